Context: an optimization exercise on an open-source flow, tuned for small area, a short achievable clock period and few clock cycles per item. The choices shown serve that exercise and are no tape-out recipe. RTL that was checked went through simulation tests only; none was proved equivalent to the original. Runs are listed by start time; runs that overlapped did not see each other's results, and the first one shown may already differ from the original design. Not every run is shown, and edits may drop behaviour that the tests do not exercise. Only the layout flow was run in runs 2 to 6, 11 to 18, 21, 22, 25 and 30 to 33; the RTL was not checked for function there. No activity file was given, so power comes from the tool's default toggle rates.

==> flow/design.v <==
module cptv_decoder (
    input  wire        clk,
    input  wire        rst,           
    input  wire        cmd_valid,
    output wire        cmd_ready,
    input  wire [4:0]  cmd_width,     
    input  wire [15:0] cmd_count,     
    input  wire        cmd_hist,      
    output reg         cmd_err,       
    input  wire        in_valid,
    output wire        in_ready,
    input  wire [31:0] in_data,
    input  wire        h_valid,
    output wire        h_ready,
    input  wire [15:0] h_data,
    output reg         out_valid,
    input  wire        out_ready,
    output reg  [15:0] out_data,
    output reg         out_last
);
    reg        busy;
    reg [4:0]  width;
    reg        hist;
    reg [15:0] samples_left;
    reg [15:0] words_left;
    reg [15:0] acc;           
    reg [47:0] buf_q;
    reg [5:0]  nbits;
    assign cmd_ready = !busy;
    wire cmd_fire = cmd_valid && cmd_ready;
    wire cmd_ok   = (cmd_width >= 5'd1) && (cmd_width <= 5'd16) &&
                    (cmd_count != 16'd0);
    wire [20:0] frame_bits  = cmd_count * cmd_width;
    wire [15:0] frame_words = (frame_bits + 21'd31) >> 5;
    wire slot_free = !out_valid || out_ready;
    wire can_emit  = busy && (samples_left != 16'd0) &&
                     (nbits >= {1'b0, width}) && slot_free;
    wire emit      = can_emit && (!hist || h_valid);
    assign h_ready = can_emit && hist;
    wire [15:0] code     = buf_q[47:32] >> (5'd16 - width);
    wire [15:0] sign_ext = ~16'd0 << width;
    wire [15:0] residual = code[width - 5'd1] ? (code | sign_ext) : code;
    wire [15:0] acc_next = acc + residual;
    wire [15:0] base     = hist ? h_data : 16'd0;
    wire [15:0] sample   = base + acc_next;
    wire [5:0] used   = emit ? {1'b0, width} : 6'd0;
    wire [5:0] remain = nbits - used;
    assign in_ready = busy && (words_left != 16'd0) && (nbits <= 6'd16);
    wire load = in_valid && in_ready;
    wire [47:0] kept     = buf_q << used;
    wire [47:0] incoming = {in_data, 16'd0} >> remain;
    wire [47:0] buf_next = load ? (kept | incoming) : kept;
    wire [5:0]  nbits_next = load ? remain + 6'd32 : remain;
    always @(posedge clk) begin
        if (rst) begin
            busy         <= 1'b0;
            width        <= 5'd0;
            hist         <= 1'b0;
            samples_left <= 16'd0;
            words_left   <= 16'd0;
            acc          <= 16'd0;
            buf_q        <= 48'd0;
            nbits        <= 6'd0;
            cmd_err      <= 1'b0;
            out_valid    <= 1'b0;
            out_data     <= 16'd0;
            out_last     <= 1'b0;
        end else begin
            cmd_err <= 1'b0;
            if (out_valid && out_ready)
                out_valid <= 1'b0;
            if (cmd_fire) begin
                if (cmd_ok) begin
                    busy         <= 1'b1;
                    width        <= cmd_width;
                    hist         <= cmd_hist;
                    samples_left <= cmd_count;
                    words_left   <= frame_words;
                    acc          <= 16'd0;
                    buf_q        <= 48'd0;
                    nbits        <= 6'd0;
                end else begin
                    cmd_err <= 1'b1;
                end
            end else if (busy) begin
                buf_q <= buf_next;
                nbits <= nbits_next;
                if (load)
                    words_left <= words_left - 16'd1;
                if (emit) begin
                    acc          <= acc_next;
                    samples_left <= samples_left - 16'd1;
                    out_valid    <= 1'b1;
                    out_data     <= sample;
                    out_last     <= (samples_left == 16'd1);
                    if (samples_left == 16'd1)
                        busy <= 1'b0;
                end
            end
        end
    end
endmodule
==> flow/run.sh <==
#!/bin/bash
# synth_recipe.tcl (not shown) runs the flow's synth.tcl, then flattens the netlist and writes it again
# the make line also repeats each setting of config.mk as NAME=value (left out here)
make -C /OpenROAD-flow-scripts/flow DESIGN_CONFIG=/design/flow/config.mk WORK_HOME=/design/flow/orfs CLKGATE_MAP_FILE= SYNTH_SCRIPT=/design/flow/synth_recipe.tcl finish
==> flow/config.mk <==
export PLATFORM = sky130hd
export DESIGN_NAME = cptv_decoder
export DESIGN_NICKNAME = cptv_decoder
export VERILOG_FILES = /design/flow/design.v
export SDC_FILE = /design/flow/constraint.sdc
export NUM_CORES = 4
export LEC_CHECK = 0
export CAP_MARGIN = 20
export CORE_MARGIN = 2
export CORE_UTILIZATION = 40
export SLEW_MARGIN = 20
==> flow/constraint.sdc <==
create_clock -name core_clock -period 7.0 [get_ports {clk}]
set_input_delay 1.4000 -clock core_clock [delete_from_list [all_inputs] [get_ports {clk}]]
set_output_delay 1.4000 -clock core_clock [all_outputs]
set_load 0.01 [all_outputs]
==> results.toml, run 1 <==
[outcome]
outcome = "timing/DRC/antenna clean"

[setup_path]
max_stage_delay_ns = 0.40
critical_path_required_ns = 7.35
timing.critical_path.buf_inv = 3
ff2ff_setup_slack_ns = 0.36
path_max_fanout = 7
critical-path-top-delay-family = "compound AO/OA/AOI/OAI gates"
reg2reg_to = "out_data[15]"
critical_path.reg2reg.startpoint = "width[0]"
start_kind = "register"
critical_path_class = "reg -> reg"
critical-path-top-cell-by-count = "sky130_fd_sc_hd__a21oi_1"
rr_worst_depth = 34
cp_slowest_cell = "sky130_fd_sc_hd__xnor3_1"
arrival_ns = 6.99
endpoint_kind = "register"

[die]
core.rowCount = 71
die_boundary_width_um = 200.1
die_h_um = 200.1
die_area_um2 = 40020
core_area_um2 = 37760
start_util = 0.4072
ios = 98

[logic_synthesis]
ys_async_sr_fraction = 0
yosys.area.top_type = "sky130_fd_sc_hd__dfxtp_1"
count_leader_synth = "sky130_fd_sc_hd__nand2_1"
synth-seq-area-share = 0.1667
synth_enable_flop_cells = 0
synth-warning-count = 1
synthesis.nets = 2277
postSynthAreaPerCell_um2 = 7.435
ys_seq_elements = 128
ys_types = 82
synth.top_cells.by_count = "sky130_fd_sc_hd__nand2_1 (315), sky130_fd_sc_hd__a21oi_1 (191), sky130_fd_sc_hd__nor2_1 (152)"
synth-main-ff-cell = "sky130_fd_sc_hd__dfxtp_1"
synthesis.instances = 2068
synth_top_cell_area_share = 0.1667
synth_area_leaders = "sky130_fd_sc_hd__dfxtp_1 (17%), sky130_fd_sc_hd__mux2i_1 (9.2%), sky130_fd_sc_hd__nand2_1 (7.7%), sky130_fd_sc_hd__ha_1 (6.9%), sky130_fd_sc_hd__fa_1 (6.3%)"
synth_area_um2 = 15370

[cts]
cts-hold-fix-buffers = 0
htree_num_levels = 4
clock_sinks = 128
clk_path_buf_depth = 2
clock_latency_ns = 0.45
tritoncts = "built"
cts-buffers-inserted = 17
clockRootBuffer = "sky130_fd_sc_hd__clkbuf_16"
clk_transition_reported_paths_ns = 0.06

[sta]
post-route-min-period_ns = 6.637
rsz0062_at_grt = "no"
maximum_frequency_from_static_timing_analysis_ghz = 0.1507
fin_ws_ns = 0.3632
maxSlewViolCount = 0
finClkSkew_ns = 0.01965
setup_viol = 0
slew-limit-headroom = 0.3019
finalCritPeriodShare = 0.9481
tightest_slew_ns = 1.036
totalNegativeSetupSlack_ns = 0
final_hold_viol_count = 0

[detailed_routing]
via_count = 16080
drc = 0
vias_per_cell = 6.085
routed_wire_length_per_instance_um = 21.03
drt_first_iter_violations = 1508
detail_route.first_pass.iterations = 8
routed_wirelength_um = 55580
antenna_violating_nets_post_route = 0

[finish]
syn_to_final_growth_pct = 16.06
antennaDiodeCount = 0
nNetsFinal = 2328
post_route_cells_drive_above_1_share = 0.09991
postLayoutCoreUtil = 0.4726

[placement]
place.detailed.hpwl_um = 41990
dp_worst_setup_slack_ns = -0.03554
buffer_ports.inserted = 97
place.gp.congestion = 0.9780

[power]
clock_power_share = 0.310
p_leak_uw = 0.007605
power.net_switching_uw = 1290
pwr-share-seq = 0.254
power_density_cells_nw_per_um2 = 182.1
p_int_uw = 1960
swShare = 0.3969
vdd.ir_drop.worst_v = 0.0001222
power.combinational.fraction = 0.436
report.power.total_uw = 3250

[grt]
first_pass_grt_wire_length_um = 87490
maximum_number_of_pins_on_one_net_before_global_route_repair = 85
grt_overflow_total = 0
initial_antenna_violation_count = 0
via_count_of_the_first_global_routing_pass = 15310
track_usage = 0.2818

[hold_path]
worstHoldPathCells = 2
min_to = "out_data[12]"
holdCritStartpoint = "out_data[12]"
hp-class = "reg -> reg"

[flow_run]
drv_cap = 0
placed cells by master, fill, tap and decap left out, types with 28 or more instances in the layout:
cell	count
sky130_fd_sc_hd__nand2_1	315
sky130_fd_sc_hd__mux2i_1	142
sky130_fd_sc_hd__inv_1	80
sky130_fd_sc_hd__fa_1	47
sky130_fd_sc_hd__buf_4	82
sky130_fd_sc_hd__mux4_2	28
sky130_fd_sc_hd__nand3_1	60
sky130_fd_sc_hd__nor2_1	149
sky130_fd_sc_hd__o22ai_1	31
sky130_fd_sc_hd__nor3_1	65
sky130_fd_sc_hd__a211oi_1	37
sky130_fd_sc_hd__and2_1	56
sky130_fd_sc_hd__dfxtp_1	127
sky130_fd_sc_hd__ha_1	82
sky130_fd_sc_hd__clkdlybuf4s50_1	96
sky130_fd_sc_hd__o21ai_0	102
sky130_fd_sc_hd__a21oi_1	190
sky130_fd_sc_hd__a22oi_1	52
worst max path at each step:
stage	from	end	cells past startpoint
global placement	width[0]	out_data[15]	33
floorplan	width[0]	out_data[15]	35
detailed placement	width[0]	out_data[15]	33
CTS	width[0]	out_data[15]	34
global route	width[0]	out_data[15]	34
finish	width[0]	out_data[15]	34
timing repair:
action,in CTS,in global routing
endpoints found under the setup margin,1,1
setup buffers,0,4
resized for setup,3,13
endpoints found under the hold margin,0,0
pin swaps,0,7
registers in the layout, indices dropped and copies added (netlist names):
| register | count |
|---|---|
| hist | 1 |
| buf_q | 48 |
| samples_left | 16 |
| nbits | 6 |
| busy | 1 |
| acc | 16 |
| cmd_err | 1 |
| out_last | 1 |
| out_data | 16 |
| width | 5 |
| words_left | 16 |
| out_valid | 1 |
worst min-delay path, delay by kind of cell (launching register included):
kind | cells | cell delay [ns]
flip-flops | 1 | 0.31
AO/OA/AOI/OAI | 1 | 0.05
AND/OR/NAND/NOR | 1 | 0.05
metrics by stage:
step	hold slack (ns)	cells	cell area [µm²]
2_1_floorplan	0.4362	2068	15420
3_3_place_gp	0.4392	2607	17110
3_5_place_dp	0.4446	2607	17110
4_1_cts	0.4514	2639	17760
5_1_grt	0.4705	2643	17840
6_report	0.4495	2643	17840
power by group through the flow:
stage / Clock (µW) / Combinational [µW] / Sequential [µW]
after floorplan: 0 / 987 / 825
after global placement: 0 / 1370 / 839
after detailed placement: 0 / 1380 / 841
after CTS: 1020 / 1390 / 824
after global routing: 1050 / 1570 / 832
final: 1010 / 1420 / 826
cell type report:
cell class	count	area (µm²)
fill	3837	19910
multi-input combinational	1706	12070
sequential	128	2564
timing repair buffer	181	1619
tap	511	639.4
clock buffer	20	456.7
inverter	85	319.1
clock inverter	12	181.4
kinds of logic (layout without fill, tap and decap cells):
logic type,after synthesis,in the layout,synth area share
buffers and inverters,234,298,0.05990
adders and majority gates,133,133,0.1317
xor gates and xnor gates,43,43,0.02539
muxes,188,188,0.1466
AOI/OAI and AO/OA,598,598,0.2496
and+or+nand+nor,744,744,0.2201
DFF,128,128,0.1667
layer usage:
metal,share of wire,routed length [µm],global-route usage,up-vias
met4,0.027,1495,0.09465,0
met2,0.45,25230,0.4523,641
met3,0.071,3928,0.04419,98
li1,-,-,-,7633
met5,0,0,0,-
met1,0.45,24920,0.3858,7711
Testbench counts, summed over its fixed seeds: cycles 270,237, samples 246,004.
==> run 2: changes to the inputs <==
==> flow/design.v (replaced) <==
module cptv_decoder (
    input  wire        clk,
    input  wire        rst,           
    input  wire        cmd_valid,
    output wire        cmd_ready,
    input  wire [4:0]  cmd_width,     
    input  wire [15:0] cmd_count,     
    input  wire        cmd_hist,      
    output reg         cmd_err,       
    input  wire        in_valid,
    output wire        in_ready,
    input  wire [31:0] in_data,
    input  wire        h_valid,
    output wire        h_ready,
    input  wire [15:0] h_data,
    output reg         out_valid,
    input  wire        out_ready,
    output reg  [15:0] out_data,
    output reg         out_last
);
    reg        idle;          
    reg        hist;
    reg [3:0]  wm1;           
    reg [15:0] sl;            
    reg [31:0] w0, w1;        
    reg        v0, v1;
    reg [4:0]  p;             
    reg        in_rdy;
    reg [15:0] acc;           
    reg        a_valid, a_last;
    reg [15:0] hb;            
    reg        hbv;
    reg        h_rdy;
    reg        sk_valid;      
    reg [15:0] sk_data;
    reg        sk_last;
    assign cmd_ready = idle;
    assign in_ready  = in_rdy;
    assign h_ready   = h_rdy;
    wire cmd_fire = cmd_valid && idle;
    wire cmd_ok   = (cmd_width != 5'd0) && (!cmd_width[4] || cmd_width[3:0] == 4'd0) &&
                    (cmd_count != 16'd0);
    wire [5:0]  pw    = {1'b0, p} + {2'b0, wm1};        
    wire        xing = pw[5];                          
    wire [5:0]  pn    = pw + 6'd1;                      
    wire        have  = v0 && (!xing || v1);
    wire        sl_ge2 = |sl[15:1];
    wire        sl_nz  = sl_ge2 | sl[0];
    wire s2;
    wire s1 = !idle && sl_nz && have && (!a_valid || s2);
    wire [47:0] cat    = {w0, w1[31:16]};
    wire [47:0] shl    = cat << p;
    wire [15:0] window = shl[47:32];
    wire [15:0] resid  = $signed(window) >>> (~wm1);
    assign s2 = a_valid && (!hist || hbv) && !sk_valid;
    wire [15:0] sample = acc + (hb & {16{hist}});
    wire out_free = !out_valid || out_ready;
    wire push  = in_valid && in_rdy;
    wire pop   = s1 && pn[5];
    wire lastc = s1 && !sl_ge2;                         
    reg        v0_n, v1_n;
    reg [4:0]  p_n;
    reg [15:0] sl_n;
    reg        a_valid_n, hbv_n, sk_valid_n, idle_n;
    always @(*) begin
        p_n  = s1 ? pn[4:0] : p;
        sl_n = s1 ? sl - 16'd1 : sl;
        if (lastc) begin
            v0_n = 1'b0;
            v1_n = 1'b0;
        end else if (pop) begin
            v0_n = v1 || push;
            v1_n = v1 && push;
        end else begin
            v0_n = v0 || push;
            v1_n = v1 || (v0 && push);
        end
        a_valid_n  = s1 || (a_valid && !s2);
        hbv_n      = (h_valid && h_rdy) || (hbv && !(s2 && hist));
        sk_valid_n = sk_valid ? !out_free : (s2 && !out_free);
        idle_n     = idle ? 1'b1 : (s2 && a_last);
    end
    wire [5:0] pw_n  = {1'b0, p_n} + {2'b0, wm1};           
    wire [6:0] pw2_n = {2'b0, p_n} + {2'b0, wm1, 1'b0};     
    wire sl_n_ge2 = s1 ? (|sl[15:2] || (sl[1] && sl[0])) : sl_ge2;
    wire sl_n_nz  = s1 ? sl_ge2 : sl_nz;
    wire in_rdy_n = !idle_n && (v0_n ? (!v1_n && (pw_n[5] || (sl_n_ge2 && pw2_n >= 7'd31)))
                                     : sl_n_nz);
    wire h_rdy_n  = !idle_n && hist &&
                    (hbv_n ? (a_valid_n && !sk_valid_n && sl_n_nz)
                           : (a_valid_n || sl_n_nz));
    always @(posedge clk) begin
        if (rst) begin
            idle      <= 1'b1;
            v0        <= 1'b0;
            v1        <= 1'b0;
            in_rdy    <= 1'b0;
            a_valid   <= 1'b0;
            hbv       <= 1'b0;
            h_rdy     <= 1'b0;
            sk_valid  <= 1'b0;
            out_valid <= 1'b0;
            cmd_err   <= 1'b0;
        end else begin
            cmd_err  <= cmd_fire && !cmd_ok;
            v0       <= v0_n;
            v1       <= v1_n;
            a_valid  <= a_valid_n;
            hbv      <= hbv_n;
            sk_valid <= sk_valid_n;
            if (cmd_fire && cmd_ok) begin
                idle   <= 1'b0;
                in_rdy <= 1'b0;
                h_rdy  <= 1'b0;
            end else begin
                idle   <= idle_n;
                in_rdy <= in_rdy_n;
                h_rdy  <= h_rdy_n;
            end
            if (out_free)
                out_valid <= sk_valid || s2;
        end
    end
    always @(posedge clk) begin
        if (cmd_fire && cmd_ok) begin
            hist <= cmd_hist;
            wm1  <= cmd_width[3:0] - 4'd1;
            sl   <= cmd_count;
            p    <= 5'd0;
            acc  <= 16'd0;
        end else begin
            sl <= sl_n;
            p  <= p_n;
            if (s1)
                acc <= acc + resid;
        end
        if (s1)
            a_last <= !sl_ge2;
        if (push && (!v0 || (pop && !v1)))
            w0 <= in_data;
        else if (pop)
            w0 <= w1;
        if (push && v0 && !(pop && !v1))
            w1 <= in_data;
        if (h_valid && h_rdy)
            hb <= h_data;
        if (out_free) begin
            if (sk_valid) begin
                out_data <= sk_data;
                out_last <= sk_last;
            end else if (s2) begin
                out_data <= sample;
                out_last <= a_last;
            end
        end else if (s2) begin
            sk_data <= sample;
            sk_last <= a_last;
        end
    end
endmodule
==> run 2 against run 1 <==
Net effect:
- synthesized cell count is 55% lower
- flip-flop and latch count is 39 higher
- via count is 52% lower
- first-iteration DRC count is 55% lower
- clock power is 6% lower
- global-route usage is 10 points lower
- clock skew hardly changed
- maximum frequency is 25% higher
- sequential share of layout area is 23 points higher
- worst setup slack better by 1.3 ns
==> results.toml, run 2 <==
[logic_synthesis]
yosys.area.top_type = "sky130_fd_sc_hd__edfxtp_1"
synthesis.instances = 925
synth-main-ff-cell = "sky130_fd_sc_hd__edfxtp_1"
ys_types = 62
synth-warning-count = 1
postSynthAreaPerCell_um2 = 11.78
ys_seq_elements = 167
synth_area_um2 = 10900
synth_top_cell_area_share = 0.3748
count_leader_synth = "sky130_fd_sc_hd__edfxtp_1"
synth_enable_flop_cells = 136
synth-seq-area-share = 0.4317
synth_area_leaders = "sky130_fd_sc_hd__edfxtp_1 (37%), sky130_fd_sc_hd__mux4_2 (13%), sky130_fd_sc_hd__mux2_2 (6.5%), sky130_fd_sc_hd__dfxtp_1 (5.7%), sky130_fd_sc_hd__ha_1 (5.3%)"
synth.top_cells.by_count = "sky130_fd_sc_hd__edfxtp_1 (136), sky130_fd_sc_hd__nand2_1 (67), sky130_fd_sc_hd__mux2_2 (63), sky130_fd_sc_hd__mux4_2 (63), sky130_fd_sc_hd__nor2_1 (61)"
synthesis.nets = 1051
ys_async_sr_fraction = 0

[setup_path]
rr_worst_depth = 20
max_stage_delay_ns = 0.64
critical_path.cell_chain = "buf_4 > mux4_2 > mux4_2 > mux2_2 > nor2_1 > o21bai_1 > mux2_2 > mux2i_1 > o211a_1 > ha_1 > inv_1 > fa_1 > inv_1 > a21o_1 > a21oi_1 > o21ai_0 > o2111ai_1 > a31oi_1 > a211o_1 > nand3_1"
cp_slowest_cell = "sky130_fd_sc_hd__mux4_2"
crit_cells = 20
critical_path_required_ns = 7.37
endpoint_kind = "register"
timing.critical_path.buf_inv = 3
critical-path-top-delay-family = "multiplexers"
path_max_fanout = 44
ff2ff_setup_slack_ns = 1.69
start_kind = "register"
arrival_ns = 5.67
critical_path_class = "reg -> reg"

[cts]
cts-hold-fix-buffers = 0
cts_post_setup_buffers_inserted = 0
tritoncts = "built"
clk_path_buf_depth = 2
resize_count_post_cts = 0
clock_sinks = 167
htree_num_levels = 4
clock_latency_ns = 0.43
clk_transition_reported_paths_ns = 0.07
cts-buffers-inserted = 17
clockRootBuffer = "sky130_fd_sc_hd__clkbuf_16"

[sta]
maximum_frequency_from_static_timing_analysis_ghz = 0.1884
slew-limit-headroom = 0.2831
finClkSkew_ns = 0.02015
finalCritPeriodShare = 0.7583
totalNegativeSetupSlack_ns = 0
maxSlewViolCount = 0
tightest_slew_ns = 1.075
rsz0062_at_grt = "no"
final_hold_viol_count = 0
setup_viol = 0
fin_ws_ns = 1.692
post-route-min-period_ns = 5.308

[detailed_routing]
routed_wirelength_um = 24960
antenna_violating_nets_post_route = 0
drt_first_iter_violations = 672
vias_per_cell = 5.632
via_count = 7660
detail_route.first_pass.iterations = 5
routed_wire_length_per_instance_um = 18.35
drc = 0

[power]
p_leak_uw = 0.004544
vdd.ir_drop.worst_v = 0.0001978
power_density_cells_nw_per_um2 = 193.1
report.power.total_uw = 2464

[grt]
via_count_of_the_first_global_routing_pass = 7527
grt_overflow_total = 0
track_usage = 0.1794
first_pass_grt_wire_length_um = 40780
initial_antenna_violation_count = 0
maximum_number_of_pins_on_one_net_before_global_route_repair = 54

[die]
core.rowCount = 60
die_area_um2 = 28580
die_h_um = 169.1
start_util = 0.4054
core_area_um2 = 26880
ios = 98
die_boundary_width_um = 169.1

[hold_path]
worstHoldPathCells = 2
hp-class = "reg -> reg"

[outcome]
outcome = "timing/DRC/antenna clean"

[placement]
dp_worst_setup_slack_ns = 1.708
buffer_ports.inserted = 97
placed_cell_area_um2 = 12180
place.detailed.hpwl_um = 18260
place.gp.congestion = 0.8839

[finish]
final_cell_area_um2 = 12760
nNetsFinal = 1132
post_route_cells_drive_above_1_share = 0.1776
final_common_cell = "sky130_fd_sc_hd__edfxtp_1"
syn_to_final_growth_pct = 17.07
antennaDiodeCount = 0
postLayoutCoreUtil = 0.4747
layout_top_registers = "w0: 32 flops, w1: 32 flops"
mostFrequentLayoutCells = "sky130_fd_sc_hd__edfxtp_1 (136), sky130_fd_sc_hd__clkdlybuf4s50_1 (97), sky130_fd_sc_hd__nand2_1 (67)"

[flow_run]
drv_cap = 0
[run 2: cell count changes after synthesis, sizes merged, moves of 54 or more]
| cell | previous run | this run |
|---|---|---|
| nor2 | 154 | 61 |
| nand2 | 317 | 67 |
| mux2i | 142 | 29 |
| a21oi | 191 | 43 |
| a22oi | 55 | 1 |
| o21ai | 112 | 45 |
| edfxtp | 0 | 136 |
| dfxtp | 128 | 31 |
| clkbuf | 111 | 28 |
| nor3 | 69 | 15 |
| mux2 | 18 | 72 |
[run 2: report_power, final]
group / switching, µW / total (µW) / internal [µW]
clock: 466 / 945 / 479
combinational: 191 / 388 / 196
sequential: 31.9 / 1130 / 1100
total: 689 / 2460 / 1770
[run 2: worst paths after layout]
kind,from,to
min reg2reg,acc[3],acc[3]
max,p[0],acc[14]
max reg2reg,p[0],acc[14]
min,acc[3],acc[3]
[run 2: worst register-to-register path, cell delays in order, from the launching register on]
cell and delay, ns:
sky130_fd_sc_hd__dfxtp_2 0.36, sky130_fd_sc_hd__buf_4 0.61, sky130_fd_sc_hd__mux4_2 0.66, sky130_fd_sc_hd__mux4_2 0.49, sky130_fd_sc_hd__mux2_2 0.38, sky130_fd_sc_hd__nor2_1 0.19
sky130_fd_sc_hd__o21bai_1 0.13, sky130_fd_sc_hd__mux2_2 0.18, sky130_fd_sc_hd__mux2i_1 0.07, sky130_fd_sc_hd__o211a_1 0.22, sky130_fd_sc_hd__ha_1 0.20, sky130_fd_sc_hd__inv_1 0.07
sky130_fd_sc_hd__fa_1 0.20, sky130_fd_sc_hd__inv_1 0.05, sky130_fd_sc_hd__a21o_1 0.17, sky130_fd_sc_hd__a21oi_1 0.21, sky130_fd_sc_hd__o21ai_0 0.22, sky130_fd_sc_hd__o2111ai_1 0.29
sky130_fd_sc_hd__a31oi_1 0.17, sky130_fd_sc_hd__a211o_1 0.31, sky130_fd_sc_hd__nand3_1 0.07
[run 2: logic make-up (layout without fill, tap and decap cells)]
family,after synthesis,count (layout),synth area share
AO/OA/AOI/OAI,173,173,0.1009
XOR/XNOR,47,47,0.03778
adder cells (fa/ha/maj),50,50,0.06017
buffers and inverters,82,176,0.03227
flip-flops,167,167,0.4317
multiplexers,164,164,0.2313
AND/OR/NAND/NOR,242,242,0.1059
[run 2: area by class of cell]
class                   count  area, µm²
clock inverters            15      156.4
inverters                  35      131.4
flip-flops and latches    167       4708
well taps                 341      426.7
multi-input cells         676       5848
clock buffers              17      425.4
repair buffers            109       1061
fillers                  2425      14120
[run 2: layer usage]
| metal | GRT usage | share of wire |
|---|---|---|
| met5 | 0 | 0 |
| met4 | 0.04459 | 0.011 |
| met3 | 0.03250 | 0.046 |
| met2 | 0.2840 | 0.47 |
| met1 | 0.2565 | 0.47 |
[run 2: metrics by stage]
stage / hold slack [ns] / cells
2_1_floorplan: 0.4471 / 925
3_3_place_gp: 0.4757 / 1328
3_5_place_dp: 0.4827 / 1328
4_1_cts: 0.4915 / 1360
5_1_grt: 0.5320 / 1360
6_report: 0.4965 / 1360
==> run 3: changes to the inputs <==
--- a/flow/config.mk
+++ b/flow/config.mk
@@ -7,2 +7,3 @@
 export LEC_CHECK = 0
+export ABC_CLOCK_PERIOD_IN_PS = 2500
 export CAP_MARGIN = 20
@@ -10,2 +11,3 @@
 export CORE_UTILIZATION = 40
+export SETUP_SLACK_MARGIN = 4.5
 export SLEW_MARGIN = 20
==> run 3 against run 2 <==
Net effect:
- combinational power grew 43%
- still clean
- clock-buffer cell count is the same
- clock skew decreased by 0.0099 ns
- sequential share of layout area fell by 5.5 points
- synthesized area unchanged
- largest cell class unchanged
- maximum frequency up 18%
- critical path type unchanged
- sequential power about the same
- register-to-register slack gained 0.81 ns
==> results.toml, run 3 <==
[logic_synthesis]
synth-main-ff-cell = "sky130_fd_sc_hd__edfxtp_1"
synth_top_cell_area_share = 0.3748
postSynthAreaPerCell_um2 = 11.78
synth.top_cells.by_count = "sky130_fd_sc_hd__edfxtp_1 (136), sky130_fd_sc_hd__nand2_1 (67), sky130_fd_sc_hd__mux2_2 (63), sky130_fd_sc_hd__mux4_2 (63), sky130_fd_sc_hd__nor2_1 (61)"
synth-warning-count = 1
synth_area_um2 = 10900
ys_types = 62
yosys.area.top_type = "sky130_fd_sc_hd__edfxtp_1"
ys_seq_elements = 167
synth-seq-area-share = 0.4317
count_leader_synth = "sky130_fd_sc_hd__edfxtp_1"
synthesis.instances = 925
ys_async_sr_fraction = 0
synth_enable_flop_cells = 136
synthesis.nets = 1051
synth_area_leaders = "sky130_fd_sc_hd__edfxtp_1 (37%), sky130_fd_sc_hd__mux4_2 (13%), sky130_fd_sc_hd__mux2_2 (6.5%), sky130_fd_sc_hd__dfxtp_1 (5.7%), sky130_fd_sc_hd__ha_1 (5.3%)"

[die]
core_area_um2 = 26880
die_h_um = 169.1
core.rowCount = 60
die_area_um2 = 28580
die_boundary_width_um = 169.1
start_util = 0.4054
ios = 98

[detailed_routing]
routed_wirelength_um = 30340
detail_route.first_pass.iterations = 5
routed_wire_length_per_instance_um = 20.75
via_count = 8559
drt_first_iter_violations = 596
drc = 0
vias_per_cell = 5.854
antenna_violating_nets_post_route = 0

[finish]
layout_top_registers = "w0: 32 flops, w1: 32 flops"
antennaDiodeCount = 0
syn_to_final_growth_pct = 37.90
final_common_cell = "sky130_fd_sc_hd__edfxtp_1"
nNetsFinal = 1234
mostFrequentLayoutCells = "sky130_fd_sc_hd__edfxtp_1 (136), sky130_fd_sc_hd__mux4_2 (63), sky130_fd_sc_hd__nand2_1 (63)"
post_route_cells_drive_above_1_share = 0.3979

[setup_path]
reg2reg_to = "acc[15]"
endpoint = "acc[15]"
path_max_fanout = 11
rr_worst_depth = 17
critical_path_class = "reg -> reg"
cp_slowest_cell = "sky130_fd_sc_hd__mux4_2"
startpoint = "p[0]"
start_kind = "register"
crit_cells = 17
timing.critical_path.buf_inv = 1
ff2ff_setup_slack_ns = 2.51
arrival_ns = 4.86
critical_path.cell_chain = "buf_12 > mux4_2 > mux2_2 > mux4_2 > mux2i_2 > mux2_4 > nor2_1 > a211o_1 > ha_4 > o21ai_2 > o21ai_2 > nand2_1 > o31a_1 > a21oi_2 > a31oi_1 > mux2i_1 > mux2i_1"
critical-path-top-delay-family = "multiplexers"
critical_path_required_ns = 7.37
max_stage_delay_ns = 0.56
critical_path.reg2reg.startpoint = "p[0]"
endpoint_kind = "register"

[sta]
setup_viol = 0
post-route-min-period_ns = 4.494
tightest_slew_ns = 0.8445
maximum_frequency_from_static_timing_analysis_ghz = 0.2225
maxSlewViolCount = 0
worst_hold_slack_across_all_endpoints_ns = 0.4960
fin_ws_ns = 2.506
totalNegativeSetupSlack_ns = 0
finClkSkew_ns = 0.01022
slew-limit-headroom = 0.4318
finalCritPeriodShare = 0.6419
rsz0062_at_grt = "yes"
final_hold_viol_count = 0

[outcome]
outcome = "timing/DRC/antenna clean"

[grt]
via_count_of_the_first_global_routing_pass = 8436
initial_antenna_violation_count = 1
track_usage = 0.2131
grt_overflow_total = 0
maximum_number_of_pins_on_one_net_before_global_route_repair = 25
first_pass_grt_wire_length_um = 46930

[cts]
htree_num_levels = 4
cts-buffers-inserted = 17
clock_latency_ns = 0.45
clk_transition_reported_paths_ns = 0.07
clock_sinks = 167
clk_path_buf_depth = 2
cts-hold-fix-buffers = 0
tritoncts = "built"
clockRootBuffer = "sky130_fd_sc_hd__clkbuf_16"

[power]
power_density_cells_nw_per_um2 = 173.8
vdd.ir_drop.worst_v = 0.0001776
p_leak_uw = 0.005493

[placement]
place.gp.congestion = 0.9029
place.detailed.hpwl_um = 18440
buffer_ports.inserted = 97
dp_worst_setup_slack_ns = 1.750

[flow_run]
drv_cap = 0

[hold_path]
holdCritStartpoint = "acc[13]"
hp-class = "reg -> reg"
## run 3: changes by cell type in the layout (fill, tap and decap cells not counted), sizes merged, moves of 4 or more
| cell | previous run | this run |
|---|---|---|
| buf | 12 | 122 |
| clkdlybuf4s15 | 0 | 17 |
| clkdlybuf4s50 | 97 | 54 |
| dlygate4sd2 | 0 | 4 |
| inv | 43 | 38 |
| clkbuf | 17 | 22 |
## run 3: through the flow
stage                     utilization  cell area [µm²]  power [µW]  cells
final                          0.5591            15030        2612   1462
after global routing           0.5591            15030        2716   1462
after CTS                      0.5382            14470        2576   1439
after detailed placement       0.4612            12400        1559   1323
after global placement         0.4612            12400        1558   1323
after floorplan                     -            11290        1440    925
## run 3: how the worst min path moves through the flow
stage	end	slack, ns	depth (start not counted)
5_1_grt	sk_last	0.51	0
2_1_floorplan	sk_last	0.45	0
3_5_place_dp	acc[3]	0.48	2
3_3_place_gp	sk_last	0.47	0
4_1_cts	acc[13]	0.50	2
6_report	acc[13]	0.50	2
## run 3: kinds of logic (layout without fill, tap and decap cells)
| logic type | after synthesis | in the layout | share of synthesized area |
|---|---|---|---|
| xor gates and xnor gates | 47 | 47 | 0.03778 |
| AOI/OAI and AO/OA | 173 | 173 | 0.1009 |
| DFF | 167 | 167 | 0.4317 |
| adders and majority gates | 50 | 50 | 0.06017 |
| muxes | 164 | 164 | 0.2313 |
| and+or+nand+nor | 242 | 247 | 0.1059 |
| buffers and inverters | 82 | 273 | 0.03227 |
## run 3: layout make-up
class,instances,area (µm²)
fillers,2210,11850
flip-flops and latches,167,4722
inverters,35,175.2
repair inverters,1,7.507
well taps,341,426.7
multi-input cells,681,6799
repair buffers,205,2326
clock inverters,15,145.1
clock buffers,17,425.4
## run 3: timing repair
item                       in CTS  in global routing
pin swaps                      55                 44
resized for setup             238                103
setup endpoints to repair     237                190
gates cloned                   16                  2
setup buffers                  68                 21
## run 3: tightest hold or removal path, cell delays in order (launching register included)
cell and delay (ns):
sky130_fd_sc_hd__dfxtp_1 0.33, sky130_fd_sc_hd__nand3_1 0.07, sky130_fd_sc_hd__o21ai_1 0.05
## run 3: power by group
group	internal, µW	switching [µW]
Clock	498	433
Combinational	291	264
Sequential	1100	27.4
Total	1890	724
## run 3: routing by layer
layer,wire length (µm),GRT usage,part of all wire,vias up
li1,-,-,-,3941
met1,13000,0.2840,0.43,4225
met2,14570,0.3448,0.48,334
met3,1851,0.04325,0.061,59
met4,919,0.08101,0.030,0
met5,0,0,0,-
==> run 4: changes to the inputs <==
--- a/flow/config.mk
+++ b/flow/config.mk
@@ -7,3 +7,3 @@
 export LEC_CHECK = 0
-export ABC_CLOCK_PERIOD_IN_PS = 2500
+export ABC_CLOCK_PERIOD_IN_PS = 3000
 export CAP_MARGIN = 20
@@ -11,3 +11,3 @@
 export CORE_UTILIZATION = 40
-export SETUP_SLACK_MARGIN = 4.5
+export SETUP_SLACK_MARGIN = 4.0
 export SLEW_MARGIN = 20
==> run 4 against run 3 <==
Net effect:
- clock skew up 0.0091 ns
- sequential share of layout area is 0.43 points lower
- critical path depth up 2
- via count grew 2.3%
- sequential power about the same
- wire length rose by 4.6%
- total power rose by 3.7%
- synthesized area is the same
- cell count is 2.4% higher
- global-route usage down 0.19 points
- utilization is 0.71 points higher
- synthesized cell count stayed put
- largest cell class unchanged
- largest power group unchanged
==> results.toml, run 4 <==
[outcome]
outcome = "timing/DRC/antenna clean"

[finish]
syn_to_final_growth_pct = 39.65
post_route_cells_drive_above_1_share = 0.3754
nNetsFinal = 1269
layoutNonFillerInstCount = 1497
final_common_cell = "sky130_fd_sc_hd__edfxtp_1"
layout_top_registers = "w0: 32 flops, w1: 32 flops"
mostFrequentLayoutCells = "sky130_fd_sc_hd__edfxtp_1 (136), sky130_fd_sc_hd__buf_4 (94), sky130_fd_sc_hd__clkdlybuf4s50_1 (91)"
antennaDiodeCount = 0

[setup_path]
start_kind = "register"
critical_path_class = "reg -> reg"
critical_path_required_ns = 7.37
arrival_ns = 4.87
path_max_fanout = 5
endpoint_kind = "register"

[grt]
grt_overflow_total = 0
initial_antenna_violation_count = 0
via_count_of_the_first_global_routing_pass = 8619
maximum_number_of_pins_on_one_net_before_global_route_repair = 42
track_usage = 0.2112
first_pass_grt_wire_length_um = 47300

[die]
die_boundary_width_um = 169.1
core_area_um2 = 26880
die_h_um = 169.1
ios = 98
start_util = 0.4054
core.rowCount = 60
die_area_um2 = 28580

[power]
vdd.ir_drop.worst_v = 0.0001692
report.power.total_uw = 2709
power.combinational.fraction = 0.202
pwr-share-seq = 0.415
p_leak_uw = 0.005663
power_density_cells_nw_per_um2 = 178.0
p_int_uw = 1937
power.net_switching_uw = 772.2
swShare = 0.2850
clock_power_share = 0.382

[placement]
placed_cells = 1327
place.gp.congestion = 0.8625
buffer_ports.inserted = 97
dp_worst_setup_slack_ns = 1.725
place.detailed.hpwl_um = 18210

[logic_synthesis]
synth-seq-area-share = 0.4317
count_leader_synth = "sky130_fd_sc_hd__edfxtp_1"
ys_seq_elements = 167
synthesis.nets = 1051
postSynthAreaPerCell_um2 = 11.78
ys_types = 62
synth-main-ff-cell = "sky130_fd_sc_hd__edfxtp_1"
synth_top_cell_area_share = 0.3748
ys_async_sr_fraction = 0
synth_area_um2 = 10900
synth.top_cells.by_count = "sky130_fd_sc_hd__edfxtp_1 (136), sky130_fd_sc_hd__nand2_1 (67), sky130_fd_sc_hd__mux2_2 (63), sky130_fd_sc_hd__mux4_2 (63), sky130_fd_sc_hd__nor2_1 (61)"
synth-warning-count = 1
yosys.area.top_type = "sky130_fd_sc_hd__edfxtp_1"
synthesis.instances = 925
synth_enable_flop_cells = 136
synth_area_leaders = "sky130_fd_sc_hd__edfxtp_1 (37%), sky130_fd_sc_hd__mux4_2 (13%), sky130_fd_sc_hd__mux2_2 (6.5%), sky130_fd_sc_hd__dfxtp_1 (5.7%), sky130_fd_sc_hd__ha_1 (5.3%)"

[cts]
clk_path_buf_depth = 2
clk_transition_reported_paths_ns = 0.08
htree_num_levels = 4
tritoncts = "built"
clockRootBuffer = "sky130_fd_sc_hd__clkbuf_16"
clock_latency_ns = 0.44
clock_sinks = 167
cts-buffers-inserted = 17

[sta]
finalCritPeriodShare = 0.6432
final_hold_viol_count = 0
rsz0062_at_grt = "yes"
totalNegativeSetupSlack_ns = 0
slew-limit-headroom = 0.4445
tightest_slew_ns = 0.8332
setup_viol = 0
maximum_frequency_from_static_timing_analysis_ghz = 0.2221
fin_ws_ns = 2.497
post-route-min-period_ns = 4.503
maxSlewViolCount = 0
finClkSkew_ns = 0.01929

[detailed_routing]
detail_route.first_pass.iterations = 5
drt_first_iter_violations = 679
antenna_violating_nets_post_route = 0
routed_wirelength_um = 31740
vias_per_cell = 5.852
routed_wire_length_per_instance_um = 21.20
via_count = 8760
drc = 0

[flow_run]
drv_cap = 0

[hold_path]
hp-class = "reg -> reg"
[run 4: final cells by class]
class | count | area (µm²)
clock buffers | 17 | 425.4
well taps | 341 | 426.7
flip-flops and latches | 167 | 4717
clock inverters | 15 | 206.4
repair buffers | 243 | 2663
multi-input cells | 679 | 6640
fillers | 2158 | 11660
inverters | 35 | 138.9
[run 4: power groups by stage]
stage	Sequential [µW]	Combinational, µW	Clock [µW]
after floorplan	1140	295	0
after global placement	1160	390	0
after global routing	1130	588	1080
final	1130	548	1040
after CTS	1130	473	1050
after detailed placement	1160	390	0
[run 4: per-stage QoR]
| stage | utilization | cell area (µm²) | hold slack [ns] |
|---|---|---|---|
| 2_1_floorplan | - | 11100 | 0.4471 |
| 3_3_place_gp | 0.4574 | 12290 | 0.4746 |
| 3_5_place_dp | 0.4574 | 12290 | 0.4861 |
| 4_1_cts | 0.5345 | 14370 | 0.4967 |
| 5_1_grt | 0.5662 | 15220 | 0.5224 |
| 6_report | 0.5662 | 15220 | 0.4988 |
[run 4: path summary, 6_finish.rpt]
| check | from | to | slack, ns | depth (start not counted) |
|---|---|---|---|---|
| worst max register to register | p[0] | acc[15] | 2.50 | 19 |
| worst max-delay path | p[0] | acc[15] | 2.50 | 19 |
| worst min-delay path | acc[13] | acc[13] | 0.50 | 2 |
| worst min register to register | acc[13] | acc[13] | 0.50 | 2 |
[run 4: critical path, stage by stage (launching register included)]
cell and delay, ns:
sky130_fd_sc_hd__dfxtp_4 0.38, sky130_fd_sc_hd__buf_6 0.10, sky130_fd_sc_hd__buf_12 0.12, sky130_fd_sc_hd__buf_4 0.12, sky130_fd_sc_hd__mux4_2 0.52, sky130_fd_sc_hd__mux2_4 0.30
sky130_fd_sc_hd__mux4_2 0.54, sky130_fd_sc_hd__mux2i_4 0.20, sky130_fd_sc_hd__mux2i_2 0.12, sky130_fd_sc_hd__nand3_1 0.10, sky130_fd_sc_hd__o211ai_1 0.12, sky130_fd_sc_hd__ha_1 0.36
sky130_fd_sc_hd__and2_4 0.16, sky130_fd_sc_hd__and3_4 0.17, sky130_fd_sc_hd__o31ai_2 0.17, sky130_fd_sc_hd__o31a_1 0.22, sky130_fd_sc_hd__a21oi_2 0.09, sky130_fd_sc_hd__a31oi_2 0.22
sky130_fd_sc_hd__mux2i_1 0.24, sky130_fd_sc_hd__mux2i_1 0.19
[run 4: kinds of logic (layout without fill, tap and decap cells)]
logic type                 count (synthesis)  in the layout  share of synthesized area
muxes                                    164            164                     0.2313
DFF                                      167            167                     0.4317
AOI/OAI and AO/OA                        173            173                     0.1009
and+or+nand+nor                          242            245                     0.1059
buffers and inverters                     82            310                    0.03227
adders and majority gates                 50             50                    0.06017
xor gates and xnor gates                  47             47                    0.03778
[run 4: timing repair]
action                     4_1_cts  5_1_grt
setup endpoints to repair      172      162
hold buffers                     0        0
gates cloned                    10        7
resized for setup              109      107
pin swaps                       40       56
setup buffers                   95       26
[run 4: metal layers]
metal	up-vias	routed length, µm	GRT usage
met5	-	0	0
li1	3984	-	-
met3	65	2289	0.04583
met2	393	15690	0.3557
met4	0	834	0.06540
met1	4318	12920	0.2736
==> run 5: changes to the inputs <==
--- a/flow/design.v
+++ b/flow/design.v
@@ -28,2 +28,4 @@
     reg        in_rdy;
+    reg [15:0] rr;            
+    reg        r_valid, r_last;
     reg [15:0] acc;           
@@ -39,7 +41,7 @@
     assign h_ready   = h_rdy;
-    wire cmd_fire = cmd_valid && idle;
     wire cmd_ok   = (cmd_width != 5'd0) && (!cmd_width[4] || cmd_width[3:0] == 4'd0) &&
                     (cmd_count != 16'd0);
+    wire cmd_take = cmd_valid && idle && cmd_ok;
     wire [5:0]  pw    = {1'b0, p} + {2'b0, wm1};        
-    wire        xing = pw[5];                          
+    wire        xing  = pw[5];                          
     wire [5:0]  pn    = pw + 6'd1;                      
@@ -48,4 +50,5 @@
     wire        sl_nz  = sl_ge2 | sl[0];
-    wire s2;
-    wire s1 = !idle && sl_nz && have && (!a_valid || s2);
+    wire s2 = a_valid && (!hist || hbv) && !sk_valid;   
+    wire s1 = r_valid && (!a_valid || s2);              
+    wire s0 = !idle && sl_nz && have && (!r_valid || s1);
     wire [47:0] cat    = {w0, w1[31:16]};
@@ -54,3 +57,2 @@
     wire [15:0] resid  = $signed(window) >>> (~wm1);
-    assign s2 = a_valid && (!hist || hbv) && !sk_valid;
     wire [15:0] sample = acc + (hb & {16{hist}});
@@ -58,11 +60,9 @@
     wire push  = in_valid && in_rdy;
-    wire pop   = s1 && pn[5];
-    wire lastc = s1 && !sl_ge2;                         
+    wire pop   = s0 && pn[5];
+    wire lastc = s0 && !sl_ge2;                         
     reg        v0_n, v1_n;
     reg [4:0]  p_n;
-    reg [15:0] sl_n;
-    reg        a_valid_n, hbv_n, sk_valid_n, idle_n;
+    reg        r_valid_n, a_valid_n, hbv_n, sk_valid_n, idle_n;
     always @(*) begin
-        p_n  = s1 ? pn[4:0] : p;
-        sl_n = s1 ? sl - 16'd1 : sl;
+        p_n = s0 ? pn[4:0] : p;
         if (lastc) begin
@@ -77,2 +77,3 @@
         end
+        r_valid_n  = s0 || (r_valid && !s1);
         a_valid_n  = s1 || (a_valid && !s2);
@@ -80,3 +81,3 @@
         sk_valid_n = sk_valid ? !out_free : (s2 && !out_free);
-        idle_n     = idle ? 1'b1 : (s2 && a_last);
+        idle_n     = idle || (s2 && a_last);
     end
@@ -84,4 +85,4 @@
     wire [6:0] pw2_n = {2'b0, p_n} + {2'b0, wm1, 1'b0};     
-    wire sl_n_ge2 = s1 ? (|sl[15:2] || (sl[1] && sl[0])) : sl_ge2;
-    wire sl_n_nz  = s1 ? sl_ge2 : sl_nz;
+    wire sl_n_ge2 = s0 ? (|sl[15:2] || (sl[1] && sl[0])) : sl_ge2;
+    wire sl_n_nz  = s0 ? sl_ge2 : sl_nz;
     wire in_rdy_n = !idle_n && (v0_n ? (!v1_n && (pw_n[5] || (sl_n_ge2 && pw2_n >= 7'd31)))
@@ -89,4 +90,4 @@
     wire h_rdy_n  = !idle_n && hist &&
-                    (hbv_n ? (a_valid_n && !sk_valid_n && sl_n_nz)
-                           : (a_valid_n || sl_n_nz));
+                    (hbv_n ? (a_valid_n && !sk_valid_n && (r_valid_n || sl_n_nz))
+                           : (a_valid_n || r_valid_n || sl_n_nz));
     always @(posedge clk) begin
@@ -97,2 +98,3 @@
             in_rdy    <= 1'b0;
+            r_valid   <= 1'b0;
             a_valid   <= 1'b0;
@@ -104,9 +106,10 @@
         end else begin
-            cmd_err  <= cmd_fire && !cmd_ok;
-            v0       <= v0_n;
-            v1       <= v1_n;
-            a_valid  <= a_valid_n;
-            hbv      <= hbv_n;
-            sk_valid <= sk_valid_n;
-            if (cmd_fire && cmd_ok) begin
+            cmd_err   <= cmd_valid && idle && !cmd_ok;
+            v0        <= v0_n;
+            v1        <= v1_n;
+            r_valid   <= r_valid_n;
+            a_valid   <= a_valid_n;
+            hbv       <= hbv_n;
+            sk_valid  <= sk_valid_n;
+            if (cmd_take) begin
                 idle   <= 1'b0;
@@ -124,3 +127,3 @@
     always @(posedge clk) begin
-        if (cmd_fire && cmd_ok) begin
+        if (idle) begin
             hist <= cmd_hist;
@@ -129,18 +132,22 @@
             p    <= 5'd0;
-            acc  <= 16'd0;
         end else begin
-            sl <= sl_n;
-            p  <= p_n;
-            if (s1)
-                acc <= acc + resid;
+            if (s0)
+                sl <= sl - 16'd1;
+            p <= p_n;
         end
+        if (!v0 || pop)
+            w0 <= v1 ? w1 : in_data;
+        if (!v1)
+            w1 <= in_data;
+        if (s0) begin
+            rr     <= resid;
+            r_last <= !sl_ge2;
+        end
+        if (idle)
+            acc <= 16'd0;
+        else if (s1)
+            acc <= acc + rr;
         if (s1)
-            a_last <= !sl_ge2;
-        if (push && (!v0 || (pop && !v1)))
-            w0 <= in_data;
-        else if (pop)
-            w0 <= w1;
-        if (push && v0 && !(pop && !v1))
-            w1 <= in_data;
-        if (h_valid && h_rdy)
+            a_last <= r_last;
+        if (!hbv || (s2 && hist))
             hb <= h_data;
@@ -150,3 +157,3 @@
                 out_last <= sk_last;
-            end else if (s2) begin
+            end else begin
                 out_data <= sample;
@@ -154,3 +161,3 @@
             end
-        end else if (s2) begin
+        end else if (!sk_valid) begin
             sk_data <= sample;
--- a/flow/config.mk
+++ b/flow/config.mk
@@ -7,3 +7,2 @@
 export LEC_CHECK = 0
-export ABC_CLOCK_PERIOD_IN_PS = 3000
 export CAP_MARGIN = 20
@@ -11,3 +10,3 @@
 export CORE_UTILIZATION = 40
-export SETUP_SLACK_MARGIN = 4.0
+export SETUP_SLACK_MARGIN = 4.2
 export SLEW_MARGIN = 20
==> run 5 against run 4 <==
Net effect:
- hold slack got worse by 0.073 ns
- clock-buffer cell count rose by 1
- clock skew about the same
- die area rose by 3.4%
- utilization is 4.4 points lower
- wire length shrank 9.8%
- first-iteration DRC count is 4.7% higher
- total power increased by 1.3%
- synthesized area is 3.5% higher
- design area decreased by 4.7%
- worst setup slack improved by 1.0 ns
- critical endpoint is now in_rdy
==> results.toml, run 5 <==
[detailed_routing]
drt_first_iter_violations = 711
routed_wire_length_per_instance_um = 18.83
detail_route.first_pass.iterations = 6
routed_wirelength_um = 28630
via_count = 8650
drc = 0
vias_per_cell = 5.691
antenna_violating_nets_post_route = 0

[logic_synthesis]
ys_types = 67
synth.top_cells.by_count = "sky130_fd_sc_hd__edfxtp_1 (121), sky130_fd_sc_hd__nand2_1 (89), sky130_fd_sc_hd__mux4_2 (65)"
synth_area_um2 = 11280
synthesis.nets = 1111
synthesis.instances = 986
synth_area_leaders = "sky130_fd_sc_hd__edfxtp_1 (32%), sky130_fd_sc_hd__mux4_2 (13%), sky130_fd_sc_hd__dfxtp_1 (11%), sky130_fd_sc_hd__mux2_2 (5.1%), sky130_fd_sc_hd__ha_1 (5.0%)"
synth-warning-count = 1
postSynthAreaPerCell_um2 = 11.44
count_leader_synth = "sky130_fd_sc_hd__edfxtp_1"
synth_enable_flop_cells = 121
ys_async_sr_fraction = 0
yosys.area.top_type = "sky130_fd_sc_hd__edfxtp_1"
ys_seq_elements = 185
synth-main-ff-cell = "sky130_fd_sc_hd__edfxtp_1"
synth-seq-area-share = 0.4358
synth_top_cell_area_share = 0.3222

[setup_path]
reg2reg_to = "in_rdy"
rr_worst_depth = 16
endpoint_kind = "register"
arrival_ns = 3.85
critical_path.reg2reg.startpoint = "wm1[1]"
path_max_fanout = 11
critical_path_required_ns = 7.37
start_kind = "register"
ff2ff_setup_slack_ns = 3.52
critical_path_class = "reg -> reg"

[sta]
final_hold_viol_count = 0
totalNegativeSetupSlack_ns = 0
tightest_slew_ns = 0.7957
maxSlewViolCount = 0
fin_ws_ns = 3.521
finClkSkew_ns = 0.01945
slew-limit-headroom = 0.4682
finalCritPeriodShare = 0.4971
setup_viol = 0
maximum_frequency_from_static_timing_analysis_ghz = 0.2874
rsz0062_at_grt = "yes"
post-route-min-period_ns = 3.479

[placement]
place.detailed.hpwl_um = 18550
dp_worst_setup_slack_ns = 2.341
buffer_ports.inserted = 97
place.gp.congestion = 0.8958
placed_cell_area_um2 = 12660

[grt]
maximum_number_of_pins_on_one_net_before_global_route_repair = 41
via_count_of_the_first_global_routing_pass = 8417
global_route.peak_usage_layer = "met2"
met2_track_utilization_from_global_routing = 0.3243
initial_antenna_violation_count = 0
first_pass_grt_wire_length_um = 44950
met3_layer_usage_reported_by_global_route = 0.03113
grt_overflow_total = 0
grt.met1_usage = 0.2659
track_usage = 0.1954

[cts]
clock_latency_ns = 0.44
clk_path_buf_depth = 2
cts-buffers-inserted = 17
cts-hold-fix-buffers = 0
clock_sinks = 185
tritoncts = "built"
clockRootBuffer = "sky130_fd_sc_hd__clkbuf_16"
htree_num_levels = 4
clk_transition_reported_paths_ns = 0.07

[die]
core_area_um2 = 27780
start_util = 0.4060
die_boundary_width_um = 171.9
core.rowCount = 61
die_area_um2 = 29550
die_h_um = 171.9
ios = 98

[outcome]
outcome = "timing/DRC/antenna clean"

[finish]
final_cell_area_um2 = 14500
postLayoutCoreUtil = 0.5218
syn_to_final_growth_pct = 28.52
mostFrequentLayoutCells = "sky130_fd_sc_hd__edfxtp_1 (121), sky130_fd_sc_hd__clkdlybuf4s50_1 (95), sky130_fd_sc_hd__nand2_1 (85)"
post_route_cells_drive_above_1_share = 0.2767
layout_top_registers = "w0: 32 flops, w1: 32 flops"
antennaDiodeCount = 0
final_common_cell = "sky130_fd_sc_hd__edfxtp_1"
nNetsFinal = 1254

[hold_path]
min_to = "a_last"
hp-class = "reg -> reg"
worstHoldPathCells = 0
holdCritStartpoint = "r_last"

[power]
vdd.ir_drop.worst_v = 0.0001640
power_density_cells_nw_per_um2 = 189.3
report.power.total_uw = 2744
p_leak_uw = 0.005359

[flow_run]
drv_cap = 0
## run 5: changes by cell type after synthesis, sizes merged, moves of 6 or more
cell,previous run,this run
and2,24,17
nor3,15,21
a21oi,43,57
a21o,9,16
mux2,72,54
dfxtp,31,64
clkbuf,28,39
nand2,67,89
edfxtp,136,121
a31oi,13,3
a22o,0,8
## run 5: area by class of cell
cell class / instances / area (µm²)
Fill cell: 2428 / 13290
Multi-Input combinational cell: 712 / 6476
Sequential cell: 185 / 4928
Timing Repair Buffer: 176 / 1856
Tap cell: 378 / 473.0
Clock buffer: 18 / 429.2
Inverter: 37 / 177.7
Clock inverter: 14 / 155.1
## run 5: metal layers
layer,wire (µm),up-vias,part of all wire
met2,14120,270,0.49
met5,0,-,0
met1,12590,4290,0.44
met4,422,0,0.015
met3,1490,39,0.052
li1,-,4051,-
## run 5: how the worst max path moves through the flow
stage	endpoint	slack (ns)	cells after the start	startpoint
2_1_floorplan	in_rdy	3.32	14	sl[10]
3_3_place_gp	in_rdy	2.52	16	wm1[3]
3_5_place_dp	in_rdy	2.34	16	wm1[3]
4_1_cts	in_rdy	3.57	16	sl[10]
5_1_grt	in_rdy	3.29	17	p[0]
6_report	in_rdy	3.52	16	wm1[1]
## run 5: critical path, stage by stage (launching register included)
cell and delay, ns:
sky130_fd_sc_hd__edfxtp_1 0.43, sky130_fd_sc_hd__buf_4 0.18, sky130_fd_sc_hd__inv_6 0.07, sky130_fd_sc_hd__fa_2 0.44, sky130_fd_sc_hd__xnor2_2 0.19, sky130_fd_sc_hd__a22oi_1 0.10, sky130_fd_sc_hd__o22ai_1 0.20, sky130_fd_sc_hd__a21oi_1 0.09
sky130_fd_sc_hd__nand3b_1 0.20, sky130_fd_sc_hd__xnor2_2 0.20, sky130_fd_sc_hd__inv_1 0.07, sky130_fd_sc_hd__ha_1 0.33, sky130_fd_sc_hd__xor2_2 0.21, sky130_fd_sc_hd__nor4b_4 0.25, sky130_fd_sc_hd__a221oi_2 0.11, sky130_fd_sc_hd__o22a_1 0.22
sky130_fd_sc_hd__o21ai_1 0.11
## run 5: power by group
part	switching, µW	internal, µW	total [µW]
Combinational	232	250	482
Sequential	52.7	1230	1290
Clock	494	480	974
## run 5: metrics by stage
step,instances,hold WS [ns]
3_5_place_dp,1415,0.4162
4_1_cts,1501,0.4266
2_1_floorplan,986,0.4003
3_3_place_gp,1415,0.4068
6_report,1520,0.4263
5_1_grt,1520,0.4449
## run 5: timing repair
action                                  CTS  global route
endpoints found under the setup margin  104            67
resized for setup                        83            42
endpoints found under the hold margin     0             0
pin swaps                                31            31
cloned                                    8             1
setup buffers                            46            18
## run 5: cells by family (layout without fill, tap and decap cells)
| family | count (synthesis) | count (layout) | synth area share |
|---|---|---|---|
| XOR/XNOR | 42 | 42 | 0.03262 |
| multiplexers | 152 | 152 | 0.2133 |
| flip-flops | 185 | 185 | 0.4358 |
| buffers and inverters | 90 | 245 | 0.03262 |
| AO/OA/AOI/OAI | 199 | 200 | 0.1154 |
| adder cells (fa/ha/maj) | 50 | 50 | 0.05791 |
| AND/OR/NAND/NOR | 268 | 268 | 0.1124 |
==> run 6: changes to the inputs <==
--- a/flow/config.mk
+++ b/flow/config.mk
@@ -7,2 +7,3 @@
 export LEC_CHECK = 0
+export ABC_CLOCK_PERIOD_IN_PS = 2500
 export CAP_MARGIN = 20
@@ -10,3 +11,3 @@
 export CORE_UTILIZATION = 40
-export SETUP_SLACK_MARGIN = 4.2
+export SETUP_SLACK_MARGIN = 4.5
 export SLEW_MARGIN = 20
==> run 6 against run 5 <==
Net effect:
- still clean
- synthesized area is the same
- total power grew 1.8%
- critical path depth grew 1
- sequential share of layout area shrank 1.1 points
- hold slack gained 0.0068 ns
- non-clock buffer count grew 27
- highest routed layer unchanged
==> results.toml, run 6 <==
[die]
core_area_um2 = 27780
ios = 98
start_util = 0.4060
die_h_um = 171.9
core.rowCount = 61
die_area_um2 = 29550
die_boundary_width_um = 171.9

[setup_path]
rr_worst_depth = 17
critical_path_class = "reg -> reg"
path_max_fanout = 5
ff2ff_setup_slack_ns = 3.50
endpoint_kind = "register"
reg2reg_to = "in_rdy"
critical_path.reg2reg.startpoint = "wm1[1]"
critical_path_required_ns = 7.32
start_kind = "register"
arrival_ns = 3.82

[finish]
mostFrequentLayoutCells = "sky130_fd_sc_hd__edfxtp_1 (121), sky130_fd_sc_hd__nand2_1 (84), sky130_fd_sc_hd__clkdlybuf4s50_1 (75), sky130_fd_sc_hd__buf_4 (75), sky130_fd_sc_hd__mux4_2 (65)"
postLayoutCoreUtil = 0.5396
post_route_cells_drive_above_1_share = 0.3325
syn_to_final_growth_pct = 32.92
nNetsFinal = 1282
final_common_cell = "sky130_fd_sc_hd__edfxtp_1"
layout_top_registers = "w0: 32 flops, w1: 32 flops"
antennaDiodeCount = 0

[logic_synthesis]
ys_seq_elements = 185
synthesis.nets = 1111
synth-warning-count = 1
synth-main-ff-cell = "sky130_fd_sc_hd__edfxtp_1"
synth_area_leaders = "sky130_fd_sc_hd__edfxtp_1 (32%), sky130_fd_sc_hd__mux4_2 (13%), sky130_fd_sc_hd__dfxtp_1 (11%), sky130_fd_sc_hd__mux2_2 (5.1%), sky130_fd_sc_hd__ha_1 (5.0%)"
synth_area_um2 = 11280
ys_async_sr_fraction = 0
synth_enable_flop_cells = 121
ys_types = 67
yosys.area.top_type = "sky130_fd_sc_hd__edfxtp_1"
synth_top_cell_area_share = 0.3222
synth.top_cells.by_count = "sky130_fd_sc_hd__edfxtp_1 (121), sky130_fd_sc_hd__nand2_1 (89), sky130_fd_sc_hd__mux4_2 (65)"
synth-seq-area-share = 0.4358
synthesis.instances = 986
count_leader_synth = "sky130_fd_sc_hd__edfxtp_1"
postSynthAreaPerCell_um2 = 11.44

[sta]
totalNegativeSetupSlack_ns = 0
rsz0062_at_grt = "yes"
finalCritPeriodShare = 0.4993
tightest_slew_ns = 0.7981
slew-limit-headroom = 0.4666
final_hold_viol_count = 0
finClkSkew_ns = 0.02009
post-route-min-period_ns = 3.495
maximum_frequency_from_static_timing_analysis_ghz = 0.2861
maxSlewViolCount = 0
setup_viol = 0

[hold_path]
hp-class = "reg -> reg"
worstHoldPathCells = 0
min_to = "a_last"
holdCritStartpoint = "r_last"

[power]
power.combinational.fraction = 0.181
swShare = 0.2874
p_int_uw = 1990
power_density_cells_nw_per_um2 = 186.3
p_leak_uw = 0.005563
power.net_switching_uw = 802.5
vdd.ir_drop.worst_v = 0.0001644
pwr-share-seq = 0.460
clock_power_share = 0.359

[cts]
clock_sinks = 185
htree_num_levels = 4
cts-hold-fix-buffers = 0
cts-buffers-inserted = 17
tritoncts = "built"
clk_transition_reported_paths_ns = 0.08
clockRootBuffer = "sky130_fd_sc_hd__clkbuf_16"
clock_latency_ns = 0.45
clk_path_buf_depth = 2

[placement]
buffer_ports.inserted = 97
place.gp.congestion = 0.8607
place.detailed.hpwl_um = 18550

[detailed_routing]
vias_per_cell = 5.599
detail_route.first_pass.iterations = 5
drt_first_iter_violations = 755
routed_wirelength_um = 29080
via_count = 8667
antenna_violating_nets_post_route = 0
drc = 0
routed_wire_length_per_instance_um = 18.79

[grt]
maximum_number_of_pins_on_one_net_before_global_route_repair = 41
initial_antenna_violation_count = 1
via_count_of_the_first_global_routing_pass = 8567
grt_overflow_total = 0
first_pass_grt_wire_length_um = 45720
track_usage = 0.1982

[outcome]
outcome = "timing/DRC/antenna clean"

[flow_run]
drv_cap = 0
==> run 6: cell families after synthesis <==
kind of cell	count (synthesis)	share of synthesized area
buffers and inverters	90	0.03262
XOR/XNOR	42	0.03262
multiplexers	152	0.2133
flip-flops	185	0.4358
AND/OR/NAND/NOR	268	0.1124
adder cells (fa/ha/maj)	50	0.05791
AO/OA/AOI/OAI	199	0.1154
==> run 6: per-stage QoR <==
step	hold slack (ns)	worst slack (ns)	total power, µW	cell area [µm²]	cells
global route	0.4422	3.419	2902	14990	1548
global placement	0.4270	2.412	1701	12720	1413
detailed placement	0.4171	2.274	1704	12720	1413
finish	0.4331	3.505	2792	14990	1548
CTS	0.4277	3.596	2776	14580	1531
floorplan	0.4003	3.324	1561	11560	986
==> run 6: worst max path at each step <==
stage / from / slack (ns) / endpoint
6_report: wm1[1] / 3.50 / in_rdy
3_3_place_gp: p[1] / 2.41 / in_rdy
5_1_grt: wm1[0] / 3.42 / in_rdy
4_1_cts: sl[11] / 3.60 / in_rdy
2_1_floorplan: sl[10] / 3.32 / in_rdy
3_5_place_dp: p[1] / 2.27 / in_rdy
==> run 6: critical path, cell delays in order (launching register included) <==
cell and delay (ns):
sky130_fd_sc_hd__edfxtp_1 0.44, sky130_fd_sc_hd__ha_1 0.35, sky130_fd_sc_hd__a21oi_2 0.22, sky130_fd_sc_hd__o211ai_1 0.15, sky130_fd_sc_hd__nand2_1 0.12, sky130_fd_sc_hd__nand4_1 0.14, sky130_fd_sc_hd__buf_6 0.18, sky130_fd_sc_hd__buf_4 0.14
sky130_fd_sc_hd__a21oi_2 0.16, sky130_fd_sc_hd__inv_1 0.09, sky130_fd_sc_hd__ha_1 0.27, sky130_fd_sc_hd__a21o_1 0.19, sky130_fd_sc_hd__a21oi_2 0.17, sky130_fd_sc_hd__xor2_1 0.22, sky130_fd_sc_hd__nor4b_2 0.08, sky130_fd_sc_hd__a221oi_2 0.23
sky130_fd_sc_hd__o22a_1 0.18, sky130_fd_sc_hd__o21ai_1 0.05
==> run 6: layout make-up <==
class                      count  area, µm²
timing repair buffer         203       2064
clock buffer                  17      425.4
tap                          378      473.0
sequential                   185       4938
inverter                      37      175.2
clock inverter                15      188.9
timing repair inverter         1      8.758
fill                        2373      12790
multi-input combinational    712       6716
==> run 6: power by group through the flow <==
stage | registers [µW] | clock network, µW | logic (µW)
2_1_floorplan | 1300 | 0 | 263
6_report | 1280 | 1000 | 505
4_1_cts | 1280 | 1020 | 471
5_1_grt | 1290 | 1070 | 544
3_5_place_dp | 1320 | 0 | 384
3_3_place_gp | 1320 | 0 | 383
==> run 6: layer usage <==
| layer | global-route usage | vias up | share of wire |
|---|---|---|---|
| met4 | 0.05115 | 0 | 0.015 |
| li1 | - | 4113 | - |
| met2 | 0.3250 | 288 | 0.48 |
| met3 | 0.04028 | 40 | 0.056 |
| met1 | 0.2687 | 4226 | 0.44 |
| met5 | 0.008696 | - | 0 |
==> run 6: repair_timing <==
item,in CTS,in global routing
pin swaps,49,37
setup buffers,77,16
gates cloned,9,1
resized for setup,142,74
endpoints found under the setup margin,164,131
==> run 7: changes to the inputs <==
--- a/flow/design.v
+++ b/flow/design.v
@@ -21,2 +21,3 @@
     reg        idle;          
+    reg        dec;           
     reg        hist;
@@ -24,2 +25,3 @@
     reg [15:0] sl;            
+    reg        last_q;        
     reg [31:0] w0, w1;        
@@ -27,2 +29,5 @@
     reg [4:0]  p;             
+    reg [5:0]  e;             
+    reg        pop_q;         
+    reg        c2;            
     reg        in_rdy;
@@ -44,25 +49,28 @@
     wire cmd_take = cmd_valid && idle && cmd_ok;
-    wire [5:0]  pw    = {1'b0, p} + {2'b0, wm1};        
-    wire        xing  = pw[5];                          
-    wire [5:0]  pn    = pw + 6'd1;                      
-    wire        have  = v0 && (!xing || v1);
-    wire        sl_ge2 = |sl[15:1];
-    wire        sl_nz  = sl_ge2 | sl[0];
+    wire have = v0 && (!e[5] || v1);
     wire s2 = a_valid && (!hist || hbv) && !sk_valid;   
     wire s1 = r_valid && (!a_valid || s2);              
-    wire s0 = !idle && sl_nz && have && (!r_valid || s1);
-    wire [47:0] cat    = {w0, w1[31:16]};
-    wire [47:0] shl    = cat << p;
-    wire [15:0] window = shl[47:32];
-    wire [15:0] resid  = $signed(window) >>> (~wm1);
-    wire [15:0] sample = acc + (hb & {16{hist}});
+    wire s0 = dec && have && (!r_valid || s1);          
+    wire [47:0] cat  = {w0, w1[31:16]};                 
+    wire [62:0] catx = {15'd0, cat} << e;
+    wire [15:0] raw  = catx[62:47];                     
+    wire        sign = w0[~p];                          
+    reg  [15:0] resid;
+    integer j;
+    always @(*)
+        for (j = 0; j < 16; j = j + 1)
+            resid[j] = (j <= wm1) ? raw[j] : sign;
+    wire [15:0] sample = acc + hb;
     wire out_free = !out_valid || out_ready;
-    wire push  = in_valid && in_rdy;
-    wire pop   = s0 && pn[5];
-    wire lastc = s0 && !sl_ge2;                         
+    wire       push  = in_valid && in_rdy;
+    wire       pop   = s0 && pop_q;
+    wire       lastc = s0 && last_q;
+    wire       sl_is2 = (sl == 16'd2);
+    wire [6:0] u     = {1'b0, e} + {3'b0, wm1} + 7'd1;             
+    wire [6:0] t     = {1'b0, e} + {2'b0, wm1, 1'b0} + 7'd1;       
+    wire [5:0] e1    = pop_q ? {1'b0, u[4:0]} : u[5:0];
+    wire       pop1  = !pop_q && (u >= 7'd31);
+    wire       c21   = pop_q ? (t >= 7'd63) : (t >= 7'd31);
     reg        v0_n, v1_n;
-    reg [4:0]  p_n;
-    reg        r_valid_n, a_valid_n, hbv_n, sk_valid_n, idle_n;
     always @(*) begin
-        p_n = s0 ? pn[4:0] : p;
         if (lastc) begin
@@ -77,17 +85,15 @@
         end
-        r_valid_n  = s0 || (r_valid && !s1);
-        a_valid_n  = s1 || (a_valid && !s2);
-        hbv_n      = (h_valid && h_rdy) || (hbv && !(s2 && hist));
-        sk_valid_n = sk_valid ? !out_free : (s2 && !out_free);
-        idle_n     = idle || (s2 && a_last);
     end
-    wire [5:0] pw_n  = {1'b0, p_n} + {2'b0, wm1};           
-    wire [6:0] pw2_n = {2'b0, p_n} + {2'b0, wm1, 1'b0};     
-    wire sl_n_ge2 = s0 ? (|sl[15:2] || (sl[1] && sl[0])) : sl_ge2;
-    wire sl_n_nz  = s0 ? sl_ge2 : sl_nz;
-    wire in_rdy_n = !idle_n && (v0_n ? (!v1_n && (pw_n[5] || (sl_n_ge2 && pw2_n >= 7'd31)))
-                                     : sl_n_nz);
-    wire h_rdy_n  = !idle_n && hist &&
-                    (hbv_n ? (a_valid_n && !sk_valid_n && (r_valid_n || sl_n_nz))
-                           : (a_valid_n || r_valid_n || sl_n_nz));
+    wire dec_n     = dec && !lastc;
+    wire xing_n    = s0 ? e1[5] : e[5];
+    wire c2_n      = s0 ? c21 : c2;
+    wire last_n    = s0 ? sl_is2 : last_q;
+    wire r_valid_n = s0 || (r_valid && !s1);
+    wire a_valid_n = s1 || (a_valid && !s2);
+    wire hbv_n     = (h_valid && h_rdy) || (hbv && !(s2 && hist));
+    wire sk_valid_n = sk_valid ? !out_free : (s2 && !out_free);
+    wire in_rdy_n = dec_n && (!v0_n || (!v1_n && (xing_n || (c2_n && !last_n))));
+    wire h_rdy_n  = hist &&
+                    (hbv_n ? (a_valid_n && !sk_valid_n && (r_valid_n || dec_n))
+                           : (a_valid_n || r_valid_n || dec_n));
     always @(posedge clk) begin
@@ -95,2 +101,3 @@
             idle      <= 1'b1;
+            dec       <= 1'b0;
             v0        <= 1'b0;
@@ -113,4 +120,5 @@
             sk_valid  <= sk_valid_n;
-            if (cmd_take) begin
-                idle   <= 1'b0;
+            if (idle) begin
+                idle   <= !cmd_take;
+                dec    <= cmd_take;
                 in_rdy <= 1'b0;
@@ -118,3 +126,4 @@
             end else begin
-                idle   <= idle_n;
+                idle   <= s2 && a_last;
+                dec    <= dec_n;
                 in_rdy <= in_rdy_n;
@@ -128,10 +137,17 @@
         if (idle) begin
-            hist <= cmd_hist;
-            wm1  <= cmd_width[3:0] - 4'd1;
-            sl   <= cmd_count;
-            p    <= 5'd0;
-        end else begin
-            if (s0)
-                sl <= sl - 16'd1;
-            p <= p_n;
+            hist   <= cmd_hist;
+            wm1    <= cmd_width[3:0] - 4'd1;
+            sl     <= cmd_count;
+            last_q <= (cmd_count == 16'd1);
+            p      <= 5'd0;
+            e      <= {2'b0, cmd_width[3:0] - 4'd1};
+            pop_q  <= 1'b0;
+            c2     <= 1'b0;
+        end else if (s0) begin
+            sl     <= sl - 16'd1;
+            last_q <= sl_is2;
+            p      <= e[4:0] + 5'd1;
+            e      <= e1;
+            pop_q  <= pop1;
+            c2     <= c21;
         end
@@ -143,3 +159,3 @@
             rr     <= resid;
-            r_last <= !sl_ge2;
+            r_last <= last_q;
         end
@@ -152,3 +168,3 @@
         if (!hbv || (s2 && hist))
-            hb <= h_data;
+            hb <= h_data & {16{hist}};
         if (out_free) begin
--- a/flow/config.mk
+++ b/flow/config.mk
@@ -7,3 +7,2 @@
 export LEC_CHECK = 0
-export ABC_CLOCK_PERIOD_IN_PS = 2500
 export CAP_MARGIN = 20
@@ -11,3 +10,3 @@
 export CORE_UTILIZATION = 40
-export SETUP_SLACK_MARGIN = 4.5
+export SETUP_SLACK_MARGIN = 4.6
 export SLEW_MARGIN = 20
==> run 7 against run 6 <==
Net effect:
- clock skew shrank 0.0067 ns
- critical endpoint is now rr[11]
- clock power hardly changed
- largest power group is now combinational cells
- worst setup slack improved by 0.98 ns
- total power increased by 39%
- maximum frequency grew 39%
- highest routed layer unchanged
- register-to-register slack gained 0.98 ns
==> results.toml, run 7 <==
[logic_synthesis]
synth.top_cells.by_count = "sky130_fd_sc_hd__edfxtp_1 (125), sky130_fd_sc_hd__nand2_1 (123), sky130_fd_sc_hd__nor2_1 (85)"
ys_types = 82
ys_async_sr_fraction = 0
ys_seq_elements = 195
yosys.area.top_type = "sky130_fd_sc_hd__edfxtp_1"
synth-seq-area-share = 0.3923
synth_area_um2 = 13140
synth_top_cell_area_share = 0.2856
synth_enable_flop_cells = 125
postSynthAreaPerCell_um2 = 10.48
synthesis.nets = 1377
synth-warning-count = 1
synth_area_leaders = "sky130_fd_sc_hd__edfxtp_1 (29%), sky130_fd_sc_hd__dfxtp_1 (11%), sky130_fd_sc_hd__mux4_2 (8.7%), sky130_fd_sc_hd__mux2i_1 (5.3%), sky130_fd_sc_hd__mux2_2 (4.7%)"
synth-main-ff-cell = "sky130_fd_sc_hd__edfxtp_1"
synthesis.instances = 1254
count_leader_synth = "sky130_fd_sc_hd__edfxtp_1"

[finish]
layout_top_registers = "w0: 32 flops, w1: 32 flops"
final_common_cell = "sky130_fd_sc_hd__edfxtp_1"
mostFrequentLayoutCells = "sky130_fd_sc_hd__edfxtp_1 (125), sky130_fd_sc_hd__nand2_1 (118), sky130_fd_sc_hd__buf_4 (82)"
multi_input_comb_area_um2 = 8033
post_route_cells_drive_above_1_share = 0.2732
regArea_um2 = 5176
postLayoutCoreUtil = 0.5170
filler_cell_count = 2831
antennaDiodeCount = 0
syn_to_final_growth_pct = 27.69
nNetsFinal = 1534

[die]
core_area_um2 = 32450
die_area_um2 = 34320
ios = 98
die_h_um = 185.3
die_boundary_width_um = 185.3
core.rowCount = 66
start_util = 0.4049

[cts]
clk_path_buf_depth = 2
clock_latency_ns = 0.46
tritoncts = "built"
cts-hold-fix-buffers = 0
htree_num_levels = 4
clock_sinks = 195
clockRootBuffer = "sky130_fd_sc_hd__clkbuf_16"
cts-buffers-inserted = 17
clk_transition_reported_paths_ns = 0.08

[power]
power.combinational.fraction = 0.386
pwr-share-seq = 0.352
p_leak_uw = 0.006398
clock_power_share = 0.262
power.net_switching_uw = 1313
power_density_cells_nw_per_um2 = 230.6
p_int_uw = 2556
swShare = 0.3393
vdd.ir_drop.worst_v = 0.0002000

[sta]
totalNegativeSetupSlack_ns = 0
rsz0062_at_grt = "yes"
post-route-min-period_ns = 2.516
slew-limit-headroom = 0.5279
final_hold_viol_count = 0
setup_viol = 0
tightest_slew_ns = 0.7066
finalCritPeriodShare = 0.3594
maximum_frequency_from_static_timing_analysis_ghz = 0.3975
finClkSkew_ns = 0.01342
maxSlewViolCount = 0

[placement]
buffer_ports.inserted = 97
place.detailed.hpwl_um = 25800
place.gp.congestion = 0.9417

[setup_path]
start_kind = "register"
startpoint = "e[0]"
critical_path_required_ns = 7.19
ff2ff_setup_slack_ns = 4.48
critical_path_class = "reg -> reg"
path_max_fanout = 7
endpoint = "rr[11]"
endpoint_kind = "register"
rr_worst_depth = 9
arrival_ns = 2.71
critical_path.reg2reg.startpoint = "e[0]"
reg2reg_to = "rr[11]"

[hold_path]
hp-class = "reg -> reg"

[grt]
maximum_number_of_pins_on_one_net_before_global_route_repair = 70
track_usage = 0.2283
initial_antenna_violation_count = 0
first_pass_grt_wire_length_um = 60090
via_count_of_the_first_global_routing_pass = 10520
grt_overflow_total = 0

[flow_run]
drv_cap = 0

[outcome]
outcome = "timing/DRC/antenna clean"

[detailed_routing]
vias_per_cell = 6.057
drt_first_iter_violations = 1303
routed_wirelength_um = 41250
antenna_violating_nets_post_route = 0
routed_wire_length_per_instance_um = 22.11
met2_layer_wire_length_in_the_routed_design_um = 19080
highest_metal_used = "met4"
via_count = 11300
detail_route.first_pass.iterations = 6
drc = 0
wl_met1_um = 16830
detailed_routed_wire_length_on_met3_um = 2955
run 7: cell count changes in the layout (fill, tap and decap cells not counted), sizes merged, moves of 12 or more:
cell           before  now
a31oi               3   15
buf               104  126
clkdlybuf4s50      75   55
mux2i              33   71
nand2              89  123
nand2b              9   22
nor2               62   85
o211ai              7   22
o21ai              49   71
run 7: logic make-up (layout without fill, tap and decap cells):
kind of cell	Yosys count	after routing	share of synthesized area
AOI/OAI and AO/OA	310	310	0.1580
DFF	195	195	0.3923
and+or+nand+nor	366	366	0.1333
xor gates and xnor gates	39	39	0.02599
buffers and inverters	111	281	0.03999
muxes	185	185	0.2027
adders and majority gates	48	48	0.04780
run 7: layer usage:
| layer | GRT usage | up-vias |
|---|---|---|
| li1 | - | 5138 |
| met4 | 0.1225 | 0 |
| met5 | 0 | - |
| met2 | 0.3669 | 619 |
| met3 | 0.04149 | 164 |
| met1 | 0.2919 | 5381 |
run 7: per-stage QoR:
stage	power, µW	setup WS, ns	std cells	hold WS [ns]	cell area (µm²)
3_5_place_dp	2436	3.354	1731	0.4063	14400
6_report	3869	4.484	1866	0.4137	16780
2_1_floorplan	2153	4.605	1254	0.4003	13180
3_3_place_gp	2433	3.484	1731	0.4113	14400
4_1_cts	3648	4.553	1812	0.4137	15830
5_1_grt	4004	4.427	1866	0.4331	16780
run 7: worst max-delay path, stage by stage (launching register included):
cell and delay (ns):
sky130_fd_sc_hd__edfxtp_1 0.36, sky130_fd_sc_hd__buf_8 0.16, sky130_fd_sc_hd__buf_12 0.14, sky130_fd_sc_hd__mux4_2 0.52, sky130_fd_sc_hd__a222oi_1 0.36, sky130_fd_sc_hd__buf_4 0.20
sky130_fd_sc_hd__a21oi_2 0.05, sky130_fd_sc_hd__a221oi_2 0.28, sky130_fd_sc_hd__a21o_1 0.11, sky130_fd_sc_hd__mux2i_1 0.06
run 7: power groups by stage:
| stage | Clock [µW] | Combinational (µW) | Sequential (µW) |
|---|---|---|---|
| 3_3_place_gp | 0 | 1050 | 1390 |
| 6_report | 1020 | 1490 | 1360 |
| 2_1_floorplan | 0 | 789 | 1360 |
| 5_1_grt | 1080 | 1560 | 1370 |
| 4_1_cts | 1040 | 1250 | 1360 |
| 3_5_place_dp | 0 | 1050 | 1390 |
run 7: worst min path at each step:
stage | start | endpoint | slack, ns | cells past startpoint
4_1_cts | r_last | a_last | 0.41 | 0
2_1_floorplan | r_last | a_last | 0.40 | 0
6_report | r_last | a_last | 0.41 | 0
5_1_grt | r_last | a_last | 0.43 | 0
3_3_place_gp | r_last | a_last | 0.41 | 0
3_5_place_dp | r_last | a_last | 0.41 | 0
run 7: final cells by class:
cell class | instances | area share
Multi-Input combinational cell | 948 | 0.4787
Clock inverter | 15 | 0.01029
Clock buffer | 17 | 0.02535
Tap cell | 442 | 0.03296
Timing Repair Buffer | 211 | 0.1323
Inverter | 36 | 0.01118
Timing Repair inverter | 2 | 0.0007457
Sequential cell | 195 | 0.3085
run 7: timing repair:
| item | in CTS | in global routing |
|---|---|---|
| pin swaps | 22 | 44 |
| setup buffers | 38 | 49 |
| gates resized for setup | 189 | 105 |
| setup endpoints to repair | 162 | 71 |
| gates cloned | 11 | 5 |
Testbench counts for the RTL of run 7, summed over its fixed seeds: cycles 246,500, samples 246,004.
==> run 8: changes to the inputs <==
--- a/flow/config.mk
+++ b/flow/config.mk
@@ -10,3 +10,3 @@
 export CORE_UTILIZATION = 40
-export SETUP_SLACK_MARGIN = 4.6
+export SETUP_SLACK_MARGIN = 4.3
 export SLEW_MARGIN = 20
==> run 8 against run 7 <==
Net effect:
- sequential power about the same
- sequential share of layout area up 3.0 points
- critical endpoint is now rr[6]
- critical path type unchanged
- global-route usage down 1.8 points
- still clean
- clock power down 7%
- via count down 6.8%
==> results.toml, run 8 <==
[power]
swShare = 0.3384
pwr-share-seq = 0.398
clock_power_share = 0.275
vdd.ir_drop.worst_v = 0.0002011
power.combinational.fraction = 0.327
power.net_switching_uw = 1163
p_int_uw = 2273
p_leak_uw = 0.005724
power_density_cells_nw_per_um2 = 224.9

[logic_synthesis]
ys_seq_elements = 195
synthesis.nets = 1377
synth_enable_flop_cells = 125
synthesis.instances = 1254
yosys.area.top_type = "sky130_fd_sc_hd__edfxtp_1"
synth_top_cell_area_share = 0.2856
ys_async_sr_fraction = 0
ys_types = 82
synth-warning-count = 1
synth_area_um2 = 13140
count_leader_synth = "sky130_fd_sc_hd__edfxtp_1"
synth.top_cells.by_count = "sky130_fd_sc_hd__edfxtp_1 (125), sky130_fd_sc_hd__nand2_1 (123), sky130_fd_sc_hd__nor2_1 (85)"
postSynthAreaPerCell_um2 = 10.48
synth-main-ff-cell = "sky130_fd_sc_hd__edfxtp_1"
synth_area_leaders = "sky130_fd_sc_hd__edfxtp_1 (29%), sky130_fd_sc_hd__dfxtp_1 (11%), sky130_fd_sc_hd__mux4_2 (8.7%), sky130_fd_sc_hd__mux2i_1 (5.3%), sky130_fd_sc_hd__mux2_2 (4.7%)"
synth-seq-area-share = 0.3923

[detailed_routing]
vias_per_cell = 5.921
antenna_violating_nets_post_route = 0
via_count = 10540
routed_wirelength_um = 35930
routed_wire_length_per_instance_um = 20.18
drt_first_iter_violations = 992
drc = 0
detail_route.first_pass.iterations = 6

[sta]
final_hold_viol_count = 0
finClkSkew_ns = 0.01350
post-route-min-period_ns = 2.666
totalNegativeSetupSlack_ns = 0
rsz0062_at_grt = "yes"
setup_viol = 0
finalCritPeriodShare = 0.3808
maxSlewViolCount = 0
tightest_slew_ns = 0.6703
maximum_frequency_from_static_timing_analysis_ghz = 0.3751
slew-limit-headroom = 0.5521

[setup_path]
start_kind = "register"
arrival_ns = 2.85
critical_path_required_ns = 7.19
ff2ff_setup_slack_ns = 4.33
rr_worst_depth = 6
endpoint_kind = "register"
reg2reg_to = "rr[6]"
critical_path.reg2reg.startpoint = "e[0]"
path_max_fanout = 29
critical_path_class = "reg -> reg"

[die]
ios = 98
start_util = 0.4049
die_area_um2 = 34320
core_area_um2 = 32450
die_h_um = 185.3
die_boundary_width_um = 185.3
core.rowCount = 66

[cts]
clk_transition_reported_paths_ns = 0.07
cts-buffers-inserted = 17
tritoncts = "built"
htree_num_levels = 4
clock_sinks = 195
cts-hold-fix-buffers = 0
clk_path_buf_depth = 2
clockRootBuffer = "sky130_fd_sc_hd__clkbuf_16"
clock_latency_ns = 0.45

[hold_path]
holdCritStartpoint = "r_last"
min_to = "a_last"
hp-class = "reg -> reg"
worstHoldPathCells = 0

[finish]
nNetsFinal = 1448
mostFrequentLayoutCells = "sky130_fd_sc_hd__edfxtp_1 (125), sky130_fd_sc_hd__nand2_1 (121), sky130_fd_sc_hd__nor2_1 (85)"
layout_top_registers = "w0: 32 flops, w1: 32 flops"
post_route_cells_drive_above_1_share = 0.1487
syn_to_final_growth_pct = 16.24
antennaDiodeCount = 0
postLayoutCoreUtil = 0.4707
final_common_cell = "sky130_fd_sc_hd__edfxtp_1"

[grt]
track_usage = 0.2103
maximum_number_of_pins_on_one_net_before_global_route_repair = 67
via_count_of_the_first_global_routing_pass = 10190
grt_overflow_total = 0
initial_antenna_violation_count = 0
first_pass_grt_wire_length_um = 56280

[flow_run]
drv_cap = 0

[placement]
place.gp.congestion = 0.9607
buffer_ports.inserted = 97
place.detailed.hpwl_um = 25590

[outcome]
outcome = "timing/DRC/antenna clean"
## run 8: cell counts after synthesis
No cell type changed its count.
## run 8: cells by family after synthesis
logic type,share of synthesized area
AND/OR/NAND/NOR,0.1333
AO/OA/AOI/OAI,0.1580
buffers and inverters,0.03999
flip-flops,0.3923
adder cells (fa/ha/maj),0.04780
XOR/XNOR,0.02599
multiplexers,0.2027
## run 8: power by group through the flow
stage | sequential, µW | combinational [µW] | clock [µW]
after floorplan | 1360 | 782 | 0
after global placement | 1390 | 1040 | 0
after detailed placement | 1390 | 1040 | 0
after CTS | 1360 | 1080 | 967
after global routing | 1370 | 1200 | 1010
final | 1370 | 1130 | 944
## run 8: stage by stage
stage	worst slack, ns	cells	cell area [µm²]	total power [µW]	hold slack [ns]
after floorplan	4.312	1254	13150	2146	0.4003
after global placement	3.567	1730	14370	2425	0.4153
after detailed placement	3.454	1730	14370	2430	0.4125
after CTS	4.054	1774	15140	3407	0.4304
after global routing	4.269	1780	15280	3583	0.4331
final	4.334	1780	15280	3436	0.4344
## run 8: how the worst max path moves through the flow
stage / start / to / slack (ns)
6_report: e[0] / rr[6] / 4.33
3_5_place_dp: v1 / w0[16] / 3.45
4_1_cts: idle / cmd_ready / 4.05
3_3_place_gp: v1 / w0[16] / 3.57
2_1_floorplan: e[1] / in_rdy / 4.31
5_1_grt: e[0] / rr[6] / 4.27
## run 8: final cells by class
type                            count  area, µm²
Sequential cell                   195       5164
Clock inverter                     14      126.4
Inverter                           36      152.6
Fill cell                        3074      17180
Timing Repair Buffer              126       1324
Tap cell                          442      553.0
Timing Repair inverter              1      7.507
Multi-Input combinational cell    948       7520
Clock buffer                       18      429.2
## run 8: metal layers
metal / vias to the layer above / GRT usage / share of wire
met5: - / 0 / 0
met4: 0 / 0.08000 / 0.031
met3: 82 / 0.03166 / 0.060
met2: 457 / 0.3473 / 0.47
met1: 5044 / 0.2784 / 0.44
li1: 4956 / - / -
## run 8: repair_timing
action | CTS | global route
endpoints found under the hold margin | 0 | 0
gates cloned | 3 | 1
setup buffers | 9 | 5
gates resized for setup | 48 | 19
pin swaps | 1 | 3
endpoints found under the setup margin | 139 | 69
## run 8: critical path, stage by stage, from the launching register on
cell and delay [ns]:
sky130_fd_sc_hd__edfxtp_1 0.40, sky130_fd_sc_hd__buf_6 0.34, sky130_fd_sc_hd__mux4_2 0.57, sky130_fd_sc_hd__mux4_2 0.52
sky130_fd_sc_hd__a21o_1 0.22, sky130_fd_sc_hd__mux2i_1 0.24, sky130_fd_sc_hd__mux2i_1 0.11
==> run 9: changes to the inputs <==
--- a/flow/config.mk
+++ b/flow/config.mk
@@ -9,3 +9,4 @@
 export CORE_MARGIN = 2
-export CORE_UTILIZATION = 40
+export CORE_UTILIZATION = 65
+export PLACE_DENSITY = 0.75
 export SETUP_SLACK_MARGIN = 4.3
==> run 9 against run 8 <==
Net effect:
- still clean on timing, DRC and antenna
- non-clock buffer count grew 5
- sequential power about the same
- first-iteration DRC count grew 31%
- worst setup slack lost 0.0051 ns
- maximum frequency down 0.19%
- wire length is 2.0% higher
- via count up 4.6%
==> results.toml, run 9 <==
[die]
ios = 98
core_area_um2 = 20040
die_area_um2 = 21370
start_util = 0.6558
die_boundary_width_um = 146.2
die_h_um = 146.2
core.rowCount = 52

[grt]
met2_track_utilization_from_global_routing = 0.5700
via_count_of_the_first_global_routing_pass = 10560
maximum_number_of_pins_on_one_net_before_global_route_repair = 70
initial_antenna_violation_count = 0
global_route.peak_usage_layer = "met2"
grt.met1_usage = 0.4398
track_usage = 0.3401
met3_layer_usage_reported_by_global_route = 0.05469
first_pass_grt_wire_length_um = 57300
grt_overflow_total = 0

[detailed_routing]
drt_first_iter_violations = 1299
detail_route.first_pass.iterations = 6
routed_wirelength_um = 36660
routed_wire_length_per_instance_um = 22.73
via_count = 11030
vias_per_cell = 6.836
drc = 0
antenna_violating_nets_post_route = 0

[setup_path]
start_kind = "register"
critical_path_class = "reg -> reg"
arrival_ns = 2.85
critical-path-top-delay-family = "compound AO/OA/AOI/OAI gates"
critical_path.cell_chain = "clkbuf_8 > inv_1 > buf_4 > nor2_1 > a221oi_2 > o21ai_0 > o31ai_1 > o22ai_2"
max_stage_delay_ns = 0.40
endpoint_kind = "register"
critical_path_required_ns = 7.18
timing.critical_path.buf_inv = 3
cp_slowest_cell = "sky130_fd_sc_hd__buf_4"
path_max_fanout = 63

[finish]
nNetsFinal = 1453
final_cell_area_um2 = 15120
post_route_cells_drive_above_1_share = 0.1556
final_common_cell = "sky130_fd_sc_hd__edfxtp_1"
antennaDiodeCount = 0
filler_cell_count = 1433
mostFrequentLayoutCells = "sky130_fd_sc_hd__edfxtp_1 (125), sky130_fd_sc_hd__nand2_1 (120), sky130_fd_sc_hd__nor2_1 (84)"
syn_to_final_growth_pct = 15.08
layout_top_registers = "w0: 32 flops, w1: 32 flops"

[placement]
placed_cell_area_um2 = 14170
dp_worst_setup_slack_ns = 3.554
place.detailed.hpwl_um = 25550
buffer_ports.inserted = 97
place.gp.congestion = 0.9943

[cts]
clock_latency_ns = 0.45
htree_num_levels = 4
cts-buffers-inserted = 17
clk_transition_reported_paths_ns = 0.08
tritoncts = "built"
clk_path_buf_depth = 2
clockRootBuffer = "sky130_fd_sc_hd__clkbuf_16"
clock_sinks = 195
cts-hold-fix-buffers = 0

[power]
p_leak_uw = 0.005785
power_density_cells_nw_per_um2 = 234.1
vdd.ir_drop.worst_v = 0.0001954
report.power.total_uw = 3541

[sta]
finClkSkew_ns = 0.01435
final_hold_viol_count = 0
maximum_frequency_from_static_timing_analysis_ghz = 0.3744
finalCritPeriodShare = 0.3815
slew-limit-headroom = 0.5403
maxSlewViolCount = 0
post-route-min-period_ns = 2.671
fin_ws_ns = 4.329
setup_viol = 0
worst_hold_slack_across_all_endpoints_ns = 0.4241
tightest_slew_ns = 0.6896
totalNegativeSetupSlack_ns = 0
rsz0062_at_grt = "no"

[logic_synthesis]
synthesis.instances = 1254
synth-main-ff-cell = "sky130_fd_sc_hd__edfxtp_1"
yosys.area.top_type = "sky130_fd_sc_hd__edfxtp_1"
ys_types = 82
synth_top_cell_area_share = 0.2856
synthesis.nets = 1377
count_leader_synth = "sky130_fd_sc_hd__edfxtp_1"
ys_seq_elements = 195
synth.top_cells.by_count = "sky130_fd_sc_hd__edfxtp_1 (125), sky130_fd_sc_hd__nand2_1 (123), sky130_fd_sc_hd__nor2_1 (85)"
ys_async_sr_fraction = 0
synth-seq-area-share = 0.3923
postSynthAreaPerCell_um2 = 10.48
synth_area_um2 = 13140
synth_enable_flop_cells = 125
synth-warning-count = 1
synth_area_leaders = "sky130_fd_sc_hd__edfxtp_1 (29%), sky130_fd_sc_hd__dfxtp_1 (11%), sky130_fd_sc_hd__mux4_2 (8.7%), sky130_fd_sc_hd__mux2i_1 (5.3%), sky130_fd_sc_hd__mux2_2 (4.7%)"

[outcome]
outcome = "timing/DRC/antenna clean"

[hold_path]
hp-class = "reg -> reg"

[flow_run]
drv_cap = 0
run 9: routing by layer:
metal / share of wire / vias to the layer above
met5: 0 / -
met4: 0.051 / 0
met3: 0.081 / 170
met2: 0.49 / 667
met1: 0.38 / 5235
li1: - / 4955
run 9: cells by family (layout without fill, tap and decap cells):
group	Yosys count	count (layout)	share of synthesized area
buffers and inverters	111	200	0.03999
DFF	195	195	0.3923
xor gates and xnor gates	39	39	0.02599
muxes	185	185	0.2027
AOI/OAI and AO/OA	310	310	0.1580
adders and majority gates	48	48	0.04780
and+or+nand+nor	366	366	0.1333
run 9: path summary, 6_finish.rpt:
check | startpoint | endpoint | slack (ns) | cells past startpoint
hold reg to reg | r_last | a_last | 0.42 | 0
setup / recovery | e[2] | rr[4] | 4.33 | 8
setup reg to reg | e[2] | rr[4] | 4.33 | 8
hold / removal | r_last | a_last | 0.42 | 0
run 9: layout make-up:
| cell class | instances | area, µm² | area share |
|---|---|---|---|
| Clock buffer | 17 | 425.4 | 0.02813 |
| Clock inverter | 15 | 192.7 | 0.01274 |
| Inverter | 36 | 146.4 | 0.009680 |
| Multi-Input combinational cell | 948 | 7540 | 0.4986 |
| Sequential cell | 195 | 5159 | 0.3411 |
| Tap cell | 270 | 337.8 | 0.02234 |
| Timing Repair Buffer | 131 | 1315 | 0.08695 |
| Timing Repair inverter | 1 | 7.507 | 0.0004964 |
run 9: power breakdown:
| part | total [µW] | switching, µW | leakage [µW] | internal, µW |
|---|---|---|---|---|
| logic | 1140 | 633 | 0.00361 | 503 |
| registers | 1370 | 69.2 | 0.00188 | 1300 |
| clock network | 1040 | 493 | 0.000297 | 545 |
| total | 3540 | 1200 | 0.00578 | 2350 |
run 9: worst reg2reg max path, cell delays in order, from the launching register on:
cell and delay, ns:
sky130_fd_sc_hd__edfxtp_1 0.38, sky130_fd_sc_hd__clkbuf_8 0.31, sky130_fd_sc_hd__inv_1 0.13, sky130_fd_sc_hd__buf_4 0.40, sky130_fd_sc_hd__nor2_1 0.19, sky130_fd_sc_hd__a221oi_2 0.38, sky130_fd_sc_hd__o21ai_0 0.13, sky130_fd_sc_hd__o31ai_1 0.34
sky130_fd_sc_hd__o22ai_2 0.14
run 9: repair_timing:
item,4_1_cts,5_1_grt
setup buffers,9,9
pin swaps,1,3
gates resized for setup,39,25
endpoints found under the setup margin,114,77
cloned,1,2
run 9: stage by stage:
stage          std cells    util
4_1_cts             1602  0.7443
3_3_place_gp        1560  0.7072
3_5_place_dp        1560  0.7072
5_1_grt             1613  0.7547
6_report            1613  0.7547
2_1_floorplan       1254       -
==> run 10: changes to the inputs <==
--- a/flow/design.v
+++ b/flow/design.v
@@ -21,2 +21,3 @@
     reg        idle;          
+    reg        chk;           
     reg        dec;           
@@ -48,3 +49,3 @@
                     (cmd_count != 16'd0);
-    wire cmd_take = cmd_valid && idle && cmd_ok;
+    wire cmd_fire = cmd_valid && idle;
     wire have = v0 && (!e[5] || v1);
@@ -73,15 +74,17 @@
     wire       c21   = pop_q ? (t >= 7'd63) : (t >= 7'd31);
-    reg        v0_n, v1_n;
+    reg        v0_0, v1_0, v0_1, v1_1;
     always @(*) begin
         if (lastc) begin
-            v0_n = 1'b0;
-            v1_n = 1'b0;
+            v0_0 = 1'b0;  v1_0 = 1'b0;
+            v0_1 = 1'b0;  v1_1 = 1'b0;
         end else if (pop) begin
-            v0_n = v1 || push;
-            v1_n = v1 && push;
+            v0_0 = v1;    v1_0 = 1'b0;
+            v0_1 = 1'b1;  v1_1 = v1;
         end else begin
-            v0_n = v0 || push;
-            v1_n = v1 || (v0 && push);
+            v0_0 = v0;    v1_0 = v1;
+            v0_1 = 1'b1;  v1_1 = v1 || v0;
         end
     end
+    wire v0_n = push ? v0_1 : v0_0;
+    wire v1_n = push ? v1_1 : v1_0;
     wire dec_n     = dec && !lastc;
@@ -94,6 +97,10 @@
     wire sk_valid_n = sk_valid ? !out_free : (s2 && !out_free);
-    wire in_rdy_n = dec_n && (!v0_n || (!v1_n && (xing_n || (c2_n && !last_n))));
+    wire need_n   = xing_n || (c2_n && !last_n);
+    wire in_rdy_0 = dec_n && (!v0_0 || (!v1_0 && need_n));
+    wire in_rdy_1 = dec_n && (!v0_1 || (!v1_1 && need_n));
+    wire in_rdy_n = push ? in_rdy_1 : in_rdy_0;
+    wire owed_a   = a_valid_n || r_valid_n || dec_n;     
+    wire owed_b   = r_valid_n || dec_n;                   
     wire h_rdy_n  = hist &&
-                    (hbv_n ? (a_valid_n && !sk_valid_n && (r_valid_n || dec_n))
-                           : (a_valid_n || r_valid_n || dec_n));
+                    (hbv_n ? (a_valid_n && !sk_valid_n && owed_b) : owed_a);
     always @(posedge clk) begin
@@ -101,2 +108,3 @@
             idle      <= 1'b1;
+            chk       <= 1'b0;
             dec       <= 1'b0;
@@ -113,3 +121,4 @@
         end else begin
-            cmd_err   <= cmd_valid && idle && !cmd_ok;
+            cmd_err   <= cmd_fire && !cmd_ok;
+            chk       <= cmd_fire;
             v0        <= v0_n;
@@ -121,6 +130,10 @@
             if (idle) begin
-                idle   <= !cmd_take;
-                dec    <= cmd_take;
+                idle   <= !cmd_valid;
                 in_rdy <= 1'b0;
                 h_rdy  <= 1'b0;
+            end else if (chk) begin
+                idle   <= cmd_err;
+                dec    <= !cmd_err;
+                in_rdy <= !cmd_err;
+                h_rdy  <= !cmd_err && hist;
             end else begin
@@ -136,3 +149,3 @@
     always @(posedge clk) begin
-        if (idle) begin
+        if (cmd_fire) begin
             hist   <= cmd_hist;
@@ -161,3 +174,3 @@
         end
-        if (idle)
+        if (chk)
             acc <= 16'd0;
--- a/flow/config.mk
+++ b/flow/config.mk
@@ -9,5 +9,4 @@
 export CORE_MARGIN = 2
-export CORE_UTILIZATION = 65
-export PLACE_DENSITY = 0.75
-export SETUP_SLACK_MARGIN = 4.3
+export CORE_UTILIZATION = 40
+export SETUP_SLACK_MARGIN = 4.45
 export SLEW_MARGIN = 20
==> run 10 against run 9 <==
Net effect:
- still clean on timing, DRC and antenna
- first-iteration DRC count shrank 35%
- synthesized cell count shrank 11%
- clock skew rose by 0.0031 ns
- critical endpoint is now rr[3]
==> results.toml, run 10 <==
[logic_synthesis]
synth_enable_flop_cells = 125
ys_async_sr_fraction = 0
synth-seq-area-share = 0.4254
postSynthAreaPerCell_um2 = 10.94
synth.top_cells.by_count = "sky130_fd_sc_hd__edfxtp_1 (125), sky130_fd_sc_hd__nand2_1 (117), sky130_fd_sc_hd__a21oi_1 (71), sky130_fd_sc_hd__dfxtp_1 (71), sky130_fd_sc_hd__nor2_1 (69)"
synth_top_cell_area_share = 0.3086
ys_types = 76
synthesis.instances = 1112
ys_seq_elements = 196
yosys.area.top_type = "sky130_fd_sc_hd__edfxtp_1"
synth-warning-count = 1
synth_area_leaders = "sky130_fd_sc_hd__edfxtp_1 (31%), sky130_fd_sc_hd__dfxtp_1 (12%), sky130_fd_sc_hd__mux4_2 (8.0%), sky130_fd_sc_hd__mux2i_1 (4.6%), sky130_fd_sc_hd__mux2_2 (4.5%)"
synthesis.nets = 1235
synth-main-ff-cell = "sky130_fd_sc_hd__edfxtp_1"
synth_area_um2 = 12160
count_leader_synth = "sky130_fd_sc_hd__edfxtp_1"

[finish]
filler_cell_count = 2697
regArea_um2 = 5186
mostFrequentLayoutCells = "sky130_fd_sc_hd__edfxtp_1 (125), sky130_fd_sc_hd__nand2_1 (112), sky130_fd_sc_hd__clkdlybuf4s50_1 (74)"
final_common_cell = "sky130_fd_sc_hd__edfxtp_1"
syn_to_final_growth_pct = 21.17
layout_top_registers = "w0: 32 flops, w1: 32 flops"
postLayoutCoreUtil = 0.4947
antennaDiodeCount = 0
multi_input_comb_area_um2 = 6809
nNetsFinal = 1331
post_route_cells_drive_above_1_share = 0.2072

[setup_path]
max_stage_delay_ns = 0.52
critical_path.reg2reg.startpoint = "e[0]"
ff2ff_setup_slack_ns = 4.38
start_kind = "register"
timing.critical_path.buf_inv = 3
endpoint_kind = "register"
cp_slowest_cell = "sky130_fd_sc_hd__mux4_2"
critical_path_required_ns = 7.18
arrival_ns = 2.79
critical_path_class = "reg -> reg"
path_max_fanout = 8
critical_path.cell_chain = "buf_6 > buf_12 > buf_6 > mux4_2 > mux2_4 > mux4_2 > o22ai_2 > mux2i_1"
reg2reg_to = "rr[3]"
rr_worst_depth = 8
critical-path-top-delay-family = "multiplexers"

[sta]
tightest_slew_ns = 0.6658
maxSlewViolCount = 0
rsz0062_at_grt = "yes"
setup_viol = 0
finClkSkew_ns = 0.01743
slew-limit-headroom = 0.5520
totalNegativeSetupSlack_ns = 0
post-route-min-period_ns = 2.616
final_hold_viol_count = 0
maximum_frequency_from_static_timing_analysis_ghz = 0.3823
finalCritPeriodShare = 0.3737

[grt]
first_pass_grt_wire_length_um = 47620
maximum_number_of_pins_on_one_net_before_global_route_repair = 47
via_count_of_the_first_global_routing_pass = 8849
track_usage = 0.1911
grt_overflow_total = 0
initial_antenna_violation_count = 0

[hold_path]
min_to = "a_last"
hp-class = "reg -> reg"
worstHoldPathCells = 0
holdCritStartpoint = "r_last"

[power]
vdd.ir_drop.worst_v = 0.0001870
power_density_cells_nw_per_um2 = 218.4
p_leak_uw = 0.005549

[cts]
clk_transition_reported_paths_ns = 0.07
cts-hold-fix-buffers = 0
clockRootBuffer = "sky130_fd_sc_hd__clkbuf_16"
clk_path_buf_depth = 2
htree_num_levels = 4
clock_latency_ns = 0.44
clock_sinks = 196
tritoncts = "built"
cts-buffers-inserted = 17

[die]
die_area_um2 = 31820
core_area_um2 = 29800
ios = 98
die_h_um = 178.4
core.rowCount = 63
start_util = 0.4082
die_boundary_width_um = 178.4

[placement]
place.gp.congestion = 0.9109
buffer_ports.inserted = 97
place.detailed.hpwl_um = 20800

[detailed_routing]
via_count = 9337
routed_wire_length_per_instance_um = 18.98
antenna_violating_nets_post_route = 0
drt_first_iter_violations = 850
vias_per_cell = 5.796
routed_wirelength_um = 30580
detail_route.first_pass.iterations = 5
drc = 0

[flow_run]
drv_cap = 0

[outcome]
outcome = "timing/DRC/antenna clean"
## run 10: repair_timing
item                                    4_1_cts  5_1_grt
pin swaps                                     1       15
endpoints found under the setup margin      165      106
setup buffers                                13       12
gates resized for setup                      77       70
cloned                                        5        4
## run 10: cells by family after synthesis
kind of cell | count (synthesis) | synth area share
AO/OA/AOI/OAI | 258 | 0.1344
XOR/XNOR | 42 | 0.03024
adder cells (fa/ha/maj) | 48 | 0.05164
buffers and inverters | 99 | 0.03559
flip-flops | 196 | 0.4254
multiplexers | 165 | 0.2067
AND/OR/NAND/NOR | 304 | 0.1159
## run 10: cell type report
| cell class | instances | area share |
|---|---|---|
| Sequential cell | 196 | 0.3519 |
| Timing Repair Buffer | 140 | 0.1017 |
| Multi-Input combinational cell | 817 | 0.4620 |
| Clock inverter | 14 | 0.01112 |
| Clock buffer | 18 | 0.02912 |
| Timing Repair inverter | 1 | 0.0003396 |
| Inverter | 35 | 0.01078 |
| Tap cell | 390 | 0.03311 |
## run 10: how the worst max path moves through the flow
| stage | start | endpoint | slack [ns] | cells past startpoint |
|---|---|---|---|---|
| floorplan | out_ready | h_rdy | 4.40 | 7 |
| global placement | sk_valid | in_rdy | 3.32 | 7 |
| detailed placement | sk_valid | in_rdy | 3.16 | 7 |
| CTS | e[0] | in_rdy | 4.32 | 11 |
| global route | e[0] | rr[3] | 4.34 | 8 |
| finish | e[0] | rr[3] | 4.38 | 8 |
## run 10: power breakdown
part / leakage [µW] / switching, µW / internal [µW] / total, µW
Sequential: 0.00186 / 60.0 / 1300 / 1360
Combinational: 0.00340 / 432 / 421 / 853
Clock: 0.000290 / 497 / 512 / 1010
## run 10: metrics by stage
stage               total power, µW  setup WS [ns]  hold WS (ns)  std cells  instance area, µm²
finish                         3219          4.384        0.4345       1611               14740
global route                   3351          4.338        0.4381       1611               14740
CTS                            3158          4.319        0.4253       1595               14310
detailed placement             2103          3.164        0.4180       1545               13420
global placement               2094          3.319        0.4072       1545               13420
floorplan                      1892          4.401        0.4003       1112               12180
## run 10: per-layer routing
metal | track usage | up-vias | part of all wire
li1 | - | 4423 | -
met1 | 0.2693 | 4571 | 0.45
met2 | 0.3045 | 295 | 0.47
met3 | 0.02707 | 48 | 0.053
met4 | 0.05996 | 0 | 0.021
met5 | 0 | - | 0
Testbench counts for the RTL of run 10, summed over its fixed seeds: cycles 246,500, samples 246,004.
==> run 11: changes to the inputs <==
--- a/flow/design.v
+++ b/flow/design.v
@@ -27,8 +27,8 @@
     reg        last_q;        
-    reg [31:0] w0, w1;        
-    reg        v0, v1;
-    reg [4:0]  p;             
-    reg [5:0]  e;             
+    reg [15:0] hq0, hq1, hq2, hq3;    
+    reg [2:0]  hc;                    
+    reg [3:0]  q;             
+    reg [4:0]  e;             
     reg        pop_q;         
-    reg        c2;            
+    reg [1:0]  k2;            
     reg        in_rdy;
@@ -50,3 +50,3 @@
     wire cmd_fire = cmd_valid && idle;
-    wire have = v0 && (!e[5] || v1);
+    wire have = (hc != 3'd0) && (!e[4] || hc[2] || hc[1]);
     wire s2 = a_valid && (!hist || hbv) && !sk_valid;   
@@ -54,6 +54,6 @@
     wire s0 = dec && have && (!r_valid || s1);          
-    wire [47:0] cat  = {w0, w1[31:16]};                 
-    wire [62:0] catx = {15'd0, cat} << e;
-    wire [15:0] raw  = catx[62:47];                     
-    wire        sign = w0[~p];                          
+    wire [30:0] cat  = {hq0, hq1[15:1]};                
+    wire [45:0] catx = {15'd0, cat} << e;
+    wire [15:0] raw  = catx[45:30];                     
+    wire        sign = hq0[~q];                         
     reg  [15:0] resid;
@@ -65,3 +65,2 @@
     wire out_free = !out_valid || out_ready;
-    wire       push  = in_valid && in_rdy;
     wire       pop   = s0 && pop_q;
@@ -69,26 +68,17 @@
     wire       sl_is2 = (sl == 16'd2);
-    wire [6:0] u     = {1'b0, e} + {3'b0, wm1} + 7'd1;             
-    wire [6:0] t     = {1'b0, e} + {2'b0, wm1, 1'b0} + 7'd1;       
-    wire [5:0] e1    = pop_q ? {1'b0, u[4:0]} : u[5:0];
-    wire       pop1  = !pop_q && (u >= 7'd31);
-    wire       c21   = pop_q ? (t >= 7'd63) : (t >= 7'd31);
-    reg        v0_0, v1_0, v0_1, v1_1;
-    always @(*) begin
-        if (lastc) begin
-            v0_0 = 1'b0;  v1_0 = 1'b0;
-            v0_1 = 1'b0;  v1_1 = 1'b0;
-        end else if (pop) begin
-            v0_0 = v1;    v1_0 = 1'b0;
-            v0_1 = 1'b1;  v1_1 = v1;
-        end else begin
-            v0_0 = v0;    v1_0 = v1;
-            v0_1 = 1'b1;  v1_1 = v1 || v0;
-        end
-    end
-    wire v0_n = push ? v0_1 : v0_0;
-    wire v1_n = push ? v1_1 : v1_0;
-    wire dec_n     = dec && !lastc;
-    wire xing_n    = s0 ? e1[5] : e[5];
-    wire c2_n      = s0 ? c21 : c2;
-    wire last_n    = s0 ? sl_is2 : last_q;
+    wire [5:0] u    = {1'b0, e} + {2'b0, wm1} + 6'd1;              
+    wire [4:0] e1   = pop_q ? u[4:0] - 5'd16 : u[4:0];
+    wire [6:0] v    = {2'b0, e} + {2'b0, wm1, 1'b0} + 7'd2;        
+    wire [6:0] v1   = pop_q ? v - 7'd16 : v;                       
+    wire [1:0] k21  = v1[5:4];
+    wire       pop1 = (e1 >= 5'd15);
+    wire       push = in_valid && in_rdy;
+    wire [2:0] hcp  = hc - {2'b0, pop};                 
+    wire [2:0] hc_n = lastc ? 3'd0 : hcp + {1'b0, push, 1'b0};
+    wire       dec_n  = dec && !lastc;
+    wire [4:0] e_n    = s0 ? e1 : e;
+    wire [1:0] k2_n   = s0 ? k21 : k2;
+    wire       last_n = s0 ? sl_is2 : last_q;
+    wire [1:0] reach  = last_n ? {1'b0, e_n[4]} : k2_n;    
+    wire in_rdy_n = dec_n && (hc_n <= {1'b0, reach});
     wire r_valid_n = s0 || (r_valid && !s1);
@@ -97,6 +87,2 @@
     wire sk_valid_n = sk_valid ? !out_free : (s2 && !out_free);
-    wire need_n   = xing_n || (c2_n && !last_n);
-    wire in_rdy_0 = dec_n && (!v0_0 || (!v1_0 && need_n));
-    wire in_rdy_1 = dec_n && (!v0_1 || (!v1_1 && need_n));
-    wire in_rdy_n = push ? in_rdy_1 : in_rdy_0;
     wire owed_a   = a_valid_n || r_valid_n || dec_n;     
@@ -110,4 +96,3 @@
             dec       <= 1'b0;
-            v0        <= 1'b0;
-            v1        <= 1'b0;
+            hc        <= 3'd0;
             in_rdy    <= 1'b0;
@@ -123,4 +108,3 @@
             chk       <= cmd_fire;
-            v0        <= v0_n;
-            v1        <= v1_n;
+            hc        <= hc_n;
             r_valid   <= r_valid_n;
@@ -154,6 +138,2 @@
             last_q <= (cmd_count == 16'd1);
-            p      <= 5'd0;
-            e      <= {2'b0, cmd_width[3:0] - 4'd1};
-            pop_q  <= 1'b0;
-            c2     <= 1'b0;
         end else if (s0) begin
@@ -161,11 +141,22 @@
             last_q <= sl_is2;
-            p      <= e[4:0] + 5'd1;
-            e      <= e1;
-            pop_q  <= pop1;
-            c2     <= c21;
         end
-        if (!v0 || pop)
-            w0 <= v1 ? w1 : in_data;
-        if (!v1)
-            w1 <= in_data;
+        if (chk) begin
+            q     <= 4'd0;
+            e     <= {1'b0, wm1};
+            pop_q <= (wm1 == 4'd15);
+            k2    <= {1'b0, wm1[3]};                    
+        end else if (s0) begin
+            q     <= e[3:0] + 4'd1;
+            e     <= e1;
+            pop_q <= pop1;
+            k2    <= k21;
+        end
+        if (pop || hc == 3'd0)
+            hq0 <= (hcp != 3'd0) ? hq1 : in_data[31:16];
+        if (pop || hc <= 3'd1)
+            hq1 <= (hcp >= 3'd2) ? hq2 : (hcp == 3'd1) ? in_data[31:16] : in_data[15:0];
+        if (pop || hc <= 3'd2)
+            hq2 <= (hcp >= 3'd3) ? hq3 : (hcp == 3'd2) ? in_data[31:16] : in_data[15:0];
+        if (pop || hc <= 3'd3)
+            hq3 <= in_data[15:0];
         if (s0) begin
--- a/flow/config.mk
+++ b/flow/config.mk
@@ -10,3 +10,3 @@
 export CORE_UTILIZATION = 40
-export SETUP_SLACK_MARGIN = 4.45
+export SETUP_SLACK_MARGIN = 4.55
 export SLEW_MARGIN = 20
==> run 11 against run 10 <==
Net effect:
- still clean on timing, DRC and antenna
- wire length decreased by 6.3%
- clock skew decreased by 0.0048 ns
- clock power about the same
- highest routed layer unchanged
==> results.toml, run 11 <==
[outcome]
outcome = "timing/DRC/antenna clean"

[cts]
htree_num_levels = 4
clk_transition_reported_paths_ns = 0.08
cts-hold-fix-buffers = 0
clockRootBuffer = "sky130_fd_sc_hd__clkbuf_16"
clock_latency_ns = 0.45
tritoncts = "built"
clk_path_buf_depth = 2
cts-buffers-inserted = 17
clock_sinks = 196

[detailed_routing]
drt_first_iter_violations = 596
routed_wirelength_um = 28640
routed_wire_length_per_instance_um = 17.68
detail_route.first_pass.iterations = 7
antenna_violating_nets_post_route = 0
via_count = 8982
drc = 0
vias_per_cell = 5.544

[logic_synthesis]
post_synth_and_or_nand_nor_area_fraction = 0.1357
synth_area_um2 = 11640
ys_types = 74
count_leader_synth = "sky130_fd_sc_hd__edfxtp_1"
post_synth_fa_ha_maj_area_fraction = 0.05759
synthesis.instances = 1091
synth.top_cells.by_count = "sky130_fd_sc_hd__edfxtp_1 (158), sky130_fd_sc_hd__nand2_1 (109), sky130_fd_sc_hd__o21ai_0 (81)"
synth_xor_area_frac = 0.03084
ys_seq_elements = 196
synth-seq-area-share = 0.4728
synth_top_cell_area_share = 0.4074
mux_contribution_to_synthesized_area = 0.1156
yosys.area.top_type = "sky130_fd_sc_hd__edfxtp_1"
synth-warning-count = 1
synth-compound-area-share = 0.1574
main_combinational_cell_family_by_area_after_synthesis = "compound AO/OA/AOI/OAI gates"
synth_enable_flop_cells = 158
synth-main-ff-cell = "sky130_fd_sc_hd__edfxtp_1"
synth_area_leaders = "sky130_fd_sc_hd__edfxtp_1 (41%), sky130_fd_sc_hd__dfxtp_1 (6.5%), sky130_fd_sc_hd__ha_1 (5.2%), sky130_fd_sc_hd__mux4_2 (4.8%), sky130_fd_sc_hd__nand2_1 (3.5%)"
ys_async_sr_fraction = 0
synthesis.nets = 1218
postSynthAreaPerCell_um2 = 10.67

[setup_path]
critical_path_required_ns = 7.38
start_kind = "register"
critical_path_class = "reg -> reg"
critical-path-top-delay-family = "adder cells"
max_stage_delay_ns = 0.44
cp_slowest_cell = "sky130_fd_sc_hd__edfxtp_1"
critical_path.cell_chain = "ha_1 > ha_1 > o211a_1 > o22ai_2 > o311ai_2 > xor2_1 > mux2_4 > nand2_1 > ha_1 > nor2b_1 > o21ai_1 > nand4_1 > a21boi_1"
timing.critical_path.buf_inv = 0
path_max_fanout = 3
arrival_ns = 3.19
critical-path-top-cell-by-count = "sky130_fd_sc_hd__ha_1"
endpoint_kind = "register"

[die]
die_area_um2 = 30490
die_h_um = 174.6
start_util = 0.4057
ios = 98
core_area_um2 = 28700
die_boundary_width_um = 174.6
core.rowCount = 62

[grt]
first_pass_grt_wire_length_um = 45740
via_count_of_the_first_global_routing_pass = 8562
grt_overflow_total = 0
initial_antenna_violation_count = 0
maximum_number_of_pins_on_one_net_before_global_route_repair = 43
track_usage = 0.1885

[finish]
antennaDiodeCount = 0
final_common_cell = "sky130_fd_sc_hd__edfxtp_1"
post_route_cells_drive_above_1_share = 0.2330
nNetsFinal = 1350
mostFrequentLayoutCells = "sky130_fd_sc_hd__edfxtp_1 (158), sky130_fd_sc_hd__nand2_1 (103), sky130_fd_sc_hd__nor2_1 (75), sky130_fd_sc_hd__clkdlybuf4s50_1 (75), sky130_fd_sc_hd__o21ai_0 (63)"
syn_to_final_growth_pct = 26.40

[sta]
slew-limit-headroom = 0.4661
maxSlewViolCount = 0
tightest_slew_ns = 0.8009
maximum_frequency_from_static_timing_analysis_ghz = 0.3561
rsz0062_at_grt = "yes"
worst_hold_slack_across_all_endpoints_ns = 0.4337
finalCritPeriodShare = 0.4011
final_hold_viol_count = 0
post-route-min-period_ns = 2.808
setup_viol = 0
finClkSkew_ns = 0.01263
totalNegativeSetupSlack_ns = 0

[flow_run]
drv_cap = 0

[placement]
place.detailed.hpwl_um = 19020
buffer_ports.inserted = 97
place.gp.congestion = 0.8411

[power]
p_leak_uw = 0.005570
power_density_cells_nw_per_um2 = 186.7
vdd.ir_drop.worst_v = 0.0001858

[hold_path]
hp-class = "reg -> reg"
## run 11: changes by cell type in the layout (fill, tap and decap cells not counted), moves of 19 or more
cell                            delta
sky130_fd_sc_hd__dfxtp_1          -35
sky130_fd_sc_hd__dlygate4sd2_1    -22
sky130_fd_sc_hd__mux2_2           -25
sky130_fd_sc_hd__a31oi_1          +19
sky130_fd_sc_hd__buf_4            +35
sky130_fd_sc_hd__mux4_2           -30
sky130_fd_sc_hd__nor2b_1          +19
sky130_fd_sc_hd__buf_2            +19
sky130_fd_sc_hd__edfxtp_1         +33
## run 11: cell type report
class                           count  area, µm²
Sequential cell                   196       5527
Tap cell                          384      480.5
Multi-Input combinational cell    807       6389
Timing Repair Buffer              166       1587
Clock buffer                       17      425.4
Timing Repair inverter              1      7.507
Fill cell                        2570      13980
Clock inverter                     15      142.6
Inverter                           34      161.4
## run 11: worst paths after layout
check	start	endpoint	slack, ns	cells past startpoint
min	r_last	a_last	0.43	0
max reg2reg	e[3]	in_rdy	4.19	13
min reg2reg	r_last	a_last	0.43	0
max	e[3]	in_rdy	4.19	13
## run 11: cells by family (layout without fill, tap and decap cells)
family          after synthesis  count (layout)
simple gates                325             326
mux                          99              99
compound gates              289             289
flops                       196             196
fa+ha+maj                    52              52
buf+inv                      89             233
xor+xnor                     41              41
## run 11: worst register-to-register path, delay by kind of cell, from the launching register on
kind | cells | cell delay (ns)
fa+ha+maj | 3 | 0.85
compound gates | 5 | 0.69
flops | 1 | 0.44
simple gates | 3 | 0.30
mux | 1 | 0.27
xor+xnor | 1 | 0.18
## run 11: stage by stage
stage / total power (µW) / utilization / setup WS, ns / std cells / cell area [µm²]
after floorplan: 1620 / - / 4.246 / 1091 / 11910
after global placement: 1748 / 0.4585 / 3.471 / 1529 / 13160
after detailed placement: 1753 / 0.4585 / 3.352 / 1529 / 13160
after CTS: 2755 / 0.5007 / 4.168 / 1598 / 14370
after global routing: 2851 / 0.5128 / 4.033 / 1620 / 14720
final: 2749 / 0.5128 / 4.192 / 1620 / 14720
## run 11: power by group
part	internal [µW]	switching [µW]	leakage, µW	total, µW
sequential	1320	41.8	0.00193	1370
clock	501	478	0.000277	979
combinational	213	191	0.00336	403
## run 11: repair_timing
item                       in CTS  in global routing
pin swaps                      22                 39
resized for setup             151                 58
cloned                          6                  0
setup endpoints to repair     159                 92
setup buffers                  31                 22
## run 11: layer usage
layer | part of all wire | GRT usage | vias up | wire (µm)
met1 | 0.46 | 0.2527 | 4335 | 13060
met3 | 0.043 | 0.03003 | 20 | 1238
li1 | - | - | 4371 | -
met2 | 0.49 | 0.3183 | 256 | 13970
met4 | 0.013 | 0.05174 | 0 | 373
met5 | 0 | 0 | - | 0
==> run 12: changes to the inputs <==
--- a/flow/config.mk
+++ b/flow/config.mk
@@ -10,3 +10,3 @@
 export CORE_UTILIZATION = 40
-export SETUP_SLACK_MARGIN = 4.55
+export SETUP_SLACK_MARGIN = 4.4
 export SLEW_MARGIN = 20
==> run 12 against run 11 <==
Net effect:
- clock-buffer cell count stayed put
- flip-flop and latch count unchanged
- critical endpoint unchanged
- global-route usage about the same
- via count down 0.95%
- non-clock buffer count shrank 18
- still clean
==> results.toml, run 12 <==
[detailed_routing]
routed_wirelength_um = 28440
routed_wire_length_per_instance_um = 17.72
antenna_violating_nets_post_route = 0
via_count = 8897
drc = 0
detail_route.first_pass.iterations = 5
vias_per_cell = 5.543
drt_first_iter_violations = 519

[logic_synthesis]
synth_enable_flop_cells = 158
ys_seq_elements = 196
count_leader_synth = "sky130_fd_sc_hd__edfxtp_1"
synth_area_um2 = 11640
ys_async_sr_fraction = 0
synth_area_leaders = "sky130_fd_sc_hd__edfxtp_1 (41%), sky130_fd_sc_hd__dfxtp_1 (6.5%), sky130_fd_sc_hd__ha_1 (5.2%), sky130_fd_sc_hd__mux4_2 (4.8%), sky130_fd_sc_hd__nand2_1 (3.5%)"
main_combinational_cell_family_by_area_after_synthesis = "compound AO/OA/AOI/OAI gates"
synth-main-ff-cell = "sky130_fd_sc_hd__edfxtp_1"
synth-seq-area-share = 0.4728
synth.top_cells.by_count = "sky130_fd_sc_hd__edfxtp_1 (158), sky130_fd_sc_hd__nand2_1 (109), sky130_fd_sc_hd__o21ai_0 (81)"
post_synth_fa_ha_maj_area_fraction = 0.05759
synth-compound-area-share = 0.1574
synth-warning-count = 1
ys_types = 74
postSynthAreaPerCell_um2 = 10.67
synth_top_cell_area_share = 0.4074
synthesis.nets = 1218
mux_contribution_to_synthesized_area = 0.1156
post_synth_and_or_nand_nor_area_fraction = 0.1357
synthesis.instances = 1091
synth_xor_area_frac = 0.03084
yosys.area.top_type = "sky130_fd_sc_hd__edfxtp_1"

[power]
clock_power_share = 0.348
pwr-share-seq = 0.509
p_int_uw = 1991
power.combinational.fraction = 0.143
vdd.ir_drop.worst_v = 0.0001550
power_density_cells_nw_per_um2 = 187.3
power.net_switching_uw = 699.4
swShare = 0.2600
p_leak_uw = 0.005423

[finish]
syn_to_final_growth_pct = 23.34
nNetsFinal = 1335
post_route_cells_drive_above_1_share = 0.1802
mostFrequentLayoutCells = "sky130_fd_sc_hd__edfxtp_1 (158), sky130_fd_sc_hd__nand2_1 (106), sky130_fd_sc_hd__nor2_1 (77), sky130_fd_sc_hd__o21ai_0 (77), sky130_fd_sc_hd__clkdlybuf4s50_1 (75)"
layoutNonFillerInstCount = 1605
antennaDiodeCount = 0
filler_cell_count = 2627
final_common_cell = "sky130_fd_sc_hd__edfxtp_1"
final_cell_area_um2 = 14360

[sta]
totalNegativeSetupSlack_ns = 0
setup_viol = 0
post-route-min-period_ns = 2.893
tightest_slew_ns = 0.7916
maximum_frequency_from_static_timing_analysis_ghz = 0.3457
finClkSkew_ns = 0.01050
rsz0062_at_grt = "yes"
final_hold_viol_count = 0
slew-limit-headroom = 0.4710
maxSlewViolCount = 0
finalCritPeriodShare = 0.4133

[cts]
tritoncts = "built"
clk_path_buf_depth = 2
clock_latency_ns = 0.44
cts-buffers-inserted = 17
clockRootBuffer = "sky130_fd_sc_hd__clkbuf_16"
cts-hold-fix-buffers = 0
clock_sinks = 196
htree_num_levels = 4
clk_transition_reported_paths_ns = 0.07

[setup_path]
critical_path_required_ns = 7.36
arrival_ns = 3.25
start_kind = "register"
path_max_fanout = 2
rr_worst_depth = 16
startpoint = "e[0]"
critical_path.reg2reg.startpoint = "e[0]"
critical_path_class = "reg -> reg"
endpoint_kind = "register"

[die]
die_h_um = 174.6
core.rowCount = 62
die_area_um2 = 30490
ios = 98
start_util = 0.4057
die_boundary_width_um = 174.6
core_area_um2 = 28700

[hold_path]
holdCritStartpoint = "r_last"
worstHoldPathCells = 0
hp-class = "reg -> reg"

[grt]
initial_antenna_violation_count = 0
first_pass_grt_wire_length_um = 45700
track_usage = 0.1881
via_count_of_the_first_global_routing_pass = 8595
maximum_number_of_pins_on_one_net_before_global_route_repair = 43
grt_overflow_total = 0

[placement]
placed_cells = 1528
buffer_ports.inserted = 97
place.detailed.hpwl_um = 19330
place.gp.congestion = 0.8372
placed_cell_area_um2 = 13130

[flow_run]
drv_cap = 0

[outcome]
outcome = "timing/DRC/antenna clean"
==> run 12: cell counts after synthesis <==
Identical to the previous run, type by type.
==> run 12: critical path: stages (launching register included) <==
cell                       delay, ns
sky130_fd_sc_hd__edfxtp_1       0.43
sky130_fd_sc_hd__buf_12         0.17
sky130_fd_sc_hd__inv_12         0.05
sky130_fd_sc_hd__ha_4           0.11
sky130_fd_sc_hd__inv_2          0.04
sky130_fd_sc_hd__fa_2           0.33
sky130_fd_sc_hd__a21o_1         0.19
sky130_fd_sc_hd__a21oi_2        0.18
sky130_fd_sc_hd__xnor2_2        0.14
sky130_fd_sc_hd__nand2_1        0.11
sky130_fd_sc_hd__xnor2_2        0.23
sky130_fd_sc_hd__mux2i_1        0.12
sky130_fd_sc_hd__ha_1           0.29
sky130_fd_sc_hd__nand2_1        0.05
sky130_fd_sc_hd__o21ai_1        0.07
sky130_fd_sc_hd__nand4_1        0.12
sky130_fd_sc_hd__a21boi_2       0.19
==> run 12: stage by stage <==
stage,setup slack (ns),power [µW],hold WS (ns),util
2_1_floorplan,4.246,1618,0.4003,-
4_1_cts,4.096,2709,0.4366,0.4933
5_1_grt,3.942,2801,0.4542,0.5004
6_report,4.107,2690,0.4322,0.5004
3_5_place_dp,2.984,1754,0.4177,0.4574
3_3_place_gp,3.049,1747,0.4031,0.4574
==> run 12: repair_timing <==
| item | in CTS | in global routing |
|---|---|---|
| setup buffers | 32 | 6 |
| pin swaps | 20 | 15 |
| cloned | 6 | 1 |
| endpoints found under the setup margin | 150 | 103 |
| endpoints found under the hold margin | 0 | 0 |
| resized for setup | 59 | 24 |
==> run 12: logic make-up after synthesis <==
family,count (synthesis)
AND/OR/NAND/NOR,325
buffers and inverters,89
flip-flops,196
AO/OA/AOI/OAI,289
multiplexers,99
XOR/XNOR,41
adder cells (fa/ha/maj),52
==> run 12: final cells by class <==
cell class                 instances  area (µm²)  area share
clock inverter                    15       120.1    0.008363
tap                              384       480.5     0.03345
sequential                       196        5512      0.3837
timing repair buffer             148        1414     0.09844
inverter                          34       151.4     0.01054
timing repair inverter             1       7.507   0.0005227
multi-input combinational        810        6252      0.4353
clock buffer                      17       425.4     0.02962
==> run 12: power groups by stage <==
stage | logic (µW) | clock network (µW) | registers (µW)
floorplan | 233 | 0 | 1390
global placement | 346 | 0 | 1400
detailed placement | 351 | 0 | 1400
CTS | 381 | 960 | 1370
global route | 423 | 1000 | 1380
finish | 385 | 937 | 1370
==> run 12: path summary, 6_finish.rpt <==
check	slack (ns)	endpoint
setup / recovery	4.11	in_rdy
hold reg to reg	0.43	a_last
hold / removal	0.43	a_last
setup reg to reg	4.11	in_rdy
==> run 12: layer usage <==
| metal | global-route usage | up-vias | wire [µm] |
|---|---|---|---|
| li1 | - | 4348 | - |
| met1 | 0.2553 | 4304 | 13170 |
| met2 | 0.3122 | 218 | 13650 |
| met3 | 0.03046 | 27 | 1201 |
| met4 | 0.05382 | 0 | 417 |
| met5 | 0 | - | 0 |
==> run 13: changes to the inputs <==
--- a/flow/design.v
+++ b/flow/design.v
@@ -33,2 +33,5 @@
     reg [1:0]  k2;            
+    reg [4:0]  eb;            
+    reg        popb;
+    reg [1:0]  k2b;
     reg        in_rdy;
@@ -68,6 +71,8 @@
     wire       sl_is2 = (sl == 16'd2);
-    wire [5:0] u    = {1'b0, e} + {2'b0, wm1} + 6'd1;              
-    wire [4:0] e1   = pop_q ? u[4:0] - 5'd16 : u[4:0];
-    wire [6:0] v    = {2'b0, e} + {2'b0, wm1, 1'b0} + 7'd2;        
-    wire [6:0] v1   = pop_q ? v - 7'd16 : v;                       
+    wire [4:0] ea   = chk ? {1'b0, wm1} : eb;
+    wire       pa   = chk ? (wm1 == 4'd15) : popb;
+    wire [5:0] u    = {1'b0, ea} + {2'b0, wm1} + 6'd1;             
+    wire [4:0] e1   = pa ? u[4:0] - 5'd16 : u[4:0];
+    wire [6:0] v    = {2'b0, ea} + {2'b0, wm1, 1'b0} + 7'd2;       
+    wire [6:0] v1   = pa ? v - 7'd16 : v;                          
     wire [1:0] k21  = v1[5:4];
@@ -78,4 +83,4 @@
     wire       dec_n  = dec && !lastc;
-    wire [4:0] e_n    = s0 ? e1 : e;
-    wire [1:0] k2_n   = s0 ? k21 : k2;
+    wire [4:0] e_n    = s0 ? eb : e;
+    wire [1:0] k2_n   = s0 ? k2b : k2;
     wire       last_n = s0 ? sl_is2 : last_q;
@@ -149,5 +154,10 @@
             q     <= e[3:0] + 4'd1;
-            e     <= e1;
-            pop_q <= pop1;
-            k2    <= k21;
+            e     <= eb;
+            pop_q <= popb;
+            k2    <= k2b;
+        end
+        if (chk || s0) begin
+            eb    <= e1;
+            popb  <= pop1;
+            k2b   <= k21;
         end
==> run 13 against run 12 <==
Net effect:
- critical path depth shrank 7
- wire length is 2.0% higher
- utilization increased by 0.36 points
- clock skew increased by 0.0058 ns
- worst setup slack better by 0.22 ns
- design area is 3.7% higher
==> results.toml, run 13 <==
[sta]
finClkSkew_ns = 0.01628
slew-limit-headroom = 0.4789
setup_viol = 0
maximum_frequency_from_static_timing_analysis_ghz = 0.3736
final_hold_viol_count = 0
maxSlewViolCount = 0
post-route-min-period_ns = 2.677
tightest_slew_ns = 0.7797
totalNegativeSetupSlack_ns = 0
finalCritPeriodShare = 0.3824
rsz0062_at_grt = "yes"
worst_hold_slack_across_all_endpoints_ns = 0.4439

[logic_synthesis]
synth-seq-area-share = 0.4790
synth-main-ff-cell = "sky130_fd_sc_hd__edfxtp_1"
yosys.area.top_type = "sky130_fd_sc_hd__edfxtp_1"
synth-warning-count = 1
synth_area_um2 = 11990
synth_enable_flop_cells = 166
count_leader_synth = "sky130_fd_sc_hd__edfxtp_1"
synthesis.instances = 1084
synth_top_cell_area_share = 0.4156
synth_area_leaders = "sky130_fd_sc_hd__edfxtp_1 (42%), sky130_fd_sc_hd__dfxtp_1 (6.3%), sky130_fd_sc_hd__ha_1 (5.0%), sky130_fd_sc_hd__mux4_2 (4.5%), sky130_fd_sc_hd__mux2i_1 (3.8%)"
synth.top_cells.by_count = "sky130_fd_sc_hd__edfxtp_1 (166), sky130_fd_sc_hd__nand2_1 (87), sky130_fd_sc_hd__nor2_1 (79)"
ys_async_sr_fraction = 0
synthesis.nets = 1211
ys_types = 69
postSynthAreaPerCell_um2 = 11.06
ys_seq_elements = 204

[setup_path]
start_kind = "input port"
critical_path_class = "in -> reg"
path_max_fanout = 2
critical_path_required_ns = 7.47
arrival_ns = 3.14
endpoint_kind = "register"

[cts]
htree_num_levels = 1
cts-buffers-inserted = 25
clk_path_buf_depth = 3
cts-hold-fix-buffers = 0
clk_transition_reported_paths_ns = 0.06
clockRootBuffer = "sky130_fd_sc_hd__clkbuf_16"
clock_sinks = 204
clock_latency_ns = 0.54
tritoncts = "built"

[finish]
final_common_cell = "sky130_fd_sc_hd__edfxtp_1"
mostFrequentLayoutCells = "sky130_fd_sc_hd__edfxtp_1 (166), sky130_fd_sc_hd__nand2_1 (84), sky130_fd_sc_hd__nor2_1 (78)"
nNetsFinal = 1331
syn_to_final_growth_pct = 24.21
filler_cell_count = 2648
post_route_cells_drive_above_1_share = 0.1758
postLayoutCoreUtil = 0.5040
antennaDiodeCount = 0
final_cell_area_um2 = 14900

[outcome]
outcome = "timing/DRC/antenna clean"

[power]
power.net_switching_uw = 747.0
clock_power_share = 0.420
p_leak_uw = 0.005698
report.power.total_uw = 3141
p_int_uw = 2394
power.combinational.fraction = 0.124
power_density_cells_nw_per_um2 = 210.8
vdd.ir_drop.worst_v = 0.0001738
pwr-share-seq = 0.456
swShare = 0.2378

[detailed_routing]
detail_route.first_pass.iterations = 5
vias_per_cell = 5.552
antenna_violating_nets_post_route = 0
via_count = 8956
routed_wirelength_um = 29000
drt_first_iter_violations = 617
drc = 0
routed_wire_length_per_instance_um = 17.98

[die]
die_area_um2 = 31390
die_h_um = 177.2
ios = 98
die_boundary_width_um = 177.2
core_area_um2 = 29560
start_util = 0.4058
core.rowCount = 63

[grt]
maximum_number_of_pins_on_one_net_before_global_route_repair = 52
via_count_of_the_first_global_routing_pass = 8446
first_pass_grt_wire_length_um = 45630
track_usage = 0.1823
grt_overflow_total = 0
initial_antenna_violation_count = 0

[placement]
buffer_ports.inserted = 97
place.detailed.hpwl_um = 19820
placed_cell_area_um2 = 13370
place.gp.congestion = 0.8387

[flow_run]
drv_cap = 0

[hold_path]
hp-class = "reg -> reg"
run 13: changes by cell type in the layout (fill, tap and decap cells not counted), moves of 9 or more:
cell and delta:
sky130_fd_sc_hd__dlygate4sd2_1 -19, sky130_fd_sc_hd__ha_4 -9, sky130_fd_sc_hd__o21ai_0 -16, sky130_fd_sc_hd__clkbuf_16 +12, sky130_fd_sc_hd__o21ai_1 +10, sky130_fd_sc_hd__mux2_2 +9, sky130_fd_sc_hd__clkdlybuf4s15_1 +17, sky130_fd_sc_hd__nand2_1 -22
run 13: metal layers:
| metal | global-route usage | vias up | routed length, µm |
|---|---|---|---|
| met4 | 0.04373 | 0 | 512 |
| met2 | 0.2936 | 225 | 13930 |
| li1 | - | 4340 | - |
| met3 | 0.02363 | 40 | 1272 |
| met1 | 0.2607 | 4351 | 13290 |
| met5 | 0 | - | 0 |
run 13: repair_timing:
item / in CTS / in global routing
resized for setup: 67 / 47
setup endpoints to repair: 157 / 55
gates cloned: 4 / 2
setup buffers: 12 / 22
pin swaps: 4 / 20
run 13: per-stage QoR:
stage / setup slack (ns) / cells
after detailed placement: 3.238 / 1527
after global routing: 4.187 / 1613
final: 4.323 / 1613
after floorplan: 4.237 / 1084
after global placement: 3.313 / 1527
after CTS: 4.312 / 1589
run 13: cell families (layout without fill, tap and decap cells):
logic type / after synthesis / after routing / share of synthesized area
adder cells (fa/ha/maj): 52 / 52 / 0.05592
flip-flops: 204 / 204 / 0.4790
AO/OA/AOI/OAI: 281 / 281 / 0.1490
buffers and inverters: 94 / 233 / 0.03526
AND/OR/NAND/NOR: 298 / 298 / 0.1194
multiplexers: 111 / 111 / 0.1293
XOR/XNOR: 44 / 44 / 0.03213
run 13: layout make-up:
class,instances,area [µm²],area share
multi-input cells,786,6103,0.4097
flip-flops and latches,204,5757,0.3864
repair buffers,148,1508,0.1012
clock buffers,38,777.0,0.05215
well taps,390,488.0,0.03275
inverters,38,172.7,0.01159
clock inverters,8,85.08,0.005711
repair inverters,1,7.507,0.0005039
run 13: worst paths after layout:
check	startpoint	endpoint	slack [ns]	depth (start not counted)
worst max-delay path	in_valid	in_rdy	4.32	9
worst min-delay path	r_last	a_last	0.44	0
worst max register to register	hist	in_rdy	4.32	15
worst min register to register	r_last	a_last	0.44	0
run 13: power groups by stage:
stage | combinational, µW | clock [µW] | sequential, µW
after floorplan | 244 | 0 | 1440
after global placement | 360 | 0 | 1460
after detailed placement | 363 | 0 | 1460
after CTS | 376 | 1350 | 1430
after global routing | 426 | 1410 | 1440
final | 388 | 1320 | 1430
run 13: worst max-delay path, cell delays in order:
cell and delay [ns]:
sky130_fd_sc_hd__clkdlybuf4s50_1 0.45, sky130_fd_sc_hd__and2_4 0.15, sky130_fd_sc_hd__ha_4 0.20, sky130_fd_sc_hd__a21boi_2 0.15
sky130_fd_sc_hd__ha_1 0.32, sky130_fd_sc_hd__nor2b_4 0.13, sky130_fd_sc_hd__o21ai_1 0.10, sky130_fd_sc_hd__nand4_1 0.08
sky130_fd_sc_hd__a21boi_1 0.16
==> run 14: changes to the inputs <==
--- a/flow/config.mk
+++ b/flow/config.mk
@@ -10,3 +10,3 @@
 export CORE_UTILIZATION = 40
-export SETUP_SLACK_MARGIN = 4.4
+export SETUP_SLACK_MARGIN = 4.55
 export SLEW_MARGIN = 20
==> run 14 against run 13 <==
Net effect:
- still clean
- utilization increased by 1.5 points
- design area increased by 3.0%
- wire length increased by 4.7%
- die area unchanged
- register-to-register slack better by 0.02 ns
- flip-flop and latch count is the same
- synthesized cell count is the same
- synthesized area is the same
- critical path type is now reg -> reg
- highest routed layer unchanged
==> results.toml, run 14 <==
[logic_synthesis]
ys_async_sr_fraction = 0
synth_top_cell_area_share = 0.4156
synth-warning-count = 1
postSynthAreaPerCell_um2 = 11.06
synthesis.nets = 1211
synth_area_um2 = 11990
synth_enable_flop_cells = 166
yosys.area.top_type = "sky130_fd_sc_hd__edfxtp_1"
ys_types = 69
count_leader_synth = "sky130_fd_sc_hd__edfxtp_1"
ys_seq_elements = 204
synthesis.instances = 1084
synth-main-ff-cell = "sky130_fd_sc_hd__edfxtp_1"
synth.top_cells.by_count = "sky130_fd_sc_hd__edfxtp_1 (166), sky130_fd_sc_hd__nand2_1 (87), sky130_fd_sc_hd__nor2_1 (79)"
synth_area_leaders = "sky130_fd_sc_hd__edfxtp_1 (42%), sky130_fd_sc_hd__dfxtp_1 (6.3%), sky130_fd_sc_hd__ha_1 (5.0%), sky130_fd_sc_hd__mux4_2 (4.5%), sky130_fd_sc_hd__mux2i_1 (3.8%)"
synth-seq-area-share = 0.4790

[setup_path]
reg2reg_to = "in_rdy"
critical_path.reg2reg.startpoint = "sl[7]"
arrival_ns = 3.12
ff2ff_setup_slack_ns = 4.34
endpoint_kind = "register"
path_max_fanout = 3
critical_path_required_ns = 7.46
critical_path_class = "reg -> reg"
start_kind = "register"
rr_worst_depth = 11

[cts]
clock_latency_ns = 0.54
htree_num_levels = 1
tritoncts = "built"
clk_transition_reported_paths_ns = 0.06
clock_sinks = 204
cts-buffers-inserted = 25
clk_path_buf_depth = 3
clockRootBuffer = "sky130_fd_sc_hd__clkbuf_16"

[flow_run]
drv_cap = 0

[die]
core.rowCount = 63
core_area_um2 = 29560
die_area_um2 = 31390
start_util = 0.4058
die_h_um = 177.2
ios = 98
die_boundary_width_um = 177.2

[grt]
via_count_of_the_first_global_routing_pass = 8648
maximum_number_of_pins_on_one_net_before_global_route_repair = 52
grt_overflow_total = 0
initial_antenna_violation_count = 0
first_pass_grt_wire_length_um = 46060
track_usage = 0.1832

[power]
power_density_cells_nw_per_um2 = 205.9
p_leak_uw = 0.005936
vdd.ir_drop.worst_v = 0.0001848

[detailed_routing]
routed_wire_length_per_instance_um = 18.37
routed_wirelength_um = 30350
antenna_violating_nets_post_route = 0
via_count = 9124
drt_first_iter_violations = 682
detail_route.first_pass.iterations = 4
vias_per_cell = 5.523
drc = 0

[finish]
post_route_cells_drive_above_1_share = 0.2448
syn_to_final_growth_pct = 27.91
filler_cell_count = 2639
nNetsFinal = 1370
mostFrequentLayoutCells = "sky130_fd_sc_hd__edfxtp_1 (166), sky130_fd_sc_hd__nand2_1 (83), sky130_fd_sc_hd__nor2_1 (75)"
antennaDiodeCount = 0
final_common_cell = "sky130_fd_sc_hd__edfxtp_1"
layoutNonFillerInstCount = 1652
postLayoutCoreUtil = 0.5190

[hold_path]
min_to = "a_last"
worstHoldPathCells = 0
holdCritStartpoint = "r_last"
hp-class = "reg -> reg"

[sta]
rsz0062_at_grt = "yes"
setup_viol = 0
tightest_slew_ns = 0.7173
maximum_frequency_from_static_timing_analysis_ghz = 0.3763
finClkSkew_ns = 0.02255
slew-limit-headroom = 0.5081
final_hold_viol_count = 0
maxSlewViolCount = 0
post-route-min-period_ns = 2.657
finalCritPeriodShare = 0.3796
totalNegativeSetupSlack_ns = 0

[placement]
buffer_ports.inserted = 97
place.detailed.hpwl_um = 19660
placed_cells = 1526
place.gp.congestion = 0.8302

[outcome]
outcome = "timing/DRC/antenna clean"
==> run 14: cell families after synthesis <==
family | after synthesis | share of synthesized area
buf+inv | 94 | 0.03526
fa+ha+maj | 52 | 0.05592
compound gates | 281 | 0.1490
mux | 111 | 0.1293
flops | 204 | 0.4790
xor+xnor | 44 | 0.03213
simple gates | 298 | 0.1194
==> run 14: worst max path at each step <==
stage / from / depth (start not counted) / to / slack [ns]
global route: sl[7] / 11 / in_rdy / 4.20
detailed placement: hist / 12 / hq0[11] / 3.28
finish: sl[7] / 11 / in_rdy / 4.34
global placement: hist / 12 / hq0[11] / 3.35
CTS: hist / 15 / in_rdy / 4.32
floorplan: hist / 16 / in_rdy / 4.24
==> run 14: layout make-up <==
type                    count  area (µm²)  share of cell area
clock buffers              33       705.7             0.04600
multi-input cells         787        6272              0.4089
inverters                  38       178.9             0.01166
clock inverters            13       138.9            0.009053
repair inverters            1       7.507           0.0004894
flip-flops and latches    204        5763              0.3757
repair buffers            186        1787              0.1165
well taps                 390       488.0             0.03181
==> run 14: report_power, final <==
group	total, µW	switching [µW]	internal (µW)
Combinational	418	200	218
Clock	1310	517	788
Sequential	1440	46.8	1390
Total	3160	764	2400
==> run 14: per-layer routing <==
| layer | GRT usage | up-vias | part of all wire |
|---|---|---|---|
| li1 | - | 4428 | - |
| met1 | 0.2543 | 4442 | 0.46 |
| met2 | 0.3033 | 209 | 0.48 |
| met3 | 0.02448 | 45 | 0.042 |
| met4 | 0.04408 | 0 | 0.020 |
| met5 | 0 | - | 0 |
==> run 14: per-stage QoR <==
step           hold WS [ns]  worst slack, ns  power (µW)  area [µm²]
2_1_floorplan        0.4003            4.237        1689       12120
3_3_place_gp         0.4461            3.347        1821       13370
3_5_place_dp         0.4327            3.280        1825       13370
4_1_cts              0.4730            4.317        3156       14760
5_1_grt              0.4716            4.204        3280       15340
6_report             0.4673            4.343        3159       15340
==> run 14: worst max-delay path, stage by stage (launching register included) <==
cell and delay, ns:
sky130_fd_sc_hd__edfxtp_1 0.41, sky130_fd_sc_hd__or3_4 0.41, sky130_fd_sc_hd__or4_4 0.58, sky130_fd_sc_hd__nor3_4 0.17, sky130_fd_sc_hd__mux2i_4 0.11, sky130_fd_sc_hd__mux2i_1 0.17, sky130_fd_sc_hd__a21oi_1 0.09, sky130_fd_sc_hd__ha_1 0.28
sky130_fd_sc_hd__nand2_1 0.05, sky130_fd_sc_hd__o21ai_1 0.07, sky130_fd_sc_hd__nand4_1 0.09, sky130_fd_sc_hd__a21boi_1 0.15
==> run 14: repair_timing <==
action	in CTS	in global routing
setup endpoints to repair	180	85
gates cloned	4	5
hold buffers	0	0
pin swaps	22	29
setup buffers	42	29
resized for setup	154	60
==> run 15: changes to the inputs <==
--- a/flow/design.v
+++ b/flow/design.v
@@ -81,3 +81,2 @@
     wire [2:0] hcp  = hc - {2'b0, pop};                 
-    wire [2:0] hc_n = lastc ? 3'd0 : hcp + {1'b0, push, 1'b0};
     wire       dec_n  = dec && !lastc;
@@ -87,3 +86,7 @@
     wire [1:0] reach  = last_n ? {1'b0, e_n[4]} : k2_n;    
-    wire in_rdy_n = dec_n && (hc_n <= {1'b0, reach});
+    wire [2:0] hc_0   = lastc ? 3'd0 : hcp;               
+    wire [2:0] hc_1   = lastc ? 3'd0 : hcp + 3'd2;        
+    wire in_rdy_0 = dec_n && (hc_0 <= {1'b0, reach});
+    wire in_rdy_1 = dec_n && (hc_1 <= {1'b0, reach});
+    wire in_rdy_n = push ? in_rdy_1 : in_rdy_0;
     wire r_valid_n = s0 || (r_valid && !s1);
@@ -113,3 +116,3 @@
             chk       <= cmd_fire;
-            hc        <= hc_n;
+            hc        <= push ? hc_1 : hc_0;
             r_valid   <= r_valid_n;
--- a/flow/config.mk
+++ b/flow/config.mk
@@ -10,3 +10,3 @@
 export CORE_UTILIZATION = 40
-export SETUP_SLACK_MARGIN = 4.55
+export SETUP_SLACK_MARGIN = 4.4
 export SLEW_MARGIN = 20
==> run 15 against run 14 <==
Net effect:
- cell count fell by 1.3%
- clock-buffer cell count decreased by 4
- combinational power increased by 2%
- maximum frequency down 8.0%
- critical path depth increased by 2
- sequential power is essentially flat
- flip-flop and latch count stayed put
- total power down 0.15%
- critical path type unchanged
- critical endpoint unchanged
- highest routed layer unchanged
==> results.toml, run 15 <==
[logic_synthesis]
synth.top_cells.by_count = "sky130_fd_sc_hd__edfxtp_1 (166), sky130_fd_sc_hd__nand2_1 (101), sky130_fd_sc_hd__nor2_1 (81)"
synthesis.nets = 1232
synth_enable_flop_cells = 166
synth_area_leaders = "sky130_fd_sc_hd__edfxtp_1 (42%), sky130_fd_sc_hd__dfxtp_1 (6.4%), sky130_fd_sc_hd__mux4_2 (5.5%), sky130_fd_sc_hd__ha_1 (5.0%), sky130_fd_sc_hd__nand2_1 (3.2%)"
synth_xor_area_frac = 0.03139
ys_types = 71
synthesis.instances = 1105
main_combinational_cell_family_by_area_after_synthesis = "compound AO/OA/AOI/OAI gates"
synth-warning-count = 1
postSynthAreaPerCell_um2 = 10.82
post_synth_fa_ha_maj_area_fraction = 0.05609
synth-seq-area-share = 0.4805
yosys.area.top_type = "sky130_fd_sc_hd__edfxtp_1"
synth_top_cell_area_share = 0.4169
mux_contribution_to_synthesized_area = 0.1201
post_synth_and_or_nand_nor_area_fraction = 0.1301
synth_area_um2 = 11960
ys_seq_elements = 204
synth-main-ff-cell = "sky130_fd_sc_hd__edfxtp_1"
ys_async_sr_fraction = 0
synth-compound-area-share = 0.1495
count_leader_synth = "sky130_fd_sc_hd__edfxtp_1"

[hold_path]
holdCritStartpoint = "r_last"
hp-class = "reg -> reg"
min_to = "a_last"
worstHoldPathCells = 0

[finish]
postLayoutCoreUtil = 0.4967
mostFrequentLayoutCells = "sky130_fd_sc_hd__edfxtp_1 (166), sky130_fd_sc_hd__nand2_1 (98), sky130_fd_sc_hd__nor2_1 (81)"
syn_to_final_growth_pct = 22.80
nNetsFinal = 1352
final_common_cell = "sky130_fd_sc_hd__edfxtp_1"
antennaDiodeCount = 0
filler_cell_count = 2703
post_route_cells_drive_above_1_share = 0.1595

[grt]
first_pass_grt_wire_length_um = 46660
grt_overflow_total = 0
initial_antenna_violation_count = 0
track_usage = 0.1857
via_count_of_the_first_global_routing_pass = 8753
maximum_number_of_pins_on_one_net_before_global_route_repair = 41

[die]
die_area_um2 = 31290
start_util = 0.4045
core.rowCount = 63
die_h_um = 176.9
core_area_um2 = 29560
ios = 98
die_boundary_width_um = 176.9

[cts]
clock_sinks = 204
clk_transition_reported_paths_ns = 0.06
tritoncts = "built"
clockRootBuffer = "sky130_fd_sc_hd__clkbuf_16"
clock_latency_ns = 0.53
clk_path_buf_depth = 3
htree_num_levels = 1
cts-buffers-inserted = 24

[setup_path]
max_stage_delay_ns = 0.55
critical-path-top-delay-family = "simple AND/OR/NAND/NOR gates"
critical_path.cell_chain = "or3_4 > or4b_4 > nor4_4 > mux2_4 > mux2i_1 > a21oi_1 > ha_1 > nand2_1 > o21ai_1 > o21ai_1 > o21ai_2 > nand3_1 > a21boi_1"
start_kind = "register"
endpoint_kind = "register"
critical-path-top-cell-by-count = "sky130_fd_sc_hd__o21ai_1"
cp_slowest_cell = "sky130_fd_sc_hd__or4b_4"
critical_path.reg2reg.startpoint = "sl[5]"
path_max_fanout = 3
timing.critical_path.buf_inv = 0
arrival_ns = 3.35
ff2ff_setup_slack_ns = 4.11
rr_worst_depth = 13
critical_path_required_ns = 7.46
reg2reg_to = "in_rdy"
critical_path_class = "reg -> reg"

[detailed_routing]
routed_wire_length_per_instance_um = 18.12
vias_per_cell = 5.577
via_count = 9096
drt_first_iter_violations = 733
antenna_violating_nets_post_route = 0
drc = 0
detail_route.first_pass.iterations = 6
routed_wirelength_um = 29550

[sta]
slew-limit-headroom = 0.4868
setup_viol = 0
tightest_slew_ns = 0.7680
totalNegativeSetupSlack_ns = 0
maximum_frequency_from_static_timing_analysis_ghz = 0.3461
finClkSkew_ns = 0.02380
maxSlewViolCount = 0
final_hold_viol_count = 0
finalCritPeriodShare = 0.4127
post-route-min-period_ns = 2.889
rsz0062_at_grt = "yes"

[outcome]
outcome = "timing/DRC/antenna clean"

[power]
power_density_cells_nw_per_um2 = 214.8
vdd.ir_drop.worst_v = 0.0001575
p_leak_uw = 0.005550

[flow_run]
drv_cap = 0

[placement]
buffer_ports.inserted = 97
place.gp.congestion = 0.8650
place.detailed.hpwl_um = 19730
run 15: cell types whose count changed in the layout (fill, tap and decap cells not counted), moves of 7 or more:
cell	before	now
sky130_fd_sc_hd__mux2_4	14	1
sky130_fd_sc_hd__a21o_1	19	12
sky130_fd_sc_hd__nand3_1	14	22
sky130_fd_sc_hd__o21ai_1	10	20
sky130_fd_sc_hd__buf_2	21	0
sky130_fd_sc_hd__nand2_1	83	98
sky130_fd_sc_hd__buf_4	69	42
sky130_fd_sc_hd__clkdlybuf4s15_1	0	12
sky130_fd_sc_hd__dlygate4sd2_1	1	8
sky130_fd_sc_hd__a21oi_1	56	64
run 15: layout make-up:
type	count	area, µm²	area share
inverter	39	157.7	0.01074
timing repair buffer	146	1415	0.09638
clock buffer	29	619.3	0.04218
clock inverter	13	176.4	0.01202
tap	390	488.0	0.03323
timing repair inverter	1	7.507	0.0005113
multi-input combinational	809	6062	0.4129
sequential	204	5757	0.3921
run 15: timing repair:
| item | 4_1_cts | 5_1_grt |
|---|---|---|
| hold buffers | 0 | 0 |
| endpoints found under the hold margin | 0 | 0 |
| resized for setup | 51 | 31 |
| setup endpoints to repair | 195 | 84 |
| pin swaps | 12 | 4 |
| setup buffers | 24 | 14 |
| gates cloned | 4 | 2 |
run 15: worst max-delay path by stage:
stage                         from  endpoint  slack, ns  cells after the start
after floorplan               hist    in_rdy       4.16                     18
after global placement    sk_valid   hq0[10]       2.56                     11
after detailed placement  sk_valid   hq0[12]       2.47                     11
after CTS                    sl[8]    in_rdy       4.05                     13
after global routing         sl[5]    in_rdy       3.94                     13
final                        sl[5]    in_rdy       4.11                     13
run 15: worst reg2reg max path, cell delays in order, from the launching register on:
cell and delay, ns:
sky130_fd_sc_hd__edfxtp_1 0.39, sky130_fd_sc_hd__or3_4 0.41, sky130_fd_sc_hd__or4b_4 0.55, sky130_fd_sc_hd__nor4_4 0.14
sky130_fd_sc_hd__mux2_4 0.20, sky130_fd_sc_hd__mux2i_1 0.20, sky130_fd_sc_hd__a21oi_1 0.09, sky130_fd_sc_hd__ha_1 0.29
sky130_fd_sc_hd__nand2_1 0.05, sky130_fd_sc_hd__o21ai_1 0.07, sky130_fd_sc_hd__o21ai_1 0.09, sky130_fd_sc_hd__o21ai_2 0.13
sky130_fd_sc_hd__nand3_1 0.08, sky130_fd_sc_hd__a21boi_1 0.12
run 15: per-layer routing:
| metal | global-route usage | routed length [µm] | up-vias |
|---|---|---|---|
| li1 | - | - | 4403 |
| met1 | 0.2547 | 13300 | 4394 |
| met2 | 0.3070 | 14160 | 246 |
| met3 | 0.02642 | 1430 | 53 |
| met4 | 0.05269 | 656 | 0 |
| met5 | 0 | 0 | - |
run 15: stage by stage:
step / instances / total power (µW) / hold WS (ns) / setup slack, ns / cell area [µm²]
after CTS: 1615 / 3159 / 0.4382 / 4.052 / 14450
after floorplan: 1105 / 1720 / 0.4003 / 4.162 / 12130
after global placement: 1545 / 1858 / 0.4319 / 2.557 / 13340
after global routing: 1631 / 3278 / 0.4539 / 3.943 / 14680
after detailed placement: 1545 / 1865 / 0.4226 / 2.466 / 13340
final: 1631 / 3154 / 0.4414 / 4.111 / 14680
run 15: cells by family after synthesis:
| logic type | count (synthesis) |
|---|---|
| AND/OR/NAND/NOR | 324 |
| AO/OA/AOI/OAI | 286 |
| flip-flops | 204 |
| multiplexers | 102 |
| buffers and inverters | 95 |
| adder cells (fa/ha/maj) | 52 |
| XOR/XNOR | 42 |
run 15: where the power goes:
| part | switching [µW] | internal (µW) |
|---|---|---|
| Clock | 504 | 777 |
| Sequential | 52.3 | 1400 |
| Combinational | 207 | 219 |
| Total | 763 | 2390 |
==> run 16: changes to the inputs <==
--- a/flow/config.mk
+++ b/flow/config.mk
@@ -10,2 +10,4 @@
 export CORE_UTILIZATION = 40
+export CTS_CLUSTER_DIAMETER = 80
+export CTS_CLUSTER_SIZE = 40
 export SETUP_SLACK_MARGIN = 4.4
==> run 16 against run 15 <==
Net effect:
- hold slack better by 0.0052 ns
- clock-buffer cell count is 14 lower
- synthesized cell count stayed put
- cell count is 1.3% lower
- total power is 13% lower
- utilization is 1.2 points lower
- register-to-register slack hardly changed
==> results.toml, run 16 <==
[outcome]
outcome = "timing/DRC/antenna clean"

[setup_path]
critical-path-top-delay-family = "simple AND/OR/NAND/NOR gates"
cp_slowest_cell = "sky130_fd_sc_hd__or4b_4"
path_max_fanout = 3
max_stage_delay_ns = 0.55
timing.critical_path.buf_inv = 0
crit_cells = 13
critical-path-top-cell-by-count = "sky130_fd_sc_hd__o21ai_1"
arrival_ns = 3.33
critical_path.reg2reg.startpoint = "sl[5]"
critical_path_class = "reg -> reg"
ff2ff_setup_slack_ns = 4.11
endpoint_kind = "register"
reg2reg_to = "in_rdy"
rr_worst_depth = 13
critical_path.cell_chain = "or3_4 > or4b_4 > nor4_4 > mux2_4 > mux2i_1 > a21oi_1 > ha_1 > nand2_1 > o21ai_1 > o21ai_1 > o21ai_2 > nand3_1 > a21boi_1"
critical_path_required_ns = 7.45
start_kind = "register"

[logic_synthesis]
ys_types = 71
mux_contribution_to_synthesized_area = 0.1201
synth.top_cells.by_count = "sky130_fd_sc_hd__edfxtp_1 (166), sky130_fd_sc_hd__nand2_1 (101), sky130_fd_sc_hd__nor2_1 (81)"
synth_area_leaders = "sky130_fd_sc_hd__edfxtp_1 (42%), sky130_fd_sc_hd__dfxtp_1 (6.4%), sky130_fd_sc_hd__mux4_2 (5.5%), sky130_fd_sc_hd__ha_1 (5.0%), sky130_fd_sc_hd__nand2_1 (3.2%)"
synth-seq-area-share = 0.4805
synth_area_um2 = 11960
ys_async_sr_fraction = 0
ys_seq_elements = 204
synth_xor_area_frac = 0.03139
synth-main-ff-cell = "sky130_fd_sc_hd__edfxtp_1"
synthesis.instances = 1105
yosys.area.top_type = "sky130_fd_sc_hd__edfxtp_1"
synth_enable_flop_cells = 166
postSynthAreaPerCell_um2 = 10.82
synthesis.nets = 1232
synth-warning-count = 1
synth-compound-area-share = 0.1495
main_combinational_cell_family_by_area_after_synthesis = "compound AO/OA/AOI/OAI gates"
synth_top_cell_area_share = 0.4169
post_synth_fa_ha_maj_area_fraction = 0.05609
count_leader_synth = "sky130_fd_sc_hd__edfxtp_1"
post_synth_and_or_nand_nor_area_fraction = 0.1301

[detailed_routing]
drc = 0
antenna_violating_nets_post_route = 0
wl_met1_um = 13440
detailed_routed_wire_length_on_met3_um = 1075
via_count = 8966
met2_layer_wire_length_in_the_routed_design_um = 13910
detail_route.first_pass.iterations = 5
routed_wire_length_per_instance_um = 18.03
routed_wirelength_um = 29010
vias_per_cell = 5.572
highest_metal_used = "met4"
drt_first_iter_violations = 713

[flow_run]
drv_cap = 0

[sta]
finClkSkew_ns = 0.03421
totalNegativeSetupSlack_ns = 0
finalCritPeriodShare = 0.4125
slew-limit-headroom = 0.4821
tightest_slew_ns = 0.7750
maxSlewViolCount = 0
setup_viol = 0
post-route-min-period_ns = 2.887
maximum_frequency_from_static_timing_analysis_ghz = 0.3464
final_hold_viol_count = 0
rsz0062_at_grt = "yes"

[cts]
tritoncts = "built"
clockRootBuffer = "sky130_fd_sc_hd__clkbuf_16"
htree_num_levels = 1
clk_transition_reported_paths_ns = 0.10
clk_path_buf_depth = 3
cts-buffers-inserted = 13
clock_sinks = 204
cts-hold-fix-buffers = 0
clock_latency_ns = 0.50

[grt]
track_usage = 0.1838
first_pass_grt_wire_length_um = 46200
grt_overflow_total = 0
maximum_number_of_pins_on_one_net_before_global_route_repair = 41
initial_antenna_violation_count = 0
via_count_of_the_first_global_routing_pass = 8622

[power]
report.power.total_uw = 2728
power_density_cells_nw_per_um2 = 190.5
p_leak_uw = 0.005408
vdd.ir_drop.worst_v = 0.0001856

[finish]
syn_to_final_growth_pct = 19.82
regArea_um2 = 5762
filler_cell_count = 2732
post_route_cells_drive_above_1_share = 0.1477
layoutNonFillerInstCount = 1609
antennaDiodeCount = 0
mostFrequentLayoutCells = "sky130_fd_sc_hd__edfxtp_1 (166), sky130_fd_sc_hd__nand2_1 (98), sky130_fd_sc_hd__nor2_1 (81)"
multi_input_comb_area_um2 = 6060
nNetsFinal = 1339
final_common_cell = "sky130_fd_sc_hd__edfxtp_1"

[die]
die_boundary_width_um = 176.9
core_area_um2 = 29560
core.rowCount = 63
ios = 98
die_h_um = 176.9
start_util = 0.4045
die_area_um2 = 31290

[hold_path]
min_to = "a_last"
holdCritStartpoint = "r_last"
worstHoldPathCells = 0
hp-class = "reg -> reg"

[placement]
place.gp.congestion = 0.8650
buffer_ports.inserted = 97
placed_cells = 1545
place.detailed.hpwl_um = 19730
## run 16: cell count changes in the layout (fill, tap and decap cells not counted), moves of 3 or more
cell and delta:
sky130_fd_sc_hd__clkdlybuf4s15_1 -9, sky130_fd_sc_hd__clkbuf_16 -11, sky130_fd_sc_hd__dlygate4sd2_1 +11, sky130_fd_sc_hd__clkbuf_1 -4
sky130_fd_sc_hd__bufinv_16 -3, sky130_fd_sc_hd__clkinv_2 -5
## run 16: how the worst max path moves through the flow
stage,from,endpoint
floorplan,hist,in_rdy
detailed placement,sk_valid,hq0[12]
global route,sl[6],in_rdy
global placement,sk_valid,hq0[10]
CTS,sl[8],in_rdy
finish,sl[5],in_rdy
## run 16: cell families (layout without fill, tap and decap cells)
| family | count (synthesis) | in the layout |
|---|---|---|
| xor gates and xnor gates | 42 | 43 |
| AOI/OAI and AO/OA | 286 | 286 |
| and+or+nand+nor | 324 | 326 |
| muxes | 102 | 102 |
| adders and majority gates | 52 | 52 |
| DFF | 204 | 204 |
| buffers and inverters | 95 | 206 |
## run 16: worst register-to-register path, cell delays in order, from the launching register on
cell and delay, ns:
sky130_fd_sc_hd__edfxtp_1 0.41, sky130_fd_sc_hd__or3_4 0.41, sky130_fd_sc_hd__or4b_4 0.55, sky130_fd_sc_hd__nor4_4 0.14, sky130_fd_sc_hd__mux2_4 0.20, sky130_fd_sc_hd__mux2i_1 0.20, sky130_fd_sc_hd__a21oi_1 0.09, sky130_fd_sc_hd__ha_1 0.29
sky130_fd_sc_hd__nand2_1 0.05, sky130_fd_sc_hd__o21ai_1 0.07, sky130_fd_sc_hd__o21ai_1 0.09, sky130_fd_sc_hd__o21ai_2 0.13, sky130_fd_sc_hd__nand3_1 0.08, sky130_fd_sc_hd__a21boi_1 0.12
## run 16: layout make-up
type,instances,share of cell area
clock inverters,7,0.006812
repair inverters,1,0.0005240
flip-flops and latches,204,0.4022
inverters,39,0.01074
well taps,390,0.03406
clock buffers,15,0.02472
multi-input cells,809,0.4230
repair buffers,144,0.09799
## run 16: report_power, final
part           internal [µW]  switching, µW  total [µW]
Clock                    419            439         858
Sequential              1390           51.6        1440
Combinational            219            207         426
Total                   2030            698        2730
## run 16: what timing repair did
action                                  4_1_cts  5_1_grt
endpoints found under the setup margin      197       58
resized for setup                            50       21
pin swaps                                    12        4
setup buffers                                27        9
gates cloned                                  5        1
## run 16: per-layer routing
layer,up-vias,GRT usage
met5,-,0
met4,0,0.04718
met3,37,0.02234
met2,223,0.3044
met1,4340,0.2560
li1,4366,-
## run 16: metrics by stage
step | util | setup WS, ns | hold WS (ns) | area, µm²
after floorplan | - | 4.162 | 0.4003 | 12130
after global placement | 0.4514 | 2.557 | 0.4319 | 13340
after detailed placement | 0.4514 | 2.466 | 0.4226 | 13340
after CTS | 0.4790 | 4.039 | 0.4455 | 14160
after global routing | 0.4847 | 3.960 | 0.4636 | 14330
final | 0.4847 | 4.113 | 0.4466 | 14330
==> run 17: changes to the inputs <==
--- a/flow/design.v
+++ b/flow/design.v
@@ -27,2 +27,3 @@
     reg        last_q;        
+    reg        last2_q;       
     reg [15:0] hq0, hq1, hq2, hq3;    
@@ -70,3 +71,3 @@
     wire       lastc = s0 && last_q;
-    wire       sl_is2 = (sl == 16'd2);
+    wire       sl_is3 = (sl == 16'd3);
     wire [4:0] ea   = chk ? {1'b0, wm1} : eb;
@@ -84,3 +85,3 @@
     wire [1:0] k2_n   = s0 ? k2b : k2;
-    wire       last_n = s0 ? sl_is2 : last_q;
+    wire       last_n = s0 ? last2_q : last_q;
     wire [1:0] reach  = last_n ? {1'b0, e_n[4]} : k2_n;    
@@ -146,5 +147,7 @@
             last_q <= (cmd_count == 16'd1);
+            last2_q <= (cmd_count == 16'd2);
         end else if (s0) begin
             sl     <= sl - 16'd1;
-            last_q <= sl_is2;
+            last_q <= last2_q;
+            last2_q <= sl_is3;
         end
--- a/flow/config.mk
+++ b/flow/config.mk
@@ -12,3 +12,3 @@
 export CTS_CLUSTER_SIZE = 40
-export SETUP_SLACK_MARGIN = 4.4
+export SETUP_SLACK_MARGIN = 4.5
 export SLEW_MARGIN = 20
==> run 17 against run 16 <==
Net effect:
- non-clock buffer count rose by 28
- critical path type unchanged
- global-route usage rose by 0.40 points
- utilization rose by 1.5 points
- critical endpoint unchanged
- maximum frequency rose by 11%
==> results.toml, run 17 <==
[cts]
clockRootBuffer = "sky130_fd_sc_hd__clkbuf_16"
tritoncts = "built"
clk_transition_reported_paths_ns = 0.10
clk_path_buf_depth = 3
htree_num_levels = 1
cts-buffers-inserted = 13
clock_latency_ns = 0.49
clock_sinks = 205

[grt]
maximum_number_of_pins_on_one_net_before_global_route_repair = 37
initial_antenna_violation_count = 0
track_usage = 0.1878
via_count_of_the_first_global_routing_pass = 8815
first_pass_grt_wire_length_um = 47370
grt_overflow_total = 0

[placement]
placed_cells = 1554
place.gp.congestion = 0.8663
buffer_ports.inserted = 97
place.detailed.hpwl_um = 19810
dp_worst_setup_slack_ns = 2.900

[setup_path]
arrival_ns = 3.01
endpoint_kind = "register"
ff2ff_setup_slack_ns = 4.39
critical_path_class = "reg -> reg"
start_kind = "register"
critical_path.reg2reg.startpoint = "sk_valid"
reg2reg_to = "in_rdy"
critical_path_required_ns = 7.40
rr_worst_depth = 16
path_max_fanout = 4

[sta]
rsz0062_at_grt = "yes"
maxSlewViolCount = 0
final_hold_viol_count = 0
fin_ws_ns = 4.394
setup_viol = 0
slew-limit-headroom = 0.4799
maximum_frequency_from_static_timing_analysis_ghz = 0.3837
finalCritPeriodShare = 0.3723
finClkSkew_ns = 0.02411
post-route-min-period_ns = 2.606
totalNegativeSetupSlack_ns = 0
tightest_slew_ns = 0.7782

[detailed_routing]
via_count = 9081
drc = 0
antenna_violating_nets_post_route = 0
routed_wirelength_um = 30190
vias_per_cell = 5.527
routed_wire_length_per_instance_um = 18.37
detail_route.first_pass.iterations = 5
drt_first_iter_violations = 632

[finish]
post_route_cells_drive_above_1_share = 0.2059
layoutNonFillerInstCount = 1643
mostFrequentLayoutCells = "sky130_fd_sc_hd__edfxtp_1 (167), sky130_fd_sc_hd__nor2_1 (89), sky130_fd_sc_hd__nand2_1 (86)"
nNetsFinal = 1374
final_common_cell = "sky130_fd_sc_hd__edfxtp_1"
antennaDiodeCount = 0
syn_to_final_growth_pct = 23.00

[logic_synthesis]
synth-seq-area-share = 0.4801
postSynthAreaPerCell_um2 = 10.82
count_leader_synth = "sky130_fd_sc_hd__edfxtp_1"
synth.top_cells.by_count = "sky130_fd_sc_hd__edfxtp_1 (167), sky130_fd_sc_hd__nand2_1 (89), sky130_fd_sc_hd__nor2_1 (89)"
synth-main-ff-cell = "sky130_fd_sc_hd__edfxtp_1"
synthesis.instances = 1112
synth_enable_flop_cells = 167
synth-warning-count = 1
synthesis.nets = 1239
ys_seq_elements = 205
synth_top_cell_area_share = 0.4168
ys_types = 74
ys_async_sr_fraction = 0
yosys.area.top_type = "sky130_fd_sc_hd__edfxtp_1"
synth_area_um2 = 12030
synth_area_leaders = "sky130_fd_sc_hd__edfxtp_1 (42%), sky130_fd_sc_hd__dfxtp_1 (6.3%), sky130_fd_sc_hd__mux4_2 (5.4%), sky130_fd_sc_hd__ha_1 (5.0%), sky130_fd_sc_hd__mux2_2 (3.3%)"

[hold_path]
min_to = "acc[0]"
holdCritStartpoint = "acc[0]"
hp-class = "reg -> reg"
worstHoldPathCells = 2

[die]
die_area_um2 = 31480
die_boundary_width_um = 177.4
die_h_um = 177.4
core.rowCount = 63
ios = 98
core_area_um2 = 29640
start_util = 0.4059

[power]
power_density_cells_nw_per_um2 = 183.9
p_leak_uw = 0.005549
vdd.ir_drop.worst_v = 0.0001253

[flow_run]
drv_cap = 0

[outcome]
outcome = "timing/DRC/antenna clean"
run 17: cell families (layout without fill, tap and decap cells):
| kind of cell | count (synthesis) | in the layout | share of synthesized area |
|---|---|---|---|
| compound gates | 279 | 279 | 0.1442 |
| xor+xnor | 44 | 45 | 0.03266 |
| fa+ha+maj | 52 | 52 | 0.05575 |
| buf+inv | 99 | 235 | 0.03401 |
| flops | 205 | 205 | 0.4801 |
| mux | 103 | 103 | 0.1199 |
| simple gates | 330 | 334 | 0.1334 |
run 17: worst max path at each step:
stage                  start       to  depth (start not counted)
CTS                 sk_valid   in_rdy                         16
global placement        hist  hq0[10]                         11
detailed placement      hist  hq0[11]                         11
global route        sk_valid   in_rdy                         16
finish              sk_valid   in_rdy                         16
floorplan               hist  hq0[10]                         15
run 17: final cells by class:
cell class                      instances  area, µm²
Clock buffer                           13      325.3
Tap cell                              390      488.0
Multi-Input combinational cell        813       6264
Sequential cell                       205       5801
Timing Repair Buffer                  172       1654
Fill cell                            2666      14840
Clock inverter                          8      96.34
Inverter                               42      168.9
run 17: worst max-delay path, stage by stage, from the launching register on:
cell	delay, ns
sky130_fd_sc_hd__dfxtp_4	0.37
sky130_fd_sc_hd__buf_12	0.10
sky130_fd_sc_hd__clkinvlp_4	0.09
sky130_fd_sc_hd__a21boi_4	0.24
sky130_fd_sc_hd__a21oi_4	0.10
sky130_fd_sc_hd__nand2_4	0.07
sky130_fd_sc_hd__inv_2	0.04
sky130_fd_sc_hd__ha_4	0.15
sky130_fd_sc_hd__ha_4	0.28
sky130_fd_sc_hd__nor2b_4	0.16
sky130_fd_sc_hd__ha_4	0.21
sky130_fd_sc_hd__nor2b_4	0.12
sky130_fd_sc_hd__o21ai_2	0.11
sky130_fd_sc_hd__o21ai_1	0.07
sky130_fd_sc_hd__o21ai_1	0.13
sky130_fd_sc_hd__a31oi_1	0.09
sky130_fd_sc_hd__nor3_1	0.18
run 17: through the flow:
step	hold WS [ns]	util	area, µm²	total power (µW)
global placement	0.4572	0.4533	13430	1869
CTS	0.4819	0.4841	14350	2712
detailed placement	0.4491	0.4533	13430	1874
floorplan	0.4003	-	12220	1730
finish	0.4843	0.4992	14800	2720
global route	0.4891	0.4992	14800	2830
run 17: metal layers:
layer,vias up,GRT usage,part of all wire
li1,4457,-,-
met3,37,0.01821,0.036
met1,4394,0.2591,0.46
met5,-,0,0
met2,193,0.3185,0.49
met4,0,0.04508,0.020
run 17: timing repair:
action,CTS,global route
endpoints found under the setup margin,143,70
cloned,7,3
pin swaps,8,22
resized for setup,104,66
hold buffers,0,0
setup buffers,34,24
run 17: where the power goes:
| group | internal, µW | total [µW] | leakage (µW) | switching, µW |
|---|---|---|---|---|
| clock network | 370 | 830 | 0.000204 | 460 |
| logic | 228 | 441 | 0.00333 | 213 |
| registers | 1400 | 1450 | 0.00202 | 50.3 |
==> run 18: changes to the inputs <==
--- a/flow/config.mk
+++ b/flow/config.mk
@@ -12,3 +12,3 @@
 export CTS_CLUSTER_SIZE = 40
-export SETUP_SLACK_MARGIN = 4.5
+export SETUP_SLACK_MARGIN = 4.4
 export SLEW_MARGIN = 20
==> run 18 against run 17 <==
Net effect:
- critical endpoint unchanged
- design area fell by 1.7%
- clock-buffer cell count is 2 higher
- global-route usage is essentially flat
- utilization shrank 0.84 points
- wire length decreased by 2.0%
- clock skew down 0.0046 ns
==> results.toml, run 18 <==
[sta]
setup_viol = 0
final_hold_viol_count = 0
totalNegativeSetupSlack_ns = 0
maximum_frequency_from_static_timing_analysis_ghz = 0.3816
slew-limit-headroom = 0.4859
maxSlewViolCount = 0
worst_hold_slack_across_all_endpoints_ns = 0.4389
finalCritPeriodShare = 0.3744
tightest_slew_ns = 0.7693
post-route-min-period_ns = 2.621
rsz0062_at_grt = "yes"
finClkSkew_ns = 0.01946

[finish]
post_route_cells_drive_above_1_share = 0.1545
final_cell_area_um2 = 14550
mostFrequentLayoutCells = "sky130_fd_sc_hd__edfxtp_1 (167), sky130_fd_sc_hd__nor2_1 (88), sky130_fd_sc_hd__nand2_1 (86)"
syn_to_final_growth_pct = 20.93
final_common_cell = "sky130_fd_sc_hd__edfxtp_1"
antennaDiodeCount = 0
nNetsFinal = 1349
filler_cell_count = 2707

[die]
die_h_um = 177.4
ios = 98
core_area_um2 = 29640
core.rowCount = 63
die_boundary_width_um = 177.4
start_util = 0.4059
die_area_um2 = 31480

[logic_synthesis]
synth.top_cells.by_count = "sky130_fd_sc_hd__edfxtp_1 (167), sky130_fd_sc_hd__nand2_1 (89), sky130_fd_sc_hd__nor2_1 (89)"
synth-main-ff-cell = "sky130_fd_sc_hd__edfxtp_1"
synthesis.nets = 1239
synthesis.instances = 1112
synth-seq-area-share = 0.4801
synth_area_um2 = 12030
ys_types = 74
postSynthAreaPerCell_um2 = 10.82
ys_async_sr_fraction = 0
synth_enable_flop_cells = 167
synth-warning-count = 1
count_leader_synth = "sky130_fd_sc_hd__edfxtp_1"
synth_area_leaders = "sky130_fd_sc_hd__edfxtp_1 (42%), sky130_fd_sc_hd__dfxtp_1 (6.3%), sky130_fd_sc_hd__mux4_2 (5.4%), sky130_fd_sc_hd__ha_1 (5.0%), sky130_fd_sc_hd__mux2_2 (3.3%)"
synth_top_cell_area_share = 0.4168
ys_seq_elements = 205
yosys.area.top_type = "sky130_fd_sc_hd__edfxtp_1"

[grt]
global_route.peak_usage_layer = "met2"
first_pass_grt_wire_length_um = 47310
via_count_of_the_first_global_routing_pass = 8820
grt.met1_usage = 0.2616
track_usage = 0.1882
grt_overflow_total = 0
met2_track_utilization_from_global_routing = 0.3185
maximum_number_of_pins_on_one_net_before_global_route_repair = 41
met3_layer_usage_reported_by_global_route = 0.02185
initial_antenna_violation_count = 0

[cts]
tritoncts = "built"
clockRootBuffer = "sky130_fd_sc_hd__clkbuf_16"
clk_transition_reported_paths_ns = 0.10
clock_latency_ns = 0.50
cts-hold-fix-buffers = 0
htree_num_levels = 1
cts-buffers-inserted = 14
clock_sinks = 205
clk_path_buf_depth = 3

[setup_path]
arrival_ns = 3.02
critical_path_class = "reg -> reg"
start_kind = "register"
path_max_fanout = 3
critical_path_required_ns = 7.40
endpoint_kind = "register"

[outcome]
outcome = "timing/DRC/antenna clean"

[detailed_routing]
vias_per_cell = 5.529
routed_wire_length_per_instance_um = 18.25
drt_first_iter_violations = 641
antenna_violating_nets_post_route = 0
routed_wirelength_um = 29570
detail_route.first_pass.iterations = 5
drc = 0
via_count = 8957

[placement]
place.detailed.hpwl_um = 19890
buffer_ports.inserted = 97
place.gp.congestion = 0.8398
placed_cell_area_um2 = 13440

[power]
report.power.total_uw = 2766
p_leak_uw = 0.005441
power_density_cells_nw_per_um2 = 190.1
vdd.ir_drop.worst_v = 0.0001280

[flow_run]
drv_cap = 0

[hold_path]
hp-class = "reg -> reg"
[run 18: cell counts after synthesis]
Identical to the previous run, type by type.
[run 18: critical path, cell delays in order (launching register included)]
cell and delay, ns:
sky130_fd_sc_hd__edfxtp_1 0.41, sky130_fd_sc_hd__nand2b_1 0.13, sky130_fd_sc_hd__a21boi_4 0.18, sky130_fd_sc_hd__a21oi_4 0.08, sky130_fd_sc_hd__buf_12 0.15, sky130_fd_sc_hd__nand2_8 0.05, sky130_fd_sc_hd__inv_4 0.03, sky130_fd_sc_hd__ha_4 0.15
sky130_fd_sc_hd__ha_4 0.28, sky130_fd_sc_hd__nor2b_4 0.16, sky130_fd_sc_hd__ha_4 0.21, sky130_fd_sc_hd__nor2b_1 0.12, sky130_fd_sc_hd__o21ai_1 0.11, sky130_fd_sc_hd__o21ai_1 0.09, sky130_fd_sc_hd__o21ai_2 0.13, sky130_fd_sc_hd__a31oi_1 0.09
sky130_fd_sc_hd__nor3_1 0.14
[run 18: timing repair]
item | CTS | global route
setup buffers | 27 | 6
endpoints found under the setup margin | 148 | 74
gates cloned | 6 | 2
pin swaps | 12 | 16
resized for setup | 65 | 31
[run 18: layout make-up]
type	count	area [µm²]	area share
Tap cell	390	488.0	0.03354
Clock buffer	15	375.4	0.02580
Multi-Input combinational cell	813	6167	0.4239
Sequential cell	205	5793	0.3982
Timing Repair Buffer	146	1451	0.09977
Inverter	42	167.7	0.01152
Clock inverter	9	105.1	0.007225
[run 18: final timing paths]
path / cells after the start / end / slack (ns) / startpoint
max: 16 / in_rdy / 4.38 / hist
min: 0 / a_last / 0.44 / r_last
max reg2reg: 16 / in_rdy / 4.38 / hist
min reg2reg: 0 / a_last / 0.44 / r_last
[run 18: power breakdown]
part	total (µW)	switching, µW	internal, µW
clock	898	475	424
sequential	1450	51.7	1400
combinational	417	201	215
[run 18: logic make-up (layout without fill, tap and decap cells)]
kind of cell	after synthesis	count (layout)	synth area share
muxes	103	103	0.1199
buffers and inverters	99	212	0.03401
xor gates and xnor gates	44	45	0.03266
adders and majority gates	52	52	0.05575
AOI/OAI and AO/OA	279	279	0.1442
DFF	205	205	0.4801
and+or+nand+nor	330	334	0.1334
[run 18: metal layers]
layer / vias to the layer above / part of all wire / wire length, µm
met5: - / 0 / 0
met4: 0 / 0.014 / 423
met3: 31 / 0.050 / 1474
met2: 221 / 0.48 / 14340
met1: 4309 / 0.45 / 13340
li1: 4396 / - / -
[run 18: metrics by stage]
step,worst slack [ns],cells,utilization
2_1_floorplan,4.082,1112,-
3_3_place_gp,2.783,1555,0.4534
3_5_place_dp,2.606,1555,0.4534
4_1_cts,4.272,1612,0.4852
5_1_grt,4.270,1620,0.4908
6_report,4.379,1620,0.4908
==> run 19: changes to the inputs <==
==> flow/design.v: back to that of run 10 <==
--- a/flow/config.mk
+++ b/flow/config.mk
@@ -10,5 +10,3 @@
 export CORE_UTILIZATION = 40
-export CTS_CLUSTER_DIAMETER = 80
-export CTS_CLUSTER_SIZE = 40
-export SETUP_SLACK_MARGIN = 4.4
+export SETUP_SLACK_MARGIN = 4.3
 export SLEW_MARGIN = 20
==> run 19 against run 18 <==
Net effect:
- critical path type unchanged
- first-iteration DRC count increased by 27%
- still clean on timing, DRC and antenna
- hold slack got worse by 0.016 ns
- clock-buffer cell count increased by 5
- global-route usage increased by 0.31 points
- die area increased by 1.1%
- critical endpoint is now rr[3]
- wire length increased by 1.5%
- clock power increased by 8.4%
- utilization decreased by 0.65 points
==> results.toml, run 19 <==
[grt]
grt.met1_usage = 0.2628
via_count_of_the_first_global_routing_pass = 8920
met2_track_utilization_from_global_routing = 0.3045
grt_overflow_total = 0
first_pass_grt_wire_length_um = 47440
met3_layer_usage_reported_by_global_route = 0.04007
track_usage = 0.1912
global_route.peak_usage_layer = "met2"
initial_antenna_violation_count = 0
maximum_number_of_pins_on_one_net_before_global_route_repair = 47

[finish]
layout_top_registers = "w0: 32 flops, w1: 32 flops"
syn_to_final_growth_pct = 18.64
mostFrequentLayoutCells = "sky130_fd_sc_hd__edfxtp_1 (125), sky130_fd_sc_hd__nand2_1 (113), sky130_fd_sc_hd__clkdlybuf4s50_1 (74)"
antennaDiodeCount = 0
final_cell_area_um2 = 14430
post_route_cells_drive_above_1_share = 0.1716
final_common_cell = "sky130_fd_sc_hd__edfxtp_1"
nNetsFinal = 1322

[sta]
slew-limit-headroom = 0.6253
tightest_slew_ns = 0.5612
totalNegativeSetupSlack_ns = 0
final_hold_viol_count = 0
setup_viol = 0
maxSlewViolCount = 0
post-route-min-period_ns = 2.637
finClkSkew_ns = 0.01467
rsz0062_at_grt = "yes"
finalCritPeriodShare = 0.3767
maximum_frequency_from_static_timing_analysis_ghz = 0.3792

[outcome]
outcome = "timing/DRC/antenna clean"

[die]
core.rowCount = 63
die_boundary_width_um = 178.4
start_util = 0.4082
die_h_um = 178.4
core_area_um2 = 29800
ios = 98
die_area_um2 = 31820

[setup_path]
critical_path_required_ns = 7.18
endpoint_kind = "register"
cp_slowest_cell = "sky130_fd_sc_hd__mux4_1"
critical_path_class = "reg -> reg"
critical_path.cell_chain = "buf_12 > buf_4 > mux4_1 > mux2_2 > mux4_2 > o22ai_2 > mux2i_1"
arrival_ns = 2.82
start_kind = "register"
path_max_fanout = 10
max_stage_delay_ns = 0.57

[detailed_routing]
routed_wire_length_per_instance_um = 18.73
via_count = 9172
drc = 0
routed_wirelength_um = 30010
antenna_violating_nets_post_route = 0
drt_first_iter_violations = 812
vias_per_cell = 5.725
detail_route.first_pass.iterations = 6

[logic_synthesis]
count_leader_synth = "sky130_fd_sc_hd__edfxtp_1"
postSynthAreaPerCell_um2 = 10.94
ys_types = 76
synth-seq-area-share = 0.4254
synth.top_cells.by_count = "sky130_fd_sc_hd__edfxtp_1 (125), sky130_fd_sc_hd__nand2_1 (117), sky130_fd_sc_hd__a21oi_1 (71), sky130_fd_sc_hd__dfxtp_1 (71), sky130_fd_sc_hd__nor2_1 (69)"
yosys.area.top_type = "sky130_fd_sc_hd__edfxtp_1"
synthesis.instances = 1112
synth-main-ff-cell = "sky130_fd_sc_hd__edfxtp_1"
synth_area_leaders = "sky130_fd_sc_hd__edfxtp_1 (31%), sky130_fd_sc_hd__dfxtp_1 (12%), sky130_fd_sc_hd__mux4_2 (8.0%), sky130_fd_sc_hd__mux2i_1 (4.6%), sky130_fd_sc_hd__mux2_2 (4.5%)"
ys_seq_elements = 196
synth_area_um2 = 12160
synth_top_cell_area_share = 0.3086
synthesis.nets = 1235
synth-warning-count = 1
ys_async_sr_fraction = 0
synth_enable_flop_cells = 125

[flow_run]
drv_cap = 0

[placement]
placed_cell_area_um2 = 13410
place.detailed.hpwl_um = 20830
place.gp.congestion = 0.9180
buffer_ports.inserted = 97

[cts]
clk_transition_reported_paths_ns = 0.07
cts-buffers-inserted = 17
clock_latency_ns = 0.45
clockRootBuffer = "sky130_fd_sc_hd__clkbuf_16"
htree_num_levels = 4
tritoncts = "built"
clk_path_buf_depth = 2
clock_sinks = 196

[hold_path]
hp-class = "reg -> reg"

[power]
vdd.ir_drop.worst_v = 0.0001636
p_leak_uw = 0.005465
power_density_cells_nw_per_um2 = 216.2
[run 19: layout make-up]
class,instances,area (µm²)
clock buffers,20,466.7
clock inverters,12,108.9
fillers,2734,15360
inverters,35,161.4
multi-input cells,817,6675
flip-flops and latches,196,5186
well taps,390,488.0
repair buffers,132,1345
[run 19: report_power, final]
group | switching, µW | internal [µW]
combinational | 408 | 381
sequential | 59.6 | 1300
clock | 476 | 496
total | 944 | 2180
[run 19: kinds of logic after synthesis]
logic type	synth area share
and+or+nand+nor	0.1159
AOI/OAI and AO/OA	0.1344
DFF	0.4254
muxes	0.2067
buffers and inverters	0.03559
adders and majority gates	0.05164
xor gates and xnor gates	0.03024
[run 19: metrics by stage]
step	instances	hold slack [ns]	setup WS, ns	utilization	power, µW
2_1_floorplan	1112	0.4003	4.372	-	1892
3_3_place_gp	1545	0.4064	3.367	0.4502	2094
3_5_place_dp	1545	0.4167	3.273	0.4502	2101
4_1_cts	1585	0.4249	4.264	0.4748	3087
5_1_grt	1602	0.4336	4.258	0.4843	3251
6_report	1602	0.4224	4.363	0.4843	3119
[run 19: layer usage]
layer / vias to the layer above / routed length, µm / part of all wire
li1: 4395 / - / -
met1: 4455 / 13630 / 0.45
met2: 283 / 14050 / 0.47
met3: 39 / 1800 / 0.060
met4: 0 / 529 / 0.018
met5: - / 0 / 0
[run 19: worst paths after layout]
| check | startpoint | end | slack, ns | cells after the start |
|---|---|---|---|---|
| min | r_last | a_last | 0.42 | 0 |
| max | e[0] | rr[3] | 4.36 | 7 |
| min reg2reg | r_last | a_last | 0.42 | 0 |
| max reg2reg | e[0] | rr[3] | 4.36 | 7 |
[run 19: worst max-delay path, delay by kind of cell, from the launching register on]
kind | cells | cell delay, ns
multiplexers | 4 | 1.47
flip-flops | 1 | 0.42
buffers and inverters | 2 | 0.29
AO/OA/AOI/OAI | 1 | 0.20
[run 19: timing repair]
| action | CTS | global route |
|---|---|---|
| hold buffers | 0 | 0 |
| setup buffers | 6 | 15 |
| gates cloned | 2 | 2 |
| pin swaps | 0 | 4 |
| endpoints found under the setup margin | 142 | 96 |
| gates resized for setup | 42 | 43 |
Testbench counts for the RTL of run 19, summed over its fixed seeds: cycles 246,500, samples 246,004.
==> run 20: changes to the inputs <==
--- a/flow/design.v
+++ b/flow/design.v
@@ -27,8 +27,12 @@
     reg        last_q;        
-    reg [31:0] w0, w1;        
-    reg        v0, v1;
-    reg [4:0]  p;             
-    reg [5:0]  e;             
+    reg        last2_q;       
+    reg [15:0] hq0, hq1, hq2, hq3;    
+    reg [2:0]  hc;                    
+    reg [3:0]  q;             
+    reg [4:0]  e;             
     reg        pop_q;         
-    reg        c2;            
+    reg [1:0]  k2;            
+    reg [4:0]  eb;            
+    reg        popb;
+    reg [1:0]  k2b;
     reg        in_rdy;
@@ -50,3 +54,3 @@
     wire cmd_fire = cmd_valid && idle;
-    wire have = v0 && (!e[5] || v1);
+    wire have = (hc != 3'd0) && (!e[4] || hc[2] || hc[1]);
     wire s2 = a_valid && (!hist || hbv) && !sk_valid;   
@@ -54,6 +58,6 @@
     wire s0 = dec && have && (!r_valid || s1);          
-    wire [47:0] cat  = {w0, w1[31:16]};                 
-    wire [62:0] catx = {15'd0, cat} << e;
-    wire [15:0] raw  = catx[62:47];                     
-    wire        sign = w0[~p];                          
+    wire [30:0] cat  = {hq0, hq1[15:1]};                
+    wire [45:0] catx = {15'd0, cat} << e;
+    wire [15:0] raw  = catx[45:30];                     
+    wire        sign = hq0[~q];                         
     reg  [15:0] resid;
@@ -65,30 +69,26 @@
     wire out_free = !out_valid || out_ready;
-    wire       push  = in_valid && in_rdy;
     wire       pop   = s0 && pop_q;
     wire       lastc = s0 && last_q;
-    wire       sl_is2 = (sl == 16'd2);
-    wire [6:0] u     = {1'b0, e} + {3'b0, wm1} + 7'd1;             
-    wire [6:0] t     = {1'b0, e} + {2'b0, wm1, 1'b0} + 7'd1;       
-    wire [5:0] e1    = pop_q ? {1'b0, u[4:0]} : u[5:0];
-    wire       pop1  = !pop_q && (u >= 7'd31);
-    wire       c21   = pop_q ? (t >= 7'd63) : (t >= 7'd31);
-    reg        v0_0, v1_0, v0_1, v1_1;
-    always @(*) begin
-        if (lastc) begin
-            v0_0 = 1'b0;  v1_0 = 1'b0;
-            v0_1 = 1'b0;  v1_1 = 1'b0;
-        end else if (pop) begin
-            v0_0 = v1;    v1_0 = 1'b0;
-            v0_1 = 1'b1;  v1_1 = v1;
-        end else begin
-            v0_0 = v0;    v1_0 = v1;
-            v0_1 = 1'b1;  v1_1 = v1 || v0;
-        end
-    end
-    wire v0_n = push ? v0_1 : v0_0;
-    wire v1_n = push ? v1_1 : v1_0;
-    wire dec_n     = dec && !lastc;
-    wire xing_n    = s0 ? e1[5] : e[5];
-    wire c2_n      = s0 ? c21 : c2;
-    wire last_n    = s0 ? sl_is2 : last_q;
+    wire       sl_is3 = (sl == 16'd3);
+    wire [4:0] ea   = chk ? {1'b0, wm1} : eb;
+    wire       pa   = chk ? (wm1 == 4'd15) : popb;
+    wire [5:0] u    = {1'b0, ea} + {2'b0, wm1} + 6'd1;             
+    wire [4:0] e1   = pa ? u[4:0] - 5'd16 : u[4:0];
+    wire [6:0] v    = {2'b0, ea} + {2'b0, wm1, 1'b0} + 7'd2;       
+    wire [6:0] v1   = pa ? v - 7'd16 : v;                          
+    wire [1:0] k21  = v1[5:4];
+    wire       pop1 = (e1 >= 5'd15);
+    wire       push = in_valid && in_rdy;
+    wire [2:0] hcp  = hc - {2'b0, pop};                 
+    wire       dec_n  = dec && !lastc;
+    wire [2:0] hc_0   = lastc ? 3'd0 : hcp;               
+    wire [2:0] hc_1   = lastc ? 3'd0 : hcp + 3'd2;        
+    wire [1:0] reach_s = last2_q ? {1'b0, eb[4]} : k2b;    
+    wire [1:0] reach_h = last_q  ? {1'b0, e[4]}  : k2;     
+    wire [2:0] hc_s    = hc - {2'b0, pop_q};
+    wire in_rdy_s0 = dec && !last_q && (hc_s <= {1'b0, reach_s});
+    wire in_rdy_s1 = dec && !last_q && (hc_s + 3'd2 <= {1'b0, reach_s});
+    wire in_rdy_h0 = dec && (hc <= {1'b0, reach_h});
+    wire in_rdy_h1 = dec && (hc + 3'd2 <= {1'b0, reach_h});
+    wire in_rdy_n = s0 ? (push ? in_rdy_s1 : in_rdy_s0) : (push ? in_rdy_h1 : in_rdy_h0);
     wire r_valid_n = s0 || (r_valid && !s1);
@@ -97,6 +97,2 @@
     wire sk_valid_n = sk_valid ? !out_free : (s2 && !out_free);
-    wire need_n   = xing_n || (c2_n && !last_n);
-    wire in_rdy_0 = dec_n && (!v0_0 || (!v1_0 && need_n));
-    wire in_rdy_1 = dec_n && (!v0_1 || (!v1_1 && need_n));
-    wire in_rdy_n = push ? in_rdy_1 : in_rdy_0;
     wire owed_a   = a_valid_n || r_valid_n || dec_n;     
@@ -110,4 +106,3 @@
             dec       <= 1'b0;
-            v0        <= 1'b0;
-            v1        <= 1'b0;
+            hc        <= 3'd0;
             in_rdy    <= 1'b0;
@@ -123,4 +118,3 @@
             chk       <= cmd_fire;
-            v0        <= v0_n;
-            v1        <= v1_n;
+            hc        <= push ? hc_1 : hc_0;
             r_valid   <= r_valid_n;
@@ -154,18 +148,34 @@
             last_q <= (cmd_count == 16'd1);
-            p      <= 5'd0;
-            e      <= {2'b0, cmd_width[3:0] - 4'd1};
-            pop_q  <= 1'b0;
-            c2     <= 1'b0;
+            last2_q <= (cmd_count == 16'd2);
         end else if (s0) begin
             sl     <= sl - 16'd1;
-            last_q <= sl_is2;
-            p      <= e[4:0] + 5'd1;
-            e      <= e1;
-            pop_q  <= pop1;
-            c2     <= c21;
-        end
-        if (!v0 || pop)
-            w0 <= v1 ? w1 : in_data;
-        if (!v1)
-            w1 <= in_data;
+            last_q <= last2_q;
+            last2_q <= sl_is3;
+        end
+        if (chk) begin
+            q     <= 4'd0;
+            e     <= {1'b0, wm1};
+            pop_q <= (wm1 == 4'd15);
+            k2    <= {1'b0, wm1[3]};                    
+        end else if (s0) begin
+            q     <= e[3:0] + 4'd1;
+            e     <= eb;
+            pop_q <= popb;
+            k2    <= k2b;
+        end
+        if (chk || s0) begin
+            eb    <= e1;
+            popb  <= pop1;
+            k2b   <= k21;
+        end
+        if (pop || hc == 3'd0)
+            hq0 <= (hc >= 3'd2) ? hq1 : in_data[31:16];
+        if (pop || hc <= 3'd1)
+            hq1 <= (hc >= 3'd3) ? hq2 :
+                   (hc == 3'd2 || (hc == 3'd1 && !pop)) ? in_data[31:16] : in_data[15:0];
+        if (pop || hc <= 3'd2)
+            hq2 <= (hc >= 3'd4) ? hq3 :
+                   (hc == 3'd3 || (hc == 3'd2 && !pop)) ? in_data[31:16] : in_data[15:0];
+        if (pop || hc <= 3'd3)
+            hq3 <= in_data[15:0];
         if (s0) begin
--- a/flow/config.mk
+++ b/flow/config.mk
@@ -10,3 +10,5 @@
 export CORE_UTILIZATION = 40
-export SETUP_SLACK_MARGIN = 4.3
+export CTS_CLUSTER_DIAMETER = 80
+export CTS_CLUSTER_SIZE = 40
+export SETUP_SLACK_MARGIN = 4.4
 export SLEW_MARGIN = 20
==> run 20 against run 19 <==
Net effect:
- design area fell by 1.3%
- wire length shrank 10%
- die area rose by 1.1%
- critical endpoint is now out_data[11]
==> results.toml, run 20 <==
[grt]
track_usage = 0.1674
via_count_of_the_first_global_routing_pass = 8327
maximum_number_of_pins_on_one_net_before_global_route_repair = 46
grt_overflow_total = 0
initial_antenna_violation_count = 0
first_pass_grt_wire_length_um = 43440

[placement]
buffer_ports.inserted = 97
dp_worst_setup_slack_ns = 3.774
place.detailed.hpwl_um = 19470
place.gp.congestion = 0.8220

[cts]
tritoncts = "built"
clock_sinks = 205
clock_latency_ns = 0.49
cts-hold-fix-buffers = 0
clk_path_buf_depth = 3
clockRootBuffer = "sky130_fd_sc_hd__clkbuf_16"
htree_num_levels = 1
clk_transition_reported_paths_ns = 0.12
cts-buffers-inserted = 12

[detailed_routing]
drt_first_iter_violations = 519
drc = 0
vias_per_cell = 5.401
antenna_violating_nets_post_route = 0
via_count = 8647
routed_wirelength_um = 26880
detail_route.first_pass.iterations = 5
routed_wire_length_per_instance_um = 16.79

[logic_synthesis]
postSynthAreaPerCell_um2 = 10.97
yosys.area.top_type = "sky130_fd_sc_hd__edfxtp_1"
synth_area_leaders = "sky130_fd_sc_hd__edfxtp_1 (41%), sky130_fd_sc_hd__mux4_2 (6.0%), sky130_fd_sc_hd__dfxtp_1 (5.9%), sky130_fd_sc_hd__ha_1 (5.8%), sky130_fd_sc_hd__mux2i_1 (5.1%)"
synthesis.instances = 1121
ys_seq_elements = 205
ys_types = 74
synth_top_cell_area_share = 0.4127
ys_async_sr_fraction = 0
synth_area_um2 = 12300
synth-seq-area-share = 0.4713
count_leader_synth = "sky130_fd_sc_hd__edfxtp_1"
synth-main-ff-cell = "sky130_fd_sc_hd__edfxtp_1"
synth-warning-count = 1
synthesis.nets = 1257
synth.top_cells.by_count = "sky130_fd_sc_hd__edfxtp_1 (169), sky130_fd_sc_hd__nor2_1 (111), sky130_fd_sc_hd__a21oi_1 (106)"
synth_enable_flop_cells = 169

[sta]
rsz0062_at_grt = "yes"
final_hold_viol_count = 0
totalNegativeSetupSlack_ns = 0
maximum_frequency_from_static_timing_analysis_ghz = 0.3922
finalCritPeriodShare = 0.3642
tightest_slew_ns = 0.7702
setup_viol = 0
slew-limit-headroom = 0.4865
fin_ws_ns = 4.450
maxSlewViolCount = 0
finClkSkew_ns = 0.03401
post-route-min-period_ns = 2.550

[setup_path]
reg2reg_to = "out_data[15]"
endpoint_kind = "output pin"
critical_path.reg2reg.startpoint = "hb[1]"
timing.critical_path.buf_inv = 1
cp_slowest_cell = "sky130_fd_sc_hd__edfxtp_1"
critical_path_required_ns = 5.60
start_kind = "register"
critical_path.cell_chain = "dlygate4sd2_1"
rr_worst_depth = 7
critical-path-top-delay-family = "flip-flops"
arrival_ns = 1.15
ff2ff_setup_slack_ns = 4.51
critical_path_class = "reg -> out"
max_stage_delay_ns = 0.38
path_max_fanout = 1

[finish]
final_common_cell = "sky130_fd_sc_hd__edfxtp_1"
syn_to_final_growth_pct = 15.78
mostFrequentLayoutCells = "sky130_fd_sc_hd__edfxtp_1 (169), sky130_fd_sc_hd__nor2_1 (109), sky130_fd_sc_hd__a21oi_1 (104)"
nNetsFinal = 1335
antennaDiodeCount = 0
post_route_cells_drive_above_1_share = 0.1195

[hold_path]
worstHoldPathCells = 0
hp-class = "reg -> reg"
min_to = "a_last"
holdCritStartpoint = "r_last"

[die]
ios = 98
die_h_um = 179.3
core_area_um2 = 30430
die_boundary_width_um = 179.3
die_area_um2 = 32160
start_util = 0.4041
core.rowCount = 64

[power]
power_density_cells_nw_per_um2 = 188.1
p_leak_uw = 0.005431
vdd.ir_drop.worst_v = 0.0001500

[outcome]
outcome = "timing/DRC/antenna clean"

[flow_run]
drv_cap = 0
## run 20: kinds of logic after synthesis
kind of cell	Yosys count	synth area share
mux	130	0.1432
compound gates	272	0.1378
fa+ha+maj	61	0.06370
flops	205	0.4713
simple gates	316	0.1187
buf+inv	95	0.03541
xor+xnor	42	0.02991
## run 20: routing by layer
layer / track usage / wire length [µm] / share of wire
met5: 0 / 0 / 0
met4: 0.04469 / 624 / 0.023
met3: 0.01983 / 1035 / 0.039
met2: 0.2794 / 12710 / 0.47
met1: 0.2316 / 12510 / 0.47
## run 20: repair_timing
item,CTS,global route
setup buffers,6,3
hold endpoints to repair,0,0
endpoints found under the setup margin,173,82
gates cloned,0,2
pin swaps,2,2
resized for setup,39,25
## run 20: layout make-up
class / count / area (µm²)
fill: 2787 / 16190
clock buffer: 13 / 325.3
timing repair buffer: 120 / 1207
sequential: 205 / 5806
clock inverter: 7 / 108.9
tap: 396 / 495.5
inverter: 39 / 150.1
multi-input combinational: 821 / 6145
## run 20: through the flow
step	cell area, µm²	hold WS (ns)	total power (µW)	std cells	utilization
final	14240	0.4902	2679	1601	0.4679
after global routing	14240	0.4907	2799	1601	0.4679
after CTS	14080	0.4858	2696	1596	0.4628
after detailed placement	13580	0.4560	1874	1570	0.4463
after global placement	13580	0.4491	1867	1570	0.4463
after floorplan	12310	0.4003	1731	1121	-
## run 20: how the worst max path moves through the flow
stage	from	endpoint	slack, ns	cells past startpoint
after CTS	sk_valid	hc[1]	4.38	10
after detailed placement	hist	hq1[9]	3.77	6
after global placement	out_ready	sk_data[15]	3.81	3
after floorplan	chk	k2b[1]	4.27	12
after global routing	hist	hc[1]	4.36	10
final	out_data[11]	out_data[11]	4.45	1
## run 20: where the power goes
part,leakage [µW],internal [µW],total (µW),switching [µW]
Clock,0.000209,372,823,451
Sequential,0.00202,1400,1440,44.5
Combinational,0.00321,209,416,206
Total,0.00543,1980,2680,702
Testbench counts for the RTL of run 20, summed over its fixed seeds: cycles 246,500, samples 246,004.
==> run 21: changes to the inputs <==
--- a/flow/design.v
+++ b/flow/design.v
@@ -143,3 +143,3 @@
     always @(posedge clk) begin
-        if (cmd_fire) begin
+        if (idle) begin
             hist   <= cmd_hist;
==> run 21 against run 20 <==
Net effect:
- clock skew grew 0.0017 ns
- cell count grew 1.6%
- sequential power is essentially flat
==> results.toml, run 21 <==
[outcome]
outcome = "timing/DRC/antenna clean"

[power]
power_density_cells_nw_per_um2 = 201.0
report.power.total_uw = 2898
p_leak_uw = 0.005555
vdd.ir_drop.worst_v = 0.0001434

[grt]
initial_antenna_violation_count = 0
maximum_number_of_pins_on_one_net_before_global_route_repair = 45
grt_overflow_total = 0
first_pass_grt_wire_length_um = 45950
track_usage = 0.1788
via_count_of_the_first_global_routing_pass = 8698

[setup_path]
cp_slowest_cell = "sky130_fd_sc_hd__edfxtp_1"
endpoint_kind = "output pin"
start_kind = "register"
critical_path.cell_chain = "dlygate4sd2_1"
max_stage_delay_ns = 0.37
critical-path-top-delay-family = "flip-flops"
critical_path_class = "reg -> out"
rr_worst_depth = 11
timing.critical_path.buf_inv = 1
arrival_ns = 1.16
critical_path_required_ns = 5.60
startpoint = "out_data[11]"
ff2ff_setup_slack_ns = 4.51
reg2reg_to = "in_rdy"
critical_path.reg2reg.startpoint = "hc[0]"
path_max_fanout = 1

[die]
die_boundary_width_um = 179.1
core_area_um2 = 30430
ios = 98
start_util = 0.4031
core.rowCount = 64
die_h_um = 179.1
die_area_um2 = 32080

[sta]
totalNegativeSetupSlack_ns = 0
finClkSkew_ns = 0.03575
slew-limit-headroom = 0.4480
maximum_frequency_from_static_timing_analysis_ghz = 0.3913
post-route-min-period_ns = 2.556
maxSlewViolCount = 0
worst_hold_slack_across_all_endpoints_ns = 0.4912
fin_ws_ns = 4.444
finalCritPeriodShare = 0.3651
tightest_slew_ns = 0.8280
setup_viol = 0
final_hold_viol_count = 0
rsz0062_at_grt = "yes"

[detailed_routing]
antenna_violating_nets_post_route = 0
drt_first_iter_violations = 620
vias_per_cell = 5.543
detail_route.first_pass.iterations = 6
routed_wirelength_um = 28980
routed_wire_length_per_instance_um = 17.81
drc = 0
via_count = 9018

[logic_synthesis]
ys_async_sr_fraction = 0
synth_area_um2 = 12270
synth.top_cells.by_count = "sky130_fd_sc_hd__edfxtp_1 (169), sky130_fd_sc_hd__nand2_1 (125), sky130_fd_sc_hd__o21ai_0 (82)"
synth_enable_flop_cells = 169
synth_area_leaders = "sky130_fd_sc_hd__edfxtp_1 (41%), sky130_fd_sc_hd__dfxtp_1 (5.9%), sky130_fd_sc_hd__ha_1 (5.8%), sky130_fd_sc_hd__mux2i_1 (3.8%), sky130_fd_sc_hd__nand2_1 (3.8%)"
synth_top_cell_area_share = 0.4137
synth-warning-count = 1
synth-seq-area-share = 0.4725
synth-main-ff-cell = "sky130_fd_sc_hd__edfxtp_1"
ys_seq_elements = 205
ys_types = 75
synthesis.instances = 1138
postSynthAreaPerCell_um2 = 10.78
synthesis.nets = 1274
yosys.area.top_type = "sky130_fd_sc_hd__edfxtp_1"
count_leader_synth = "sky130_fd_sc_hd__edfxtp_1"

[finish]
regArea_um2 = 5813
syn_to_final_growth_pct = 17.52
post_route_cells_drive_above_1_share = 0.1243
mostFrequentLayoutCells = "sky130_fd_sc_hd__edfxtp_1 (169), sky130_fd_sc_hd__nand2_1 (124), sky130_fd_sc_hd__o21ai_0 (76)"
filler_cell_count = 2829
final_common_cell = "sky130_fd_sc_hd__edfxtp_1"
antennaDiodeCount = 0
multi_input_comb_area_um2 = 6187
nNetsFinal = 1359

[cts]
clk_path_buf_depth = 3
tritoncts = "built"
clock_sinks = 205
cts-hold-fix-buffers = 0
clock_latency_ns = 0.50
clockRootBuffer = "sky130_fd_sc_hd__clkbuf_16"
htree_num_levels = 1
clk_transition_reported_paths_ns = 0.10
cts-buffers-inserted = 14

[hold_path]
hp-class = "reg -> reg"
worstHoldPathCells = 0
min_to = "a_last"
holdCritStartpoint = "r_last"

[placement]
place.detailed.hpwl_um = 20760
place.gp.congestion = 0.8722
dp_worst_setup_slack_ns = 3.612
buffer_ports.inserted = 97

[flow_run]
drv_cap = 0
==> run 21: changes by cell type after synthesis, sizes merged, moves of 17 or more <==
cell | before | now
nor2 | 112 | 62
nor2b | 12 | 29
o21ai | 60 | 85
clkbuf | 24 | 43
a221o | 2 | 20
nand2 | 97 | 125
buf | 32 | 13
a21oi | 106 | 57
==> run 21: logic make-up after synthesis <==
logic type | after synthesis | share of synthesized area
flops | 205 | 0.4725
compound gates | 294 | 0.1582
simple gates | 326 | 0.1277
buf+inv | 95 | 0.03029
fa+ha+maj | 61 | 0.06385
xor+xnor | 50 | 0.03570
mux | 107 | 0.1118
==> run 21: timing repair <==
action | 4_1_cts | 5_1_grt
hold endpoints to repair | 0 | 0
cloned | 1 | 1
setup endpoints to repair | 97 | 72
pin swaps | 1 | 3
resized for setup | 44 | 27
setup buffers | 7 | 8
==> run 21: layout make-up <==
cell class              count  share of cell area
multi-input cells         838              0.4292
flip-flops and latches    205              0.4032
repair buffers            125             0.08618
well taps                 396             0.03437
clock buffers              15             0.02604
clock inverters             9             0.01059
inverters                  39             0.01041
==> run 21: through the flow <==
step             util  instances  area [µm²]
4_1_cts        0.4690       1618       14270
5_1_grt        0.4738       1627       14420
3_3_place_gp   0.4473       1586       13610
2_1_floorplan       -       1138       12290
3_5_place_dp   0.4473       1586       13610
6_report       0.4738       1627       14420
==> run 21: per-layer routing <==
metal / track usage / up-vias / share of wire
met2: 0.3090 / 151 / 0.49
met5: 0 / - / 0
met3: 0.01993 / 33 / 0.035
li1: - / 4446 / -
met1: 0.2407 / 4388 / 0.46
met4: 0.04133 / 0 / 0.018
==> run 21: report_power, final <==
part	leakage, µW	total, µW	switching [µW]	internal (µW)
clock	0.000254	944	483	461
combinational	0.00326	493	248	245
sequential	0.00204	1460	52.0	1410
==> run 21: worst max-delay path by stage <==
stage                        end  cells after the start
finish              out_data[11]                      1
CTS                    cmd_ready                      2
floorplan                 k2b[1]                     12
global placement           h_rdy                      7
global route              in_rdy                     11
detailed placement         h_rdy                      7
==> run 22: changes to the inputs <==
--- a/flow/config.mk
+++ b/flow/config.mk
@@ -12,3 +12,3 @@
 export CTS_CLUSTER_SIZE = 40
-export SETUP_SLACK_MARGIN = 4.4
+export SETUP_SLACK_MARGIN = 4.55
 export SLEW_MARGIN = 20
==> run 22 against run 21 <==
Net effect:
- synthesized area did not move
- hold slack improved by 0.00082 ns
- flip-flop and latch count did not move
- via count rose by 2.3%
- utilization rose by 1.3 points
- sequential power barely moved
- global-route usage rose by 0.52 points
- clock power rose by 2.5%
- sequential share of layout area fell by 1.0 points
- critical path type unchanged
- highest routed layer unchanged
==> results.toml, run 22 <==
[sta]
fin_ws_ns = 4.492
maxSlewViolCount = 0
totalNegativeSetupSlack_ns = 0
finalCritPeriodShare = 0.3583
tightest_slew_ns = 0.8258
setup_viol = 0
post-route-min-period_ns = 2.508
rsz0062_at_grt = "yes"
final_hold_viol_count = 0
slew-limit-headroom = 0.4495
maximum_frequency_from_static_timing_analysis_ghz = 0.3988
finClkSkew_ns = 0.04284

[logic_synthesis]
synth-seq-area-share = 0.4725
synth-warning-count = 1
synth.top_cells.by_count = "sky130_fd_sc_hd__edfxtp_1 (169), sky130_fd_sc_hd__nand2_1 (125), sky130_fd_sc_hd__o21ai_0 (82)"
synth_enable_flop_cells = 169
synthesis.instances = 1138
synth_area_um2 = 12270
yosys.area.top_type = "sky130_fd_sc_hd__edfxtp_1"
ys_types = 75
synth_top_cell_area_share = 0.4137
ys_async_sr_fraction = 0
count_leader_synth = "sky130_fd_sc_hd__edfxtp_1"
postSynthAreaPerCell_um2 = 10.78
synth-main-ff-cell = "sky130_fd_sc_hd__edfxtp_1"
synthesis.nets = 1274
ys_seq_elements = 205
synth_area_leaders = "sky130_fd_sc_hd__edfxtp_1 (41%), sky130_fd_sc_hd__dfxtp_1 (5.9%), sky130_fd_sc_hd__ha_1 (5.8%), sky130_fd_sc_hd__mux2i_1 (3.8%), sky130_fd_sc_hd__nand2_1 (3.8%)"

[setup_path]
arrival_ns = 1.11
rr_worst_depth = 5
startpoint = "idle"
start_kind = "register"
critical_path_required_ns = 5.60
path_max_fanout = 4
critical_path_class = "reg -> out"
endpoint_kind = "output pin"
critical_path.reg2reg.startpoint = "sl[6]"

[detailed_routing]
detail_route.first_pass.iterations = 5
antenna_violating_nets_post_route = 0
drc = 0
routed_wirelength_um = 30170
drt_first_iter_violations = 649
routed_wire_length_per_instance_um = 18.23
vias_per_cell = 5.574
via_count = 9225

[grt]
maximum_number_of_pins_on_one_net_before_global_route_repair = 45
grt_overflow_total = 0
via_count_of_the_first_global_routing_pass = 8764
initial_antenna_violation_count = 0
track_usage = 0.1840
first_pass_grt_wire_length_um = 46830

[cts]
clock_latency_ns = 0.52
clockRootBuffer = "sky130_fd_sc_hd__clkbuf_16"
tritoncts = "built"
clock_sinks = 205
cts-buffers-inserted = 15
clk_path_buf_depth = 3
htree_num_levels = 1
clk_transition_reported_paths_ns = 0.11

[power]
p_leak_uw = 0.005733
pwr-share-seq = 0.491
swShare = 0.2839
report.power.total_uw = 2974
power.net_switching_uw = 844.5
vdd.ir_drop.worst_v = 0.0001440
power_density_cells_nw_per_um2 = 200.9
p_int_uw = 2130
clock_power_share = 0.325
power.combinational.fraction = 0.183

[placement]
place.detailed.hpwl_um = 20830
place.gp.congestion = 0.8626
placed_cells = 1587
buffer_ports.inserted = 97
dp_worst_setup_slack_ns = 3.638

[die]
start_util = 0.4031
die_area_um2 = 32080
core_area_um2 = 30430
die_boundary_width_um = 179.1
core.rowCount = 64
die_h_um = 179.1
ios = 98

[hold_path]
hp-class = "reg -> reg"
worstHoldPathCells = 0
holdCritStartpoint = "r_last"

[finish]
post_route_cells_drive_above_1_share = 0.1803
nNetsFinal = 1386
final_common_cell = "sky130_fd_sc_hd__edfxtp_1"
mostFrequentLayoutCells = "sky130_fd_sc_hd__edfxtp_1 (169), sky130_fd_sc_hd__nand2_1 (123), sky130_fd_sc_hd__clkdlybuf4s50_1 (74)"
antennaDiodeCount = 0
postLayoutCoreUtil = 0.4865
layoutNonFillerInstCount = 1655
syn_to_final_growth_pct = 20.69

[flow_run]
drv_cap = 0

[outcome]
outcome = "timing/DRC/antenna clean"
[run 22: cell count changes in the layout (fill, tap and decap cells not counted), moves of 3 or more]
| cell | before | now |
|---|---|---|
| sky130_fd_sc_hd__buf_4 | 21 | 45 |
| sky130_fd_sc_hd__buf_2 | 0 | 20 |
| sky130_fd_sc_hd__dlygate4sd2_1 | 15 | 1 |
| sky130_fd_sc_hd__clkdlybuf4s15_1 | 6 | 0 |
| sky130_fd_sc_hd__ha_1 | 57 | 52 |
| sky130_fd_sc_hd__ha_4 | 0 | 4 |
| sky130_fd_sc_hd__a21oi_1 | 56 | 53 |
| sky130_fd_sc_hd__o21ai_0 | 76 | 73 |
[run 22: layout make-up]
| cell class | count | area [µm²] |
|---|---|---|
| clock buffer | 16 | 379.1 |
| clock inverter | 10 | 163.9 |
| fill | 2768 | 15630 |
| inverter | 39 | 153.9 |
| multi-input combinational | 838 | 6380 |
| sequential | 205 | 5818 |
| tap | 396 | 495.5 |
| timing repair buffer | 151 | 1414 |
[run 22: metal layers]
layer / up-vias / share of wire / track usage
li1: 4507 / - / -
met1: 4432 / 0.45 / 0.2484
met2: 237 / 0.49 / 0.3115
met3: 49 / 0.041 / 0.02290
met4: 0 / 0.022 / 0.05040
met5: - / 0 / 0
[run 22: cells by family (layout without fill, tap and decap cells)]
kind of cell,Yosys count,count (layout),share of synthesized area
buffers and inverters,95,216,0.03029
xor gates and xnor gates,50,50,0.03570
muxes,107,107,0.1118
and+or+nand+nor,326,326,0.1277
adders and majority gates,61,61,0.06385
AOI/OAI and AO/OA,294,294,0.1582
DFF,205,205,0.4725
[run 22: power by group through the flow]
| stage | registers, µW | clock network [µW] | logic [µW] |
|---|---|---|---|
| global route | 1470 | 1030 | 596 |
| CTS | 1460 | 997 | 513 |
| detailed placement | 1500 | 0 | 473 |
| finish | 1460 | 968 | 545 |
| floorplan | 1470 | 0 | 337 |
| global placement | 1500 | 0 | 465 |
[run 22: worst paths after layout]
path               end  slack [ns]
min reg2reg     a_last        0.49
max          cmd_ready        4.49
min             a_last        0.49
max reg2reg    last2_q        4.52
[run 22: worst max-delay path, stage by stage (launching register included)]
cell and delay, ns:
sky130_fd_sc_hd__dfxtp_4 0.37, sky130_fd_sc_hd__buf_12 0.12, sky130_fd_sc_hd__buf_6 0.11
[run 22: through the flow]
stage / hold WS (ns) / instance area [µm²]
2_1_floorplan: 0.4003 / 12400
3_3_place_gp: 0.4443 / 13670
3_5_place_dp: 0.4572 / 13670
4_1_cts: 0.4849 / 14490
5_1_grt: 0.4990 / 14800
6_report: 0.4920 / 14800
[run 22: timing repair]
item	in CTS	in global routing
gates resized for setup	126	43
setup buffers	22	17
endpoints found under the setup margin	149	88
hold endpoints to repair	0	0
cloned	3	0
pin swaps	2	12
hold buffers	0	0
==> run 23: changes to the inputs <==
--- a/flow/design.v
+++ b/flow/design.v
@@ -143,3 +143,3 @@
     always @(posedge clk) begin
-        if (idle) begin
+        if (cmd_fire) begin
             hist   <= cmd_hist;
--- a/flow/config.mk
+++ b/flow/config.mk
@@ -11,4 +11,4 @@
 export CTS_CLUSTER_DIAMETER = 80
-export CTS_CLUSTER_SIZE = 40
-export SETUP_SLACK_MARGIN = 4.55
+export CTS_CLUSTER_SIZE = 30
+export SETUP_SLACK_MARGIN = 4.4
 export SLEW_MARGIN = 20
==> run 23 against run 22 <==
Net effect:
- hold slack worse by 0.0079 ns
- clock skew shrank 0.011 ns
- combinational power is 23% lower
- critical path depth decreased by 1
- via count is 6.5% lower
- first-iteration DRC count fell by 33%
- worst setup slack worse by 0.036 ns
- cell count decreased by 2.9%
- critical endpoint is now out_data[6]
- largest power group unchanged
- highest routed layer unchanged
==> results.toml, run 23 <==
[outcome]
outcome = "timing/DRC/antenna clean"

[logic_synthesis]
synth-warning-count = 1
synthesis.instances = 1121
mux_contribution_to_synthesized_area = 0.1432
synth.top_cells.by_count = "sky130_fd_sc_hd__edfxtp_1 (169), sky130_fd_sc_hd__nor2_1 (111), sky130_fd_sc_hd__a21oi_1 (106)"
post_synth_fa_ha_maj_area_fraction = 0.06370
count_leader_synth = "sky130_fd_sc_hd__edfxtp_1"
synth-main-ff-cell = "sky130_fd_sc_hd__edfxtp_1"
postSynthAreaPerCell_um2 = 10.97
ys_async_sr_fraction = 0
main_combinational_cell_family_by_area_after_synthesis = "multiplexers"
post_synth_and_or_nand_nor_area_fraction = 0.1187
synth_area_um2 = 12300
synth_enable_flop_cells = 169
synth_top_cell_area_share = 0.4127
synth-compound-area-share = 0.1378
ys_types = 74
synth_area_leaders = "sky130_fd_sc_hd__edfxtp_1 (41%), sky130_fd_sc_hd__mux4_2 (6.0%), sky130_fd_sc_hd__dfxtp_1 (5.9%), sky130_fd_sc_hd__ha_1 (5.8%), sky130_fd_sc_hd__mux2i_1 (5.1%)"
ys_seq_elements = 205
synth_xor_area_frac = 0.02991
yosys.area.top_type = "sky130_fd_sc_hd__edfxtp_1"
synthesis.nets = 1257
synth-seq-area-share = 0.4713

[cts]
clock_latency_ns = 0.49
clock_sinks = 205
clk_path_buf_depth = 3
clockRootBuffer = "sky130_fd_sc_hd__clkbuf_16"
cts-buffers-inserted = 12
clk_transition_reported_paths_ns = 0.11
tritoncts = "built"
htree_num_levels = 1

[detailed_routing]
vias_per_cell = 5.369
routed_wirelength_um = 27290
detail_route.first_pass.iterations = 5
drc = 0
drt_first_iter_violations = 437
antenna_violating_nets_post_route = 0
via_count = 8628
routed_wire_length_per_instance_um = 16.98

[setup_path]
cp_slowest_cell = "sky130_fd_sc_hd__edfxtp_1"
arrival_ns = 1.14
critical_path_class = "reg -> out"
start_kind = "register"
critical_path_required_ns = 5.60
rr_worst_depth = 7
critical_path.cell_chain = "dlygate4sd2_1"
max_stage_delay_ns = 0.38
timing.critical_path.buf_inv = 1
crit_cells = 1
endpoint_kind = "output pin"
path_max_fanout = 1
critical-path-top-delay-family = "flip-flops"

[finish]
antennaDiodeCount = 0
mostFrequentLayoutCells = "sky130_fd_sc_hd__edfxtp_1 (169), sky130_fd_sc_hd__nor2_1 (109), sky130_fd_sc_hd__a21oi_1 (104)"
final_common_cell = "sky130_fd_sc_hd__edfxtp_1"
postLayoutCoreUtil = 0.4696
post_route_cells_drive_above_1_share = 0.1230
syn_to_final_growth_pct = 16.21
filler_cell_count = 2791
nNetsFinal = 1341

[grt]
initial_antenna_violation_count = 0
track_usage = 0.1677
via_count_of_the_first_global_routing_pass = 8407
maximum_number_of_pins_on_one_net_before_global_route_repair = 46
first_pass_grt_wire_length_um = 43460
grt_overflow_total = 0

[sta]
maximum_frequency_from_static_timing_analysis_ghz = 0.3930
post-route-min-period_ns = 2.544
rsz0062_at_grt = "yes"
totalNegativeSetupSlack_ns = 0
setup_viol = 0
finalCritPeriodShare = 0.3635
final_hold_viol_count = 0
tightest_slew_ns = 0.7031
finClkSkew_ns = 0.03135
slew-limit-headroom = 0.5295
maxSlewViolCount = 0

[die]
die_h_um = 179.3
ios = 98
core.rowCount = 64
die_boundary_width_um = 179.3
die_area_um2 = 32160
start_util = 0.4041
core_area_um2 = 30430

[power]
power_density_cells_nw_per_um2 = 186.1
vdd.ir_drop.worst_v = 0.0001463
p_leak_uw = 0.005470

[hold_path]
hp-class = "reg -> reg"
worstHoldPathCells = 0

[placement]
place.detailed.hpwl_um = 19470
buffer_ports.inserted = 97
place.gp.congestion = 0.8220

[flow_run]
drv_cap = 0
run 23: cell types whose count changed in the layout (fill, tap and decap cells not counted), sizes merged, moves of 19 or more:
| cell | before | now |
|---|---|---|
| nand2 | 125 | 97 |
| buf | 73 | 26 |
| a21oi | 57 | 106 |
| dlygate4sd2 | 1 | 20 |
| nor2 | 62 | 112 |
| o21ai | 85 | 60 |
run 23: cell families after synthesis:
group | count (synthesis)
XOR/XNOR | 42
AND/OR/NAND/NOR | 316
multiplexers | 130
flip-flops | 205
adder cells (fa/ha/maj) | 61
buffers and inverters | 95
AO/OA/AOI/OAI | 272
run 23: layer usage:
layer / wire length, µm / vias up / share of wire / global-route usage
li1: - / 4345 / - / -
met5: 0 / - / 0 / 0
met4: 658 / 0 / 0.024 / 0.04603
met3: 883 / 35 / 0.032 / 0.01962
met2: 12940 / 148 / 0.47 / 0.2794
met1: 12810 / 4100 / 0.47 / 0.2320
run 23: repair_timing:
| action | 4_1_cts | 5_1_grt |
|---|---|---|
| setup buffers | 8 | 6 |
| hold buffers | 0 | 0 |
| resized for setup | 37 | 26 |
| endpoints found under the setup margin | 173 | 63 |
| pin swaps | 2 | 2 |
| cloned | 0 | 3 |
run 23: path summary, 6_finish.rpt:
kind / start / to / slack, ns
worst max register to register: hb[1] / out_data[15] / 4.50
worst min-delay path: r_last / a_last / 0.48
worst max-delay path: out_data[6] / out_data[6] / 4.46
worst min register to register: r_last / a_last / 0.48
run 23: cell type report:
type	count	area, µm²	share of cell area
Clock buffer	15	332.8	0.02329
Timing Repair Buffer	126	1277	0.08940
Tap cell	396	495.5	0.03467
Sequential cell	205	5808	0.4064
Clock inverter	5	72.57	0.005078
Inverter	39	150.1	0.01051
Multi-Input combinational cell	821	6153	0.4306
run 23: where the power goes:
part / total, µW / switching, µW / internal [µW]
Combinational: 420 / 208 / 212
Clock: 800 / 435 / 365
Sequential: 1440 / 44.4 / 1390
run 23: through the flow:
stage	total power (µW)	hold slack (ns)	setup WS [ns]	cells	instance area, µm²
after floorplan	1731	0.4003	4.266	1121	12310
after global placement	1867	0.4491	3.811	1570	13580
after detailed placement	1874	0.4560	3.774	1570	13580
after CTS	2672	0.4844	4.363	1598	14080
after global routing	2773	0.4859	4.369	1607	14290
final	2660	0.4841	4.456	1607	14290
Testbench counts for the RTL of run 23, summed over its fixed seeds: cycles 246,500, samples 246,004.
==> run 24: changes to the inputs <==
--- a/flow/config.mk
+++ b/flow/config.mk
@@ -11,4 +11,4 @@
 export CTS_CLUSTER_DIAMETER = 80
-export CTS_CLUSTER_SIZE = 30
-export SETUP_SLACK_MARGIN = 4.4
+export CTS_CLUSTER_SIZE = 40
+export SETUP_SLACK_MARGIN = 4.47
 export SLEW_MARGIN = 20
==> run 24 against run 23 <==
Net effect:
- worst setup slack gained 0.055 ns
- first-iteration DRC count is 8.0% higher
- utilization up 0.48 points
- sequential share of layout area is 0.37 points lower
- clock-buffer cell count is 2 lower
- cell count is 0.62% higher
- design area up 1.0%
- clock power grew 2.7%
- maximum frequency rose by 2.2%
- wire length is 0.53% higher
- clock skew increased by 0.0034 ns
- hold slack barely moved
==> results.toml, run 24 <==
[outcome]
outcome = "timing/DRC/antenna clean"

[grt]
met2_track_utilization_from_global_routing = 0.2837
global_route.peak_usage_layer = "met2"
grt_overflow_total = 0
track_usage = 0.1699
met3_layer_usage_reported_by_global_route = 0.02089
initial_antenna_violation_count = 0
maximum_number_of_pins_on_one_net_before_global_route_repair = 39
first_pass_grt_wire_length_um = 43970
grt.met1_usage = 0.2340
via_count_of_the_first_global_routing_pass = 8411

[logic_synthesis]
postSynthAreaPerCell_um2 = 10.97
yosys.area.top_type = "sky130_fd_sc_hd__edfxtp_1"
synth_top_cell_area_share = 0.4127
ys_async_sr_fraction = 0
synthesis.instances = 1121
synth-seq-area-share = 0.4713
synth_area_um2 = 12300
synth-main-ff-cell = "sky130_fd_sc_hd__edfxtp_1"
synth.top_cells.by_count = "sky130_fd_sc_hd__edfxtp_1 (169), sky130_fd_sc_hd__nor2_1 (111), sky130_fd_sc_hd__a21oi_1 (106)"
synth_enable_flop_cells = 169
synthesis.nets = 1257
ys_seq_elements = 205
ys_types = 74
synth-warning-count = 1
synth_area_leaders = "sky130_fd_sc_hd__edfxtp_1 (41%), sky130_fd_sc_hd__mux4_2 (6.0%), sky130_fd_sc_hd__dfxtp_1 (5.9%), sky130_fd_sc_hd__ha_1 (5.8%), sky130_fd_sc_hd__mux2i_1 (5.1%)"
count_leader_synth = "sky130_fd_sc_hd__edfxtp_1"

[detailed_routing]
routed_wire_length_per_instance_um = 16.97
drc = 0
detail_route.first_pass.iterations = 5
vias_per_cell = 5.377
drt_first_iter_violations = 472
antenna_violating_nets_post_route = 0
via_count = 8695
routed_wirelength_um = 27440

[finish]
antennaDiodeCount = 0
final_common_cell = "sky130_fd_sc_hd__edfxtp_1"
layoutNonFillerInstCount = 1617
final_cell_area_um2 = 14440
syn_to_final_growth_pct = 17.39
mostFrequentLayoutCells = "sky130_fd_sc_hd__edfxtp_1 (169), sky130_fd_sc_hd__nor2_1 (109), sky130_fd_sc_hd__a21oi_1 (103)"
post_route_cells_drive_above_1_share = 0.1613
nNetsFinal = 1351

[setup_path]
start_kind = "register"
critical_path.cell_chain = "clkdlybuf4s15_2"
timing.critical_path.buf_inv = 1
critical_path_class = "reg -> out"
path_max_fanout = 2
max_stage_delay_ns = 0.37
endpoint_kind = "output pin"
arrival_ns = 1.09
critical_path_required_ns = 5.60
critical-path-top-delay-family = "flip-flops"
cp_slowest_cell = "sky130_fd_sc_hd__dfxtp_2"

[placement]
placed_cell_area_um2 = 13580
place.detailed.hpwl_um = 19470
dp_worst_setup_slack_ns = 3.774
place.gp.congestion = 0.8220
placed_cells = 1570
buffer_ports.inserted = 97

[sta]
finClkSkew_ns = 0.03471
final_hold_viol_count = 0
post-route-min-period_ns = 2.489
totalNegativeSetupSlack_ns = 0
rsz0062_at_grt = "yes"
setup_viol = 0
maxSlewViolCount = 0
maximum_frequency_from_static_timing_analysis_ghz = 0.4018
finalCritPeriodShare = 0.3556
tightest_slew_ns = 0.6851
slew-limit-headroom = 0.5302
fin_ws_ns = 4.511

[die]
core_area_um2 = 30430
die_boundary_width_um = 179.3
die_area_um2 = 32160
core.rowCount = 64
ios = 98
start_util = 0.4041
die_h_um = 179.3

[cts]
clk_path_buf_depth = 3
clock_latency_ns = 0.49
tritoncts = "built"
clk_transition_reported_paths_ns = 0.12
clockRootBuffer = "sky130_fd_sc_hd__clkbuf_16"
cts-buffers-inserted = 12
htree_num_levels = 1
clock_sinks = 205

[flow_run]
drv_cap = 0

[power]
vdd.ir_drop.worst_v = 0.0001499
p_leak_uw = 0.005496
power_density_cells_nw_per_um2 = 186.5

[hold_path]
hp-class = "reg -> reg"
==> run 24: kinds of logic after synthesis <==
group	after synthesis	share of synthesized area
XOR/XNOR	42	0.02991
multiplexers	130	0.1432
flip-flops	205	0.4713
buffers and inverters	95	0.03541
adder cells (fa/ha/maj)	61	0.06370
AND/OR/NAND/NOR	316	0.1187
AO/OA/AOI/OAI	272	0.1378
==> run 24: timing repair <==
action	4_1_cts	5_1_grt
endpoints found under the setup margin	178	92
pin swaps	3	3
hold buffers	0	0
gates cloned	1	4
gates resized for setup	75	55
setup buffers	10	12
==> run 24: layout make-up <==
class                   count  area, µm²
well taps                 396      495.5
inverters                  39      156.4
multi-input cells         822       6217
clock buffers              13      325.3
clock inverters             7      108.9
repair buffers            135       1318
flip-flops and latches    205       5814
fillers                  2779      15990
==> run 24: final timing paths <==
kind             start            to  slack, ns  cells past startpoint
min reg2reg     r_last        a_last       0.48                      0
max reg2reg      hb[1]  out_data[15]       4.54                      7
min             r_last        a_last       0.48                      0
max          out_valid     out_valid       4.51                      1
==> run 24: layer usage <==
layer  vias to the layer above  routed length, µm
met5                         -                  0
met4                         0                576
met3                        35                978
met2                       158              13040
met1                      4129              12840
li1                       4373                  -
==> run 24: through the flow <==
step | total power, µW | util | hold WS (ns)
2_1_floorplan | 1731 | - | 0.4003
3_3_place_gp | 1867 | 0.4463 | 0.4491
3_5_place_dp | 1874 | 0.4463 | 0.4560
4_1_cts | 2707 | 0.4671 | 0.4858
5_1_grt | 2814 | 0.4744 | 0.4910
6_report | 2692 | 0.4744 | 0.4843
==> run 24: power by group <==
| part | switching [µW] | leakage, µW | total, µW | internal, µW |
|---|---|---|---|---|
| Combinational | 213 | 0.00327 | 432 | 218 |
| Clock | 449 | 0.000209 | 822 | 372 |
| Sequential | 43.8 | 0.00202 | 1440 | 1390 |
==> run 25: changes to the inputs <==
--- a/flow/design.v
+++ b/flow/design.v
@@ -32,6 +32,4 @@
     reg [4:0]  e;             
-    reg        pop_q;         
     reg [1:0]  k2;            
     reg [4:0]  eb;            
-    reg        popb;
     reg [1:0]  k2b;
@@ -69,2 +67,3 @@
     wire out_free = !out_valid || out_ready;
+    wire       pop_q = (e >= 5'd15);                   
     wire       pop   = s0 && pop_q;
@@ -73,3 +72,3 @@
     wire [4:0] ea   = chk ? {1'b0, wm1} : eb;
-    wire       pa   = chk ? (wm1 == 4'd15) : popb;
+    wire       pa   = (ea >= 5'd15);
     wire [5:0] u    = {1'b0, ea} + {2'b0, wm1} + 6'd1;             
@@ -79,3 +78,2 @@
     wire [1:0] k21  = v1[5:4];
-    wire       pop1 = (e1 >= 5'd15);
     wire       push = in_valid && in_rdy;
@@ -157,3 +155,2 @@
             e     <= {1'b0, wm1};
-            pop_q <= (wm1 == 4'd15);
             k2    <= {1'b0, wm1[3]};                    
@@ -162,3 +159,2 @@
             e     <= eb;
-            pop_q <= popb;
             k2    <= k2b;
@@ -167,3 +163,2 @@
             eb    <= e1;
-            popb  <= pop1;
             k2b   <= k21;
==> run 25 against run 24 <==
Net effect:
- synthesized cell count shrank 1.2%
- maximum frequency shrank 1.7%
- via count grew 0.82%
- utilization grew 2.4 points
- still clean on timing, DRC and antenna
- total power grew 6.9%
- clock skew grew 0.020 ns
- global-route usage grew 0.65 points
- register-to-register slack lost 0.07 ns
- sequential share of layout area shrank 1.4 points
- design area grew 2.5%
- sequential power is essentially flat
- worst setup slack lost 0.042 ns
==> results.toml, run 25 <==
[cts]
htree_num_levels = 1
cts-buffers-inserted = 14
clock_latency_ns = 0.52
clk_path_buf_depth = 3
clockRootBuffer = "sky130_fd_sc_hd__clkbuf_16"
tritoncts = "built"
clock_sinks = 203
cts-hold-fix-buffers = 0
clk_transition_reported_paths_ns = 0.12

[die]
die_boundary_width_um = 177.8
core.rowCount = 63
start_util = 0.4066
ios = 98
core_area_um2 = 29720
die_area_um2 = 31610
die_h_um = 177.8

[setup_path]
critical_path_required_ns = 7.41
critical_path_class = "reg -> reg"
arrival_ns = 2.94
start_kind = "register"
path_max_fanout = 4
endpoint_kind = "register"

[sta]
worst_hold_slack_across_all_endpoints_ns = 0.4367
rsz0062_at_grt = "yes"
finalCritPeriodShare = 0.3616
post-route-min-period_ns = 2.531
setup_viol = 0
maxSlewViolCount = 0
finClkSkew_ns = 0.05490
slew-limit-headroom = 0.5460
final_hold_viol_count = 0
tightest_slew_ns = 0.6793
maximum_frequency_from_static_timing_analysis_ghz = 0.3951
totalNegativeSetupSlack_ns = 0

[detailed_routing]
drc = 0
drt_first_iter_violations = 625
antenna_violating_nets_post_route = 0
detail_route.first_pass.iterations = 4
routed_wirelength_um = 28270
routed_wire_length_per_instance_um = 17.40
vias_per_cell = 5.394
via_count = 8766

[logic_synthesis]
synth_area_leaders = "sky130_fd_sc_hd__edfxtp_1 (42%), sky130_fd_sc_hd__mux2i_1 (6.9%), sky130_fd_sc_hd__dfxtp_1 (6.0%), sky130_fd_sc_hd__ha_1 (5.9%), sky130_fd_sc_hd__mux4_2 (4.5%)"
count_leader_synth = "sky130_fd_sc_hd__edfxtp_1"
synthesis.nets = 1244
synth_top_cell_area_share = 0.4150
synth_area_um2 = 12080
yosys.area.top_type = "sky130_fd_sc_hd__edfxtp_1"
synthesis.instances = 1108
postSynthAreaPerCell_um2 = 10.91
synth-main-ff-cell = "sky130_fd_sc_hd__edfxtp_1"
ys_async_sr_fraction = 0
synth-seq-area-share = 0.4747
ys_seq_elements = 203
ys_types = 69
synth-warning-count = 1
synth.top_cells.by_count = "sky130_fd_sc_hd__edfxtp_1 (167), sky130_fd_sc_hd__nand2_1 (109), sky130_fd_sc_hd__a21oi_1 (89), sky130_fd_sc_hd__nor2_1 (89), sky130_fd_sc_hd__mux2i_1 (83)"
synth_enable_flop_cells = 167

[finish]
final_common_cell = "sky130_fd_sc_hd__edfxtp_1"
layoutNonFillerInstCount = 1625
nNetsFinal = 1363
syn_to_final_growth_pct = 22.49
post_route_cells_drive_above_1_share = 0.1911
mostFrequentLayoutCells = "sky130_fd_sc_hd__edfxtp_1 (167), sky130_fd_sc_hd__nand2_1 (107), sky130_fd_sc_hd__nor2_1 (88)"
antennaDiodeCount = 0

[grt]
maximum_number_of_pins_on_one_net_before_global_route_repair = 42
first_pass_grt_wire_length_um = 44610
grt_overflow_total = 0
track_usage = 0.1765
via_count_of_the_first_global_routing_pass = 8399
initial_antenna_violation_count = 0

[power]
vdd.ir_drop.worst_v = 0.0001607
power_density_cells_nw_per_um2 = 194.4
power.net_switching_uw = 787.3
power.combinational.fraction = 0.157
p_leak_uw = 0.005541
clock_power_share = 0.346
swShare = 0.2736
pwr-share-seq = 0.497
p_int_uw = 2091

[placement]
place.detailed.hpwl_um = 19270
buffer_ports.inserted = 97
place.gp.congestion = 0.8065
placed_cells = 1552

[outcome]
outcome = "timing/DRC/antenna clean"

[flow_run]
drv_cap = 0

[hold_path]
hp-class = "reg -> reg"
## run 25: cell count changes in the layout (fill, tap and decap cells not counted), moves of 15 or more
cell	before	now
sky130_fd_sc_hd__a21oi_1	103	82
sky130_fd_sc_hd__buf_4	28	43
sky130_fd_sc_hd__mux2i_1	62	81
sky130_fd_sc_hd__nor2_1	109	88
sky130_fd_sc_hd__o21ai_0	34	54
sky130_fd_sc_hd__o21ai_1	23	6
## run 25: layout make-up
cell class | count | area [µm²]
clock buffer | 15 | 375.4
clock inverter | 9 | 187.7
fill | 2620 | 14920
inverter | 33 | 145.1
multi-input combinational | 818 | 6315
sequential | 203 | 5752
tap | 390 | 488.0
timing repair buffer | 156 | 1530
timing repair inverter | 1 | 7.507
## run 25: repair_timing
item / 4_1_cts / 5_1_grt
gates cloned: 5 / 1
setup buffers: 27 / 16
gates resized for setup: 112 / 51
setup endpoints to repair: 162 / 108
pin swaps: 20 / 24
hold endpoints to repair: 0 / 0
## run 25: path summary, 6_finish.rpt
kind	depth (start not counted)	slack [ns]	start	end
setup reg to reg	14	4.47	e[1]	in_rdy
hold reg to reg	0	0.44	r_last	a_last
setup / recovery	14	4.47	e[1]	in_rdy
hold / removal	0	0.44	r_last	a_last
## run 25: metrics by stage
| step | util | cell area (µm²) | worst slack, ns | power, µW |
|---|---|---|---|---|
| 2_1_floorplan | - | 12090 | 4.195 | 1717 |
| 3_3_place_gp | 0.4516 | 13420 | 3.396 | 1858 |
| 3_5_place_dp | 0.4516 | 13420 | 3.321 | 1863 |
| 4_1_cts | 0.4910 | 14590 | 4.433 | 2895 |
| 5_1_grt | 0.4980 | 14800 | 4.356 | 3000 |
| 6_report | 0.4980 | 14800 | 4.469 | 2878 |
## run 25: metal layers
metal,vias up,part of all wire,wire length [µm],track usage
met5,-,0,0,0
met4,0,0.022,636,0.04337
met3,40,0.035,990,0.02164
met2,160,0.48,13660,0.3014
met1,4219,0.46,12990,0.2381
li1,4347,-,-,-
## run 25: critical path, cell delays in order (launching register included)
cell,delay (ns)
sky130_fd_sc_hd__edfxtp_1,0.45
sky130_fd_sc_hd__buf_12,0.16
sky130_fd_sc_hd__ha_4,0.16
sky130_fd_sc_hd__a21oi_4,0.13
sky130_fd_sc_hd__o21ai_4,0.09
sky130_fd_sc_hd__ha_4,0.17
sky130_fd_sc_hd__ha_4,0.28
sky130_fd_sc_hd__inv_4,0.04
sky130_fd_sc_hd__ha_4,0.26
sky130_fd_sc_hd__nor2b_4,0.13
sky130_fd_sc_hd__o21ai_2,0.05
sky130_fd_sc_hd__a32oi_1,0.20
sky130_fd_sc_hd__o21ai_1,0.08
sky130_fd_sc_hd__a31oi_1,0.17
sky130_fd_sc_hd__nor2b_1,0.06
## run 25: cells by family after synthesis
kind of cell | count (synthesis) | share of synthesized area
AO/OA/AOI/OAI | 250 | 0.1301
XOR/XNOR | 46 | 0.03334
adder cells (fa/ha/maj) | 61 | 0.06482
buffers and inverters | 88 | 0.02972
flip-flops | 203 | 0.4747
multiplexers | 141 | 0.1452
AND/OR/NAND/NOR | 319 | 0.1222
## run 25: power by group through the flow
stage	combinational, µW	clock [µW]	sequential, µW
2_1_floorplan	273	0	1440
3_3_place_gp	396	0	1460
3_5_place_dp	400	0	1460
4_1_cts	442	1020	1430
5_1_grt	499	1060	1440
6_report	452	994	1430
==> run 26: changes to the inputs <==
--- a/flow/design.v
+++ b/flow/design.v
@@ -32,4 +32,6 @@
     reg [4:0]  e;             
+    reg        pop_q;         
     reg [1:0]  k2;            
     reg [4:0]  eb;            
+    reg        popb;
     reg [1:0]  k2b;
@@ -67,3 +69,2 @@
     wire out_free = !out_valid || out_ready;
-    wire       pop_q = (e >= 5'd15);                   
     wire       pop   = s0 && pop_q;
@@ -72,3 +73,3 @@
     wire [4:0] ea   = chk ? {1'b0, wm1} : eb;
-    wire       pa   = (ea >= 5'd15);
+    wire       pa   = chk ? (wm1 == 4'd15) : popb;
     wire [5:0] u    = {1'b0, ea} + {2'b0, wm1} + 6'd1;             
@@ -78,2 +79,3 @@
     wire [1:0] k21  = v1[5:4];
+    wire       pop1 = (e1 >= 5'd15);
     wire       push = in_valid && in_rdy;
@@ -155,2 +157,3 @@
             e     <= {1'b0, wm1};
+            pop_q <= (wm1 == 4'd15);
             k2    <= {1'b0, wm1[3]};                    
@@ -159,2 +162,3 @@
             e     <= eb;
+            pop_q <= popb;
             k2    <= k2b;
@@ -163,2 +167,3 @@
             eb    <= e1;
+            popb  <= pop1;
             k2b   <= k21;
==> flow/flow/run.sh (new file) <==
#!/bin/bash
# The standard layout (standard.sh, all steps), with the port
# buffers that global placement inserts made sky130_fd_sc_hd__buf_2 cells
# instead of the flow's default choice.  Every port still gets its buffer.
set -e
export BUFFER_PORTS_ARGS="-buffer_cell sky130_fd_sc_hd__buf_2"
bash standard.sh > standard.log 2>&1
==> flow/standard.sh (new file) <==
#!/bin/bash
# synth_recipe.tcl (not shown) runs the flow's synth.tcl, then flattens the netlist and writes it again
# the make line also repeats each setting of config.mk as NAME=value (left out here)
make -C /OpenROAD-flow-scripts/flow DESIGN_CONFIG=/design/flow/config.mk WORK_HOME=/design/flow/orfs CLKGATE_MAP_FILE= SYNTH_SCRIPT=/design/flow/synth_recipe.tcl "${@:-finish}"
removed: flow/run.sh
==> run 26 against run 25 <==
Net effect:
- maximum frequency grew 3.0%
- hold slack lost 0.0023 ns
- wire length shrank 3.9%
- critical endpoint is now out_data[15]
- register-to-register slack gained 0.07 ns
- global-route usage shrank 1.0 points
- via count shrank 0.83%
- die area grew 1.7%
- cell count shrank 0.49%
==> results.toml, run 26 <==
[power]
p_leak_uw = 0.005502
power_density_cells_nw_per_um2 = 193.3
vdd.ir_drop.worst_v = 0.0001360

[setup_path]
arrival_ns = 2.78
critical_path_class = "reg -> reg"
critical-path-top-delay-family = "compound AO/OA/AOI/OAI gates"
critical_path.reg2reg.startpoint = "hb[1]"
path_max_fanout = 3
endpoint_kind = "register"
critical_path_required_ns = 7.32
start_kind = "register"
cp_slowest_cell = "sky130_fd_sc_hd__edfxtp_1"
max_stage_delay_ns = 0.43
critical_path.cell_chain = "ha_1 > a211o_1 > nor4bb_4 > o31ai_2 > buf_4 > a211oi_2 > or3_1 > a31oi_2"
startpoint = "hb[1]"
timing.critical_path.buf_inv = 1

[logic_synthesis]
synth_top_cell_area_share = 0.4127
post_synth_and_or_nand_nor_area_fraction = 0.1187
synth-seq-area-share = 0.4713
synthesis.nets = 1257
main_combinational_cell_family_by_area_after_synthesis = "multiplexers"
synth-compound-area-share = 0.1378
synth_xor_area_frac = 0.02991
post_synth_fa_ha_maj_area_fraction = 0.06370
ys_async_sr_fraction = 0
synth-main-ff-cell = "sky130_fd_sc_hd__edfxtp_1"
postSynthAreaPerCell_um2 = 10.97
synth_enable_flop_cells = 169
synth_area_leaders = "sky130_fd_sc_hd__edfxtp_1 (41%), sky130_fd_sc_hd__mux4_2 (6.0%), sky130_fd_sc_hd__dfxtp_1 (5.9%), sky130_fd_sc_hd__ha_1 (5.8%), sky130_fd_sc_hd__mux2i_1 (5.1%)"
synth.top_cells.by_count = "sky130_fd_sc_hd__edfxtp_1 (169), sky130_fd_sc_hd__nor2_1 (111), sky130_fd_sc_hd__a21oi_1 (106)"
mux_contribution_to_synthesized_area = 0.1432
ys_seq_elements = 205
synth_area_um2 = 12300
synth-warning-count = 1
ys_types = 74
count_leader_synth = "sky130_fd_sc_hd__edfxtp_1"
synthesis.instances = 1121
yosys.area.top_type = "sky130_fd_sc_hd__edfxtp_1"

[grt]
grt_overflow_total = 0
maximum_number_of_pins_on_one_net_before_global_route_repair = 39
initial_antenna_violation_count = 0
track_usage = 0.1663
first_pass_grt_wire_length_um = 42970
via_count_of_the_first_global_routing_pass = 8215

[die]
core.rowCount = 64
core_area_um2 = 30430
die_h_um = 179.3
die_area_um2 = 32160
start_util = 0.4041
die_boundary_width_um = 179.3
ios = 98

[flow_run]
drv_cap = 0

[finish]
multi_input_comb_area_um2 = 6200
regArea_um2 = 5816
post_route_cells_drive_above_1_share = 0.2146
postLayoutCoreUtil = 0.4598
mostFrequentLayoutCells = "sky130_fd_sc_hd__edfxtp_1 (169), sky130_fd_sc_hd__nor2_1 (109), sky130_fd_sc_hd__a21oi_1 (105)"
syn_to_final_growth_pct = 13.78
antennaDiodeCount = 0
filler_cell_count = 2865
layoutNonFillerInstCount = 1617
final_common_cell = "sky130_fd_sc_hd__edfxtp_1"
nNetsFinal = 1351

[detailed_routing]
routed_wire_length_per_instance_um = 16.81
via_count = 8693
vias_per_cell = 5.376
drt_first_iter_violations = 685
antenna_violating_nets_post_route = 0
routed_wirelength_um = 27180
drc = 0
detail_route.first_pass.iterations = 5

[placement]
buffer_ports.inserted = 97
place.detailed.hpwl_um = 19420
place.gp.congestion = 0.8513
placed_cells = 1567

[sta]
setup_viol = 0
final_hold_viol_count = 0
rsz0062_at_grt = "yes"
tightest_slew_ns = 0.7478
finClkSkew_ns = 0.03701
maximum_frequency_from_static_timing_analysis_ghz = 0.4070
post-route-min-period_ns = 2.457
slew-limit-headroom = 0.5015
totalNegativeSetupSlack_ns = 0
finalCritPeriodShare = 0.3510
maxSlewViolCount = 0

[cts]
cts-buffers-inserted = 13
clock_sinks = 205
htree_num_levels = 1
clk_transition_reported_paths_ns = 0.11
clk_path_buf_depth = 3
cts-hold-fix-buffers = 0
tritoncts = "built"
clockRootBuffer = "sky130_fd_sc_hd__clkbuf_16"
clock_latency_ns = 0.50

[hold_path]
hp-class = "reg -> reg"
holdCritStartpoint = "r_last"

[outcome]
outcome = "timing/DRC/antenna clean"
run 26: cell count changes after synthesis, sizes merged, moves of 5 or more:
| cell | previous run | this run |
|---|---|---|
| nand3 | 21 | 10 |
| o211ai | 7 | 13 |
| nor3 | 21 | 15 |
| nand2 | 109 | 97 |
| buf | 14 | 32 |
| o21ai | 67 | 60 |
| o21a | 6 | 11 |
| inv | 31 | 39 |
| nor2 | 89 | 112 |
| mux2i | 83 | 63 |
| a21oi | 90 | 106 |
| mux4 | 24 | 33 |
| clkbuf | 41 | 24 |
run 26: what timing repair did:
action                                  in CTS  in global routing
endpoints found under the setup margin     176                 56
setup buffers                                8                 18
gates resized for setup                     22                 19
pin swaps                                    2                  5
cloned                                       1                  2
run 26: cell type report:
class                           count  share of cell area
Tap cell                          396             0.03541
Clock buffer                       13             0.02325
Inverter                           39             0.01100
Sequential cell                   205              0.4157
Multi-Input combinational cell    821              0.4431
Clock inverter                      8            0.009211
Timing Repair Buffer              135             0.06233
run 26: layer usage:
| metal | up-vias | global-route usage | wire length (µm) |
|---|---|---|---|
| li1 | 4367 | - | - |
| met1 | 4119 | 0.2305 | 12660 |
| met2 | 178 | 0.2752 | 12880 |
| met3 | 29 | 0.02426 | 1147 |
| met4 | 0 | 0.04066 | 492 |
| met5 | - | 0 | 0 |
run 26: worst paths after layout:
path                        to  slack, ns  cells past startpoint
hold reg to reg         a_last       0.43                      0
setup / recovery  out_data[15]       4.54                      8
hold / removal          a_last       0.43                      0
setup reg to reg  out_data[15]       4.54                      8
run 26: cell families after synthesis:
group | count (synthesis)
adders and majority gates | 61
buffers and inverters | 95
muxes | 130
DFF | 205
AOI/OAI and AO/OA | 272
and+or+nand+nor | 316
xor gates and xnor gates | 42
run 26: report_power, final:
part	switching, µW	internal, µW	leakage (µW)
registers	44.1	1390	0.00202
clock network	484	381	0.000218
logic	208	193	0.00327
total	736	1970	0.00550
run 26: through the flow:
stage	hold WS (ns)	instance area, µm²	worst slack, ns	total power [µW]
final	0.4344	13990	4.543	2704
after global routing	0.4386	13990	4.449	2818
after CTS	0.4363	13690	4.473	2715
after detailed placement	0.4093	13070	3.548	1841
after global placement	0.4047	13070	3.600	1835
after floorplan	0.4003	12310	4.266	1731
Testbench counts for the RTL of run 26, summed over its fixed seeds: cycles 246,500, samples 246,004.
==> run 27: changes to the inputs <==
--- a/flow/config.mk
+++ b/flow/config.mk
@@ -12,3 +12,3 @@
 export CTS_CLUSTER_SIZE = 40
-export SETUP_SLACK_MARGIN = 4.47
+export SETUP_SLACK_MARGIN = 4.57
 export SLEW_MARGIN = 20
==> run 27 against run 26 <==
Net effect:
- clock-buffer cell count rose by 3
- critical path depth decreased by 7
- sequential share of layout area decreased by 1.1 points
- hold slack improved by 0.0081 ns
- first-iteration DRC count is 8.5% lower
- combinational power increased by 7.0%
- largest cell class unchanged
- highest routed layer unchanged
==> results.toml, run 27 <==
[setup_path]
start_kind = "register"
timing.critical_path.buf_inv = 1
critical_path_required_ns = 5.60
path_max_fanout = 1
critical_path_class = "reg -> out"
cp_slowest_cell = "sky130_fd_sc_hd__edfxtp_1"
max_stage_delay_ns = 0.39
arrival_ns = 1.02
endpoint_kind = "output pin"
startpoint = "out_data[9]"
critical-path-top-delay-family = "flip-flops"
critical_path.cell_chain = "buf_2"
critical_path.reg2reg.startpoint = "e[0]"

[power]
power.net_switching_uw = 739.2
p_int_uw = 2032
power_density_cells_nw_per_um2 = 192.5
power.combinational.fraction = 0.155
vdd.ir_drop.worst_v = 0.0001920
clock_power_share = 0.326
pwr-share-seq = 0.519
p_leak_uw = 0.005652
swShare = 0.2667

[sta]
final_hold_viol_count = 0
tightest_slew_ns = 0.6506
setup_viol = 0
post-route-min-period_ns = 2.420
rsz0062_at_grt = "yes"
totalNegativeSetupSlack_ns = 0
maxSlewViolCount = 0
finalCritPeriodShare = 0.3457
worst_hold_slack_across_all_endpoints_ns = 0.4425
finClkSkew_ns = 0.04011
slew-limit-headroom = 0.5539
maximum_frequency_from_static_timing_analysis_ghz = 0.4133

[detailed_routing]
antenna_violating_nets_post_route = 0
routed_wirelength_um = 28110
detail_route.first_pass.iterations = 5
drt_first_iter_violations = 627
drc = 0
via_count = 8954
vias_per_cell = 5.460
routed_wire_length_per_instance_um = 17.14

[outcome]
outcome = "timing/DRC/antenna clean"

[grt]
initial_antenna_violation_count = 0
grt_overflow_total = 0
track_usage = 0.1700
first_pass_grt_wire_length_um = 44130
maximum_number_of_pins_on_one_net_before_global_route_repair = 39
via_count_of_the_first_global_routing_pass = 8451

[hold_path]
hp-class = "reg -> reg"
holdCritStartpoint = "r_last"

[die]
die_area_um2 = 32160
start_util = 0.4041
ios = 98
die_h_um = 179.3
die_boundary_width_um = 179.3
core.rowCount = 64
core_area_um2 = 30430

[cts]
clock_latency_ns = 0.50
clk_path_buf_depth = 3
htree_num_levels = 1
cts-buffers-inserted = 14
clockRootBuffer = "sky130_fd_sc_hd__clkbuf_16"
clk_transition_reported_paths_ns = 0.10
clock_sinks = 205
tritoncts = "built"

[logic_synthesis]
count_leader_synth = "sky130_fd_sc_hd__edfxtp_1"
synth_enable_flop_cells = 169
synthesis.instances = 1121
postSynthAreaPerCell_um2 = 10.97
synth-main-ff-cell = "sky130_fd_sc_hd__edfxtp_1"
yosys.area.top_type = "sky130_fd_sc_hd__edfxtp_1"
ys_seq_elements = 205
synth.top_cells.by_count = "sky130_fd_sc_hd__edfxtp_1 (169), sky130_fd_sc_hd__nor2_1 (111), sky130_fd_sc_hd__a21oi_1 (106)"
ys_types = 74
ys_async_sr_fraction = 0
synth_top_cell_area_share = 0.4127
synthesis.nets = 1257
synth_area_leaders = "sky130_fd_sc_hd__edfxtp_1 (41%), sky130_fd_sc_hd__mux4_2 (6.0%), sky130_fd_sc_hd__dfxtp_1 (5.9%), sky130_fd_sc_hd__ha_1 (5.8%), sky130_fd_sc_hd__mux2i_1 (5.1%)"
synth-seq-area-share = 0.4713
synth_area_um2 = 12300
synth-warning-count = 1

[placement]
place.detailed.hpwl_um = 19470
place.gp.congestion = 0.8413
buffer_ports.inserted = 97
placed_cell_area_um2 = 13090

[finish]
mostFrequentLayoutCells = "sky130_fd_sc_hd__edfxtp_1 (169), sky130_fd_sc_hd__nor2_1 (108), sky130_fd_sc_hd__a21oi_1 (102)"
final_cell_area_um2 = 14400
syn_to_final_growth_pct = 17.08
final_common_cell = "sky130_fd_sc_hd__edfxtp_1"
post_route_cells_drive_above_1_share = 0.2476
nNetsFinal = 1372
antennaDiodeCount = 0

[flow_run]
drv_cap = 0
[run 27: cell counts after synthesis]
Identical to the previous run, type by type.
[run 27: cells by family (layout without fill, tap and decap cells)]
logic type / count (synthesis) / count (layout) / synth area share
DFF: 205 / 205 / 0.4713
xor gates and xnor gates: 42 / 42 / 0.02991
AOI/OAI and AO/OA: 272 / 272 / 0.1378
buffers and inverters: 95 / 217 / 0.03541
adders and majority gates: 61 / 61 / 0.06370
muxes: 130 / 130 / 0.1432
and+or+nand+nor: 316 / 317 / 0.1187
[run 27: metrics by stage]
stage                       util  worst slack (ns)  power [µW]  instances
final                     0.4732             4.580        2772       1640
after global routing      0.4732             4.528        2881       1640
after CTS                 0.4593             4.565        2772       1616
after detailed placement  0.4301             3.544        1843       1568
after global placement    0.4301             3.597        1837       1568
after floorplan                -             4.523        1733       1121
[run 27: layout make-up]
type,count,area (µm²)
inverter,39,156.4
clock buffer,16,379.1
sequential,205,5819
multi-input combinational,822,6365
clock inverter,8,118.9
timing repair buffer,154,1064
fill,2787,16030
tap,396,495.5
[run 27: layer usage]
| metal | vias to the layer above | global-route usage | wire length, µm |
|---|---|---|---|
| met5 | - | 0 | 0 |
| met4 | 0 | 0.04200 | 656 |
| met3 | 45 | 0.02194 | 1033 |
| met2 | 191 | 0.2808 | 13440 |
| met1 | 4308 | 0.2378 | 12980 |
| li1 | 4410 | - | - |
[run 27: repair_timing]
item / 4_1_cts / 5_1_grt
gates cloned: 3 / 2
hold buffers: 0 / 0
pin swaps: 4 / 17
setup buffers: 21 / 22
gates resized for setup: 34 / 40
setup endpoints to repair: 192 / 84
[run 27: power by group through the flow]
stage / Clock [µW] / Sequential [µW] / Combinational (µW)
finish: 904 / 1440 / 429
global route: 962 / 1450 / 473
CTS: 930 / 1440 / 406
detailed placement: 0 / 1470 / 371
global placement: 0 / 1470 / 366
floorplan: 0 / 1450 / 279
[run 27: worst paths after layout]
check	end	slack (ns)	cells after the start
max	out_data[9]	4.58	1
min reg2reg	a_last	0.44	0
min	a_last	0.44	0
max reg2reg	rr[5]	4.60	6
==> run 28: changes to the inputs <==
==> flow/flow/run.sh (replaced) <==
#!/bin/bash
# The standard layout (standard.sh, all steps), with the port
# buffers that global placement inserts made sky130_fd_sc_hd__buf_1 cells
# instead of the flow's default choice.  Every port still gets its buffer.
set -e
export BUFFER_PORTS_ARGS="-buffer_cell sky130_fd_sc_hd__buf_1"
bash standard.sh > standard.log 2>&1
--- a/flow/config.mk
+++ b/flow/config.mk
@@ -12,3 +12,3 @@
 export CTS_CLUSTER_SIZE = 40
-export SETUP_SLACK_MARGIN = 4.57
+export SETUP_SLACK_MARGIN = 4.47
 export SLEW_MARGIN = 20
==> run 28 against run 27 <==
Net effect:
- via count decreased by 3.4%
- maximum frequency shrank 1.7%
- combinational power fell by 9.6%
- cell count shrank 2.1%
- clock skew is 0.022 ns lower
- die area did not move
==> results.toml, run 28 <==
[logic_synthesis]
synth-main-ff-cell = "sky130_fd_sc_hd__edfxtp_1"
ys_types = 74
synthesis.instances = 1121
ys_seq_elements = 205
synth_top_cell_area_share = 0.4127
count_leader_synth = "sky130_fd_sc_hd__edfxtp_1"
synth_area_leaders = "sky130_fd_sc_hd__edfxtp_1 (41%), sky130_fd_sc_hd__mux4_2 (6.0%), sky130_fd_sc_hd__dfxtp_1 (5.9%), sky130_fd_sc_hd__ha_1 (5.8%), sky130_fd_sc_hd__mux2i_1 (5.1%)"
ys_async_sr_fraction = 0
synth.top_cells.by_count = "sky130_fd_sc_hd__edfxtp_1 (169), sky130_fd_sc_hd__nor2_1 (111), sky130_fd_sc_hd__a21oi_1 (106)"
synth_area_um2 = 12300
synth-seq-area-share = 0.4713
yosys.area.top_type = "sky130_fd_sc_hd__edfxtp_1"
postSynthAreaPerCell_um2 = 10.97
synth_enable_flop_cells = 169
synth-warning-count = 1
synthesis.nets = 1257

[setup_path]
critical_path.cell_chain = "buf_1"
arrival_ns = 1.06
timing.critical_path.buf_inv = 1
critical_path_required_ns = 5.60
cp_slowest_cell = "sky130_fd_sc_hd__dfxtp_4"
endpoint_kind = "output pin"
start_kind = "register"
reg2reg_to = "k2b[1]"
rr_worst_depth = 9
critical_path.reg2reg.startpoint = "chk"
critical-path-top-delay-family = "flip-flops"
max_stage_delay_ns = 0.42
ff2ff_setup_slack_ns = 4.55
path_max_fanout = 7
critical_path_class = "reg -> out"

[sta]
maxSlewViolCount = 0
post-route-min-period_ns = 2.461
maximum_frequency_from_static_timing_analysis_ghz = 0.4063
finalCritPeriodShare = 0.3516
finClkSkew_ns = 0.01789
rsz0062_at_grt = "yes"
final_hold_viol_count = 0
tightest_slew_ns = 0.7492
setup_viol = 0
slew-limit-headroom = 0.5005
totalNegativeSetupSlack_ns = 0

[cts]
clock_sinks = 205
tritoncts = "built"
clk_transition_reported_paths_ns = 0.10
cts-buffers-inserted = 12
clockRootBuffer = "sky130_fd_sc_hd__clkbuf_16"
htree_num_levels = 1
clk_path_buf_depth = 3
clock_latency_ns = 0.48

[placement]
place.gp.congestion = 0.8482
buffer_ports.inserted = 97
placed_cell_area_um2 = 12950
placed_cells = 1567
place.detailed.hpwl_um = 19450

[finish]
syn_to_final_growth_pct = 11.33
postLayoutCoreUtil = 0.4499
mostFrequentLayoutCells = "sky130_fd_sc_hd__edfxtp_1 (169), sky130_fd_sc_hd__nor2_1 (109), sky130_fd_sc_hd__a21oi_1 (104)"
final_cell_area_um2 = 13690
final_common_cell = "sky130_fd_sc_hd__edfxtp_1"
regArea_um2 = 5813
antennaDiodeCount = 0
multi_input_comb_area_um2 = 6171
layoutNonFillerInstCount = 1606
filler_cell_count = 2887
nNetsFinal = 1341
post_route_cells_drive_above_1_share = 0.1256

[power]
p_leak_uw = 0.005135
power_density_cells_nw_per_um2 = 191.4
vdd.ir_drop.worst_v = 0.0001299

[hold_path]
min_to = "a_last"
hp-class = "reg -> reg"
worstHoldPathCells = 0
holdCritStartpoint = "r_last"

[detailed_routing]
routed_wirelength_um = 26790
vias_per_cell = 5.389
routed_wire_length_per_instance_um = 16.68
drc = 0
drt_first_iter_violations = 545
detail_route.first_pass.iterations = 4
antenna_violating_nets_post_route = 0
via_count = 8654

[die]
core_area_um2 = 30430
ios = 98
die_h_um = 179.3
die_area_um2 = 32160
die_boundary_width_um = 179.3
core.rowCount = 64
start_util = 0.4041

[grt]
via_count_of_the_first_global_routing_pass = 8297
maximum_number_of_pins_on_one_net_before_global_route_repair = 39
first_pass_grt_wire_length_um = 43280
track_usage = 0.1661
grt_overflow_total = 0
initial_antenna_violation_count = 0

[flow_run]
drv_cap = 0

[outcome]
outcome = "timing/DRC/antenna clean"
[run 28: what timing repair did]
| item | CTS | global route |
|---|---|---|
| hold buffers | 0 | 0 |
| pin swaps | 1 | 5 |
| gates cloned | 1 | 1 |
| setup buffers | 7 | 11 |
| setup endpoints to repair | 175 | 81 |
| gates resized for setup | 22 | 18 |
[run 28: metal layers]
layer | track usage | wire (µm)
met1 | 0.2301 | 12560
met2 | 0.2767 | 12760
met3 | 0.02384 | 1054
met4 | 0.03797 | 414
met5 | 0 | 0
[run 28: through the flow]
step                      hold WS, ns  setup WS (ns)  total power (µW)
final                          0.4365          4.539              2620
after global routing           0.4473          4.426              2731
after CTS                      0.4402          4.476              2630
after detailed placement       0.4156          3.555              1834
after global placement         0.4077          3.616              1828
after floorplan                0.4003          4.266              1731
[run 28: final cells by class]
class,instances,area share
Sequential cell,205,0.4246
Inverter,39,0.01115
Clock inverter,5,0.004661
Tap cell,396,0.03619
Multi-Input combinational cell,821,0.4507
Clock buffer,14,0.02404
Timing Repair Buffer,126,0.04862
[run 28: worst max path at each step]
stage,startpoint,end,slack [ns],depth (start not counted)
2_1_floorplan,chk,k2b[1],4.27,12
3_3_place_gp,cmd_valid,sl[12],3.62,4
3_5_place_dp,cmd_valid,sl[6],3.56,4
4_1_cts,e[0],rr[5],4.48,6
5_1_grt,sk_valid,hc[2],4.43,9
6_report,idle,cmd_ready,4.54,1
[run 28: where the power goes]
group          internal (µW)  switching, µW  leakage [µW]
sequential              1390           43.9       0.00202
clock                    359            435      0.000192
combinational            181            207       0.00293
total                   1930            686       0.00514
[run 28: kinds of logic after synthesis]
kind of cell | synth area share
AOI/OAI and AO/OA | 0.1378
xor gates and xnor gates | 0.02991
adders and majority gates | 0.06370
buffers and inverters | 0.03541
DFF | 0.4713
muxes | 0.1432
and+or+nand+nor | 0.1187
==> run 29: changes to the inputs <==
--- a/flow/config.mk
+++ b/flow/config.mk
@@ -12,3 +12,3 @@
 export CTS_CLUSTER_SIZE = 40
-export SETUP_SLACK_MARGIN = 4.47
+export SETUP_SLACK_MARGIN = 4.6
 export SLEW_MARGIN = 20
==> run 29 against run 28 <==
Net effect:
- still clean on timing, DRC and antenna
- utilization is 2.2 points higher
- clock skew increased by 0.0089 ns
- maximum frequency increased by 2.5%
- clock power rose by 14%
- synthesized cell count did not move
- flip-flop and latch count unchanged
- synthesized area is the same
- global-route usage up 0.089 points
- die area unchanged
- non-clock buffer count grew 30
- largest cell class unchanged
==> results.toml, run 29 <==
[logic_synthesis]
synthesis.instances = 1121
post_synth_fa_ha_maj_area_fraction = 0.06370
ys_seq_elements = 205
synth.top_cells.by_count = "sky130_fd_sc_hd__edfxtp_1 (169), sky130_fd_sc_hd__nor2_1 (111), sky130_fd_sc_hd__a21oi_1 (106)"
post_synth_and_or_nand_nor_area_fraction = 0.1187
postSynthAreaPerCell_um2 = 10.97
ys_async_sr_fraction = 0
count_leader_synth = "sky130_fd_sc_hd__edfxtp_1"
synth_top_cell_area_share = 0.4127
synthesis.nets = 1257
synth-main-ff-cell = "sky130_fd_sc_hd__edfxtp_1"
synth-warning-count = 1
ys_types = 74
synth_xor_area_frac = 0.02991
mux_contribution_to_synthesized_area = 0.1432
synth_area_leaders = "sky130_fd_sc_hd__edfxtp_1 (41%), sky130_fd_sc_hd__mux4_2 (6.0%), sky130_fd_sc_hd__dfxtp_1 (5.9%), sky130_fd_sc_hd__ha_1 (5.8%), sky130_fd_sc_hd__mux2i_1 (5.1%)"
synth_area_um2 = 12300
synth-seq-area-share = 0.4713
synth-compound-area-share = 0.1378
main_combinational_cell_family_by_area_after_synthesis = "multiplexers"
yosys.area.top_type = "sky130_fd_sc_hd__edfxtp_1"
synth_enable_flop_cells = 169

[cts]
clk_transition_reported_paths_ns = 0.10
htree_num_levels = 1
cts-buffers-inserted = 14
tritoncts = "built"
cts-hold-fix-buffers = 0
clockRootBuffer = "sky130_fd_sc_hd__clkbuf_16"
clock_sinks = 205
clock_latency_ns = 0.49
clk_path_buf_depth = 3

[grt]
maximum_number_of_pins_on_one_net_before_global_route_repair = 39
initial_antenna_violation_count = 0
first_pass_grt_wire_length_um = 43200
track_usage = 0.1670
via_count_of_the_first_global_routing_pass = 8149
met3_layer_usage_reported_by_global_route = 0.02257
grt.met1_usage = 0.2353
met2_track_utilization_from_global_routing = 0.2716
global_route.peak_usage_layer = "met2"
grt_overflow_total = 0

[flow_run]
drv_cap = 0

[finish]
nNetsFinal = 1373
mostFrequentLayoutCells = "sky130_fd_sc_hd__edfxtp_1 (169), sky130_fd_sc_hd__nor2_1 (107), sky130_fd_sc_hd__a21oi_1 (100)"
filler_cell_count = 2801
post_route_cells_drive_above_1_share = 0.1984
postLayoutCoreUtil = 0.4718
final_cell_area_um2 = 14360
syn_to_final_growth_pct = 16.76
final_common_cell = "sky130_fd_sc_hd__edfxtp_1"
layoutNonFillerInstCount = 1642

[placement]
place.gp.congestion = 0.8498
placed_cells = 1567
buffer_ports.inserted = 97
place.detailed.hpwl_um = 19140
placed_cell_area_um2 = 12960

[die]
start_util = 0.4041
core_area_um2 = 30430
die_boundary_width_um = 179.3
ios = 98
die_area_um2 = 32160
die_h_um = 179.3
core.rowCount = 64

[sta]
slew-limit-headroom = 0.4928
finClkSkew_ns = 0.02674
worst_hold_slack_across_all_endpoints_ns = 0.4328
totalNegativeSetupSlack_ns = 0
setup_viol = 0
rsz0062_at_grt = "yes"
maximum_frequency_from_static_timing_analysis_ghz = 0.4166
post-route-min-period_ns = 2.400
finalCritPeriodShare = 0.3429
maxSlewViolCount = 0
tightest_slew_ns = 0.7608
final_hold_viol_count = 0

[hold_path]
hp-class = "reg -> reg"

[setup_path]
endpoint_kind = "output pin"
path_max_fanout = 1
critical_path.cell_chain = "clkbuf_2"
cp_slowest_cell = "sky130_fd_sc_hd__edfxtp_1"
max_stage_delay_ns = 0.38
arrival_ns = 1.00
critical-path-top-delay-family = "flip-flops"
timing.critical_path.buf_inv = 1
critical_path_class = "reg -> out"
start_kind = "register"
critical_path_required_ns = 5.60

[detailed_routing]
detail_route.first_pass.iterations = 5
drc = 0
vias_per_cell = 5.401
drt_first_iter_violations = 663
routed_wire_length_per_instance_um = 16.82
antenna_violating_nets_post_route = 0
routed_wirelength_um = 27620
via_count = 8869

[power]
p_leak_uw = 0.005453
vdd.ir_drop.worst_v = 0.0001911
power_density_cells_nw_per_um2 = 192.6

[outcome]
outcome = "timing/DRC/antenna clean"
[run 29: where the power goes]
group	leakage [µW]	switching, µW	internal, µW	total [µW]
clock network	0.000238	470	432	902
logic	0.00319	219	206	425
registers	0.00202	44.2	1390	1440
total	0.00545	734	2030	2770
[run 29: path summary, 6_finish.rpt]
kind	startpoint	depth (start not counted)	endpoint	slack, ns
setup reg to reg	e[0]	7	rr[6]	4.63
setup / recovery	out_last	1	out_last	4.60
hold reg to reg	r_last	0	a_last	0.43
hold / removal	r_last	0	a_last	0.43
[run 29: kinds of logic after synthesis]
kind of cell | count (synthesis)
DFF | 205
buffers and inverters | 95
muxes | 130
AOI/OAI and AO/OA | 272
xor gates and xnor gates | 42
adders and majority gates | 61
and+or+nand+nor | 316
[run 29: what timing repair did]
action,in CTS,in global routing
gates resized for setup,45,74
setup buffers,18,28
endpoints found under the setup margin,205,94
pin swaps,7,21
gates cloned,2,2
hold endpoints to repair,0,0
[run 29: through the flow]
step	setup WS [ns]	total power (µW)
6_report	4.600	2765
5_1_grt	4.544	2881
4_1_cts	4.537	2753
3_5_place_dp	3.568	1834
3_3_place_gp	3.629	1828
2_1_floorplan	4.523	1733
[run 29: worst register-to-register path: cells and delay by family (launching register included)]
kind | cells | cell delay, ns
flops | 1 | 0.47
buf+inv | 3 | 0.44
simple gates | 1 | 0.11
compound gates | 1 | 0.36
mux | 2 | 0.73
[run 29: routing by layer]
metal  part of all wire  wire length [µm]
met5                  0                 0
met4              0.024               667
met3              0.042              1156
met2               0.47             13020
met1               0.46             12770
[run 29: cell type report]
type                            count  area (µm²)  area share
Clock buffer                       17       392.9     0.02736
Tap cell                          396       495.5     0.03451
Antenna cell                        1       2.502   0.0001743
Inverter                           39       156.4     0.01089
Sequential cell                   205        5823      0.4056
Clock inverter                      7       92.59    0.006449
Multi-Input combinational cell    821        6400      0.4458
Timing Repair Buffer              156       994.7     0.06928
==> run 30: changes to the inputs <==
--- a/flow/design.v
+++ b/flow/design.v
@@ -32,6 +32,4 @@
     reg [4:0]  e;             
-    reg        pop_q;         
     reg [1:0]  k2;            
     reg [4:0]  eb;            
-    reg        popb;
     reg [1:0]  k2b;
@@ -69,2 +67,3 @@
     wire out_free = !out_valid || out_ready;
+    wire       pop_q = (e >= 5'd15);                   
     wire       pop   = s0 && pop_q;
@@ -73,3 +72,3 @@
     wire [4:0] ea   = chk ? {1'b0, wm1} : eb;
-    wire       pa   = chk ? (wm1 == 4'd15) : popb;
+    wire       pa   = (ea >= 5'd15);
     wire [5:0] u    = {1'b0, ea} + {2'b0, wm1} + 6'd1;             
@@ -79,3 +78,2 @@
     wire [1:0] k21  = v1[5:4];
-    wire       pop1 = (e1 >= 5'd15);
     wire       push = in_valid && in_rdy;
@@ -157,3 +155,2 @@
             e     <= {1'b0, wm1};
-            pop_q <= (wm1 == 4'd15);
             k2    <= {1'b0, wm1[3]};                    
@@ -162,3 +159,2 @@
             e     <= eb;
-            pop_q <= popb;
             k2    <= k2b;
@@ -167,3 +163,2 @@
             eb    <= e1;
-            popb  <= pop1;
             k2b   <= k21;
--- a/flow/config.mk
+++ b/flow/config.mk
@@ -12,3 +12,3 @@
 export CTS_CLUSTER_SIZE = 40
-export SETUP_SLACK_MARGIN = 4.6
+export SETUP_SLACK_MARGIN = 4.47
 export SLEW_MARGIN = 20
==> run 30 against run 29 <==
Net effect:
- still clean on timing, DRC and antenna
- worst setup slack worse by 0.17 ns
- die area is 1.7% lower
- flip-flop and latch count is 2 lower
- utilization hardly changed
- design area is 2.4% lower
- critical endpoint is now in_rdy
- largest cell class unchanged
==> results.toml, run 30 <==
[placement]
place.gp.congestion = 0.8155
place.detailed.hpwl_um = 19240
buffer_ports.inserted = 97
placed_cell_area_um2 = 12810

[hold_path]
hp-class = "reg -> reg"

[logic_synthesis]
synth_area_leaders = "sky130_fd_sc_hd__edfxtp_1 (42%), sky130_fd_sc_hd__mux2i_1 (6.9%), sky130_fd_sc_hd__dfxtp_1 (6.0%), sky130_fd_sc_hd__ha_1 (5.9%), sky130_fd_sc_hd__mux4_2 (4.5%)"
synth_top_cell_area_share = 0.4150
postSynthAreaPerCell_um2 = 10.91
ys_types = 69
synth.top_cells.by_count = "sky130_fd_sc_hd__edfxtp_1 (167), sky130_fd_sc_hd__nand2_1 (109), sky130_fd_sc_hd__a21oi_1 (89), sky130_fd_sc_hd__nor2_1 (89), sky130_fd_sc_hd__mux2i_1 (83)"
synth_enable_flop_cells = 167
synth-main-ff-cell = "sky130_fd_sc_hd__edfxtp_1"
synth_area_um2 = 12080
yosys.area.top_type = "sky130_fd_sc_hd__edfxtp_1"
count_leader_synth = "sky130_fd_sc_hd__edfxtp_1"
ys_async_sr_fraction = 0
ys_seq_elements = 203
synth-seq-area-share = 0.4747
synth-warning-count = 1
synthesis.nets = 1244
synthesis.instances = 1108

[finish]
postLayoutCoreUtil = 0.4714
filler_cell_count = 2732
regArea_um2 = 5754
final_cell_area_um2 = 14010
multi_input_comb_area_um2 = 6330
mostFrequentLayoutCells = "sky130_fd_sc_hd__edfxtp_1 (167), sky130_fd_sc_hd__nand2_1 (108), sky130_fd_sc_hd__buf_1 (97)"
nNetsFinal = 1347
final_common_cell = "sky130_fd_sc_hd__edfxtp_1"
post_route_cells_drive_above_1_share = 0.1643
antennaDiodeCount = 0
syn_to_final_growth_pct = 15.95

[die]
die_h_um = 177.8
ios = 98
die_area_um2 = 31610
core.rowCount = 63
die_boundary_width_um = 177.8
start_util = 0.4066
core_area_um2 = 29720

[detailed_routing]
via_count = 8681
drt_first_iter_violations = 679
vias_per_cell = 5.402
antenna_violating_nets_post_route = 0
routed_wirelength_um = 27790
routed_wire_length_per_instance_um = 17.29
detail_route.first_pass.iterations = 5
drc = 0

[sta]
tightest_slew_ns = 0.8059
finalCritPeriodShare = 0.3665
maximum_frequency_from_static_timing_analysis_ghz = 0.3898
slew-limit-headroom = 0.4578
final_hold_viol_count = 0
finClkSkew_ns = 0.01721
totalNegativeSetupSlack_ns = 0
maxSlewViolCount = 0
setup_viol = 0
worst_hold_slack_across_all_endpoints_ns = 0.4338
post-route-min-period_ns = 2.566
rsz0062_at_grt = "yes"

[setup_path]
path_max_fanout = 4
critical_path_class = "reg -> reg"
critical_path.cell_chain = "buf_12 > ha_4 > a21oi_2 > o21ai_2 > ha_2 > ha_4 > inv_4 > ha_4 > nor2b_4 > o21ai_1 > a32oi_1 > o21ai_1 > a31oi_1 > nor2b_1"
start_kind = "register"
critical_path_required_ns = 7.39
critical-path-top-delay-family = "adder cells"
endpoint_kind = "register"
timing.critical_path.buf_inv = 2
cp_slowest_cell = "sky130_fd_sc_hd__edfxtp_1"
max_stage_delay_ns = 0.45
arrival_ns = 2.95
critical-path-top-cell-by-count = "sky130_fd_sc_hd__ha_4"

[grt]
track_usage = 0.1769
initial_antenna_violation_count = 0
via_count_of_the_first_global_routing_pass = 8624
maximum_number_of_pins_on_one_net_before_global_route_repair = 42
grt_overflow_total = 0
first_pass_grt_wire_length_um = 45110

[flow_run]
drv_cap = 0

[cts]
tritoncts = "built"
htree_num_levels = 1
clock_sinks = 203
cts-buffers-inserted = 12
clockRootBuffer = "sky130_fd_sc_hd__clkbuf_16"
clock_latency_ns = 0.48
clk_transition_reported_paths_ns = 0.11
clk_path_buf_depth = 3
cts-hold-fix-buffers = 0

[power]
p_leak_uw = 0.005110
power_density_cells_nw_per_um2 = 187.5
vdd.ir_drop.worst_v = 0.0002254

[outcome]
outcome = "timing/DRC/antenna clean"
==> run 30: cell types whose count changed in the layout (fill, tap and decap cells not counted), moves of 12 or more <==
cell / change
sky130_fd_sc_hd__buf_1: +21
sky130_fd_sc_hd__o21ai_0: +20
sky130_fd_sc_hd__nand2_1: +12
sky130_fd_sc_hd__buf_4: -14
sky130_fd_sc_hd__clkbuf_2: -16
sky130_fd_sc_hd__mux2i_1: +21
sky130_fd_sc_hd__a21oi_1: -17
sky130_fd_sc_hd__o21ai_1: -16
sky130_fd_sc_hd__nor2_1: -19
==> run 30: report_power, final <==
part	total (µW)	internal, µW	switching [µW]
Clock	775	362	412
Combinational	420	195	225
Sequential	1430	1380	48.4
==> run 30: cell type report <==
type	instances	share of cell area
clock buffers	14	0.02420
repair inverters	1	0.0005359
flip-flops and latches	203	0.4107
well taps	390	0.03483
clock inverters	6	0.003930
multi-input cells	817	0.4518
repair buffers	143	0.06386
inverters	33	0.01009
==> run 30: kinds of logic (layout without fill, tap and decap cells) <==
kind of cell               after synthesis  in the layout  share of synthesized area
and+or+nand+nor                        319            319                     0.1222
AOI/OAI and AO/OA                      250            250                     0.1301
DFF                                    203            203                     0.4747
muxes                                  141            141                     0.1452
buffers and inverters                   88            197                    0.02972
adders and majority gates               61             61                    0.06482
xor gates and xnor gates                46             46                    0.03334
==> run 30: repair_timing <==
item	in CTS	in global routing
setup buffers	22	8
resized for setup	39	62
pin swaps	15	29
endpoints found under the hold margin	0	0
setup endpoints to repair	97	70
cloned	4	1
==> run 30: per-layer routing <==
metal | part of all wire | vias to the layer above | GRT usage
li1 | - | 4324 | -
met1 | 0.45 | 4167 | 0.2355
met2 | 0.50 | 156 | 0.3098
met3 | 0.034 | 34 | 0.01864
met4 | 0.019 | 0 | 0.04030
met5 | 0 | - | 0
==> run 30: final timing paths <==
check	start	endpoint	slack (ns)	cells after the start
hold / removal	r_last	a_last	0.43	0
hold reg to reg	r_last	a_last	0.43	0
setup / recovery	e[0]	in_rdy	4.43	14
setup reg to reg	e[0]	in_rdy	4.43	14
==> run 30: metrics by stage <==
| stage | setup WS [ns] | cells | power [µW] |
|---|---|---|---|
| 2_1_floorplan | 4.195 | 1108 | 1717 |
| 3_3_place_gp | 3.684 | 1552 | 1821 |
| 3_5_place_dp | 3.669 | 1552 | 1829 |
| 4_1_cts | 4.435 | 1598 | 2633 |
| 5_1_grt | 4.293 | 1607 | 2732 |
| 6_report | 4.434 | 1607 | 2627 |
==> run 31: changes to the inputs <==
--- a/flow/design.v
+++ b/flow/design.v
@@ -32,4 +32,6 @@
     reg [4:0]  e;             
+    reg        pop_q;         
     reg [1:0]  k2;            
     reg [4:0]  eb;            
+    reg        popb;
     reg [1:0]  k2b;
@@ -67,3 +69,2 @@
     wire out_free = !out_valid || out_ready;
-    wire       pop_q = (e >= 5'd15);                   
     wire       pop   = s0 && pop_q;
@@ -72,3 +73,3 @@
     wire [4:0] ea   = chk ? {1'b0, wm1} : eb;
-    wire       pa   = (ea >= 5'd15);
+    wire       pa   = chk ? (wm1 == 4'd15) : popb;
     wire [5:0] u    = {1'b0, ea} + {2'b0, wm1} + 6'd1;             
@@ -78,2 +79,3 @@
     wire [1:0] k21  = v1[5:4];
+    wire       pop1 = (e1 >= 5'd15);
     wire       push = in_valid && in_rdy;
@@ -141,3 +143,3 @@
     always @(posedge clk) begin
-        if (cmd_fire) begin
+        if (idle) begin
             hist   <= cmd_hist;
@@ -155,2 +157,3 @@
             e     <= {1'b0, wm1};
+            pop_q <= (wm1 == 4'd15);
             k2    <= {1'b0, wm1[3]};                    
@@ -159,2 +162,3 @@
             e     <= eb;
+            pop_q <= popb;
             k2    <= k2b;
@@ -163,2 +167,3 @@
             eb    <= e1;
+            popb  <= pop1;
             k2b   <= k21;
==> run 31 against run 30 <==
Net effect:
- synthesized area grew 1.5%
- total power grew 9.5%
- wire length grew 3.1%
- die area grew 1.5%
- worst setup slack gained 0.053 ns
- design area shrank 0.21%
- via count grew 4.1%
- flip-flop and latch count grew 2
- non-clock buffer count shrank 10
- utilization shrank 1.2 points
==> results.toml, run 31 <==
[sta]
rsz0062_at_grt = "yes"
finClkSkew_ns = 0.04903
final_hold_viol_count = 0
totalNegativeSetupSlack_ns = 0
slew-limit-headroom = 0.4731
finalCritPeriodShare = 0.3589
post-route-min-period_ns = 2.512
maxSlewViolCount = 0
maximum_frequency_from_static_timing_analysis_ghz = 0.3980
setup_viol = 0
tightest_slew_ns = 0.7903

[grt]
first_pass_grt_wire_length_um = 44510
via_count_of_the_first_global_routing_pass = 8359
track_usage = 0.1736
initial_antenna_violation_count = 0
maximum_number_of_pins_on_one_net_before_global_route_repair = 48
grt_overflow_total = 0

[hold_path]
worstHoldPathCells = 0
min_to = "a_last"
hp-class = "reg -> reg"
holdCritStartpoint = "r_last"

[cts]
htree_num_levels = 1
clock_sinks = 205
clockRootBuffer = "sky130_fd_sc_hd__clkbuf_16"
cts-hold-fix-buffers = 0
clk_transition_reported_paths_ns = 0.11
clk_path_buf_depth = 3
clock_latency_ns = 0.52
tritoncts = "built"
cts-buffers-inserted = 14

[placement]
place.gp.congestion = 0.8877
place.detailed.hpwl_um = 20650
placed_cells = 1587
buffer_ports.inserted = 97

[logic_synthesis]
synth_area_um2 = 12270
ys_seq_elements = 205
yosys.area.top_type = "sky130_fd_sc_hd__edfxtp_1"
synthesis.nets = 1274
synth-warning-count = 1
synth_area_leaders = "sky130_fd_sc_hd__edfxtp_1 (41%), sky130_fd_sc_hd__dfxtp_1 (5.9%), sky130_fd_sc_hd__ha_1 (5.8%), sky130_fd_sc_hd__mux2i_1 (3.8%), sky130_fd_sc_hd__nand2_1 (3.8%)"
count_leader_synth = "sky130_fd_sc_hd__edfxtp_1"
synth-main-ff-cell = "sky130_fd_sc_hd__edfxtp_1"
synth_top_cell_area_share = 0.4137
synth.top_cells.by_count = "sky130_fd_sc_hd__edfxtp_1 (169), sky130_fd_sc_hd__nand2_1 (125), sky130_fd_sc_hd__o21ai_0 (82)"
synthesis.instances = 1138
synth_enable_flop_cells = 169
ys_types = 75
postSynthAreaPerCell_um2 = 10.78
synth-seq-area-share = 0.4725
ys_async_sr_fraction = 0

[die]
die_h_um = 179.1
die_area_um2 = 32080
die_boundary_width_um = 179.1
ios = 98
core.rowCount = 64
start_util = 0.4031
core_area_um2 = 30430

[finish]
mostFrequentLayoutCells = "sky130_fd_sc_hd__edfxtp_1 (169), sky130_fd_sc_hd__nand2_1 (123), sky130_fd_sc_hd__buf_1 (96)"
nNetsFinal = 1367
filler_cell_count = 2871
antennaDiodeCount = 0
syn_to_final_growth_pct = 13.96
final_common_cell = "sky130_fd_sc_hd__edfxtp_1"
layoutNonFillerInstCount = 1635
post_route_cells_drive_above_1_share = 0.1437

[power]
swShare = 0.2840
p_int_uw = 2059
pwr-share-seq = 0.507
power.net_switching_uw = 816.4
power.combinational.fraction = 0.177
p_leak_uw = 0.005271
power_density_cells_nw_per_um2 = 205.7
vdd.ir_drop.worst_v = 0.0001581
clock_power_share = 0.315

[setup_path]
start_kind = "register"
critical_path_class = "reg -> reg"
reg2reg_to = "k2b[1]"
critical_path.reg2reg.startpoint = "chk"
path_max_fanout = 7
arrival_ns = 2.78
rr_worst_depth = 9
endpoint_kind = "register"
critical_path_required_ns = 7.27
ff2ff_setup_slack_ns = 4.49

[detailed_routing]
drc = 0
detail_route.first_pass.iterations = 5
routed_wire_length_per_instance_um = 17.53
routed_wirelength_um = 28660
via_count = 9033
drt_first_iter_violations = 637
vias_per_cell = 5.525
antenna_violating_nets_post_route = 0

[outcome]
outcome = "timing/DRC/antenna clean"

[flow_run]
drv_cap = 0
run 31: cell count changes after synthesis, sizes merged, moves of 7 or more:
cell    delta
a21oi     -33
a221o     +19
mux2i     -36
nand2     +16
nor2      -27
nor2b     +15
o211ai     +7
o21ai     +18
xnor2     +10
run 31: cell type report:
cell class              instances  area (µm²)  area share
well taps                     396       495.5     0.03544
clock buffers                  14       350.3     0.02506
repair buffers                133       703.2     0.05030
inverters                      39       153.9     0.01101
flip-flops and latches        205        5806      0.4153
multi-input cells             838        6325      0.4524
clock inverters                10       146.4     0.01047
run 31: power groups by stage:
stage          combinational (µW)  sequential [µW]  clock [µW]
6_report                      510             1460         906
5_1_grt                       558             1470         972
4_1_cts                       464             1460         937
3_5_place_dp                  425             1500           0
3_3_place_gp                  419             1490           0
2_1_floorplan                 321             1470           0
run 31: per-stage QoR:
stage / hold slack [ns] / utilization / setup slack, ns / power (µW) / cell area (µm²)
detailed placement: 0.4315 / 0.4276 / 3.885 / 1921 / 13010
floorplan: 0.4003 / - / 4.213 / 1794 / 12290
CTS: 0.4576 / 0.4514 / 4.483 / 2859 / 13730
global placement: 0.4308 / 0.4276 / 3.907 / 1912 / 13010
finish: 0.4619 / 0.4594 / 4.488 / 2875 / 13980
global route: 0.4914 / 0.4594 / 4.381 / 2997 / 13980
run 31: worst max-delay path by stage:
| stage | start | end | cells after the start |
|---|---|---|---|
| after floorplan | chk | k2b[1] | 12 |
| after global placement | hist | hq2[12] | 6 |
| after detailed placement | hist | hq2[7] | 6 |
| after CTS | e[1] | rr[2] | 5 |
| after global routing | hc[2] | k2b[0] | 5 |
| final | chk | k2b[1] | 9 |
run 31: worst max-delay path: stages (launching register included):
cell                       delay [ns]
sky130_fd_sc_hd__dfxtp_4         0.37
sky130_fd_sc_hd__buf_12          0.13
sky130_fd_sc_hd__mux2_4          0.31
sky130_fd_sc_hd__ha_4            0.17
sky130_fd_sc_hd__ha_4            0.20
sky130_fd_sc_hd__o211a_4         0.14
sky130_fd_sc_hd__or4_4           0.54
sky130_fd_sc_hd__a21oi_4         0.19
sky130_fd_sc_hd__a221oi_4        0.05
sky130_fd_sc_hd__xnor2_1         0.15
run 31: timing repair:
action	in CTS	in global routing
endpoints found under the setup margin	81	69
resized for setup	26	42
setup buffers	14	9
gates cloned	1	0
pin swaps	3	11
run 31: cell families (layout without fill, tap and decap cells):
logic type / Yosys count / count (layout) / synth area share
simple gates: 326 / 326 / 0.1277
compound gates: 294 / 294 / 0.1582
flops: 205 / 205 / 0.4725
mux: 107 / 107 / 0.1118
buf+inv: 95 / 196 / 0.03029
fa+ha+maj: 61 / 61 / 0.06385
xor+xnor: 50 / 50 / 0.03570
run 31: per-layer routing:
| layer | vias up | wire length, µm | part of all wire | global-route usage |
|---|---|---|---|---|
| li1 | 4469 | - | - | - |
| met1 | 4287 | 12990 | 0.45 | 0.2378 |
| met2 | 235 | 13800 | 0.48 | 0.2907 |
| met3 | 42 | 1207 | 0.042 | 0.02332 |
| met4 | 0 | 656 | 0.023 | 0.04335 |
| met5 | - | 0 | 0 | 0 |
==> run 32: changes to the inputs <==
--- a/flow/design.v
+++ b/flow/design.v
@@ -34,5 +34,2 @@
     reg [1:0]  k2;            
-    reg [4:0]  eb;            
-    reg        popb;
-    reg [1:0]  k2b;
     reg        in_rdy;
@@ -72,4 +69,4 @@
     wire       sl_is3 = (sl == 16'd3);
-    wire [4:0] ea   = chk ? {1'b0, wm1} : eb;
-    wire       pa   = chk ? (wm1 == 4'd15) : popb;
+    wire [4:0] ea   = e;
+    wire       pa   = pop_q;
     wire [5:0] u    = {1'b0, ea} + {2'b0, wm1} + 6'd1;             
@@ -85,3 +82,3 @@
     wire [2:0] hc_1   = lastc ? 3'd0 : hcp + 3'd2;        
-    wire [1:0] reach_s = last2_q ? {1'b0, eb[4]} : k2b;    
+    wire [1:0] reach_s = last2_q ? {1'b0, e1[4]} : k21;    
     wire [1:0] reach_h = last_q  ? {1'b0, e[4]}  : k2;     
@@ -143,3 +140,3 @@
     always @(posedge clk) begin
-        if (idle) begin
+        if (cmd_fire) begin
             hist   <= cmd_hist;
@@ -161,10 +158,5 @@
             q     <= e[3:0] + 4'd1;
-            e     <= eb;
-            pop_q <= popb;
-            k2    <= k2b;
-        end
-        if (chk || s0) begin
-            eb    <= e1;
-            popb  <= pop1;
-            k2b   <= k21;
+            e     <= e1;
+            pop_q <= pop1;
+            k2    <= k21;
         end
==> run 32 against run 31 <==
Net effect:
- still clean
- total power shrank 0.61%
- synthesized cell count decreased by 1.4%
- sequential share of layout area decreased by 1.9 points
- maximum frequency down 21%
- cell count fell by 0.49%
- flip-flop and latch count is 8 lower
- critical endpoint is now in_rdy
- highest routed layer unchanged
==> results.toml, run 32 <==
[finish]
post_route_cells_drive_above_1_share = 0.1560
final_common_cell = "sky130_fd_sc_hd__edfxtp_1"
multi_input_comb_area_um2 = 6386
nNetsFinal = 1360
regArea_um2 = 5563
syn_to_final_growth_pct = 15.45
antennaDiodeCount = 0
mostFrequentLayoutCells = "sky130_fd_sc_hd__edfxtp_1 (161), sky130_fd_sc_hd__nand2_1 (100), sky130_fd_sc_hd__buf_1 (97)"
filler_cell_count = 2768

[cts]
clk_transition_reported_paths_ns = 0.08
tritoncts = "built"
cts-buffers-inserted = 17
clk_path_buf_depth = 2
clock_latency_ns = 0.46
clock_sinks = 197
cts-hold-fix-buffers = 0
htree_num_levels = 4
clockRootBuffer = "sky130_fd_sc_hd__clkbuf_16"

[die]
die_area_um2 = 31800
die_h_um = 178.3
core.rowCount = 63
ios = 98
core_area_um2 = 29800
die_boundary_width_um = 178.3
start_util = 0.4080

[detailed_routing]
vias_per_cell = 5.605
antenna_violating_nets_post_route = 0
via_count = 9120
routed_wire_length_per_instance_um = 17.83
drc = 0
routed_wirelength_um = 29000
detail_route.first_pass.iterations = 5
drt_first_iter_violations = 677

[setup_path]
endpoint_kind = "register"
critical_path_required_ns = 7.34
critical-path-top-delay-family = "compound AO/OA/AOI/OAI gates"
critical_path_class = "reg -> reg"
critical_path.reg2reg.startpoint = "e[2]"
cp_slowest_cell = "sky130_fd_sc_hd__edfxtp_1"
startpoint = "e[2]"
start_kind = "register"
timing.critical_path.buf_inv = 1
arrival_ns = 3.51
critical_path.cell_chain = "buf_12 > ha_4 > ha_4 > a31oi_4 > xnor2_2 > a221oi_2 > xnor2_1 > nand2b_1 > ha_4 > nor2b_1 > o21ai_1 > a22o_1 > a21oi_1 > nor3_1 > o31a_1"
critical-path-top-cell-by-count = "sky130_fd_sc_hd__ha_4"
max_stage_delay_ns = 0.44
path_max_fanout = 4

[logic_synthesis]
ys_async_sr_fraction = 0
synth-main-ff-cell = "sky130_fd_sc_hd__edfxtp_1"
synth-warning-count = 1
yosys.area.top_type = "sky130_fd_sc_hd__edfxtp_1"
synth-seq-area-share = 0.4570
synth_area_um2 = 12160
synth_area_leaders = "sky130_fd_sc_hd__edfxtp_1 (40%), sky130_fd_sc_hd__mux4_2 (6.9%), sky130_fd_sc_hd__dfxtp_1 (5.9%), sky130_fd_sc_hd__ha_1 (5.9%), sky130_fd_sc_hd__mux2i_1 (4.0%)"
synth_enable_flop_cells = 161
ys_types = 69
synthesis.nets = 1258
postSynthAreaPerCell_um2 = 10.83
count_leader_synth = "sky130_fd_sc_hd__edfxtp_1"
synth_top_cell_area_share = 0.3977
ys_seq_elements = 197
synthesis.instances = 1122
synth.top_cells.by_count = "sky130_fd_sc_hd__edfxtp_1 (161), sky130_fd_sc_hd__nand2_1 (102), sky130_fd_sc_hd__a21oi_1 (94)"

[flow_run]
drv_cap = 0

[sta]
tightest_slew_ns = 0.7568
setup_viol = 0
fin_ws_ns = 3.827
maxSlewViolCount = 0
finalCritPeriodShare = 0.4533
final_hold_viol_count = 0
finClkSkew_ns = 0.01550
slew-limit-headroom = 0.4908
rsz0062_at_grt = "yes"
maximum_frequency_from_static_timing_analysis_ghz = 0.3151
totalNegativeSetupSlack_ns = 0
post-route-min-period_ns = 3.173

[grt]
via_count_of_the_first_global_routing_pass = 8905
initial_antenna_violation_count = 0
first_pass_grt_wire_length_um = 46790
track_usage = 0.1884
maximum_number_of_pins_on_one_net_before_global_route_repair = 39
grt_overflow_total = 0

[power]
power_density_cells_nw_per_um2 = 203.6
p_leak_uw = 0.005193
vdd.ir_drop.worst_v = 0.0001873

[placement]
place.gp.congestion = 0.8656
buffer_ports.inserted = 97
dp_worst_setup_slack_ns = 3.031
place.detailed.hpwl_um = 20340

[outcome]
outcome = "timing/DRC/antenna clean"

[hold_path]
holdCritStartpoint = "r_last"
hp-class = "reg -> reg"
-- run 32: kinds of logic (layout without fill, tap and decap cells) --
| logic type | Yosys count | count (layout) | share of synthesized area |
|---|---|---|---|
| fa+ha+maj | 61 | 61 | 0.06443 |
| simple gates | 340 | 340 | 0.1347 |
| mux | 112 | 112 | 0.1331 |
| flops | 197 | 197 | 0.4570 |
| buf+inv | 102 | 217 | 0.03468 |
| xor+xnor | 38 | 38 | 0.02738 |
| compound gates | 272 | 272 | 0.1487 |
-- run 32: routing by layer --
layer,track usage,vias to the layer above,share of wire
met2,0.3150,198,0.49
met4,0.06233,0,0.017
met3,0.03090,31,0.035
met5,0,-,0
li1,-,4456,-
met1,0.2488,4435,0.46
-- run 32: where the power goes --
part | internal [µW] | leakage [µW] | total [µW] | switching (µW)
Combinational | 248 | 0.00297 | 512 | 264
Clock | 485 | 0.000284 | 954 | 469
Sequential | 1340 | 0.00194 | 1390 | 48.7
Total | 2080 | 0.00519 | 2860 | 782
-- run 32: layout make-up --
type / instances / area share
tap: 390 / 0.03477
inverter: 43 / 0.01230
clock inverter: 13 / 0.008024
multi-input combinational: 823 / 0.4550
sequential: 197 / 0.3964
timing repair buffer: 142 / 0.06125
clock buffer: 19 / 0.03227
-- run 32: path summary, 6_finish.rpt --
check	endpoint	slack (ns)	cells past startpoint
hold / removal	a_last	0.45	0
setup / recovery	in_rdy	3.83	15
setup reg to reg	in_rdy	3.83	15
hold reg to reg	a_last	0.45	0
-- run 32: stage by stage --
stage	instance area (µm²)	std cells	power, µW	hold WS, ns	util
detailed placement	12890	1564	1862	0.4253	0.4325
finish	14030	1627	2858	0.4517	0.4710
global placement	12890	1564	1854	0.4023	0.4325
CTS	13860	1616	2871	0.4453	0.4651
floorplan	12190	1122	1736	0.4003	-
global route	14030	1627	2986	0.4523	0.4710
-- run 32: repair_timing --
action,in CTS,in global routing
endpoints found under the hold margin,0,0
gates cloned,4,0
setup buffers,16,11
setup endpoints to repair,66,42
pin swaps,13,16
resized for setup,31,24
==> run 33: changes to the inputs <==
--- a/flow/config.mk
+++ b/flow/config.mk
@@ -12,3 +12,3 @@
 export CTS_CLUSTER_SIZE = 40
-export SETUP_SLACK_MARGIN = 4.47
+export SETUP_SLACK_MARGIN = 4.38
 export SLEW_MARGIN = 20
==> run 33 against run 32 <==
Net effect:
- clock power increased by 2.1%
- utilization is 0.31 points lower
- sequential power about the same
- via count shrank 1.2%
- synthesized area stayed put
- maximum frequency down 1.8%
- combinational power is 2% higher
- clock-buffer cell count is the same
- largest power group unchanged
- critical path depth unchanged
==> results.toml, run 33 <==
[hold_path]
hp-class = "reg -> reg"
min_to = "a_last"
holdCritStartpoint = "r_last"
worstHoldPathCells = 0

[detailed_routing]
via_count = 9010
routed_wirelength_um = 28930
vias_per_cell = 5.551
drc = 0
routed_wire_length_per_instance_um = 17.83
antenna_violating_nets_post_route = 0
detail_route.first_pass.iterations = 5
drt_first_iter_violations = 698

[logic_synthesis]
postSynthAreaPerCell_um2 = 10.83
ys_seq_elements = 197
post_synth_and_or_nand_nor_area_fraction = 0.1347
synthesis.nets = 1258
ys_async_sr_fraction = 0
synth.top_cells.by_count = "sky130_fd_sc_hd__edfxtp_1 (161), sky130_fd_sc_hd__nand2_1 (102), sky130_fd_sc_hd__a21oi_1 (94)"
synth-warning-count = 1
yosys.area.top_type = "sky130_fd_sc_hd__edfxtp_1"
count_leader_synth = "sky130_fd_sc_hd__edfxtp_1"
synth_area_leaders = "sky130_fd_sc_hd__edfxtp_1 (40%), sky130_fd_sc_hd__mux4_2 (6.9%), sky130_fd_sc_hd__dfxtp_1 (5.9%), sky130_fd_sc_hd__ha_1 (5.9%), sky130_fd_sc_hd__mux2i_1 (4.0%)"
synthesis.instances = 1122
synth_area_um2 = 12160
synth_xor_area_frac = 0.02738
synth_enable_flop_cells = 161
synth_top_cell_area_share = 0.3977
main_combinational_cell_family_by_area_after_synthesis = "compound AO/OA/AOI/OAI gates"
post_synth_fa_ha_maj_area_fraction = 0.06443
synth-compound-area-share = 0.1487
ys_types = 69
mux_contribution_to_synthesized_area = 0.1331
synth-seq-area-share = 0.4570
synth-main-ff-cell = "sky130_fd_sc_hd__edfxtp_1"

[finish]
antennaDiodeCount = 0
postLayoutCoreUtil = 0.4679
nNetsFinal = 1356
filler_cell_count = 2777
mostFrequentLayoutCells = "sky130_fd_sc_hd__edfxtp_1 (161), sky130_fd_sc_hd__nand2_1 (101), sky130_fd_sc_hd__buf_1 (97)"
syn_to_final_growth_pct = 14.69
final_common_cell = "sky130_fd_sc_hd__edfxtp_1"
post_route_cells_drive_above_1_share = 0.1460

[setup_path]
start_kind = "register"
cp_slowest_cell = "sky130_fd_sc_hd__edfxtp_1"
reg2reg_to = "in_rdy"
arrival_ns = 3.57
critical_path_required_ns = 7.34
path_max_fanout = 4
timing.critical_path.buf_inv = 1
critical-path-top-cell-by-count = "sky130_fd_sc_hd__ha_4"
critical-path-top-delay-family = "compound AO/OA/AOI/OAI gates"
ff2ff_setup_slack_ns = 3.77
max_stage_delay_ns = 0.43
rr_worst_depth = 15
critical_path.cell_chain = "buf_12 > ha_4 > ha_4 > a31oi_4 > xnor2_2 > a221oi_2 > xnor2_1 > nand2b_1 > ha_4 > nand2b_4 > a21oi_2 > a22o_1 > a21oi_2 > nor3_2 > o31a_1"
critical_path_class = "reg -> reg"
critical_path.reg2reg.startpoint = "e[2]"
crit_cells = 15
endpoint_kind = "register"

[sta]
post-route-min-period_ns = 3.233
maxSlewViolCount = 0
rsz0062_at_grt = "yes"
setup_viol = 0
worst_hold_slack_across_all_endpoints_ns = 0.4326
final_hold_viol_count = 0
tightest_slew_ns = 0.8586
fin_ws_ns = 3.767
maximum_frequency_from_static_timing_analysis_ghz = 0.3093
finClkSkew_ns = 0.01381
finalCritPeriodShare = 0.4618
totalNegativeSetupSlack_ns = 0
slew-limit-headroom = 0.4259

[die]
core.rowCount = 63
ios = 98
core_area_um2 = 29800
die_area_um2 = 31800
die_h_um = 178.3
start_util = 0.4080
die_boundary_width_um = 178.3

[cts]
clk_path_buf_depth = 2
clk_transition_reported_paths_ns = 0.08
clockRootBuffer = "sky130_fd_sc_hd__clkbuf_16"
clock_latency_ns = 0.45
tritoncts = "built"
cts-buffers-inserted = 17
htree_num_levels = 4
cts-hold-fix-buffers = 0
clock_sinks = 197

[grt]
maximum_number_of_pins_on_one_net_before_global_route_repair = 39
grt_overflow_total = 0
track_usage = 0.1856
via_count_of_the_first_global_routing_pass = 8731
first_pass_grt_wire_length_um = 46110
initial_antenna_violation_count = 0

[power]
power_density_cells_nw_per_um2 = 207.0
clock_power_share = 0.337
pwr-share-seq = 0.482
power.combinational.fraction = 0.180
p_leak_uw = 0.005163
swShare = 0.2758
power.net_switching_uw = 796.1
report.power.total_uw = 2886
p_int_uw = 2090
vdd.ir_drop.worst_v = 0.0001997

[outcome]
outcome = "timing/DRC/antenna clean"

[placement]
place.detailed.hpwl_um = 20290
buffer_ports.inserted = 97
dp_worst_setup_slack_ns = 2.954
place.gp.congestion = 0.8600

[flow_run]
drv_cap = 0
## run 33: repair_timing
action                                  CTS  global route
cloned                                    3             0
endpoints found under the setup margin   56            48
setup buffers                            15             9
pin swaps                                13            12
resized for setup                        23            19
## run 33: layout make-up
class	instances	area [µm²]	area share
Clock buffer	19	464.2	0.03329
Inverter	43	170.2	0.01220
Clock inverter	13	108.9	0.007808
Timing Repair Buffer	138	784.5	0.05627
Sequential cell	197	5560	0.3988
Tap cell	390	488.0	0.03500
Multi-Input combinational cell	823	6366	0.4566
## run 33: kinds of logic after synthesis
logic type,after synthesis
flip-flops,197
AND/OR/NAND/NOR,340
buffers and inverters,102
AO/OA/AOI/OAI,272
adder cells (fa/ha/maj),61
XOR/XNOR,38
multiplexers,112
## run 33: how the worst max path moves through the flow
| stage | startpoint | end | slack (ns) |
|---|---|---|---|
| after floorplan | e[0] | in_rdy | 3.86 |
| after global placement | e[3] | in_rdy | 3.14 |
| after detailed placement | e[3] | in_rdy | 2.95 |
| after CTS | e[2] | in_rdy | 3.82 |
| after global routing | wm1[2] | in_rdy | 3.66 |
| final | e[2] | in_rdy | 3.77 |
## run 33: stage by stage
| step | instance area (µm²) | std cells |
|---|---|---|
| after floorplan | 12190 | 1122 |
| after global placement | 12890 | 1564 |
| after detailed placement | 12890 | 1564 |
| after CTS | 13790 | 1614 |
| after global routing | 13940 | 1623 |
| final | 13940 | 1623 |
## run 33: worst register-to-register path: stages (launching register included)
cell	delay, ns
sky130_fd_sc_hd__edfxtp_1	0.43
sky130_fd_sc_hd__buf_12	0.16
sky130_fd_sc_hd__ha_4	0.15
sky130_fd_sc_hd__ha_4	0.27
sky130_fd_sc_hd__a31oi_4	0.10
sky130_fd_sc_hd__xnor2_2	0.16
sky130_fd_sc_hd__a221oi_2	0.33
sky130_fd_sc_hd__xnor2_1	0.16
sky130_fd_sc_hd__nand2b_1	0.12
sky130_fd_sc_hd__ha_4	0.32
sky130_fd_sc_hd__nand2b_4	0.13
sky130_fd_sc_hd__a21oi_2	0.06
sky130_fd_sc_hd__a22o_1	0.25
sky130_fd_sc_hd__a21oi_2	0.16
sky130_fd_sc_hd__nor3_2	0.05
sky130_fd_sc_hd__o31a_1	0.26
## run 33: power by group through the flow
stage	clock network (µW)	registers (µW)	logic, µW
after floorplan	0	1400	332
after global placement	0	1430	427
after detailed placement	0	1430	435
after CTS	1000	1390	496
after global routing	1040	1400	571
final	974	1390	521
## run 33: per-layer routing
layer  wire length (µm)  share of wire  vias to the layer above  track usage
met5                  0              0                        -            0
met4                431          0.015                        0      0.05522
met3               1080          0.037                       29      0.03517
met2              14160           0.49                      171       0.3084
met1              13260           0.46                     4362       0.2461
li1                   -              -                     4448            -
==> run 34: changes to the inputs <==
--- a/flow/design.v
+++ b/flow/design.v
@@ -34,2 +34,5 @@
     reg [1:0]  k2;            
+    reg [4:0]  eb;            
+    reg        popb;
+    reg [1:0]  k2b;
     reg        in_rdy;
@@ -69,4 +72,4 @@
     wire       sl_is3 = (sl == 16'd3);
-    wire [4:0] ea   = e;
-    wire       pa   = pop_q;
+    wire [4:0] ea   = chk ? {1'b0, wm1} : eb;
+    wire       pa   = chk ? (wm1 == 4'd15) : popb;
     wire [5:0] u    = {1'b0, ea} + {2'b0, wm1} + 6'd1;             
@@ -82,3 +85,3 @@
     wire [2:0] hc_1   = lastc ? 3'd0 : hcp + 3'd2;        
-    wire [1:0] reach_s = last2_q ? {1'b0, e1[4]} : k21;    
+    wire [1:0] reach_s = last2_q ? {1'b0, eb[4]} : k2b;    
     wire [1:0] reach_h = last_q  ? {1'b0, e[4]}  : k2;     
@@ -158,5 +161,10 @@
             q     <= e[3:0] + 4'd1;
-            e     <= e1;
-            pop_q <= pop1;
-            k2    <= k21;
+            e     <= eb;
+            pop_q <= popb;
+            k2    <= k2b;
+        end
+        if (chk || s0) begin
+            eb    <= e1;
+            popb  <= pop1;
+            k2b   <= k21;
         end
--- a/flow/config.mk
+++ b/flow/config.mk
@@ -12,3 +12,3 @@
 export CTS_CLUSTER_SIZE = 40
-export SETUP_SLACK_MARGIN = 4.38
+export SETUP_SLACK_MARGIN = 4.42
 export SLEW_MARGIN = 20
==> run 34 against run 33 <==
Net effect:
- maximum frequency increased by 29%
- global-route usage decreased by 2.0 points
- critical path depth decreased by 5
- design area decreased by 2.6%
- hold slack improved by 0.0023 ns
- die area increased by 1.1%
- non-clock buffer count decreased by 17
- sequential power increased by 4%
- still clean on timing, DRC and antenna
- wire length decreased by 7.9%
- synthesized cell count about the same
==> results.toml, run 34 <==
[cts]
clk_path_buf_depth = 3
cts-hold-fix-buffers = 0
clock_sinks = 205
tritoncts = "built"
htree_num_levels = 1
clockRootBuffer = "sky130_fd_sc_hd__clkbuf_16"
clk_transition_reported_paths_ns = 0.10
clock_latency_ns = 0.48
cts-buffers-inserted = 12

[sta]
tightest_slew_ns = 0.7576
final_hold_viol_count = 0
setup_viol = 0
slew-limit-headroom = 0.4949
maxSlewViolCount = 0
finClkSkew_ns = 0.01933
post-route-min-period_ns = 2.511
maximum_frequency_from_static_timing_analysis_ghz = 0.3982
totalNegativeSetupSlack_ns = 0
finalCritPeriodShare = 0.3587
rsz0062_at_grt = "yes"
fin_ws_ns = 4.489

[logic_synthesis]
post_synth_and_or_nand_nor_area_fraction = 0.1187
synth-compound-area-share = 0.1378
synth_top_cell_area_share = 0.4127
mux_contribution_to_synthesized_area = 0.1432
ys_async_sr_fraction = 0
synthesis.nets = 1257
synth.top_cells.by_count = "sky130_fd_sc_hd__edfxtp_1 (169), sky130_fd_sc_hd__nor2_1 (111), sky130_fd_sc_hd__a21oi_1 (106)"
synth_area_leaders = "sky130_fd_sc_hd__edfxtp_1 (41%), sky130_fd_sc_hd__mux4_2 (6.0%), sky130_fd_sc_hd__dfxtp_1 (5.9%), sky130_fd_sc_hd__ha_1 (5.8%), sky130_fd_sc_hd__mux2i_1 (5.1%)"
yosys.area.top_type = "sky130_fd_sc_hd__edfxtp_1"
synthesis.instances = 1121
synth-seq-area-share = 0.4713
post_synth_fa_ha_maj_area_fraction = 0.06370
synth-warning-count = 1
synth_area_um2 = 12300
ys_seq_elements = 205
synth_xor_area_frac = 0.02991
synth-main-ff-cell = "sky130_fd_sc_hd__edfxtp_1"
main_combinational_cell_family_by_area_after_synthesis = "multiplexers"
postSynthAreaPerCell_um2 = 10.97
ys_types = 74
synth_enable_flop_cells = 169
count_leader_synth = "sky130_fd_sc_hd__edfxtp_1"

[setup_path]
critical_path.cell_chain = "inv_2 > ha_1 > ha_1 > inv_1 > ha_1 > nand2b_1 > a221o_1 > a21oi_1 > mux2i_1 > o32ai_1"
reg2reg_to = "in_rdy"
critical-path-top-cell-by-count = "sky130_fd_sc_hd__ha_1"
ff2ff_setup_slack_ns = 4.49
path_max_fanout = 8
start_kind = "register"
critical_path_required_ns = 7.36
cp_slowest_cell = "sky130_fd_sc_hd__dfxtp_4"
critical_path_class = "reg -> reg"
rr_worst_depth = 10
arrival_ns = 2.87
endpoint_kind = "register"
max_stage_delay_ns = 0.40
startpoint = "hc[0]"
critical_path.reg2reg.startpoint = "hc[0]"

[grt]
met3_layer_usage_reported_by_global_route = 0.02384
grt.met1_usage = 0.2302
initial_antenna_violation_count = 0
via_count_of_the_first_global_routing_pass = 8276
met2_track_utilization_from_global_routing = 0.2757
maximum_number_of_pins_on_one_net_before_global_route_repair = 39
global_route.peak_usage_layer = "met2"
track_usage = 0.1659
first_pass_grt_wire_length_um = 43210
grt_overflow_total = 0

[finish]
post_route_cells_drive_above_1_share = 0.1178
postLayoutCoreUtil = 0.4462
filler_cell_count = 2901
mostFrequentLayoutCells = "sky130_fd_sc_hd__edfxtp_1 (169), sky130_fd_sc_hd__nor2_1 (109), sky130_fd_sc_hd__a21oi_1 (105)"
syn_to_final_growth_pct = 10.41
antennaDiodeCount = 0
final_common_cell = "sky130_fd_sc_hd__edfxtp_1"
nNetsFinal = 1336

[power]
vdd.ir_drop.worst_v = 0.0001303
power.net_switching_uw = 682.5
pwr-share-seq = 0.550
clock_power_share = 0.303
power.combinational.fraction = 0.146
p_leak_uw = 0.005089
power_density_cells_nw_per_um2 = 192.5
swShare = 0.2611
p_int_uw = 1932

[outcome]
outcome = "timing/DRC/antenna clean"

[flow_run]
drv_cap = 0

[die]
start_util = 0.4041
die_area_um2 = 32160
core_area_um2 = 30430
ios = 98
die_h_um = 179.3
core.rowCount = 64
die_boundary_width_um = 179.3

[detailed_routing]
vias_per_cell = 5.380
via_count = 8614
routed_wire_length_per_instance_um = 16.64
routed_wirelength_um = 26650
detail_route.first_pass.iterations = 5
antenna_violating_nets_post_route = 0
drt_first_iter_violations = 554
drc = 0

[hold_path]
min_to = "a_last"
worstHoldPathCells = 0
hp-class = "reg -> reg"
holdCritStartpoint = "r_last"

[placement]
place.detailed.hpwl_um = 19450
place.gp.congestion = 0.8482
dp_worst_setup_slack_ns = 3.555
buffer_ports.inserted = 97
## run 34: cells by family after synthesis
group / count (synthesis)
multiplexers: 130
buffers and inverters: 95
XOR/XNOR: 42
AO/OA/AOI/OAI: 272
AND/OR/NAND/NOR: 316
adder cells (fa/ha/maj): 61
flip-flops: 205
## run 34: area by class of cell
cell class	count	area, µm²	area share
multi-input cells	821	6133	0.4518
clock buffers	14	329.1	0.02424
repair buffers	121	594.3	0.04377
well taps	396	495.5	0.03649
flip-flops and latches	205	5811	0.4280
clock inverters	5	63.81	0.004700
inverters	39	150.1	0.01106
## run 34: metrics by stage
stage                     hold slack [ns]  power (µW)  area [µm²]  cells
final                              0.4349        2614       13580   1601
after global routing               0.4473        2726       13580   1601
after CTS                          0.4402        2631       13470   1594
after detailed placement           0.4156        1834       12950   1567
after global placement             0.4077        1828       12950   1567
after floorplan                    0.4003        1731       12310   1121
## run 34: layer usage
layer  share of wire  vias to the layer above
li1                -                     4343
met1            0.47                     4074
met2            0.47                      170
met3           0.040                       27
met4           0.017                        0
met5               0                        -
## run 34: how the worst max path moves through the flow
stage	to	slack [ns]	cells past startpoint
after global routing	in_rdy	4.38	10
after global placement	sl[12]	3.62	4
after CTS	cmd_ready	4.41	1
after detailed placement	sl[6]	3.56	4
final	in_rdy	4.49	10
after floorplan	k2b[1]	4.27	12
## run 34: power by group through the flow
stage | clock (µW) | sequential (µW) | combinational (µW)
4_1_cts | 812 | 1440 | 379
3_3_place_gp | 0 | 1470 | 357
6_report | 793 | 1440 | 382
2_1_floorplan | 0 | 1450 | 277
3_5_place_dp | 0 | 1470 | 361
5_1_grt | 852 | 1450 | 426
## run 34: timing repair
item,CTS,global route
pin swaps,1,2
gates cloned,1,0
resized for setup,17,13
setup buffers,7,7
setup endpoints to repair,171,85
endpoints found under the hold margin,0,0
## run 34: critical path: cells and delay by family (launching register included)
family | cells | cell delay, ns
adder cells (fa/ha/maj) | 3 | 0.86
AO/OA/AOI/OAI | 3 | 0.69
flip-flops | 1 | 0.40
buffers and inverters | 2 | 0.17
AND/OR/NAND/NOR | 1 | 0.16
multiplexers | 1 | 0.11
Testbench counts for the RTL of run 34, summed over its fixed seeds: cycles 246,500, samples 246,004.
==> run 35: changes to the inputs <==
--- a/flow/config.mk
+++ b/flow/config.mk
@@ -12,3 +12,3 @@
 export CTS_CLUSTER_SIZE = 40
-export SETUP_SLACK_MARGIN = 4.42
+export SETUP_SLACK_MARGIN = 4.52
 export SLEW_MARGIN = 20
==> run 35 against run 34 <==
Net effect:
- sequential power barely moved
- clock skew increased by 0.019 ns
- combinational power increased by 5%
- die area unchanged
- clock-buffer cell count is 1 lower
- flip-flop and latch count unchanged
- non-clock buffer count up 22
- utilization increased by 1.2 points
- largest cell class unchanged
==> results.toml, run 35 <==
[cts]
clock_latency_ns = 0.50
clk_transition_reported_paths_ns = 0.09
clockRootBuffer = "sky130_fd_sc_hd__clkbuf_16"
tritoncts = "built"
clk_path_buf_depth = 3
cts-hold-fix-buffers = 0
htree_num_levels = 1
cts-buffers-inserted = 13
clock_sinks = 205

[detailed_routing]
met2_layer_wire_length_in_the_routed_design_um = 12850
vias_per_cell = 5.406
detail_route.first_pass.iterations = 6
wl_met1_um = 12680
highest_metal_used = "met4"
drc = 0
routed_wirelength_um = 27310
via_count = 8785
routed_wire_length_per_instance_um = 16.80
detailed_routed_wire_length_on_met3_um = 1142
drt_first_iter_violations = 607
antenna_violating_nets_post_route = 0

[die]
die_boundary_width_um = 179.3
core.rowCount = 64
ios = 98
start_util = 0.4041
die_area_um2 = 32160
die_h_um = 179.3
core_area_um2 = 30430

[placement]
buffer_ports.inserted = 97
place.gp.congestion = 0.8230
place.detailed.hpwl_um = 19450

[setup_path]
timing.critical_path.buf_inv = 1
ff2ff_setup_slack_ns = 4.62
path_max_fanout = 7
max_stage_delay_ns = 0.39
start_kind = "register"
cp_slowest_cell = "sky130_fd_sc_hd__dfxtp_4"
critical-path-top-delay-family = "flip-flops"
arrival_ns = 1.02
critical_path_required_ns = 5.60
critical_path_class = "reg -> out"
endpoint_kind = "output pin"
critical_path.cell_chain = "buf_1"

[logic_synthesis]
postSynthAreaPerCell_um2 = 10.97
synth.top_cells.by_count = "sky130_fd_sc_hd__edfxtp_1 (169), sky130_fd_sc_hd__nor2_1 (111), sky130_fd_sc_hd__a21oi_1 (106)"
synth-warning-count = 1
ys_async_sr_fraction = 0
synth-seq-area-share = 0.4713
count_leader_synth = "sky130_fd_sc_hd__edfxtp_1"
synth_area_leaders = "sky130_fd_sc_hd__edfxtp_1 (41%), sky130_fd_sc_hd__mux4_2 (6.0%), sky130_fd_sc_hd__dfxtp_1 (5.9%), sky130_fd_sc_hd__ha_1 (5.8%), sky130_fd_sc_hd__mux2i_1 (5.1%)"
yosys.area.top_type = "sky130_fd_sc_hd__edfxtp_1"
synth-main-ff-cell = "sky130_fd_sc_hd__edfxtp_1"
synthesis.nets = 1257
ys_types = 74
synth_area_um2 = 12300
synthesis.instances = 1121
ys_seq_elements = 205
synth_enable_flop_cells = 169
synth_top_cell_area_share = 0.4127

[grt]
maximum_number_of_pins_on_one_net_before_global_route_repair = 39
track_usage = 0.1673
initial_antenna_violation_count = 0
via_count_of_the_first_global_routing_pass = 8231
first_pass_grt_wire_length_um = 43440
grt_overflow_total = 0

[sta]
rsz0062_at_grt = "no"
finClkSkew_ns = 0.03854
post-route-min-period_ns = 2.423
finalCritPeriodShare = 0.3461
setup_viol = 0
slew-limit-headroom = 0.4897
final_hold_viol_count = 0
maximum_frequency_from_static_timing_analysis_ghz = 0.4128
maxSlewViolCount = 0
totalNegativeSetupSlack_ns = 0
worst_hold_slack_across_all_endpoints_ns = 0.4507
tightest_slew_ns = 0.7654

[finish]
syn_to_final_growth_pct = 13.27
mostFrequentLayoutCells = "sky130_fd_sc_hd__edfxtp_1 (169), sky130_fd_sc_hd__nor2_1 (108), sky130_fd_sc_hd__a21oi_1 (104)"
antennaDiodeCount = 0
post_route_cells_drive_above_1_share = 0.1489
nNetsFinal = 1359
final_common_cell = "sky130_fd_sc_hd__edfxtp_1"

[outcome]
outcome = "timing/DRC/antenna clean"

[power]
vdd.ir_drop.worst_v = 0.0001329
p_leak_uw = 0.005233
power_density_cells_nw_per_um2 = 190.7

[flow_run]
drv_cap = 0

[hold_path]
hp-class = "reg -> reg"
[run 35: path summary, 6_finish.rpt]
path / from / endpoint / cells after the start
max: idle / cmd_ready / 1
min: r_last / a_last / 0
max reg2reg: acc[0] / sk_data[8] / 8
min reg2reg: r_last / a_last / 0
[run 35: repair_timing]
item	CTS	global route
endpoints found under the setup margin	160	89
gates resized for setup	24	32
cloned	1	2
setup buffers	10	21
pin swaps	2	12
[run 35: logic make-up after synthesis]
family / Yosys count / share of synthesized area
AO/OA/AOI/OAI: 272 / 0.1378
XOR/XNOR: 42 / 0.02991
adder cells (fa/ha/maj): 61 / 0.06370
buffers and inverters: 95 / 0.03541
flip-flops: 205 / 0.4713
multiplexers: 130 / 0.1432
AND/OR/NAND/NOR: 316 / 0.1187
[run 35: layout make-up]
type | instances | area, µm²
sequential | 205 | 5816
fill | 2806 | 16500
clock buffer | 13 | 325.3
timing repair buffer | 143 | 809.5
clock inverter | 8 | 97.59
inverter | 39 | 156.4
tap | 396 | 495.5
multi-input combinational | 821 | 6228
[run 35: where the power goes]
group	leakage, µW	switching [µW]	internal (µW)
registers	0.00202	43.6	1390
logic	0.00302	212	188
clock network	0.000200	449	367
[run 35: metrics by stage]
stage,instance area (µm²),util,total power (µW),setup WS [ns],std cells
6_report,13930,0.4577,2656,4.577,1625
5_1_grt,13930,0.4577,2766,4.512,1625
4_1_cts,13580,0.4463,2665,4.520,1602
3_5_place_dp,12970,0.4263,1837,3.861,1570
3_3_place_gp,12970,0.4263,1829,3.886,1570
2_1_floorplan,12310,-,1732,4.266,1121
[run 35: layer usage]
metal | vias up | global-route usage
li1 | 4383 | -
met1 | 4165 | 0.2322
met2 | 194 | 0.2725
met3 | 43 | 0.02447
met4 | 0 | 0.04973
met5 | - | 0

-- separate check: timing with driven ports --
The flow's constraints put no driver on any port. The routed layouts listed below were extracted and timed again, unchanged, in two steps. Step 1: set_driving_cell puts a clkbuf_16 on clk and a buf_2 on each other input, an assumption about the parent block. Step 2 adds t to the input delays and takes it off the output delays; t is the mean of the earliest and latest rising clock arrival at the registers after step 1. Input paths then give back, and output paths get back, about the clock's delay inside the block. a / b / c = no drivers / after step 1 / after step 2; a / b = the first two.
run | t (ns) | setup WS [ns] | worst hold slack (ns)
run 1 | 0.493 | 0.363 / 0.363 / 0.363 | 0.450 / 0.450 / 0.450
run 2 | 0.470 | 1.692 / 1.692 / 1.692 | 0.496 / 0.496 / 0.496
run 3 | 0.490 | 2.506 / 2.506 / 2.506 | 0.496 / 0.496 / 0.496
run 4 | 0.480 | 2.497 / 2.497 / 2.497 | 0.499 / 0.499 / 0.499
run 5 | 0.481 | 3.521 / 3.521 / 3.521 | 0.426 / 0.426 / 0.426
run 6 | 0.485 | 3.505 / 3.505 / 3.505 | 0.433 / 0.433 / 0.433
run 7 | 0.496 | 4.484 / 4.484 / 4.195 | 0.414 / 0.414 / 0.414
run 8 | 0.500 | 4.334 / 4.334 / 3.925 | 0.434 / 0.434 / 0.434
run 9 | 0.494 | 4.329 / 4.329 / 3.944 | 0.424 / 0.424 / 0.424
run 10 | 0.484 | 4.384 / 4.384 / 4.138 | 0.435 / 0.435 / 0.435
run 11 | 0.490 | 4.192 / 4.192 / 3.782 | 0.434 / 0.434 / 0.434
run 12 | 0.486 | 4.107 / 4.107 / 3.712 | 0.432 / 0.432 / 0.432
run 13 | 0.579 | 4.323 / 4.324 / 3.767 | 0.444 / 0.444 / 0.444
run 14 | 0.577 | 4.343 / 4.343 / 3.976 | 0.467 / 0.467 / 0.467
run 15 | 0.572 | 4.111 / 4.111 / 3.930 | 0.441 / 0.441 / 0.441
run 16 | 0.538 | 4.113 / 4.113 / 3.992 | 0.447 / 0.447 / 0.447
run 17 | 0.526 | 4.394 / 4.394 / 4.116 | 0.484 / 0.484 / 0.484
run 18 | 0.537 | 4.379 / 4.379 / 4.030 | 0.439 / 0.439 / 0.439
run 19 | 0.488 | 4.363 / 4.363 / 4.031 | 0.422 / 0.422 / 0.422
run 20 | 0.524 | 4.450 / 4.402 / 3.983 | 0.490 / 0.490 / 0.490
run 21 | 0.529 | 4.444 / 4.397 / 4.025 | 0.491 / 0.491 / 0.491
run 22 | 0.552 | 4.492 / 4.438 / 4.129 | 0.492 / 0.492 / 0.492
run 23 | 0.522 | 4.456 / 4.408 / 3.972 | 0.484 / 0.484 / 0.484
run 24 | 0.524 | 4.511 / 4.461 / 4.044 | 0.484 / 0.484 / 0.484
run 25 | 0.539 | 4.469 / 4.459 / 4.093 | 0.437 / 0.437 / 0.437
run 26 | 0.524 | 4.543 / 4.499 / 4.153 | 0.434 / 0.434 / 0.434
run 27 | 0.523 | 4.580 / 4.533 / 4.254 | 0.443 / 0.443 / 0.443
run 28 | 0.522 | 4.539 / 4.492 / 4.145 | 0.436 / 0.436 / 0.436
run 29 | 0.530 | 4.600 / 4.551 / 4.229 | 0.433 / 0.433 / 0.433
run 30 | 0.524 | 4.434 / 4.434 / 4.164 | 0.434 / 0.434 / 0.434
run 31 | 0.541 | 4.488 / 4.468 / 4.359 | 0.462 / 0.462 / 0.462
run 32 | 0.496 | 3.827 / 3.827 / 3.827 | 0.452 / 0.452 / 0.452
run 33 | 0.495 | 3.767 / 3.767 / 3.767 | 0.433 / 0.433 / 0.433
run 34 | 0.522 | 4.489 / 4.474 / 4.152 | 0.435 / 0.435 / 0.435
run 35 | 0.526 | 4.577 / 4.531 / 4.156 | 0.451 / 0.451 / 0.451
After both steps every run listed still meets setup and hold. For run 13, which loses most, drivers alone change the setup slack by +0.001 ns; drivers and shift together by -0.556 ns.
